What follows belongs to an exercise in optimizing a design on an open flow for small area, a short achievable clock period and few clock cycles; a production flow would make more cautious choices. At most, simulation tests tie the RTL to the original design; equivalence was not proved. Order is by start time. A run may have started before the one above it ended, and the first run may already hold edits. Some runs may be left out. An edit can pass the tests and still lose a function that they never use. Only the layout flow was run in runs 1 to 3, 7, 10, 13, 18 to 20, 24, 26 and 28 to 33; the RTL was not checked for function there. Power and IR drop assume default switching activity.

[flow/config.mk]
export PLATFORM = sky130hd
export DESIGN_NAME = serper_unit
export DESIGN_NICKNAME = serper_unit
export VERILOG_FILES = /design/flow/design.v
export SDC_FILE = /design/flow/constraint.sdc
export NUM_CORES = 4
export LEC_CHECK = 0
export CAP_MARGIN = 20
export CORE_MARGIN = 2
export CORE_UTILIZATION = 40
export SLEW_MARGIN = 20
[flow/constraint.sdc]
create_clock -name core_clock -period 12.0 [get_ports {clk}]
set_input_delay 2.4000 -clock core_clock [delete_from_list [all_inputs] [get_ports {clk}]]
set_output_delay 2.4000 -clock core_clock [all_outputs]
set_load 0.01 [all_outputs]
[flow/design.v]
module serper_unit (
    input  wire        clk,
    input  wire        rst,
    input  wire        in_valid,
    output wire        in_ready,
    input  wire [15:0] in_w,
    input  wire        in_draining,
    input  wire        in_ce,
    input  wire        in_brk,
    input  wire        in_nine,
    input  wire [15:0] in_bit_time,
    input  wire [18:0] in_frame,
    input  wire [31:0] in_now,
    input  wire [31:0] in_done_at,
    input  wire [18:0] in_frozen_rem,
    input  wire [18:0] in_accum,
    output wire        out_valid,
    output wire        out_noop,
    output wire [19:0] out_baud,
    output wire [18:0] out_tx_period,
    output wire [16:0] out_rx_period,
    output wire        out_resc,
    output wire        out_sched,
    output wire [15:0] out_bit_time,
    output wire [18:0] out_frame,
    output wire [31:0] out_time
);
    localparam BM = 5;             
    localparam BD = 4;             
    localparam NM = 20 / BM;
    localparam ND = 20 / BD;
    localparam [1:0] S_IDLE = 2'd0, S_MUL = 2'd1, S_DIV = 2'd2, S_OUT = 2'd3;
    reg  [1:0]  st;
    reg  [2:0]  cnt;
    reg  [15:0] period;
    reg         period_set;
    reg  [35:0] x;           
    reg  [15:0] dvs;
    wire [14:0] m  = in_w[14:0];
    wire [15:0] m1 = {1'b0, m} + 16'd1;
    wire noop     = period_set && (in_w == period);
    wire resc     = !noop && in_draining && (m1 != in_bit_time);
    wire ceil_md  = in_ce;
    reg [17:0] rate;
    always @(*) begin
        if      (m > 15'd31112) rate = 18'd110;
        else if (m > 15'd11440) rate = 18'd300;
        else if (m > 15'd5729)  rate = 18'd600;
        else if (m > 15'd2864)  rate = 18'd1200;
        else if (m > 15'd1432)  rate = 18'd2400;
        else if (m > 15'd715)   rate = 18'd4800;
        else if (m > 15'd357)   rate = 18'd9600;
        else if (m > 15'd237)   rate = 18'd14400;
        else if (m > 15'd178)   rate = 18'd19200;
        else if (m > 15'd108)   rate = 18'd31400;
        else if (m > 15'd88)    rate = 18'd38400;
        else if (m > 15'd58)    rate = 18'd57600;
        else if (m > 15'd28)    rate = 18'd115200;
        else if (m > 15'd25)    rate = 18'd128000;
        else if (m > 15'd12)    rate = 18'd256000;
        else                    rate = 18'd110;
    end
    assign out_baud = in_w[15] ? {1'b0, rate, 1'b0} : {2'b00, rate};
    wire [18:0] m10 = {1'b0, m1, 2'b00} + {3'b000, m1};       
    assign out_tx_period = {m10[17:0], 1'b0} + (in_w[15] ? {3'b000, m1} : 19'd0);
    assign out_frame     = {m10[17:0], 1'b0} + (in_nine  ? {3'b000, m1} : 19'd0);
    wire rx_big = in_w[15] ? (m >= 15'd82) : (m >= 15'd90);
    assign out_rx_period = rx_big ? out_tx_period[18:2] : 17'd227;
    assign out_bit_time  = m1;
    assign out_noop  = noop;
    assign out_resc  = resc;
    assign out_sched = resc && in_ce && !in_brk;
    wire [32:0] dd    = {1'b0, in_done_at} - {1'b0, in_now};
    wire [18:0] rem_c = dd[32] ? 19'd0 : dd[18:0];
    wire [18:0] mn_a  = (in_accum < in_frame) ? in_accum : in_frame;
    wire [18:0] opa   = in_ce ? (in_brk ? in_frozen_rem : rem_c) : mn_a;
    wire [BM-1:0] c    = x[BM-1:0];
    wire [36+BM:0] msum = {{(BM+1){1'b0}}, x} + (({{(22+BM){1'b0}}, m} * c + c) << 20);
    wire [35:0]   x_mul = msum[35+BM:BM];
    reg  [35:0] x_div;
    reg  [16:0] t;
    reg         ge;
    integer i;
    always @(*) begin
        x_div = x;
        for (i = 0; i < BD; i = i + 1) begin
            t  = {x_div[35:19]};
            ge = t >= {1'b0, dvs};
            if (ge) t = t - {1'b0, dvs};
            x_div = {t[15:0], x_div[18:0], ge};
        end
    end
    assign in_ready  = (st == S_OUT) || (st == S_IDLE && !resc);
    assign out_valid = in_valid && in_ready;
    wire        cin  = ceil_md && (x[35:20] != 16'd0);
    wire [31:0] tadd = (in_ce && !in_brk) ? in_now : 32'd0;
    assign out_time  = tadd + {12'd0, x[19:0]} + {31'd0, cin};
    always @(posedge clk) begin
        if (rst) begin
            st         <= S_IDLE;
            period     <= 16'h0000;
            period_set <= 1'b0;
        end else begin
            if (in_valid && in_ready && !noop) begin
                period     <= in_w;
                period_set <= 1'b1;
            end
            case (st)
                S_IDLE: if (in_valid && resc) begin
                    x   <= {16'd0, 1'b0, opa};
                    dvs <= in_bit_time;
                    cnt <= 3'd0;
                    st  <= S_MUL;
                end
                S_MUL: begin
                    x   <= x_mul;
                    cnt <= cnt + 3'd1;
                    if (cnt == NM - 1) begin
                        cnt <= 3'd0;
                        st  <= S_DIV;
                    end
                end
                S_DIV: begin
                    x   <= x_div;
                    cnt <= cnt + 3'd1;
                    if (cnt == ND - 1)
                        st <= S_OUT;
                end
                default: if (in_valid) st <= S_IDLE;
            endcase
        end
    end
endmodule
[flow/run.sh]
#!/bin/bash
# synth_recipe.tcl (not shown) runs the flow's synth.tcl, then flattens the netlist and writes it again
# the make line also repeats each setting of config.mk as NAME=value (left out here)
make -C /OpenROAD-flow-scripts/flow DESIGN_CONFIG=/design/flow/config.mk WORK_HOME=/design/flow/orfs CLKGATE_MAP_FILE= SYNTH_SCRIPT=/design/flow/synth_recipe.tcl finish
==> results of run 1 <==
-- state kept, by name (all words and copies together) (netlist names) --
signal and flops:
cnt 3, dvs 16, period_set 1, st 2, x 36, period 16
-- stage by stage --
| stage | cell area [um2] | std cells | worst slack [ps] | hold slack (ps) | utilization |
|---|---|---|---|---|---|
| 6_report | 21300 | 3063 | 891 | 469 | 0.492 |
| 5_1_grt | 21300 | 3063 | 117 | 503 | 0.492 |
| 4_1_cts | 21300 | 3062 | 884 | 473 | 0.492 |
| 3_5_place_dp | 20900 | 3046 | 941 | 457 | 0.485 |
| 3_3_place_gp | 20900 | 3046 | 1170 | 444 | 0.485 |
| 2_1_floorplan | 17500 | 2233 | 2100 | 432 | - |
-- critical path: cells and delay by family, from the launching register on --
| kind | cells | cell delay, ps |
|---|---|---|
| compound gates | 21 | 5640 |
| fa+ha+maj | 4 | 1140 |
| buf+inv | 5 | 960 |
| flops | 1 | 510 |
| mux | 3 | 1040 |
| simple gates | 9 | 1640 |
-- worst min-delay path by stage --
stage,endpoint
after global placement,period_set
after detailed placement,period_set
final,period_set
after floorplan,period_set
after CTS,period_set
after global routing,period_set
-- logic make-up (layout without fill, tap and decap cells) --
group | count (synthesis) | count (layout) | synth area share
compound gates | 587 | 587 | 0.220
xor+xnor | 193 | 193 | 0.104
fa+ha+maj | 296 | 296 | 0.235
buf+inv | 259 | 503 | 0.0591
flops | 74 | 74 | 0.116
mux | 90 | 90 | 0.0550
other cells | 1 | 3 | 0.000214
simple gates | 732 | 732 | 0.209
-- layout by cell type, fill, tap and decap left out, types with 25 or more instances in the layout --
cell type,instances
a21o_1,53
a21oi_1,181
a31oi_1,25
and2_1,62
buf_4,26
clkdlybuf4s50_1,285
edfxtp_1,55
fa_1,55
ha_1,241
inv_1,175
mux2_2,29
mux2i_1,55
nand2_1,152
nand2b_1,31
nand3_1,54
nand4_1,28
nor2_1,195
nor2b_1,50
nor3_1,44
o21a_1,30
o21ai_0,102
o21bai_1,25
xnor2_1,129
xor2_1,54
-- routing by layer --
metal  vias to the layer above  GRT usage  part of all wire
li1                       8489          -                 -
met1                      8226      0.339              0.44
met2                       521      0.465              0.48
met3                       107     0.0412             0.059
met4                         6     0.0673             0.027
met5                         -          0           0.00057
-- power by group through the flow --
stage / Sequential, mW / Clock, mW / Combinational [mW]
floorplan: 0.332 / 0 / 2.67
global placement: 0.353 / 0 / 3.62
detailed placement: 0.353 / 0 / 3.64
CTS: 0.348 / 0.298 / 3.67
global route: 0.352 / 0.304 / 4.04
finish: 0.349 / 0.294 / 3.70
-- area by class of cell --
cell class,count,area (um2),area share
antenna,1,2.50,0.000118
clock buffer,9,225,0.0106
tap,585,732,0.0344
sequential,74,2030,0.0956
inverter,176,661,0.0311
timing repair buffer,311,3050,0.143
clock inverter,7,85.1,0.00400
multi-input combinational,1900,14500,0.681
-- timing repair --
item,CTS,global route
resized for setup,0,1
hold buffers,0,0
setup endpoints to repair,0,1
==> run notes, run 1 <==
- Status: no timing/DRC/antenna violations
- Layout cell share with drive strength beyond 1: 0.0525
- Port Buf Inserts: 285
- Number of iterations in the first detailed-routing pass: 5
- Initial Util: 0.405
- Slew Limit Headroom: 0.339
- Initial antenna violation count: 4
- Worst Reg-to-Reg Cells: 42
- Inserted Clock Buffers: 9
- RSZ-0062 raised after global routing: false
- Leakage power: 9.35 nW
- Die width: 213 um
- Total power divided by cell area: 204 mW/mm2
- CP max FO: 19
- Post-Syn Area: 0.0175 mm2
- Synth area leaders: ha_1, edfxtp_1, xnor2_1
- Worst stage delay on the critical path: 550 ps
- Via count: 17300
- Hold wc startpoint: period_set
- Post-synth EDFFs: 55
- Post-synth cell types: 93
- Sw Ratio: 0.510
- DRC viols: 0
- Io pins: 288
- CTS sink cnt: 74
- Htree depth: 3
- Die area: 0.0454 mm2
- CP startpoint kind: flip-flop
- Worst hold path type: flip-flop to flip-flop
- Reg2reg start: dvs[1]
- Core ar.: 0.0432 mm2
- Largest net degree at the start of global routing: 49
- Clock latency on the worst-skew pair: 360 ps
- Clk root buf: clkbuf_16
- Dominant synthesized flop cell: edfxtp_1
- Mean post-synth cell area: 7.84 um2
- 1st-iter DRT viols: 1304
- Final HPWL DP: 50.5 mm
- Clk pin slew, worst setup/hold paths: 70 ps
- Peak supply drop: 0.149 mV
- Drt total wl: 61.5 mm
- Crit path time final: 11110 ps
- Cell taking the most area after synthesis: ha_1
- Die Height: 213 um
- Fmax: 0.0900 GHz
- Routed vias/inst: 5.66
- Critical Path AT: 11290 ps
- Worst reg-to-reg setup slack: 890 ps
- Commonest cells in the netlist: ha_1, nor2_1, a21oi_1
- Internal power: 2.13 mW
- Crit-path most repeated cell: ha_1
- Skew final: 10.5 ps
- Vias in the first global route: 17100
- Post-synthesis instance total: 2232
- CP Class: flip-flop to flip-flop
- Routed len/inst: 20.1 um
- Critical path data required time: 12180 ps
- Total global routing overflow: 0
- Most numerous cell in the Yosys netlist: ha_1
- Measured slew at the worst slew-check pin: 992 ps
- First-pass GRT wire length: 94.1 mm
- Comb power frac: 0.852
- Worst Setup SP: dvs[1]
- Clock share of power: 0.068
- Setup repair bufs after CTS: 0
- WHS Path Cells: 2
- Row cnt: 76
- Final net count: 2928
- Setup violators final: 0
- Pwr Total: 4.34 mW
- Max clock buf depth: 2
- Setup crit end: x[21]
- Max-cap violations: 0
- Post-synthesis sequential element count: 74
- Slowest-stage cell, CP: a2111oi_0
- Post-synth top area share: 0.172
- Seq pwr share: 0.080
- Tcrit/Tclk final: 0.926
- Part of the Yosys area used for sequential elements: 0.116
- Area Overhead vs Synth: 21.5%
- Hold Vio Cnt, Final: 0
- Psw: 2.21 mW
- Crit. End Element: flip-flop
- Synth async-reset ratio: 0
- Slew Viols, Final: 0
- FF-to-FF End: x[21]
- Ys Warns: 1
- Routability-driven placement congestion ratio: 0.930
- TritonCTS clock tree: done
- Post-route ant nets: 0
- Setup TNS: 0 ps
- FILL cells: 4271
- Gr usage total: 0.265
==> run 2, diff against run 1 <==
--- a/flow/design.v
+++ b/flow/design.v
@@ -27,6 +27,2 @@
 );
-    localparam BM = 5;             
-    localparam BD = 4;             
-    localparam NM = 20 / BM;
-    localparam ND = 20 / BD;
     localparam [1:0] S_IDLE = 2'd0, S_MUL = 2'd1, S_DIV = 2'd2, S_OUT = 2'd3;
@@ -36,9 +32,8 @@
     reg         period_set;
-    reg  [35:0] x;           
-    reg  [15:0] dvs;
+    reg  [35:0] x;
+    reg  [15:0] dvs;         
     wire [14:0] m  = in_w[14:0];
     wire [15:0] m1 = {1'b0, m} + 16'd1;
-    wire noop     = period_set && (in_w == period);
-    wire resc     = !noop && in_draining && (m1 != in_bit_time);
-    wire ceil_md  = in_ce;
+    wire noop = period_set && (in_w == period);
+    wire resc = !noop && in_draining && (m1 != in_bit_time);
     reg [17:0] rate;
@@ -76,8 +71,11 @@
     wire [18:0] opa   = in_ce ? (in_brk ? in_frozen_rem : rem_c) : mn_a;
-    wire [BM-1:0] c    = x[BM-1:0];
-    wire [36+BM:0] msum = {{(BM+1){1'b0}}, x} + (({{(22+BM){1'b0}}, m} * c + c) << 20);
-    wire [35:0]   x_mul = msum[35+BM:BM];
+    wire        a_zero = (opa == 19'd0);
+    wire [2:0] nc = (m1[15:12] != 4'd0) ? 3'd4 :
+                    (m1[11:8]  != 4'd0) ? 3'd3 :
+                    (m1[7:4]   != 4'd0) ? 3'd2 : 3'd1;
+    wire [35:0] x_src = (st == S_IDLE) ? {20'd0, m1} : x;
+    wire [39:0] msum  = {4'd0, x_src} + ({21'd0, opa} * x_src[3:0]) * 40'h10000;
+    wire [35:0] x_mul = msum[39:4];
     reg  [35:0] x_div;
-    reg  [16:0] t;
-    reg         ge;
+    reg  [17:0] t;
     integer i;
@@ -85,15 +83,15 @@
         x_div = x;
-        for (i = 0; i < BD; i = i + 1) begin
-            t  = {x_div[35:19]};
-            ge = t >= {1'b0, dvs};
-            if (ge) t = t - {1'b0, dvs};
-            x_div = {t[15:0], x_div[18:0], ge};
+        for (i = 0; i < 4; i = i + 1) begin
+            t     = {1'b0, x_div[35:19]} - {2'b00, dvs};
+            x_div = {(t[17] ? x_div[34:19] : t[15:0]), x_div[18:0], !t[17]};
         end
     end
-    assign in_ready  = (st == S_OUT) || (st == S_IDLE && !resc);
+    assign in_ready  = (st == S_OUT) || (st == S_IDLE && (!resc || a_zero));
     assign out_valid = in_valid && in_ready;
-    wire        cin  = ceil_md && (x[35:20] != 16'd0);
+    wire        fin  = (st == S_OUT);
+    wire        cin  = fin && in_ce && (x[35:20] != 16'd0);
     wire [31:0] tadd = (in_ce && !in_brk) ? in_now : 32'd0;
-    assign out_time  = tadd + {12'd0, x[19:0]} + {31'd0, cin};
+    assign out_time  = tadd + {12'd0, fin ? x[19:0] : 20'd0} + {31'd0, cin};
     always @(posedge clk) begin
+        dvs <= in_bit_time;
         if (rst) begin
@@ -108,7 +106,10 @@
             case (st)
-                S_IDLE: if (in_valid && resc) begin
-                    x   <= {16'd0, 1'b0, opa};
-                    dvs <= in_bit_time;
-                    cnt <= 3'd0;
-                    st  <= S_MUL;
+                S_IDLE: if (in_valid && resc && !a_zero) begin
+                    x   <= x_mul;
+                    cnt <= 3'd1;
+                    if (nc == 3'd1) begin
+                        cnt <= 3'd0;
+                        st  <= S_DIV;
+                    end else
+                        st  <= S_MUL;
                 end
@@ -117,3 +118,3 @@
                     cnt <= cnt + 3'd1;
-                    if (cnt == NM - 1) begin
+                    if (cnt + 3'd1 == nc) begin
                         cnt <= 3'd0;
@@ -125,3 +126,3 @@
                     cnt <= cnt + 3'd1;
-                    if (cnt == ND - 1)
+                    if (cnt == nc)
                         st <= S_OUT;
==> run 2 against run 1 <==
Compared with the run above:
- die area rose by 1.5%
- area after synthesis up 1.5%
- cell count is 6.6% higher
- clock skew rose by 3.8 ps
- via count rose by 6.4%
- critical path type unchanged
- highest routed layer is now met4
==> run notes, run 2 <==
- Status: no timing/DRC/antenna violations
- Post-route ant nets: 0 (unchanged)
- Total global routing overflow: 0 (unchanged)
- Layout cell share with drive strength beyond 1: 0.0517 (-0.000817)
- Drt total wl: 61.5 mm (about the same)
- Post-synth top area share: 0.162 (-0.0103)
- CTS sink cnt: 74 (unchanged)
- Number of iterations in the first detailed-routing pass: 6 (+1)
- Inserted Clock Buffers: 9 (unchanged)
- Initial antenna violation count: 2 (-2)
- Slew Viols, Final: 0 (unchanged)
- Setup repair bufs after CTS: 0 (unchanged)
- Skew final: 14.3 ps (+3.84 ps)
- Clk pin slew, worst setup/hold paths: 70 ps (about the same)
- Hold Vio Cnt, Final: 0 (unchanged)
- Via count: 18500 (+6.4%)
- Final HPWL DP: 51.0 mm (+1.0%)
- Htree depth: 3 (unchanged)
- DR top layer: met4
- First-pass GRT wire length: 96.1 mm (+2.1%)
- Core ar.: 0.0440 mm2 (+2.0%)
- Post-synthesis instance total: 2410 (+8.0%)
- Post-cts sizing count: 0 (unchanged)
- Final net count: 3101 (+5.9%)
- Post-synthesis sequential element count: 74 (unchanged)
- Most frequent cells in the layout: clkdlybuf4s50_1, ha_1, nor2_1
- Area Overhead vs Synth: 21.8%
- Max clock buf depth: 2 (unchanged)
- Worst hold path type: flip-flop to flip-flop
- TritonCTS clock tree: done
- Biggest register: x
- CP max FO: 21 (+2)
- CP startpoint kind: flip-flop
- Io pins: 288 (unchanged)
- 1st-iter DRT viols: 1226 (-6.0%)
- Setup violators final: 0 (unchanged)
- Clock latency on the worst-skew pair: 360 ps (about the same)
- Worst stage delay on the critical path: 650 ps (+100 ps)
- Crit path time final: 11220 ps (+113 ps)
- Post-Syn Area: 0.0178 mm2 (+1.5%)
- Measured slew at the worst slew-check pin: 1070 ps (+74.0 ps)
- Synth area leaders: ha_1, xnor2_1, edfxtp_1
- Critical path data required time: 12210 ps (+30 ps)
- Reg2reg start: dvs[1]
- Row cnt: 77 (+1.3%)
- Commonest cells in the netlist: ha_1, nor2_1, inv_1
- Routed vias/inst: 5.65 (-0.18%)
- Met2 routed WL: 28.8 mm (-2.3%)
- Critical Path AT: 11430 ps (+140 ps)
- Number of flip-flops under the largest register name: 36 (unchanged)
- Die area: 0.0461 mm2 (+1.5%)
- Initial Util: 0.403 (-0.00195)
- Crit. End Element: flip-flop
- Post-synth cell types: 93 (unchanged)
- Die width: 215 um (+0.73%)
- Hold wc startpoint: period[12]
- Ys Warns: 1 (unchanged)
- Routed len/inst: 18.8 um (-6.2%)
- Dominant synthesized flop cell: edfxtp_1
- Cell taking the most area after synthesis: ha_1
- Mean post-synth cell area: 7.37 um2 (-6.0%)
- Slew Limit Headroom: 0.278 (-0.0605)
- DRC viols: 0 (unchanged)
- Commonest non-fill, non-tap cell in the layout: clkdlybuf4s50_1
- Metal-1 WL: 27.6 mm (+3.0%)
- DR WL met3: 3.26 mm (-9.6%)
- RSZ-0062 raised after global routing: false
- Clk root buf: clkbuf_16
- Vias in the first global route: 17900 (+5.0%)
- CP Class: flip-flop to flip-flop
- Synth async-reset ratio: 0 (unchanged)
- Most numerous cell in the Yosys netlist: ha_1
- Fmax: 0.0891 GHz (-1.0%)
- Max-cap violations: 0 (unchanged)
- Tcrit/Tclk final: 0.935 (+0.00942)
- Slowest-stage cell, CP: or4_4
- Largest registers: x (36), dvs (16), period (16)
- Largest net degree at the start of global routing: 60 (+22%)
- Crit-path most repeated cell: a21oi_1
- Post-synth EDFFs: 39 (-29%)
- # hold bufs at CTS: 0 (unchanged)
- Die Height: 215 um (+0.73%)
- Core Util, Final: 0.491 (-0.00118)
- Port Buf Inserts: 285 (unchanged)
- Worst Setup SP: dvs[1]
- Gr usage total: 0.257 (-0.00831)
- Setup TNS: 0 ps (unchanged)
- Routability-driven placement congestion ratio: 0.924 (-0.63%)
- Part of the Yosys area used for sequential elements: 0.105 (-0.0107)
-- run 2: cell count changes in the layout (fill, tap and decap cells not counted), moves of 14 or more --
| cell | change |
|---|---|
| nand3_1 | +17 |
| dfxtp_1 | +16 |
| nor2_1 | +27 |
| nand2b_1 | +34 |
| xnor2_1 | +14 |
| inv_1 | +33 |
| nand2_1 | +45 |
| o21ai_0 | +24 |
| and2_1 | -22 |
| o221a_2 | -15 |
| nor2b_1 | +24 |
| edfxtp_1 | -16 |
-- run 2: cell type report --
class / count / area (um2)
fill: 4413 / 22400
multi-input combinational: 2048 / 14800
timing repair buffer: 323 / 3140
sequential: 74 / 1870
inverter: 210 / 788
tap: 592 / 741
clock buffer: 12 / 236
clock inverter: 4 / 52.6
antenna: 2 / 5.00
-- run 2: layer usage --
layer / GRT usage / vias to the layer above
met1: 0.341 / 8693
met5: 0 / -
li1: - / 9077
met3: 0.0283 / 102
met2: 0.436 / 587
met4: 0.0817 / 0
-- run 2: critical path: cells and delay by family (launching register included) --
family,cells,cell delay (ps)
multiplexers,3,1070
flip-flops,1,470
AO/OA/AOI/OAI,25,6800
AND/OR/NAND/NOR,4,1060
adder cells (fa/ha/maj),4,1130
buffers and inverters,3,540
-- run 2: cells by family after synthesis --
kind of cell	count (synthesis)	share of synthesized area
AOI/OAI and AO/OA	612	0.227
buffers and inverters	289	0.0629
other	1	0.000211
muxes	78	0.0462
DFF	74	0.105
xor gates and xnor gates	200	0.0986
adders and majority gates	276	0.213
and+or+nand+nor	880	0.247
-- run 2: worst paths after layout --
path                      to  slack [ps]  cells past startpoint
setup / recovery       x[21]         780                     39
hold / removal    period[12]         490                      2
setup reg to reg       x[21]         780                     39
hold reg to reg   period[12]         490                      2
-- run 2: per-stage QoR --
stage / setup slack (ps) / hold WS (ps) / cells / area (um2)
floorplan: 509 / 458 / 2411 / 17800
finish: 778 / 488 / 3265 / 21600
CTS: 488 / 493 / 3263 / 21600
global placement: 860 / 471 / 3247 / 21300
global route: 6.13 / 508 / 3264 / 21600
detailed placement: 550 / 479 / 3247 / 21300
Power of run 2 is not shown: the default activity estimate is doubtful for this run.
==> run 3, diff against run 2 <==
==> flow/design.v (replaced) <==
module serper_unit (
    input  wire        clk,
    input  wire        rst,
    input  wire        in_valid,
    output wire        in_ready,
    input  wire [15:0] in_w,
    input  wire        in_draining,
    input  wire        in_ce,
    input  wire        in_brk,
    input  wire        in_nine,
    input  wire [15:0] in_bit_time,
    input  wire [18:0] in_frame,
    input  wire [31:0] in_now,
    input  wire [31:0] in_done_at,
    input  wire [18:0] in_frozen_rem,
    input  wire [18:0] in_accum,
    output wire        out_valid,
    output wire        out_noop,
    output wire [19:0] out_baud,
    output wire [18:0] out_tx_period,
    output wire [16:0] out_rx_period,
    output wire        out_resc,
    output wire        out_sched,
    output wire [15:0] out_bit_time,
    output wire [18:0] out_frame,
    output wire [31:0] out_time
);
    localparam [1:0] S_IDLE = 2'd0, S_MUL = 2'd1, S_DIV = 2'd2;
    reg  [1:0]  st;
    reg  [3:0]  cnt;
    reg  [15:0] period;
    reg         period_set;
    reg         vld_q, noop_q, resc_q, nine_q, ce_q, brk_q, qv_q;
    reg  [31:0] now_q;
    reg  [15:0] dvs;
    reg  [18:0] aq;
    reg  [35:0] x;
    wire [15:0] m1_in = {1'b0, in_w[14:0]} + 16'd1;
    wire noop = period_set && (in_w == period);
    wire resc = !noop && in_draining && (m1_in != in_bit_time);
    wire [32:0] dd    = {1'b0, in_done_at} - {1'b0, in_now};
    wire [18:0] rem_c = dd[32] ? 19'd0 : dd[18:0];
    wire [18:0] mn_a  = (in_accum < in_frame) ? in_accum : in_frame;
    wire [18:0] opa   = in_ce ? (in_brk ? in_frozen_rem : rem_c) : mn_a;
    wire        a_zero = (opa == 19'd0);
    assign in_ready = (st == S_IDLE);
    wire acc   = in_valid && in_ready;
    wire start = resc && !a_zero;
    wire [14:0] m  = period[14:0];
    wire [15:0] m1 = {1'b0, m} + 16'd1;
    reg [17:0] rate;
    always @(*) begin
        if      (m > 15'd31112) rate = 18'd110;
        else if (m > 15'd11440) rate = 18'd300;
        else if (m > 15'd5729)  rate = 18'd600;
        else if (m > 15'd2864)  rate = 18'd1200;
        else if (m > 15'd1432)  rate = 18'd2400;
        else if (m > 15'd715)   rate = 18'd4800;
        else if (m > 15'd357)   rate = 18'd9600;
        else if (m > 15'd237)   rate = 18'd14400;
        else if (m > 15'd178)   rate = 18'd19200;
        else if (m > 15'd108)   rate = 18'd31400;
        else if (m > 15'd88)    rate = 18'd38400;
        else if (m > 15'd58)    rate = 18'd57600;
        else if (m > 15'd28)    rate = 18'd115200;
        else if (m > 15'd25)    rate = 18'd128000;
        else if (m > 15'd12)    rate = 18'd256000;
        else                    rate = 18'd110;
    end
    assign out_baud = period[15] ? {1'b0, rate, 1'b0} : {2'b00, rate};
    wire [18:0] m10 = {1'b0, m1, 2'b00} + {3'b000, m1};       
    assign out_tx_period = {m10[17:0], 1'b0} + (period[15] ? {3'b000, m1} : 19'd0);
    assign out_frame     = {m10[17:0], 1'b0} + (nine_q     ? {3'b000, m1} : 19'd0);
    wire rx_big = period[15] ? (m >= 15'd82) : (m >= 15'd90);
    assign out_rx_period = rx_big ? out_tx_period[18:2] : 17'd227;
    assign out_bit_time  = m1;
    assign out_valid = vld_q;
    assign out_noop  = noop_q;
    assign out_resc  = resc_q;
    assign out_sched = resc_q && ce_q && !brk_q;
    wire        cin  = qv_q && ce_q && (x[35:20] != 16'd0);
    wire [31:0] tadd = (ce_q && !brk_q) ? now_q : 32'd0;
    assign out_time  = tadd + {12'd0, qv_q ? x[19:0] : 20'd0} + {31'd0, cin};
    function [2:0] ncyc(input [15:0] n);
        ncyc = (n[15:12] != 4'd0) ? 3'd4 :
               (n[11:8]  != 4'd0) ? 3'd3 :
               (n[7:4]   != 4'd0) ? 3'd2 : 3'd1;
    endfunction
    wire [2:0] nc_in = ncyc(m1_in);
    wire [2:0] nc    = ncyc(m1);
    wire        idle  = (st == S_IDLE);
    wire [35:0] x_src = idle ? {20'd0, m1_in} : x;
    wire [18:0] a_src = idle ? opa : aq;
    wire [39:0] msum  = {4'd0, x_src} + ({21'd0, a_src} * x_src[3:0]) * 40'h10000;
    wire [35:0] x_mul = msum[39:4];
    reg  [35:0] x_div;
    reg  [17:0] t;
    integer i;
    always @(*) begin
        x_div = x;
        for (i = 0; i < 2; i = i + 1) begin
            t     = {1'b0, x_div[35:19]} - {2'b00, dvs};
            x_div = {(t[17] ? x_div[34:19] : t[15:0]), x_div[18:0], !t[17]};
        end
    end
    always @(posedge clk) begin
        if (rst) begin
            st         <= S_IDLE;
            period     <= 16'h0000;
            period_set <= 1'b0;
            vld_q      <= 1'b0;
        end else begin
            vld_q <= 1'b0;
            case (st)
                S_IDLE: begin
                    noop_q <= noop;
                    resc_q <= resc;
                    nine_q <= in_nine;
                    ce_q   <= in_ce;
                    brk_q  <= in_brk;
                    now_q  <= in_now;
                    dvs    <= in_bit_time;
                    aq     <= opa;
                    qv_q   <= start;
                    x      <= x_mul;
                    cnt    <= 4'd1;
                    if (acc) begin
                        if (!noop) begin
                            period     <= in_w;
                            period_set <= 1'b1;
                        end
                        if (start) begin
                            if (nc_in == 3'd1) begin
                                cnt <= 4'd0;
                                st  <= S_DIV;
                            end else
                                st  <= S_MUL;
                        end else
                            vld_q <= 1'b1;
                    end
                end
                S_MUL: begin
                    x   <= x_mul;
                    cnt <= cnt + 4'd1;
                    if (cnt + 4'd1 == {1'b0, nc}) begin
                        cnt <= 4'd0;
                        st  <= S_DIV;
                    end
                end
                default: begin
                    x   <= x_div;
                    cnt <= cnt + 4'd1;
                    if (cnt == {nc, 1'b1}) begin
                        vld_q <= 1'b1;
                        st    <= S_IDLE;
                    end
                end
            endcase
        end
    end
endmodule
==> run 3 against run 2 <==
Compared with the run above:
- die area is 2.7% higher
- critical endpoint is now x[33]
- sequential share of layout area is 8.4 points higher
- still clean
- synthesized cell count is 4.0% lower
==> run notes, run 3 <==
- Status: no timing/DRC/antenna violations
- Peak supply drop: 0.123 mV
- DRC viols: 0 (unchanged)
- Clock latency on the worst-skew pair: 440 ps (+80 ps)
- Skew final: 11.3 ps (-3.04 ps)
- 1st-iter DRT viols: 1116 (-9.0%)
- Max clock buf depth: 2 (unchanged)
- Critical Path AT: 11110 ps (-320 ps)
- Slew Limit Headroom: 0.335 (+0.0567)
- Hold Vio Cnt, Final: 0 (unchanged)
- Commonest non-fill, non-tap cell in the layout: clkdlybuf4s50_1
- # hold bufs at CTS: 0 (unchanged)
- Inserted Clock Buffers: 17 (+8)
- Post-Syn Area: 0.0182 mm2 (+2.7%)
- Gr usage total: 0.247 (-0.00993)
- Slew Viols, Final: 0 (unchanged)
- Worst hold path type: flip-flop to flip-flop
- DR top layer: met5
- Biggest register: x
- Tcrit/Tclk final: 0.912 (-0.0233)
- Port Buf Inserts: 285 (unchanged)
- Fmax: 0.0914 GHz (+2.6%)
- Total power divided by cell area: 229 mW/mm2
- Slowest-stage cell, CP: nor4_1
- Clk root buf: clkbuf_16
- Drt total wl: 59.1 mm (-4.0%)
- Die width: 218 um (+1.3%)
- Die area: 0.0473 mm2 (+2.7%)
- Setup WS pre-CTS: 685 ps (+134 ps)
- Cell taking the most area after synthesis: edfxtp_1
- Clk pin slew, worst setup/hold paths: 70 ps (about the same)
- Leakage power: 9.72 nW
- Most frequent cells in the layout: clkdlybuf4s50_1, nor2_1, inv_1
- Max-cap violations: 0 (unchanged)
- Post-synthesis sequential element count: 133 (+80%)
- Synth async-reset ratio: 0 (unchanged)
- Final HPWL DP: 48.5 mm (-4.9%)
- Via count: 17600 (-4.6%)
- Largest registers: x (36), now_q (32), aq (19)
- Post-synthesis instance total: 2314 (-4.0%)
- Most numerous cell in the Yosys netlist: nor2_1
- Htree depth: 4 (+1)
- DP Cell Count: 3141 (-3.3%)
- Final non-filler cell total: 3173 (-2.8%)
- CP startpoint kind: primary input
- FILL cells: 4385 (-0.63%)
- Post-cts sizing count: 0 (unchanged)
- Ys Warns: 1 (unchanged)
- Initial Util: 0.404 (+0.000441)
- Total global routing overflow: 0 (unchanged)
- Dpl cell area: 0.0217 mm2 (+1.7%)
- Metal-1 WL: 26.3 mm (-4.6%)
- Critical path data required time: 12170 ps (-40 ps)
- First-pass GRT wire length: 92.9 mm (-3.3%)
- Setup violators final: 0 (unchanged)
- Pwr Total: 5.09 mW
- Crit-path most repeated cell: fa_1
- Post-route ant nets: 0 (unchanged)
- DR WL met3: 3.12 mm (-4.1%)
- Post-synth top area share: 0.186 (+0.0239)
- Part of the Yosys area used for sequential elements: 0.208 (+0.103)
- Commonest cells in the netlist: nor2_1, inv_1, ha_1
- CTS sink cnt: 133 (+80%)
- Area Overhead vs Synth: 21.9% (about the same)
- Die Height: 218 um (+1.3%)
- Vias in the first global route: 17100 (-4.3%)
- Final net count: 2958 (-4.6%)
- Crit path time final: 10940 ps (-280 ps)
- Core Util, Final: 0.492 (+0.00101)
- Mean post-synth cell area: 7.88 um2 (+7.0%)
- TritonCTS clock tree: done
- WHS: 488 ps (+0.388 ps)
- Number of flip-flops under the largest register name: 36 (unchanged)
- Synth area leaders: edfxtp_1, ha_1, xnor2_1
- Core ar.: 0.0452 mm2 (+2.6%)
- RSZ-0062 raised after global routing: false
- Number of iterations in the first detailed-routing pass: 6 (unchanged)
- Layout cell share with drive strength beyond 1: 0.0474 (-0.00425)
- Inserted Diodes: 0 (-2)
- Post-synth EDFFs: 113 (+190%)
- Io pins: 288 (unchanged)
- Initial antenna violation count: 1 (-1)
- Post-synth cell types: 83 (-11%)
- Routed len/inst: 18.6 um (-1.2%)
- Largest net degree at the start of global routing: 74 (+23%)
- Row cnt: 78 (+1.3%)
- Setup repair bufs after CTS: 0 (unchanged)
- Worst stage delay on the critical path: 560 ps (-90 ps)
- CP max FO: 16 (-24%)
- Setup TNS: 0 ps (unchanged)
- Met2 routed WL: 28.5 mm (-0.91%)
- CP Class: primary input to flip-flop
- Routed vias/inst: 5.55 (-1.8%)
- Design area: 0.0222 mm2 (+2.8%)
- Routability-driven placement congestion ratio: 0.961 (+3.9%)
- Measured slew at the worst slew-check pin: 997 ps (-68.3 ps)
- Dominant synthesized flop cell: edfxtp_1
- Final Worst Setup Slack: 1060 ps (+280 ps)
- Crit. End Element: flip-flop
-- run 3: worst max-delay path: cells and delay by family --
kind	cells	cell delay, ps
AOI/OAI and AO/OA	11	3070
buffers and inverters	3	600
and+or+nand+nor	9	1910
muxes	2	610
xor gates and xnor gates	2	270
adders and majority gates	5	2220
-- run 3: path summary, 6_finish.rpt --
path                            slack (ps)          to    startpoint  depth (start not counted)
worst max-delay path                  1060       x[33]  in_frame[13]                         32
worst max register to register        4010       x[33]         st[1]                         28
worst min-delay path                   490  period_set    period_set                          2
worst min register to register         490  period_set    period_set                          2
-- run 3: metal layers --
metal	track usage	vias up
met5	0	-
met4	0.0612	2
met3	0.0321	53
met2	0.433	547
met1	0.320	8351
li1	-	8661
-- run 3: layout make-up --
type                    count  area (um2)  share of cell area
repair buffers            302        2980               0.134
well taps                 600         751              0.0337
flip-flops and latches    133        3790               0.171
clock buffers              19         443              0.0199
multi-input cells        1890       13300               0.600
clock inverters            13         125             0.00562
inverters                 216         811              0.0364
-- run 3: cell families after synthesis --
family                     count (synthesis)  synth area share
and+or+nand+nor                          824             0.225
muxes                                     63            0.0357
DFF                                      133             0.208
adders and majority gates                238             0.181
xor gates and xnor gates                 194            0.0935
buffers and inverters                    292            0.0618
other                                      1          0.000206
AOI/OAI and AO/OA                        569             0.195
-- run 3: power by group --
group | internal (mW) | switching [mW]
sequential | 0.680 | 0.106
combinational | 1.63 | 2.15
clock | 0.293 | 0.226
total | 2.60 | 2.49
==> run 4, diff against run 3 <==
--- a/flow/design.v
+++ b/flow/design.v
@@ -29,3 +29,3 @@
     reg  [1:0]  st;
-    reg  [3:0]  cnt;
+    reg  [2:0]  cnt;
     reg  [15:0] period;
@@ -100,3 +100,3 @@
         x_div = x;
-        for (i = 0; i < 2; i = i + 1) begin
+        for (i = 0; i < 4; i = i + 1) begin
             t     = {1'b0, x_div[35:19]} - {2'b00, dvs};
@@ -125,3 +125,3 @@
                     x      <= x_mul;
-                    cnt    <= 4'd1;
+                    cnt    <= 3'd1;
                     if (acc) begin
@@ -133,3 +133,3 @@
                             if (nc_in == 3'd1) begin
-                                cnt <= 4'd0;
+                                cnt <= 3'd0;
                                 st  <= S_DIV;
@@ -143,5 +143,5 @@
                     x   <= x_mul;
-                    cnt <= cnt + 4'd1;
-                    if (cnt + 4'd1 == {1'b0, nc}) begin
-                        cnt <= 4'd0;
+                    cnt <= cnt + 3'd1;
+                    if (cnt + 3'd1 == nc) begin
+                        cnt <= 3'd0;
                         st  <= S_DIV;
@@ -151,4 +151,4 @@
                     x   <= x_div;
-                    cnt <= cnt + 4'd1;
-                    if (cnt == {nc, 1'b1}) begin
+                    cnt <= cnt + 3'd1;
+                    if (cnt == nc) begin
                         vld_q <= 1'b1;
==> run 4 against run 3 <==
Compared with the run above:
- clock-buffer cell count down 1
- first-iteration DRC count rose by 21%
- sequential share of layout area fell by 1.0 points
- via count rose by 5.6%
- non-clock buffer count grew 2
- largest cell class unchanged
==> run notes, run 4 <==
- Status: no timing/DRC/antenna violations
- WP depth: 43 (+34%)
- DRC viols: 0 (unchanged)
- Setup TNS: 0 ps (unchanged)
- Row cnt: 80 (+2.6%)
- Vias in the first global route: 18400 (+7.1%)
- CP Class: flip-flop to flip-flop
- Commonest non-fill, non-tap cell in the layout: clkdlybuf4s50_1
- DP Cell Count: 3285 (+4.6%)
- Layout cell share with drive strength beyond 1: 0.0440 (-0.00337)
- Post-synthesis instance total: 2446 (+5.7%)
- Post-route ant nets: 0 (unchanged)
- Fmax: 0.0896 GHz (-1.9%)
- Area Overhead vs Synth: 21.1%
- Die width: 224 um (+3.1%)
- Biggest register: x
- Synth area leaders: edfxtp_1, ha_1, xnor2_1
- Critical Path AT: 11350 ps (+240 ps)
- Slowest-stage cell, CP: edfxtp_1
- Post-synthesis sequential element count: 132 (-0.75%)
- Part of the Yosys area used for sequential elements: 0.194 (-0.0141)
- Worst stage delay on the critical path: 510 ps (-50 ps)
- TritonCTS clock tree: done
- Clk root buf: clkbuf_16
- First-pass GRT wire length: 98.5 mm (+6.1%)
- Setup WS pre-CTS: 647 ps (-38.2 ps)
- WHS: 477 ps (-11.6 ps)
- Crit path time final: 11160 ps (+217 ps)
- Htree depth: 4 (unchanged)
- Critical path data required time: 12190 ps (+20 ps)
- Commonest cells in the netlist: nand2_1, ha_1, nor2_1
- Post-Syn Area: 0.0194 mm2 (+6.4%)
- Cell taking the most area after synthesis: edfxtp_1
- Post-synth EDFFs: 112 (-0.88%)
- Routability-driven placement congestion ratio: 0.883 (-8.1%)
- Final Worst Setup Slack: 841 ps (-217 ps)
- Largest net degree at the start of global routing: 77 (+4.1%)
- Largest registers: x (36), now_q (32), aq (19)
- 1st-iter DRT viols: 1349 (+21%)
- Max clock buf depth: 2 (unchanged)
- CP startpoint kind: flip-flop
- Die area: 0.0503 mm2 (+6.3%)
- Via count: 18600 (+5.6%)
- Crit-path most repeated cell: ha_1
- Tcrit/Tclk final: 0.930 (+0.0181)
- Most frequent cells in the layout: clkdlybuf4s50_1, nand2_1, ha_1
- Routed vias/inst: 5.60 (+0.85%)
- Final HPWL DP: 51.2 mm (+5.6%)
- Post-synth cell types: 86 (+3.6%)
- Drt total wl: 62.7 mm (+6.1%)
- Synth async-reset ratio: 0 (unchanged)
- Routed len/inst: 18.9 um (+1.3%)
- Number of iterations in the first detailed-routing pass: 6 (unchanged)
- Inserted Clock Buffers: 17 (unchanged)
- Total global routing overflow: 0 (unchanged)
- Core ar.: 0.0478 mm2 (+5.9%)
- Slew Limit Headroom: 0.343 (+0.00779)
- Dominant synthesized flop cell: edfxtp_1
- Ys Warns: 1 (unchanged)
- Worst hold path type: flip-flop to flip-flop
- Max-cap violations: 0 (unchanged)
- Measured slew at the worst slew-check pin: 983 ps (-14.8 ps)
- Initial antenna violation count: 6 (+5)
- Crit. End Element: flip-flop
- Hold Vio Cnt, Final: 0 (unchanged)
- Clk pin slew, worst setup/hold paths: 60 ps (about the same)
- Io pins: 288 (unchanged)
- Clock latency on the worst-skew pair: 450 ps (about the same)
- Port Buf Inserts: 285 (unchanged)
- Initial Util: 0.406 (+0.00211)
- Most numerous cell in the Yosys netlist: nand2_1
- WHS Path Cells: 2 (unchanged)
- Setup repair bufs after CTS: 0 (unchanged)
- Post-synth top area share: 0.173 (-0.0128)
- Gr usage total: 0.245 (-0.00200)
- # hold bufs at CTS: 0 (unchanged)
- Final non-filler cell total: 3322 (+4.7%)
- Crit-path leading delay family: compound AO/OA/AOI/OAI gates
- Number of flip-flops under the largest register name: 36 (unchanged)
- RSZ-0062 raised after global routing: false
- Worst Reg-to-Reg Cells: 43 (+54%)
- CP max FO: 20 (+4)
- Die Height: 224 um (+3.1%)
- Setup violators final: 0 (unchanged)
- Skew final: 15.4 ps (+4.09 ps)
- CTS sink cnt: 132 (-0.75%)
- Final net count: 3120 (+5.5%)
- Slew Viols, Final: 0 (unchanged)
- Bufs and invs on worst path: 5 (+2)
- Mean post-synth cell area: 7.94 um2 (+0.70%)
run 4: changes by cell type in the layout (fill, tap and decap cells not counted), moves of 16 or more:
| cell | previous run | this run |
|---|---|---|
| a21o_1 | 39 | 65 |
| a21oi_1 | 190 | 174 |
| and2_1 | 71 | 87 |
| ha_1 | 195 | 226 |
| inv_1 | 214 | 181 |
| mux2_2 | 17 | 34 |
| nand2_1 | 164 | 238 |
| nor2_1 | 236 | 219 |
| o21a_1 | 23 | 39 |
| or2_2 | 32 | 15 |
run 4: kinds of logic (layout without fill, tap and decap cells):
logic type,count (synthesis),count (layout),share of synthesized area
simple gates,875,875,0.219
fa+ha+maj,271,271,0.192
other cells,1,7,0.000193
xor+xnor,212,212,0.0956
flops,132,132,0.194
mux,79,79,0.0435
buf+inv,267,522,0.0530
compound gates,609,609,0.203
run 4: area by class of cell:
class                   instances  area, um2
inverters                     186        698
flip-flops and latches        132       3760
diodes                          5       12.5
well taps                     615        769
fillers                      4719      24300
clock inverters                14        185
repair buffers                304       3000
clock buffers                  18        429
multi-input cells            2048      14700
run 4: metrics by stage:
| stage | utilization | area [um2] |
|---|---|---|
| 6_report | 0.491 | 23500 |
| 5_1_grt | 0.491 | 23500 |
| 3_3_place_gp | 0.478 | 22900 |
| 2_1_floorplan | - | 19400 |
| 3_5_place_dp | 0.478 | 22900 |
| 4_1_cts | 0.491 | 23500 |
run 4: timing repair:
item,in CTS,in global routing
endpoints found under the setup margin,0,16
resized for setup,0,2
hold endpoints to repair,0,0
run 4: worst paths after layout:
path	from	slack, ps	end
worst min-delay path	period_set	480	period_set
worst max-delay path	dvs[1]	840	x[20]
worst max register to register	dvs[1]	840	x[20]
worst min register to register	period_set	480	period_set
run 4: layer usage:
| metal | share of wire | vias up | wire length (um) | GRT usage |
|---|---|---|---|---|
| li1 | - | 9220 | - | - |
| met1 | 0.47 | 8736 | 29600 | 0.340 |
| met2 | 0.44 | 561 | 27600 | 0.385 |
| met3 | 0.058 | 81 | 3630 | 0.0410 |
| met4 | 0.030 | 0 | 1860 | 0.0850 |
| met5 | 0 | - | 0 | 0 |
run 4: worst reg2reg max path: cells and delay by family, from the launching register on:
family	cells	cell delay, ps
flip-flops	1	510
AND/OR/NAND/NOR	7	1060
multiplexers	5	1430
AO/OA/AOI/OAI	22	5810
adder cells (fa/ha/maj)	4	1090
buffers and inverters	5	1000
Testbench counts for the RTL of run 4, summed over its fixed seeds: cycles 8,414.
Power of run 4 is not shown: the default activity estimate is doubtful for this run.
==> run 5, diff against run 4 <==
--- a/flow/config.mk
+++ b/flow/config.mk
@@ -10,2 +10,3 @@
 export CORE_UTILIZATION = 40
+export SETUP_SLACK_MARGIN = 5
 export SLEW_MARGIN = 20
==> run 5 against run 4 <==
Compared with the run above:
- still clean
- clock skew shrank 3.3 ps
- die area is the same
- worst hold slack got worse by 1.7 ps
- utilization rose by 9.4 points
- synthesized cell count did not move
- first-iteration DRC count is 9.9% higher
- area after synthesis stayed put
- wire length rose by 13%
- clock-buffer cell count fell by 1
- critical path type unchanged
==> run notes, run 5 <==
- WHS: 475 ps (-1.65 ps)
- Routed vias/inst: 5.62 (+0.32%)
- Worst Reg-to-Reg Cells: 48 (+12%)
- Setup violators final: 0 (unchanged)
- Commonest non-fill, non-tap cell in the layout: buf_4
- Measured slew at the worst slew-check pin: 1150 ps (+171 ps)
- Clk root buf: clkbuf_16
- Row cnt: 80 (unchanged)
- WHS Path Cells: 2 (unchanged)
- Clock latency on the worst-skew pair: 460 ps (about the same)
- Vias in the first global route: 19400 (+5.9%)
- Commonest cells in the netlist: nand2_1, ha_1, nor2_1
- Tcrit/Tclk final: 0.809 (-0.121)
- Post-synthesis instance total: 2446 (unchanged)
- Max clock buf depth: 2 (unchanged)
- DR top layer: met4
- Worst reg-to-reg setup slack: 2300 ps (+1460 ps)
- Core ar.: 0.0478 mm2 (unchanged)
- Dpl cell area: 0.0231 mm2 (+0.81%)
- Critical Path AT: 9910 ps (-1440 ps)
- Post-route ant nets: 0 (unchanged)
- Area Overhead vs Synth: 44.2%
- Cell taking the most area after synthesis: edfxtp_1
- Status: no timing/DRC/antenna violations
- Final HPWL DP: 50.7 mm (-1.1%)
- Clk pin slew, worst setup/hold paths: 60 ps (about the same)
- Slowest-stage cell, CP: edfxtp_1
- CP max FO: 8 (-60%)
- Mean post-synth cell area: 7.94 um2 (unchanged)
- Ys Warns: 1 (unchanged)
- Largest net degree at the start of global routing: 77 (unchanged)
- Final net count: 3414 (+9.4%)
- Setup TNS: 0 ps (unchanged)
- DR WL met3: 4.04 mm (+12%)
- Port Buf Inserts: 285 (unchanged)
- Gr usage total: 0.264 (+0.0190)
- Crit. End Element: flip-flop
- Die Height: 224 um (unchanged)
- Synth async-reset ratio: 0 (unchanged)
- Io pins: 288 (unchanged)
- Skew final: 12.1 ps (-3.30 ps)
- Worst hold endpoint: period_set
- Met2 routed WL: 33.0 mm (+19%)
- Post-synth top area share: 0.173 (unchanged)
- Worst hold path type: flip-flop to flip-flop
- Initial antenna violation count: 8 (+2)
- Post-synth cell types: 86 (unchanged)
- Htree depth: 4 (unchanged)
- Dominant synthesized flop cell: edfxtp_1
- Post-Syn Area: 0.0194 mm2 (unchanged)
- CP startpoint kind: flip-flop
- Max-cap violations: 0 (unchanged)
- Most frequent cells in the layout: buf_4, nand2_1, nor2_1
- Post-synth EDFFs: 112 (unchanged)
- First-pass GRT wire length: 105 mm (+7.0%)
- Critical path data required time: 12210 ps (+20 ps)
- Part of the Yosys area used for sequential elements: 0.194 (unchanged)
- Routability-driven placement congestion ratio: 0.886 (+0.29%)
- CTS sink cnt: 132 (unchanged)
- Worst stage delay on the critical path: 420 ps (-90 ps)
- Fmax: 0.103 GHz (+15%)
- Total global routing overflow: 0 (unchanged)
- DRC viols: 0 (unchanged)
- Via count: 20300 (+9.3%)
- Slew Limit Headroom: 0.209 (-0.134)
- Largest registers: x (36), now_q (32), aq (19)
- RSZ-0062 raised after global routing: true
- Post-synthesis sequential element count: 132 (unchanged)
- Initial Util: 0.406 (unchanged)
- Metal-1 WL: 31.6 mm (+6.8%)
- FF-to-FF End: x[35]
- 1st-iter DRT viols: 1483 (+9.9%)
- Number of flip-flops under the largest register name: 36 (unchanged)
- Slew Viols, Final: 0 (unchanged)
- Biggest register: x
- Design area: 0.0280 mm2 (+19%)
- Drt total wl: 71.0 mm (+13%)
- Hold wc startpoint: period_set
- TritonCTS clock tree: done
- Crit-path most repeated cell: buf_6
- Die width: 224 um (unchanged)
- Routed len/inst: 19.6 um (+3.9%)
- Hold Vio Cnt, Final: 0 (unchanged)
- Crit path time final: 9700 ps (-1460 ps)
- Number of iterations in the first detailed-routing pass: 5 (-1)
- Inserted Clock Buffers: 17 (unchanged)
- Layout cell share with drive strength beyond 1: 0.261 (+0.217)
- CP Class: flip-flop to flip-flop
- Synth area leaders: edfxtp_1, ha_1, xnor2_1
- Die area: 0.0503 mm2 (unchanged)
- Reg2reg start: x[20]
- Most numerous cell in the Yosys netlist: nand2_1
==> run 5: cell counts after synthesis <==
No cell type changed its count.
==> run 5: cell type report <==
type                       count  area (um2)
fill                        4225       19800
multi-input combinational   2052       16800
timing repair buffer         594        5360
sequential                   132        3790
tap                          615         769
inverter                     186         713
clock buffer                  17         425
clock inverter                15         156
antenna                        8        20.0
==> run 5: how the worst max path moves through the flow <==
| stage | slack (ps) | depth (start not counted) | endpoint | startpoint |
|---|---|---|---|---|
| 2_1_floorplan | 2550 | 48 | x[20] | dvs[1] |
| 3_3_place_gp | 1260 | 35 | x[32] | in_frame[14] |
| 3_5_place_dp | 1010 | 42 | x[20] | dvs[1] |
| 4_1_cts | 2200 | 46 | x[35] | x[20] |
| 5_1_grt | 2020 | 48 | x[35] | x[22] |
| 6_report | 2300 | 48 | x[35] | x[20] |
==> run 5: metal layers <==
layer,track usage,vias to the layer above
met1,0.359,9666
li1,-,9822
met2,0.427,724
met5,0,-
met3,0.0367,114
met4,0.0985,0
==> run 5: worst max-delay path: cells and delay by family, from the launching register on <==
| kind | cells | cell delay [ps] |
|---|---|---|
| AOI/OAI and AO/OA | 23 | 5230 |
| and+or+nand+nor | 10 | 1190 |
| buffers and inverters | 9 | 1000 |
| adders and majority gates | 4 | 990 |
| muxes | 2 | 580 |
| DFF | 1 | 420 |
==> run 5: cells by family (layout without fill, tap and decap cells) <==
logic type	count (synthesis)	in the layout	synth area share
multiplexers	79	79	0.0435
flip-flops	132	132	0.194
buffers and inverters	267	812	0.0530
AO/OA/AOI/OAI	609	612	0.203
AND/OR/NAND/NOR	875	876	0.219
other	1	10	0.000193
XOR/XNOR	212	212	0.0956
adder cells (fa/ha/maj)	271	271	0.192
==> run 5: per-stage QoR <==
stage | utilization | instances | worst slack [ps]
floorplan | - | 2447 | 2550
global placement | 0.482 | 3275 | 1260
detailed placement | 0.482 | 3276 | 1010
CTS | 0.551 | 3533 | 2200
global route | 0.585 | 3619 | 2020
finish | 0.585 | 3619 | 2300
==> run 5: what timing repair did <==
item,in CTS,in global routing
gates resized for setup,363,337
hold buffers,0,0
endpoints found under the setup margin,79,64
endpoints found under the hold margin,0,0
cloned,4,1
setup buffers,221,77
pin swaps,130,163
Power of run 5 is not shown: the default activity estimate is doubtful for this run.
==> run 6, diff against run 5 <==
--- a/flow/design.v
+++ b/flow/design.v
@@ -35,2 +35,3 @@
     reg  [15:0] dvs;
+    reg  [16:0] dvs3;        
     reg  [18:0] aq;
@@ -44,6 +45,5 @@
     wire [18:0] opa   = in_ce ? (in_brk ? in_frozen_rem : rem_c) : mn_a;
-    wire        a_zero = (opa == 19'd0);
     assign in_ready = (st == S_IDLE);
     wire acc   = in_valid && in_ready;
-    wire start = resc && !a_zero;
+    wire start = resc;
     wire [14:0] m  = period[14:0];
@@ -70,5 +70,7 @@
     assign out_baud = period[15] ? {1'b0, rate, 1'b0} : {2'b00, rate};
-    wire [18:0] m10 = {1'b0, m1, 2'b00} + {3'b000, m1};       
-    assign out_tx_period = {m10[17:0], 1'b0} + (period[15] ? {3'b000, m1} : 19'd0);
-    assign out_frame     = {m10[17:0], 1'b0} + (nine_q     ? {3'b000, m1} : 19'd0);
+    wire [18:0] m8m2 = {1'b0, m, 3'b000} + {3'b000, m, 1'b0};
+    assign out_tx_period = m8m2 + {4'd0, period[15] ? m : 15'd0}
+                         + (period[15] ? 19'd11 : 19'd10);
+    assign out_frame     = m8m2 + {4'd0, nine_q ? m : 15'd0}
+                         + (nine_q ? 19'd11 : 19'd10);
     wire rx_big = period[15] ? (m >= 15'd82) : (m >= 15'd90);
@@ -88,11 +90,12 @@
     endfunction
-    wire [2:0] nc_in = ncyc(m1_in);
     wire [2:0] nc    = ncyc(m1);
-    wire        idle  = (st == S_IDLE);
-    wire [35:0] x_src = idle ? {20'd0, m1_in} : x;
-    wire [18:0] a_src = idle ? opa : aq;
-    wire [39:0] msum  = {4'd0, x_src} + ({21'd0, a_src} * x_src[3:0]) * 40'h10000;
+    wire [39:0] msum  = {4'd0, x}
+                      + {5'd0, aq & {19{x[0]}}, 16'd0}
+                      + {4'd0, aq & {19{x[1]}}, 17'd0}
+                      + {3'd0, aq & {19{x[2]}}, 18'd0}
+                      + {2'd0, aq & {19{x[3]}}, 19'd0};
     wire [35:0] x_mul = msum[39:4];
     reg  [35:0] x_div;
-    reg  [17:0] t;
+    reg  [17:0] t, t1, t2, t3;
+    reg  [1:0]  qd;
     integer i;
@@ -100,5 +103,14 @@
         x_div = x;
-        for (i = 0; i < 4; i = i + 1) begin
-            t     = {1'b0, x_div[35:19]} - {2'b00, dvs};
-            x_div = {(t[17] ? x_div[34:19] : t[15:0]), x_div[18:0], !t[17]};
+        for (i = 0; i < 2; i = i + 1) begin
+            t  = x_div[35:18];
+            t1 = t - {2'b00, dvs};
+            t2 = t - {1'b0, dvs, 1'b0};
+            t3 = t - {1'b0, dvs3};
+            qd = !t3[17] ? 2'd3 : !t2[17] ? 2'd2 : !t1[17] ? 2'd1 : 2'd0;
+            case (qd)
+                2'd3:    x_div = {t3[15:0], x_div[17:0], qd};
+                2'd2:    x_div = {t2[15:0], x_div[17:0], qd};
+                2'd1:    x_div = {t1[15:0], x_div[17:0], qd};
+                default: x_div = {t[15:0],  x_div[17:0], qd};
+            endcase
         end
@@ -122,6 +134,7 @@
                     dvs    <= in_bit_time;
+                    dvs3   <= {1'b0, in_bit_time} + {in_bit_time, 1'b0};
                     aq     <= opa;
                     qv_q   <= start;
-                    x      <= x_mul;
-                    cnt    <= 3'd1;
+                    x      <= {20'd0, m1_in};
+                    cnt    <= 3'd0;
                     if (acc) begin
@@ -131,9 +144,5 @@
                         end
-                        if (start) begin
-                            if (nc_in == 3'd1) begin
-                                cnt <= 3'd0;
-                                st  <= S_DIV;
-                            end else
-                                st  <= S_MUL;
-                        end else
+                        if (start)
+                            st    <= S_MUL;
+                        else
                             vld_q <= 1'b1;
@@ -144,3 +153,7 @@
                     cnt <= cnt + 3'd1;
-                    if (cnt + 3'd1 == nc) begin
+                    if (aq == 19'd0) begin
+                        qv_q  <= 1'b0;
+                        vld_q <= 1'b1;
+                        st    <= S_IDLE;
+                    end else if (cnt + 3'd1 == nc) begin
                         cnt <= 3'd0;
--- a/flow/config.mk
+++ b/flow/config.mk
@@ -10,3 +10,2 @@
 export CORE_UTILIZATION = 40
-export SETUP_SLACK_MARGIN = 5
 export SLEW_MARGIN = 20
==> run 6 against run 5 <==
Compared with the run above:
- via count fell by 2.8%
- setup slack improved by 1500 ps
- sequential share of layout area rose by 3.0 points
- synthesized cell count rose by 5.3%
- area after synthesis rose by 10%
- critical path type is now flip-flop to output pin
- critical endpoint is now out_rx_period[15]
==> run notes, run 6 <==
- TritonCTS clock tree: done
- Most numerous cell in the Yosys netlist: ha_1
- CP Class: flip-flop to output pin
- Largest net degree at the start of global routing: 62 (-19%)
- Total power divided by cell area: 163 mW/mm2
- Dpl cell area: 0.0250 mm2 (+8.3%)
- WHS: 499 ps (+23.4 ps)
- CTS sink cnt: 148 (+12%)
- Post-synthesis instance total: 2575 (+5.3%)
- Synth async-reset ratio: 0 (unchanged)
- Number of flip-flops under the largest register name: 36 (unchanged)
- Commonest non-fill, non-tap cell in the layout: clkdlybuf4s50_1
- Worst hold path type: flip-flop to flip-flop
- Biggest register: x
- Peak supply drop: 0.101 mV
- Post-synth EDFFs: 128 (+14%)
- Part of the Yosys area used for sequential elements: 0.198 (+0.00435)
- Final Worst Setup Slack: 3810 ps (+1510 ps)
- Final non-filler cell total: 3518 (-2.8%)
- Final HPWL DP: 56.8 mm (+12%)
- Port Buf Inserts: 285 (unchanged)
- Layout cell share with drive strength beyond 1: 0.0293 (-0.231)
- Max clock buf depth: 2 (unchanged)
- Initial Util: 0.406 (about the same)
- Slew Viols, Final: 0 (unchanged)
- Sw Ratio: 0.469
- Post-route ant nets: 0 (unchanged)
- Tcrit/Tclk final: 0.683 (-0.126)
- Io pins: 288 (unchanged)
- Die Height: 235 um (+4.9%)
- Worst path cell trace: ha_1, fa_1, a21o_1, a21oi_1, o21bai_1, a21oi_1, nor2b_1, o21a_1, o31ai_1, nand2b_1, xor2_1, ha_1, ha_1, inv_1, a311oi_1, o21ai_0, a21boi_0, o21ai_0, xor2_1, and2_1, clkdlybuf4s50_1
- Design area: 0.0256 mm2 (-8.6%)
- Commonest cells in the netlist: ha_1, nor2_1, a21oi_1
- Inserted Clock Buffers: 17 (unchanged)
- Post-synthesis sequential element count: 148 (+12%)
- Post-synth top area share: 0.179 (+0.00627)
- Crit path time final: 8190 ps (-1510 ps)
- Core Util, Final: 0.485 (-0.100)
- Gr usage total: 0.245 (-0.0189)
- Row cnt: 84 (+5.0%)
- Skew final: 14.0 ps (+1.94 ps)
- Critical path data required time: 9600 ps (-2610 ps)
- Mean post-synth cell area: 8.32 um2 (+4.8%)
- Via count: 19800 (-2.8%)
- Post-Syn Area: 0.0214 mm2 (+10%)
- Pwr Total: 4.17 mW
- Bufs and invs on worst path: 2 (-7)
- Initial antenna violation count: 7 (-1)
- Setup TNS: 0 ps (unchanged)
- Total global routing overflow: 0 (unchanged)
- Most frequent cells in the layout: clkdlybuf4s50_1, ha_1, nor2_1
- Clk pin slew, worst setup/hold paths: 70 ps (about the same)
- Htree depth: 4 (unchanged)
- Leakage power: 11.1 nW
- Crit-path most repeated cell: ha_1
- Routed vias/inst: 5.62 (about the same)
- CP startpoint kind: flip-flop
- Clk root buf: clkbuf_16
- Vias in the first global route: 19300 (-0.50%)
- Largest registers: x (36), now_q (32), aq (19)
- Slowest-stage cell, CP: dfxtp_1
- Area Overhead vs Synth: 19.5%
- Final net count: 3328 (-2.5%)
- Fmax: 0.122 GHz (+18%)
- Drt total wl: 69.4 mm (-2.3%)
- Seq pwr share: 0.168
- Setup violators final: 0 (unchanged)
- Synth area leaders: edfxtp_1, ha_1, fa_1
- Setup WS pre-CTS: 4320 ps (+3310 ps)
- 1st-iter DRT viols: 1342 (-9.5%)
- Die width: 235 um (+4.9%)
- Crit-path leading delay family: compound AO/OA/AOI/OAI gates
- Internal power: 2.21 mW
- Worst stage delay on the critical path: 560 ps (+140 ps)
- Core ar.: 0.0528 mm2 (+10%)
- Hold Vio Cnt, Final: 0 (unchanged)
- # hold bufs at CTS: 0 (unchanged)
- Post-cts sizing count: 0 (-100%)
- Measured slew at the worst slew-check pin: 1030 ps (-121 ps)
- Cell taking the most area after synthesis: edfxtp_1
- DP Cell Count: 3486 (+6.4%)
- Status: no timing/DRC/antenna violations
- Comb power frac: 0.692
- Crit. End Element: output pin
- Die area: 0.0554 mm2 (+10%)
- Clock latency on the worst-skew pair: 470 ps (about the same)
- Psw: 1.96 mW
- Routed len/inst: 19.7 um (+0.53%)
- Max-cap violations: 0 (unchanged)
- Dominant synthesized flop cell: edfxtp_1
- Number of iterations in the first detailed-routing pass: 8 (+3)
- Critical Path AT: 5790 ps (-4120 ps)
- First-pass GRT wire length: 108 mm (+2.6%)
- Post-synth cell types: 78 (-9.3%)
- Ys Warns: 1 (unchanged)
- CP max FO: 23 (+15)
- Clock share of power: 0.140
- DRC viols: 0 (unchanged)
- Routability-driven placement congestion ratio: 0.952 (+7.5%)
- RSZ-0062 raised after global routing: false
- Slew Limit Headroom: 0.310 (+0.101)
- Setup repair bufs after CTS: 0 (-100%)
-- run 6: cell types whose count changed after synthesis, sizes merged, moves of 17 or more --
cell    delta
ha        +57
nor2b     -21
a221oi    +23
and2      +77
nand2     -58
nor2      -19
mux2      -34
mux2i     +17
fa        +23
o21ai     +36
-- run 6: logic make-up after synthesis --
| logic type | count (synthesis) | synth area share |
|---|---|---|
| AND/OR/NAND/NOR | 838 | 0.197 |
| AO/OA/AOI/OAI | 699 | 0.210 |
| adder cells (fa/ha/maj) | 351 | 0.229 |
| buffers and inverters | 259 | 0.0466 |
| XOR/XNOR | 217 | 0.0887 |
| flip-flops | 148 | 0.198 |
| multiplexers | 62 | 0.0305 |
| other | 1 | 0.000175 |
-- run 6: path summary, 6_finish.rpt --
| kind | start | endpoint | slack [ps] | depth (start not counted) |
|---|---|---|---|---|
| worst max-delay path | period[2] | out_rx_period[15] | 3810 | 21 |
| worst min-delay path | period_set | period_set | 500 | 2 |
| worst max register to register | dvs[1] | x[29] | 4510 | 24 |
| worst min register to register | period_set | period_set | 500 | 2 |
-- run 6: power groups by stage --
stage	Clock (mW)	Sequential [mW]	Combinational, mW
global placement	0	0.712	2.80
global route	0.610	0.711	3.18
floorplan	0	0.672	2.06
CTS	0.591	0.702	2.87
detailed placement	0	0.713	2.83
finish	0.584	0.702	2.88
-- run 6: tightest hold or removal path, stage by stage, from the launching register on --
cell     delay, ps
dfxtp_1        340
nor2_1          50
nor2_1          70
-- run 6: area by class of cell --
cell class,instances,area (um2)
flip-flops and latches,148,4250
clock inverters,12,169
well taps,688,861
inverters,174,653
clock buffers,19,433
repair buffers,307,3020
fillers,5139,27200
multi-input cells,2169,16200
diodes,1,2.50
-- run 6: layer usage --
metal  vias up  wire, um  GRT usage
met5         -        85          0
met4        12      1620     0.0706
met3        98      3060     0.0359
met2       489     33300      0.420
met1      9397     31300      0.320
li1       9768         -          -
Testbench counts for the RTL of run 6, summed over its fixed seeds: cycles 9,610.
==> run 7, diff against run 6 <==
--- a/flow/design.v
+++ b/flow/design.v
@@ -29,3 +29,3 @@
     reg  [1:0]  st;
-    reg  [2:0]  cnt;
+    reg  [3:0]  cnt;
     reg  [15:0] period;
@@ -35,3 +35,2 @@
     reg  [15:0] dvs;
-    reg  [16:0] dvs3;        
     reg  [18:0] aq;
@@ -45,5 +44,6 @@
     wire [18:0] opa   = in_ce ? (in_brk ? in_frozen_rem : rem_c) : mn_a;
+    wire        a_zero = (opa == 19'd0);
     assign in_ready = (st == S_IDLE);
     wire acc   = in_valid && in_ready;
-    wire start = resc;
+    wire start = resc && !a_zero;
     wire [14:0] m  = period[14:0];
@@ -70,7 +70,5 @@
     assign out_baud = period[15] ? {1'b0, rate, 1'b0} : {2'b00, rate};
-    wire [18:0] m8m2 = {1'b0, m, 3'b000} + {3'b000, m, 1'b0};
-    assign out_tx_period = m8m2 + {4'd0, period[15] ? m : 15'd0}
-                         + (period[15] ? 19'd11 : 19'd10);
-    assign out_frame     = m8m2 + {4'd0, nine_q ? m : 15'd0}
-                         + (nine_q ? 19'd11 : 19'd10);
+    wire [18:0] m10 = {1'b0, m1, 2'b00} + {3'b000, m1};       
+    assign out_tx_period = {m10[17:0], 1'b0} + (period[15] ? {3'b000, m1} : 19'd0);
+    assign out_frame     = {m10[17:0], 1'b0} + (nine_q     ? {3'b000, m1} : 19'd0);
     wire rx_big = period[15] ? (m >= 15'd82) : (m >= 15'd90);
@@ -90,12 +88,15 @@
     endfunction
+    wire [2:0] nc_in = ncyc(m1_in);
     wire [2:0] nc    = ncyc(m1);
-    wire [39:0] msum  = {4'd0, x}
-                      + {5'd0, aq & {19{x[0]}}, 16'd0}
-                      + {4'd0, aq & {19{x[1]}}, 17'd0}
-                      + {3'd0, aq & {19{x[2]}}, 18'd0}
-                      + {2'd0, aq & {19{x[3]}}, 19'd0};
+    wire        idle  = (st == S_IDLE);
+    wire [35:0] x_src = idle ? {20'd0, m1_in} : x;
+    wire [18:0] a_src = idle ? opa : aq;
+    wire [39:0] msum  = {4'd0, x_src}
+                      + {5'd0, a_src & {19{x_src[0]}}, 16'd0}
+                      + {4'd0, a_src & {19{x_src[1]}}, 17'd0}
+                      + {3'd0, a_src & {19{x_src[2]}}, 18'd0}
+                      + {2'd0, a_src & {19{x_src[3]}}, 19'd0};
     wire [35:0] x_mul = msum[39:4];
     reg  [35:0] x_div;
-    reg  [17:0] t, t1, t2, t3;
-    reg  [1:0]  qd;
+    reg  [17:0] t;
     integer i;
@@ -104,13 +105,4 @@
         for (i = 0; i < 2; i = i + 1) begin
-            t  = x_div[35:18];
-            t1 = t - {2'b00, dvs};
-            t2 = t - {1'b0, dvs, 1'b0};
-            t3 = t - {1'b0, dvs3};
-            qd = !t3[17] ? 2'd3 : !t2[17] ? 2'd2 : !t1[17] ? 2'd1 : 2'd0;
-            case (qd)
-                2'd3:    x_div = {t3[15:0], x_div[17:0], qd};
-                2'd2:    x_div = {t2[15:0], x_div[17:0], qd};
-                2'd1:    x_div = {t1[15:0], x_div[17:0], qd};
-                default: x_div = {t[15:0],  x_div[17:0], qd};
-            endcase
+            t     = {1'b0, x_div[35:19]} - {2'b00, dvs};
+            x_div = {(t[17] ? x_div[34:19] : t[15:0]), x_div[18:0], !t[17]};
         end
@@ -134,7 +126,6 @@
                     dvs    <= in_bit_time;
-                    dvs3   <= {1'b0, in_bit_time} + {in_bit_time, 1'b0};
                     aq     <= opa;
                     qv_q   <= start;
-                    x      <= {20'd0, m1_in};
-                    cnt    <= 3'd0;
+                    x      <= x_mul;
+                    cnt    <= 4'd1;
                     if (acc) begin
@@ -144,5 +135,9 @@
                         end
-                        if (start)
-                            st    <= S_MUL;
-                        else
+                        if (start) begin
+                            if (nc_in == 3'd1) begin
+                                cnt <= 4'd0;
+                                st  <= S_DIV;
+                            end else
+                                st  <= S_MUL;
+                        end else
                             vld_q <= 1'b1;
@@ -152,9 +147,5 @@
                     x   <= x_mul;
-                    cnt <= cnt + 3'd1;
-                    if (aq == 19'd0) begin
-                        qv_q  <= 1'b0;
-                        vld_q <= 1'b1;
-                        st    <= S_IDLE;
-                    end else if (cnt + 3'd1 == nc) begin
-                        cnt <= 3'd0;
+                    cnt <= cnt + 4'd1;
+                    if (cnt + 4'd1 == {1'b0, nc}) begin
+                        cnt <= 4'd0;
                         st  <= S_DIV;
@@ -164,4 +155,4 @@
                     x   <= x_div;
-                    cnt <= cnt + 3'd1;
-                    if (cnt == nc) begin
+                    cnt <= cnt + 4'd1;
+                    if (cnt == {nc, 1'b1}) begin
                         vld_q <= 1'b1;
==> run 7 against run 6 <==
Compared with the run above:
- setup slack lost 1600 ps
- critical endpoint is now x[33]
- still clean on timing, DRC and antenna
- via count shrank 17%
- register-to-register slack lost 80 ps
- highest routed layer is now met4
- clock-buffer cell count shrank 2
==> run notes, run 7 <==
- Status: no timing/DRC/antenna violations
- Crit-path most repeated cell: fa_1
- Dominant synthesized flop cell: edfxtp_1
- Synth async-reset ratio: 0 (unchanged)
- Crit. End Element: flip-flop
- Clk pin slew, worst setup/hold paths: 60 ps (about the same)
- Largest registers: x (36), now_q (32), aq (19)
- Largest net degree at the start of global routing: 55 (-11%)
- Core ar.: 0.0439 mm2 (-17%)
- Row cnt: 77 (-8.3%)
- DRC viols: 0 (unchanged)
- Post-synthesis instance total: 2157 (-16%)
- Core Util, Final: 0.491 (+0.00653)
- Drt total wl: 54.4 mm (-22%)
- Htree depth: 4 (unchanged)
- First-pass GRT wire length: 86.1 mm (-20%)
- Total global routing overflow: 0 (unchanged)
- Final HPWL DP: 44.6 mm (-21%)
- Number of flip-flops under the largest register name: 36 (unchanged)
- Post-synth EDFFs: 113 (-12%)
- Setup WS pre-CTS: 1770 ps (-2550 ps)
- Slowest-stage cell, CP: nor3b_4
- Cell taking the most area after synthesis: edfxtp_1
- Io pins: 288 (unchanged)
- RSZ-0062 raised after global routing: false
- CTS sink cnt: 133 (-10%)
- Critical path data required time: 12170 ps (+2570 ps)
- Max-cap violations: 0 (unchanged)
- Slew Viols, Final: 0 (unchanged)
- Port Buf Inserts: 285 (unchanged)
- Initial Util: 0.402 (-0.00370)
- Post-synth top area share: 0.192 (+0.0126)
- Post-synth cell types: 89 (+14%)
- Initial antenna violation count: 1 (-6)
- Leakage power: 9.43 nW (-15%)
- Ys Warns: 1 (unchanged)
- Slew Limit Headroom: 0.338 (+0.0279)
- Number of iterations in the first detailed-routing pass: 7 (-1)
- Routed vias/inst: 5.44 (-3.1%)
- Peak supply drop: 0.134 mV (+33%)
- Setup repair bufs after CTS: 0 (unchanged)
- Fmax: 0.102 GHz (-17%)
- Max clock buf depth: 2 (unchanged)
- Measured slew at the worst slew-check pin: 994 ps (-38.6 ps)
- Crit path time final: 9830 ps (+1640 ps)
- Die area: 0.0459 mm2 (-17%)
- Routability-driven placement congestion ratio: 0.925 (-2.9%)
- Clk root buf: clkbuf_16
- Area Overhead vs Synth: 22.2%
- Setup violators final: 0 (unchanged)
- Post-cts sizing count: 0 (unchanged)
- Routed len/inst: 18.1 um (-8.1%)
- Pwr Total: 3.30 mW (-21%)
- Most frequent cells in the layout: clkdlybuf4s50_1, inv_1, nor2_1
- Worst stage delay on the critical path: 550 ps (about the same)
- # hold bufs at CTS: 0 (unchanged)
- Final Worst Setup Slack: 2170 ps (-1640 ps)
- Layout cell share with drive strength beyond 1: 0.0527 (+0.0234)
- Biggest register: x
- CP Class: primary input to flip-flop
- Most numerous cell in the Yosys netlist: inv_1
- Commonest cells in the netlist: inv_1, nor2_1, ha_1
- Gr usage total: 0.234 (-0.0111)
- Commonest non-fill, non-tap cell in the layout: clkdlybuf4s50_1
- Synth area leaders: edfxtp_1, ha_1, fa_1
- Post-Syn Area: 0.0177 mm2 (-17%)
- Die width: 214 um (-9.0%)
- Total power divided by cell area: 153 mW/mm2 (-6.3%)
- Final net count: 2795 (-16%)
- Vias in the first global route: 16200 (-17%)
- Post-route ant nets: 0 (unchanged)
- CP max FO: 14 (-39%)
- Die Height: 214 um (-9.0%)
- Via count: 16300 (-17%)
- Inserted Clock Buffers: 17 (unchanged)
- Mean post-synth cell area: 8.19 um2 (-1.5%)
- Worst hold path type: flip-flop to flip-flop
- Critical Path AT: 10000 ps (+4210 ps)
- 1st-iter DRT viols: 1168 (-13%)
- Hold Vio Cnt, Final: 0 (unchanged)
- Skew final: 15.2 ps (+1.20 ps)
- CP startpoint kind: primary input
- Tcrit/Tclk final: 0.820 (+0.137)
- TritonCTS clock tree: done
- Part of the Yosys area used for sequential elements: 0.215 (+0.0165)
- Setup TNS: 0 ps (unchanged)
- Post-synthesis sequential element count: 133 (-10%)
- Clock latency on the worst-skew pair: 450 ps (-20 ps)
[run 7: worst paths after layout]
check	from	to	slack (ps)	depth (start not counted)
worst min register to register	period_set	period_set	500	2
worst max-delay path	in_now[0]	x[33]	2170	32
worst min-delay path	period_set	period_set	500	2
worst max register to register	st[1]	x[32]	4430	24
[run 7: where the power goes]
group | leakage [nW] | switching (mW) | total [mW] | internal, mW
Sequential | 1.27 | 0.0825 | 0.692 | 0.610
Combinational | 7.90 | 1.12 | 2.10 | 0.979
Clock | 0.265 | 0.236 | 0.508 | 0.272
Total | 9.43 | 1.44 | 3.30 | 1.86
[run 7: stage by stage]
stage          hold slack, ps  cells  instance area, um2
2_1_floorplan             440   2158               17700
3_3_place_gp              449   2968               21000
3_5_place_dp              471   2968               21000
4_1_cts                   486   3000               21600
5_1_grt                   517   3001               21600
6_report                  499   3002               21600
[run 7: critical path: cells and delay by family]
| kind | cells | cell delay [ps] |
|---|---|---|
| buffers and inverters | 4 | 640 |
| and+or+nand+nor | 7 | 1300 |
| adders and majority gates | 7 | 2780 |
| xor gates and xnor gates | 1 | 170 |
| AOI/OAI and AO/OA | 13 | 2700 |
[run 7: kinds of logic (layout without fill, tap and decap cells)]
group | count (synthesis) | count (layout) | synth area share
buf+inv | 292 | 542 | 0.0651
other cells | 1 | 4 | 0.000212
flops | 133 | 133 | 0.215
simple gates | 742 | 742 | 0.210
fa+ha+maj | 240 | 240 | 0.197
mux | 74 | 74 | 0.0440
compound gates | 492 | 492 | 0.179
xor+xnor | 183 | 183 | 0.0907
[run 7: layout make-up]
cell class | instances | area, um2
inverters | 212 | 796
clock inverters | 15 | 130
flip-flops and latches | 133 | 3790
fillers | 4344 | 22300
well taps | 592 | 741
repair buffers | 298 | 2950
multi-input cells | 1733 | 12700
diodes | 2 | 5.00
clock buffers | 17 | 425
[run 7: metal layers]
layer,wire [um],vias to the layer above,share of wire,global-route usage
met5,0,-,0,0
met4,1460,0,0.027,0.0773
met3,2210,76,0.041,0.0329
met2,27500,366,0.51,0.420
met1,23200,7849,0.43,0.288
li1,-,8046,-,-
==> run 8, diff against run 7 <==
==> flow/design.v: back to that of run 6 <==
--- a/flow/config.mk
+++ b/flow/config.mk
@@ -10,2 +10,3 @@
 export CORE_UTILIZATION = 40
+export SETUP_SLACK_MARGIN = 5
 export SLEW_MARGIN = 20
==> run 8 against run 7 <==
Compared with the run above:
- largest power group unchanged
- fmax up 40%
- setup slack better by 2800 ps
- critical endpoint is now out_rx_period[13]
- design area up 24%
- critical path depth down 11
- largest cell class unchanged
- wire length up 32%
- combinational power up 47%
- global-route usage up 1.8 points
- still clean
- critical path type is now flip-flop to output pin
- flip-flop and latch count up 15
- synthesized cell count up 19%
==> run notes, run 8 <==
- Inserted Clock Buffers: 17 (unchanged)
- Largest net degree at the start of global routing: 75 (+36%)
- Area Overhead vs Synth: 24.5%
- Synth area leaders: edfxtp_1, ha_1, fa_1
- Htree depth: 4 (unchanged)
- Post-synthesis sequential element count: 148 (+11%)
- Clk root buf: clkbuf_16
- First-pass GRT wire length: 111 mm (+29%)
- Critical path data required time: 9600 ps (-2570 ps)
- Routability-driven placement congestion ratio: 0.935 (+1.1%)
- Ys Warns: 1 (unchanged)
- Post-Syn Area: 0.0214 mm2 (+21%)
- Vias in the first global route: 20100 (+24%)
- Crit path time final: 7010 ps (-2830 ps)
- Worst hold endpoint: period_set
- 1st-iter DRT viols: 1344 (+15%)
- Row cnt: 84 (+9.1%)
- Initial Util: 0.406 (+0.00370)
- Most numerous cell in the Yosys netlist: ha_1
- Drt total wl: 71.6 mm (+32%)
- Skew final: 14.7 ps (-0.499 ps)
- Setup violators final: 0 (unchanged)
- Worst path cell trace: ha_4, fa_2, a21o_1, a21oi_2, o21bai_1, a21oi_2, nor2b_1, o21a_2, o31ai_4, nand2b_1, xor2_2, ha_1, ha_4, inv_2, a311oi_2, o21ai_1, buf_4, buf_4, a21oi_1, and2_1, clkdlybuf4s15_1
- Biggest register: x
- Worst reg-to-reg setup slack: 5200 ps (+770 ps)
- Slew Viols, Final: 0 (unchanged)
- Worst hold path type: flip-flop to flip-flop
- CP Class: flip-flop to output pin
- Worst Reg-to-Reg Cells: 28 (+17%)
- Max-cap violations: 0 (unchanged)
- FF-to-FF End: x[29]
- Dpl cell area: 0.0250 mm2 (+19%)
- DRC viols: 0 (unchanged)
- Slew Limit Headroom: 0.286 (-0.0519)
- # hold bufs at CTS: 0 (unchanged)
- Commonest non-fill, non-tap cell in the layout: ha_1
- Total global routing overflow: 0 (unchanged)
- TritonCTS clock tree: done
- Clock latency on the worst-skew pair: 470 ps (+20 ps)
- RSZ-0062 raised after global routing: true
- Max clock buf depth: 2 (unchanged)
- Crit. End Element: output pin
- Status: no timing/DRC/antenna violations
- Post-synth EDFFs: 128 (+13%)
- Synth async-reset ratio: 0 (unchanged)
- Post-synth cell types: 78 (-12%)
- Part of the Yosys area used for sequential elements: 0.198 (-0.0165)
- Critical Path AT: 4610 ps (-5390 ps)
- Post-route ant nets: 0 (unchanged)
- Reg2reg start: x[19]
- CTS sink cnt: 148 (+11%)
- WHS Path Cells: 2 (unchanged)
- Commonest cells in the netlist: ha_1, nor2_1, a21oi_1
- Fmax: 0.143 GHz (+40%)
- Largest registers: x (36), now_q (32), aq (19)
- Die area: 0.0554 mm2 (+21%)
- Slowest-stage cell, CP: dfxtp_4
- Leakage power: 11.7 nW (+24%)
- Design area: 0.0267 mm2 (+24%)
- Hold wc startpoint: period_set
- Gr usage total: 0.252 (+0.0176)
- Number of flip-flops under the largest register name: 36 (unchanged)
- Mean post-synth cell area: 8.32 um2 (+1.5%)
- Total power divided by cell area: 162 mW/mm2 (+5.9%)
- Worst stage delay on the critical path: 370 ps (-180 ps)
- Via count: 20400 (+25%)
- Die width: 235 um (+9.9%)
- Most frequent cells in the layout: ha_1, clkdlybuf4s50_1, nor2_1
- Post-synth top area share: 0.179 (-0.0126)
- Cell taking the most area after synthesis: edfxtp_1
- Number of iterations in the first detailed-routing pass: 8 (+1)
- Final net count: 3408 (+22%)
- CP startpoint kind: flip-flop
- Routed vias/inst: 5.66 (+4.1%)
- Io pins: 288 (unchanged)
- Setup TNS: 0 ps (unchanged)
- Die Height: 235 um (+9.9%)
- Dominant synthesized flop cell: edfxtp_1
- Port Buf Inserts: 285 (unchanged)
- Tcrit/Tclk final: 0.584 (-0.236)
- Measured slew at the worst slew-check pin: 1070 ps (+74.6 ps)
- FILL cells: 5115 (+18%)
- Layout cell share with drive strength beyond 1: 0.0880 (+0.0352)
- Post-synthesis instance total: 2575 (+19%)
- Core ar.: 0.0528 mm2 (+20%)
- Final HPWL DP: 56.6 mm (+27%)
- CP max FO: 6 (-8)
- Hold Vio Cnt, Final: 0 (unchanged)
- Routed len/inst: 19.9 um (+9.8%)
- Peak supply drop: 0.0987 mV (-26%)
- Clk pin slew, worst setup/hold paths: 70 ps (about the same)
- Initial antenna violation count: 6 (+5)
[run 8: kinds of logic after synthesis]
kind of cell	share of synthesized area
DFF	0.198
other	0.000175
and+or+nand+nor	0.197
adders and majority gates	0.229
muxes	0.0305
xor gates and xnor gates	0.0887
buffers and inverters	0.0466
AOI/OAI and AO/OA	0.210
[run 8: layout make-up]
cell class	count	area, um2	share of cell area
antenna	2	5.00	0.000188
tap	688	861	0.0323
timing repair buffer	387	3630	0.136
sequential	148	4260	0.160
clock inverter	14	145	0.00544
inverter	174	653	0.0245
clock buffer	18	429	0.0161
multi-input combinational	2169	16700	0.626
[run 8: worst max-delay path by stage]
stage	from	endpoint	slack [ps]	cells past startpoint
after floorplan	period[0]	out_rx_period[15]	5410	20
after global placement	period[2]	out_rx_period[15]	4410	21
final	period[2]	out_rx_period[13]	4990	21
after global routing	period[2]	out_rx_period[11]	4780	19
after detailed placement	period[2]	out_rx_period[15]	4270	21
after CTS	period[2]	out_rx_period[15]	4770	21
[run 8: through the flow]
stage,std cells,utilization,power (mW),worst slack [ps],hold WS (ps)
after floorplan,2576,-,2.73,5410,440
after detailed placement,3485,0.473,3.55,4270,482
after global routing,3599,0.505,4.65,4780,522
after CTS,3558,0.495,4.18,4770,497
final,3600,0.505,4.31,4990,495
after global placement,3485,0.473,3.51,4410,466
[run 8: worst max-delay path: cells and delay by family (launching register included)]
family                     cells  cell delay (ps)
and+or+nand+nor                3              340
adders and majority gates      4             1120
xor gates and xnor gates       1              210
AOI/OAI and AO/OA              9             1580
DFF                            1              370
buffers and inverters          4              520
[run 8: per-layer routing]
layer / up-vias / share of wire / global-route usage
met5: - / 0.00077 / 0
met4: 8 / 0.029 / 0.0809
met3: 111 / 0.054 / 0.0414
met2: 553 / 0.48 / 0.432
met1: 9804 / 0.44 / 0.322
li1: 9911 / - / -
[run 8: report_power, final]
| part | internal, mW | switching (mW) |
|---|---|---|
| sequential | 0.624 | 0.0582 |
| clock | 0.292 | 0.261 |
| combinational | 1.35 | 1.73 |
[run 8: repair_timing]
item / 4_1_cts / 5_1_grt
cloned: 0 / 2
setup buffers: 41 / 38
pin swaps: 15 / 37
gates resized for setup: 99 / 100
setup endpoints to repair: 65 / 60
Testbench counts for the RTL of run 8, summed over its fixed seeds: cycles 9,610.
==> run 9, diff against run 8 <==
--- a/flow/config.mk
+++ b/flow/config.mk
@@ -10,3 +10,3 @@
 export CORE_UTILIZATION = 40
-export SETUP_SLACK_MARGIN = 5
+export SETUP_SLACK_MARGIN = 4.5
 export SLEW_MARGIN = 20
==> run 9 against run 8 <==
Compared with the run above:
- wire length fell by 1.2%
- clock-buffer cell count did not move
- clock skew fell by 1.9 ps
- setup slack got worse by 220 ps
- cell count fell by 0.67%
- worst hold slack got worse by 3.3 ps
- critical endpoint is now out_rx_period[16]
- largest cell class unchanged
- largest power group unchanged
- highest routed layer unchanged
==> run notes, run 9 <==
- Status: no timing/DRC/antenna violations
- Dominant synthesized flop cell: edfxtp_1
- Synth async-reset ratio: 0 (unchanged)
- Area Overhead vs Synth: 22.8%
- Post-synthesis sequential element count: 148 (unchanged)
- Largest net degree at the start of global routing: 75 (unchanged)
- Commonest non-fill, non-tap cell in the layout: ha_1
- Setup violators final: 0 (unchanged)
- Die Height: 235 um (unchanged)
- Routed len/inst: 19.8 um (-0.57%)
- Inserted Clock Buffers: 17 (unchanged)
- Measured slew at the worst slew-check pin: 1040 ps (-26.6 ps)
- Drt total wl: 70.7 mm (-1.2%)
- Crit. End Element: output pin
- Crit-path leading delay family: compound AO/OA/AOI/OAI gates
- Total power divided by cell area: 162 mW/mm2 (+0.12%)
- Leakage power: 11.7 nW (-0.37%)
- # hold bufs at CTS: 0 (unchanged)
- Gr usage total: 0.249 (-0.00329)
- Port Buf Inserts: 285 (unchanged)
- Max clock buf depth: 2 (unchanged)
- CP startpoint kind: flip-flop
- Routed vias/inst: 5.65 (-0.28%)
- CP max FO: 11 (+5)
- Post-route ant nets: 0 (unchanged)
- Initial antenna violation count: 6 (unchanged)
- Synth area leaders: edfxtp_1, ha_1, fa_1
- Critical path data required time: 9600 ps (about the same)
- DRC viols: 0 (unchanged)
- Slew Viols, Final: 0 (unchanged)
- Die area: 0.0554 mm2 (unchanged)
- Setup TNS: 0 ps (unchanged)
- First-pass GRT wire length: 110 mm (-1.2%)
- Clk root buf: clkbuf_16
- TritonCTS clock tree: done
- Slew Limit Headroom: 0.303 (+0.0178)
- CTS sink cnt: 148 (unchanged)
- Routability-driven placement congestion ratio: 0.935 (unchanged)
- Core ar.: 0.0528 mm2 (unchanged)
- Fmax: 0.138 GHz (-3.1%)
- Cell taking the most area after synthesis: edfxtp_1
- Initial Util: 0.406 (unchanged)
- Final Worst Setup Slack: 4770 ps (-225 ps)
- Worst hold path type: flip-flop to flip-flop
- Mean post-synth cell area: 8.32 um2 (unchanged)
- Worst Setup SP: period[3]
- Post-synth cell types: 78 (unchanged)
- CP Class: flip-flop to output pin
- Bufs and invs on worst path: 2 (-2)
- Post-Syn Area: 0.0214 mm2 (unchanged)
- Tcrit/Tclk final: 0.603 (+0.0187)
- Clk pin slew, worst setup/hold paths: 70 ps (about the same)
- Critical Path AT: 4830 ps (+220 ps)
- Skew final: 12.8 ps (-1.93 ps)
- Number of iterations in the first detailed-routing pass: 6 (-2)
- Commonest cells in the netlist: ha_1, nor2_1, a21oi_1
- Number of flip-flops under the largest register name: 36 (unchanged)
- Clock latency on the worst-skew pair: 460 ps (about the same)
- Largest registers: x (36), now_q (32), aq (19)
- Hold Vio Cnt, Final: 0 (unchanged)
- Post-synthesis instance total: 2575 (unchanged)
- Most frequent cells in the layout: ha_1, clkdlybuf4s50_1, nor2_1
- Via count: 20200 (-0.95%)
- Crit path time final: 7230 ps (+225 ps)
- Layout cell share with drive strength beyond 1: 0.0620 (-0.0260)
- Final HPWL DP: 56.6 mm (unchanged)
- Die width: 235 um (unchanged)
- Row cnt: 84 (unchanged)
- FILL cells: 5150 (+0.68%)
- Part of the Yosys area used for sequential elements: 0.198 (unchanged)
- Final net count: 3385 (-0.67%)
- Hold wc startpoint: period_set
- RSZ-0062 raised after global routing: true
- Io pins: 288 (unchanged)
- 1st-iter DRT viols: 1330 (-1.0%)
- Post-synth EDFFs: 128 (unchanged)
- Most numerous cell in the Yosys netlist: ha_1
- Reg2reg start: dvs[1]
- Worst path cell trace: ha_1, a21o_1, a21oi_2, o21bai_1, a21oi_2, o21bai_2, a21oi_1, xnor2_1, ha_1, ha_1, inv_1, a311oi_2, o21ai_1, a21boi_2, nor3_2, o21ai_1, a21oi_2, o31ai_1, clkdlybuf4s50_1
- Ys Warns: 1 (unchanged)
- Peak supply drop: 0.114 mV (+16%)
- Total global routing overflow: 0 (unchanged)
- Vias in the first global route: 19800 (-1.2%)
- Slowest-stage cell, CP: clkdlybuf4s50_1
- Post-synth top area share: 0.179 (unchanged)
- Setup WS pre-CTS: 4270 ps (unchanged)
- Worst stage delay on the critical path: 600 ps (+230 ps)
- Max-cap violations: 0 (unchanged)
- Biggest register: x
- Htree depth: 4 (unchanged)
==> run 9: cell counts after synthesis <==
Identical to the previous run, type by type.
==> run 9: layout make-up <==
class	instances	area, um2	share of cell area
Multi-Input combinational cell	2171	16500	0.626
Sequential cell	148	4260	0.162
Timing Repair Buffer	362	3490	0.133
Tap cell	688	861	0.0327
Inverter	174	653	0.0248
Clock buffer	18	429	0.0163
Clock inverter	14	145	0.00552
Antenna cell	1	2.50	0.0000952
==> run 9: final timing paths <==
kind | end | slack (ps) | depth (start not counted)
min reg2reg | period_set | 490 | 2
min | period_set | 490 | 2
max | out_rx_period[16] | 4770 | 19
max reg2reg | x[30] | 4850 | 24
==> run 9: cells by family after synthesis <==
| group | synth area share |
|---|---|
| adder cells (fa/ha/maj) | 0.229 |
| flip-flops | 0.198 |
| AO/OA/AOI/OAI | 0.210 |
| buffers and inverters | 0.0466 |
| multiplexers | 0.0305 |
| AND/OR/NAND/NOR | 0.197 |
| other | 0.000175 |
| XOR/XNOR | 0.0887 |
==> run 9: where the power goes <==
part / total, mW / internal [mW] / switching, mW
clock: 0.552 / 0.292 / 0.260
combinational: 3.02 / 1.32 / 1.70
sequential: 0.690 / 0.624 / 0.0656
==> run 9: through the flow <==
stage | hold WS, ps | total power, mW | std cells | utilization | instance area (um2)
finish | 492 | 4.26 | 3576 | 0.498 | 26300
global route | 522 | 4.59 | 3576 | 0.498 | 26300
CTS | 497 | 4.14 | 3531 | 0.488 | 25800
detailed placement | 482 | 3.55 | 3485 | 0.473 | 25000
global placement | 466 | 3.51 | 3485 | 0.473 | 25000
floorplan | 440 | 2.73 | 2576 | - | 21400
==> run 9: routing by layer <==
layer / wire, um / vias up / GRT usage / share of wire
li1: - / 9864 / - / -
met3: 3670 / 113 / 0.0400 / 0.052
met4: 2050 / 8 / 0.0791 / 0.029
met5: 55 / - / 0 / 0.00078
met2: 33700 / 560 / 0.424 / 0.48
met1: 31200 / 9649 / 0.321 / 0.44
==> run 9: timing repair <==
action                                  CTS  global route
setup buffers                            14            42
gates cloned                              0             2
pin swaps                                 4            14
gates resized for setup                  30            54
endpoints found under the setup margin   32            50
==> run 9: tightest hold or removal path: stages, from the launching register on <==
cell     delay (ps)
dfxtp_1         340
nor2_1           50
nor2_1           70
==> run 10, diff against run 9 <==
--- a/flow/design.v
+++ b/flow/design.v
@@ -29,3 +29,3 @@
     reg  [1:0]  st;
-    reg  [2:0]  cnt;
+    reg  [3:0]  cnt;
     reg  [15:0] period;
@@ -48,2 +48,3 @@
     wire start = resc;
+    wire [15:0] hinit = in_ce ? in_bit_time - 16'd1 : 16'd0;
     wire [14:0] m  = period[14:0];
@@ -82,11 +83,11 @@
     assign out_sched = resc_q && ce_q && !brk_q;
-    wire        cin  = qv_q && ce_q && (x[35:20] != 16'd0);
     wire [31:0] tadd = (ce_q && !brk_q) ? now_q : 32'd0;
-    assign out_time  = tadd + {12'd0, qv_q ? x[19:0] : 20'd0} + {31'd0, cin};
-    function [2:0] ncyc(input [15:0] n);
-        ncyc = (n[15:12] != 4'd0) ? 3'd4 :
-               (n[11:8]  != 4'd0) ? 3'd3 :
-               (n[7:4]   != 4'd0) ? 3'd2 : 3'd1;
+    assign out_time  = tadd + {12'd0, qv_q ? x[19:0] : 20'd0};
+    function [3:0] ncyc(input [15:0] n);
+        ncyc = (n[15:12] != 4'd0) ? 4'd4 :
+               (n[15:8] != 8'd0) ? 4'd3 :
+               (n[15:4] != 12'd0) ? 4'd2 : 4'd1;
     endfunction
-    wire [2:0] nc    = ncyc(m1);
+    wire [3:0] nc    = ncyc(m1);
+    wire [3:0] dlast = (nc * 4 + 4) / 4 - 1;
     wire [39:0] msum  = {4'd0, x}
@@ -137,4 +138,4 @@
                     qv_q   <= start;
-                    x      <= {20'd0, m1_in};
-                    cnt    <= 3'd0;
+                    x      <= ({36'd0, hinit} << 16) | {4'd0, 16'd0, m1_in};
+                    cnt    <= 4'd0;
                     if (acc) begin
@@ -152,3 +153,3 @@
                     x   <= x_mul;
-                    cnt <= cnt + 3'd1;
+                    cnt <= cnt + 4'd1;
                     if (aq == 19'd0) begin
@@ -157,4 +158,4 @@
                         st    <= S_IDLE;
-                    end else if (cnt + 3'd1 == nc) begin
-                        cnt <= 3'd0;
+                    end else if (cnt + 4'd1 == nc) begin
+                        cnt <= 4'd0;
                         st  <= S_DIV;
@@ -164,4 +165,4 @@
                     x   <= x_div;
-                    cnt <= cnt + 3'd1;
-                    if (cnt == nc) begin
+                    cnt <= cnt + 4'd1;
+                    if (cnt == dlast) begin
                         vld_q <= 1'b1;
==> run 10 against run 9 <==
Compared with the run above:
- global-route usage up 0.99 points
- clock-buffer cell count is the same
- fmax hardly changed
- non-clock buffer count decreased by 39
- design area grew 0.72%
- critical endpoint is now out_frame[18]
- cell count barely moved
- utilization down 1.5 points
- setup slack better by 0.79 ps
- still clean
==> run notes, run 10 <==
- Max-cap violations: 0 (unchanged)
- Most frequent cells in the layout: ha_1, clkdlybuf4s50_1, nor2_1
- TritonCTS clock tree: done
- Dpl cell area: 0.0256 mm2 (+2.3%)
- Post-synth EDFFs: 129 (+0.78%)
- Most numerous cell in the Yosys netlist: ha_1
- Tcrit/Tclk final: 0.603 (about the same)
- Slew Limit Headroom: 0.332 (+0.0286)
- Total global routing overflow: 0 (unchanged)
- CP startpoint kind: flip-flop
- Post-synth top area share: 0.176 (-0.00360)
- Via count: 20500 (+1.3%)
- Crit path time final: 7230 ps (-0.790 ps)
- Part of the Yosys area used for sequential elements: 0.194 (-0.00412)
- Status: no timing/DRC/antenna violations
- Worst hold endpoint: period_set
- Largest net degree at the start of global routing: 67 (-11%)
- Hold Vio Cnt, Final: 0 (unchanged)
- Synth area leaders: edfxtp_1, ha_1, xnor2_1
- Final net count: 3381 (-0.12%)
- Worst reg-to-reg setup slack: 4890 ps (+40 ps)
- Clk root buf: clkbuf_16
- Final non-filler cell total: 3577 (+0.028%)
- Clock latency on the worst-skew pair: 470 ps (about the same)
- Commonest non-fill, non-tap cell in the layout: ha_1
- Slew Viols, Final: 0 (unchanged)
- Pwr Total: 5.33 mW (+25%)
- Final HPWL DP: 60.8 mm (+7.5%)
- Clk pin slew, worst setup/hold paths: 70 ps (about the same)
- Max clock buf depth: 2 (unchanged)
- Drt total wl: 74.7 mm (+5.6%)
- Mean post-synth cell area: 8.48 um2 (+2.0%)
- Cell taking the most area after synthesis: edfxtp_1
- Crit. End Element: output pin
- # hold bufs at CTS: 0 (unchanged)
- Final Worst Setup Slack: 4770 ps (+0.790 ps)
- Fmax: 0.138 GHz (about the same)
- Setup violators final: 0 (unchanged)
- Post-synthesis instance total: 2597 (+0.85%)
- Routed len/inst: 20.9 um (+5.6%)
- Dominant synthesized flop cell: edfxtp_1
- Htree depth: 4 (unchanged)
- Initial antenna violation count: 8 (+2)
- Design area: 0.0265 mm2 (+0.72%)
- CTS sink cnt: 149 (+0.68%)
- RSZ-0062 raised after global routing: false
- Post-synth cell types: 95 (+22%)
- Routability-driven placement congestion ratio: 0.937 (+0.19%)
- Synth async-reset ratio: 0 (unchanged)
- Core ar.: 0.0548 mm2 (+3.8%)
- Peak supply drop: 0.170 mV (+49%)
- Commonest cells in the netlist: ha_1, nor2_1, inv_1
- FILL cells: 5205 (+1.1%)
- Routed vias/inst: 5.72 (+1.2%)
- WHS: 483 ps (-9.09 ps)
- Critical path data required time: 9600 ps (about the same)
- Post-synthesis sequential element count: 149 (+0.68%)
- First-pass GRT wire length: 115 mm (+4.7%)
- Setup WS pre-CTS: 4360 ps (+86.0 ps)
- Die area: 0.0570 mm2 (+2.8%)
- WHS Path Cells: 2 (unchanged)
- Initial Util: 0.402 (-0.00377)
- Biggest register: x
- Skew final: 17.2 ps (+4.44 ps)
- Measured slew at the worst slew-check pin: 996 ps (-45.8 ps)
- Vias in the first global route: 20600 (+3.6%)
- Worst hold path type: flip-flop to flip-flop
- Inserted Clock Buffers: 17 (unchanged)
- Row cnt: 86 (+2.4%)
- DP Cell Count: 3521 (+1.0%)
- Number of iterations in the first detailed-routing pass: 5 (-1)
- Critical Path AT: 4830 ps (about the same)
- Reg2reg start: x[19]
- DRC viols: 0 (unchanged)
- Area Overhead vs Synth: 20.2%
- Die width: 239 um (+1.4%)
- Post-Syn Area: 0.0220 mm2 (+2.8%)
- 1st-iter DRT viols: 1218 (-8.4%)
- Worst Reg-to-Reg Cells: 25 (+4.2%)
- CP Class: flip-flop to output pin
- Layout cell share with drive strength beyond 1: 0.0534 (-0.00864)
- Core Util, Final: 0.484 (-0.0148)
- FF-to-FF End: x[26]
- Gr usage total: 0.258 (+0.00990)
- Setup TNS: 0 ps (unchanged)
- Die Height: 239 um (+1.4%)
- Total power divided by cell area: 201 mW/mm2 (+24%)
- Leakage power: 11.6 nW (-0.53%)
- CP max FO: 11 (unchanged)
- Number of flip-flops under the largest register name: 36 (unchanged)
- Largest registers: x (36), now_q (32), aq (19)
- Io pins: 288 (unchanged)
- Post-route ant nets: 0 (unchanged)
- Ys Warns: 1 (unchanged)
- Hold wc startpoint: period_set
- Port Buf Inserts: 285 (unchanged)
run 10: changes by cell type in the layout (fill, tap and decap cells not counted), sizes merged, moves of 15 or more:
cell	change
o22ai	+15
a21oi	-27
xnor2	+22
buf	-38
nor3	+19
nand2	-24
nand3	-19
inv	+19
ha	+16
o21ai	-24
run 10: power breakdown:
part	switching (mW)	internal, mW
Sequential	0.106	0.652
Clock	0.249	0.308
Combinational	2.31	1.71
run 10: critical path, cell delays in order, from the launching register on:
cell             delay (ps)
dfxtp_4                 390
ha_1                    220
fa_2                    370
a21o_1                  200
a21oi_2                 170
o21bai_1                110
a21oi_2                 190
xnor2_1                 170
ha_1                    270
ha_1                    250
o41ai_2                 380
nor2b_1                 130
o21a_1                  200
o21a_1                  200
o41a_1                  340
a21oi_2                 180
o31ai_1                  80
clkdlybuf4s50_1         510
run 10: cell families (layout without fill, tap and decap cells):
group | after synthesis | in the layout | share of synthesized area
AND/OR/NAND/NOR | 812 | 812 | 0.188
AO/OA/AOI/OAI | 687 | 687 | 0.212
multiplexers | 58 | 58 | 0.0282
adder cells (fa/ha/maj) | 366 | 366 | 0.231
other | 1 | 8 | 0.000170
XOR/XNOR | 244 | 244 | 0.0974
flip-flops | 149 | 149 | 0.194
buffers and inverters | 280 | 549 | 0.0500
run 10: how the worst max path moves through the flow:
stage / from / end / slack [ps] / depth (start not counted)
2_1_floorplan: period[0] / out_rx_period[15] / 5390 / 20
3_3_place_gp: period[2] / out_rx_period[15] / 4390 / 21
3_5_place_dp: period[2] / out_rx_period[15] / 4360 / 21
4_1_cts: period[2] / out_rx_period[15] / 4450 / 21
5_1_grt: period[2] / out_rx_period[14] / 4480 / 19
6_report: period[2] / out_frame[18] / 4770 / 17
run 10: cell type report:
class / instances / area [um2] / area share
Timing Repair Buffer: 323 / 3170 / 0.120
Clock buffer: 18 / 429 / 0.0162
Clock inverter: 13 / 145 / 0.00548
Multi-Input combinational cell: 2169 / 16800 / 0.635
Tap cell: 704 / 881 / 0.0333
Antenna cell: 6 / 15.0 / 0.000567
Sequential cell: 149 / 4300 / 0.162
Inverter: 195 / 733 / 0.0277
run 10: repair_timing:
action                                  in CTS  in global routing
setup buffers                                8                 10
endpoints found under the setup margin      20                 32
endpoints found under the hold margin        0                  0
gates resized for setup                     27                 33
pin swaps                                    1                  9
run 10: layer usage:
layer  part of all wire  GRT usage  vias up  routed length [um]
met4              0.029     0.0831        2                2130
met2               0.49      0.454      555               36800
met1               0.43      0.327     9906               32200
met5            0.00021          0        -                  16
li1                   -          -     9869                   -
met3              0.047     0.0331      118                3500
==> run 11, diff against run 10 <==
--- a/flow/design.v
+++ b/flow/design.v
@@ -47,3 +47,6 @@
     wire acc   = in_valid && in_ready;
-    wire start = resc;
+    wire a_zero = in_ce ? (in_brk ? (in_frozen_rem == 19'd0)
+                                  : (in_done_at < in_now || in_done_at[18:0] == in_now[18:0]))
+                        : (in_accum == 19'd0 || in_frame == 19'd0);
+    wire start = resc && !a_zero;
     wire [15:0] hinit = in_ce ? in_bit_time - 16'd1 : 16'd0;
@@ -154,7 +157,3 @@
                     cnt <= cnt + 4'd1;
-                    if (aq == 19'd0) begin
-                        qv_q  <= 1'b0;
-                        vld_q <= 1'b1;
-                        st    <= S_IDLE;
-                    end else if (cnt + 4'd1 == nc) begin
+                    if (cnt + 4'd1 == nc) begin
                         cnt <= 4'd0;
--- a/flow/config.mk
+++ b/flow/config.mk
@@ -10,3 +10,3 @@
 export CORE_UTILIZATION = 40
-export SETUP_SLACK_MARGIN = 4.5
+export SETUP_SLACK_MARGIN = 5
 export SLEW_MARGIN = 20
==> run 11 against run 10 <==
Compared with the run above:
- still clean on timing, DRC and antenna
- cell count up 5.4%
- utilization up 1.3 points
- first-iteration DRC count increased by 31%
- worst hold slack gained 7.2 ps
- clock skew is 8.5 ps lower
- non-clock buffer count increased by 25
- setup slack gained 210 ps
- die area grew 1.7%
- design area increased by 3.5%
- sequential share of layout area shrank 0.56 points
- fmax up 3.0%
==> run notes, run 11 <==
- Comb power frac: 0.763 (+0.010)
- Synth async-reset ratio: 0 (unchanged)
- Vias in the first global route: 20600 (+0.25%)
- Part of the Yosys area used for sequential elements: 0.191 (-0.00334)
- Worst Reg-to-Reg Cells: 25 (unchanged)
- Die Height: 241 um (+0.86%)
- Worst hold endpoint: period_set
- Final HPWL DP: 62.2 mm (+2.2%)
- Measured slew at the worst slew-check pin: 982 ps (-14.0 ps)
- Initial antenna violation count: 7 (-1)
- Max clock buf depth: 2 (unchanged)
- Cell taking the most area after synthesis: edfxtp_1
- Htree depth: 4 (unchanged)
- Post-synthesis sequential element count: 149 (unchanged)
- Total global routing overflow: 0 (unchanged)
- RSZ-0062 raised after global routing: true
- Core Util, Final: 0.496 (+0.0128)
- WHS: 490 ps (+7.16 ps)
- Tcrit/Tclk final: 0.585 (-0.0173)
- Internal power: 2.64 mW (-0.88%)
- FF-to-FF End: x[23]
- Main combinational cell family by area after synthesis: adder cells
- DP Cell Count: 3692 (+4.9%)
- Max-cap violations: 0 (unchanged)
- Routed vias/inst: 5.63 (-1.5%)
- Io pins: 288 (unchanged)
- Clk pin slew, worst setup/hold paths: 70 ps (about the same)
- Final net count: 3531 (+4.4%)
- Multiplexer area fraction after synthesis: 0.0300 (+0.00186)
- TritonCTS clock tree: done
- Reg2reg start: dvs[1]
- Synth area leaders: edfxtp_1, ha_1, xnor2_1
- Post-Syn Area: 0.0224 mm2 (+1.7%)
- Psw: 2.72 mW (+2.4%)
- Mean post-synth cell area: 8.23 um2 (-3.0%)
- Critical path data required time: 9600 ps (about the same)
- CP startpoint kind: flip-flop
- Hold wc startpoint: period_set
- Final non-filler cell total: 3769 (+5.4%)
- Commonest cells in the netlist: ha_1, nor2_1, inv_1
- Routability-driven placement congestion ratio: 1.01 (+7.5%)
- Register Area: 0.00429 mm2 (-0.15%)
- Core ar.: 0.0552 mm2 (+0.79%)
- Post-synthesis compound-gate area fraction: 0.209 (-0.00280)
- Dominant synthesized flop cell: edfxtp_1
- Number of iterations in the first detailed-routing pass: 9 (+4)
- Hold Vio Cnt, Final: 0 (unchanged)
- Setup violators final: 0 (unchanged)
- Peak supply drop: 0.162 mV (-4.9%)
- Worst reg-to-reg setup slack: 5320 ps (+430 ps)
- Critical Path AT: 4620 ps (-210 ps)
- Largest registers: x (36), now_q (32), aq (19)
- Area Overhead vs Synth: 22.3%
- Post-synth top area share: 0.173 (-0.00302)
- DRC viols: 0 (unchanged)
- Crit. End Element: output pin
- Status: no timing/DRC/antenna violations
- Most frequent cells in the layout: ha_1, clkdlybuf4s50_1, nor2_1
- FILL cells: 5366 (+3.1%)
- 1st-iter DRT viols: 1593 (+31%)
- Crit path time final: 7020 ps (-208 ps)
- Routed len/inst: 20.4 um (-2.4%)
- Number of flip-flops under the largest register name: 36 (unchanged)
- Leakage power: 11.8 nW (+1.7%)
- Post-synth cell types: 81 (-15%)
- Inserted Clock Buffers: 17 (unchanged)
- Clk root buf: clkbuf_16
- Sw Ratio: 0.507 (+0.00803)
- Clock share of power: 0.105 (about the same)
- Commonest non-fill, non-tap cell in the layout: ha_1
- Clock latency on the worst-skew pair: 460 ps (about the same)
- Post-synth EDFFs: 129 (unchanged)
- Die area: 0.0579 mm2 (+1.7%)
- Via count: 21200 (+3.8%)
- Fmax: 0.142 GHz (+3.0%)
- Slew Viols, Final: 0 (unchanged)
- Multi-input gate area: 0.0175 mm2 (+3.8%)
- Most numerous cell in the Yosys netlist: ha_1
- Worst hold path type: flip-flop to flip-flop
- CTS sink cnt: 149 (unchanged)
- Gr usage total: 0.261 (+0.00269)
- XOR/XNOR share of the synthesized area: 0.0922 (-0.00514)
- Setup TNS: 0 ps (unchanged)
- WHS Path Cells: 2 (unchanged)
- Ys Warns: 1 (unchanged)
- Drt total wl: 76.8 mm (+2.9%)
- Largest net degree at the start of global routing: 58 (-13%)
- CP max FO: 4 (-7)
- Port Buf Inserts: 285 (unchanged)
- Seq pwr share: 0.132 (-0.010)
- Initial Util: 0.406 (+0.00385)
- Post-route ant nets: 0 (unchanged)
- Adder-cell share of the synthesized area: 0.227 (-0.00341)
- # hold bufs at CTS: 0 (unchanged)
- Skew final: 8.71 ps (-8.54 ps)
- Post-synthesis instance total: 2723 (+4.9%)
- First-pass GRT wire length: 117 mm (+1.5%)
- Simple-gate share of the synthesized area: 0.200 (+0.0126)
- Die width: 241 um (+0.86%)
- Total power divided by cell area: 196 mW/mm2 (-2.6%)
- Biggest register: x
- Layout cell share with drive strength beyond 1: 0.0683 (+0.0149)
- CP Class: flip-flop to output pin
- Row cnt: 86 (unchanged)
- Slew Limit Headroom: 0.343 (+0.0114)
==> run 11: cell count changes after synthesis, sizes merged, moves of 11 or more <==
cell	previous run	this run
xor2	78	56
nand2	156	178
a21oi	163	191
nand4	14	29
nor2	198	225
xnor2	166	180
nand3	43	61
a22oi	13	24
nand2b	46	32
==> run 11: layer usage <==
| layer | track usage | up-vias | share of wire |
|---|---|---|---|
| li1 | - | 10400 | - |
| met1 | 0.338 | 10100 | 0.44 |
| met2 | 0.448 | 616 | 0.48 |
| met3 | 0.0340 | 125 | 0.043 |
| met4 | 0.0887 | 6 | 0.033 |
| met5 | 0 | - | 0.00060 |
==> run 11: timing repair <==
| item | 4_1_cts | 5_1_grt |
|---|---|---|
| pin swaps | 18 | 39 |
| setup buffers | 22 | 18 |
| cloned | 0 | 0 |
| resized for setup | 66 | 79 |
| endpoints found under the setup margin | 60 | 57 |
==> run 11: final cells by class <==
class | count | share of cell area
clock buffers | 18 | 0.0157
inverters | 205 | 0.0284
repair buffers | 348 | 0.122
diodes | 4 | 0.000365
flip-flops and latches | 149 | 0.157
clock inverters | 14 | 0.00548
well taps | 748 | 0.0342
multi-input cells | 2283 | 0.637
==> run 11: worst max-delay path by stage <==
| stage | start | end | slack (ps) |
|---|---|---|---|
| final | period[2] | out_rx_period[14] | 4980 |
| after global routing | period[1] | out_rx_period[14] | 4730 |
| after CTS | period[1] | out_rx_period[14] | 4860 |
| after detailed placement | period[3] | out_rx_period[14] | 4480 |
| after global placement | period[3] | out_rx_period[14] | 4570 |
| after floorplan | rst | aq[0] | 5460 |
==> run 11: worst max-delay path, cell delays in order, from the launching register on <==
cell and delay, ps:
dfxtp_4 360, ha_4 160, fa_2 330, a21o_1 200, a21oi_2 170, o21bai_1 90, a21oi_2 170, xnor2_1 170
ha_1 310, ha_4 320, a21oi_4 60, a311oi_2 320, o21ai_2 110, a21boi_2 220, nor3_2 70, o21bai_1 170
a21oi_2 100, xnor2_1 160, and2_1 140, clkdlybuf4s50_1 530
==> run 11: metrics by stage <==
stage          cell area (um2)  setup WS, ps  total power, mW
2_1_floorplan            22400          5460             3.45
3_3_place_gp             26000          4570             4.53
3_5_place_dp             26000          4480             4.57
4_1_cts                  26900          4860             5.19
5_1_grt                  27400          4730             5.76
6_report                 27400          4980             5.37
==> run 11: power groups by stage <==
stage | combinational, mW | sequential [mW] | clock (mW)
after global routing | 4.45 | 0.718 | 0.590
final | 4.09 | 0.709 | 0.563
after global placement | 3.80 | 0.730 | 0
after floorplan | 2.76 | 0.688 | 0
after detailed placement | 3.84 | 0.733 | 0
after CTS | 3.91 | 0.709 | 0.571
==> run 11: kinds of logic after synthesis <==
kind of cell / Yosys count
simple gates: 888
compound gates: 725
fa+ha+maj: 367
buf+inv: 292
xor+xnor: 236
flops: 149
mux: 65
other cells: 1
Testbench counts for the RTL of run 11, summed over its fixed seeds: cycles 9,423.
==> run 12, diff against run 11 <==
==> flow/flow/run.sh (new file) <==
#!/bin/bash
# The standard layout, with the port buffers made of the smallest buffer cell
# (buffer_ports otherwise picks sky130_fd_sc_hd__clkdlybuf4s50_1).
set -euo pipefail
export BUFFER_PORTS_ARGS="-buffer_cell sky130_fd_sc_hd__buf_1"
bash standard.sh > standard_make.log 2>&1
==> flow/standard.sh (new file) <==
#!/bin/bash
# synth_recipe.tcl (not shown) runs the flow's synth.tcl, then flattens the netlist and writes it again
# the make line also repeats each setting of config.mk as NAME=value (left out here)
make -C /OpenROAD-flow-scripts/flow DESIGN_CONFIG=/design/flow/config.mk WORK_HOME=/design/flow/orfs CLKGATE_MAP_FILE= SYNTH_SCRIPT=/design/flow/synth_recipe.tcl "${@:-finish}"
--- a/flow/config.mk
+++ b/flow/config.mk
@@ -9,3 +9,3 @@
 export CORE_MARGIN = 2
-export CORE_UTILIZATION = 40
+export CORE_UTILIZATION = 65
 export SETUP_SLACK_MARGIN = 5
removed: flow/run.sh
==> run 12 against run 11 <==
Compared with the run above:
- non-clock buffer count increased by 9
- highest routed layer is now met4
- design area decreased by 7.7%
- still clean on timing, DRC and antenna
- clock skew increased by 4.6 ps
==> run notes, run 12 <==
- TritonCTS clock tree: done
- Vias in the first global route: 21100 (+2.3%)
- Final Worst Setup Slack: 4790 ps (-184 ps)
- Slowest-stage cell, CP: fa_2
- Biggest register: x
- Skew final: 13.3 ps (+4.57 ps)
- Met2 routed WL: 34.8 mm (-5.8%)
- Post-route ant nets: 0 (unchanged)
- Number of iterations in the first detailed-routing pass: 6 (-3)
- 1st-iter DRT viols: 2145 (+35%)
- Tcrit/Tclk final: 0.601 (+0.0153)
- Total global routing overflow: 0 (unchanged)
- Final non-filler cell total: 3482 (-7.6%)
- Die area: 0.0360 mm2 (-38%)
- Simple-gate share of the synthesized area: 0.200 (unchanged)
- Htree depth: 4 (unchanged)
- Critical path data required time: 9600 ps (about the same)
- # hold bufs at CTS: 0 (unchanged)
- Synth area leaders: edfxtp_1, ha_1, xnor2_1
- Core ar.: 0.0343 mm2 (-38%)
- Multi-input gate area: 0.0174 mm2 (-0.49%)
- Comb power frac: 0.752 (-0.011)
- Post-synth top area share: 0.173 (unchanged)
- Worst stage delay on the critical path: 400 ps (-130 ps)
- Clock latency on the worst-skew pair: 460 ps (about the same)
- Commonest non-fill, non-tap cell in the layout: ha_1
- Multiplexer area fraction after synthesis: 0.0300 (unchanged)
- FILL cells: 2685 (-50%)
- Psw: 2.75 mW (+1.1%)
- Dominant synthesized flop cell: edfxtp_1
- Row cnt: 68 (-21%)
- Mean post-synth cell area: 8.23 um2 (unchanged)
- Worst Setup SP: period[2]
- Metal-1 WL: 28.7 mm (-15%)
- Max clock buf depth: 2 (unchanged)
- DP Cell Count: 3397 (-8.0%)
- Drt total wl: 73.6 mm (-4.2%)
- Most frequent cells in the layout: ha_1, buf_1, nor2_1
- DRC viols: 0 (unchanged)
- Post-synthesis compound-gate area fraction: 0.209 (unchanged)
- Setup TNS: 0 ps (unchanged)
- Gr usage total: 0.388 (+0.127)
- Measured slew at the worst slew-check pin: 1130 ps (+147 ps)
- Worst reg-to-reg setup slack: 5260 ps (-60 ps)
- Crit path time final: 7210 ps (+184 ps)
- Setup WS pre-CTS: 4550 ps (+68.5 ps)
- Peak supply drop: 0.159 mV (-1.5%)
- Area Overhead vs Synth: 12.8%
- Final net count: 3540 (+0.25%)
- Register Area: 0.00430 mm2 (+0.12%)
- Number of flip-flops under the largest register name: 36 (unchanged)
- Setup crit end: out_frame[16]
- Worst hold path type: flip-flop to flip-flop
- Post-synthesis instance total: 2723 (unchanged)
- Routed vias/inst: 6.44 (+14%)
- Fmax: 0.139 GHz (-2.6%)
- Seq pwr share: 0.139 (+0.007)
- Post-synthesis sequential element count: 149 (unchanged)
- Commonest cells in the netlist: ha_1, nor2_1, inv_1
- Worst Reg-to-Reg Cells: 26 (+4.0%)
- CTS sink cnt: 149 (unchanged)
- Synth async-reset ratio: 0 (unchanged)
- Critical Path AT: 4810 ps (+190 ps)
- Worst path cell trace: ha_4, fa_2, a21o_1, a21oi_2, o21bai_1, a21oi_2, o21bai_2, a21oi_2, xnor2_2, ha_1, ha_4, and2_1, o21ai_0, o21ai_0, o21a_1, o21ai_0, nand2_1, a21oi_2, xnor2_1, buf_1
- Leakage power: 11.0 nW (-6.8%)
- Largest registers: x (36), now_q (32), aq (19)
- Internal power: 2.47 mW (-6.7%)
- Ys Warns: 1 (unchanged)
- Hold Vio Cnt, Final: 0 (unchanged)
- Post-synth cell types: 81 (unchanged)
- Via count: 22400 (+5.6%)
- CP Class: flip-flop to output pin
- Reg2reg start: x[19]
- Part of the Yosys area used for sequential elements: 0.191 (unchanged)
- Routed len/inst: 21.1 um (+3.7%)
- FF-to-FF End: x[30]
- Crit-path most repeated cell: a21oi_2
- Setup violators final: 0 (unchanged)
- Post-Syn Area: 0.0224 mm2 (unchanged)
- XOR/XNOR share of the synthesized area: 0.0922 (unchanged)
- Die width: 190 um (-21%)
- Total power divided by cell area: 206 mW/mm2 (+5.4%)
- First-pass GRT wire length: 110 mm (-5.4%)
- Io pins: 288 (unchanged)
- Cell taking the most area after synthesis: edfxtp_1
- Largest net degree at the start of global routing: 58 (unchanged)
- DR top layer: met4
- Sw Ratio: 0.527 (+0.0200)
- Inserted Clock Buffers: 17 (unchanged)
- Final HPWL DP: 56.7 mm (-8.8%)
- Clk root buf: clkbuf_16
- Clk pin slew, worst setup/hold paths: 80 ps (about the same)
- Main combinational cell family by area after synthesis: adder cells
- Post-synth EDFFs: 129 (unchanged)
- CP max FO: 7 (+3)
- Die Height: 190 um (-21%)
- Port Buf Inserts: 285 (unchanged)
- Clock share of power: 0.109 (+0.004)
- Initial Util: 0.654 (+0.248)
- Slew Viols, Final: 0 (unchanged)
- Slew Limit Headroom: 0.247 (-0.0962)
- Initial antenna violation count: 0 (-7)
- Adder-cell share of the synthesized area: 0.227 (unchanged)
- Layout cell share with drive strength beyond 1: 0.0694 (+0.00112)
- Routability-driven placement congestion ratio: 1.02 (+1.8%)
- CP startpoint kind: flip-flop
- DR WL met3: 6.41 mm (+92%)
- Most numerous cell in the Yosys netlist: ha_1
- Crit. End Element: output pin
- Max-cap violations: 0 (unchanged)
- Status: no timing/DRC/antenna violations
- RSZ-0062 raised after global routing: true
## run 12: power by group through the flow
stage	logic [mW]	clock network [mW]	registers, mW
5_1_grt	4.24	0.590	0.728
4_1_cts	3.76	0.574	0.723
6_report	3.92	0.571	0.723
3_5_place_dp	3.69	0	0.740
2_1_floorplan	2.76	0	0.688
3_3_place_gp	3.60	0	0.736
## run 12: area by class of cell
cell class | instances | area share
Antenna cell | 1 | 0.0000990
Clock buffer | 17 | 0.0168
Clock inverter | 15 | 0.00787
Inverter | 205 | 0.0306
Multi-Input combinational cell | 2283 | 0.687
Sequential cell | 149 | 0.170
Tap cell | 455 | 0.0225
Timing Repair Buffer | 357 | 0.0648
## run 12: worst min-delay path by stage
stage / cells after the start / endpoint / from
2_1_floorplan: 2 / period_set / period_set
3_3_place_gp: 2 / period_set / period_set
3_5_place_dp: 2 / period_set / period_set
4_1_cts: 2 / period_set / period_set
5_1_grt: 2 / period_set / period_set
6_report: 2 / period_set / period_set
## run 12: timing repair
item | CTS | global route
gates resized for setup | 36 | 63
endpoints found under the setup margin | 43 | 48
setup buffers | 20 | 31
pin swaps | 7 | 31
gates cloned | 0 | 1
hold endpoints to repair | 0 | 0
## run 12: routing by layer
layer,global-route usage,vias up
met5,0,-
met4,0.167,0
met3,0.0684,275
met2,0.662,1129
met1,0.484,10600
li1,-,10400
## run 12: cell families after synthesis
family                   count (synthesis)
AO/OA/AOI/OAI                          725
XOR/XNOR                               236
adder cells (fa/ha/maj)                367
buffers and inverters                  292
flip-flops                             149
multiplexers                            65
other                                    1
AND/OR/NAND/NOR                        888
## run 12: through the flow
step	util	hold slack (ps)	area (um2)	power [mW]
4_1_cts	0.723	489	24800	5.06
3_3_place_gp	0.696	457	23900	4.34
6_report	0.737	481	25300	5.22
3_5_place_dp	0.696	471	23900	4.43
5_1_grt	0.737	560	25300	5.56
2_1_floorplan	-	440	22400	3.45
## run 12: critical path, delay by kind of cell (launching register included)
| kind | cells | cell delay, ps |
|---|---|---|
| xor+xnor | 2 | 230 |
| flops | 1 | 380 |
| simple gates | 2 | 280 |
| buf+inv | 1 | 160 |
| fa+ha+maj | 4 | 1210 |
| compound gates | 11 | 2090 |
==> run 13, diff against run 12 <==
--- a/flow/design.v
+++ b/flow/design.v
@@ -29,3 +29,3 @@
     reg  [1:0]  st;
-    reg  [3:0]  cnt;
+    reg  [2:0]  cnt;
     reg  [15:0] period;
@@ -88,15 +88,17 @@
     assign out_time  = tadd + {12'd0, qv_q ? x[19:0] : 20'd0};
-    function [3:0] ncyc(input [15:0] n);
-        ncyc = (n[15:12] != 4'd0) ? 4'd4 :
-               (n[15:8] != 8'd0) ? 4'd3 :
-               (n[15:4] != 12'd0) ? 4'd2 : 4'd1;
+    function [2:0] ncyc(input [15:0] n);
+        ncyc = (n[15:8] != 8'd0) ? 3'd2 : 3'd1;
     endfunction
-    wire [3:0] nc    = ncyc(m1);
-    wire [3:0] dlast = (nc * 4 + 4) / 4 - 1;
-    wire [39:0] msum  = {4'd0, x}
-                      + {5'd0, aq & {19{x[0]}}, 16'd0}
-                      + {4'd0, aq & {19{x[1]}}, 17'd0}
-                      + {3'd0, aq & {19{x[2]}}, 18'd0}
-                      + {2'd0, aq & {19{x[3]}}, 19'd0};
-    wire [35:0] x_mul = msum[39:4];
+    wire [2:0] nc    = ncyc(m1);
+    wire [2:0] dlast = (nc * 8 + 4) / 4 - 1;
+    wire [43:0] msum  = {8'd0, x}
+                      + {9'd0, aq & {19{x[0]}}, 16'd0}
+                      + {8'd0, aq & {19{x[1]}}, 17'd0}
+                      + {7'd0, aq & {19{x[2]}}, 18'd0}
+                      + {6'd0, aq & {19{x[3]}}, 19'd0}
+                      + {5'd0, aq & {19{x[4]}}, 20'd0}
+                      + {4'd0, aq & {19{x[5]}}, 21'd0}
+                      + {3'd0, aq & {19{x[6]}}, 22'd0}
+                      + {2'd0, aq & {19{x[7]}}, 23'd0};
+    wire [35:0] x_mul = msum[43:8];
     reg  [35:0] x_div;
@@ -142,3 +144,3 @@
                     x      <= ({36'd0, hinit} << 16) | {4'd0, 16'd0, m1_in};
-                    cnt    <= 4'd0;
+                    cnt    <= 3'd0;
                     if (acc) begin
@@ -156,5 +158,5 @@
                     x   <= x_mul;
-                    cnt <= cnt + 4'd1;
-                    if (cnt + 4'd1 == nc) begin
-                        cnt <= 4'd0;
+                    cnt <= cnt + 3'd1;
+                    if (cnt + 3'd1 == nc) begin
+                        cnt <= 3'd0;
                         st  <= S_DIV;
@@ -164,3 +166,3 @@
                     x   <= x_div;
-                    cnt <= cnt + 4'd1;
+                    cnt <= cnt + 3'd1;
                     if (cnt == dlast) begin
--- a/flow/config.mk
+++ b/flow/config.mk
@@ -9,3 +9,3 @@
 export CORE_MARGIN = 2
-export CORE_UTILIZATION = 65
+export CORE_UTILIZATION = 40
 export SETUP_SLACK_MARGIN = 5
==> run 13 against run 12 <==
Compared with the run above:
- clock skew shrank 2.5 ps
- first-iteration DRC count shrank 16%
- utilization shrank 28 points
- worst hold slack gained 8.5 ps
- clock-buffer cell count grew 1
- fmax grew 6.5%
- setup slack gained 440 ps
- critical endpoint unchanged
- largest cell class unchanged
- highest routed layer is now met5
==> run notes, run 13 <==
- Routed vias/inst: 5.60 (-13%)
- Post-synth cell types: 93 (+15%)
- Final net count: 3877 (+9.5%)
- Dpl cell area: 0.0268 mm2 (+12%)
- Vias in the first global route: 22100 (+5.0%)
- Slowest-stage cell, CP: dfxtp_4
- CTS sink cnt: 148 (-0.67%)
- Setup TNS: 0 ps (unchanged)
- Post-synthesis sequential element count: 148 (-0.67%)
- Drt total wl: 82.8 mm (+12%)
- Io pins: 288 (unchanged)
- Met2 routed WL: 39.6 mm (+14%)
- Die Height: 253 um (+34%)
- Total global routing overflow: 0 (unchanged)
- DRC viols: 0 (unchanged)
- Metal-1 WL: 35.8 mm (+25%)
- Post-route ant nets: 0 (unchanged)
- Final HPWL DP: 66.8 mm (+18%)
- Die width: 253 um (+34%)
- Mean post-synth cell area: 8.31 um2 (+0.96%)
- DR top layer: met5
- WHS: 490 ps (+8.45 ps)
- Routability-driven placement congestion ratio: 0.978 (-4.6%)
- Largest registers: x (36), now_q (32), aq (19)
- Tcrit/Tclk final: 0.564 (-0.0369)
- Inserted Clock Buffers: 17 (unchanged)
- Post-Syn Area: 0.0249 mm2 (+11%)
- First-pass GRT wire length: 127 mm (+15%)
- Number of flip-flops under the largest register name: 36 (unchanged)
- Row cnt: 91 (+34%)
- Critical path data required time: 9600 ps (about the same)
- Layout cell share with drive strength beyond 1: 0.0632 (-0.00621)
- Commonest cells in the netlist: ha_1, nand2_1, inv_1
- Total power divided by cell area: 261 mW/mm2 (+26%)
- CP startpoint kind: flip-flop
- Routed len/inst: 20.1 um (-4.8%)
- TritonCTS clock tree: done
- Measured slew at the worst slew-check pin: 829 ps (-301 ps)
- Worst path cell trace: ha_2, fa_2, a21o_1, a21oi_2, o21bai_1, a21oi_2, nor2b_1, o21a_1, nor2_2, xnor2_2, ha_4, ha_4, and2_1, o21ai_2, o21ai_2, o21a_1, o21ai_2, nand2_1, a21oi_2, xnor2_1, buf_2
- Crit path time final: 6770 ps (-443 ps)
- Design area: 0.0280 mm2 (+11%)
- Ys Warns: 1 (unchanged)
- Core ar.: 0.0616 mm2 (+80%)
- Via count: 23000 (+2.7%)
- Critical Path AT: 4370 ps (-440 ps)
- Port Buf Inserts: 285 (unchanged)
- Slew Viols, Final: 0 (unchanged)
- Clk pin slew, worst setup/hold paths: 70 ps (about the same)
- Synth area leaders: ha_1, edfxtp_1, fa_1
- Multi-input gate area: 0.0197 mm2 (+14%)
- Htree depth: 4 (unchanged)
- RSZ-0062 raised after global routing: false
- CP Class: flip-flop to output pin
- Max-cap violations: 0 (unchanged)
- Crit. End Element: output pin
- Leakage power: 12.3 nW (+12%)
- Status: no timing/DRC/antenna violations
- CP max FO: 5 (-2)
- Hold Vio Cnt, Final: 0 (unchanged)
- Setup violators final: 0 (unchanged)
- Max clock buf depth: 2 (unchanged)
- Post-synthesis instance total: 2992 (+9.9%)
- Cell taking the most area after synthesis: ha_1
- Most numerous cell in the Yosys netlist: ha_1
- Biggest register: x
- Synth async-reset ratio: 0 (unchanged)
- Post-synth top area share: 0.161 (-0.0123)
- Area Overhead vs Synth: 12.8% (about the same)
- Most frequent cells in the layout: ha_1, buf_1, nand2_1
- Register Area: 0.00426 mm2 (-0.76%)
- Post-synth EDFFs: 128 (-0.78%)
- Skew final: 10.8 ps (-2.52 ps)
- Clock latency on the worst-skew pair: 480 ps (+20 ps)
- Worst hold path type: flip-flop to flip-flop
- Commonest non-fill, non-tap cell in the layout: ha_1
- Pwr Total: 7.31 mW (+40%)
- DR WL met3: 4.31 mm (-33%)
- Largest net degree at the start of global routing: 56 (-3.4%)
- Initial Util: 0.404 (-0.250)
- Clk root buf: clkbuf_16
- 1st-iter DRT viols: 1795 (-16%)
- Fmax: 0.148 GHz (+6.5%)
- Part of the Yosys area used for sequential elements: 0.171 (-0.0200)
- Number of iterations in the first detailed-routing pass: 6 (unchanged)
- Dominant synthesized flop cell: edfxtp_1
- Worst stage delay on the critical path: 350 ps (-50 ps)
- # hold bufs at CTS: 0 (unchanged)
- Initial antenna violation count: 3 (+3)
- Die area: 0.0642 mm2 (+78%)
- FILL cells: 6192 (+130%)
- Slew Limit Headroom: 0.446 (+0.199)
- Gr usage total: 0.256 (-0.132)
- Peak supply drop: 0.222 mV (+40%)
run 13: changes by cell type in the layout (fill, tap and decap cells not counted), sizes merged, moves of 21 or more:
cell	previous run	this run
inv	209	237
fa	67	135
xor2	56	77
and2	167	196
mux2i	56	35
nand2	178	257
run 13: critical path, delay by kind of cell (launching register included):
kind,cells,cell delay [ps]
simple gates,4,480
buf+inv,1,160
fa+ha+maj,4,1040
flops,1,350
xor+xnor,2,300
compound gates,10,1550
run 13: metal layers:
layer / vias to the layer above / track usage
met2: 720 / 0.430
met5: - / 0
met4: 2 / 0.0925
met1: 11000 / 0.334
met3: 128 / 0.0390
li1: 11200 / -
run 13: path summary, 6_finish.rpt:
path         startpoint            end  slack [ps]  cells after the start
max           period[0]  out_frame[16]        5230                     21
min          period_set     period_set         490                      2
max reg2reg      dvs[1]          x[32]        5280                     23
min reg2reg  period_set     period_set         490                      2
run 13: per-stage QoR:
| step | worst slack [ps] | std cells | utilization |
|---|---|---|---|
| global route | 4940 | 4115 | 0.455 |
| CTS | 4980 | 4087 | 0.448 |
| floorplan | 5460 | 2993 | - |
| finish | 5230 | 4116 | 0.455 |
| global placement | 4390 | 4041 | 0.434 |
| detailed placement | 4190 | 4041 | 0.434 |
run 13: cell type report:
| cell class | instances | share of cell area |
|---|---|---|
| multi-input combinational | 2517 | 0.704 |
| sequential | 148 | 0.152 |
| timing repair buffer | 344 | 0.0554 |
| tap | 837 | 0.0373 |
| inverter | 235 | 0.0315 |
| clock buffer | 18 | 0.0153 |
| clock inverter | 14 | 0.00468 |
| antenna | 3 | 0.000268 |
run 13: timing repair:
item | 4_1_cts | 5_1_grt
pin swaps | 1 | 20
gates resized for setup | 42 | 67
setup buffers | 14 | 26
endpoints found under the setup margin | 43 | 35
run 13: kinds of logic after synthesis:
logic type	share of synthesized area
xor gates and xnor gates	0.0849
and+or+nand+nor	0.203
other	0.000151
DFF	0.171
buffers and inverters	0.0510
adders and majority gates	0.269
AOI/OAI and AO/OA	0.206
muxes	0.0151
run 13: power by group:
part / switching [mW] / internal (mW)
Sequential: 0.104 / 0.645
Clock: 0.249 / 0.286
Combinational: 3.64 / 2.39
Total: 3.99 / 3.32
==> run 14, diff against run 13 <==
--- a/flow/design.v
+++ b/flow/design.v
@@ -29,3 +29,3 @@
     reg  [1:0]  st;
-    reg  [2:0]  cnt;
+    reg  [3:0]  cnt;
     reg  [15:0] period;
@@ -88,17 +88,15 @@
     assign out_time  = tadd + {12'd0, qv_q ? x[19:0] : 20'd0};
-    function [2:0] ncyc(input [15:0] n);
-        ncyc = (n[15:8] != 8'd0) ? 3'd2 : 3'd1;
+    function [3:0] ncyc(input [15:0] n);
+        ncyc = (n[15:12] != 4'd0) ? 4'd4 :
+               (n[15:8] != 8'd0) ? 4'd3 :
+               (n[15:4] != 12'd0) ? 4'd2 : 4'd1;
     endfunction
-    wire [2:0] nc    = ncyc(m1);
-    wire [2:0] dlast = (nc * 8 + 4) / 4 - 1;
-    wire [43:0] msum  = {8'd0, x}
-                      + {9'd0, aq & {19{x[0]}}, 16'd0}
-                      + {8'd0, aq & {19{x[1]}}, 17'd0}
-                      + {7'd0, aq & {19{x[2]}}, 18'd0}
-                      + {6'd0, aq & {19{x[3]}}, 19'd0}
-                      + {5'd0, aq & {19{x[4]}}, 20'd0}
-                      + {4'd0, aq & {19{x[5]}}, 21'd0}
-                      + {3'd0, aq & {19{x[6]}}, 22'd0}
-                      + {2'd0, aq & {19{x[7]}}, 23'd0};
-    wire [35:0] x_mul = msum[43:8];
+    wire [3:0] nc    = ncyc(m1);
+    wire [3:0] dlast = (nc * 4 + 4) / 4 - 1;
+    wire [39:0] msum  = {4'd0, x}
+                      + {5'd0, aq & {19{x[0]}}, 16'd0}
+                      + {4'd0, aq & {19{x[1]}}, 17'd0}
+                      + {3'd0, aq & {19{x[2]}}, 18'd0}
+                      + {2'd0, aq & {19{x[3]}}, 19'd0};
+    wire [35:0] x_mul = msum[39:4];
     reg  [35:0] x_div;
@@ -144,3 +142,3 @@
                     x      <= ({36'd0, hinit} << 16) | {4'd0, 16'd0, m1_in};
-                    cnt    <= 3'd0;
+                    cnt    <= 4'd0;
                     if (acc) begin
@@ -158,5 +156,5 @@
                     x   <= x_mul;
-                    cnt <= cnt + 3'd1;
-                    if (cnt + 3'd1 == nc) begin
-                        cnt <= 3'd0;
+                    cnt <= cnt + 4'd1;
+                    if (cnt + 4'd1 == nc) begin
+                        cnt <= 4'd0;
                         st  <= S_DIV;
@@ -166,3 +164,3 @@
                     x   <= x_div;
-                    cnt <= cnt + 3'd1;
+                    cnt <= cnt + 4'd1;
                     if (cnt == dlast) begin
==> run 14 against run 13 <==
Compared with the run above:
- sequential share of layout area grew 1.6 points
- setup slack got worse by 170 ps
- first-iteration DRC count fell by 17%
- die area fell by 9.7%
- critical endpoint is now out_rx_period[15]
- largest power group unchanged
==> run notes, run 14 <==
- Setup WS pre-CTS: 4600 ps (+408 ps)
- Clk pin slew, worst setup/hold paths: 70 ps (about the same)
- Post-synth EDFFs: 129 (+0.78%)
- WHS Path Cells: 2 (unchanged)
- Die area: 0.0579 mm2 (-9.7%)
- Port Buf Inserts: 285 (unchanged)
- Core Util, Final: 0.462 (+0.00713)
- Max clock buf depth: 2 (unchanged)
- Post-synthesis instance total: 2723 (-9.0%)
- Number of iterations in the first detailed-routing pass: 6 (unchanged)
- 1st-iter DRT viols: 1498 (-17%)
- Part of the Yosys area used for sequential elements: 0.191 (+0.0200)
- Tcrit/Tclk final: 0.578 (+0.0138)
- Synth area leaders: edfxtp_1, ha_1, xnor2_1
- Post-synth top area share: 0.173 (+0.0123)
- Worst Reg-to-Reg Cells: 24 (+4.3%)
- Area Overhead vs Synth: 13.9%
- Htree depth: 4 (unchanged)
- Peak supply drop: 0.160 mV (-28%)
- Max-cap violations: 0 (unchanged)
- TritonCTS clock tree: done
- FILL cells: 5488 (-11%)
- Initial Util: 0.406 (+0.00239)
- Reg2reg start: dvs[1]
- Via count: 21400 (-7.3%)
- Crit. End Element: output pin
- Total global routing overflow: 0 (unchanged)
- Routability-driven placement congestion ratio: 0.974 (-0.43%)
- Row cnt: 86 (-5.5%)
- Slew Limit Headroom: 0.410 (-0.0358)
- Drt total wl: 75.6 mm (-8.7%)
- Die width: 241 um (-5.0%)
- First-pass GRT wire length: 114 mm (-10%)
- Status: no timing/DRC/antenna violations
- Post-route ant nets: 0 (unchanged)
- Cell taking the most area after synthesis: edfxtp_1
- Largest net degree at the start of global routing: 58 (+3.6%)
- Post-Syn Area: 0.0224 mm2 (-9.9%)
- Clk root buf: clkbuf_16
- Ys Warns: 1 (unchanged)
- Synth async-reset ratio: 0 (unchanged)
- Routed len/inst: 20.1 um (about the same)
- Worst reg-to-reg setup slack: 5350 ps (+70 ps)
- Hold Vio Cnt, Final: 0 (unchanged)
- Measured slew at the worst slew-check pin: 877 ps (+48.3 ps)
- Final Worst Setup Slack: 5070 ps (-166 ps)
- Most numerous cell in the Yosys netlist: ha_1
- DRC viols: 0 (unchanged)
- Critical Path AT: 4530 ps (+160 ps)
- WHS: 485 ps (-4.85 ps)
- Gr usage total: 0.255 (-0.00187)
- Mean post-synth cell area: 8.23 um2 (-0.95%)
- Setup TNS: 0 ps (unchanged)
- Skew final: 9.78 ps (-0.981 ps)
- Core ar.: 0.0552 mm2 (-10%)
- Fmax: 0.144 GHz (-2.4%)
- Setup violators final: 0 (unchanged)
- Worst Setup SP: period[2]
- Die Height: 241 um (-5.0%)
- Total power divided by cell area: 203 mW/mm2 (-22%)
- CTS sink cnt: 149 (+0.68%)
- Final HPWL DP: 61.4 mm (-8.1%)
- Biggest register: x
- Critical path data required time: 9600 ps (about the same)
- CP startpoint kind: flip-flop
- Post-synth cell types: 81 (-13%)
- Largest registers: x (36), now_q (32), aq (19)
- Slew Viols, Final: 0 (unchanged)
- CP Class: flip-flop to output pin
- Clock latency on the worst-skew pair: 470 ps (about the same)
- Initial antenna violation count: 6 (+3)
- RSZ-0062 raised after global routing: true
- Worst hold path type: flip-flop to flip-flop
- Most frequent cells in the layout: ha_1, buf_1, nor2_1
- Final net count: 3526 (-9.1%)
- # hold bufs at CTS: 0 (unchanged)
- Leakage power: 10.9 nW (-12%)
- Commonest cells in the netlist: ha_1, nor2_1, inv_1
- Number of flip-flops under the largest register name: 36 (unchanged)
- Layout cell share with drive strength beyond 1: 0.0681 (+0.00490)
- Dominant synthesized flop cell: edfxtp_1
- Routed vias/inst: 5.68 (+1.4%)
- Post-synthesis sequential element count: 149 (+0.68%)
- Commonest non-fill, non-tap cell in the layout: ha_1
- Hold wc startpoint: period_set
- Io pins: 288 (unchanged)
- Crit path time final: 6930 ps (+166 ps)
- Vias in the first global route: 20400 (-8.0%)
- Inserted Clock Buffers: 17 (unchanged)
- CP max FO: 7 (+2)
[run 14: changes by cell type after synthesis, moves of 19 or more]
cell / change
a221oi_1: +19
and2_1: -28
fa_1: -68
ha_1: -19
inv_1: -31
mux2i_1: +20
nand2_1: -79
xor2_1: -21
[run 14: worst max-delay path, cell delays in order (launching register included)]
cell      delay, ps
dfxtp_4         380
ha_4            170
fa_2            390
a21o_1          200
a21oi_2         150
o21bai_1        100
a21oi_2         210
o21bai_2        120
a211oi_2        210
nor2_2           80
nor2_2          160
xnor2_2         170
ha_4            250
ha_4            280
inv_2            40
a311oi_2        280
o21a_1          190
o21a_1          130
o21a_1          160
xnor2_2         120
and2_1          140
buf_2           120
[run 14: what timing repair did]
action	in CTS	in global routing
setup buffers	13	23
pin swaps	4	35
endpoints found under the setup margin	46	50
cloned	0	1
gates resized for setup	34	80
[run 14: through the flow]
stage / area, um2 / instances / total power [mW]
global placement: 24200 / 3691 / 4.41
floorplan: 22400 / 2724 / 3.45
global route: 25500 / 3761 / 5.59
CTS: 25000 / 3735 / 5.06
detailed placement: 24200 / 3691 / 4.45
finish: 25500 / 3762 / 5.17
[run 14: final cells by class]
type,instances,area [um2],share of cell area
Tap cell,748,936,0.0367
Multi-Input combinational cell,2283,17400,0.682
Clock buffer,18,429,0.0168
Inverter,205,777,0.0304
Timing Repair Buffer,343,1510,0.0593
Antenna cell,3,7.51,0.000294
Sequential cell,149,4300,0.168
Clock inverter,13,149,0.00583
[run 14: final timing paths]
| path | end |
|---|---|
| setup / recovery | out_rx_period[15] |
| hold reg to reg | period_set |
| setup reg to reg | x[25] |
| hold / removal | period_set |
[run 14: per-layer routing]
layer / track usage / vias up / routed length [um]
li1: - / 10300 / -
met4: 0.0994 / 8 / 2910
met3: 0.0321 / 135 / 3300
met2: 0.425 / 606 / 36000
met5: 0 / - / 50
met1: 0.335 / 10300 / 33300
[run 14: power breakdown]
part           internal [mW]  leakage (nW)  total (mW)  switching (mW)
Clock                  0.309         0.279       0.563           0.254
Combinational           1.56          9.20        3.90            2.34
Sequential             0.638          1.43       0.713          0.0746
[run 14: kinds of logic (layout without fill, tap and decap cells)]
| family | count (synthesis) | after routing | synth area share |
|---|---|---|---|
| compound gates | 725 | 725 | 0.209 |
| xor+xnor | 236 | 236 | 0.0922 |
| fa+ha+maj | 367 | 367 | 0.227 |
| buf+inv | 292 | 579 | 0.0502 |
| flops | 149 | 149 | 0.191 |
| mux | 65 | 65 | 0.0300 |
| other cells | 1 | 5 | 0.000167 |
| simple gates | 888 | 888 | 0.200 |
Testbench counts for the RTL of run 14, summed over its fixed seeds: cycles 9,423.
==> run 15, diff against run 14 <==
--- a/flow/design.v
+++ b/flow/design.v
@@ -29,3 +29,3 @@
     reg  [1:0]  st;
-    reg  [3:0]  cnt;
+    reg  [2:0]  cnt;
     reg  [15:0] period;
@@ -88,15 +88,21 @@
     assign out_time  = tadd + {12'd0, qv_q ? x[19:0] : 20'd0};
-    function [3:0] ncyc(input [15:0] n);
-        ncyc = (n[15:12] != 4'd0) ? 4'd4 :
-               (n[15:8] != 8'd0) ? 4'd3 :
-               (n[15:4] != 12'd0) ? 4'd2 : 4'd1;
+    function [2:0] ncyc(input [15:0] n);
+        ncyc = (n[15:8] != 8'd0) ? 3'd2 : 3'd1;
     endfunction
-    wire [3:0] nc    = ncyc(m1);
-    wire [3:0] dlast = (nc * 4 + 4) / 4 - 1;
-    wire [39:0] msum  = {4'd0, x}
-                      + {5'd0, aq & {19{x[0]}}, 16'd0}
-                      + {4'd0, aq & {19{x[1]}}, 17'd0}
-                      + {3'd0, aq & {19{x[2]}}, 18'd0}
-                      + {2'd0, aq & {19{x[3]}}, 19'd0};
-    wire [35:0] x_mul = msum[39:4];
+    wire [2:0] nc    = ncyc(m1);
+    wire [2:0] c4 = (m1[15:12] != 4'd0) ? 3'd4 :
+                    (m1[11:8]  != 4'd0) ? 3'd3 :
+                    (m1[7:4]   != 4'd0) ? 3'd2 : 3'd1;
+    wire [2:0] dlast = c4;
+    wire [43:0] msum  = {8'd0, x}
+                      + {9'd0, aq & {19{x[0]}}, 16'd0}
+                      + {8'd0, aq & {19{x[1]}}, 17'd0}
+                      + {7'd0, aq & {19{x[2]}}, 18'd0}
+                      + {6'd0, aq & {19{x[3]}}, 19'd0}
+                      + {5'd0, aq & {19{x[4]}}, 20'd0}
+                      + {4'd0, aq & {19{x[5]}}, 21'd0}
+                      + {3'd0, aq & {19{x[6]}}, 22'd0}
+                      + {2'd0, aq & {19{x[7]}}, 23'd0};
+    wire [35:0] x_mul = msum[43:8];
+    wire [35:0] x_mul4 = msum[39:4];
     reg  [35:0] x_div;
@@ -142,3 +148,3 @@
                     x      <= ({36'd0, hinit} << 16) | {4'd0, 16'd0, m1_in};
-                    cnt    <= 4'd0;
+                    cnt    <= 3'd0;
                     if (acc) begin
@@ -156,5 +162,7 @@
                     x   <= x_mul;
-                    cnt <= cnt + 4'd1;
-                    if (cnt + 4'd1 == nc) begin
-                        cnt <= 4'd0;
+                    cnt <= cnt + 3'd1;
+                    if (cnt + 3'd1 == nc) begin
+                        if (c4[0])
+                            x <= x_mul4;
+                        cnt <= 3'd0;
                         st  <= S_DIV;
@@ -164,3 +172,3 @@
                     x   <= x_div;
-                    cnt <= cnt + 4'd1;
+                    cnt <= cnt + 3'd1;
                     if (cnt == dlast) begin
==> run 15 against run 14 <==
Compared with the run above:
- still clean
- global-route usage is 1.0 points lower
- sequential power is 9.3% higher
- synthesized cell count is 9.3% higher
- critical endpoint unchanged
==> run notes, run 15 <==
- TritonCTS clock tree: done
- Post-synth EDFFs: 128 (-0.78%)
- Number of flip-flops under the largest register name: 36 (unchanged)
- Drt total wl: 79.2 mm (+4.8%)
- Setup crit end: out_rx_period[15]
- Register Area: 0.00426 mm2 (-0.82%)
- Clk pin slew, worst setup/hold paths: 70 ps (about the same)
- CP startpoint kind: flip-flop
- Design area: 0.0279 mm2 (+9.2%)
- CP max FO: 4 (-3)
- Final net count: 3854 (+9.3%)
- Reg2reg start: x[19]
- Worst Setup SP: period[0]
- Gr usage total: 0.245 (-0.0100)
- Part of the Yosys area used for sequential elements: 0.172 (-0.0192)
- Number of iterations in the first detailed-routing pass: 6 (unchanged)
- Dpl cell area: 0.0266 mm2 (+9.5%)
- Largest registers: x (36), now_q (32), aq (19)
- Post-synthesis instance total: 2977 (+9.3%)
- Skew final: 10.9 ps (+1.15 ps)
- # hold bufs at CTS: 0 (unchanged)
- Max clock buf depth: 2 (unchanged)
- Ys Warns: 1 (unchanged)
- Port Buf Inserts: 285 (unchanged)
- Biggest register: x
- Multi-input gate area: 0.0196 mm2 (+13%)
- Post-synthesis sequential element count: 148 (-0.67%)
- Post-route ant nets: 0 (unchanged)
- Hold Vio Cnt, Final: 0 (unchanged)
- FILL cells: 6220 (+13%)
- Htree depth: 4 (unchanged)
- Initial Util: 0.402 (-0.00358)
- Routed vias/inst: 5.63 (-0.84%)
- Commonest non-fill, non-tap cell in the layout: ha_1
- Slew Limit Headroom: 0.357 (-0.0532)
- Tcrit/Tclk final: 0.577 (-0.000789)
- Total power divided by cell area: 265 mW/mm2 (+31%)
- Clk root buf: clkbuf_16
- Dominant synthesized flop cell: edfxtp_1
- Core ar.: 0.0615 mm2 (+11%)
- Area Overhead vs Synth: 12.7%
- Layout cell share with drive strength beyond 1: 0.0642 (-0.00384)
- Total global routing overflow: 0 (unchanged)
- Routability-driven placement congestion ratio: 0.955 (-1.9%)
- Vias in the first global route: 21700 (+6.5%)
- Setup TNS: 0 ps (unchanged)
- Largest net degree at the start of global routing: 58 (unchanged)
- Measured slew at the worst slew-check pin: 964 ps (+87.3 ps)
- Mean post-synth cell area: 8.31 um2 (+0.98%)
- Synth area leaders: ha_1, edfxtp_1, fa_1
- Commonest cells in the netlist: ha_1, nand2_1, inv_1
- Clock latency on the worst-skew pair: 460 ps (about the same)
- Fmax: 0.144 GHz (+0.14%)
- Synth async-reset ratio: 0 (unchanged)
- Post-Syn Area: 0.0247 mm2 (+10%)
- DRC viols: 0 (unchanged)
- First-pass GRT wire length: 122 mm (+7.4%)
- Worst reg-to-reg setup slack: 5290 ps (-60 ps)
- Slew Viols, Final: 0 (unchanged)
- Setup violators final: 0 (unchanged)
- Crit. End Element: output pin
- Die width: 253 um (+5.0%)
- FF-to-FF End: x[22]
- Worst Reg-to-Reg Cells: 25 (+4.2%)
- CP Class: flip-flop to output pin
- Die area: 0.0639 mm2 (+10%)
- Most numerous cell in the Yosys netlist: ha_1
- Worst hold path type: flip-flop to flip-flop
- RSZ-0062 raised after global routing: true
- Via count: 22800 (+6.7%)
- Row cnt: 91 (+5.8%)
- Cell taking the most area after synthesis: ha_1
- Die Height: 253 um (+5.0%)
- Routed len/inst: 19.6 um (-2.6%)
- Critical Path AT: 4520 ps (about the same)
- Peak supply drop: 0.343 mV (+120%)
- Crit path time final: 6920 ps (-9.47 ps)
- 1st-iter DRT viols: 1741 (+16%)
- Max-cap violations: 0 (unchanged)
- Post-synth top area share: 0.161 (-0.0115)
- Leakage power: 12.4 nW (+14%)
- Initial antenna violation count: 6 (unchanged)
- Hold wc startpoint: period_set
- CTS sink cnt: 148 (-0.67%)
- Io pins: 288 (unchanged)
- Post-synth cell types: 93 (+15%)
- Inserted Clock Buffers: 17 (unchanged)
- Final HPWL DP: 64.1 mm (+4.4%)
- Most frequent cells in the layout: ha_1, buf_1, nand2_1
- Critical path data required time: 9600 ps (about the same)
- Status: no timing/DRC/antenna violations
[run 15: worst min path at each step]
| stage | slack [ps] | endpoint | cells after the start |
|---|---|---|---|
| 2_1_floorplan | 440 | period_set | 2 |
| 3_3_place_gp | 460 | period_set | 2 |
| 3_5_place_dp | 470 | period_set | 2 |
| 4_1_cts | 490 | period_set | 2 |
| 5_1_grt | 530 | period_set | 2 |
| 6_report | 490 | period_set | 2 |
[run 15: logic make-up (layout without fill, tap and decap cells)]
group | after synthesis | count (layout) | synth area share
fa+ha+maj | 454 | 454 | 0.271
flops | 148 | 148 | 0.172
other cells | 1 | 8 | 0.000152
simple gates | 983 | 983 | 0.198
compound gates | 767 | 767 | 0.200
buf+inv | 329 | 604 | 0.0517
mux | 58 | 58 | 0.0240
xor+xnor | 237 | 237 | 0.0842
[run 15: critical path, stage by stage (launching register included)]
cell and delay, ps:
dfxtp_4 370, ha_4 160, fa_2 340, a21o_1 180, a21oi_2 140, o21bai_1 100, a21oi_2 170, nor2b_1 60
o21a_1 180, o31a_1 270, nor2_1 130, xnor2_1 170, ha_1 300, ha_4 290, inv_2 30, a311oi_2 300
o21ai_2 110, a21boi_2 180, o21ai_1 80, xor2_1 200, and2_1 150, buf_2 130
[run 15: timing repair]
action                                  4_1_cts  5_1_grt
endpoints found under the setup margin       47       41
setup buffers                                18       17
gates cloned                                  0        1
gates resized for setup                      47       61
pin swaps                                    10       25
[run 15: final cells by class]
class	count	share of cell area
multi-input cells	2501	0.704
flip-flops and latches	148	0.153
repair buffers	338	0.0548
well taps	790	0.0355
inverters	234	0.0318
clock buffers	17	0.0153
clock inverters	15	0.00566
diodes	6	0.000539
[run 15: stage by stage]
step / setup slack, ps / util / hold slack, ps / instances / total power [mW]
2_1_floorplan: 5450 / - / 440 / 2978 / 5.10
3_3_place_gp: 4110 / 0.432 / 456 / 3975 / 6.61
3_5_place_dp: 3980 / 0.432 / 470 / 3975 / 6.61
4_1_cts: 5000 / 0.447 / 489 / 4025 / 7.28
5_1_grt: 4850 / 0.453 / 534 / 4049 / 8.03
6_report: 5080 / 0.453 / 493 / 4049 / 7.39
[run 15: where the power goes]
group          internal [mW]  switching, mW
sequential             0.646          0.132
combinational           2.51           3.55
clock                  0.295          0.259
[run 15: per-layer routing]
metal	up-vias	wire [um]	GRT usage	part of all wire
li1	11100	-	-	-
met5	-	0	0	0
met3	98	4350	0.0298	0.055
met4	0	2070	0.0761	0.026
met1	11000	35700	0.338	0.45
met2	659	37100	0.398	0.47
Testbench counts for the RTL of run 15, summed over its fixed seeds: cycles 8,052.
==> run 16, diff against run 15 <==
--- a/flow/config.mk
+++ b/flow/config.mk
@@ -9,3 +9,4 @@
 export CORE_MARGIN = 2
-export CORE_UTILIZATION = 40
+export CORE_UTILIZATION = 50
+export CTS_BUF_LIST = sky130_fd_sc_hd__clkbuf_4 sky130_fd_sc_hd__clkbuf_8
 export SETUP_SLACK_MARGIN = 5
==> run 16 against run 15 <==
Compared with the run above:
- still clean
- first-iteration DRC count down 9.1%
- flip-flop and latch count did not move
- register-to-register slack got worse by 20 ps
- combinational power increased by 2%
- clock-buffer cell count up 1
- fmax shrank 1.0%
- sequential power down 2%
- area after synthesis did not move
- global-route usage is 7.0 points higher
- die area down 20%
- sequential share of layout area is 0.11 points higher
- largest cell class unchanged
==> run notes, run 16 <==
- Htree depth: 4 (unchanged)
- Clk pin slew, worst setup/hold paths: 100 ps (+30 ps)
- Commonest non-fill, non-tap cell in the layout: ha_1
- Slew Limit Headroom: 0.331 (-0.0265)
- Io pins: 288 (unchanged)
- First-pass GRT wire length: 124 mm (+1.1%)
- Mean post-synth cell area: 8.31 um2 (unchanged)
- Routed len/inst: 20.6 um (+5.3%)
- Inserted Clock Buffers: 17 (unchanged)
- Worst reg-to-reg setup slack: 5270 ps (-20 ps)
- Post-synthesis sequential element count: 148 (unchanged)
- FILL cells: 4617 (-26%)
- Largest registers: x (36), now_q (32), aq (19)
- Post-route ant nets: 0 (unchanged)
- Clock latency on the worst-skew pair: 560 ps (+100 ps)
- Largest net degree at the start of global routing: 57 (-1.7%)
- Initial Util: 0.507 (+0.104)
- Total global routing overflow: 0 (unchanged)
- Routed vias/inst: 5.86 (+4.1%)
- Routability-driven placement congestion ratio: 0.975 (+2.1%)
- Measured slew at the worst slew-check pin: 1000 ps (+39.8 ps)
- Post-synth top area share: 0.161 (unchanged)
- Tcrit/Tclk final: 0.583 (+0.00607)
- Setup TNS: 0 ps (unchanged)
- Row cnt: 81 (-11%)
- Synth area leaders: ha_1, edfxtp_1, fa_1
- Initial antenna violation count: 2 (-4)
- Number of iterations in the first detailed-routing pass: 8 (+2)
- Layout cell share with drive strength beyond 1: 0.0731 (+0.00889)
- Most numerous cell in the Yosys netlist: ha_1
- Worst hold path type: flip-flop to flip-flop
- Gr usage total: 0.314 (+0.0696)
- Dominant synthesized flop cell: edfxtp_1
- # hold bufs at CTS: 0 (unchanged)
- TritonCTS clock tree: done
- Cell taking the most area after synthesis: ha_1
- Area Overhead vs Synth: 12.0%
- Setup crit end: out_rx_period[15]
- Ys Warns: 1 (unchanged)
- Post-Syn Area: 0.0247 mm2 (unchanged)
- Port Buf Inserts: 285 (unchanged)
- Number of flip-flops under the largest register name: 36 (unchanged)
- Final net count: 3869 (+0.39%)
- Synth async-reset ratio: 0 (unchanged)
- CP startpoint kind: flip-flop
- Skew final: 21.4 ps (+10.4 ps)
- WHS Path Cells: 2 (unchanged)
- Multi-input gate area: 0.0197 mm2 (+0.50%)
- FF-to-FF End: x[22]
- Vias in the first global route: 22000 (+1.5%)
- Total power divided by cell area: 266 mW/mm2 (+0.24%)
- Commonest cells in the netlist: ha_1, nand2_1, inv_1
- Max clock buf depth: 2 (unchanged)
- Drt total wl: 81.1 mm (+2.3%)
- Leakage power: 12.4 nW (about the same)
- Via count: 23100 (+1.2%)
- Critical path data required time: 9600 ps (about the same)
- RSZ-0062 raised after global routing: true
- Die width: 226 um (-10%)
- Fmax: 0.143 GHz (-1.0%)
- Biggest register: x
- Die Height: 226 um (-10%)
- Most frequent cells in the layout: ha_1, buf_1, nand2_1
- Crit path time final: 6990 ps (+72.9 ps)
- CTS sink cnt: 148 (unchanged)
- Post-synthesis instance total: 2977 (unchanged)
- Hold Vio Cnt, Final: 0 (unchanged)
- Critical Path AT: 4590 ps (+70 ps)
- Post-synth EDFFs: 128 (unchanged)
- Final HPWL DP: 64.9 mm (+1.2%)
- Register Area: 0.00427 mm2 (+0.15%)
- Post-synth cell types: 93 (unchanged)
- Setup violators final: 0 (unchanged)
- DRC viols: 0 (unchanged)
- Worst Setup SP: period[2]
- Status: no timing/DRC/antenna violations
- Core ar.: 0.0488 mm2 (-21%)
- CP max FO: 4 (unchanged)
- Peak supply drop: 0.369 mV (+7.6%)
- CP Class: flip-flop to output pin
- Core Util, Final: 0.567 (+0.114)
- 1st-iter DRT viols: 1583 (-9.1%)
- Clk root buf: clkbuf_8
- Part of the Yosys area used for sequential elements: 0.172 (unchanged)
- Slew Viols, Final: 0 (unchanged)
- Max-cap violations: 0 (unchanged)
- Crit. End Element: output pin
- Reg2reg start: x[19]
- Die area: 0.0513 mm2 (-20%)
- Worst Reg-to-Reg Cells: 27 (+8.0%)
run 16: logic make-up after synthesis:
group / share of synthesized area
AND/OR/NAND/NOR: 0.198
buffers and inverters: 0.0517
XOR/XNOR: 0.0842
other: 0.000152
adder cells (fa/ha/maj): 0.271
AO/OA/AOI/OAI: 0.200
multiplexers: 0.0240
flip-flops: 0.172
run 16: worst max-delay path, cell delays in order, from the launching register on:
cell and delay [ps]:
dfxtp_4 380, ha_4 160, fa_2 340, a21o_1 170
a21oi_2 150, o21bai_1 90, a21oi_2 170, nor2b_1 70
o21a_1 190, o31a_1 260, nor2_1 120, xnor2_1 160
ha_1 300, ha_4 290, inv_2 30, a311oi_2 250
o21ai_2 130, a21boi_2 170, o21ai_1 110, xor2_1 190
and2_1 150, buf_2 130
run 16: per-stage QoR:
stage	hold WS (ps)	instances	area, um2	power [mW]	worst slack [ps]
2_1_floorplan	440	2978	24800	5.10	5450
5_1_grt	543	3933	27700	8.01	4770
3_5_place_dp	473	3851	26400	6.68	4430
6_report	497	3933	27700	7.36	5010
3_3_place_gp	458	3851	26400	6.63	4670
4_1_cts	501	3914	27300	7.26	5010
run 16: layout make-up:
class / instances / share of cell area
Inverter: 234 / 0.0318
Multi-Input combinational cell: 2502 / 0.711
Clock buffer: 18 / 0.00871
Timing Repair Buffer: 352 / 0.0584
Antenna cell: 1 / 0.0000903
Sequential cell: 148 / 0.154
Tap cell: 664 / 0.0300
Clock inverter: 14 / 0.00591
run 16: timing repair:
action,CTS,global route
setup endpoints to repair,55,44
gates cloned,1,0
resized for setup,63,64
setup buffers,30,18
hold endpoints to repair,0,0
pin swaps,17,22
run 16: where the power goes:
| group | internal (mW) | leakage, nW | switching (mW) |
|---|---|---|---|
| Combinational | 2.53 | 10.8 | 3.64 |
| Clock | 0.176 | 0.199 | 0.259 |
| Sequential | 0.646 | 1.43 | 0.115 |
run 16: worst min path at each step:
stage / startpoint / end / slack, ps
final: period_set / period_set / 500
after CTS: period_set / period_set / 500
after detailed placement: period_set / period_set / 470
after global routing: period_set / period_set / 540
after floorplan: period_set / period_set / 440
after global placement: period_set / period_set / 460
run 16: metal layers:
metal,up-vias,GRT usage,share of wire
met4,2,0.124,0.038
met3,138,0.0544,0.062
li1,11100,-,-
met5,-,0,0.000099
met2,751,0.518,0.47
met1,11000,0.410,0.43
==> run 17, diff against run 16 <==
--- a/flow/config.mk
+++ b/flow/config.mk
@@ -9,3 +9,3 @@
 export CORE_MARGIN = 2
-export CORE_UTILIZATION = 50
+export CORE_UTILIZATION = 40
 export CTS_BUF_LIST = sky130_fd_sc_hd__clkbuf_4 sky130_fd_sc_hd__clkbuf_8
==> run 17 against run 16 <==
Compared with the run above:
- design area is 0.44% higher
- non-clock buffer count is 3 lower
- via count fell by 0.76%
- global-route usage shrank 6.9 points
- clock power shrank 4.6%
- utilization decreased by 11 points
- largest power group unchanged
- synthesized cell count is the same
- wire length decreased by 1.7%
==> run notes, run 17 <==
- Synth area leaders: ha_1, edfxtp_1, fa_1
- Post-synth cell types: 93 (unchanged)
- Sw Ratio: 0.540 (-0.00511)
- Peak supply drop: 0.340 mV (-7.8%)
- Core ar.: 0.0615 mm2 (+26%)
- Skew final: 15.5 ps (-5.83 ps)
- Cell taking the most area after synthesis: ha_1
- Tcrit/Tclk final: 0.584 (+0.000669)
- Commonest cells in the netlist: ha_1, nand2_1, inv_1
- Biggest register: x
- Design area: 0.0278 mm2 (+0.44%)
- Comb power frac: 0.836 (-0.002)
- Status: no timing/DRC/antenna violations
- Seq pwr share: 0.107 (+0.004)
- Largest net degree at the start of global routing: 58 (+1.8%)
- WHS: 500 ps (+2.99 ps)
- Routed len/inst: 19.6 um (-4.8%)
- Clk pin slew, worst setup/hold paths: 90 ps (about the same)
- Synth async-reset ratio: 0 (unchanged)
- Slew Limit Headroom: 0.359 (+0.0279)
- Clk root buf: clkbuf_8
- Worst path cell trace: ha_2, fa_2, a21o_1, a21oi_2, o21bai_1, a21oi_2, nor2b_1, o21a_1, o31a_1, nor2_1, xnor2_1, ha_1, ha_4, inv_1, a311oi_2, o21ai_2, a21boi_2, o21ai_1, xor2_1, and2_1, buf_2
- Max clock buf depth: 2 (unchanged)
- Gr usage total: 0.245 (-0.0693)
- RSZ-0062 raised after global routing: true
- Core Util, Final: 0.453 (-0.115)
- Post-route ant nets: 0 (unchanged)
- Routability-driven placement congestion ratio: 0.955 (-2.0%)
- Ys Warns: 1 (unchanged)
- Via count: 22900 (-0.76%)
- Commonest non-fill, non-tap cell in the layout: ha_1
- Crit. End Element: output pin
- Final HPWL DP: 64.1 mm (-1.2%)
- Leakage power: 12.4 nW (-0.11%)
- 1st-iter DRT viols: 1522 (-3.9%)
- Vias in the first global route: 21700 (-1.3%)
- Clock latency on the worst-skew pair: 510 ps (-50 ps)
- Row cnt: 91 (+12%)
- Area Overhead vs Synth: 12.5%
- Post-synth top area share: 0.161 (unchanged)
- Critical path data required time: 9600 ps (about the same)
- Worst stage delay on the critical path: 370 ps (about the same)
- Largest registers: x (36), now_q (32), aq (19)
- Fmax: 0.143 GHz (-0.11%)
- Setup violators final: 0 (unchanged)
- TritonCTS clock tree: done
- Post-synth EDFFs: 128 (unchanged)
- Drt total wl: 79.7 mm (-1.7%)
- Mean post-synth cell area: 8.31 um2 (unchanged)
- Most frequent cells in the layout: ha_1, buf_1, nand2_1
- Inserted Clock Buffers: 17 (unchanged)
- CP max FO: 4 (unchanged)
- Final non-filler cell total: 4063 (+3.3%)
- DRC viols: 0 (unchanged)
- Crit-path most repeated cell: a21oi_2
- Slowest-stage cell, CP: dfxtp_4
- Post-synthesis instance total: 2977 (unchanged)
- Final net count: 3865 (-0.10%)
- Worst hold path type: flip-flop to flip-flop
- Clock share of power: 0.057 (-0.002)
- Number of iterations in the first detailed-routing pass: 7 (-1)
- Io pins: 288 (unchanged)
- Crit path time final: 7000 ps (+8.03 ps)
- Part of the Yosys area used for sequential elements: 0.172 (unchanged)
- Number of flip-flops under the largest register name: 36 (unchanged)
- Measured slew at the worst slew-check pin: 962 ps (-41.8 ps)
- CP startpoint kind: flip-flop
- Post-Syn Area: 0.0247 mm2 (unchanged)
- Max-cap violations: 0 (unchanged)
- DP Cell Count: 3975 (+3.2%)
- Setup TNS: 0 ps (unchanged)
- Initial Util: 0.402 (-0.104)
- Layout cell share with drive strength beyond 1: 0.0695 (-0.00359)
- CTS sink cnt: 148 (unchanged)
- Internal power: 3.33 mW (-0.44%)
- Die area: 0.0639 mm2 (+25%)
- Die width: 253 um (+12%)
- Most numerous cell in the Yosys netlist: ha_1
- Dpl cell area: 0.0266 mm2 (+0.55%)
- Die Height: 253 um (+12%)
- Initial antenna violation count: 10 (+8)
- Total global routing overflow: 0 (unchanged)
- CP Class: flip-flop to output pin
- Dominant synthesized flop cell: edfxtp_1
- Hold Vio Cnt, Final: 0 (unchanged)
- Routed vias/inst: 5.63 (-3.9%)
- Critical Path AT: 4600 ps (about the same)
- First-pass GRT wire length: 122 mm (-1.1%)
- Port Buf Inserts: 285 (unchanged)
- Htree depth: 4 (unchanged)
- # hold bufs at CTS: 0 (unchanged)
- Post-synthesis sequential element count: 148 (unchanged)
- Total power divided by cell area: 260 mW/mm2 (-2.0%)
- Slew Viols, Final: 0 (unchanged)
- Psw: 3.92 mW (-2.5%)
## run 17: layout make-up
class,instances,area (um2)
fillers,6233,33600
multi-input cells,2501,19700
flip-flops and latches,148,4260
repair buffers,349,1610
well taps,790,988
inverters,234,886
clock buffers,17,234
clock inverters,15,158
diodes,9,22.5
## run 17: path summary, 6_finish.rpt
kind / from / end / slack [ps] / cells past startpoint
worst max-delay path: period[0] / out_rx_period[15] / 5000 / 21
worst min-delay path: period_set / period_set / 500 / 2
worst max register to register: dvs[1] / x[22] / 5300 / 24
worst min register to register: period_set / period_set / 500 / 2
## run 17: cell families (layout without fill, tap and decap cells)
family / count (synthesis) / in the layout / synth area share
other: 1 / 11 / 0.000152
xor gates and xnor gates: 237 / 237 / 0.0842
muxes: 58 / 58 / 0.0240
adders and majority gates: 454 / 454 / 0.271
and+or+nand+nor: 983 / 983 / 0.198
buffers and inverters: 329 / 615 / 0.0517
AOI/OAI and AO/OA: 767 / 767 / 0.200
DFF: 148 / 148 / 0.172
## run 17: timing repair
action                     CTS  global route
gates resized for setup     53            74
gates cloned                 0             1
setup buffers               20            26
pin swaps                   12            31
setup endpoints to repair   50            44
## run 17: worst max-delay path, delay by kind of cell, from the launching register on
kind	cells	cell delay (ps)
AO/OA/AOI/OAI	10	1690
adder cells (fa/ha/maj)	4	1120
XOR/XNOR	2	380
flip-flops	1	370
AND/OR/NAND/NOR	3	340
buffers and inverters	2	170
## run 17: power groups by stage
stage / Combinational (mW) / Clock (mW) / Sequential, mW
finish: 6.06 / 0.414 / 0.777
global route: 6.67 / 0.442 / 0.786
CTS: 5.94 / 0.422 / 0.777
detailed placement: 5.81 / 0 / 0.796
global placement: 5.81 / 0 / 0.797
floorplan: 4.40 / 0 / 0.709
## run 17: metal layers
metal / GRT usage / vias to the layer above / part of all wire
met1: 0.336 / 10900 / 0.44
li1: - / 11100 / -
met4: 0.0845 / 0 / 0.033
met3: 0.0336 / 131 / 0.063
met2: 0.394 / 709 / 0.46
met5: 0 / - / 0
## run 17: through the flow
step / worst slack (ps) / total power, mW
after floorplan: 5450 / 5.10
after global placement: 4110 / 6.61
after detailed placement: 3980 / 6.61
after CTS: 4980 / 7.14
after global routing: 4770 / 7.90
final: 5000 / 7.25
==> run 18, diff against run 17 <==
--- a/flow/design.v
+++ b/flow/design.v
@@ -48,3 +48,3 @@
     wire a_zero = in_ce ? (in_brk ? (in_frozen_rem == 19'd0)
-                                  : (in_done_at < in_now || in_done_at[18:0] == in_now[18:0]))
+                                  : (dd[32] || in_done_at[18:0] == in_now[18:0]))
                         : (in_accum == 19'd0 || in_frame == 19'd0);
==> flow/flow/run.sh (replaced) <==
#!/bin/bash
# The standard layout, with the port buffers made of the smallest buffer cell
# (buffer_ports otherwise picks sky130_fd_sc_hd__clkdlybuf4s50_1), and timing
# repair aiming 6.5 ns below the clock period.
set -euo pipefail
export BUFFER_PORTS_ARGS="-buffer_cell sky130_fd_sc_hd__buf_1"
export SETUP_SLACK_MARGIN=6.5
bash standard.sh > standard_make.log 2>&1
--- a/flow/config.mk
+++ b/flow/config.mk
@@ -10,4 +10,2 @@
 export CORE_UTILIZATION = 40
-export CTS_BUF_LIST = sky130_fd_sc_hd__clkbuf_4 sky130_fd_sc_hd__clkbuf_8
-export SETUP_SLACK_MARGIN = 5
 export SLEW_MARGIN = 20
==> run 18 against run 17 <==
Compared with the run above:
- still clean
- design area increased by 16%
- wire length increased by 11%
- clock skew about the same
- sequential share of layout area decreased by 2.1 points
- register-to-register slack improved by 810 ps
- setup slack improved by 230 ps
- worst hold slack got worse by 16 ps
- die area increased by 0.49%
- via count increased by 6.8%
- global-route usage increased by 2.0 points
- critical endpoint is now out_frame[16]
==> run notes, run 18 <==
- Status: no timing/DRC/antenna violations
- Area Overhead vs Synth: 30.3%
- Max clock buf depth: 2 (unchanged)
- Commonest cells in the netlist: ha_1, nand2_1, inv_1
- Setup TNS: 0 ps (unchanged)
- Most frequent cells in the layout: nand2_1, ha_1, buf_1
- WHS Path Cells: 2 (unchanged)
- Tcrit/Tclk final: 0.565 (-0.0190)
- FF-to-FF End: x[1]
- Largest registers: x (36), now_q (32), aq (19)
- CTS sink cnt: 148 (unchanged)
- Worst stage delay on the critical path: 350 ps (-20 ps)
- First-pass GRT wire length: 132 mm (+8.2%)
- Slowest-stage cell, CP: dfxtp_4
- Part of the Yosys area used for sequential elements: 0.171 (-0.000846)
- RSZ-0062 raised after global routing: true
- Reg2reg start: x[30]
- DRC viols: 0 (unchanged)
- Max-cap violations: 0 (unchanged)
- Worst Setup SP: period[2]
- Gr usage total: 0.264 (+0.0195)
- Initial antenna violation count: 6 (-4)
- Die width: 253 um (+0.24%)
- Crit path time final: 6780 ps (-228 ps)
- Worst path cell trace: ha_4, fa_2, a21o_1, a21oi_2, o21bai_1, a21oi_2, nor2b_1, o21a_1, nor2_1, xnor2_1, buf_4, buf_6, ha_4, ha_4, and2_4, o21ai_4, o21ai_4, o21a_1, o21ai_1, nand2_1, a21oi_2, xnor2_1, buf_2
- Post-synthesis sequential element count: 148 (unchanged)
- Io pins: 288 (unchanged)
- Core Util, Final: 0.526 (+0.0731)
- Drt total wl: 88.4 mm (+11%)
- Ys Warns: 1 (unchanged)
- Fmax: 0.148 GHz (+3.4%)
- Clk root buf: clkbuf_16
- Crit. End Element: output pin
- Routability-driven placement congestion ratio: 0.939 (-1.7%)
- CP startpoint kind: flip-flop
- Port Buf Inserts: 285 (unchanged)
- Most numerous cell in the Yosys netlist: ha_1
- Critical path data required time: 9600 ps (about the same)
- Vias in the first global route: 23400 (+7.8%)
- Post-synth top area share: 0.161 (-0.000795)
- Dpl cell area: 0.0271 mm2 (+2.0%)
- 1st-iter DRT viols: 1901 (+25%)
- Via count: 24400 (+6.8%)
- Row cnt: 91 (unchanged)
- Routed vias/inst: 5.65 (+0.37%)
- Final net count: 4082 (+5.6%)
- Routed len/inst: 20.5 um (+4.3%)
- Worst reg-to-reg setup slack: 6110 ps (+810 ps)
- Design area: 0.0324 mm2 (+16%)
- Synth area leaders: ha_1, edfxtp_1, fa_1
- Clock latency on the worst-skew pair: 460 ps (-50 ps)
- Skew final: 15.3 ps (-0.239 ps)
- Hold wc startpoint: period_set
- Post-route ant nets: 0 (unchanged)
- Initial Util: 0.404 (+0.00125)
- Crit-path leading delay family: compound AO/OA/AOI/OAI gates
- CP Class: flip-flop to output pin
- Slew Limit Headroom: 0.458 (+0.0999)
- FILL cells: 5676 (-8.9%)
- Htree depth: 4 (unchanged)
- Dominant synthesized flop cell: edfxtp_1
- WHS: 484 ps (-16.1 ps)
- Worst hold path type: flip-flop to flip-flop
- Setup violators final: 0 (unchanged)
- Bufs and invs on worst path: 3 (+1)
- Die Height: 253 um (+0.24%)
- Post-Syn Area: 0.0249 mm2 (+0.50%)
- Number of flip-flops under the largest register name: 36 (unchanged)
- Post-synthesis instance total: 2969 (-0.27%)
- Slew Viols, Final: 0 (unchanged)
- Post-synth EDFFs: 128 (unchanged)
- Number of iterations in the first detailed-routing pass: 9 (+2)
- Clk pin slew, worst setup/hold paths: 70 ps (-20 ps)
- Core ar.: 0.0616 mm2 (+0.19%)
- Cell taking the most area after synthesis: ha_1
- Post-synth cell types: 98 (+5.4%)
- Commonest non-fill, non-tap cell in the layout: nand2_1
- Total global routing overflow: 0 (unchanged)
- TritonCTS clock tree: done
- Critical Path AT: 4380 ps (-220 ps)
- Worst Reg-to-Reg Cells: 29 (+21%)
- Layout cell share with drive strength beyond 1: 0.234 (+0.165)
- Worst hold endpoint: period_set
- CP max FO: 3 (-1)
- Biggest register: x
- Measured slew at the worst slew-check pin: 812 ps (-150 ps)
- Final HPWL DP: 64.6 mm (+0.78%)
- Largest net degree at the start of global routing: 58 (unchanged)
- Hold Vio Cnt, Final: 0 (unchanged)
- Synth async-reset ratio: 0 (unchanged)
- # hold bufs at CTS: 0 (unchanged)
- Die area: 0.0642 mm2 (+0.49%)
- Inserted Clock Buffers: 17 (unchanged)
- Mean post-synth cell area: 8.37 um2 (+0.77%)
[run 18: changes by cell type after synthesis, moves of 14 or more]
cell	before	now
a21oi_1	193	175
a222oi_1	5	19
mux2i_1	49	63
nand2_1	249	300
nor2_1	223	199
o21ai_1	19	3
[run 18: repair_timing]
| action | CTS | global route |
|---|---|---|
| endpoints found under the setup margin | 108 | 123 |
| resized for setup | 423 | 177 |
| gates cloned | 4 | 2 |
| setup buffers | 212 | 55 |
| pin swaps | 240 | 180 |
[run 18: worst max-delay path by stage]
stage	to	slack [ps]	cells after the start
5_1_grt	out_rx_period[15]	5060	21
6_report	out_frame[16]	5220	23
4_1_cts	out_rx_period[15]	5210	21
2_1_floorplan	out_rx_period[15]	5730	20
3_5_place_dp	out_rx_period[15]	5220	20
3_3_place_gp	out_time[28]	5250	17
[run 18: layout make-up]
cell class | count | area [um2] | area share
Multi-Input combinational cell | 2500 | 22000 | 0.678
Inverter | 230 | 871 | 0.0269
Clock inverter | 13 | 125 | 0.00386
Antenna cell | 6 | 15.0 | 0.000463
Sequential cell | 148 | 4290 | 0.132
Tap cell | 837 | 1050 | 0.0323
Timing Repair Buffer | 571 | 3660 | 0.113
Clock buffer | 18 | 429 | 0.0132
[run 18: kinds of logic (layout without fill, tap and decap cells)]
group,Yosys count,count (layout),synth area share
DFF,148,148,0.171
muxes,68,68,0.0276
buffers and inverters,327,832,0.0510
xor gates and xnor gates,236,236,0.0834
other,1,8,0.000151
and+or+nand+nor,1003,1007,0.201
AOI/OAI and AO/OA,732,733,0.197
adders and majority gates,454,454,0.269
[run 18: through the flow]
step	std cells	setup WS (ps)
after floorplan	2970	5730
after global placement	4013	5250
after detailed placement	4013	5220
after CTS	4260	5210
after global routing	4320	5060
final	4323	5220
[run 18: metal layers]
| metal | track usage | share of wire |
|---|---|---|
| met3 | 0.0372 | 0.068 |
| met5 | 0 | 0.00018 |
| met1 | 0.350 | 0.42 |
| met4 | 0.0954 | 0.038 |
| met2 | 0.438 | 0.48 |
[run 18: worst min-delay path, stage by stage, from the launching register on]
cell	delay [ps]
dfxtp_1	330
nor2_1	50
nor2_1	70
Power of run 18 is left out: the tool's default activity adds up to more than one toggle a clock period on the data nets, which glitch-free logic cannot reach.
==> run 19, diff against run 18 <==
==> flow/flow/run.sh (replaced) <==
#!/bin/bash
# The standard layout, with the port buffers made of the smallest buffer cell
# (buffer_ports otherwise picks sky130_fd_sc_hd__clkdlybuf4s50_1).
set -euo pipefail
export BUFFER_PORTS_ARGS="-buffer_cell sky130_fd_sc_hd__buf_1"
bash standard.sh > standard_make.log 2>&1
--- a/flow/config.mk
+++ b/flow/config.mk
@@ -10,2 +10,3 @@
 export CORE_UTILIZATION = 40
+export SETUP_SLACK_MARGIN = 5
 export SLEW_MARGIN = 20
==> run 19 against run 18 <==
Compared with the run above:
- utilization fell by 7.1 points
- critical path depth fell by 2
- register-to-register slack got worse by 750 ps
- flip-flop and latch count did not move
- clock skew fell by 1.8 ps
- clock-buffer cell count fell by 1
- area after synthesis did not move
- design area fell by 13%
- critical path type unchanged
==> run notes, run 19 <==
- Layout cell share with drive strength beyond 1: 0.0633 (-0.171)
- Part of the Yosys area used for sequential elements: 0.171 (unchanged)
- Row cnt: 91 (unchanged)
- Clk pin slew, worst setup/hold paths: 60 ps (about the same)
- Max clock buf depth: 2 (unchanged)
- Biggest register: x
- TritonCTS clock tree: done
- Final Worst Setup Slack: 5120 ps (-109 ps)
- Htree depth: 4 (unchanged)
- Post-synth cell types: 98 (unchanged)
- Die Height: 253 um (unchanged)
- Vias in the first global route: 21200 (-9.7%)
- Measured slew at the worst slew-check pin: 949 ps (+137 ps)
- Port Buf Inserts: 285 (unchanged)
- Post-route ant nets: 0 (unchanged)
- Most frequent cells in the layout: ha_1, nand2_1, buf_1
- Worst reg-to-reg setup slack: 5360 ps (-750 ps)
- CP startpoint kind: flip-flop
- Hold Vio Cnt, Final: 0 (unchanged)
- Max-cap violations: 0 (unchanged)
- CTS sink cnt: 148 (unchanged)
- First-pass GRT wire length: 119 mm (-10%)
- Core ar.: 0.0616 mm2 (unchanged)
- Setup WS pre-CTS: 4790 ps (-427 ps)
- Skew final: 13.5 ps (-1.78 ps)
- DR top layer: met5
- WHS: 494 ps (+9.78 ps)
- Routability-driven placement congestion ratio: 0.914 (-2.6%)
- Synth async-reset ratio: 0 (unchanged)
- WHS Path Cells: 2 (unchanged)
- Gr usage total: 0.237 (-0.0271)
- Routed len/inst: 19.0 um (-7.1%)
- Tcrit/Tclk final: 0.574 (+0.00906)
- Slew Viols, Final: 0 (unchanged)
- FF-to-FF End: x[22]
- Worst Reg-to-Reg Cells: 26 (-10%)
- Final non-filler cell total: 4092 (-5.3%)
- Synth area leaders: ha_1, edfxtp_1, fa_1
- Post-synth EDFFs: 128 (unchanged)
- Clk root buf: clkbuf_16
- Drt total wl: 77.7 mm (-12%)
- Initial antenna violation count: 3 (-3)
- Commonest non-fill, non-tap cell in the layout: ha_1
- Routed vias/inst: 5.49 (-2.9%)
- Io pins: 288 (unchanged)
- Cell taking the most area after synthesis: ha_1
- Reg2reg start: x[19]
- CP max FO: 3 (unchanged)
- Total global routing overflow: 0 (unchanged)
- DRC viols: 0 (unchanged)
- Inserted Clock Buffers: 17 (unchanged)
- Die width: 253 um (unchanged)
- Crit. End Element: output pin
- Area Overhead vs Synth: 12.8%
- Setup violators final: 0 (unchanged)
- Dominant synthesized flop cell: edfxtp_1
- Status: no timing/DRC/antenna violations
- Mean post-synth cell area: 8.37 um2 (unchanged)
- CP Class: flip-flop to output pin
- Worst hold endpoint: period_set
- Via count: 22400 (-8.1%)
- Crit path time final: 6880 ps (+109 ps)
- Post-Syn Area: 0.0249 mm2 (unchanged)
- Hold wc startpoint: period_set
- Worst hold path type: flip-flop to flip-flop
- Post-synthesis instance total: 2969 (unchanged)
- Number of iterations in the first detailed-routing pass: 6 (-3)
- Largest registers: x (36), now_q (32), aq (19)
- Critical path data required time: 9600 ps (about the same)
- Metal-1 WL: 34.8 mm (-5.8%)
- Post-synthesis sequential element count: 148 (unchanged)
- Clock latency on the worst-skew pair: 460 ps (about the same)
- Critical Path AT: 4480 ps (+100 ps)
- DP Cell Count: 4015 (+0.050%)
- Initial Util: 0.404 (unchanged)
- Number of flip-flops under the largest register name: 36 (unchanged)
- Final net count: 3855 (-5.6%)
- Met2 routed WL: 37.6 mm (-11%)
- Final HPWL DP: 62.9 mm (-2.6%)
- Slew Limit Headroom: 0.363 (-0.0951)
- DR WL met3: 3.19 mm (-47%)
- Ys Warns: 1 (unchanged)
- Setup TNS: 0 ps (unchanged)
- Most numerous cell in the Yosys netlist: ha_1
- Die area: 0.0642 mm2 (unchanged)
- Largest net degree at the start of global routing: 58 (unchanged)
- 1st-iter DRT viols: 1635 (-14%)
- Fmax: 0.145 GHz (-1.6%)
- Post-synth top area share: 0.161 (unchanged)
- Commonest cells in the netlist: ha_1, nand2_1, inv_1
- RSZ-0062 raised after global routing: true
-- run 19: changes by cell type in the layout (fill, tap and decap cells not counted), sizes merged, moves of 3 or more --
cell      before  now
clkinvlp       3    0
buf          560  344
clkbuf        29   21
diode          6    1
inv          235  239
-- run 19: kinds of logic (layout without fill, tap and decap cells) --
| family | after synthesis | count (layout) | synth area share |
|---|---|---|---|
| buf+inv | 327 | 610 | 0.0510 |
| compound gates | 732 | 733 | 0.197 |
| flops | 148 | 148 | 0.171 |
| fa+ha+maj | 454 | 454 | 0.269 |
| simple gates | 1003 | 1003 | 0.201 |
| xor+xnor | 236 | 236 | 0.0834 |
| other cells | 1 | 3 | 0.000151 |
| mux | 68 | 68 | 0.0276 |
-- run 19: worst max-delay path by stage --
stage	startpoint	cells past startpoint	slack (ps)	end
3_3_place_gp	period[2]	21	4880	out_rx_period[15]
6_report	period[2]	21	5120	out_rx_period[15]
4_1_cts	period[0]	21	4970	out_rx_period[15]
3_5_place_dp	period[2]	21	4790	out_rx_period[15]
5_1_grt	period[2]	21	4890	out_rx_period[15]
2_1_floorplan	period[0]	20	5410	out_rx_period[15]
-- run 19: cell type report --
type / count / area (um2)
Antenna cell: 1 / 2.50
Clock buffer: 17 / 425
Clock inverter: 15 / 163
Fill cell: 6221 / 33600
Inverter: 230 / 863
Multi-Input combinational cell: 2496 / 19700
Sequential cell: 148 / 4260
Tap cell: 837 / 1050
Timing Repair Buffer: 348 / 1600
-- run 19: repair_timing --
action | 4_1_cts | 5_1_grt
hold buffers | 0 | 0
pin swaps | 7 | 31
setup buffers | 22 | 20
cloned | 2 | 0
resized for setup | 36 | 56
setup endpoints to repair | 37 | 43
-- run 19: per-layer routing --
| metal | track usage | vias to the layer above |
|---|---|---|
| met3 | 0.0283 | 105 |
| met5 | 0 | - |
| li1 | - | 11100 |
| met4 | 0.0778 | 4 |
| met1 | 0.313 | 10700 |
| met2 | 0.402 | 549 |
-- run 19: through the flow --
step	area (um2)	util
2_1_floorplan	24900	-
4_1_cts	27600	0.449
3_3_place_gp	26800	0.434
5_1_grt	28000	0.455
3_5_place_dp	26800	0.434
6_report	28000	0.455
-- run 19: worst max-delay path: stages (launching register included) --
cell and delay (ps):
dfxtp_4 350, ha_4 160, fa_2 370, a21o_1 170, a21oi_2 150, o21bai_1 100, a21oi_2 140, nor2b_1 60
o21a_1 220, o31ai_4 280, nand2b_1 90, xor2_1 200, ha_1 290, ha_4 290, inv_2 30, a311oi_2 300
o21ai_2 110, a21boi_2 140, o21ai_1 90, xor2_1 180, and2_1 150, buf_2 130
Power of run 19 is not shown: the default activity estimate is doubtful for this run.
==> run 20, diff against run 19 <==
--- a/flow/config.mk
+++ b/flow/config.mk
@@ -7,2 +7,3 @@
 export LEC_CHECK = 0
+export ABC_AREA = 1
 export CAP_MARGIN = 20
==> run 20 against run 19 <==
Compared with the run above:
- still clean on timing, DRC and antenna
- register-to-register slack gained 160 ps
- first-iteration DRC count grew 48%
- worst hold slack gained 37 ps
- sequential share of layout area shrank 0.87 points
==> run notes, run 20 <==
- Setup violators final: 0 (unchanged)
- Die area: 0.0693 mm2 (+7.9%)
- CP max FO: 6 (+3)
- Worst hold path type: flip-flop to flip-flop
- Dominant synthesized flop cell: edfxtp_1
- Bufs and invs on worst path: 1 (-1)
- Hold Vio Cnt, Final: 0 (unchanged)
- Die width: 263 um (+3.9%)
- Biggest register: x
- Vias in the first global route: 25600 (+21%)
- Io pins: 288 (unchanged)
- 1st-iter DRT viols: 2419 (+48%)
- CTS sink cnt: 148 (unchanged)
- Max-cap violations: 0 (unchanged)
- Clk root buf: clkbuf_16
- Via count: 27000 (+20%)
- Routed vias/inst: 5.28 (-3.8%)
- Largest net degree at the start of global routing: 58 (unchanged)
- Status: no timing/DRC/antenna violations
- Core ar.: 0.0668 mm2 (+8.4%)
- Port Buf Inserts: 285 (unchanged)
- First-pass GRT wire length: 145 mm (+22%)
- Number of flip-flops under the largest register name: 36 (unchanged)
- Slew Limit Headroom: 0.194 (-0.170)
- Post-Syn Area: 0.0269 mm2 (+8.1%)
- Worst stage delay on the critical path: 380 ps (about the same)
- Clk pin slew, worst setup/hold paths: 70 ps (about the same)
- Critical Path AT: 4420 ps (-60 ps)
- Crit path time final: 6820 ps (-63.6 ps)
- Final HPWL DP: 78.2 mm (+24%)
- Initial Util: 0.402 (-0.00142)
- Post-synth EDFFs: 128 (unchanged)
- Dpl cell area: 0.0287 mm2 (+7.4%)
- Crit-path most repeated cell: a21oi_1
- Core Util, Final: 0.446 (-0.00960)
- Clock latency on the worst-skew pair: 500 ps (+40 ps)
- DRC viols: 0 (unchanged)
- Cell taking the most area after synthesis: ha_1
- Commonest cells in the netlist: nand2_1, inv_1, ha_1
- Post-route ant nets: 0 (unchanged)
- Die Height: 263 um (+3.9%)
- Crit. End Element: output pin
- Slew Viols, Final: 0 (unchanged)
- Reg2reg start: x[19]
- Setup TNS: 0 ps (unchanged)
- Worst Reg-to-Reg Cells: 32 (+23%)
- Skew final: 23.1 ps (+9.58 ps)
- Ys Warns: 1 (unchanged)
- Max clock buf depth: 2 (unchanged)
- RSZ-0062 raised after global routing: true
- Row cnt: 95 (+4.4%)
- Slowest-stage cell, CP: dfxtp_4
- TritonCTS clock tree: done
- Synth async-reset ratio: 0 (unchanged)
- Worst reg-to-reg setup slack: 5520 ps (+160 ps)
- Inserted Clock Buffers: 17 (unchanged)
- Met3 usage: 0.0309 (+0.00260)
- Number of iterations in the first detailed-routing pass: 6 (unchanged)
- Synth area leaders: ha_1, edfxtp_1, nand2_1
- Area Overhead vs Synth: 10.8%
- Routed len/inst: 18.3 um (-3.5%)
- Post-synth top area share: 0.149 (-0.0120)
- Most numerous cell in the Yosys netlist: nand2_1
- Top Usage Layer GRT: met2
- Part of the Yosys area used for sequential elements: 0.158 (-0.0127)
- CP Class: flip-flop to output pin
- Hold wc startpoint: period_set
- Initial antenna violation count: 6 (+3)
- Routability-driven placement congestion ratio: 0.975 (+6.7%)
- Mean post-synth cell area: 6.76 um2 (-19%)
- FILL cells: 7130 (+15%)
- Multi-input gate area: 0.0195 mm2 (-0.93%)
- Fmax: 0.147 GHz (+0.93%)
- Register Area: 0.00427 mm2 (about the same)
- Final net count: 4841 (+26%)
- Drt total wl: 93.9 mm (+21%)
- # hold bufs at CTS: 0 (unchanged)
- Layout cell share with drive strength beyond 1: 0.0474 (-0.0159)
- Post-synthesis sequential element count: 148 (unchanged)
- Worst Setup SP: period[2]
- Htree depth: 4 (unchanged)
- WHS Path Cells: 2 (unchanged)
- FF-to-FF End: x[21]
- CP startpoint kind: flip-flop
- Commonest non-fill, non-tap cell in the layout: nand2_1
- Gr usage total: 0.268 (+0.0302)
- M1 GR Usage: 0.365 (+0.0524)
- Largest registers: x (36), now_q (32), aq (19)
- Post-synth cell types: 67 (-32%)
- Critical path data required time: 9600 ps (about the same)
- Tcrit/Tclk final: 0.568 (-0.00530)
- Met2 GRT Util: 0.431 (+0.0289)
- Total global routing overflow: 0 (unchanged)
- Crit-path leading delay family: compound AO/OA/AOI/OAI gates
- Most frequent cells in the layout: nand2_1, inv_1, ha_1
- Worst hold endpoint: period_set
- Post-synthesis instance total: 3976 (+34%)
- WHS: 531 ps (+37.4 ps)
- Measured slew at the worst slew-check pin: 1200 ps (+256 ps)
- Design area: 0.0298 mm2 (+6.2%)
## run 20: cell types whose count changed in the layout (fill, tap and decap cells not counted), sizes merged, moves of 29 or more
cell	previous run	this run
nand2	301	967
inv	239	758
and2	184	4
a21oi	176	302
nand3	66	190
xnor2	167	56
nor2	200	295
xor2	69	145
mux2i	63	0
a21o	70	14
nor2b	41	0
nand2b	34	0
o21ai	177	206
## run 20: through the flow
stage                     std cells  worst slack, ps
after global placement         5050             5000
after detailed placement       5052             4950
final                          5119             5180
after global routing           5119             4880
after CTS                      5084             4920
after floorplan                3977             5370
## run 20: kinds of logic after synthesis
group | count (synthesis) | share of synthesized area
XOR/XNOR | 201 | 0.0658
adder cells (fa/ha/maj) | 454 | 0.249
flip-flops | 148 | 0.158
other | 1 | 0.000140
buffers and inverters | 857 | 0.123
AO/OA/AOI/OAI | 678 | 0.144
AND/OR/NAND/NOR | 1637 | 0.260
## run 20: worst max path at each step
| stage | slack [ps] | to | cells past startpoint |
|---|---|---|---|
| CTS | 4920 | out_rx_period[15] | 25 |
| floorplan | 5370 | aq[0] | 1 |
| global route | 4880 | out_rx_period[15] | 25 |
| finish | 5180 | out_rx_period[15] | 25 |
| detailed placement | 4950 | out_rx_period[15] | 25 |
| global placement | 5000 | out_time[22] | 15 |
## run 20: worst min-delay path: cells and delay by family, from the launching register on
family | cells | cell delay [ps]
DFF | 1 | 330
and+or+nand+nor | 2 | 150
## run 20: cell type report
type,instances,share of cell area
multi-input combinational,2973,0.655
sequential,148,0.143
inverter,756,0.0956
timing repair buffer,330,0.0484
tap,873,0.0367
clock buffer,17,0.0143
clock inverter,15,0.00626
antenna,6,0.000504
timing repair inverter,1,0.000168
## run 20: timing repair
item / in CTS / in global routing
pin swaps: 0 / 11
setup buffers: 0 / 27
resized for setup: 14 / 34
gates cloned: 0 / 2
endpoints found under the setup margin: 30 / 39
## run 20: metal layers
metal  part of all wire  routed length (um)  vias to the layer above
li1                   -                   -                    13400
met2               0.46               42800                      867
met5                  0                   0                        -
met1               0.45               42300                    12600
met3              0.055                5210                      162
met4              0.039                3630                        0
Power of run 20 is left out: the tool's default activity adds up to more than one toggle a clock period on the data nets, which glitch-free logic cannot reach.
==> run 21, diff against run 20 <==
--- a/flow/design.v
+++ b/flow/design.v
@@ -136,2 +136,23 @@
             case (st)
+                S_IDLE: if (acc) begin
+                    if (!noop) begin
+                        period     <= in_w;
+                        period_set <= 1'b1;
+                    end
+                    if (start)
+                        st    <= S_MUL;
+                    else
+                        vld_q <= 1'b1;
+                end
+                S_MUL: if (cnt + 3'd1 == nc)
+                    st <= S_DIV;
+                default: if (cnt == dlast) begin
+                    vld_q <= 1'b1;
+                    st    <= S_IDLE;
+                end
+            endcase
+        end
+    end
+    always @(posedge clk) begin : datapath
+            case (st)
                 S_IDLE: begin
@@ -149,12 +170,2 @@
                     cnt    <= 3'd0;
-                    if (acc) begin
-                        if (!noop) begin
-                            period     <= in_w;
-                            period_set <= 1'b1;
-                        end
-                        if (start)
-                            st    <= S_MUL;
-                        else
-                            vld_q <= 1'b1;
-                    end
                 end
@@ -167,3 +178,2 @@
                         cnt <= 3'd0;
-                        st  <= S_DIV;
                     end
@@ -173,9 +183,4 @@
                     cnt <= cnt + 3'd1;
-                    if (cnt == dlast) begin
-                        vld_q <= 1'b1;
-                        st    <= S_IDLE;
-                    end
                 end
             endcase
-        end
     end
--- a/flow/config.mk
+++ b/flow/config.mk
@@ -7,3 +7,2 @@
 export LEC_CHECK = 0
-export ABC_AREA = 1
 export CAP_MARGIN = 20
==> run 21 against run 20 <==
Compared with the run above:
- sequential share of layout area decreased by 0.26 points
- worst hold slack got worse by 56 ps
- utilization increased by 0.36 points
- non-clock buffer count increased by 1
- flip-flop and latch count unchanged
- fmax decreased by 0.33%
- cell count decreased by 21%
- critical path depth decreased by 6
- clock-buffer cell count increased by 3
- largest cell class unchanged
- highest routed layer is now met5
==> run notes, run 21 <==
- Via count: 22900 (-15%)
- Dpl cell area: 0.0265 mm2 (-7.7%)
- Crit. End Element: output pin
- Setup WS pre-CTS: 4480 ps (-472 ps)
- Inserted Clock Buffers: 17 (unchanged)
- First-pass GRT wire length: 121 mm (-17%)
- Post-synthesis instance total: 3005 (-24%)
- Worst path cell trace: ha_2, fa_2, a21o_1, a21oi_2, o21bai_1, a21o_1, a21oi_2, o21bai_1, xor2_1, ha_1, ha_4, or2_2, a21oi_2, a31oi_2, a31oi_2, nor2b_1, o21ai_2, mux2i_1, clkbuf_2
- Io pins: 288 (unchanged)
- Row cnt: 91 (-4.2%)
- Clk root buf: clkbuf_16
- Largest registers: x (36), now_q (32), aq (19)
- Most numerous cell in the Yosys netlist: ha_1
- Drt total wl: 78.4 mm (-16%)
- Crit-path most repeated cell: a21oi_2
- Slowest-stage cell, CP: dfxtp_4
- Ys Warns: 1 (unchanged)
- Setup violators final: 0 (unchanged)
- CTS sink cnt: 148 (unchanged)
- Part of the Yosys area used for sequential elements: 0.156 (-0.00176)
- CP Class: flip-flop to output pin
- Die Height: 252 um (-4.1%)
- Port Buf Inserts: 285 (unchanged)
- Layout cell share with drive strength beyond 1: 0.0514 (+0.00403)
- Fmax: 0.146 GHz (-0.33%)
- Post-route ant nets: 0 (unchanged)
- Synth async-reset ratio: 0 (unchanged)
- Setup TNS: 0 ps (unchanged)
- Final HPWL DP: 64.0 mm (-18%)
- Routed vias/inst: 5.64 (+6.8%)
- Total global routing overflow: 0 (unchanged)
- Post-Syn Area: 0.0247 mm2 (-8.2%)
- Commonest non-fill, non-tap cell in the layout: ha_1
- Design area: 0.0276 mm2 (-7.4%)
- Hold Vio Cnt, Final: 0 (unchanged)
- Status: no timing/DRC/antenna violations
- Most frequent cells in the layout: ha_1, nand2_1, buf_1
- Core ar.: 0.0614 mm2 (-8.1%)
- Synth area leaders: ha_1, fa_1, edfxtp_1
- CP startpoint kind: flip-flop
- TritonCTS clock tree: done
- FILL cells: 6197 (-13%)
- Skew final: 13.8 ps (-9.29 ps)
- Number of iterations in the first detailed-routing pass: 6 (unchanged)
- DRC viols: 0 (unchanged)
- Worst hold path type: flip-flop to flip-flop
- Htree depth: 4 (unchanged)
- # hold bufs at CTS: 0 (unchanged)
- Largest net degree at the start of global routing: 58 (unchanged)
- 1st-iter DRT viols: 1734 (-28%)
- Critical path data required time: 9600 ps (about the same)
- Gr usage total: 0.240 (-0.0277)
- Die area: 0.0637 mm2 (-8.1%)
- Initial Util: 0.402 (about the same)
- Crit path time final: 6840 ps (+22.7 ps)
- Post-synthesis sequential element count: 148 (unchanged)
- Vias in the first global route: 21900 (-14%)
- Initial antenna violation count: 5 (-1)
- Max-cap violations: 0 (unchanged)
- Area Overhead vs Synth: 11.8%
- CP max FO: 12 (+6)
- Clock latency on the worst-skew pair: 440 ps (-60 ps)
- Post-synth top area share: 0.162 (+0.0132)
- Critical Path AT: 4440 ps (+20 ps)
- Max clock buf depth: 2 (unchanged)
- Die width: 252 um (-4.1%)
- Number of flip-flops under the largest register name: 36 (unchanged)
- Clk pin slew, worst setup/hold paths: 70 ps (about the same)
- Tcrit/Tclk final: 0.570 (+0.00189)
- Slew Limit Headroom: 0.249 (+0.0554)
- Worst stage delay on the critical path: 390 ps (about the same)
- Post-synth EDFFs: 89 (-30%)
- Slew Viols, Final: 0 (unchanged)
- Measured slew at the worst slew-check pin: 1120 ps (-89.0 ps)
- Final net count: 3867 (-20%)
- Cell taking the most area after synthesis: ha_1
- Mean post-synth cell area: 8.21 um2 (+21%)
- Final Worst Setup Slack: 5160 ps (-22.7 ps)
- Dominant synthesized flop cell: edfxtp_1
- Routability-driven placement congestion ratio: 0.948 (-2.8%)
- Commonest cells in the netlist: ha_1, nand2_1, inv_1
- Post-synth cell types: 90 (+34%)
- Routed len/inst: 19.3 um (+5.4%)
- RSZ-0062 raised after global routing: false
- Biggest register: x
==> run 21: metal layers <==
metal  vias up  GRT usage  part of all wire
met3        74     0.0378             0.067
met4         6     0.0583             0.019
met2       708      0.390              0.46
met5         -          0           0.00046
met1     10900      0.333              0.45
li1      11200          -                 -
==> run 21: what timing repair did <==
action	CTS	global route
pin swaps	3	20
gates cloned	0	2
gates resized for setup	39	48
setup buffers	9	13
endpoints found under the setup margin	41	39
==> run 21: cells by family after synthesis <==
family	share of synthesized area
fa+ha+maj	0.271
compound gates	0.205
xor+xnor	0.0824
flops	0.156
mux	0.0301
other cells	0.000152
buf+inv	0.0517
simple gates	0.203
==> run 21: area by class of cell <==
class | instances | area (um2) | area share
inverter | 229 | 863 | 0.0313
multi-input combinational | 2526 | 19800 | 0.719
tap | 790 | 988 | 0.0358
antenna | 2 | 5.00 | 0.000182
clock buffer | 20 | 468 | 0.0170
sequential | 148 | 3880 | 0.141
timing repair buffer | 331 | 1460 | 0.0528
clock inverter | 12 | 93.8 | 0.00340
==> run 21: final timing paths <==
path	startpoint	to	slack (ps)	cells after the start
worst min register to register	period_set	period_set	470	2
worst max register to register	x[19]	x[34]	5270	25
worst min-delay path	period_set	period_set	470	2
worst max-delay path	period[2]	out_rx_period[15]	5160	19
==> run 21: worst max-delay path: cells and delay by family, from the launching register on <==
family | cells | cell delay, ps
xor+xnor | 1 | 230
mux | 1 | 200
simple gates | 2 | 360
fa+ha+maj | 4 | 1120
compound gates | 10 | 1560
buf+inv | 1 | 150
flops | 1 | 390
==> run 21: metrics by stage <==
step / hold slack (ps) / instances / utilization
global route: 513 / 4058 / 0.449
finish: 475 / 4058 / 0.449
global placement: 455 / 4000 / 0.432
CTS: 475 / 4041 / 0.444
floorplan: 432 / 3006 / -
detailed placement: 460 / 4000 / 0.432
Testbench counts for the RTL of run 21, summed over its fixed seeds: cycles 8,052.
Power of run 21 is not shown: the default activity estimate is doubtful for this run.
==> run 22, diff against run 21 <==
--- a/flow/config.mk
+++ b/flow/config.mk
@@ -9,3 +9,3 @@
 export CORE_MARGIN = 2
-export CORE_UTILIZATION = 40
+export CORE_UTILIZATION = 50
 export SETUP_SLACK_MARGIN = 5
==> run 22 against run 21 <==
Compared with the run above:
- register-to-register slack lost 40 ps
- synthesized cell count did not move
- global-route usage up 9.4 points
- non-clock buffer count increased by 11
- via count up 3.3%
- area after synthesis stayed put
- first-iteration DRC count grew 1.2%
- critical path depth is 6 lower
- critical path type unchanged
- cell count fell by 2.8%
==> run notes, run 22 <==
- Post-route ant nets: 0 (unchanged)
- Clock latency on the worst-skew pair: 470 ps (+30 ps)
- RSZ-0062 raised after global routing: false
- Initial Util: 0.505 (+0.103)
- 1st-iter DRT viols: 1755 (+1.2%)
- Max-cap violations: 0 (unchanged)
- Most frequent cells in the layout: ha_1, nand2_1, buf_1
- Slew Viols, Final: 0 (unchanged)
- Slew Limit Headroom: 0.209 (-0.0401)
- Met2 routed WL: 40.6 mm (+13%)
- Clk pin slew, worst setup/hold paths: 70 ps (about the same)
- Final net count: 3878 (+0.28%)
- Crit-path most repeated cell: ha_1
- DR WL met3: 5.68 mm (+7.5%)
- Fmax: 0.147 GHz (+0.72%)
- Commonest cells in the netlist: ha_1, nand2_1, inv_1
- Ys Warns: 1 (unchanged)
- Post-synth EDFFs: 89 (unchanged)
- Post-synthesis instance total: 3005 (unchanged)
- Critical Path AT: 4390 ps (-50 ps)
- Synth async-reset ratio: 0 (unchanged)
- DRC viols: 0 (unchanged)
- Routability-driven placement congestion ratio: 1.10 (+16%)
- Worst stage delay on the critical path: 830 ps (+440 ps)
- TritonCTS clock tree: done
- Measured slew at the worst slew-check pin: 1160 ps (+40.5 ps)
- Core ar.: 0.0488 mm2 (-20%)
- Largest net degree at the start of global routing: 51 (-12%)
- Die width: 226 um (-10%)
- Max clock buf depth: 2 (unchanged)
- Synth area leaders: ha_1, fa_1, edfxtp_1
- Total global routing overflow: 0 (unchanged)
- Layout cell share with drive strength beyond 1: 0.0571 (+0.00563)
- Vias in the first global route: 23100 (+5.3%)
- CP max FO: 18 (+6)
- Setup violators final: 0 (unchanged)
- Inserted Clock Buffers: 17 (unchanged)
- Largest registers: x (36), now_q (32), aq (19)
- CP startpoint kind: flip-flop
- Worst hold path type: flip-flop to flip-flop
- Port Buf Inserts: 285 (unchanged)
- Metal-1 WL: 36.2 mm (+1.8%)
- Tcrit/Tclk final: 0.566 (-0.00409)
- Post-synthesis sequential element count: 148 (unchanged)
- Area Overhead vs Synth: 11.9%
- Part of the Yosys area used for sequential elements: 0.156 (unchanged)
- Number of iterations in the first detailed-routing pass: 8 (+2)
- Htree depth: 4 (unchanged)
- Via count: 23600 (+3.3%)
- Status: no timing/DRC/antenna violations
- Dominant synthesized flop cell: edfxtp_1
- Die Height: 226 um (-10%)
- Die area: 0.0511 mm2 (-20%)
- Row cnt: 81 (-11%)
- First-pass GRT wire length: 131 mm (+8.6%)
- DR top layer: met5
- Io pins: 288 (unchanged)
- Critical path data required time: 9600 ps (about the same)
- Routed len/inst: 21.8 um (+13%)
- Worst path cell trace: ha_1, and3_1, a211o_1, o41ai_4, xnor2_1, ha_1, ha_1, a21o_1, a31oi_2, nor2b_1, o21ai_2, mux2i_1, buf_2
- CTS sink cnt: 148 (unchanged)
- Crit path time final: 6790 ps (-49.0 ps)
- Setup TNS: 0 ps (unchanged)
- Initial antenna violation count: 10 (+5)
- Clk root buf: clkbuf_16
- Number of flip-flops under the largest register name: 36 (unchanged)
- Slowest-stage cell, CP: dfxtp_1
- Biggest register: x
- Post-synth top area share: 0.162 (unchanged)
- Most numerous cell in the Yosys netlist: ha_1
- Cell taking the most area after synthesis: ha_1
- Skew final: 22.2 ps (+8.34 ps)
- Hold Vio Cnt, Final: 0 (unchanged)
- Post-synth cell types: 90 (unchanged)
- Final HPWL DP: 69.2 mm (+8.2%)
- Mean post-synth cell area: 8.21 um2 (unchanged)
- Crit. End Element: output pin
- Drt total wl: 86.0 mm (+9.7%)
- Commonest non-fill, non-tap cell in the layout: ha_1
- Routed vias/inst: 5.99 (+6.2%)
- Gr usage total: 0.334 (+0.0938)
- CP Class: flip-flop to output pin
- Post-Syn Area: 0.0247 mm2 (unchanged)
-- run 22: kinds of logic (layout without fill, tap and decap cells) --
family,after synthesis,after routing,share of synthesized area
other,1,7,0.000152
flip-flops,148,148,0.156
multiplexers,73,74,0.0301
XOR/XNOR,232,232,0.0824
AO/OA/AOI/OAI,757,757,0.205
adder cells (fa/ha/maj),454,454,0.271
AND/OR/NAND/NOR,1007,1007,0.203
buffers and inverters,333,603,0.0517
-- run 22: final cells by class --
cell class	instances	area, um2
diodes	5	12.5
clock inverters	8	81.3
fillers	4657	21200
repair buffers	342	1520
well taps	664	831
inverters	229	863
multi-input cells	2526	19900
clock buffers	24	548
flip-flops and latches	148	3880
-- run 22: final timing paths --
check | cells after the start | from | end | slack [ps]
max | 13 | period[7] | out_rx_period[15] | 5210
min | 2 | period_set | period_set | 490
max reg2reg | 26 | x[19] | x[22] | 5230
min reg2reg | 2 | period_set | period_set | 490
-- run 22: worst max-delay path: cells and delay by family, from the launching register on --
kind	cells	cell delay [ps]
compound gates	5	1190
fa+ha+maj	3	1050
flops	1	830
simple gates	2	280
xor+xnor	1	210
mux	1	210
buf+inv	1	160
-- run 22: metrics by stage --
step	hold WS [ps]	cells	utilization	setup WS (ps)	cell area (um2)
after floorplan	432	3006	-	5260	24700
final	494	3946	0.565	5210	27600
after CTS	499	3920	0.558	4990	27300
after global placement	445	3872	0.539	4430	26300
after detailed placement	483	3872	0.539	4320	26300
after global routing	518	3945	0.565	4940	27600
-- run 22: timing repair --
item,in CTS,in global routing
endpoints found under the setup margin,45,41
hold buffers,0,0
setup buffers,15,20
gates resized for setup,53,44
gates cloned,1,1
pin swaps,10,23
-- run 22: routing by layer --
layer  track usage  vias up
li1              -    11200
met1         0.424    11400
met2         0.556      834
met3        0.0621      178
met4         0.138       10
met5             0        -
Power of run 22 is not shown: the default activity estimate is doubtful for this run.
==> run 23, diff against run 22 <==
--- a/flow/config.mk
+++ b/flow/config.mk
@@ -9,3 +9,3 @@
 export CORE_MARGIN = 2
-export CORE_UTILIZATION = 50
+export CORE_UTILIZATION = 55
 export SETUP_SLACK_MARGIN = 5
==> run 23 against run 22 <==
Compared with the run above:
- still clean on timing, DRC and antenna
- fmax fell by 0.62%
- global-route usage is 1.6 points higher
- first-iteration DRC count increased by 27%
- die area shrank 8.9%
- critical path depth grew 5
- setup slack worse by 42 ps
- clock skew shrank 13 ps
- register-to-register slack worse by 30 ps
- cell count decreased by 1.8%
- worst hold slack lost 18 ps
- critical path type unchanged
==> run notes, run 23 <==
- Critical path data required time: 9600 ps (about the same)
- Routability-driven placement congestion ratio: 1.10 (-0.16%)
- Worst Reg-to-Reg Cells: 25 (-3.8%)
- Post-synthesis sequential element count: 148 (unchanged)
- Setup violators final: 0 (unchanged)
- Mean post-synth cell area: 8.21 um2 (unchanged)
- Ys Warns: 1 (unchanged)
- Max-cap violations: 0 (unchanged)
- Post-synth EDFFs: 89 (unchanged)
- FILL cells: 3989 (-14%)
- Skew final: 9.65 ps (-12.5 ps)
- WHS Path Cells: 2 (unchanged)
- Tcrit/Tclk final: 0.570 (+0.00354)
- Post-route ant nets: 0 (unchanged)
- Post-synth top area share: 0.162 (unchanged)
- Via count: 23900 (+1.1%)
- Routed len/inst: 21.4 um (-1.6%)
- Cell taking the most area after synthesis: ha_1
- Drt total wl: 83.1 mm (-3.4%)
- Fmax: 0.146 GHz (-0.62%)
- Layout cell share with drive strength beyond 1: 0.0610 (+0.00397)
- # hold bufs at CTS: 0 (unchanged)
- Reg2reg start: x[19]
- CP max FO: 7 (-11)
- Row cnt: 77 (-4.9%)
- Dominant synthesized flop cell: edfxtp_1
- Commonest non-fill, non-tap cell in the layout: ha_1
- Core ar.: 0.0442 mm2 (-9.5%)
- Hold wc startpoint: period_set
- DRC viols: 0 (unchanged)
- Port Buf Inserts: 285 (unchanged)
- Slew Viols, Final: 0 (unchanged)
- Commonest cells in the netlist: ha_1, nand2_1, inv_1
- Number of flip-flops under the largest register name: 36 (unchanged)
- Measured slew at the worst slew-check pin: 974 ps (-183 ps)
- CP Class: flip-flop to output pin
- Initial Util: 0.558 (+0.0529)
- Crit. End Element: output pin
- FF-to-FF End: x[28]
- Most numerous cell in the Yosys netlist: ha_1
- Post-Syn Area: 0.0247 mm2 (unchanged)
- Final net count: 3878 (unchanged)
- Worst hold endpoint: period_set
- Routed vias/inst: 6.16 (+3.0%)
- Initial antenna violation count: 11 (+1)
- Synth async-reset ratio: 0 (unchanged)
- Post-synthesis instance total: 3005 (unchanged)
- CP startpoint kind: flip-flop
- Io pins: 288 (unchanged)
- Clock latency on the worst-skew pair: 450 ps (-20 ps)
- Post-synth cell types: 90 (unchanged)
- Most frequent cells in the layout: ha_1, nand2_1, buf_1
- Vias in the first global route: 23300 (+0.77%)
- Inserted Clock Buffers: 17 (unchanged)
- Synth area leaders: ha_1, fa_1, edfxtp_1
- Largest registers: x (36), now_q (32), aq (19)
- Die width: 216 um (-4.6%)
- Crit path time final: 6840 ps (+42.5 ps)
- Max clock buf depth: 2 (unchanged)
- Die Height: 216 um (-4.6%)
- Die area: 0.0466 mm2 (-8.9%)
- Number of iterations in the first detailed-routing pass: 6 (-2)
- Worst reg-to-reg setup slack: 5200 ps (-30 ps)
- TritonCTS clock tree: done
- Status: no timing/DRC/antenna violations
- 1st-iter DRT viols: 2225 (+27%)
- Part of the Yosys area used for sequential elements: 0.156 (unchanged)
- Final HPWL DP: 66.6 mm (-3.8%)
- Clk pin slew, worst setup/hold paths: 70 ps (about the same)
- Biggest register: x
- CTS sink cnt: 148 (unchanged)
- RSZ-0062 raised after global routing: true
- Critical Path AT: 4440 ps (+50 ps)
- Area Overhead vs Synth: 11.6%
- Htree depth: 4 (unchanged)
- Hold Vio Cnt, Final: 0 (unchanged)
- Largest net degree at the start of global routing: 57 (+12%)
- Slew Limit Headroom: 0.350 (+0.141)
- Clk root buf: clkbuf_16
- Setup TNS: 0 ps (unchanged)
- Gr usage total: 0.349 (+0.0157)
- Worst hold path type: flip-flop to flip-flop
- First-pass GRT wire length: 128 mm (-2.5%)
- Total global routing overflow: 0 (unchanged)
run 23: cell counts after synthesis:
Identical to the previous run, type by type.
run 23: worst max-delay path by stage:
stage | end | from | depth (start not counted)
3_3_place_gp | x[31] | x[19] | 25
6_report | out_rx_period[14] | period[3] | 18
3_5_place_dp | x[31] | x[19] | 25
4_1_cts | out_rx_period[15] | period[0] | 19
2_1_floorplan | in_ready | st[0] | 1
5_1_grt | out_rx_period[15] | period[0] | 19
run 23: cells by family after synthesis:
kind of cell / share of synthesized area
other cells: 0.000152
mux: 0.0301
xor+xnor: 0.0824
flops: 0.156
fa+ha+maj: 0.271
compound gates: 0.205
buf+inv: 0.0517
simple gates: 0.203
run 23: cell type report:
class / count / area (um2) / share of cell area
tap: 592 / 741 / 0.0269
clock buffer: 20 / 480 / 0.0174
sequential: 148 / 3890 / 0.141
multi-input combinational: 2528 / 20000 / 0.725
antenna: 6 / 15.0 / 0.000545
inverter: 229 / 863 / 0.0314
timing repair buffer: 340 / 1510 / 0.0548
clock inverter: 12 / 90.1 / 0.00327
run 23: repair_timing:
action | 4_1_cts | 5_1_grt
gates resized for setup | 55 | 48
cloned | 1 | 2
setup buffers | 13 | 27
endpoints found under the setup margin | 47 | 38
pin swaps | 5 | 24
endpoints found under the hold margin | 0 | 0
run 23: worst max-delay path: stages, from the launching register on:
cell,delay [ps]
dfxtp_4,380
ha_1,290
a21o_1,190
a21oi_2,160
o21bai_1,100
a21oi_2,200
o21bai_1,120
a211o_1,330
nor2_2,120
xnor2_1,180
ha_1,320
ha_4,270
and4_1,200
o31a_1,320
o21ai_2,210
o2bb2ai_4,160
xnor2_2,140
and2_1,160
clkbuf_2,130
run 23: through the flow:
step | setup WS (ps) | hold WS, ps | instances | util | area (um2)
after detailed placement | 4440 | 457 | 3794 | 0.593 | 26200
after floorplan | 5260 | 432 | 3006 | - | 24700
final | 5160 | 476 | 3875 | 0.623 | 27500
after global placement | 4580 | 444 | 3794 | 0.593 | 26200
after global routing | 4970 | 537 | 3873 | 0.623 | 27500
after CTS | 4970 | 472 | 3840 | 0.612 | 27100
run 23: layer usage:
layer / vias up / track usage / share of wire
met5: - / 0 / 0.00096
met3: 211 / 0.0610 / 0.074
li1: 11200 / - / -
met2: 975 / 0.586 / 0.47
met4: 12 / 0.149 / 0.045
met1: 11400 / 0.442 / 0.41
Power of run 23 is not shown: the default activity estimate is doubtful for this run.
==> run 24, diff against run 23 <==
--- a/flow/design.v
+++ b/flow/design.v
@@ -28,4 +28,7 @@
     localparam [1:0] S_IDLE = 2'd0, S_MUL = 2'd1, S_DIV = 2'd2;
-    reg  [1:0]  st;
-    reg  [2:0]  cnt;
+    localparam [1:0] E_EMPTY = 2'd0, E_RUN = 2'd1, E_DONE = 2'd2;
+    reg  [1:0]  st;          
+    reg  [1:0]  eng;         
+    reg  [2:0]  cnt;         
+    reg         mcnt;        
     reg  [15:0] period;
@@ -37,3 +40,3 @@
     reg  [18:0] aq;
-    reg  [35:0] x;
+    reg  [35:0] xm, xd;
     wire [15:0] m1_in = {1'b0, in_w[14:0]} + 16'd1;
@@ -87,22 +90,23 @@
     wire [31:0] tadd = (ce_q && !brk_q) ? now_q : 32'd0;
-    assign out_time  = tadd + {12'd0, qv_q ? x[19:0] : 20'd0};
-    function [2:0] ncyc(input [15:0] n);
-        ncyc = (n[15:8] != 8'd0) ? 3'd2 : 3'd1;
+    assign out_time  = tadd + {12'd0, qv_q ? xd[19:0] : 20'd0};
+    function [2:0] nib(input [15:0] n);
+        nib = (n[15:12] != 4'd0) ? 3'd4 :
+              (n[11:8]  != 4'd0) ? 3'd3 :
+              (n[7:4]   != 4'd0) ? 3'd2 : 3'd1;
     endfunction
-    wire [2:0] nc    = ncyc(m1);
-    wire [2:0] c4 = (m1[15:12] != 4'd0) ? 3'd4 :
-                    (m1[11:8]  != 4'd0) ? 3'd3 :
-                    (m1[7:4]   != 4'd0) ? 3'd2 : 3'd1;
-    wire [2:0] dlast = c4;
-    wire [43:0] msum  = {8'd0, x}
-                      + {9'd0, aq & {19{x[0]}}, 16'd0}
-                      + {8'd0, aq & {19{x[1]}}, 17'd0}
-                      + {7'd0, aq & {19{x[2]}}, 18'd0}
-                      + {6'd0, aq & {19{x[3]}}, 19'd0}
-                      + {5'd0, aq & {19{x[4]}}, 20'd0}
-                      + {4'd0, aq & {19{x[5]}}, 21'd0}
-                      + {3'd0, aq & {19{x[6]}}, 22'd0}
-                      + {2'd0, aq & {19{x[7]}}, 23'd0};
-    wire [35:0] x_mul = msum[43:8];
-    wire [35:0] x_mul4 = msum[39:4];
+    wire [2:0] c4    = nib(m1);
+    wire [2:0] c4_in = nib(m1_in);
+    wire [2:0] c4_e  = (st == S_MUL) ? c4 : c4_in;
+    wire       mlast = mcnt || (c4_e <= 3'd2);
+    wire [43:0] msum  = {8'd0, xm}
+                      + {9'd0, aq & {19{xm[0]}}, 16'd0}
+                      + {8'd0, aq & {19{xm[1]}}, 17'd0}
+                      + {7'd0, aq & {19{xm[2]}}, 18'd0}
+                      + {6'd0, aq & {19{xm[3]}}, 19'd0}
+                      + {5'd0, aq & {19{xm[4]}}, 20'd0}
+                      + {4'd0, aq & {19{xm[5]}}, 21'd0}
+                      + {3'd0, aq & {19{xm[6]}}, 22'd0}
+                      + {2'd0, aq & {19{xm[7]}}, 23'd0};
+    wire [35:0] x_mul = (mlast && c4_e[0]) ? msum[39:4] : msum[43:8];
+    wire [35:0] xm_load = {4'd0, hinit, m1_in};
     reg  [35:0] x_div;
@@ -112,3 +116,3 @@
     always @(*) begin
-        x_div = x;
+        x_div = xd;
         for (i = 0; i < 2; i = i + 1) begin
@@ -127,2 +131,8 @@
     end
+    wire e_load = (eng == E_EMPTY) && in_valid;            
+    wire e_step = (eng == E_RUN);
+    wire p_ready = (eng == E_DONE) || (e_step && mlast);
+    wire go_acc = acc && start && p_ready;
+    wire go_mul = (st == S_MUL) && e_step && mlast;
+    wire go_div = go_acc || go_mul;
     always @(posedge clk) begin
@@ -130,2 +140,3 @@
             st         <= S_IDLE;
+            eng        <= E_EMPTY;
             period     <= 16'h0000;
@@ -141,10 +152,12 @@
                     end
-                    if (start)
-                        st    <= S_MUL;
+                    if (!start)
+                        vld_q <= 1'b1;
+                    else if (go_acc)
+                        st <= S_DIV;
                     else
-                        vld_q <= 1'b1;
+                        st <= S_MUL;
                 end
-                S_MUL: if (cnt + 3'd1 == nc)
+                S_MUL: if (go_mul)
                     st <= S_DIV;
-                default: if (cnt == dlast) begin
+                default: if (cnt == c4) begin
                     vld_q <= 1'b1;
@@ -153,2 +166,8 @@
             endcase
+            if (go_div || (acc && !start))
+                eng <= E_EMPTY;      
+            else if (e_load)
+                eng <= E_RUN;
+            else if (e_step && mlast)
+                eng <= E_DONE;
         end
@@ -156,31 +175,28 @@
     always @(posedge clk) begin : datapath
-            case (st)
-                S_IDLE: begin
-                    noop_q <= noop;
-                    resc_q <= resc;
-                    nine_q <= in_nine;
-                    ce_q   <= in_ce;
-                    brk_q  <= in_brk;
-                    now_q  <= in_now;
-                    dvs    <= in_bit_time;
-                    dvs3   <= {1'b0, in_bit_time} + {in_bit_time, 1'b0};
-                    aq     <= opa;
-                    qv_q   <= start;
-                    x      <= ({36'd0, hinit} << 16) | {4'd0, 16'd0, m1_in};
-                    cnt    <= 3'd0;
-                end
-                S_MUL: begin
-                    x   <= x_mul;
-                    cnt <= cnt + 3'd1;
-                    if (cnt + 3'd1 == nc) begin
-                        if (c4[0])
-                            x <= x_mul4;
-                        cnt <= 3'd0;
-                    end
-                end
-                default: begin
-                    x   <= x_div;
-                    cnt <= cnt + 3'd1;
-                end
-            endcase
+        if (st == S_IDLE) begin
+            noop_q <= noop;
+            resc_q <= resc;
+            nine_q <= in_nine;
+            ce_q   <= in_ce;
+            brk_q  <= in_brk;
+            now_q  <= in_now;
+            dvs    <= in_bit_time;
+            dvs3   <= {1'b0, in_bit_time} + {in_bit_time, 1'b0};
+            qv_q   <= start;
+        end
+        if (e_load) begin
+            xm   <= xm_load;
+            aq   <= opa;
+            mcnt <= 1'b0;
+        end else if (e_step) begin
+            xm   <= x_mul;
+            mcnt <= 1'b1;
+        end
+        if (go_div) begin
+            xd  <= (eng == E_DONE) ? xm : x_mul;
+            cnt <= 3'd0;
+        end else begin
+            xd  <= x_div;
+            cnt <= cnt + 3'd1;
+        end
     end
--- a/flow/config.mk
+++ b/flow/config.mk
@@ -9,3 +9,3 @@
 export CORE_MARGIN = 2
-export CORE_UTILIZATION = 55
+export CORE_UTILIZATION = 40
 export SETUP_SLACK_MARGIN = 5
==> run 24 against run 23 <==
Compared with the run above:
- still clean on timing, DRC and antenna
- non-clock buffer count is 7 higher
- setup slack got worse by 130 ps
- fmax is 1.9% lower
- first-iteration DRC count fell by 1.1%
- global-route usage is 10 points lower
- cell count grew 11%
- sequential share of layout area rose by 2.7 points
- flip-flop and latch count grew 39
- critical endpoint is now out_rx_period[15]
==> run notes, run 24 <==
- Status: no timing/DRC/antenna violations
- Die area: 0.0680 mm2 (+46%)
- Layout cell share with drive strength beyond 1: 0.0603 (-0.000707)
- Htree depth: 4 (unchanged)
- Routed vias/inst: 5.62 (-8.8%)
- Part of the Yosys area used for sequential elements: 0.188 (+0.0316)
- Final Worst Setup Slack: 5030 ps (-132 ps)
- Core ar.: 0.0655 mm2 (+48%)
- Tcrit/Tclk final: 0.581 (+0.0110)
- Crit. End Element: output pin
- Area Overhead vs Synth: 12.2%
- Worst hold path type: flip-flop to flip-flop
- Post-Syn Area: 0.0264 mm2 (+6.9%)
- Max-cap violations: 0 (unchanged)
- Setup TNS: 0 ps (unchanged)
- Post-route ant nets: 0 (unchanged)
- # hold bufs at CTS: 0 (unchanged)
- Setup WS pre-CTS: 4700 ps (+255 ps)
- Clock latency on the worst-skew pair: 500 ps (+50 ps)
- Final HPWL DP: 68.7 mm (+3.2%)
- Hold Vio Cnt, Final: 0 (unchanged)
- CP Class: flip-flop to output pin
- Die width: 261 um (+21%)
- Cell taking the most area after synthesis: ha_1
- Most frequent cells in the layout: ha_1, buf_1, nor2_1
- Commonest non-fill, non-tap cell in the layout: ha_1
- Vias in the first global route: 22900 (-1.5%)
- Measured slew at the worst slew-check pin: 939 ps (-34.1 ps)
- Post-synth cell types: 88 (-2.2%)
- Post-synth EDFFs: 121 (+36%)
- Skew final: 20.8 ps (+11.2 ps)
- Crit path time final: 6970 ps (+132 ps)
- Post-synth top area share: 0.152 (-0.0100)
- Number of iterations in the first detailed-routing pass: 6 (unchanged)
- Critical Path AT: 4570 ps (+130 ps)
- Synth area leaders: ha_1, edfxtp_1, fa_1
- Post-synthesis sequential element count: 187 (+26%)
- Gr usage total: 0.245 (-0.104)
- CTS sink cnt: 187 (+26%)
- First-pass GRT wire length: 130 mm (+1.7%)
- Via count: 24300 (+1.6%)
- CP max FO: 3 (-4)
- Most numerous cell in the Yosys netlist: ha_1
- DRC viols: 0 (unchanged)
- Setup violators final: 0 (unchanged)
- Largest net degree at the start of global routing: 66 (+16%)
- Inserted Clock Buffers: 17 (unchanged)
- Critical path data required time: 9600 ps (about the same)
- Post-synthesis instance total: 3195 (+6.3%)
- CP startpoint kind: flip-flop
- Core Util, Final: 0.452 (-0.171)
- Routed len/inst: 19.6 um (-8.4%)
- Ys Warns: 1 (unchanged)
- Fmax: 0.144 GHz (-1.9%)
- Dominant synthesized flop cell: edfxtp_1
- Slew Limit Headroom: 0.374 (+0.0236)
- Total global routing overflow: 0 (unchanged)
- Largest registers: xd (36), xm (36), now_q (32)
- Row cnt: 94 (+22%)
- RSZ-0062 raised after global routing: true
- 1st-iter DRT viols: 2201 (-1.1%)
- Io pins: 288 (unchanged)
- Initial Util: 0.403 (-0.155)
- Initial antenna violation count: 2 (-9)
- Routability-driven placement congestion ratio: 0.949 (-13%)
- Synth async-reset ratio: 0 (unchanged)
- Clk pin slew, worst setup/hold paths: 90 ps (+20 ps)
- Die Height: 261 um (+21%)
- Mean post-synth cell area: 8.26 um2 (+0.57%)
- Slew Viols, Final: 0 (unchanged)
- Final net count: 4050 (+4.4%)
- Port Buf Inserts: 285 (unchanged)
- TritonCTS clock tree: done
- Max clock buf depth: 2 (unchanged)
- Commonest cells in the netlist: ha_1, nor2_1, a21oi_1, nand2_1, inv_1
- Clk root buf: clkbuf_16
- Drt total wl: 84.7 mm (+2.0%)
## run 24: cell types whose count changed after synthesis, sizes merged, moves of 15 or more
cell    before  now
nand3       53   68
o22ai        4   30
a21oi      171  242
edfxtp      89  121
nor2       189  268
nand2      311  241
clkbuf      85  102
## run 24: cell type report
type	instances	area, um2
antenna	2	5.00
inverter	238	897
multi-input combinational	2644	20400
fill	6662	35900
timing repair buffer	347	1590
sequential	187	4970
clock inverter	15	185
clock buffer	17	425
tap	864	1080
## run 24: worst paths after layout
path,start,cells past startpoint,to,slack [ps]
worst max-delay path,period[2],21,out_rx_period[15],5030
worst min-delay path,xd[4],2,xd[8],420
worst max register to register,xd[19],25,xd[35],5350
worst min register to register,xd[4],2,xd[8],420
## run 24: cells by family after synthesis
| logic type | count (synthesis) | synth area share |
|---|---|---|
| compound gates | 819 | 0.201 |
| xor+xnor | 232 | 0.0770 |
| fa+ha+maj | 455 | 0.254 |
| buf+inv | 365 | 0.0532 |
| flops | 187 | 0.188 |
| mux | 59 | 0.0225 |
| other cells | 1 | 0.000142 |
| simple gates | 1077 | 0.204 |
## run 24: routing by layer
metal,part of all wire,wire length (um),vias up,GRT usage
li1,-,-,11800,-
met1,0.45,37800,11600,0.335
met2,0.48,40500,702,0.408
met3,0.049,4190,142,0.0254
met4,0.026,2240,0,0.0741
met5,0,0,-,0
## run 24: what timing repair did
item,CTS,global route
cloned,0,1
endpoints found under the hold margin,0,0
pin swaps,6,41
setup endpoints to repair,45,43
setup buffers,12,23
resized for setup,40,78
## run 24: worst max-delay path, cell delays in order (launching register included)
cell,delay [ps]
dfxtp_4,370
ha_4,170
fa_2,380
a21o_1,200
a21oi_2,160
o21bai_1,120
a21oi_2,180
nor2b_1,60
o21a_1,210
nor2_1,140
xnor2_1,160
ha_1,300
ha_4,230
or2_4,230
a21oi_2,170
a311oi_2,60
o21ai_1,190
a21boi_1,100
o21ai_1,170
xor2_1,210
and2_1,140
buf_2,120
## run 24: through the flow
| stage | instance area, um2 | cells | hold slack [ps] |
|---|---|---|---|
| after floorplan | 26400 | 3196 | 408 |
| after global placement | 28300 | 4243 | 430 |
| after detailed placement | 28300 | 4243 | 427 |
| after CTS | 29100 | 4287 | 432 |
| after global routing | 29600 | 4314 | 445 |
| final | 29600 | 4314 | 425 |
Power of run 24 is not shown: default switching activity piles up to over one toggle a cycle in this logic, so the estimate is an artifact.
==> run 25, diff against run 24 <==
--- a/flow/design.v
+++ b/flow/design.v
@@ -28,5 +28,4 @@
     localparam [1:0] S_IDLE = 2'd0, S_MUL = 2'd1, S_DIV = 2'd2;
-    localparam [1:0] E_EMPTY = 2'd0, E_RUN = 2'd1, E_DONE = 2'd2;
     reg  [1:0]  st;          
-    reg  [1:0]  eng;         
+    reg         erun;        
     reg  [2:0]  cnt;         
@@ -131,7 +130,7 @@
     end
-    wire e_load = (eng == E_EMPTY) && in_valid;            
-    wire e_step = (eng == E_RUN);
-    wire p_ready = (eng == E_DONE) || (e_step && mlast);
-    wire go_acc = acc && start && p_ready;
-    wire go_mul = (st == S_MUL) && e_step && mlast;
+    wire [2:0] steps_in = (c4_in > 3'd2) ? 3'd2 : 3'd1;
+    wire e_start = (st == S_DIV) ? (in_valid && (cnt + steps_in > c4))
+                                 : (acc && start);
+    wire go_acc = acc && start && erun && mlast;
+    wire go_mul = (st == S_MUL) && mlast;
     wire go_div = go_acc || go_mul;
@@ -140,3 +139,3 @@
             st         <= S_IDLE;
-            eng        <= E_EMPTY;
+            erun       <= 1'b0;
             period     <= 16'h0000;
@@ -167,7 +166,5 @@
             if (go_div || (acc && !start))
-                eng <= E_EMPTY;      
-            else if (e_load)
-                eng <= E_RUN;
-            else if (e_step && mlast)
-                eng <= E_DONE;
+                erun <= 1'b0;        
+            else if (!erun && e_start)
+                erun <= 1'b1;
         end
@@ -186,3 +183,3 @@
         end
-        if (e_load) begin
+        if (!erun) begin
             xm   <= xm_load;
@@ -190,3 +187,3 @@
             mcnt <= 1'b0;
-        end else if (e_step) begin
+        end else begin
             xm   <= x_mul;
@@ -195,3 +192,3 @@
         if (go_div) begin
-            xd  <= (eng == E_DONE) ? xm : x_mul;
+            xd  <= x_mul;
             cnt <= 3'd0;
==> run 25 against run 24 <==
Compared with the run above:
- sequential share of layout area is 0.93 points lower
- via count is 2.4% lower
- area after synthesis is 0.88% lower
- setup slack worse by 55 ps
- global-route usage is 0.83 points lower
- still clean
- worst hold slack better by 20 ps
- wire length is 3.6% lower
- fmax is 0.78% lower
==> run notes, run 25 <==
- Commonest cells in the netlist: ha_1, nand2_1, inv_1
- Post-synthesis sequential element count: 186 (-0.53%)
- Met3 usage: 0.0335 (+0.00808)
- Most numerous cell in the Yosys netlist: ha_1
- Number of iterations in the first detailed-routing pass: 6 (unchanged)
- TritonCTS clock tree: done
- Layout cell share with drive strength beyond 1: 0.0683 (+0.00793)
- Slew Limit Headroom: 0.276 (-0.0976)
- RSZ-0062 raised after global routing: true
- Multi-input gate area: 0.0205 mm2 (+0.51%)
- Routability-driven placement congestion ratio: 0.926 (-2.4%)
- Setup violators final: 0 (unchanged)
- Total global routing overflow: 0 (unchanged)
- Final net count: 4006 (-1.1%)
- Worst hold path type: flip-flop to flip-flop
- Post-synth EDFFs: 89 (-26%)
- Top Usage Layer GRT: met2
- Tcrit/Tclk final: 0.585 (+0.00457)
- Commonest non-fill, non-tap cell in the layout: ha_1
- Post-route ant nets: 0 (unchanged)
- Gr usage total: 0.237 (-0.00831)
- Clk pin slew, worst setup/hold paths: 90 ps (about the same)
- Routed len/inst: 19.2 um (-2.3%)
- Crit. End Element: output pin
- FILL cells: 6535 (-1.9%)
- Most frequent cells in the layout: ha_1, buf_1, nand2_1
- Part of the Yosys area used for sequential elements: 0.176 (-0.0114)
- Skew final: 16.9 ps (-3.94 ps)
- DRC viols: 0 (unchanged)
- CTS sink cnt: 186 (-0.53%)
- Clk root buf: clkbuf_16
- Post-synth cell types: 99 (+13%)
- Initial antenna violation count: 9 (+7)
- Clock latency on the worst-skew pair: 480 ps (-20 ps)
- 1st-iter DRT viols: 1729 (-21%)
- Worst reg-to-reg setup slack: 5270 ps (-80 ps)
- Io pins: 288 (unchanged)
- First-pass GRT wire length: 126 mm (-2.7%)
- Die width: 260 um (-0.43%)
- Critical path data required time: 9600 ps (about the same)
- Vias in the first global route: 22400 (-2.1%)
- Worst path cell trace: ha_4, fa_2, a21oi_2, nor2_2, nor2_2, o21bai_1, a21oi_2, buf_4, xnor2_4, ha_4, ha_4, or3_4, o31ai_4, o21ai_2, or3_4, a21o_1, a21oi_2, xor2_1, and2_1, buf_2
- CP Class: flip-flop to output pin
- Fmax: 0.142 GHz (-0.78%)
- Drt total wl: 81.6 mm (-3.6%)
- Setup TNS: 0 ps (unchanged)
- Crit path time final: 7020 ps (+54.8 ps)
- Post-synthesis instance total: 3139 (-1.8%)
- Ys Warns: 1 (unchanged)
- Hold Vio Cnt, Final: 0 (unchanged)
- Cell taking the most area after synthesis: ha_1
- Htree depth: 4 (unchanged)
- Measured slew at the worst slew-check pin: 1070 ps (+133 ps)
- Die area: 0.0674 mm2 (-0.86%)
- Port Buf Inserts: 285 (unchanged)
- Synth area leaders: ha_1, fa_1, edfxtp_1
- Routed vias/inst: 5.56 (-1.2%)
- Synth async-reset ratio: 0 (unchanged)
- Mean post-synth cell area: 8.33 um2 (+0.89%)
- Slew Viols, Final: 0 (unchanged)
- CP max FO: 3 (unchanged)
- Met2 GRT Util: 0.378 (-0.0299)
- M1 GR Usage: 0.331 (-0.00388)
- DP Cell Count: 4185 (-1.4%)
- Core ar.: 0.0646 mm2 (-1.4%)
- Initial Util: 0.405 (+0.00221)
- Worst stage delay on the critical path: 400 ps (+20 ps)
- Critical Path AT: 4620 ps (+50 ps)
- Post-synth top area share: 0.155 (+0.00326)
- Slowest-stage cell, CP: fa_2
- Largest registers: xd (36), xm (36), now_q (32)
- CP startpoint kind: flip-flop
- Max-cap violations: 0 (unchanged)
- Row cnt: 93 (-1.1%)
- Register Area: 0.00465 mm2 (-6.4%)
- Area Overhead vs Synth: 12.1% (about the same)
- Inserted Clock Buffers: 17 (unchanged)
- Final non-filler cell total: 4259 (-1.3%)
- Via count: 23700 (-2.4%)
- # hold bufs at CTS: 0 (unchanged)
- Dominant synthesized flop cell: dfxtp_1
- Die Height: 260 um (-0.43%)
- Largest net degree at the start of global routing: 64 (-3.0%)
- Post-Syn Area: 0.0262 mm2 (-0.88%)
- Final HPWL DP: 65.7 mm (-4.5%)
- Status: no timing/DRC/antenna violations
- Max clock buf depth: 2 (unchanged)
-- run 25: cell count changes after synthesis, sizes merged, moves of 12 or more --
| cell | before | now |
|---|---|---|
| clkbuf | 102 | 88 |
| a21oi | 242 | 200 |
| nor2 | 268 | 207 |
| nand2 | 241 | 264 |
| o21ai | 185 | 172 |
| dfxtp | 66 | 97 |
| o31ai | 17 | 34 |
| mux2 | 3 | 18 |
| edfxtp | 121 | 89 |
| mux2i | 56 | 76 |
| o22ai | 30 | 12 |
| a31oi | 19 | 31 |
-- run 25: repair_timing --
| action | in CTS | in global routing |
|---|---|---|
| pin swaps | 8 | 18 |
| setup endpoints to repair | 35 | 44 |
| setup buffers | 15 | 21 |
| gates resized for setup | 35 | 62 |
| gates cloned | 0 | 1 |
-- run 25: stage by stage --
stage / utilization / hold WS, ps / worst slack (ps) / cell area [um2]
6_report: 0.454 / 445 / 4980 / 29300
5_1_grt: 0.454 / 455 / 4740 / 29300
4_1_cts: 0.446 / 446 / 4900 / 28800
3_5_place_dp: 0.433 / 434 / 4640 / 28000
3_3_place_gp: 0.433 / 432 / 4750 / 28000
2_1_floorplan: - / 329 / 5400 / 26200
-- run 25: final timing paths --
| kind | depth (start not counted) | to | start |
|---|---|---|---|
| max reg2reg | 22 | xd[31] | dvs[1] |
| max | 20 | out_rx_period[14] | period[0] |
| min reg2reg | 2 | xd[17] | xd[13] |
| min | 2 | xd[17] | xd[13] |
-- run 25: cells by family (layout without fill, tap and decap cells) --
family / after synthesis / in the layout / synth area share
adders and majority gates: 460 / 460 / 0.259
xor gates and xnor gates: 239 / 239 / 0.0823
and+or+nand+nor: 1054 / 1054 / 0.204
other: 1 / 7 / 0.000143
buffers and inverters: 351 / 610 / 0.0521
AOI/OAI and AO/OA: 754 / 754 / 0.189
muxes: 94 / 94 / 0.0371
DFF: 186 / 186 / 0.176
-- run 25: final cells by class --
class	count	area share
inverters	240	0.0310
repair buffers	338	0.0523
clock buffers	18	0.0154
diodes	5	0.000427
flip-flops and latches	186	0.159
clock inverters	14	0.00487
well taps	855	0.0365
multi-input cells	2603	0.701
-- run 25: layer usage --
metal	vias up	routed length [um]	share of wire
met5	-	47	0.00058
met2	633	37300	0.46
met1	11300	37700	0.46
met4	8	2300	0.028
li1	11600	-	-
met3	120	4320	0.053
-- run 25: worst max-delay path: cells and delay by family (launching register included) --
family | cells | cell delay [ps]
AND/OR/NAND/NOR | 5 | 1000
AO/OA/AOI/OAI | 7 | 1200
flip-flops | 1 | 380
XOR/XNOR | 2 | 320
buffers and inverters | 2 | 270
adder cells (fa/ha/maj) | 4 | 960
Testbench counts for the RTL of run 25, summed over its fixed seeds: cycles 7,366.
Power of run 25 is left out for the same reason.
==> run 26, diff against run 25 <==
--- a/flow/design.v
+++ b/flow/design.v
@@ -95,5 +95,16 @@
     endfunction
+    function nopad_f(input [15:0] n, input [2:0] c);
+        case (c)
+            3'd1:    nopad_f = (n <= 16'd1);
+            3'd2:    nopad_f = (n <= 16'd23);
+            3'd3:    nopad_f = (n <= 16'd372);
+            default: nopad_f = (n <= 16'd5957);
+        endcase
+    endfunction
     wire [2:0] c4    = nib(m1);
     wire [2:0] c4_in = nib(m1_in);
+    wire       np    = nopad_f(m1, c4);
+    wire       np_in = nopad_f(m1_in, c4_in);
     wire [2:0] c4_e  = (st == S_MUL) ? c4 : c4_in;
+    wire       np_e  = (st == S_MUL) ? np : np_in;
     wire       mlast = mcnt || (c4_e <= 3'd2);
@@ -108,3 +119,6 @@
                       + {2'd0, aq & {19{xm[7]}}, 23'd0};
-    wire [35:0] x_mul = (mlast && c4_e[0]) ? msum[39:4] : msum[43:8];
+    wire        sh0   = mlast && c4_e[0] && np_e;
+    wire        sh4   = mlast && (c4_e[0] ^ np_e);
+    wire [35:0] x_sh  = sh0 ? msum[35:0] : sh4 ? msum[39:4] : msum[43:8];
+    wire [35:0] x_mul = {x_sh[35:4], (mlast && np_e) ? 4'd0 : x_sh[3:0]};
     wire [35:0] xm_load = {4'd0, hinit, m1_in};
@@ -131,3 +145,3 @@
     wire [2:0] steps_in = (c4_in > 3'd2) ? 3'd2 : 3'd1;
-    wire e_start = (st == S_DIV) ? (in_valid && (cnt + steps_in > c4))
+    wire e_start = (st == S_DIV) ? (in_valid && (cnt + steps_in > c4 - {2'd0, np}))
                                  : (acc && start);
@@ -160,3 +174,3 @@
                     st <= S_DIV;
-                default: if (cnt == c4) begin
+                default: if (cnt == c4 - {2'd0, np}) begin
                     vld_q <= 1'b1;
==> run 26 against run 25 <==
Compared with the run above:
- fmax rose by 0.43%
- non-clock buffer count rose by 13
- setup slack improved by 30 ps
- global-route usage rose by 1.1 points
- die area rose by 3.2%
- critical endpoint is now out_rx_period[15]
- clock skew fell by 1.1 ps
- sequential share of layout area fell by 0.56 points
- first-iteration DRC count rose by 43%
- critical path depth rose by 1
- flip-flop and latch count did not move
- utilization fell by 0.22 points
==> run notes, run 26 <==
- Final Worst Setup Slack: 5010 ps (+29.9 ps)
- Worst path cell trace: ha_4, fa_2, a21o_1, a21oi_2, o21bai_1, a21oi_2, nor2b_1, o21a_1, o31ai_4, nand2b_1, xor2_2, ha_1, ha_4, inv_2, a311oi_2, o21ai_1, a21boi_1, o21ai_1, xor2_1, and2_1, buf_2
- Vias in the first global route: 23900 (+6.8%)
- Ys Warns: 1 (unchanged)
- Largest registers: xd (36), xm (36), now_q (32)
- Crit-path leading delay family: compound AO/OA/AOI/OAI gates
- Post-synth EDFFs: 89 (unchanged)
- Worst hold path type: flip-flop to flip-flop
- Commonest non-fill, non-tap cell in the layout: ha_1
- Worst reg-to-reg setup slack: 5290 ps (+20 ps)
- First-pass GRT wire length: 138 mm (+9.0%)
- Mean post-synth cell area: 8.24 um2 (-1.1%)
- Post-Syn Area: 0.0270 mm2 (+3.3%)
- Die area: 0.0696 mm2 (+3.2%)
- Post-synth top area share: 0.151 (-0.00354)
- Largest net degree at the start of global routing: 63 (-1.6%)
- RSZ-0062 raised after global routing: true
- Critical path data required time: 9600 ps (about the same)
- Slew Limit Headroom: 0.251 (-0.0254)
- Core ar.: 0.0670 mm2 (+3.8%)
- Post-synthesis instance total: 3278 (+4.4%)
- Port Buf Inserts: 285 (unchanged)
- Clock latency on the worst-skew pair: 470 ps (about the same)
- Tcrit/Tclk final: 0.583 (-0.00249)
- Multi-input gate area: 0.0214 mm2 (+4.4%)
- Bufs and invs on worst path: 2 (unchanged)
- Via count: 25200 (+6.5%)
- Setup TNS: 0 ps (unchanged)
- Max clock buf depth: 2 (unchanged)
- Number of iterations in the first detailed-routing pass: 6 (unchanged)
- Total global routing overflow: 0 (unchanged)
- Final net count: 4154 (+3.7%)
- CTS sink cnt: 186 (unchanged)
- Fmax: 0.143 GHz (+0.43%)
- DRC viols: 0 (unchanged)
- Routability-driven placement congestion ratio: 0.966 (+4.4%)
- Post-route ant nets: 0 (unchanged)
- Max-cap violations: 0 (unchanged)
- Slew Viols, Final: 0 (unchanged)
- Crit path time final: 6990 ps (-29.9 ps)
- Measured slew at the worst slew-check pin: 1110 ps (+40.0 ps)
- Register Area: 0.00463 mm2 (-0.32%)
- Row cnt: 95 (+2.2%)
- Synth area leaders: ha_1, fa_1, edfxtp_1
- Routed vias/inst: 5.71 (+2.7%)
- Most numerous cell in the Yosys netlist: ha_1
- Crit. End Element: output pin
- Worst stage delay on the critical path: 380 ps (-20 ps)
- Slowest-stage cell, CP: dfxtp_4
- Cell taking the most area after synthesis: ha_1
- Die width: 264 um (+1.6%)
- Final HPWL DP: 70.7 mm (+7.7%)
- Hold Vio Cnt, Final: 0 (unchanged)
- Layout cell share with drive strength beyond 1: 0.0720 (+0.00370)
- Initial Util: 0.403 (-0.00205)
- CP startpoint kind: flip-flop
- Setup violators final: 0 (unchanged)
- Synth async-reset ratio: 0 (unchanged)
- Initial antenna violation count: 4 (-5)
- CP Class: flip-flop to output pin
- 1st-iter DRT viols: 2468 (+43%)
- Commonest cells in the netlist: ha_1, nand2_1, nor2_1
- Clk pin slew, worst setup/hold paths: 80 ps (about the same)
- Critical Path AT: 4590 ps (-30 ps)
- Skew final: 15.8 ps (-1.09 ps)
- Most frequent cells in the layout: ha_1, buf_1, nand2_1
- Setup WS pre-CTS: 4620 ps (-23.2 ps)
- Dominant synthesized flop cell: dfxtp_1
- Drt total wl: 88.5 mm (+8.4%)
- Gr usage total: 0.248 (+0.0112)
- Io pins: 288 (unchanged)
- # hold bufs at CTS: 0 (unchanged)
- Clk root buf: clkbuf_16
- Die Height: 264 um (+1.6%)
- Area Overhead vs Synth: 12.1% (about the same)
- CP max FO: 5 (+2)
- TritonCTS clock tree: done
- Htree depth: 4 (unchanged)
- Status: no timing/DRC/antenna violations
- Post-synth cell types: 106 (+7.1%)
- Part of the Yosys area used for sequential elements: 0.171 (-0.00561)
- Post-synthesis sequential element count: 186 (unchanged)
- Inserted Clock Buffers: 17 (unchanged)
- FILL cells: 6807 (+4.2%)
- Routed len/inst: 20.0 um (+4.4%)
==> run 26: routing by layer <==
metal	global-route usage	share of wire
met4	0.0433	0.017
met2	0.399	0.45
met1	0.348	0.45
met3	0.0501	0.083
met5	0	0.0015
==> run 26: worst register-to-register path, delay by kind of cell (launching register included) <==
| kind | cells | cell delay [ps] |
|---|---|---|
| AOI/OAI and AO/OA | 7 | 2180 |
| adders and majority gates | 5 | 2210 |
| DFF | 1 | 880 |
| and+or+nand+nor | 5 | 1280 |
==> run 26: layout make-up <==
type                            instances  area share
Antenna cell                            2    0.000165
Clock buffer                           17      0.0141
Clock inverter                         15     0.00533
Inverter                              232      0.0291
Multi-Input combinational cell       2743       0.708
Sequential cell                       186       0.153
Tap cell                              873      0.0361
Timing Repair Buffer                  351      0.0540
==> run 26: path summary, 6_finish.rpt <==
kind,cells past startpoint,from,endpoint
worst max-delay path,21,period[2],out_rx_period[15]
worst max register to register,17,xm[2],xm[27]
worst min register to register,2,xd[10],xd[14]
worst min-delay path,2,xd[10],xd[14]
==> run 26: kinds of logic after synthesis <==
kind of cell | count (synthesis) | synth area share
other | 1 | 0.000139
buffers and inverters | 350 | 0.0508
flip-flops | 186 | 0.171
AND/OR/NAND/NOR | 1101 | 0.206
AO/OA/AOI/OAI | 849 | 0.208
adder cells (fa/ha/maj) | 463 | 0.252
XOR/XNOR | 242 | 0.0793
multiplexers | 86 | 0.0327
==> run 26: per-stage QoR <==
| stage | hold slack (ps) | cell area [um2] | instances | utilization |
|---|---|---|---|---|
| 2_1_floorplan | 329 | 27000 | 3279 | - |
| 3_3_place_gp | 441 | 28900 | 4348 | 0.432 |
| 3_5_place_dp | 439 | 28900 | 4348 | 0.432 |
| 4_1_cts | 450 | 29700 | 4390 | 0.444 |
| 5_1_grt | 473 | 30300 | 4417 | 0.451 |
| 6_report | 454 | 30300 | 4419 | 0.452 |
==> run 26: timing repair <==
item,in CTS,in global routing
pin swaps,3,32
setup endpoints to repair,46,53
setup buffers,9,27
hold endpoints to repair,0,0
resized for setup,43,85
cloned,1,0
Power of run 26 is left out for the same reason.
==> run 27, diff against run 26 <==
--- a/flow/design.v
+++ b/flow/design.v
@@ -32,3 +32,4 @@
     reg         mcnt;        
-    reg  [15:0] period;
+    reg         pb;          
+    reg  [15:0] pn;          
     reg         period_set;
@@ -41,3 +42,3 @@
     wire [15:0] m1_in = {1'b0, in_w[14:0]} + 16'd1;
-    wire noop = period_set && (in_w == period);
+    wire noop = period_set && (in_w[15] == pb) && (m1_in == pn);
     wire resc = !noop && in_draining && (m1_in != in_bit_time);
@@ -54,30 +55,27 @@
     wire [15:0] hinit = in_ce ? in_bit_time - 16'd1 : 16'd0;
-    wire [14:0] m  = period[14:0];
-    wire [15:0] m1 = {1'b0, m} + 16'd1;
+    wire [15:0] m1 = pn;
     reg [17:0] rate;
     always @(*) begin
-        if      (m > 15'd31112) rate = 18'd110;
-        else if (m > 15'd11440) rate = 18'd300;
-        else if (m > 15'd5729)  rate = 18'd600;
-        else if (m > 15'd2864)  rate = 18'd1200;
-        else if (m > 15'd1432)  rate = 18'd2400;
-        else if (m > 15'd715)   rate = 18'd4800;
-        else if (m > 15'd357)   rate = 18'd9600;
-        else if (m > 15'd237)   rate = 18'd14400;
-        else if (m > 15'd178)   rate = 18'd19200;
-        else if (m > 15'd108)   rate = 18'd31400;
-        else if (m > 15'd88)    rate = 18'd38400;
-        else if (m > 15'd58)    rate = 18'd57600;
-        else if (m > 15'd28)    rate = 18'd115200;
-        else if (m > 15'd25)    rate = 18'd128000;
-        else if (m > 15'd12)    rate = 18'd256000;
-        else                    rate = 18'd110;
-    end
-    assign out_baud = period[15] ? {1'b0, rate, 1'b0} : {2'b00, rate};
-    wire [18:0] m8m2 = {1'b0, m, 3'b000} + {3'b000, m, 1'b0};
-    assign out_tx_period = m8m2 + {4'd0, period[15] ? m : 15'd0}
-                         + (period[15] ? 19'd11 : 19'd10);
-    assign out_frame     = m8m2 + {4'd0, nine_q ? m : 15'd0}
-                         + (nine_q ? 19'd11 : 19'd10);
-    wire rx_big = period[15] ? (m >= 15'd82) : (m >= 15'd90);
+        if      (m1 > 16'd31113) rate = 18'd110;
+        else if (m1 > 16'd11441) rate = 18'd300;
+        else if (m1 > 16'd5730)  rate = 18'd600;
+        else if (m1 > 16'd2865)  rate = 18'd1200;
+        else if (m1 > 16'd1433)  rate = 18'd2400;
+        else if (m1 > 16'd716)   rate = 18'd4800;
+        else if (m1 > 16'd358)   rate = 18'd9600;
+        else if (m1 > 16'd238)   rate = 18'd14400;
+        else if (m1 > 16'd179)   rate = 18'd19200;
+        else if (m1 > 16'd109)   rate = 18'd31400;
+        else if (m1 > 16'd89)    rate = 18'd38400;
+        else if (m1 > 16'd59)    rate = 18'd57600;
+        else if (m1 > 16'd29)    rate = 18'd115200;
+        else if (m1 > 16'd26)    rate = 18'd128000;
+        else if (m1 > 16'd13)    rate = 18'd256000;
+        else                     rate = 18'd110;
+    end
+    assign out_baud = pb ? {1'b0, rate, 1'b0} : {2'b00, rate};
+    wire [18:0] m8m2 = {m1, 3'b000} + {2'b00, m1, 1'b0};
+    assign out_tx_period = m8m2 + {3'd0, pb ? m1 : 16'd0};
+    assign out_frame     = m8m2 + {3'd0, nine_q ? m1 : 16'd0};
+    wire rx_big = pb ? (m1 >= 16'd83) : (m1 >= 16'd91);
     assign out_rx_period = rx_big ? out_tx_period[18:2] : 17'd227;
@@ -154,3 +152,4 @@
             erun       <= 1'b0;
-            period     <= 16'h0000;
+            pb         <= 1'b0;
+            pn         <= 16'd1;
             period_set <= 1'b0;
@@ -162,3 +161,4 @@
                     if (!noop) begin
-                        period     <= in_w;
+                        pb         <= in_w[15];
+                        pn         <= m1_in;
                         period_set <= 1'b1;
==> run 27 against run 26 <==
Compared with the run above:
- wire length decreased by 4.5%
- register-to-register slack about the same
- clock skew decreased by 2.6 ps
- setup slack improved by 200 ps
- critical path depth decreased by 3
- first-iteration DRC count decreased by 14%
- non-clock buffer count decreased by 19
- design area decreased by 4.7%
- flip-flop and latch count increased by 1
- critical endpoint is now out_rx_period[16]
==> run notes, run 27 <==
- Vias in the first global route: 22500 (-6.1%)
- Skew final: 13.2 ps (-2.56 ps)
- Core ar.: 0.0643 mm2 (-4.0%)
- Setup violators final: 0 (unchanged)
- Initial antenna violation count: 0 (-4)
- Hold Vio Cnt, Final: 0 (unchanged)
- Design area: 0.0288 mm2 (-4.7%)
- Dpl cell area: 0.0279 mm2 (-3.7%)
- Post-route ant nets: 0 (unchanged)
- Ys Warns: 1 (unchanged)
- Max-cap violations: 0 (unchanged)
- Tcrit/Tclk final: 0.567 (-0.0163)
- Crit. End Element: output pin
- Fmax: 0.147 GHz (+2.9%)
- Routed len/inst: 19.9 um (-0.59%)
- Part of the Yosys area used for sequential elements: 0.178 (+0.00755)
- Commonest cells in the netlist: ha_1, nand2_1, nor2_1
- Worst path cell trace: ha_1, fa_2, a21o_1, a21oi_2, o21bai_1, a21oi_2, o21ai_2, xor2_1, ha_2, or3_1, a311o_1, o211ai_1, o21ai_2, a311oi_2, nand3b_1, xor2_1, and2_1, clkbuf_2
- Row cnt: 93 (-2.1%)
- Worst hold path type: flip-flop to flip-flop
- Setup WS pre-CTS: 4570 ps (-47.5 ps)
- Largest registers: xd (36), xm (36), now_q (32)
- Layout cell share with drive strength beyond 1: 0.0531 (-0.0189)
- DRC viols: 0 (unchanged)
- CTS sink cnt: 187 (+0.54%)
- Critical path data required time: 9600 ps (about the same)
- Clk root buf: clkbuf_16
- Synth area leaders: ha_1, fa_1, edfxtp_1
- Status: no timing/DRC/antenna violations
- Mean post-synth cell area: 8.30 um2 (+0.73%)
- Synth async-reset ratio: 0 (unchanged)
- Crit path time final: 6800 ps (-195 ps)
- Final HPWL DP: 68.9 mm (-2.6%)
- Final net count: 3972 (-4.4%)
- Setup TNS: 0 ps (unchanged)
- Cell taking the most area after synthesis: ha_1
- Inserted Clock Buffers: 17 (unchanged)
- Clk pin slew, worst setup/hold paths: 80 ps (about the same)
- RSZ-0062 raised after global routing: false
- Slew Viols, Final: 0 (unchanged)
- Die Height: 259 um (-1.9%)
- TritonCTS clock tree: done
- Slowest-stage cell, CP: dfxtp_4
- Number of iterations in the first detailed-routing pass: 6 (unchanged)
- CP Class: flip-flop to output pin
- Dominant synthesized flop cell: dfxtp_1
- Port Buf Inserts: 285 (unchanged)
- Most frequent cells in the layout: ha_1, nand2_1, buf_1
- Worst reg-to-reg setup slack: 5290 ps (about the same)
- Post-synth EDFFs: 89 (unchanged)
- Initial Util: 0.404 (+0.000830)
- Core Util, Final: 0.448 (-0.00338)
- # hold bufs at CTS: 0 (unchanged)
- Io pins: 288 (unchanged)
- Measured slew at the worst slew-check pin: 1070 ps (-42.5 ps)
- Post-synthesis instance total: 3130 (-4.5%)
- Total global routing overflow: 0 (unchanged)
- Slew Limit Headroom: 0.287 (+0.0362)
- Max clock buf depth: 2 (unchanged)
- Gr usage total: 0.248 (-0.000378)
- Post-synth cell types: 102 (-3.8%)
- Critical Path AT: 4400 ps (-190 ps)
- 1st-iter DRT viols: 2113 (-14%)
- CP startpoint kind: flip-flop
- Most numerous cell in the Yosys netlist: ha_1
- Htree depth: 4 (unchanged)
- Routed vias/inst: 5.62 (-1.4%)
- Post-synthesis sequential element count: 187 (+0.54%)
- Post-Syn Area: 0.0260 mm2 (-3.8%)
- Post-synth top area share: 0.144 (-0.00747)
- Clock latency on the worst-skew pair: 500 ps (+30 ps)
- Worst stage delay on the critical path: 410 ps (+30 ps)
- Routability-driven placement congestion ratio: 0.954 (-1.3%)
- First-pass GRT wire length: 130 mm (-5.6%)
- Die area: 0.0670 mm2 (-3.8%)
- Commonest non-fill, non-tap cell in the layout: ha_1
- Largest net degree at the start of global routing: 44 (-30%)
- Via count: 23900 (-5.3%)
- Drt total wl: 84.5 mm (-4.5%)
- CP max FO: 15 (+10)
- Die width: 259 um (-1.9%)
- Final Worst Setup Slack: 5200 ps (+195 ps)
- FILL cells: 6512 (-4.3%)
- Area Overhead vs Synth: 11.0%
[run 27: cell types whose count changed in the layout (fill, tap and decap cells not counted), sizes merged, moves of 11 or more]
cell / previous run / this run
nand2: 276 / 289
ha: 327 / 299
nor3: 72 / 57
o31ai: 25 / 9
o21ai: 214 / 176
a211oi: 25 / 41
buf: 349 / 330
o21a: 52 / 36
a21o: 64 / 48
nor4: 38 / 27
xnor2: 165 / 178
[run 27: layout make-up]
type	instances	area (um2)	area share
diodes	1	2.50	0.0000868
clock buffers	17	425	0.0148
clock inverters	15	210	0.00729
inverters	222	833	0.0289
multi-input cells	2617	20200	0.701
flip-flops and latches	187	4650	0.161
well taps	855	1070	0.0371
repair buffers	332	1430	0.0497
[run 27: stage by stage]
stage          instances  hold WS [ps]
6_report            4246           438
5_1_grt             4245           482
4_1_cts             4228           437
3_5_place_dp        4190           420
3_3_place_gp        4190           434
2_1_floorplan       3131           361
[run 27: path summary, 6_finish.rpt]
| path | from | end | depth (start not counted) |
|---|---|---|---|
| setup reg to reg | dvs[11] | xd[31] | 22 |
| setup / recovery | pn[2] | out_rx_period[16] | 18 |
| hold reg to reg | xd[12] | xd[16] | 2 |
| hold / removal | xd[12] | xd[16] | 2 |
[run 27: per-layer routing]
| layer | wire, um | up-vias | GRT usage |
|---|---|---|---|
| li1 | - | 11600 | - |
| met1 | 38900 | 11400 | 0.347 |
| met2 | 39300 | 784 | 0.403 |
| met3 | 4610 | 101 | 0.0324 |
| met4 | 1690 | 0 | 0.0605 |
| met5 | 0 | - | 0 |
[run 27: kinds of logic (layout without fill, tap and decap cells)]
logic type | Yosys count | count (layout) | share of synthesized area
other | 1 | 3 | 0.000144
multiplexers | 82 | 82 | 0.0326
adder cells (fa/ha/maj) | 435 | 435 | 0.249
XOR/XNOR | 247 | 247 | 0.0859
buffers and inverters | 328 | 586 | 0.0497
AO/OA/AOI/OAI | 783 | 784 | 0.199
AND/OR/NAND/NOR | 1067 | 1067 | 0.206
flip-flops | 187 | 187 | 0.178
[run 27: worst max-delay path, delay by kind of cell, from the launching register on]
kind | cells | cell delay (ps)
AO/OA/AOI/OAI | 9 | 1600
adder cells (fa/ha/maj) | 3 | 810
AND/OR/NAND/NOR | 3 | 610
flip-flops | 1 | 410
XOR/XNOR | 2 | 350
buffers and inverters | 1 | 120
[run 27: repair_timing]
action / CTS / global route
gates resized for setup: 13 / 39
endpoints found under the setup margin: 27 / 39
pin swaps: 1 / 15
cloned: 0 / 1
setup buffers: 6 / 16
Testbench counts for the RTL of run 27, summed over its fixed seeds: cycles 7,230.
Power of run 27 is left out for the same reason.
==> run 28, diff against run 27 <==
--- a/flow/design.v
+++ b/flow/design.v
@@ -205,8 +205,8 @@
         end
-        if (go_div) begin
+        if (st == S_DIV) begin
+            xd  <= x_div;
+            cnt <= cnt + 3'd1;
+        end else begin
             xd  <= x_mul;
             cnt <= 3'd0;
-        end else begin
-            xd  <= x_div;
-            cnt <= cnt + 3'd1;
         end
==> run 28 against run 27 <==
Compared with the run above:
- clock-buffer cell count is the same
- wire length is essentially flat
- register-to-register slack gained 40 ps
- critical endpoint is now out_rx_period[15]
- synthesized cell count grew 0.38%
- global-route usage shrank 0.23 points
- clock skew grew 14 ps
- non-clock buffer count grew 19
- sequential share of layout area shrank 0.13 points
- critical path depth grew 1
- utilization grew 0.43 points
- cell count grew 0.80%
- area after synthesis grew 0.14%
==> run notes, run 28 <==
- Post-synth EDFFs: 89 (unchanged)
- Tcrit/Tclk final: 0.562 (-0.00485)
- Critical path data required time: 9600 ps (about the same)
- Drt total wl: 84.5 mm (about the same)
- Total global routing overflow: 0 (unchanged)
- Synth async-reset ratio: 0 (unchanged)
- Clk pin slew, worst setup/hold paths: 80 ps (about the same)
- CP startpoint kind: flip-flop
- Synth area leaders: ha_1, fa_1, edfxtp_1
- Htree depth: 4 (unchanged)
- Clk root buf: clkbuf_16
- DRC viols: 0 (unchanged)
- Crit-path most repeated cell: a21oi_2
- Final HPWL DP: 68.4 mm (-0.60%)
- Core ar.: 0.0643 mm2 (unchanged)
- Multi-input gate area: 0.0203 mm2 (+0.54%)
- Skew final: 26.7 ps (+13.5 ps)
- Crit path time final: 6740 ps (-58.3 ps)
- Part of the Yosys area used for sequential elements: 0.178 (-0.000257)
- Routed len/inst: 19.7 um (-0.82%)
- Inserted Clock Buffers: 17 (unchanged)
- Io pins: 288 (unchanged)
- Ys Warns: 1 (unchanged)
- CP Class: flip-flop to output pin
- Slowest-stage cell, CP: dfxtp_4
- WHS: 439 ps (+0.740 ps)
- Post-synth top area share: 0.144 (-0.000208)
- Status: no timing/DRC/antenna violations
- 1st-iter DRT viols: 1872 (-11%)
- Max-cap violations: 0 (unchanged)
- Clock latency on the worst-skew pair: 510 ps (about the same)
- Setup violators final: 0 (unchanged)
- Post-synthesis sequential element count: 187 (unchanged)
- Setup WS pre-CTS: 4440 ps (-130 ps)
- Die Height: 259 um (about the same)
- Commonest non-fill, non-tap cell in the layout: ha_1
- Gr usage total: 0.246 (-0.00227)
- Number of iterations in the first detailed-routing pass: 6 (unchanged)
- Final non-filler cell total: 4280 (+0.80%)
- Final net count: 4005 (+0.83%)
- CTS sink cnt: 187 (unchanged)
- Post-synth cell types: 99 (-2.9%)
- Row cnt: 93 (unchanged)
- Hold Vio Cnt, Final: 0 (unchanged)
- Area Overhead vs Synth: 11.9%
- Slew Limit Headroom: 0.286 (-0.000533)
- Dominant synthesized flop cell: dfxtp_1
- Measured slew at the worst slew-check pin: 1070 ps (+0.799 ps)
- Fmax: 0.148 GHz (+0.86%)
- Die area: 0.0671 mm2 (+0.14%)
- FILL cells: 6569 (+0.88%)
- # hold bufs at CTS: 0 (unchanged)
- Die width: 259 um (about the same)
- Initial antenna violation count: 3 (+3)
- Mean post-synth cell area: 8.28 um2 (-0.24%)
- First-pass GRT wire length: 129 mm (-0.78%)
- Layout cell share with drive strength beyond 1: 0.0619 (+0.00884)
- Via count: 23900 (+0.029%)
- Routability-driven placement congestion ratio: 0.948 (-0.64%)
- Initial Util: 0.404 (+0.000583)
- Crit-path leading delay family: compound AO/OA/AOI/OAI gates
- Worst hold path type: flip-flop to flip-flop
- Largest registers: xd (36), xm (36), now_q (32)
- Vias in the first global route: 22400 (-0.37%)
- Cell taking the most area after synthesis: ha_1
- Most numerous cell in the Yosys netlist: ha_1
- Post-synthesis instance total: 3142 (+0.38%)
- CP max FO: 9 (-6)
- Final Worst Setup Slack: 5260 ps (+58.3 ps)
- Worst path cell trace: ha_1, fa_2, a21o_1, a21oi_2, o21bai_1, a21oi_2, o21bai_1, a21oi_2, xnor2_2, ha_2, or2_2, a21oi_2, a311oi_2, o21a_1, o21a_1, o21ai_2, xnor2_1, and2_1, clkbuf_2
- Most frequent cells in the layout: ha_1, buf_1, nand2_1
- Post-Syn Area: 0.0260 mm2 (+0.14%)
- RSZ-0062 raised after global routing: false
- Max clock buf depth: 2 (unchanged)
- Routed vias/inst: 5.58 (-0.77%)
- DP Cell Count: 4205 (+0.36%)
- Setup TNS: 0 ps (unchanged)
- Crit. End Element: output pin
- Commonest cells in the netlist: ha_1, nand2_1, nor2_1
- Post-route ant nets: 0 (unchanged)
- Slew Viols, Final: 0 (unchanged)
- Bufs and invs on worst path: 1 (unchanged)
- Worst stage delay on the critical path: 390 ps (-20 ps)
- Register Area: 0.00465 mm2 (+0.11%)
- TritonCTS clock tree: done
- Largest net degree at the start of global routing: 71 (+61%)
- Port Buf Inserts: 285 (unchanged)
- Critical Path AT: 4340 ps (-60 ps)
-- run 28: cell types whose count changed after synthesis, moves of 10 or more --
cell      change
o21ai_0      +44
nand2_1      -28
a21o_1       +24
a221oi_1     -14
a211oi_1     -10
-- run 28: what timing repair did --
action                                  in CTS  in global routing
pin swaps                                    2                 16
setup buffers                                5                 33
resized for setup                           26                 47
endpoints found under the setup margin      43                 43
cloned                                       0                  2
hold endpoints to repair                     0                  0
-- run 28: logic make-up after synthesis --
| group | after synthesis | share of synthesized area |
|---|---|---|
| fa+ha+maj | 435 | 0.248 |
| other cells | 1 | 0.000144 |
| buf+inv | 332 | 0.0505 |
| xor+xnor | 240 | 0.0814 |
| simple gates | 1036 | 0.201 |
| flops | 187 | 0.178 |
| mux | 86 | 0.0352 |
| compound gates | 825 | 0.205 |
-- run 28: path summary, 6_finish.rpt --
| path | cells after the start | start | endpoint | slack (ps) |
|---|---|---|---|---|
| worst min register to register | 2 | xd[13] | xd[17] | 440 |
| worst max register to register | 22 | dvs3[1] | xd[21] | 5330 |
| worst min-delay path | 2 | xd[13] | xd[17] | 440 |
| worst max-delay path | 19 | pn[2] | out_rx_period[15] | 5260 |
-- run 28: worst register-to-register path, cell delays in order (launching register included) --
cell and delay, ps:
edfxtp_1 470, inv_1 130, ha_1 230, nor2b_1 140, o31a_1 310, o2111ai_2 300, a211oi_2 170, o21ai_0 720
and2_1 680, a222oi_1 160, nand2_1 160, ha_1 300, a211o_1 320, or3_1 300, o21bai_1 210, o21ai_1 130
a21o_1 200, a21o_1 210, a31o_2 300, and3_1 220, mux2i_1 560, o221a_2 310, a21oi_2 30
-- run 28: metrics by stage --
step | cell area, um2 | util
floorplan | 26000 | -
global placement | 27900 | 0.434
detailed placement | 27900 | 0.434
CTS | 28700 | 0.446
global route | 29100 | 0.452
finish | 29100 | 0.452
-- run 28: final cells by class --
type / count / share of cell area
Tap cell: 855 / 0.0367
Clock inverter: 15 / 0.00584
Clock buffer: 17 / 0.0146
Sequential cell: 187 / 0.160
Antenna cell: 2 / 0.000172
Timing Repair Buffer: 351 / 0.0551
Inverter: 229 / 0.0295
Multi-Input combinational cell: 2624 / 0.698
-- run 28: metal layers --
metal  GRT usage  part of all wire  vias up
met5           0           0.00026        -
met4      0.0766             0.024        4
met3      0.0360             0.060       89
met2       0.394              0.46      708
met1       0.340              0.46    11400
li1            -                 -    11700
Power of run 28 is not shown: the default activity estimate is doubtful for this run.
==> run 29, diff against run 28 <==
==> flow/flow/run.sh (replaced) <==
#!/bin/bash
# The standard layout with two changes: the port buffers are the smallest
# buffer cell (buffer_ports otherwise picks sky130_fd_sc_hd__clkdlybuf4s50_1),
# and synthesis maps adders with Yosys's default Brent-Kung carry network
# instead of the Kogge-Stone one ORFS adds (any SYNTH_OPERATIONS_ARGS drops
# that -extra-map; -noshare is already part of every synth call).
set -euo pipefail
export BUFFER_PORTS_ARGS="-buffer_cell sky130_fd_sc_hd__buf_1"
export SYNTH_OPERATIONS_ARGS="-noshare"
bash standard.sh > standard_make.log 2>&1
==> run 29 against run 28 <==
Compared with the run above:
- still clean on timing, DRC and antenna
- cell count shrank 10%
- utilization is 0.67 points higher
- area after synthesis decreased by 4.6%
- wire length shrank 3.6%
- flip-flop and latch count did not move
- via count is 9.1% lower
- worst hold slack better by 14 ps
- global-route usage rose by 0.92 points
==> run notes, run 29 <==
- Status: no timing/DRC/antenna violations
- Largest registers: xd (36), xm (36), now_q (32)
- Skew final: 15.2 ps (-11.6 ps)
- Max-cap violations: 0 (unchanged)
- Dominant synthesized flop cell: dfxtp_1
- Most numerous cell in the Yosys netlist: ha_1
- Worst hold path type: flip-flop to flip-flop
- Post-synthesis instance total: 2766 (-12%)
- Commonest cells in the netlist: ha_1, inv_1, nand2_1
- Largest net degree at the start of global routing: 71 (unchanged)
- Critical path data required time: 9600 ps (about the same)
- Crit path time final: 7000 ps (+258 ps)
- Critical Path AT: 4600 ps (+260 ps)
- Measured slew at the worst slew-check pin: 1050 ps (-22.2 ps)
- Post-route ant nets: 0 (unchanged)
- Total global routing overflow: 0 (unchanged)
- Drt total wl: 81.5 mm (-3.6%)
- Mean post-synth cell area: 8.98 um2 (+8.4%)
- First-pass GRT wire length: 127 mm (-1.7%)
- # hold bufs at CTS: 0 (unchanged)
- Port Buf Inserts: 285 (unchanged)
- Crit. End Element: output pin
- Worst Reg-to-Reg Cells: 23 (+4.5%)
- Post-synth top area share: 0.186 (+0.0424)
- Setup TNS: 0 ps (unchanged)
- Via count: 21700 (-9.1%)
- Post-synth EDFFs: 89 (unchanged)
- CP max FO: 2 (-7)
- Ys Warns: 1 (unchanged)
- Die area: 0.0641 mm2 (-4.5%)
- Io pins: 288 (unchanged)
- Htree depth: 4 (unchanged)
- Final net count: 3723 (-7.0%)
- Slew Limit Headroom: 0.301 (+0.0148)
- Vias in the first global route: 22400 (-0.031%)
- CP Class: flip-flop to output pin
- Commonest non-fill, non-tap cell in the layout: ha_1
- WHS Path Cells: 2 (unchanged)
- Most frequent cells in the layout: ha_1, buf_1, inv_1
- Tcrit/Tclk final: 0.583 (+0.0215)
- Routed len/inst: 21.2 um (+7.4%)
- Number of iterations in the first detailed-routing pass: 10 (+4)
- Die width: 253 um (-2.3%)
- Area Overhead vs Synth: 13.7%
- TritonCTS clock tree: done
- Inserted Clock Buffers: 17 (unchanged)
- Synth area leaders: fa_1, ha_1, edfxtp_1
- Gr usage total: 0.255 (+0.00921)
- Die Height: 253 um (-2.3%)
- Core Util, Final: 0.459 (+0.00667)
- Hold Vio Cnt, Final: 0 (unchanged)
- CTS sink cnt: 187 (unchanged)
- Row cnt: 91 (-2.2%)
- Final HPWL DP: 65.2 mm (-4.7%)
- Clk root buf: clkbuf_16
- Cell taking the most area after synthesis: fa_1
- Setup violators final: 0 (unchanged)
- Routability-driven placement congestion ratio: 0.957 (+1.0%)
- Post-synthesis sequential element count: 187 (unchanged)
- Routed vias/inst: 5.65 (+1.3%)
- 1st-iter DRT viols: 1679 (-10%)
- Clk pin slew, worst setup/hold paths: 80 ps (about the same)
- Initial antenna violation count: 9 (+6)
- Part of the Yosys area used for sequential elements: 0.187 (+0.00851)
- Slew Viols, Final: 0 (unchanged)
- Initial Util: 0.404 (-0.000458)
- Post-synth cell types: 80 (-19%)
- DRC viols: 0 (unchanged)
- Clock latency on the worst-skew pair: 500 ps (about the same)
- Fmax: 0.143 GHz (-3.7%)
- Post-Syn Area: 0.0248 mm2 (-4.6%)
- Synth async-reset ratio: 0 (unchanged)
- Core ar.: 0.0615 mm2 (-4.5%)
- Layout cell share with drive strength beyond 1: 0.0825 (+0.0206)
- CP startpoint kind: flip-flop
- RSZ-0062 raised after global routing: true
- Max clock buf depth: 2 (unchanged)
==> run 29: metal layers <==
metal  global-route usage  part of all wire  vias to the layer above
met5                    0           0.00028                        -
li1                     -                 -                    10100
met2                0.424              0.48                      764
met1                0.334              0.43                    10700
met3               0.0414             0.060                      141
met4               0.0915             0.026                        4
==> run 29: metrics by stage <==
| stage | hold slack (ps) | std cells | cell area, um2 | setup slack (ps) |
|---|---|---|---|---|
| floorplan | 329 | 2767 | 24800 | 5290 |
| global placement | 425 | 3762 | 26700 | 3950 |
| detailed placement | 428 | 3762 | 26700 | 3690 |
| CTS | 440 | 3810 | 27600 | 4990 |
| global route | 465 | 3839 | 28200 | 4740 |
| finish | 453 | 3842 | 28200 | 5000 |
==> run 29: final cells by class <==
type	instances	area, um2
sequential	187	4660
timing repair buffer	348	1630
fill	6000	33300
inverter	269	1010
multi-input combinational	2206	19300
antenna	10	25.0
clock buffer	17	425
clock inverter	15	145
tap	790	988
==> run 29: worst max-delay path, stage by stage (launching register included) <==
cell      delay, ps
dfxtp_4         370
ha_4            150
fa_2            340
a21o_1          170
a21oi_2         150
o21bai_1         80
a21o_1          180
a21oi_2         120
o21bai_1         80
a21oi_1         160
o21bai_1        100
a21oi_1         140
o21bai_1        110
inv_1            90
fa_2            480
inv_4           100
ha_4            200
and3_4          140
a221o_1         350
ha_4            180
xnor2_2         120
and2_1          140
buf_2           130
==> run 29: cells by family (layout without fill, tap and decap cells) <==
family | after synthesis | after routing | share of synthesized area
simple gates | 825 | 827 | 0.164
compound gates | 587 | 588 | 0.156
fa+ha+maj | 534 | 534 | 0.339
buf+inv | 377 | 649 | 0.0589
flops | 187 | 187 | 0.187
xor+xnor | 166 | 166 | 0.0586
mux | 89 | 89 | 0.0368
other cells | 1 | 12 | 0.000151
==> run 29: path summary, 6_finish.rpt <==
check / from / endpoint / slack (ps)
hold reg to reg: xd[8] / xd[12] / 450
hold / removal: xd[8] / xd[12] / 450
setup reg to reg: aq[0] / xd[32] / 5280
setup / recovery: pn[2] / out_rx_period[16] / 5000
==> run 29: repair_timing <==
action                                  4_1_cts  5_1_grt
setup buffers                                15       19
cloned                                        1        3
pin swaps                                    19       30
endpoints found under the hold margin         0        0
endpoints found under the setup margin       92       66
gates resized for setup                      74       96
Power of run 29 is not shown: default switching activity piles up to over one toggle a cycle in this logic, so the estimate is an artifact.
==> run 30, diff against run 29 <==
==> flow/flow/run.sh (replaced) <==
#!/bin/bash
# The standard layout, with the port buffers made of the smallest buffer cell
# (buffer_ports otherwise picks sky130_fd_sc_hd__clkdlybuf4s50_1).
set -euo pipefail
export BUFFER_PORTS_ARGS="-buffer_cell sky130_fd_sc_hd__buf_1"
bash standard.sh > standard_make.log 2>&1
--- a/flow/config.mk
+++ b/flow/config.mk
@@ -10,2 +10,3 @@
 export CORE_UTILIZATION = 40
+export PLACE_DENSITY = 0.8
 export SETUP_SLACK_MARGIN = 5
==> run 30 against run 29 <==
Compared with the run above:
- still clean
- global-route usage fell by 1.7 points
- first-iteration DRC count increased by 59%
- wire length rose by 1.5%
- via count is 15% higher
- design area up 3.2%
- critical endpoint is now xd[21]
==> run notes, run 30 <==
- Status: no timing/DRC/antenna violations
- Worst hold path type: flip-flop to flip-flop
- Worst stage delay on the critical path: 700 ps (+220 ps)
- Area Overhead vs Synth: 12.0%
- Post-synthesis compound-gate area fraction: 0.205 (+0.0494)
- CTS sink cnt: 187 (unchanged)
- Number of iterations in the first detailed-routing pass: 6 (-4)
- Commonest non-fill, non-tap cell in the layout: ha_1
- Row cnt: 93 (+2.2%)
- Critical Path AT: 7230 ps (+2630 ps)
- Final non-filler cell total: 4279 (+11%)
- Total global routing overflow: 0 (unchanged)
- Die Height: 259 um (+2.3%)
- Final HPWL DP: 65.7 mm (+0.75%)
- Main combinational cell family by area after synthesis: adder cells
- Post-synth cell types: 99 (+24%)
- Adder-cell share of the synthesized area: 0.248 (-0.0905)
- Mean post-synth cell area: 8.28 um2 (-7.8%)
- Htree depth: 4 (unchanged)
- Die width: 259 um (+2.3%)
- Port Buf Inserts: 285 (unchanged)
- Slew Limit Headroom: 0.261 (-0.0400)
- Max clock buf depth: 2 (unchanged)
- XOR/XNOR share of the synthesized area: 0.0814 (+0.0228)
- Routed len/inst: 19.3 um (-8.9%)
- Drt total wl: 82.7 mm (+1.5%)
- Fmax: 0.146 GHz (+1.9%)
- Gr usage total: 0.237 (-0.0175)
- Via count: 24900 (+15%)
- Design area: 0.0291 mm2 (+3.2%)
- Crit path time final: 6870 ps (-133 ps)
- Hold Vio Cnt, Final: 0 (unchanged)
- Die area: 0.0671 mm2 (+4.7%)
- CP startpoint kind: flip-flop
- CP max FO: 9 (+7)
- Crit-path most repeated cell: o21ai_0
- # hold bufs at CTS: 0 (unchanged)
- Skew final: 13.1 ps (-2.12 ps)
- RSZ-0062 raised after global routing: true
- Tcrit/Tclk final: 0.572 (-0.0110)
- DRC viols: 0 (unchanged)
- Routability-driven placement congestion ratio: 1.01 (+5.7%)
- Synth async-reset ratio: 0 (unchanged)
- Setup violators final: 0 (unchanged)
- Synth area leaders: ha_1, fa_1, edfxtp_1
- Dominant synthesized flop cell: dfxtp_1
- Clock latency on the worst-skew pair: 490 ps (about the same)
- Core ar.: 0.0643 mm2 (+4.7%)
- TritonCTS clock tree: done
- Multiplexer area fraction after synthesis: 0.0352 (-0.00158)
- Layout cell share with drive strength beyond 1: 0.0611 (-0.0214)
- Most numerous cell in the Yosys netlist: ha_1
- Clk pin slew, worst setup/hold paths: 80 ps (about the same)
- Final net count: 4002 (+7.5%)
- Setup TNS: 0 ps (unchanged)
- Part of the Yosys area used for sequential elements: 0.178 (-0.00851)
- Clk root buf: clkbuf_16
- Largest net degree at the start of global routing: 72 (+1.4%)
- Ys Warns: 1 (unchanged)
- Vias in the first global route: 23300 (+3.9%)
- Critical path data required time: 12370 ps (+2770 ps)
- Post-synth EDFFs: 89 (unchanged)
- Commonest cells in the netlist: ha_1, nand2_1, nor2_1
- Max-cap violations: 0 (unchanged)
- Post-Syn Area: 0.0260 mm2 (+4.8%)
- First-pass GRT wire length: 127 mm (+0.17%)
- Measured slew at the worst slew-check pin: 1110 ps (+60.0 ps)
- Cell taking the most area after synthesis: ha_1
- Most frequent cells in the layout: ha_1, buf_1, nand2_1
- DP Cell Count: 4197 (+12%)
- 1st-iter DRT viols: 2668 (+59%)
- Simple-gate share of the synthesized area: 0.201 (+0.0367)
- Initial Util: 0.404 (+0.000458)
- Slowest-stage cell, CP: o21ai_0
- Post-synthesis instance total: 3142 (+14%)
- Initial antenna violation count: 4 (-5)
- Dpl cell area: 0.0279 mm2 (+4.4%)
- Inserted Clock Buffers: 17 (unchanged)
- Crit. End Element: flip-flop
- Worst path cell trace: ha_1, a21oi_1, o21ai_0, a31oi_1, a211oi_2, o21ai_0, o21ai_0, a22o_1, a221o_1, ha_1, or3_1, o221a_2, o211ai_1, a21boi_1, o41ai_4, o21ai_4, and3_1, mux2i_1, o221a_2, a21oi_2
- Post-synth top area share: 0.144 (-0.0424)
- Io pins: 288 (unchanged)
- CP Class: flip-flop to flip-flop
- Post-route ant nets: 0 (unchanged)
- Routed vias/inst: 5.83 (+3.1%)
- Slew Viols, Final: 0 (unchanged)
- Largest registers: xd (36), xm (36), now_q (32)
- Post-synthesis sequential element count: 187 (unchanged)
run 30: changes by cell type after synthesis, moves of 16 or more:
| cell | change |
|---|---|
| xor2_1 | -21 |
| fa_1 | -95 |
| inv_1 | -40 |
| a21boi_0 | +16 |
| o21ai_0 | +58 |
| a31oi_1 | +17 |
| nor2_1 | +70 |
| nor3_1 | +19 |
| nand3_1 | +22 |
| xnor2_1 | +93 |
| a21oi_1 | +91 |
| nor2b_1 | +20 |
run 30: cells by family (layout without fill, tap and decap cells):
logic type               count (synthesis)  count (layout)
multiplexers                            86              86
AND/OR/NAND/NOR                       1036            1037
adder cells (fa/ha/maj)                435             435
XOR/XNOR                               240             240
flip-flops                             187             187
buffers and inverters                  332             608
AO/OA/AOI/OAI                          825             825
other                                    1               6
run 30: metal layers:
layer	track usage	vias up	share of wire
met2	0.391	1185	0.47
met3	0.0384	199	0.080
met5	0	-	0
met1	0.310	11800	0.42
li1	-	11700	-
met4	0.0944	0	0.038
run 30: critical path: cells and delay by family, from the launching register on:
kind	cells	cell delay, ps
and+or+nand+nor	2	560
adders and majority gates	2	610
AOI/OAI and AO/OA	15	4550
DFF	1	480
muxes	1	530
run 30: worst paths after layout:
path                from  endpoint  slack [ps]  cells past startpoint
setup reg to reg  xd[26]    xd[21]        5130                     20
hold reg to reg   xd[12]    xd[16]         440                      2
setup / recovery  xd[26]    xd[21]        5130                     20
hold / removal    xd[12]    xd[16]         440                      2
run 30: repair_timing:
action | CTS | global route
setup endpoints to repair | 41 | 42
cloned | 1 | 0
hold endpoints to repair | 0 | 0
gates resized for setup | 21 | 46
setup buffers | 6 | 39
pin swaps | 3 | 18
run 30: cell type report:
class                           instances  area [um2]
Multi-Input combinational cell       2625       20400
Antenna cell                            4        10.0
Sequential cell                       187        4650
Fill cell                            6161       35200
Clock buffer                           18         450
Inverter                              229         862
Clock inverter                         14         156
Timing Repair Buffer                  347        1560
Tap cell                              855        1070
run 30: metrics by stage:
stage                     hold WS (ps)  worst slack [ps]  utilization
after floorplan                    354              5670            -
after global placement             433              4900        0.433
after detailed placement           432              4680        0.433
after CTS                          442              5000        0.445
after global routing               467              4920        0.453
final                              441              5130        0.453
Power of run 30 is not shown: the default activity estimate is doubtful for this run.
==> run 31, diff against run 30 <==
--- a/flow/config.mk
+++ b/flow/config.mk
@@ -10,3 +10,3 @@
 export CORE_UTILIZATION = 40
-export PLACE_DENSITY = 0.8
+export PLACE_DENSITY = 0.45
 export SETUP_SLACK_MARGIN = 5
==> run 31 against run 30 <==
Compared with the run above:
- still clean on timing, DRC and antenna
- register-to-register slack better by 90 ps
- sequential share of layout area is 0.15 points lower
- clock-buffer cell count is 1 lower
- wire length is 10% higher
- synthesized cell count stayed put
- non-clock buffer count is 18 higher
- area after synthesis stayed put
- clock skew is 2.6 ps higher
- fmax hardly changed
- setup slack better by 5.5 ps
- utilization is 0.37 points higher
- largest cell class unchanged
- highest routed layer is now met5
==> run notes, run 31 <==
- Vias in the first global route: 23400 (+0.43%)
- Synth async-reset ratio: 0 (unchanged)
- Adder-cell share of the synthesized area: 0.248 (unchanged)
- Max clock buf depth: 2 (unchanged)
- Ys Warns: 1 (unchanged)
- Clk root buf: clkbuf_16
- Crit. End Element: output pin
- Post-synth EDFFs: 89 (unchanged)
- 1st-iter DRT viols: 1616 (-39%)
- Die Height: 259 um (unchanged)
- Main combinational cell family by area after synthesis: adder cells
- Post-Syn Area: 0.0260 mm2 (unchanged)
- DRC viols: 0 (unchanged)
- Worst path cell trace: buf_6, ha_4, fa_2, a21o_1, a21oi_2, o21bai_1, a21oi_2, o21bai_1, a21oi_2, xnor2_2, ha_4, or2_2, a21oi_2, a311oi_2, o21a_1, o21a_1, o21ai_1, xnor2_1, and2_1, buf_2
- Skew final: 15.6 ps (+2.57 ps)
- Multi-input gate area: 0.0205 mm2 (+0.61%)
- Total global routing overflow: 0 (unchanged)
- Multiplexer area fraction after synthesis: 0.0352 (unchanged)
- Drt total wl: 91.2 mm (+10%)
- FILL cells: 6530 (+6.0%)
- Most frequent cells in the layout: ha_1, buf_1, nand2_1
- Worst stage delay on the critical path: 340 ps (-360 ps)
- Setup violators final: 0 (unchanged)
- Dominant synthesized flop cell: dfxtp_1
- Gr usage total: 0.267 (+0.0296)
- Commonest cells in the netlist: ha_1, nand2_1, nor2_1
- Area Overhead vs Synth: 12.9%
- Critical Path AT: 4460 ps (-2770 ps)
- Cell taking the most area after synthesis: ha_1
- Crit-path most repeated cell: a21oi_2
- CTS sink cnt: 187 (unchanged)
- Final net count: 4020 (+0.45%)
- Inserted Clock Buffers: 17 (unchanged)
- First-pass GRT wire length: 139 mm (+9.2%)
- Clk pin slew, worst setup/hold paths: 90 ps (about the same)
- Bufs and invs on worst path: 2 (+2)
- Row cnt: 93 (unchanged)
- Post-synthesis instance total: 3142 (unchanged)
- CP startpoint kind: flip-flop
- Routed vias/inst: 5.62 (-3.5%)
- Crit-path leading delay family: compound AO/OA/AOI/OAI gates
- Post-synth top area share: 0.144 (unchanged)
- Slew Limit Headroom: 0.283 (+0.0216)
- Setup TNS: 0 ps (unchanged)
- Max-cap violations: 0 (unchanged)
- Final HPWL DP: 73.8 mm (+12%)
- Via count: 24100 (-3.2%)
- TritonCTS clock tree: done
- Post-synth cell types: 99 (unchanged)
- RSZ-0062 raised after global routing: true
- Synth area leaders: ha_1, fa_1, edfxtp_1
- Part of the Yosys area used for sequential elements: 0.178 (unchanged)
- Clock latency on the worst-skew pair: 500 ps (about the same)
- Post-route ant nets: 0 (unchanged)
- Post-synthesis compound-gate area fraction: 0.205 (unchanged)
- Largest net degree at the start of global routing: 47 (-35%)
- Tcrit/Tclk final: 0.572 (about the same)
- Layout cell share with drive strength beyond 1: 0.0701 (+0.00899)
- CP max FO: 7 (-2)
- Routed len/inst: 21.2 um (+9.9%)
- Htree depth: 4 (unchanged)
- Io pins: 288 (unchanged)
- Die width: 259 um (unchanged)
- Slew Viols, Final: 0 (unchanged)
- Critical path data required time: 9600 ps (-2770 ps)
- Commonest non-fill, non-tap cell in the layout: ha_1
- Status: no timing/DRC/antenna violations
- Crit path time final: 6860 ps (-5.52 ps)
- Largest registers: xd (36), xm (36), now_q (32)
- Most numerous cell in the Yosys netlist: ha_1
- Worst hold path type: flip-flop to flip-flop
- Register Area: 0.00465 mm2 (-0.13%)
- Initial antenna violation count: 4 (unchanged)
- Port Buf Inserts: 285 (unchanged)
- Post-synthesis sequential element count: 187 (unchanged)
- Core ar.: 0.0643 mm2 (unchanged)
- Simple-gate share of the synthesized area: 0.201 (unchanged)
- Die area: 0.0671 mm2 (unchanged)
- Mean post-synth cell area: 8.28 um2 (unchanged)
- Measured slew at the worst slew-check pin: 1070 ps (-40.0 ps)
- Hold Vio Cnt, Final: 0 (unchanged)
- Routability-driven placement congestion ratio: 0.926 (-8.5%)
- Initial Util: 0.404 (unchanged)
- Slowest-stage cell, CP: fa_2
- XOR/XNOR share of the synthesized area: 0.0814 (unchanged)
- Fmax: 0.146 GHz (about the same)
- CP Class: flip-flop to output pin
- Number of iterations in the first detailed-routing pass: 5 (-1)
[run 31: cell counts after synthesis]
No cell type changed its count.
[run 31: final timing paths]
kind,from,end,slack (ps),cells after the start
setup / recovery,pn[0],out_rx_period[15],5140,20
hold / removal,xd[12],xd[16],460,2
setup reg to reg,xd[24],xd[22],5220,21
hold reg to reg,xd[12],xd[16],460,2
[run 31: final cells by class]
cell class	count	area share
Inverter	229	0.0294
Clock inverter	15	0.00554
Timing Repair Buffer	365	0.0582
Sequential cell	187	0.158
Clock buffer	17	0.0145
Multi-Input combinational cell	2625	0.698
Antenna cell	1	0.0000852
Tap cell	855	0.0364
[run 31: logic make-up (layout without fill, tap and decap cells)]
| group | after synthesis | after routing |
|---|---|---|
| buffers and inverters | 332 | 626 |
| xor gates and xnor gates | 240 | 240 |
| AOI/OAI and AO/OA | 825 | 825 |
| other | 1 | 3 |
| muxes | 86 | 86 |
| and+or+nand+nor | 1036 | 1037 |
| adders and majority gates | 435 | 435 |
| DFF | 187 | 187 |
[run 31: timing repair]
action / 4_1_cts / 5_1_grt
gates resized for setup: 36 / 57
cloned: 1 / 0
hold buffers: 0 / 0
pin swaps: 5 / 35
setup buffers: 10 / 42
endpoints found under the hold margin: 0 / 0
endpoints found under the setup margin: 50 / 68
[run 31: layer usage]
| layer | global-route usage | vias to the layer above | share of wire |
|---|---|---|---|
| li1 | - | 11700 | - |
| met1 | 0.370 | 11700 | 0.46 |
| met2 | 0.440 | 572 | 0.47 |
| met3 | 0.0373 | 86 | 0.046 |
| met4 | 0.0573 | 4 | 0.017 |
| met5 | 0 | - | 0.00021 |
[run 31: through the flow]
step | worst slack, ps | utilization | instance area (um2) | cells | hold WS (ps)
4_1_cts | 4990 | 0.447 | 28800 | 4251 | 460
6_report | 5140 | 0.456 | 29400 | 4294 | 465
3_5_place_dp | 4180 | 0.434 | 27900 | 4208 | 442
3_3_place_gp | 4300 | 0.434 | 27900 | 4208 | 444
5_1_grt | 4840 | 0.456 | 29400 | 4293 | 486
2_1_floorplan | 5670 | - | 26000 | 3143 | 354
[run 31: tightest hold or removal path: stages, from the launching register on]
cell and delay [ps]:
dfxtp_1 330, nand2_1 60, nand2_1 40
Power of run 31 is not shown: the default activity estimate is doubtful for this run.
==> run 32, diff against run 31 <==
==> flow/flow/run.sh (replaced) <==
#!/bin/bash
# The standard layout, with the port buffers made of the smallest buffer cell
# (buffer_ports otherwise picks sky130_fd_sc_hd__clkdlybuf4s50_1), and timing
# repair aiming 6.0 ns below the clock period.
set -euo pipefail
export BUFFER_PORTS_ARGS="-buffer_cell sky130_fd_sc_hd__buf_1"
export SETUP_SLACK_MARGIN=6.0
bash standard.sh > standard_make.log 2>&1
--- a/flow/config.mk
+++ b/flow/config.mk
@@ -10,4 +10,2 @@
 export CORE_UTILIZATION = 40
-export PLACE_DENSITY = 0.45
-export SETUP_SLACK_MARGIN = 5
 export SLEW_MARGIN = 20
==> run 32 against run 31 <==
Compared with the run above:
- still clean
- cell count rose by 2.4%
- first-iteration DRC count up 40%
- flip-flop and latch count stayed put
- register-to-register slack better by 810 ps
- synthesized cell count unchanged
- sequential share of layout area fell by 0.91 points
- wire length is 2.9% lower
- largest cell class unchanged
==> run notes, run 32 <==
- Post-synth EDFFs: 89 (unchanged)
- Io pins: 288 (unchanged)
- Measured slew at the worst slew-check pin: 1130 ps (+63.5 ps)
- Die Height: 259 um (unchanged)
- Worst hold path type: flip-flop to flip-flop
- Commonest cells in the netlist: ha_1, nand2_1, nor2_1
- Clk root buf: clkbuf_16
- Post-route ant nets: 0 (unchanged)
- Total global routing overflow: 0 (unchanged)
- CTS sink cnt: 187 (unchanged)
- Drt total wl: 88.5 mm (-2.9%)
- Post-synthesis instance total: 3142 (unchanged)
- Critical path data required time: 9600 ps (about the same)
- Number of iterations in the first detailed-routing pass: 6 (+1)
- Area Overhead vs Synth: 20.7%
- Worst path cell trace: ha_4, fa_2, a21o_1, a21oi_2, o21bai_1, a21oi_2, o21bai_1, a21oi_2, buf_4, o21bai_1, a21oi_2, xnor2_2, ha_1, inv_1, a311oi_2, o21a_1, o21a_1, o21ai_2, xnor2_2, and2_4, buf_6
- Crit-path leading delay family: compound AO/OA/AOI/OAI gates
- Routability-driven placement congestion ratio: 0.976 (+5.5%)
- Mean post-synth cell area: 8.28 um2 (unchanged)
- Routed len/inst: 20.1 um (-5.3%)
- CP max FO: 2 (-5)
- 1st-iter DRT viols: 2256 (+40%)
- Post-synth top area share: 0.144 (unchanged)
- Worst reg-to-reg setup slack: 6030 ps (+810 ps)
- Inserted Clock Buffers: 17 (unchanged)
- Critical Path AT: 4340 ps (-120 ps)
- Slew Limit Headroom: 0.239 (-0.0442)
- Slew Viols, Final: 0 (unchanged)
- First-pass GRT wire length: 134 mm (-3.4%)
- Layout cell share with drive strength beyond 1: 0.155 (+0.0849)
- WHS Path Cells: 2 (unchanged)
- Ys Warns: 1 (unchanged)
- Post-synthesis sequential element count: 187 (unchanged)
- Dominant synthesized flop cell: dfxtp_1
- Setup violators final: 0 (unchanged)
- Vias in the first global route: 23400 (+0.31%)
- Part of the Yosys area used for sequential elements: 0.178 (unchanged)
- Largest registers: xd (36), xm (36), now_q (32)
- Final HPWL DP: 67.6 mm (-8.4%)
- Row cnt: 93 (unchanged)
- Synth async-reset ratio: 0 (unchanged)
- Setup TNS: 0 ps (unchanged)
- DRC viols: 0 (unchanged)
- Port Buf Inserts: 285 (unchanged)
- CP Class: flip-flop to output pin
- Die area: 0.0671 mm2 (unchanged)
- Skew final: 13.2 ps (-2.43 ps)
- Worst stage delay on the critical path: 370 ps (+30 ps)
- Post-synth cell types: 99 (unchanged)
- TritonCTS clock tree: done
- Tcrit/Tclk final: 0.562 (-0.0101)
- Largest net degree at the start of global routing: 45 (-4.3%)
- Commonest non-fill, non-tap cell in the layout: ha_1
- Gr usage total: 0.253 (-0.0139)
- Routed vias/inst: 5.66 (+0.59%)
- Cell taking the most area after synthesis: ha_1
- FILL cells: 6153 (-5.8%)
- Clock latency on the worst-skew pair: 510 ps (about the same)
- Crit-path most repeated cell: a21oi_2
- RSZ-0062 raised after global routing: true
- FF-to-FF End: xd[33]
- Die width: 259 um (unchanged)
- Bufs and invs on worst path: 3 (+1)
- Htree depth: 4 (unchanged)
- Initial antenna violation count: 3 (-1)
- Worst Reg-to-Reg Cells: 22 (+4.8%)
- Slowest-stage cell, CP: dfxtp_4
- Max-cap violations: 0 (unchanged)
- Most numerous cell in the Yosys netlist: ha_1
- Reg2reg start: xd[25]
- Most frequent cells in the layout: ha_1, nand2_1, buf_1
- Crit path time final: 6740 ps (-121 ps)
- Via count: 24900 (+3.0%)
- Core ar.: 0.0643 mm2 (unchanged)
- Hold wc startpoint: xd[13]
- Synth area leaders: ha_1, fa_1, edfxtp_1
- Post-Syn Area: 0.0260 mm2 (unchanged)
- Max clock buf depth: 2 (unchanged)
- Fmax: 0.148 GHz (+1.8%)
- Clk pin slew, worst setup/hold paths: 90 ps (about the same)
- Hold Vio Cnt, Final: 0 (unchanged)
- Initial Util: 0.404 (unchanged)
- Crit. End Element: output pin
- Status: no timing/DRC/antenna violations
- CP startpoint kind: flip-flop
- Worst hold endpoint: xd[17]
- Final net count: 4124 (+2.6%)
==> run 32: cell count changes in the layout (fill, tap and decap cells not counted), sizes merged <==
cell | previous run | this run
clkinv | 5 | 6
o21ai | 226 | 227
inv | 238 | 236
nor2b | 38 | 37
a21oi | 207 | 208
a31o | 8 | 9
clkbuf | 21 | 25
diode | 1 | 2
buf | 361 | 460
==> run 32: worst max-delay path by stage <==
| stage | startpoint | end | cells after the start |
|---|---|---|---|
| floorplan | xd[19] | xd[29] | 28 |
| global placement | xd[19] | xd[35] | 26 |
| detailed placement | xd[19] | xd[35] | 26 |
| CTS | pn[0] | out_rx_period[16] | 20 |
| global route | pn[2] | out_rx_period[15] | 21 |
| finish | pn[0] | out_rx_period[15] | 21 |
==> run 32: stage by stage <==
| stage | cells | cell area, um2 | worst slack [ps] | utilization | hold slack [ps] |
|---|---|---|---|---|---|
| detailed placement | 4205 | 28000 | 4900 | 0.435 | 439 |
| finish | 4399 | 31400 | 5260 | 0.488 | 452 |
| CTS | 4310 | 29900 | 5330 | 0.465 | 455 |
| floorplan | 3143 | 26100 | 6010 | - | 354 |
| global route | 4398 | 31400 | 5010 | 0.488 | 489 |
| global placement | 4205 | 28000 | 5020 | 0.435 | 429 |
==> run 32: layer usage <==
metal,global-route usage,wire (um),part of all wire,up-vias
met1,0.347,39200,0.44,11900
met5,0,26,0.00029,-
met2,0.416,41600,0.47,868
met4,0.0623,2200,0.025,4
li1,-,-,-,11900
met3,0.0385,5490,0.062,144
==> run 32: logic make-up (layout without fill, tap and decap cells) <==
group / Yosys count / count (layout) / synth area share
xor+xnor: 240 / 240 / 0.0814
fa+ha+maj: 435 / 435 / 0.248
buf+inv: 332 / 728 / 0.0505
compound gates: 825 / 828 / 0.205
simple gates: 1036 / 1036 / 0.201
other cells: 1 / 4 / 0.000144
flops: 187 / 187 / 0.178
mux: 86 / 86 / 0.0352
==> run 32: final cells by class <==
cell class,instances,area [um2],area share
sequential,187,4680,0.149
antenna,2,5.00,0.000159
inverter,229,867,0.0276
clock inverter,14,188,0.00598
clock buffer,18,450,0.0143
tap,855,1070,0.0341
multi-input combinational,2627,21500,0.684
timing repair buffer,467,2660,0.0846
==> run 32: worst reg2reg max path: stages, from the launching register on <==
cell and delay [ps]:
dfxtp_1 520, ha_1 360, and3_2 310, a31oi_2 340, a211oi_2 170, or3_4 460
and2_2 320, a222oi_1 270, nand2_1 170, ha_4 270, a211o_1 300, or3_1 320
o21bai_2 200, o21ai_2 100, a21o_1 190, a21o_1 210, a31o_4 260, or3_4 360
buf_6 130, mux2i_4 230, clkbuf_16 210, a211oi_1 70, o22ai_1 130
==> run 32: timing repair <==
item / CTS / global route
resized for setup: 203 / 184
setup buffers: 71 / 83
hold buffers: 0 / 0
pin swaps: 63 / 110
gates cloned: 2 / 4
endpoints found under the setup margin: 122 / 136
Power of run 32 is not shown: the default activity estimate is doubtful for this run.
==> run 33, diff against run 32 <==
==> flow/flow/run.sh (replaced) <==
#!/bin/bash
# The standard layout, with the port buffers made of the smallest buffer cell
# (buffer_ports otherwise picks sky130_fd_sc_hd__clkdlybuf4s50_1), and timing
# repair aiming 5.5 ns below the clock period.
set -euo pipefail
export BUFFER_PORTS_ARGS="-buffer_cell sky130_fd_sc_hd__buf_1"
export SETUP_SLACK_MARGIN=5.5
bash standard.sh > standard_make.log 2>&1
==> run 33 against run 32 <==
Compared with the run above:
- clock-buffer cell count fell by 1
- worst hold slack got worse by 14 ps
- clock skew rose by 8.6 ps
- fmax rose by 1.6%
- cell count fell by 1.4%
==> run notes, run 33 <==
- Status: no timing/DRC/antenna violations
- Clk pin slew, worst setup/hold paths: 80 ps (about the same)
- CP Class: flip-flop to output pin
- Skew final: 21.8 ps (+8.58 ps)
- WHS: 438 ps (-13.6 ps)
- Clock latency on the worst-skew pair: 510 ps (about the same)
- Post-Syn Area: 0.0260 mm2 (unchanged)
- Critical Path AT: 4240 ps (-100 ps)
- Final HPWL DP: 68.4 mm (+1.3%)
- Final non-filler cell total: 4338 (-1.4%)
- Final net count: 4064 (-1.5%)
- Die width: 259 um (unchanged)
- Fmax: 0.151 GHz (+1.6%)
- Most frequent cells in the layout: ha_1, buf_1, nand2_1
- Part of the Yosys area used for sequential elements: 0.178 (unchanged)
- Setup WS pre-CTS: 4440 ps (-456 ps)
- Post-route ant nets: 0 (unchanged)
- Slew Viols, Final: 0 (unchanged)
- Crit path time final: 6640 ps (-104 ps)
- First-pass GRT wire length: 131 mm (-2.0%)
- Slew Limit Headroom: 0.284 (+0.0458)
- Synth async-reset ratio: 0 (unchanged)
- CTS sink cnt: 187 (unchanged)
- Dominant synthesized flop cell: dfxtp_1
- Core ar.: 0.0643 mm2 (unchanged)
- Inserted Clock Buffers: 17 (unchanged)
- Worst reg-to-reg setup slack: 5740 ps (-290 ps)
- Setup TNS: 0 ps (unchanged)
- CP max FO: 3 (+1)
- Die area: 0.0671 mm2 (unchanged)
- Routed vias/inst: 5.62 (-0.66%)
- Worst hold path type: flip-flop to flip-flop
- Post-synth top area share: 0.144 (unchanged)
- Max clock buf depth: 2 (unchanged)
- Initial antenna violation count: 3 (unchanged)
- DP Cell Count: 4205 (unchanged)
- Measured slew at the worst slew-check pin: 1070 ps (-58.3 ps)
- Tcrit/Tclk final: 0.553 (-0.00862)
- Worst Setup SP: pn[2]
- Hold Vio Cnt, Final: 0 (unchanged)
- Die Height: 259 um (unchanged)
- Clk root buf: clkbuf_16
- TritonCTS clock tree: done
- Synth area leaders: ha_1, fa_1, edfxtp_1
- Row cnt: 93 (unchanged)
- Post-synthesis instance total: 3142 (unchanged)
- Largest net degree at the start of global routing: 71 (+58%)
- Vias in the first global route: 22900 (-2.5%)
- Reg2reg start: dvs[1]
- Post-synthesis sequential element count: 187 (unchanged)
- Gr usage total: 0.250 (-0.00333)
- Met2 GRT Util: 0.401 (-0.0153)
- Routability-driven placement congestion ratio: 0.948 (-3.0%)
- DRC viols: 0 (unchanged)
- Most numerous cell in the Yosys netlist: ha_1
- CP startpoint kind: flip-flop
- Via count: 24400 (-2.0%)
- Total global routing overflow: 0 (unchanged)
- Largest registers: xd (36), xm (36), now_q (32)
- Worst Reg-to-Reg Cells: 24 (+9.1%)
- FF-to-FF End: xd[21]
- Post-synth cell types: 99 (unchanged)
- Hold wc startpoint: xd[13]
- Drt total wl: 87.1 mm (-1.6%)
- Io pins: 288 (unchanged)
- Number of iterations in the first detailed-routing pass: 5 (-1)
- Ys Warns: 1 (unchanged)
- Commonest cells in the netlist: ha_1, nand2_1, nor2_1
- # hold bufs at CTS: 0 (unchanged)
- Critical path data required time: 9600 ps (about the same)
- Port Buf Inserts: 285 (unchanged)
- Worst hold endpoint: xd[17]
- Htree depth: 4 (unchanged)
- Max-cap violations: 0 (unchanged)
- Initial Util: 0.404 (unchanged)
- Commonest non-fill, non-tap cell in the layout: ha_1
- Met3 usage: 0.0389 (+0.000391)
- Setup violators final: 0 (unchanged)
- Area Overhead vs Synth: 16.0%
- Crit. End Element: output pin
- Final Worst Setup Slack: 5360 ps (+104 ps)
- Top Usage Layer GRT: met2
- Mean post-synth cell area: 8.28 um2 (unchanged)
- M1 GR Usage: 0.344 (-0.00301)
- Layout cell share with drive strength beyond 1: 0.109 (-0.0462)
- Cell taking the most area after synthesis: ha_1
- 1st-iter DRT viols: 1974 (-13%)
- Routed len/inst: 20.1 um (-0.19%)
- RSZ-0062 raised after global routing: true
- WHS Path Cells: 2 (unchanged)
- Post-synth EDFFs: 89 (unchanged)
-- run 33: cell counts after synthesis --
No cell type changed its count.
-- run 33: worst max path at each step --
stage,slack [ps],to
2_1_floorplan,5670,out_rx_period[16]
5_1_grt,5130,out_rx_period[16]
3_5_place_dp,4440,xd[35]
3_3_place_gp,4630,xd[35]
6_report,5360,out_rx_period[16]
4_1_cts,5450,out_rx_period[16]
-- run 33: worst max-delay path: stages, from the launching register on --
cell,delay (ps)
dfxtp_4,370
ha_4,160
fa_2,330
a21o_1,170
a21oi_2,160
o21bai_1,100
a21oi_2,180
o21bai_1,100
a21oi_2,180
buf_6,150
xnor2_4,80
ha_4,170
or3_1,320
a2111o_1,330
o311ai_4,110
o21a_1,190
o21ai_2,80
nand3_1,100
xor2_1,180
and2_1,140
buf_2,120
-- run 33: layout make-up --
| class | instances | area [um2] |
|---|---|---|
| clock inverters | 15 | 170 |
| flip-flops and latches | 187 | 4670 |
| clock buffers | 17 | 425 |
| well taps | 855 | 1070 |
| inverters | 229 | 863 |
| diodes | 1 | 2.50 |
| repair buffers | 409 | 2080 |
| multi-input cells | 2625 | 20900 |
| fillers | 6408 | 34200 |
-- run 33: per-layer routing --
layer / up-vias / share of wire
li1: 11800 / -
met3: 130 / 0.059
met2: 767 / 0.46
met1: 11700 / 0.46
met5: - / 0.00025
met4: 4 / 0.029
-- run 33: through the flow --
step	utilization	instance area, um2
detailed placement	0.434	27900
floorplan	-	26000
finish	0.469	30200
global route	0.469	30200
CTS	0.455	29300
global placement	0.434	27900
-- run 33: kinds of logic (layout without fill, tap and decap cells) --
kind of cell,after synthesis,after routing,share of synthesized area
buffers and inverters,332,670,0.0505
other,1,3,0.000144
and+or+nand+nor,1036,1036,0.201
muxes,86,86,0.0352
AOI/OAI and AO/OA,825,826,0.205
adders and majority gates,435,435,0.248
DFF,187,187,0.178
xor gates and xnor gates,240,240,0.0814
-- run 33: timing repair --
| item | CTS | global route |
|---|---|---|
| gates resized for setup | 101 | 136 |
| setup buffers | 47 | 48 |
| endpoints found under the hold margin | 0 | 0 |
| setup endpoints to repair | 58 | 59 |
| pin swaps | 30 | 63 |
| cloned | 2 | 2 |
Power of run 33 is not shown: the default activity estimate is doubtful for this run.

## re-timing with driven ports
The results above use ideal ports. As a check the final layouts listed here were re-extracted and re-timed, cells and wires unchanged. Step 1: set_driving_cell puts a clkbuf_16 on clk and a buf_2 on each other input, an assumption about the parent block. Step 2 adds t to the input delays and takes it off the output delays; t is the mean of the earliest and latest rising clock arrival at the registers after step 1. Input paths then give back, and output paths get back, about the clock's delay inside the block. a / b / c = ideal ports / drivers / drivers and shift; a / b = the first two.
run	t, ns	setup WS [ns]	worst setup path at the end	worst register clock-pin slew, ns	pins driven straight from the clock port
run 1	0.389	0.891 / 0.891 / 0.891	register to register	0.07 / 0.07	1
run 2	0.399	0.778 / 0.778 / 0.778	register to register	0.07 / 0.07	1
run 3	0.492	1.057 / 1.081 / 0.589	input to register	0.07 / 0.07	1
run 4	0.499	0.841 / 0.841 / 0.754	input to register	0.07 / 0.07	1
run 5	0.512	2.296 / 2.296 / 1.964	input to register	0.07 / 0.07	1
run 6	0.518	3.806 / 3.752 / 4.269	register to output	0.07 / 0.07	1
run 7	0.501	2.165 / 2.190 / 1.689	input to register	0.07 / 0.07	1
run 8	0.513	4.992 / 4.937 / 5.131	input to register	0.08 / 0.08	1
run 9	0.512	4.767 / 4.713 / 4.847	register to register	0.07 / 0.07	1
run 10	0.514	4.768 / 4.716 / 4.887	register to register	0.07 / 0.07	1
run 11	0.518	4.975 / 4.917 / 4.918	input to register	0.07 / 0.07	1
run 12	0.508	4.792 / 4.740 / 5.247	register to output	0.08 / 0.08	1
run 13	0.538	5.234 / 5.174 / 5.280	register to register	0.07 / 0.07	1
run 14	0.517	5.069 / 5.011 / 5.293	input to register	0.07 / 0.07	1
run 15	0.520	5.078 / 5.016 / 5.290	register to register	0.07 / 0.07	1
run 16	0.610	5.005 / 4.948 / 5.268	register to register	0.11 / 0.11	1
run 17	0.555	4.997 / 4.944 / 5.296	register to register	0.10 / 0.10	1
run 18	0.509	5.225 / 5.167 / 5.676	register to output	0.07 / 0.07	1
run 19	0.515	5.116 / 5.057 / 5.364	register to register	0.08 / 0.08	1
run 20	0.547	5.180 / 5.119 / 5.519	register to register	0.07 / 0.07	1
run 21	0.489	5.157 / 5.101 / 5.272	register to register	0.07 / 0.07	1
run 22	0.513	5.206 / 5.147 / 5.228	register to register	0.08 / 0.08	1
run 23	0.507	5.164 / 5.103 / 5.202	register to register	0.07 / 0.07	1
run 24	0.548	5.031 / 4.975 / 5.100	input to register	0.09 / 0.09	1
run 25	0.532	4.977 / 4.919 / 4.789	input to register	0.09 / 0.09	1
run 26	0.519	5.006 / 4.951 / 4.911	input to register	0.08 / 0.08	1
run 27	0.559	5.202 / 5.136 / 4.914	input to register	0.09 / 0.09	1
run 28	0.565	5.260 / 5.196 / 5.005	input to register	0.09 / 0.09	1
run 29	0.554	5.002 / 4.944 / 4.639	input to register	0.09 / 0.09	1
run 30	0.545	5.134 / 5.110 / 4.945	input to register	0.08 / 0.08	1
run 31	0.559	5.140 / 5.078 / 4.782	input to register	0.09 / 0.09	1
run 32	0.563	5.261 / 5.201 / 5.578	input to register	0.09 / 0.09	1
run 33	0.561	5.365 / 5.300 / 5.137	input to register	0.09 / 0.09	1
After both steps setup and hold are still met in every run listed. The setup slack of run 7, which loses most, moves by +0.025 ns with the drivers and by -0.476 ns with both steps.
